This design comes from an exercise in tuning for small area, a short achievable clock period and few clock cycles on the open sky130 flow, not from production work.
At most, simulation tests tie the RTL to the original design; equivalence was not proved.
The runs stand in the order in which they began. Some may have run side by side, so a run need not build on the results above it, and the first need not be the original design.
The series may have gaps, and a smaller design here may also do less where the tests do not look.
Function not checked in runs 5 to 16, 26, 28, 29, 35 and 43: the RTL went through the layout flow alone.

File: flow/run.sh
#!/bin/bash
# synth_recipe.tcl (not shown) runs the flow's synth.tcl, then flattens the netlist and writes it again
# the make line also repeats each setting of config.mk as NAME=value (left out here)
make -C /OpenROAD-flow-scripts/flow DESIGN_CONFIG=/design/flow/config.mk WORK_HOME=/design/flow/orfs CLKGATE_MAP_FILE= SYNTH_SCRIPT=/design/flow/synth_recipe.tcl finish
File: flow/constraint.sdc
create_clock -name core_clock -period 4.0 [get_ports {clk}]
set_input_delay 0.8000 -clock core_clock [delete_from_list [all_inputs] [get_ports {clk}]]
set_output_delay 0.8000 -clock core_clock [all_outputs]
set_load 0.01 [all_outputs]
File: flow/design.v
module crc16_serial (
    input  wire        clk,
    input  wire        rst,
    input  wire        init,     
    input  wire        start,    
    input  wire [7:0]  din,
    output wire        busy,
    output reg  [15:0] crc
);
    localparam [15:0] CRC_POLY = 16'h1021;
    localparam [15:0] CRC_INIT = 16'h0000;
    reg [7:0] shreg;
    reg [3:0] cnt;
    assign busy = (cnt != 4'd0);
    wire        fb      = crc[15] ^ shreg[7];
    wire [15:0] crc_nxt = {crc[14:0], 1'b0} ^ (fb ? CRC_POLY : 16'h0000);
    always @(posedge clk) begin
        if (rst) begin
            crc   <= CRC_INIT;
            shreg <= 8'h00;
            cnt   <= 4'd0;
        end else if (busy) begin
            crc   <= crc_nxt;
            shreg <= {shreg[6:0], 1'b0};
            cnt   <= cnt - 4'd1;
        end else if (init) begin
            crc   <= CRC_INIT;
        end else if (start) begin
            shreg <= din;
            cnt   <= 4'd8;
        end
    end
endmodule
module frame_encoder (
    input  wire       clk,
    input  wire       rst,
    input  wire       in_valid,
    input  wire [7:0] in_data,
    output wire       in_ready,
    output wire       tx_valid,
    output wire [7:0] tx_data,
    output wire       tx_last,
    input  wire       tx_ready
);
    localparam [7:0] START = 8'h7E;
    localparam [7:0] ESC   = 8'h7D;
    localparam [2:0] E_IDLE = 3'd0,
                     E_OP   = 3'd1,
                     E_LEN  = 3'd2,
                     E_PAY  = 3'd3,
                     E_CRCL = 3'd4,
                     E_CRCH = 3'd5;
    reg [2:0] state;
    reg [7:0] remain;        
    localparam [1:0] S_EMPTY = 2'd0, S_ESC = 2'd1, S_BYTE = 2'd2;
    reg [1:0] ost;
    reg [7:0] obyte;
    reg       olast;
    wire out_empty = (ost == S_EMPTY);
    wire       crc_busy;
    wire [15:0] crc;
    reg        crc_init;
    reg        crc_start;
    crc16_serial u_crc (
        .clk(clk), .rst(rst), .init(crc_init), .start(crc_start),
        .din(in_data), .busy(crc_busy), .crc(crc)
    );
    wire body_state = (state == E_OP) || (state == E_LEN) || (state == E_PAY);
    assign in_ready = body_state && out_empty && !crc_busy;
    wire   take     = in_valid && in_ready;
    assign tx_valid = !out_empty;
    assign tx_data  = (ost == S_ESC) ? ESC : obyte;
    assign tx_last  = (ost == S_BYTE) && olast;
    function is_reserved(input [7:0] b);
        is_reserved = (b == START) || (b == ESC);
    endfunction
    always @(*) begin
        crc_init  = (state == E_IDLE) && in_valid && out_empty;
        crc_start = take;
    end
    always @(posedge clk) begin
        if (rst) begin
            state  <= E_IDLE;
            remain <= 8'd0;
            ost    <= S_EMPTY;
            obyte  <= 8'h00;
            olast  <= 1'b0;
        end else begin
            if (tx_valid && tx_ready) begin
                if (ost == S_ESC) ost <= S_BYTE;
                else              ost <= S_EMPTY;
            end
            case (state)
            E_IDLE: begin
                if (in_valid && out_empty) begin
                    ost   <= S_BYTE;         
                    obyte <= START;
                    olast <= 1'b0;
                    state <= E_OP;
                end
            end
            E_OP, E_LEN, E_PAY: begin
                if (take) begin
                    ost   <= is_reserved(in_data) ? S_ESC : S_BYTE;
                    obyte <= in_data;
                    olast <= 1'b0;
                    if (state == E_OP) begin
                        state <= E_LEN;
                    end else if (state == E_LEN) begin
                        remain <= in_data;
                        state  <= (in_data == 8'd0) ? E_CRCL : E_PAY;
                    end else begin
                        remain <= remain - 8'd1;
                        if (remain == 8'd1) state <= E_CRCL;
                    end
                end
            end
            E_CRCL: begin
                if (out_empty && !crc_busy) begin
                    ost   <= is_reserved(crc[7:0]) ? S_ESC : S_BYTE;
                    obyte <= crc[7:0];
                    olast <= 1'b0;
                    state <= E_CRCH;
                end
            end
            E_CRCH: begin
                if (out_empty) begin
                    ost   <= is_reserved(crc[15:8]) ? S_ESC : S_BYTE;
                    obyte <= crc[15:8];
                    olast <= 1'b1;
                    state <= E_IDLE;
                end
            end
            default: state <= E_IDLE;
            endcase
        end
    end
endmodule
module frame_decoder (
    input  wire       clk,
    input  wire       rst,
    input  wire       rx_valid,
    input  wire [7:0] rx_data,
    input  wire       rx_last,
    output wire       rx_ready,
    output reg        body_valid,
    output reg  [7:0] body_data,
    input  wire       body_ready,
    output reg        res_valid,
    output reg  [2:0] res_cause,
    input  wire       res_ready
);
    localparam [7:0] START = 8'h7E;
    localparam [7:0] ESC   = 8'h7D;
    localparam [2:0] C_OK     = 3'd0,
                     C_MARKER = 3'd1,
                     C_TRUNC  = 3'd2,
                     C_LENGTH = 3'd3,
                     C_CRC    = 3'd4;
    localparam [1:0] D_START = 2'd0, D_BODY = 2'd1, D_DONE = 2'd2, D_ERR = 2'd3;
    reg [1:0] dph;
    reg       escf;
    reg [8:0] n;             
    reg [7:0] len;
    reg [7:0] rcrc_lo;
    reg [2:0] cause;
    wire        crc_busy;
    wire [15:0] crc;
    assign rx_ready = !crc_busy && !body_valid && !res_valid;
    wire   take     = rx_valid && rx_ready;
    wire is_content  = (dph == D_BODY) && (escf || (rx_data != ESC));
    wire in_body     = (n < 9'd2) || (n < ({1'b0, len} + 9'd2));
    wire is_body     = is_content && in_body;
    wire is_crc_hi   = is_content && !in_body && (n == ({1'b0, len} + 9'd3));
    wire crc_ok      = (crc == {rx_data, rcrc_lo});
    crc16_serial u_crc (
        .clk(clk), .rst(rst),
        .init(take && (dph == D_START)),
        .start(take && is_body),
        .din(rx_data), .busy(crc_busy), .crc(crc)
    );
    reg [1:0] dph_nxt;
    reg [2:0] cause_nxt;
    always @(*) begin
        dph_nxt   = dph;
        cause_nxt = cause;
        case (dph)
        D_START: begin
            if (rx_data == START) begin
                dph_nxt = D_BODY;
            end else begin
                dph_nxt   = D_ERR;
                cause_nxt = C_MARKER;
            end
        end
        D_BODY: begin
            if (is_crc_hi) begin
                if (crc_ok) begin
                    dph_nxt = D_DONE;
                end else begin
                    dph_nxt   = D_ERR;
                    cause_nxt = C_CRC;
                end
            end
        end
        D_DONE: begin
            dph_nxt   = D_ERR;
            cause_nxt = C_LENGTH;
        end
        default: ;
        endcase
    end
    always @(posedge clk) begin
        if (rst) begin
            dph        <= D_START;
            escf       <= 1'b0;
            n          <= 9'd0;
            len        <= 8'd0;
            rcrc_lo    <= 8'd0;
            cause      <= C_OK;
            body_valid <= 1'b0;
            body_data  <= 8'h00;
            res_valid  <= 1'b0;
            res_cause  <= C_OK;
        end else begin
            if (body_valid && body_ready) body_valid <= 1'b0;
            if (res_valid && res_ready)   res_valid  <= 1'b0;
            if (take) begin
                if (dph == D_BODY) begin
                    if (escf) escf <= 1'b0;
                    else if (rx_data == ESC) escf <= 1'b1;
                end
                if (dph == D_START) begin
                    n    <= 9'd0;
                    escf <= 1'b0;
                end
                if (is_content) begin
                    n <= n + 9'd1;
                    if (n == 9'd1) len <= rx_data;
                    if (is_body) begin
                        body_valid <= 1'b1;
                        body_data  <= rx_data;
                    end else if (!is_crc_hi) begin
                        rcrc_lo <= rx_data;
                    end
                end
                if (rx_last) begin
                    res_valid <= 1'b1;
                    case (dph_nxt)
                    D_DONE:  res_cause <= C_OK;
                    D_ERR:   res_cause <= cause_nxt;
                    default: res_cause <= C_TRUNC;
                    endcase
                    dph   <= D_START;
                    cause <= C_OK;
                end else begin
                    dph   <= dph_nxt;
                    cause <= cause_nxt;
                end
            end
        end
    end
endmodule
module frame_codec (
    input  wire       clk,
    input  wire       rst,
    input  wire       enc_valid,
    input  wire [7:0] enc_data,
    output wire       enc_ready,
    output wire       tx_valid,
    output wire [7:0] tx_data,
    output wire       tx_last,
    input  wire       tx_ready,
    input  wire       rx_valid,
    input  wire [7:0] rx_data,
    input  wire       rx_last,
    output wire       rx_ready,
    output wire       body_valid,
    output wire [7:0] body_data,
    input  wire       body_ready,
    output wire       res_valid,
    output wire [2:0] res_cause,
    input  wire       res_ready
);
    frame_encoder u_enc (
        .clk(clk), .rst(rst),
        .in_valid(enc_valid), .in_data(enc_data), .in_ready(enc_ready),
        .tx_valid(tx_valid), .tx_data(tx_data), .tx_last(tx_last),
        .tx_ready(tx_ready)
    );
    frame_decoder u_dec (
        .clk(clk), .rst(rst),
        .rx_valid(rx_valid), .rx_data(rx_data), .rx_last(rx_last),
        .rx_ready(rx_ready),
        .body_valid(body_valid), .body_data(body_data), .body_ready(body_ready),
        .res_valid(res_valid), .res_cause(res_cause), .res_ready(res_ready)
    );
endmodule
File: flow/config.mk
export PLATFORM = sky130hd
export DESIGN_NAME = frame_codec
export DESIGN_NICKNAME = frame_codec
export VERILOG_FILES = /design/flow/design.v
export SDC_FILE = /design/flow/constraint.sdc
export NUM_CORES = 4
export LEC_CHECK = 0
export CAP_MARGIN = 20
export CORE_MARGIN = 2
export CORE_UTILIZATION = 40
export SLEW_MARGIN = 20
==> reports/metrics.csv, run 1 <==
metric,value,unit
outcome,no timing/DRC/antenna violations,
rsz0062_at_grt,no,
async_flop_share,0,%
final.min_clock_period,3.441,ns
drc,0,
netlist_area,6256,µm²
slew_violations,0,
n_antenna_cell,0,
worstPathRequired,3.20,ns
largestRegisters,"u_dec.u_crc.crc: 16 flops, u_enc.u_crc.crc: 16 flops, u_dec.n: 9 flops",
cts_resized,0,
crit_fanout,9,
synth_warnings,3,
grtUsageTotal,20.36,%
synth_edf_count,0,
fin_skew,0.01005,ns
grt_first_pass_wirelength,26.97,mm
start_util,41.00,%
slowest_delay,0.69,ns
endpoint_kind,output port,
ys_ff_latch,122,
viasPerCell,5.586,
dp_hpwl,11.47,mm
postCtsHoldBufs,0,
die_y,129.1,µm
synth_seq_area_share,39.04,%
rows,45,
root_buffer,clkbuf_16,
cts.reportedPaths.clkPinSlew,0.06,ns
antenna_left,0,
die_w,129.1,µm
crit_slowest_cell,or4_1,
period_share,86.03,%
synth_ff_type,dfxtp_1,
cp-start-kind,flop,
post-cts-setup-buffers,0,
htree_levels,4,
layout-drive-gt1-share,7.742,%
synth_nets,771,
ioPinCount,49,
maxCapViolCount,0,
path_cells,"or4_1, nor4_4, clkdlybuf4s50_1",
worst_pin_slew,0.9475,ns
setup_viol,0,
dr_total_vias,5508,
criticalPathCategory,reg2out,
fmaxAchievable,290.6,MHz
hold_viol_final,0,
grt_pass1_vias,5419,
grt_antenna_before_repair,0,
areaGrowthSynthToFinish,19.64,%
final_common_cell,dfxtp_1,
avgSynthCellArea,8.558,µm²
maxSlewHeadroom,36.60,%
clock_latency,0.42,ns
netlist_instances,731,
cts_tree,built,
synth_cell_types,61,
drt-total-wl,16.16,mm
drt_pass1_iterations,5,
cts_sinks,122,
cts_buffers,17,
design.die.area,16660,µm²
final_nets,802,
clockBufferDepth,2,
coreArea,15260,µm²
drtIter0Drc,330,
cp.arrival,2.64,ns
grt_max_degree,73,
detail_route.wl_per_cell,16.39,µm
final_cell_mix,"dfxtp_1 (122), nor2_1 (66), a21oi_1 (54), nand2_1 (51), clkdlybuf4s50_1 (47)",
port_buffers,48,
overflow,0,
gp_congestion,0.8706,
fin_setup_tns,0,ns
hold_path.class,reg2reg,
-- routing by layer --
layer	part of all wire [%]	up-vias	wire [µm]	GRT usage, %
met3	4.1	30	660	4.170
met4	2.2	0	359	7.737
met5	0	-	0	0
met2	48	148	7687	34.17
li1	-	2711	-	-
met1	46	2619	7456	25.88
-- final cells by class --
class,instances,area (µm²)
Tap cell,211,264.0
Multi-Input combinational cell,531,3516
Inverter,27,101.3
Sequential cell,122,2442
Clock inverter,11,122.6
Fill cell,1510,7774
Timing Repair Buffer,63,588.1
Clock buffer,21,450.4
-- cells by family (layout without fill, tap and decap cells) --
| kind of cell | after synthesis | count (layout) | synth area share [%] |
|---|---|---|---|
| mux | 28 | 28 | 4.480 |
| buf+inv | 78 | 122 | 4.960 |
| xor+xnor | 44 | 44 | 6.160 |
| flops | 122 | 122 | 39.04 |
| fa+ha+maj | 16 | 16 | 3.200 |
| compound gates | 185 | 185 | 20.54 |
| simple gates | 258 | 258 | 21.62 |
-- per-stage QoR --
step / std cells / hold WS (ns) / util [%] / area, µm² / setup slack, ns
floorplan: 731 / 0.4439 / - / 6256 / 1.359
CTS: 986 / 0.4709 / 49.05 / 7485 / 0.5350
finish: 986 / 0.4702 / 49.05 / 7485 / 0.5588
detailed placement: 954 / 0.4629 / 45.30 / 6912 / 0.7443
global placement: 954 / 0.4509 / 45.30 / 6912 / 0.7418
global route: 986 / 0.4909 / 49.05 / 7485 / 0.4239
-- critical path: cells and delay by family (launching register included) --
| kind | cells | cell delay [ns] |
|---|---|---|
| buffers and inverters | 1 | 0.65 |
| and+or+nand+nor | 2 | 1.22 |
| DFF | 1 | 0.36 |
-- worst paths after layout --
path | to | startpoint | cells past startpoint | slack [ns]
max | enc_ready | u_enc.u_crc.cnt[0] | 3 | 0.56
min | u_dec.u_crc.shreg[1] | u_dec.u_crc.shreg[1] | 2 | 0.47
max reg2reg | u_dec.body_data[4] | u_dec.len[2] | 10 | 0.86
min reg2reg | u_dec.u_crc.shreg[1] | u_dec.u_crc.shreg[1] | 2 | 0.47
-- Yosys cell counts, types with 2 or more instances --
library cell	count	area [µm²]
ha_1	16	200.2
nor2_1	66	247.7
nor4_4	2	42.54
xnor2_1	7	61.31
nand4_1	9	56.30
and4b_1	2	20.02
or3_1	5	31.28
a211oi_1	12	90.09
a21oi_1	54	270.3
o22ai_1	6	37.54
xor2_1	37	324.1
o211a_1	7	70.07
and3_1	5	31.28
inv_1	27	101.4
o21ai_0	22	110.1
and4_1	3	26.28
and2_1	9	56.30
nor2b_1	8	50.05
o221ai_1	8	70.07
dfxtp_1	122	2442
or2_2	2	12.51
clkbuf_1	43	161.4
a22oi_1	10	75.07
a22o_1	31	271.5
or3b_2	2	17.52
mux2i_1	28	280.3
nor3_1	20	100.1
a311oi_1	9	78.83
o221a_2	2	22.52
nand2b_1	16	100.1
a21o_1	2	15.01
nand3_1	32	160.2
o21a_1	4	30.03
nor3b_1	2	15.01
a31oi_1	4	25.02
buf_2	4	20.02
nand2_1	51	191.4
o211ai_1	4	30.03
nor4_1	14	87.58
or4_1	3	22.52
Testbench counts, summed over its fixed seeds: cycles 31,718.
Power of run 1 is not shown: the default activity estimate is doubtful for this run.
==> run 2, diff against run 1 <==
==> flow/design.v (replaced) <==
module crc16_serial (
    input  wire [15:0] crc,
    input  wire [7:0]  din,
    output wire [15:0] nxt
);
    wire [7:0] x0 = crc[15:8] ^ din;
    wire [7:0] x  = x0 ^ {4'h0, x0[7:4]};
    assign nxt = {crc[7:0], 8'h00} ^ {x[3:0], 12'h000} ^ {3'b000, x, 5'b00000} ^ {8'h00, x};
endmodule
module frame_encoder (
    input  wire       clk,
    input  wire       rst,
    input  wire       in_valid,
    input  wire [7:0] in_data,
    output wire       in_ready,
    output wire       tx_valid,
    output wire [7:0] tx_data,
    output wire       tx_last,
    input  wire       tx_ready
);
    localparam [7:0] START = 8'h7E;
    localparam [7:0] ESC   = 8'h7D;
    localparam [2:0] E_START = 3'd0,
                     E_OP    = 3'd1,
                     E_LEN   = 3'd2,
                     E_PAY   = 3'd3,
                     E_CRCL  = 3'd4,
                     E_CRCH  = 3'd5;
    reg  [2:0]  state;
    reg  [7:0]  remain;      
    reg         escd;        
    reg  [15:0] crc;
    wire [15:0] crc_nxt;
    crc16_serial u_crc (.crc(crc), .din(in_data), .nxt(crc_nxt));
    wire body_state = (state == E_OP) || (state == E_LEN) || (state == E_PAY);
    wire crc_state  = (state == E_CRCL) || (state == E_CRCH);
    wire [7:0] src = body_state         ? in_data  :
                     (state == E_CRCL)  ? crc[7:0] :
                     (state == E_CRCH)  ? crc[15:8] : START;
    wire need_esc  = !escd && (body_state || crc_state) &&
                     (src[7:2] == 6'b011111) && (src[1] ^ src[0]);
    assign tx_valid = crc_state || in_valid;
    assign tx_data  = {src[7:2], src[1] & !need_esc, src[0] | need_esc};
    assign tx_last  = (state == E_CRCH) && !need_esc;
    assign in_ready = body_state && tx_ready && !need_esc;
    wire move = tx_valid && tx_ready;
    always @(posedge clk) begin
        if (state == E_START)
            crc <= 16'h0000;
        else if (move && body_state && !need_esc)
            crc <= crc_nxt;
    end
    always @(posedge clk) begin
        if (move && state == E_LEN)
            remain <= in_data;
        else if (move && state == E_PAY && !need_esc)
            remain <= remain - 8'd1;
    end
    always @(posedge clk) begin
        if (rst) begin
            state <= E_START;
            escd  <= 1'b0;
        end else if (move) begin
            escd <= need_esc;
            if (!need_esc) begin
                case (state)
                E_START: state <= E_OP;
                E_OP:    state <= E_LEN;
                E_LEN:   state <= (in_data == 8'd0) ? E_CRCL : E_PAY;
                E_PAY:   if (remain == 8'd1) state <= E_CRCL;
                E_CRCL:  state <= E_CRCH;
                default: state <= E_START;
                endcase
            end
        end
    end
endmodule
module frame_decoder (
    input  wire       clk,
    input  wire       rst,
    input  wire       rx_valid,
    input  wire [7:0] rx_data,
    input  wire       rx_last,
    output wire       rx_ready,
    output wire       body_valid,
    output wire [7:0] body_data,
    input  wire       body_ready,
    output reg        res_valid,
    output reg  [2:0] res_cause,
    input  wire       res_ready
);
    localparam [7:0] START = 8'h7E;
    localparam [7:0] ESC   = 8'h7D;
    localparam [2:0] C_OK     = 3'd0,
                     C_MARKER = 3'd1,
                     C_TRUNC  = 3'd2,
                     C_LENGTH = 3'd3,
                     C_CRC    = 3'd4;
    localparam [3:0] D_START = 4'd0,
                     D_OP    = 4'd1,
                     D_LEN   = 4'd2,
                     D_PAY   = 4'd3,
                     D_CRCL  = 4'd4,
                     D_CRCH  = 4'd5,
                     D_DONE  = 4'd6,
                     D_EMARK = 4'd7,
                     D_ECRC  = 4'd8,
                     D_ELEN  = 4'd9;
    reg  [3:0]  dph;
    reg         escf;
    reg  [7:0]  remain;      
    reg         lo_ok;       
    reg  [15:0] crc;
    wire [15:0] crc_nxt;
    crc16_serial u_crc (.crc(crc), .din(rx_data), .nxt(crc_nxt));
    wire in_frame   = (dph == D_OP) || (dph == D_LEN) || (dph == D_PAY) ||
                      (dph == D_CRCL) || (dph == D_CRCH);
    wire is_esc     = (rx_data == ESC);
    wire is_content = in_frame && (escf || !is_esc);
    wire body_ph    = (dph == D_OP) || (dph == D_LEN) || (dph == D_PAY);
    wire is_body    = body_ph && (escf || !is_esc);
    wire hold       = rx_last && res_valid;
    assign body_valid = rx_valid && is_body && !hold;
    assign body_data  = rx_data;
    assign rx_ready   = !hold && (!is_body || body_ready);
    wire   take       = rx_valid && rx_ready;
    wire hi_ok = (crc[15:8] == rx_data);
    reg [3:0] dph_nxt;
    always @(*) begin
        dph_nxt = dph;
        case (dph)
        D_START: dph_nxt = (rx_data == START) ? D_OP : D_EMARK;
        D_OP:    if (is_content) dph_nxt = D_LEN;
        D_LEN:   if (is_content) dph_nxt = (rx_data == 8'd0) ? D_CRCL : D_PAY;
        D_PAY:   if (is_content && remain == 8'd1) dph_nxt = D_CRCL;
        D_CRCL:  if (is_content) dph_nxt = D_CRCH;
        D_CRCH:  if (is_content) dph_nxt = (lo_ok && hi_ok) ? D_DONE : D_ECRC;
        D_DONE:  dph_nxt = D_ELEN;
        default: ;
        endcase
    end
    reg [2:0] cause_nxt;
    always @(*) begin
        case (dph_nxt)
        D_DONE:  cause_nxt = C_OK;
        D_EMARK: cause_nxt = C_MARKER;
        D_ELEN:  cause_nxt = C_LENGTH;
        D_ECRC:  cause_nxt = C_CRC;
        default: cause_nxt = C_TRUNC;
        endcase
    end
    always @(posedge clk) begin
        if (dph == D_START)
            crc <= 16'h0000;
        else if (take && is_body)
            crc <= crc_nxt;
    end
    always @(posedge clk) begin
        if (take && is_content) begin
            if (dph == D_LEN) remain <= rx_data;
            else if (dph == D_PAY) remain <= remain - 8'd1;
            lo_ok <= (crc[7:0] == rx_data);
        end
    end
    always @(posedge clk) begin
        if (rst) begin
            dph       <= D_START;
            escf      <= 1'b0;
            res_valid <= 1'b0;
            res_cause <= C_OK;
        end else begin
            if (res_valid && res_ready) res_valid <= 1'b0;
            if (take) begin
                escf <= in_frame && !escf && is_esc;
                if (rx_last) begin
                    res_valid <= 1'b1;
                    res_cause <= cause_nxt;
                    dph       <= D_START;
                end else begin
                    dph       <= dph_nxt;
                end
            end
        end
    end
endmodule
module frame_codec (
    input  wire       clk,
    input  wire       rst,
    input  wire       enc_valid,
    input  wire [7:0] enc_data,
    output wire       enc_ready,
    output wire       tx_valid,
    output wire [7:0] tx_data,
    output wire       tx_last,
    input  wire       tx_ready,
    input  wire       rx_valid,
    input  wire [7:0] rx_data,
    input  wire       rx_last,
    output wire       rx_ready,
    output wire       body_valid,
    output wire [7:0] body_data,
    input  wire       body_ready,
    output wire       res_valid,
    output wire [2:0] res_cause,
    input  wire       res_ready
);
    frame_encoder u_enc (
        .clk(clk), .rst(rst),
        .in_valid(enc_valid), .in_data(enc_data), .in_ready(enc_ready),
        .tx_valid(tx_valid), .tx_data(tx_data), .tx_last(tx_last),
        .tx_ready(tx_ready)
    );
    frame_decoder u_dec (
        .clk(clk), .rst(rst),
        .rx_valid(rx_valid), .rx_data(rx_data), .rx_last(rx_last),
        .rx_ready(rx_ready),
        .body_valid(body_valid), .body_data(body_data), .body_ready(body_ready),
        .res_valid(res_valid), .res_cause(res_cause), .res_ready(res_ready)
    );
endmodule
==> run 2 against run 1 <==
Area after synthesis down 33%. Clock skew increased by 0.0015 ns. Count of clock-buffer cells in the layout decreased by 11. Design area decreased by 34%. Utilization decreased by 1.1 points. First-iteration DRC count is 32% lower. Die area decreased by 32%. Worst setup slack worse by 0.36 ns. Non-clock buffer count is 5 higher. Sequential share of layout area fell by 3.9 points.
==> reports/metrics.csv, run 2 <==
metric,value,unit,change
outcome,no timing/DRC/antenna violations,,
design.die.area,11280,µm²,-32%
hold_path.class,reg2reg,,
cts.reportedPaths.clkPinSlew,0.07,ns,about the same
synth_cell_types,76,,+25%
synth_top_cell_area_share,21.55,%,-17 points
largestRegisters,"u_dec.crc: 16 flops, u_enc.crc: 16 flops",,
final.min_clock_period,3.804,ns,+0.3624 ns
period_share,95.09,%,+9.1 points
drc,0,,unchanged
synth_mux_area_share,4.340,%,-0.14 points
port_buffers,48,,unchanged
grt_first_pass_wirelength,16.52,mm,-39%
synth_top_cell_by_area,dfxtp_1,,
layout-drive-gt1-share,11.69,%,+3.9 points
cts_buffers,9,,-8
n_antenna_cell,0,,unchanged
fmaxAchievable,262.9,MHz,-9.5%
areaGrowthSynthToFinish,17.33,%,
clock_latency,0.35,ns,-0.07 ns
rows,37,,-18%
htree_levels,3,,-1
endpoint_kind,output port,,
postCtsHoldBufs,0,,unchanged
synth_comb_area_leader,simple AND/OR/NAND/NOR gates,,
fin_setup_tns,0,ns,unchanged
ys_ff_latch,62,,-49%
antenna_left,0,,unchanged
rsz0062_at_grt,no,,
cp-start-kind,input port,,
cts_resized,0,,unchanged
drt_pass1_iterations,4,,-1
final_common_cell,nor2_1,,
fin_skew,0.01153,ns,+0.001481 ns
clockBufferDepth,2,,unchanged
cp.arrival,3.00,ns,+0.36 ns
grt_pass1_vias,3272,,-40%
coreArea,10230,µm²,-33%
ioPinCount,49,,unchanged
grt_antenna_before_repair,0,,unchanged
synth_seq_area_share,33.76,%,-5.3 points
drt-total-wl,9.932,mm,-39%
dr_total_vias,3466,,-37%
cts_sinks,62,,-49%
grt_max_degree,31,,-58%
worst_pin_slew,0.7225,ns,-0.2250 ns
synth_area_leaders,"dfxtp_1 (22%), edfxtp_1 (12%), xnor2_1 (10%)",,
synth_ff_type,dfxtp_1,,
synth_warnings,2,,-1
worstPathRequired,3.20,ns,about the same
async_flop_share,0,%,unchanged
synth_compound_area_share,15.77,%,-4.8 points
final_cell_mix,"nor2_1 (68), xnor2_1 (48), clkdlybuf4s50_1 (48), dfxtp_1 (45), a21oi_1 (28)",,
synthAdderAreaFrac,1.197,%,-2.0 points
synth_nets,499,,-35%
synth-xor-area-share,14.67,%,+8.5 points
slew_violations,0,,unchanged
cts_tree,built,,
drtIter0Drc,224,,-32%
netlist_area,4180,µm²,-33%
root_buffer,clkbuf_8,,
detail_route.wl_per_cell,15.09,µm,-7.9%
viasPerCell,5.267,,-5.7%
synth-simple-area-share,23.26,%,+1.6 points
die_y,106.2,µm,-18%
avgSynthCellArea,8.875,µm²,+3.7%
hold_viol_final,0,,unchanged
criticalPathCategory,in2out,,
setup_viol,0,,unchanged
grtUsageTotal,18.56,%,-1.8 points
maxSlewHeadroom,51.51,%,+15 points
start_util,40.86,%,-0.14 points
gp_congestion,0.8764,,+0.67%
crit_fanout,5,,-4
die_w,106.2,µm,-18%
final_nets,545,,-32%
overflow,0,,unchanged
netlist_instances,471,,-36%
synth.most_common_cell,nor2_1,,
maxCapViolCount,0,,unchanged
synthTopCellsByCount,"nor2_1 (68), xnor2_1 (48), dfxtp_1 (45), a21oi_1 (28), nand2_1 (26)",,
dp_hpwl,7.483,mm,-35%
post-cts-setup-buffers,0,,unchanged
synth_edf_count,17,,+17
==> run 2: cell count changes after synthesis, moves of 25 or more <==
| cell | change |
|---|---|
| a21oi_1 | -26 |
| a22o_1 | -30 |
| clkbuf_1 | -33 |
| dfxtp_1 | -77 |
| nand2_1 | -25 |
| xnor2_1 | +41 |
==> run 2: worst paths after layout <==
| kind | slack, ns | startpoint | cells past startpoint | endpoint |
|---|---|---|---|---|
| min | 0.46 | u_dec.res_cause[2] | 2 | u_dec.res_cause[2] |
| max | 0.20 | enc_data[2] | 7 | tx_last |
| max reg2reg | 1.30 | u_enc.state[2] | 9 | u_enc.remain[2] |
| min reg2reg | 0.46 | u_dec.res_cause[2] | 2 | u_dec.res_cause[2] |
==> run 2: layout make-up <==
| type | instances | area [µm²] |
|---|---|---|
| Fill cell | 1002 | 5326 |
| Tap cell | 136 | 170.2 |
| Inverter | 11 | 41.29 |
| Multi-Input combinational cell | 365 | 2476 |
| Timing Repair Buffer | 68 | 630.6 |
| Clock buffer | 10 | 137.6 |
| Sequential cell | 62 | 1411 |
| Clock inverter | 6 | 37.54 |
==> run 2: per-stage QoR <==
stage	worst slack, ns	util [%]	std cells	hold WS (ns)	instance area [µm²]
6_report	0.1964	47.94	658	0.4580	4905
5_1_grt	0.04846	47.94	658	0.5082	4905
4_1_cts	0.2126	47.94	658	0.4616	4905
3_5_place_dp	0.2050	46.23	642	0.4512	4730
3_3_place_gp	0.2307	46.23	642	0.4479	4730
2_1_floorplan	1.105	-	471	0.4620	4180
==> run 2: cells by family (layout without fill, tap and decap cells) <==
logic type                 after synthesis  in the layout
adders and majority gates                4              4
and+or+nand+nor                        178            178
xor gates and xnor gates                70             70
DFF                                     62             62
muxes                                   18             18
buffers and inverters                   44             95
AOI/OAI and AO/OA                       95             95
==> run 2: routing by layer <==
metal	wire length, µm	share of wire, %	vias to the layer above	GRT usage, %
met2	4323	44	65	26.56
met5	0	0	-	0
met3	434	4.4	13	4.292
li1	-	-	1760	-
met4	184	1.9	0	7.237
met1	4989	50	1628	26.87
==> run 2: critical path, stage by stage <==
cell and delay (ns):
clkdlybuf4s50_1 0.59, o22ai_1 0.11, a21oi_1 0.24, nor4b_4 0.31, nand3_1 0.23, and3_1 0.25
clkdlybuf4s50_1 0.47
Testbench counts for the RTL of run 2, summed over its fixed seeds: cycles 4,439.
Power of run 2 is not shown: the default activity estimate is doubtful for this run.
==> run 3, diff against run 2 <==
--- a/flow/config.mk
+++ b/flow/config.mk
@@ -6,6 +6,8 @@
 export NUM_CORES = 4
 export LEC_CHECK = 0
+export ABC_CLOCK_PERIOD_IN_PS = 2000
 export CAP_MARGIN = 20
 export CORE_MARGIN = 2
 export CORE_UTILIZATION = 40
+export SETUP_SLACK_MARGIN = 1.2
 export SLEW_MARGIN = 20
==> run 3 against run 2 <==
Clock skew fell by 0.00073 ns. Worst setup slack improved by 0.80 ns. Highest routed layer unchanged. Synthesized cell count did not move. Critical endpoint unchanged. Fmax rose by 26%. Count of clock-buffer cells in the layout rose by 4. Register-to-register slack improved by 0.08 ns. Die area did not move.
==> reports/metrics.csv, run 3 <==
metric,value,unit,change
synth_top_cell_area_share,21.55,%,unchanged
cp.arrival,2.21,ns,-0.79 ns
synthTopCellsByCount,"nor2_1 (68), xnor2_1 (48), dfxtp_1 (45), a21oi_1 (28), nand2_1 (26)",,
n_antenna_cell,0,,unchanged
overflow,0,,unchanged
grt_first_pass_wirelength,18.05,mm,+9.3%
period_share,75.19,%,-20 points
fin_util,53.98,%,+6.0 points
antenna_left,0,,unchanged
drtIter0Drc,186,,-17%
dp_hpwl,7.725,mm,+3.2%
postCtsHoldBufs,0,,unchanged
nFillCells,915,,-8.7%
cts_tree,built,,
fmaxAchievable,332.5,MHz,+26%
cts_buffers,9,,unchanged
final_common_cell,nor2_1,,
hold_viol_final,0,,unchanged
hold_path.class,reg2reg,,
synth_top_cell_by_area,dfxtp_1,,
synth.most_common_cell,nor2_1,,
criticalPathCategory,in2out,,
ioPinCount,49,,unchanged
detail_route.wl_per_cell,16.14,µm,+6.9%
fin_skew,0.01080,ns,-0.0007314 ns
final_nets,583,,+7.0%
largestRegisters,"u_dec.crc: 16 flops, u_enc.crc: 16 flops",,
root_buffer,clkbuf_8,,
final_cell_mix,"nor2_1 (67), xnor2_1 (47), buf_4 (45), dfxtp_1 (42)",,
synth_edf_count,17,,unchanged
grt_max_degree,31,,unchanged
place_area,4725,µm²,-0.11%
port_buffers,48,,unchanged
clock_latency,0.34,ns,about the same
die_y,106.2,µm,unchanged
maxSlewHeadroom,49.71,%,-1.8 points
netlist_instances,471,,unchanged
areaGrowthSynthToFinish,32.12,%,
start_util,40.86,%,unchanged
ys_ff_latch,62,,unchanged
die_w,106.2,µm,unchanged
setup_viol,0,,unchanged
maxCapViolCount,0,,unchanged
design.die.area,11280,µm²,unchanged
clockBufferDepth,2,,unchanged
synth_nets,499,,unchanged
drc,0,,unchanged
grt_antenna_before_repair,0,,unchanged
outcome,no timing/DRC/antenna violations,,
fin_setup_tns,0,ns,unchanged
endpoint_kind,output port,,
cts_sinks,62,,unchanged
worstPathRequired,3.20,ns,about the same
worst_pin_slew,0.7485,ns,+0.02604 ns
rsz0062_at_grt,yes,,
async_flop_share,0,%,unchanged
dp_slack,0.1759,ns,-0.02907 ns
crit_fanout,5,,unchanged
viasPerCell,5.476,,+4.0%
cp-start-kind,input port,,
slew_violations,0,,unchanged
cts.reportedPaths.clkPinSlew,0.07,ns,about the same
drt_pass1_iterations,5,,+1
rows,37,,unchanged
drt-total-wl,11.23,mm,+13%
grt_pass1_vias,3654,,+12%
avgSynthCellArea,8.875,µm²,unchanged
gp_congestion,0.9171,,+4.6%
htree_levels,3,,unchanged
final_area,5523,µm²,+13%
netlist_area,4180,µm²,unchanged
fin_ws,0.9923,ns,+0.7959 ns
grtUsageTotal,20.06,%,+1.5 points
synth_area_leaders,"dfxtp_1 (22%), edfxtp_1 (12%), xnor2_1 (10%)",,
dr_total_vias,3811,,+10%
layout-drive-gt1-share,27.14,%,+15 points
synth_cell_types,76,,unchanged
synth_warnings,2,,unchanged
synth_ff_type,dfxtp_1,,
final.min_clock_period,3.008,ns,-0.7959 ns
synth_seq_area_share,33.76,%,unchanged
coreArea,10230,µm²,unchanged
[run 3: cell counts after synthesis]
No cell type changed its count.
[run 3: final timing paths]
kind                       from            endpoint  slack [ns]  cells past startpoint
max                 enc_data[0]             tx_last        0.99                      8
min          u_dec.res_cause[2]  u_dec.res_cause[2]        0.46                      2
max reg2reg      u_enc.state[2]        u_enc.crc[0]        1.38                     11
min reg2reg  u_dec.res_cause[2]  u_dec.res_cause[2]        0.46                      2
[run 3: per-stage QoR]
stage               hold slack [ns]  cells
CTS                          0.4647    678
global placement             0.4486    640
finish                       0.4602    696
global route                 0.4742    696
floorplan                    0.4620    471
detailed placement           0.4549    640
[run 3: per-layer routing]
metal	GRT usage [%]	share of wire [%]	vias up
met1	28.38	48	1856
met2	30.63	46	106
li1	-	-	1834
met4	6.767	1.5	0
met5	0	0	-
met3	3.801	5.0	15
[run 3: repair_timing]
action | in CTS | in global routing
pin swaps | 18 | 18
setup endpoints to repair | 50 | 19
resized for setup | 101 | 37
setup buffers | 22 | 18
[run 3: cells by family (layout without fill, tap and decap cells)]
| kind of cell | count (synthesis) | in the layout | synth area share, % |
|---|---|---|---|
| AO/OA/AOI/OAI | 95 | 95 | 15.77 |
| adder cells (fa/ha/maj) | 4 | 4 | 1.197 |
| XOR/XNOR | 70 | 70 | 14.67 |
| buffers and inverters | 44 | 133 | 7.004 |
| flip-flops | 62 | 62 | 33.76 |
| multiplexers | 18 | 18 | 4.340 |
| AND/OR/NAND/NOR | 178 | 178 | 23.26 |
[run 3: critical path, stage by stage]
cell             delay, ns
clkdlybuf4s15_1       0.31
a22oi_2               0.26
o21ai_2               0.11
xnor2_2               0.19
nand3_2               0.11
buf_6                 0.14
and3_4                0.17
buf_6                 0.11
[run 3: area by class of cell]
class	instances	area, µm²	area share, %
multi-input cells	365	2739	49.59
well taps	136	170.2	3.081
repair buffers	106	939.7	17.01
inverters	11	45.04	0.8156
clock inverters	2	12.51	0.2266
flip-flops and latches	62	1423	25.76
clock buffers	14	193.9	3.512
Power of run 3 is not shown: the default activity estimate is doubtful for this run.
==> run 4, diff against run 3 <==
--- a/flow/config.mk
+++ b/flow/config.mk
@@ -6,8 +6,7 @@
 export NUM_CORES = 4
 export LEC_CHECK = 0
-export ABC_CLOCK_PERIOD_IN_PS = 2000
 export CAP_MARGIN = 20
 export CORE_MARGIN = 2
 export CORE_UTILIZATION = 40
-export SETUP_SLACK_MARGIN = 1.2
+export SETUP_SLACK_MARGIN = 1.8
 export SLEW_MARGIN = 20
==> run 4 against run 3 <==
Still clean. First-iteration DRC count increased by 54%. Critical path depth fell by 1. Utilization grew 2.3 points. Register-to-register slack got worse by 0.09 ns. Final cell count grew 1.6%. Via count rose by 2.0%. Non-clock buffer count is 12 higher. Synthesized cell count did not move. Worst setup slack gained 0.071 ns. Routed wire length is 8.4% higher. Count of clock-buffer cells in the layout decreased by 2. Critical path type is now reg2out.
==> reports/metrics.csv, run 4 <==
metric,value,unit,change
outcome,no timing/DRC/antenna violations,,
synth.most_common_cell,nor2_1,,
synth_top_cell_area_share,21.55,%,unchanged
final_cell_mix,"nor2_1 (64), buf_4 (56), xnor2_1 (45), dfxtp_1 (40), nand2_1 (24)",,
grt_pass1_vias,3802,,+4.1%
criticalPathCategory,reg2out,,
cp.arrival,2.14,ns,-0.07 ns
areaGrowthSynthToFinish,37.77,%,
rows,37,,unchanged
hold_viol_final,0,,unchanged
slew_violations,0,,unchanged
instances_no_fill,707,,+1.6%
ioPinCount,49,,unchanged
worstPathRequired,3.20,ns,about the same
grtUsageTotal,21.80,%,+1.7 points
final_area,5759,µm²,+4.3%
design.die.area,11280,µm²,unchanged
endpoint_kind,output port,,
viasPerCell,5.498,,+0.41%
dr_total_vias,3887,,+2.0%
setup_viol,0,,unchanged
layout-drive-gt1-share,35.55,%,+8.4 points
die_y,106.2,µm,unchanged
n_antenna_cell,0,,unchanged
synth_warnings,2,,unchanged
netlist_instances,471,,unchanged
coreArea,10230,µm²,unchanged
grt_max_degree,31,,unchanged
synth_seq_area_share,33.76,%,unchanged
avgSynthCellArea,8.875,µm²,unchanged
postCtsHoldBufs,0,,unchanged
drc,0,,unchanged
fmaxAchievable,340.5,MHz,+2.4%
drt-total-wl,12.18,mm,+8.4%
netlist_area,4180,µm²,unchanged
clock_latency,0.34,ns,about the same
grt_first_pass_wirelength,19.55,mm,+8.3%
root_buffer,clkbuf_8,,
ys_ff_latch,62,,unchanged
period_share,73.43,%,-1.8 points
start_util,40.86,%,unchanged
maxSlewHeadroom,53.61,%,+3.9 points
cts_tree,built,,
dp_slack,0.2200,ns,+0.04407 ns
nFillCells,886,,-3.2%
drt_pass1_iterations,5,,unchanged
port_buffers,48,,unchanged
final_nets,595,,+2.1%
hold_path.class,reg2reg,,
fin_setup_tns,0,ns,unchanged
cp-start-kind,flop,,
final.min_clock_period,2.937,ns,-0.07052 ns
die_w,106.2,µm,unchanged
cts.reportedPaths.clkPinSlew,0.07,ns,about the same
overflow,0,,unchanged
final_common_cell,nor2_1,,
synthTopCellsByCount,"nor2_1 (68), xnor2_1 (48), dfxtp_1 (45), a21oi_1 (28), nand2_1 (26)",,
grt_antenna_before_repair,0,,unchanged
async_flop_share,0,%,unchanged
fin_ws,1.063,ns,+0.07052 ns
synth_edf_count,17,,unchanged
maxCapViolCount,0,,unchanged
rsz0062_at_grt,yes,,
synth_nets,499,,unchanged
fin_skew,0.01326,ns,+0.002457 ns
synth_area_leaders,"dfxtp_1 (22%), edfxtp_1 (12%), xnor2_1 (10%)",,
synth_ff_type,dfxtp_1,,
place_inst,637,,-0.47%
place_area,4796,µm²,+1.5%
largestRegisters,"u_dec.crc: 16 flops, u_enc.crc: 16 flops",,
antenna_left,0,,unchanged
detail_route.wl_per_cell,17.23,µm,+6.7%
synth_top_cell_by_area,dfxtp_1,,
worst_pin_slew,0.6936,ns,-0.05489 ns
synth_cell_types,76,,unchanged
cts_buffers,9,,unchanged
htree_levels,3,,unchanged
clockBufferDepth,2,,unchanged
drtIter0Drc,286,,+54%
dp_hpwl,7.843,mm,+1.5%
cts_sinks,62,,unchanged
gp_congestion,0.9674,,+5.5%
crit_fanout,6,,+1
run 4: cell count changes in the layout (fill, tap and decap cells not counted), sizes merged:
cell	delta
buf	+28
clkbuf	-2
clkdlybuf4s18	-1
inv	+1
dlymetal6s2s	-1
clkdlybuf4s50	-14
run 4: kinds of logic after synthesis:
family,synth area share [%]
simple gates,23.26
mux,4.340
xor+xnor,14.67
buf+inv,7.004
fa+ha+maj,1.197
compound gates,15.77
flops,33.76
run 4: what timing repair did:
item                       4_1_cts  5_1_grt
pin swaps                       33       22
setup buffers                   39       15
gates resized for setup        206       33
cloned                           1        0
setup endpoints to repair       83       57
run 4: final timing paths:
check,from,to,slack [ns],cells after the start
worst max register to register,u_enc.state[2],u_enc.crc[3],1.29,12
worst max-delay path,u_enc.state[2],tx_data[1],1.06,7
worst min-delay path,u_dec.res_cause[2],u_dec.res_cause[2],0.46,2
worst min register to register,u_dec.res_cause[2],u_dec.res_cause[2],0.46,2
run 4: per-stage QoR:
step           hold WS, ns  utilization (%)
6_report            0.4610            56.29
5_1_grt             0.4817            56.29
4_1_cts             0.4653            54.05
3_5_place_dp        0.4560            46.88
3_3_place_gp        0.4511            46.88
2_1_floorplan       0.4632                -
run 4: per-layer routing:
| layer | track usage (%) | vias to the layer above | part of all wire (%) |
|---|---|---|---|
| met4 | 6.861 | 0 | 1.9 |
| li1 | - | 1858 | - |
| met1 | 28.29 | 1850 | 43 |
| met5 | 0 | - | 0 |
| met3 | 4.660 | 29 | 5.5 |
| met2 | 36.17 | 150 | 49 |
run 4: area by class of cell:
| class | instances | area [µm²] | share of cell area, % |
|---|---|---|---|
| sequential | 62 | 1425 | 24.74 |
| multi-input combinational | 365 | 2917 | 50.64 |
| clock buffer | 12 | 156.4 | 2.716 |
| tap | 136 | 170.2 | 2.955 |
| clock inverter | 3 | 17.52 | 0.3041 |
| timing repair buffer | 118 | 1025 | 17.79 |
| inverter | 11 | 48.80 | 0.8473 |
run 4: critical path: stages, from the launching register on:
cell     delay, ns
dfxtp_4       0.41
or3b_4        0.45
o22ai_2       0.13
a21o_1        0.17
xnor2_2       0.12
buf_4         0.16
a31oi_1       0.19
buf_2         0.17
Power of run 4 is not shown: the default activity estimate is doubtful for this run.
==> run 5, diff against run 4 <==
--- a/flow/design.v
+++ b/flow/design.v
@@ -14,7 +14,7 @@
     input  wire [7:0] in_data,
     output wire       in_ready,
-    output wire       tx_valid,
-    output wire [7:0] tx_data,
-    output wire       tx_last,
+    output reg        tx_valid,
+    output reg  [7:0] tx_data,
+    output reg        tx_last,
     input  wire       tx_ready
 );
@@ -29,48 +29,90 @@
     reg  [2:0]  state;
     reg  [7:0]  remain;      
-    reg         escd;        
+    reg         pend;        
+    reg         pb;          
+    reg         plast;       
     reg  [15:0] crc;
     wire [15:0] crc_nxt;
     crc16_serial u_crc (.crc(crc), .din(in_data), .nxt(crc_nxt));
     wire body_state = (state == E_OP) || (state == E_LEN) || (state == E_PAY);
-    wire crc_state  = (state == E_CRCL) || (state == E_CRCH);
-    wire [7:0] src = body_state         ? in_data  :
-                     (state == E_CRCL)  ? crc[7:0] :
-                     (state == E_CRCH)  ? crc[15:8] : START;
-    wire need_esc  = !escd && (body_state || crc_state) &&
-                     (src[7:2] == 6'b011111) && (src[1] ^ src[0]);
-    assign tx_valid = crc_state || in_valid;
-    assign tx_data  = {src[7:2], src[1] & !need_esc, src[0] | need_esc};
-    assign tx_last  = (state == E_CRCH) && !need_esc;
-    assign in_ready = body_state && tx_ready && !need_esc;
-    wire move = tx_valid && tx_ready;
+    wire slot       = !tx_valid || tx_ready;
+    assign in_ready = body_state && slot && !pend;
+    wire   take     = in_valid && in_ready;
+    wire res_in = (in_data[7:2]  == 6'b011111) && (in_data[1]  ^ in_data[0]);
+    wire res_lo = (crc[7:2]      == 6'b011111) && (crc[1]      ^ crc[0]);
+    wire res_hi = (crc[15:10]    == 6'b011111) && (crc[9]      ^ crc[8]);
     always @(posedge clk) begin
         if (state == E_START)
             crc <= 16'h0000;
-        else if (move && body_state && !need_esc)
+        else if (take)
             crc <= crc_nxt;
     end
     always @(posedge clk) begin
-        if (move && state == E_LEN)
-            remain <= in_data;
-        else if (move && state == E_PAY && !need_esc)
-            remain <= remain - 8'd1;
+        if (take) begin
+            if (state == E_LEN) remain <= in_data;
+            else                remain <= remain - 8'd1;
+        end
+    end
+    always @(posedge clk) begin
+        if (slot) begin
+            if (pend)
+                tx_data <= {6'b011111, !pb, pb};
+            else case (state)
+                E_START: tx_data <= START;
+                E_CRCL:  tx_data <= res_lo ? ESC : crc[7:0];
+                E_CRCH:  tx_data <= res_hi ? ESC : crc[15:8];
+                default: tx_data <= res_in ? ESC : in_data;
+            endcase
+        end
     end
     always @(posedge clk) begin
         if (rst) begin
-            state <= E_START;
-            escd  <= 1'b0;
-        end else if (move) begin
-            escd <= need_esc;
-            if (!need_esc) begin
+            state    <= E_START;
+            pend     <= 1'b0;
+            tx_valid <= 1'b0;
+            tx_last  <= 1'b0;
+        end else if (slot) begin
+            tx_valid <= 1'b0;
+            tx_last  <= 1'b0;
+            if (pend) begin
+                tx_valid <= 1'b1;
+                tx_last  <= plast;
+                pend     <= 1'b0;
+            end else begin
                 case (state)
-                E_START: state <= E_OP;
-                E_OP:    state <= E_LEN;
-                E_LEN:   state <= (in_data == 8'd0) ? E_CRCL : E_PAY;
-                E_PAY:   if (remain == 8'd1) state <= E_CRCL;
-                E_CRCL:  state <= E_CRCH;
+                E_START: if (in_valid) begin
+                    tx_valid <= 1'b1;
+                    state    <= E_OP;
+                end
+                E_OP, E_LEN, E_PAY: if (in_valid) begin
+                    tx_valid <= 1'b1;
+                    pend     <= res_in;
+                    if (state == E_OP)
+                        state <= E_LEN;
+                    else if (state == E_LEN)
+                        state <= (in_data == 8'd0) ? E_CRCL : E_PAY;
+                    else if (remain == 8'd1)
+                        state <= E_CRCL;
+                end
+                E_CRCL: begin
+                    tx_valid <= 1'b1;
+                    pend     <= res_lo;
+                    state    <= E_CRCH;
+                end
+                E_CRCH: begin
+                    tx_valid <= 1'b1;
+                    tx_last  <= !res_hi;
+                    pend     <= res_hi;
+                    state    <= E_START;
+                end
                 default: state <= E_START;
                 endcase
             end
+        end
+    end
+    always @(posedge clk) begin
+        if (slot && !pend) begin
+            pb    <= (state == E_CRCL) ? crc[0] : (state == E_CRCH) ? crc[8] : in_data[0];
+            plast <= (state == E_CRCH);
         end
     end
@@ -83,6 +125,6 @@
     input  wire       rx_last,
     output wire       rx_ready,
-    output wire       body_valid,
-    output wire [7:0] body_data,
+    output reg        body_valid,
+    output reg  [7:0] body_data,
     input  wire       body_ready,
     output reg        res_valid,
@@ -114,16 +156,13 @@
     wire [15:0] crc_nxt;
     crc16_serial u_crc (.crc(crc), .din(rx_data), .nxt(crc_nxt));
+    assign rx_ready = (!body_valid || body_ready) && (!res_valid || res_ready);
+    wire   take     = rx_valid && rx_ready;
     wire in_frame   = (dph == D_OP) || (dph == D_LEN) || (dph == D_PAY) ||
                       (dph == D_CRCL) || (dph == D_CRCH);
+    wire body_ph    = (dph == D_OP) || (dph == D_LEN) || (dph == D_PAY);
     wire is_esc     = (rx_data == ESC);
     wire is_content = in_frame && (escf || !is_esc);
-    wire body_ph    = (dph == D_OP) || (dph == D_LEN) || (dph == D_PAY);
     wire is_body    = body_ph && (escf || !is_esc);
-    wire hold       = rx_last && res_valid;
-    assign body_valid = rx_valid && is_body && !hold;
-    assign body_data  = rx_data;
-    assign rx_ready   = !hold && (!is_body || body_ready);
-    wire   take       = rx_valid && rx_ready;
-    wire hi_ok = (crc[15:8] == rx_data);
+    wire hi_ok      = (crc[15:8] == rx_data);
     reg [3:0] dph_nxt;
     always @(*) begin
@@ -159,21 +198,26 @@
         if (take && is_content) begin
             if (dph == D_LEN) remain <= rx_data;
-            else if (dph == D_PAY) remain <= remain - 8'd1;
+            else              remain <= remain - 8'd1;
             lo_ok <= (crc[7:0] == rx_data);
         end
     end
     always @(posedge clk) begin
+        if (!body_valid || body_ready) body_data <= rx_data;
+        if (take && rx_last) res_cause <= cause_nxt;
+    end
+    always @(posedge clk) begin
         if (rst) begin
-            dph       <= D_START;
-            escf      <= 1'b0;
-            res_valid <= 1'b0;
-            res_cause <= C_OK;
+            dph        <= D_START;
+            escf       <= 1'b0;
+            body_valid <= 1'b0;
+            res_valid  <= 1'b0;
         end else begin
-            if (res_valid && res_ready) res_valid <= 1'b0;
+            if (body_ready) body_valid <= 1'b0;
+            if (res_ready)  res_valid  <= 1'b0;
             if (take) begin
                 escf <= in_frame && !escf && is_esc;
+                if (is_body) body_valid <= 1'b1;
                 if (rx_last) begin
                     res_valid <= 1'b1;
-                    res_cause <= cause_nxt;
                     dph       <= D_START;
                 end else begin
--- a/flow/config.mk
+++ b/flow/config.mk
@@ -6,7 +6,8 @@
 export NUM_CORES = 4
 export LEC_CHECK = 0
+export ABC_CLOCK_PERIOD_IN_PS = 2000
 export CAP_MARGIN = 20
 export CORE_MARGIN = 2
 export CORE_UTILIZATION = 40
-export SETUP_SLACK_MARGIN = 1.8
+export SETUP_SLACK_MARGIN = 1.6
 export SLEW_MARGIN = 20
==> run 5 against run 4 <==
Area after synthesis grew 9.2%. Non-clock buffer count shrank 51. Via count shrank 4.5%. Highest routed layer unchanged.
==> reports/metrics.csv, run 5 <==
metric,value,unit,change
synthAdderAreaFrac,1.371,%,+0.17 points
endpoint_kind,flop,,
synth_cell_types,62,,-18%
synth_top_cell_area_share,25.00,%,+3.4 points
clockBufferDepth,2,,unchanged
final_cell_mix,"nor2_1 (79), xnor2_1 (51), nand2_1 (41), dfxtp_1 (40), edfxtp_1 (38)",,
cts_buffers,9,,unchanged
cts_sinks,83,,+34%
antenna_left,0,,unchanged
setup_viol,0,,unchanged
synth_seq_area_share,44.74,%,+11 points
detail_route.wl_per_cell,15.56,µm,-9.7%
rows,39,,+5.4%
synthTopCellsByCount,"nor2_1 (79), xnor2_1 (57), dfxtp_1 (45), nand2_1 (43), edfxtp_1 (38)",,
layout-drive-gt1-share,16.04,%,-20 points
hold_path.class,reg2reg,,
netlist_instances,494,,+4.9%
drtIter0Drc,250,,-13%
grt_pass1_vias,3563,,-6.3%
fin_ws,1.664,ns,+0.6011 ns
dp_hpwl,7.749,mm,-1.2%
design.die.area,12280,µm²,+8.8%
drt-total-wl,10.86,mm,-11%
fmaxAchievable,428.1,MHz,+26%
die_y,110.8,µm,+4.3%
cts_tree,built,,
dr_total_vias,3713,,-4.5%
synth.most_common_cell,nor2_1,,
largestRegisters,"u_dec.crc: 16 flops, u_enc.crc: 16 flops",,
htree_levels,3,,unchanged
dp_slack,0.5920,ns,+0.3721 ns
crit_fanout,7,,+1
fin_util,51.20,%,-5.1 points
synth_area_leaders,"edfxtp_1 (25%), dfxtp_1 (20%), xnor2_1 (11%)",,
fin_skew,0.005963,ns,-0.007294 ns
synth_warnings,2,,unchanged
synth_edf_count,38,,+21
synth_nets,523,,+4.8%
synth_mux_area_share,2.193,%,-2.1 points
ioPinCount,49,,unchanged
synth-simple-area-share,20.34,%,-2.9 points
synth_top_cell_by_area,edfxtp_1,,
areaGrowthSynthToFinish,26.45,%,
async_flop_share,0,%,unchanged
die_w,110.8,µm,+4.3%
cp-start-kind,input port,,
n_antenna_cell,0,,unchanged
period_share,58.40,%,-15 points
worstPathRequired,4.08,ns,+0.88 ns
synth_compound_area_share,13.98,%,-1.8 points
synth-xor-area-share,13.73,%,-0.93 points
worst_pin_slew,0.8090,ns,+0.1154 ns
gp_congestion,0.8618,,-11%
synth_comb_area_leader,simple AND/OR/NAND/NOR gates,,
maxSlewHeadroom,45.87,%,-7.7 points
grtUsageTotal,18.23,%,-3.6 points
slew_violations,0,,unchanged
drc,0,,unchanged
coreArea,11270,µm²,+10%
cts.reportedPaths.clkPinSlew,0.06,ns,about the same
avgSynthCellArea,9.240,µm²,+4.1%
netlist_area,4564,µm²,+9.2%
criticalPathCategory,in2reg,,
viasPerCell,5.319,,-3.2%
final_nets,579,,-2.7%
fin_setup_tns,0,ns,unchanged
outcome,no timing/DRC/antenna violations,,
cp.arrival,2.42,ns,+0.28 ns
grt_antenna_before_repair,0,,unchanged
grt_max_degree,26,,-16%
clock_latency,0.34,ns,about the same
root_buffer,clkbuf_16,,
final.min_clock_period,2.336,ns,-0.6011 ns
port_buffers,48,,unchanged
grt_first_pass_wirelength,18.22,mm,-6.8%
synth_ff_type,dfxtp_1,,
final_common_cell,nor2_1,,
overflow,0,,unchanged
ys_ff_latch,83,,+34%
rsz0062_at_grt,yes,,
maxCapViolCount,0,,unchanged
drt_pass1_iterations,4,,-1
hold_viol_final,0,,unchanged
start_util,40.49,%,-0.37 points
==> run 5: repair_timing <==
item | in CTS | in global routing
endpoints found under the setup margin | 55 | 46
pin swaps | 9 | 9
hold buffers | 0 | 0
setup buffers | 10 | 4
hold endpoints to repair | 0 | 0
gates resized for setup | 72 | 32
==> run 5: worst paths after layout <==
check                startpoint                 end  slack (ns)  cells past startpoint
hold / removal    u_enc.tx_last       u_enc.tx_last        0.50                      2
setup reg to reg   u_dec.dph[2]  u_dec.res_cause[1]        1.67                      7
hold reg to reg   u_enc.tx_last       u_enc.tx_last        0.50                      2
setup / recovery     rx_data[7]  u_dec.res_cause[1]        1.66                      8
==> run 5: worst max-delay path, stage by stage <==
cell	delay [ns]
clkbuf_4	0.17
nand4bb_4	0.26
or3_4	0.38
nand2b_2	0.11
a21oi_1	0.08
o32a_4	0.25
nor4_4	0.30
nor2_1	0.07
==> run 5: per-layer routing <==
metal	track usage [%]	vias to the layer above	share of wire, %
li1	-	1863	-
met1	26.70	1748	49
met2	26.58	96	46
met3	2.952	6	4.4
met4	7.833	0	0.74
met5	0	-	0
==> run 5: layout make-up <==
type                    instances  area [µm²]
clock buffers                  11       232.7
fillers                       997        5500
well taps                     143       178.9
multi-input cells             369        2576
flip-flops and latches         83        2056
inverters                      20       78.83
repair buffers                 67       571.8
clock inverters                 5       77.57
==> run 5: cells by family (layout without fill, tap and decap cells) <==
group | count (synthesis) | after routing
AND/OR/NAND/NOR | 188 | 188
AO/OA/AOI/OAI | 97 | 97
flip-flops | 83 | 83
XOR/XNOR | 69 | 69
buffers and inverters | 42 | 103
multiplexers | 10 | 10
adder cells (fa/ha/maj) | 5 | 5
==> run 5: metrics by stage <==
| step | hold WS, ns | instance area (µm²) | cells |
|---|---|---|---|
| after floorplan | 0.4819 | 4636 | 494 |
| after global placement | 0.5014 | 5248 | 668 |
| after detailed placement | 0.4971 | 5248 | 668 |
| after CTS | 0.5057 | 5689 | 694 |
| after global routing | 0.5439 | 5772 | 698 |
| final | 0.5014 | 5772 | 698 |
Power of run 5 is not shown: the default activity estimate is doubtful for this run.
==> run 6, diff against run 5 <==
--- a/flow/config.mk
+++ b/flow/config.mk
@@ -6,8 +6,6 @@
 export NUM_CORES = 4
 export LEC_CHECK = 0
-export ABC_CLOCK_PERIOD_IN_PS = 2000
 export CAP_MARGIN = 20
 export CORE_MARGIN = 2
 export CORE_UTILIZATION = 40
-export SETUP_SLACK_MARGIN = 1.6
 export SLEW_MARGIN = 20
==> run 6 against run 5 <==
Synthesized cell count unchanged. Utilization shrank 2.4 points. Register-to-register slack worse by 0.19 ns. Critical path depth is the same. Design area shrank 4.7%. Area after synthesis unchanged. First-iteration DRC count rose by 19%. Routed wire length is 3.4% lower. Global-route usage is 0.78 points lower. Clock skew shrank 0.00088 ns. Via count is 1.2% lower. Count of clock-buffer cells in the layout stayed put. Critical path type is now in2out.
==> reports/metrics.csv, run 6 <==
metric,value,unit,change
root_buffer,clkbuf_16,,
slew_violations,0,,unchanged
grt_max_degree,26,,unchanged
detail_route.wl_per_cell,15.19,µm,-2.4%
rr_worst_depth,7,,unchanged
timing.rr.start,u_dec.dph[2],,
hold_path.class,reg2reg,,
synth_area_leaders,"edfxtp_1 (25%), dfxtp_1 (20%), xnor2_1 (11%)",,
final.min_clock_period,3.528,ns,+1.192 ns
grt_antenna_before_repair,0,,unchanged
crit_fanout,10,,+3
hold_viol_final,0,,unchanged
min_from,u_enc.tx_last,,
synthTopCellsByCount,"nor2_1 (79), xnor2_1 (57), dfxtp_1 (45), nand2_1 (43), edfxtp_1 (38)",,
final_cell_mix,"nor2_1 (79), xnor2_1 (57), clkdlybuf4s50_1 (48), dfxtp_1 (45), nand2_1 (43)",,
synth_nets,523,,unchanged
grtUsageTotal,17.44,%,-0.78 points
avgSynthCellArea,9.240,µm²,unchanged
netlist_instances,494,,unchanged
synth_cell_types,62,,unchanged
drc,0,,unchanged
postCtsHoldBufs,0,,unchanged
clock_latency,0.34,ns,about the same
design.die.area,12280,µm²,unchanged
cts_resized,0,,-100%
fin_setup_tns,0,ns,unchanged
min_path_cells,2,,unchanged
maxCapViolCount,0,,unchanged
cts_buffers,9,,unchanged
drt_pass1_iterations,4,,unchanged
grt_pass1_vias,3425,,-3.9%
slowest_delay,0.55,ns,+0.17 ns
start_util,40.49,%,unchanged
fin_skew,0.005080,ns,-0.0008830 ns
synth_top_cell_area_share,25.00,%,unchanged
synth_seq_area_share,44.74,%,unchanged
netlist_area,4564,µm²,unchanged
die_y,110.8,µm,unchanged
nFillCells,1028,,+3.1%
holdPathEnd,u_enc.tx_last,,
htree_levels,3,,unchanged
worst_pin_slew,0.8151,ns,+0.006080 ns
synth.most_common_cell,nor2_1,,
cp-start-kind,input port,,
endpoint_kind,output port,,
dr_total_vias,3668,,-1.2%
cts.reportedPaths.clkPinSlew,0.06,ns,about the same
ioPinCount,49,,unchanged
rows,39,,unchanged
synth_warnings,2,,unchanged
period_share,88.20,%,+30 points
n_antenna_cell,0,,unchanged
worstPathRequired,3.20,ns,-0.88 ns
synth_top_cell_by_area,edfxtp_1,,
criticalPathCategory,in2out,,
port_buffers,48,,unchanged
final_nets,572,,-1.2%
fmaxAchievable,283.4,MHz,-34%
r2r_end,u_dec.res_cause[0],,
die_w,110.8,µm,unchanged
crit_slowest_cell,clkdlybuf4s50_1,,
drtIter0Drc,298,,+19%
coreArea,11270,µm²,unchanged
clockBufferDepth,2,,unchanged
maxSlewHeadroom,45.36,%,-0.50 points
largestRegisters,"u_dec.crc: 16 flops, u_enc.crc: 16 flops",,
path_cells,"clkdlybuf4s50_1, nor2b_1, inv_1, nand2_1, inv_1, o21ai_0, nor2_1, clkdlybuf4s50_1",,
overflow,0,,unchanged
cts_sinks,83,,unchanged
synth_ff_type,dfxtp_1,,
dp_hpwl,7.674,mm,-0.97%
antenna_left,0,,unchanged
multiInputGateArea,2362,µm²,-8.3%
async_flop_share,0,%,unchanged
r2r_setup_slack,1.48,ns,-0.19 ns
drt-total-wl,10.49,mm,-3.4%
areaGrowthSynthToFinish,20.50,%,
cp.arrival,2.73,ns,+0.31 ns
synth_edf_count,38,,unchanged
outcome,no timing/DRC/antenna violations,,
cts_tree,built,,
ys_ff_latch,83,,unchanged
viasPerCell,5.308,,-0.21%
register_area,2042,µm²,-0.67%
rsz0062_at_grt,no,,
grt_first_pass_wirelength,17.35,mm,-4.8%
gp_congestion,0.8796,,+2.1%
final_common_cell,nor2_1,,
setup_viol,0,,unchanged
layout-drive-gt1-share,7.847,%,-8.2 points
post-cts-setup-buffers,0,,-10
-- run 6: cells by family (layout without fill, tap and decap cells) --
logic type | Yosys count | after routing | synth area share, %
adder cells (fa/ha/maj) | 5 | 5 | 1.371
XOR/XNOR | 69 | 69 | 13.73
flip-flops | 83 | 83 | 44.74
AND/OR/NAND/NOR | 188 | 188 | 20.34
buffers and inverters | 42 | 96 | 3.646
multiplexers | 10 | 10 | 2.193
AO/OA/AOI/OAI | 97 | 97 | 13.98
-- run 6: per-layer routing --
layer	track usage (%)	vias to the layer above	part of all wire (%)
li1	-	1849	-
met1	25.72	1730	50
met2	25.60	74	44
met3	3.007	15	3.9
met4	6.500	0	1.5
met5	0	-	0
-- run 6: cell type report --
cell class                 count  share of cell area (%)
clock buffer                  11                   4.413
multi-input combinational    369                   42.95
inverter                      20                   1.365
timing repair buffer          60                   10.37
sequential                    83                   37.12
clock inverter                 5                  0.5232
tap                          143                   3.253
-- run 6: stage by stage --
step	std cells	instance area [µm²]	util, %	setup WS (ns)	hold slack, ns
finish	691	5500	48.80	0.4719	0.5116
global route	691	5500	48.80	0.3007	0.5574
CTS	691	5500	48.80	0.4678	0.5103
detailed placement	675	5229	46.39	0.4802	0.4993
global placement	675	5229	46.39	0.5207	0.5000
floorplan	494	4564	-	1.396	0.4819
-- run 6: worst max-delay path by stage --
stage                          start       endpoint  cells after the start
after floorplan           body_ready  u_dec.crc[12]                      7
after global routing        tx_ready      enc_ready                      8
final                       tx_ready      enc_ready                      8
after global placement      tx_ready      enc_ready                      8
after CTS                   tx_ready      enc_ready                      8
after detailed placement    tx_ready      enc_ready                      8
-- run 6: critical path: cells and delay by family --
family	cells	cell delay, ns
and+or+nand+nor	3	0.37
AOI/OAI and AO/OA	1	0.13
buffers and inverters	4	1.43
Power of run 6 is not shown: the default activity estimate is doubtful for this run.
==> run 7, diff against run 6 <==
--- a/flow/config.mk
+++ b/flow/config.mk
@@ -6,6 +6,9 @@
 export NUM_CORES = 4
 export LEC_CHECK = 0
+export ABC_AREA = 1
+export ABC_CLOCK_PERIOD_IN_PS = 2000
 export CAP_MARGIN = 20
 export CORE_MARGIN = 2
 export CORE_UTILIZATION = 40
+export SETUP_SLACK_MARGIN = 1.6
 export SLEW_MARGIN = 20
==> run 7 against run 6 <==
Still clean. Area after synthesis up 1.4%. Fmax up 51%. Hold slack worse by 0.039 ns. Final cell count up 16%. Die area up 1.4%. Critical path depth down 4. Via count up 12%. Critical path type unchanged.
==> reports/metrics.csv, run 7 <==
metric,value,unit,change
cts_sinks,83,,unchanged
setup_viol,0,,unchanged
cts_tree,built,,
slowest_delay,0.44,ns,-0.11 ns
routed.top_layer,met4,,
fmaxAchievable,426.8,MHz,+51%
detail_route.wl_per_cell,13.89,µm,-8.5%
clock_latency,0.34,ns,about the same
synth_area_leaders,"edfxtp_1 (25%), dfxtp_1 (19%), nand2_1 (9.3%)",,
maxSlewHeadroom,52.04,%,+6.7 points
synth_cell_types,39,,-37%
start_util,40.72,%,+0.22 points
grt_pass1_vias,3943,,+15%
routed-wl-met2,4.959,mm,+6.5%
synth-simple-area-share,21.46,%,+1.1 points
drc,0,,unchanged
drtIter0Drc,283,,-5.0%
met1_length,5.300,mm,+0.59%
rows,39,,unchanged
antenna_left,0,,unchanged
slew_violations,0,,unchanged
grt_first_pass_wirelength,19.03,mm,+9.7%
endpoint_kind,output port,,
clockBufferDepth,2,,unchanged
cts_buffers,9,,unchanged
synth_comb_area_leader,simple AND/OR/NAND/NOR gates,,
synth_top_cell_by_area,edfxtp_1,,
htree_levels,3,,unchanged
async_flop_share,0,%,unchanged
die_y,111.6,µm,+0.69%
crit_fanout,2,,-8
drt_pass1_iterations,5,,+1
path_cells,"clkdlybuf4s50_1, o21ai_2, inv_2, buf_6",,
crit_slowest_cell,clkdlybuf4s50_1,,
synth_top_cell_area_share,24.65,%,-0.35 points
synthTopCellsByCount,"nand2_1 (115), inv_1 (84), o21ai_0 (55), nor2_1 (54), a21oi_1 (47)",,
gp_congestion,0.8650,,-1.7%
synth_edf_count,38,,unchanged
synthAdderAreaFrac,1.351,%,-0.019 points
ioPinCount,49,,unchanged
synth.most_common_cell,nand2_1,,
synth_compound_area_share,14.51,%,+0.53 points
grt_max_degree,24,,-7.7%
cts.reportedPaths.clkPinSlew,0.06,ns,about the same
cp.arrival,1.54,ns,-1.19 ns
dr_total_vias,4098,,+12%
ys_ff_latch,83,,unchanged
synth-xor-area-share,10.59,%,-3.1 points
n_antenna_cell,0,,unchanged
coreArea,11370,µm²,+0.87%
worst_pin_slew,0.7167,ns,-0.09838 ns
final_cell_mix,"nand2_1 (114), inv_1 (79), o21ai_0 (50), nor2_1 (49), a21oi_1 (47)",,
criticalPathCategory,in2out,,
worstPathRequired,3.20,ns,about the same
design.die.area,12450,µm²,+1.4%
areaGrowthSynthToFinish,22.03,%,
netlist_instances,592,,+20%
hold_path.class,reg2reg,,
hold_viol_final,0,,unchanged
die_w,111.6,µm,+0.69%
drt-total-wl,11.17,mm,+6.5%
dp_hpwl,8.276,mm,+7.8%
synth_ff_type,dfxtp_1,,
netlist_area,4629,µm²,+1.4%
maxCapViolCount,0,,unchanged
synth_mux_area_share,0,%,-2.2 points
synth_nets,621,,+19%
final_common_cell,nand2_1,,
cp-start-kind,input port,,
overflow,0,,unchanged
wl_met3,571,µm,+41%
fin_setup_tns,0,ns,unchanged
period_share,58.58,%,-30 points
outcome,no timing/DRC/antenna violations,,
fin_skew,0.008133,ns,+0.003054 ns
grtUsageTotal,19.01,%,+1.6 points
grt_antenna_before_repair,0,,unchanged
layout-drive-gt1-share,10.59,%,+2.7 points
largestRegisters,"u_dec.crc: 16 flops, u_enc.crc: 16 flops",,
port_buffers,48,,unchanged
synth_seq_area_share,44.11,%,-0.63 points
avgSynthCellArea,7.820,µm²,-15%
final_nets,685,,+20%
root_buffer,clkbuf_16,,
rsz0062_at_grt,no,,
viasPerCell,5.097,,-4.0%
synth_warnings,2,,unchanged
final.min_clock_period,2.343,ns,-1.185 ns
## run 7: worst paths after layout
path                                          to  slack, ns            from  cells after the start
worst min register to register      u_dec.crc[9]       0.47    u_dec.crc[9]                      2
worst min-delay path                u_dec.crc[9]       0.47    u_dec.crc[9]                      2
worst max register to register  u_enc.tx_data[1]       1.84  u_enc.state[1]                      7
worst max-delay path                    rx_ready       1.66       res_ready                      4
## run 7: per-stage QoR
step                hold WS (ns)  utilization, %  cell area (µm²)  setup slack (ns)  cells
global route              0.5004           49.69             5649             1.603    804
finish                    0.4727           49.69             5649             1.657    804
global placement          0.4569           46.24             5258            0.7912    775
floorplan                 0.4437               -             4629             1.757    592
detailed placement        0.4636           46.24             5258            0.7471    775
CTS                       0.4737           49.19             5593             1.412    796
## run 7: cell families (layout without fill, tap and decap cells)
logic type | count (synthesis) | count (layout)
AND/OR/NAND/NOR | 229 | 229
flip-flops | 83 | 83
buffers and inverters | 96 | 165
adder cells (fa/ha/maj) | 5 | 5
XOR/XNOR | 56 | 56
AO/OA/AOI/OAI | 123 | 123
## run 7: final cells by class
type / count / area, µm²
inverter: 86 / 326.6
sequential: 83 / 2042
timing repair inverter: 3 / 22.52
timing repair buffer: 60 / 529.3
clock inverter: 5 / 52.55
clock buffer: 11 / 242.7
multi-input combinational: 413 / 2255
fill: 1089 / 5720
tap: 143 / 178.9
## run 7: per-layer routing
metal	vias to the layer above	global-route usage, %
li1	2080	-
met1	1890	25.42
met2	99	29.15
met3	29	4.736
met4	0	8.724
met5	-	0
## run 7: what timing repair did
| action | in CTS | in global routing |
|---|---|---|
| hold buffers | 0 | 0 |
| gates cloned | 3 | 1 |
| endpoints found under the hold margin | 0 | 0 |
| pin swaps | 1 | 4 |
| resized for setup | 24 | 35 |
| setup buffers | 2 | 7 |
| setup endpoints to repair | 35 | 19 |
## run 7: critical path, delay by kind of cell
kind	cells	cell delay, ns
buffers and inverters	3	0.61
AO/OA/AOI/OAI	1	0.14
Power of run 7 is not shown: the default activity estimate is doubtful for this run.
==> run 8, diff against run 7 <==
--- a/flow/config.mk
+++ b/flow/config.mk
@@ -11,4 +11,5 @@
 export CORE_MARGIN = 2
 export CORE_UTILIZATION = 40
+export CTS_BUF_LIST = sky130_fd_sc_hd__clkbuf_8
 export SETUP_SLACK_MARGIN = 1.6
 export SLEW_MARGIN = 20
==> run 8 against run 7 <==
Global-route usage unchanged. Critical path type unchanged. Utilization down 0.84 points. Clock skew up 0.0045 ns. Critical path depth unchanged. First-iteration DRC count down 7.4%. Register-to-register slack about the same. Critical endpoint unchanged. Non-clock buffer count unchanged.
==> reports/metrics.csv, run 8 <==
metric,value,unit,change
outcome,no timing/DRC/antenna violations,,
final.min_clock_period,2.340,ns,-0.003100 ns
avgSynthCellArea,7.820,µm²,unchanged
port_buffers,48,,unchanged
synth_area_leaders,"edfxtp_1 (25%), dfxtp_1 (19%), nand2_1 (9.3%)",,
layout-drive-gt1-share,10.59,%,unchanged
path_cells,"clkdlybuf4s50_1, o21ai_2, inv_2, buf_6",,
crit_slowest_cell,clkdlybuf4s50_1,,
fin_util,48.85,%,-0.84 points
timing.critical_path.buf_inv,3,,unchanged
ys_ff_latch,83,,unchanged
synth_nets,621,,unchanged
root_buffer,clkbuf_8,,
nFillCells,1094,,+0.46%
grt_first_pass_wirelength,19.10,mm,+0.36%
synth.most_common_cell,nand2_1,,
design.die.area,12450,µm²,unchanged
grt_use_met3,3.756,%,-0.98 points
place_inst,775,,unchanged
cp-start-kind,input port,,
htree_levels,3,,unchanged
areaGrowthSynthToFinish,19.97,%,
gr-usage-met2,29.67,%,+0.53 points
die_y,111.6,µm,unchanged
rows,39,,unchanged
slew_violations,0,,unchanged
coreArea,11370,µm²,unchanged
drc,0,,unchanged
instances_no_fill,804,,unchanged
rsz0062_at_grt,no,,
postCtsHoldBufs,0,,unchanged
period_share,58.50,%,-0.077 points
worstPathRequired,3.20,ns,about the same
ioPinCount,49,,unchanged
fin_setup_tns,0,ns,unchanged
netlist_area,4629,µm²,unchanged
die_w,111.6,µm,unchanged
grt_pass1_vias,3938,,-0.13%
dr_total_vias,4073,,-0.61%
fmaxAchievable,427.4,MHz,+0.13%
synthTopCellsByCount,"nand2_1 (115), inv_1 (84), o21ai_0 (55), nor2_1 (54), a21oi_1 (47)",,
crit_fanout,2,,unchanged
grt_antenna_before_repair,0,,unchanged
endpoint_kind,output port,,
netlist_instances,592,,unchanged
grt_util_met1,25.39,%,-0.034 points
hold_path.class,reg2reg,,
cts.reportedPaths.clkPinSlew,0.09,ns,+0.03 ns
worst_pin_slew,0.7147,ns,-0.002037 ns
cts_tree,built,,
cts_buffers,9,,unchanged
final_nets,685,,unchanged
hold_viol_final,0,,unchanged
maxSlewHeadroom,52.18,%,+0.14 points
drt-total-wl,11.28,mm,+0.98%
cts_sinks,83,,unchanged
synth_edf_count,38,,unchanged
cp.arrival,1.54,ns,about the same
fin_skew,0.01261,ns,+0.004473 ns
synth_seq_area_share,44.11,%,unchanged
grt-busiest-layer,met2,,
drt_pass1_iterations,4,,-1
gp_congestion,0.8650,,unchanged
n_antenna_cell,0,,unchanged
criticalPathCategory,in2out,,
drtIter0Drc,262,,-7.4%
async_flop_share,0,%,unchanged
slowest_delay,0.43,ns,about the same
largestRegisters,"u_dec.crc: 16 flops, u_enc.crc: 16 flops",,
detail_route.wl_per_cell,14.03,µm,+0.98%
synth_cell_types,39,,unchanged
viasPerCell,5.066,,-0.61%
crit_family,buffers and inverters,,
final_common_cell,nand2_1,,
maxCapViolCount,0,,unchanged
clock_latency,0.37,ns,+0.03 ns
setup_viol,0,,unchanged
overflow,0,,unchanged
antenna_left,0,,unchanged
final_cell_mix,"nand2_1 (114), inv_1 (80), o21ai_0 (52), nor2_1 (49), a21oi_1 (47)",,
grtUsageTotal,19.01,%,unchanged
start_util,40.72,%,unchanged
dp_hpwl,8.276,mm,unchanged
synth_ff_type,dfxtp_1,,
grt_max_degree,24,,unchanged
clockBufferDepth,2,,unchanged
synth_top_cell_area_share,24.65,%,unchanged
synth_top_cell_by_area,edfxtp_1,,
synth_warnings,2,,unchanged
[run 8: timing repair]
item	4_1_cts	5_1_grt
resized for setup	24	34
gates cloned	3	1
setup buffers	2	7
pin swaps	2	4
setup endpoints to repair	33	29
[run 8: final cells by class]
class	instances	area (µm²)	share of cell area (%)
Sequential cell	83	2042	36.77
Timing Repair Buffer	60	529.3	9.529
Tap cell	143	178.9	3.221
Clock buffer	10	137.6	2.478
Clock inverter	6	56.30	1.014
Multi-Input combinational cell	413	2261	40.71
Timing Repair inverter	3	22.52	0.4055
Inverter	86	326.6	5.880
[run 8: per-layer routing]
metal / part of all wire [%] / wire length, µm
met2: 45 / 5087
met5: 0 / 0
met3: 5.1 / 573
met4: 3.0 / 336
met1: 47 / 5281
[run 8: logic make-up after synthesis]
group	after synthesis	synth area share (%)
adders and majority gates	5	1.351
AOI/OAI and AO/OA	123	14.51
and+or+nand+nor	229	21.46
buffers and inverters	96	7.973
xor gates and xnor gates	56	10.59
DFF	83	44.11
[run 8: metrics by stage]
stage	setup WS [ns]	hold slack (ns)	instance area, µm²
floorplan	1.757	0.4437	4629
global placement	0.7912	0.4569	5258
detailed placement	0.7471	0.4636	5258
CTS	1.478	0.4773	5489
global route	1.611	0.5045	5554
finish	1.660	0.4777	5554
[run 8: final timing paths]
path / startpoint / endpoint / slack (ns) / cells after the start
max: res_ready / rx_ready / 1.66 / 4
min: u_dec.crc[9] / u_dec.crc[9] / 0.48 / 2
max reg2reg: u_enc.state[1] / u_enc.tx_data[1] / 1.85 / 7
min reg2reg: u_dec.crc[9] / u_dec.crc[9] / 0.48 / 2
[run 8: worst reg2reg max path, delay by kind of cell (launching register included)]
kind,cells,cell delay [ns]
compound gates,3,0.38
flops,1,0.35
buf+inv,2,0.42
simple gates,2,0.85
Power of run 8 is not shown: the default activity estimate is doubtful for this run.
==> run 9, diff against run 8 <==
--- a/flow/config.mk
+++ b/flow/config.mk
@@ -10,5 +10,5 @@
 export CAP_MARGIN = 20
 export CORE_MARGIN = 2
-export CORE_UTILIZATION = 40
+export CORE_UTILIZATION = 65
 export CTS_BUF_LIST = sky130_fd_sc_hd__clkbuf_8
 export SETUP_SLACK_MARGIN = 1.6
==> run 9 against run 8 <==
Still clean on timing, DRC and antenna. Utilization rose by 32 points. Register-to-register slack got worse by 0.02 ns. Worst setup slack got worse by 0.019 ns.
==> reports/metrics.csv, run 9 <==
metric,value,unit,change
layout-drive-gt1-share,9.256,%,-1.3 points
synth_nets,621,,unchanged
antenna_left,0,,unchanged
fin_setup_tns,0,ns,unchanged
worstPathRequired,3.20,ns,about the same
synth.most_common_cell,nand2_1,,
grtUsageTotal,30.97,%,+12 points
viasPerCell,5.644,,+11%
grt-busiest-layer,met2,,
cts.reportedPaths.clkPinSlew,0.08,ns,about the same
synth_ff_type,dfxtp_1,,
areaGrowthSynthToFinish,19.54,%,
hold_path.class,reg2reg,,
cp.arrival,1.56,ns,+0.02 ns
grt_first_pass_wirelength,18.64,mm,-2.4%
crit_path_start,res_ready,,
grt_pass1_vias,3990,,+1.3%
dp_hpwl,8.273,mm,about the same
detail_route.wl_per_cell,15.38,µm,+9.6%
period_share,58.98,%,+0.48 points
hold_viol_final,0,,unchanged
synth_area_leaders,"edfxtp_1 (25%), dfxtp_1 (19%), nand2_1 (9.3%)",,
final_common_cell,nand2_1,,
rows,30,,-23%
cp-start-kind,input port,,
port_buffers,48,,unchanged
clockBufferDepth,2,,unchanged
crit_fanout,2,,unchanged
grt_util_met1,42.14,%,+17 points
fin_ws,1.641,ns,-0.01909 ns
synth_warnings,2,,unchanged
timing.rr.start,u_dec.remain[2],,
setup_viol,0,,unchanged
ioPinCount,49,,unchanged
final_nets,683,,-0.29%
endpoint_kind,output port,,
avgSynthCellArea,7.820,µm²,unchanged
fin_skew,0.006182,ns,-0.006424 ns
gp_congestion,0.9312,,+7.7%
grt_antenna_before_repair,0,,unchanged
criticalPathCategory,in2out,,
ys_ff_latch,83,,unchanged
worst_pin_slew,0.6184,ns,-0.09632 ns
htree_levels,3,,unchanged
largestRegisters,"u_dec.crc: 16 flops, u_enc.crc: 16 flops",,
synth_edf_count,38,,unchanged
final.min_clock_period,2.359,ns,+0.01909 ns
drt_pass1_iterations,5,,+1
dp_slack,0.7398,ns,-0.007223 ns
die_w,88.40,µm,-21%
maxSlewHeadroom,58.65,%,+6.5 points
drc,0,,unchanged
grt_max_degree,24,,unchanged
async_flop_share,0,%,unchanged
cts_sinks,83,,unchanged
overflow,0,,unchanged
root_buffer,clkbuf_8,,
slew_violations,0,,unchanged
cts_buffers,9,,unchanged
dr_total_vias,4261,,+4.6%
coreArea,6832,µm²,-40%
clock_latency,0.37,ns,about the same
start_util,67.77,%,+27 points
cts_tree,built,,
synth_top_cell_by_area,edfxtp_1,,
grt_use_met3,5.410,%,+1.7 points
fmaxAchievable,423.9,MHz,-0.81%
min_from,u_dec.escf,,
die_y,88.40,µm,-21%
netlist_instances,592,,unchanged
gr-usage-met2,49.97,%,+20 points
synth_cell_types,39,,unchanged
synthTopCellsByCount,"nand2_1 (115), inv_1 (84), o21ai_0 (55), nor2_1 (54), a21oi_1 (47)",,
synth_top_cell_area_share,24.65,%,unchanged
n_antenna_cell,0,,unchanged
final_cell_mix,"nand2_1 (114), inv_1 (81), o21ai_0 (54), nor2_1 (49), a21oi_1 (47)",,
design.die.area,7814,µm²,-37%
outcome,no timing/DRC/antenna violations,,
netlist_area,4629,µm²,unchanged
rsz0062_at_grt,yes,,
maxCapViolCount,0,,unchanged
synth_seq_area_share,44.11,%,unchanged
drtIter0Drc,463,,+77%
drt-total-wl,11.61,mm,+2.9%
[run 9: changes by cell type in the layout (fill, tap and decap cells not counted), sizes merged]
cell / change
clkbuf: -6
dlygate4sd2: +3
bufinv: +2
clkdlybuf4s15: +2
clkinv: -2
buf: -1
[run 9: cells by family after synthesis]
family	Yosys count	synth area share [%]
buffers and inverters	96	7.973
AOI/OAI and AO/OA	123	14.51
adders and majority gates	5	1.351
xor gates and xnor gates	56	10.59
DFF	83	44.11
and+or+nand+nor	229	21.46
[run 9: cell type report]
cell class                      instances  area (µm²)
Clock buffer                            9       123.9
Timing Repair inverter                  2       15.01
Timing Repair Buffer                   59       539.3
Sequential cell                        83        2042
Clock inverter                          7       115.1
Inverter                               86       326.6
Tap cell                               96       120.1
Multi-Input combinational cell        413        2252
Fill cell                             494        1297
[run 9: worst paths after layout]
path | slack [ns] | end | cells past startpoint
hold reg to reg | 0.48 | u_dec.escf | 2
setup / recovery | 1.64 | rx_ready | 4
setup reg to reg | 1.83 | u_dec.res_cause[1] | 12
hold / removal | 0.48 | u_dec.escf | 2
[run 9: metal layers]
metal  wire length, µm  vias up
met4               184        0
met5                 0        -
met1              4895     1973
li1                  -     2077
met3               882       17
met2              5649      194
[run 9: timing repair]
item	in CTS	in global routing
pin swaps	2	2
gates cloned	2	0
endpoints found under the setup margin	32	16
hold endpoints to repair	0	0
hold buffers	0	0
resized for setup	27	15
setup buffers	2	6
[run 9: worst max-delay path: stages]
cell and delay (ns):
clkdlybuf4s50_1 0.41, o21ai_0 0.14, inv_1 0.07, buf_2 0.14
[run 9: stage by stage]
step           hold slack (ns)  utilization, %  cell area [µm²]  cells
3_5_place_dp            0.4653           76.21             5206    729
5_1_grt                 0.4975           81.01             5534    755
4_1_cts                 0.4786           80.29             5485    749
6_report                0.4807           81.01             5534    755
3_3_place_gp            0.4557           76.21             5206    729
2_1_floorplan           0.4437               -             4629    592
Power of run 9 is not shown: the default activity estimate is doubtful for this run.
==> run 10, diff against run 9 <==
--- a/flow/config.mk
+++ b/flow/config.mk
@@ -10,6 +10,8 @@
 export CAP_MARGIN = 20
 export CORE_MARGIN = 2
-export CORE_UTILIZATION = 65
+export CORE_UTILIZATION = 40
 export CTS_BUF_LIST = sky130_fd_sc_hd__clkbuf_8
+export CTS_CLUSTER_DIAMETER = 100
+export CTS_CLUSTER_SIZE = 40
 export SETUP_SLACK_MARGIN = 1.6
 export SLEW_MARGIN = 20
==> run 10 against run 9 <==
Still clean on timing, DRC and antenna. Via count is 4.4% lower. Design area increased by 0.36%. Global-route usage is 12 points lower.
==> reports/metrics.csv, run 10 <==
metric,value,unit,change
final_common_cell,nand2_1,,
grt_pass1_vias,3938,,-1.3%
detail_route.wl_per_cell,14.03,µm,-8.8%
cts.reportedPaths.clkPinSlew,0.09,ns,about the same
maxSlewHeadroom,52.18,%,-6.5 points
async_flop_share,0,%,unchanged
die_y,111.6,µm,+26%
synth_cell_types,39,,unchanged
endpoint_kind,output port,,
ioPinCount,49,,unchanged
final_nets,685,,+0.29%
nFillCells,1094,,+120%
design.die.area,12450,µm²,+59%
postCtsHoldBufs,0,,unchanged
place_area,5258,µm²,+0.99%
clockBufferDepth,2,,unchanged
htree_levels,3,,unchanged
multiInputGateArea,2261,µm²,+0.39%
drt-total-wl,11.28,mm,-2.9%
routed.top_layer,met4,,
drtIter0Drc,262,,-43%
slew_violations,0,,unchanged
antenna_left,0,,unchanged
start_util,40.72,%,-27 points
fin_skew,0.01261,ns,+0.006424 ns
synth_edf_count,38,,unchanged
synthTopCellsByCount,"nand2_1 (115), inv_1 (84), o21ai_0 (55), nor2_1 (54), a21oi_1 (47)",,
hold_path.class,reg2reg,,
largestRegisters,"u_dec.crc: 16 flops, u_enc.crc: 16 flops",,
synth_top_cell_by_area,edfxtp_1,,
ys_ff_latch,83,,unchanged
final_area,5554,µm²,+0.36%
outcome,no timing/DRC/antenna violations,,
grt_max_degree,24,,unchanged
hold_viol_final,0,,unchanged
maxCapViolCount,0,,unchanged
cts_buffers,9,,unchanged
netlist_instances,592,,unchanged
worstPathRequired,3.20,ns,about the same
synth_seq_area_share,44.11,%,unchanged
die_w,111.6,µm,+26%
crit_fanout,2,,unchanged
synth_ff_type,dfxtp_1,,
port_buffers,48,,unchanged
synth_area_leaders,"edfxtp_1 (25%), dfxtp_1 (19%), nand2_1 (9.3%)",,
overflow,0,,unchanged
fmaxAchievable,427.4,MHz,+0.82%
coreArea,11370,µm²,+66%
areaGrowthSynthToFinish,19.97,%,
final_cell_mix,"nand2_1 (114), inv_1 (80), o21ai_0 (52), nor2_1 (49), a21oi_1 (47)",,
cp-start-kind,input port,,
drt_pass1_iterations,4,,-1
grtUsageTotal,19.01,%,-12 points
n_antenna_cell,0,,unchanged
register_area,2042,µm²,unchanged
fin_setup_tns,0,ns,unchanged
root_buffer,clkbuf_8,,
clock_latency,0.37,ns,about the same
wl_met3,573,µm,-35%
cts_tree,built,,
synth_nets,621,,unchanged
grt_first_pass_wirelength,19.10,mm,+2.4%
grt_antenna_before_repair,0,,unchanged
synth_top_cell_area_share,24.65,%,unchanged
cp.arrival,1.54,ns,-0.02 ns
setup_viol,0,,unchanged
r2r_setup_slack,1.85,ns,+0.02 ns
gp_congestion,0.8650,,-7.1%
synth_warnings,2,,unchanged
worst_pin_slew,0.7147,ns,+0.09632 ns
routed-wl-met2,5.087,mm,-9.9%
cts_sinks,83,,unchanged
viasPerCell,5.066,,-10%
met1_length,5.281,mm,+7.9%
layout-drive-gt1-share,10.59,%,+1.3 points
avgSynthCellArea,7.820,µm²,unchanged
netlist_area,4629,µm²,unchanged
dp_hpwl,8.276,mm,about the same
drc,0,,unchanged
rows,39,,+30%
dr_total_vias,4073,,-4.4%
rsz0062_at_grt,no,,
final.min_clock_period,2.340,ns,-0.01909 ns
synth.most_common_cell,nand2_1,,
period_share,58.50,%,-0.48 points
criticalPathCategory,in2out,,
run 10: what timing repair did:
| item | 4_1_cts | 5_1_grt |
|---|---|---|
| resized for setup | 24 | 34 |
| gates cloned | 3 | 1 |
| pin swaps | 2 | 4 |
| setup buffers | 2 | 7 |
| endpoints found under the setup margin | 33 | 29 |
run 10: final cells by class:
cell class,instances,area share (%)
Clock buffer,10,2.478
Clock inverter,6,1.014
Inverter,86,5.880
Multi-Input combinational cell,413,40.71
Sequential cell,83,36.77
Tap cell,143,3.221
Timing Repair Buffer,60,9.529
Timing Repair inverter,3,0.4055
run 10: critical path, cell delays in order:
cell,delay [ns]
clkdlybuf4s50_1,0.43
o21ai_2,0.14
inv_2,0.05
buf_6,0.11
run 10: kinds of logic (layout without fill, tap and decap cells):
group,count (synthesis),after routing,synth area share (%)
compound gates,123,123,14.51
xor+xnor,56,56,10.59
fa+ha+maj,5,5,1.351
buf+inv,96,165,7.973
flops,83,83,44.11
simple gates,229,229,21.46
run 10: worst paths after layout:
check | start | to | depth (start not counted)
max | res_ready | rx_ready | 4
max reg2reg | u_enc.state[1] | u_enc.tx_data[1] | 7
min reg2reg | u_dec.crc[9] | u_dec.crc[9] | 2
min | u_dec.crc[9] | u_dec.crc[9] | 2
run 10: per-layer routing:
metal  vias to the layer above  track usage (%)
li1                       2074                -
met1                      1874            25.39
met2                       100            29.67
met3                        25            3.756
met4                         0            9.218
met5                         -                0
run 10: metrics by stage:
step / util (%) / hold slack (ns) / cells / setup slack (ns)
3_3_place_gp: 46.24 / 0.4569 / 775 / 0.7912
5_1_grt: 48.85 / 0.5045 / 804 / 1.611
3_5_place_dp: 46.24 / 0.4636 / 775 / 0.7471
6_report: 48.85 / 0.4777 / 804 / 1.660
4_1_cts: 48.28 / 0.4773 / 796 / 1.478
2_1_floorplan: - / 0.4437 / 592 / 1.757
Power of run 10 is not shown: the default activity estimate is doubtful for this run.
==> run 11, diff against run 10 <==
==> flow/flow/run.sh (new file) <==
#!/bin/bash
# Standard ORFS layout, with the port buffers inserted as small buf_1 cells
# (the resizer still upsizes any that timing needs).
set -euo pipefail
echo 'export BUFFER_PORTS_ARGS = -buffer_cell sky130_fd_sc_hd__buf_1' >> config.mk
bash standard.sh > standard.log 2>&1
==> flow/standard.sh (new file) <==
#!/bin/bash
# synth_recipe.tcl (not shown) runs the flow's synth.tcl, then flattens the netlist and writes it again
# the make line also repeats each setting of config.mk as NAME=value (left out here)
make -C /OpenROAD-flow-scripts/flow DESIGN_CONFIG=/design/flow/config.mk WORK_HOME=/design/flow/orfs CLKGATE_MAP_FILE= SYNTH_SCRIPT=/design/flow/synth_recipe.tcl "${@:-finish}"
--- a/flow/config.mk
+++ b/flow/config.mk
@@ -12,6 +12,5 @@
 export CORE_UTILIZATION = 40
 export CTS_BUF_LIST = sky130_fd_sc_hd__clkbuf_8
-export CTS_CLUSTER_DIAMETER = 100
-export CTS_CLUSTER_SIZE = 40
 export SETUP_SLACK_MARGIN = 1.6
 export SLEW_MARGIN = 20
+export BUFFER_PORTS_ARGS = -buffer_cell sky130_fd_sc_hd__buf_1
removed: flow/run.sh
==> run 11 against run 10 <==
Via count shrank 1.1%. Clock skew up 0.0081 ns. Utilization shrank 2.3 points. Hold slack lost 0.0011 ns. Routed wire length down 0.58%. Area after synthesis did not move. First-iteration DRC count is 8.0% higher. Design area decreased by 4.8%. Sequential share of layout area up 1.9 points. Global-route usage decreased by 0.48 points.
==> reports/metrics.csv, run 11 <==
metric,value,unit,change
final.min_clock_period,2.308,ns,-0.03240 ns
fmaxAchievable,433.4,MHz,+1.4%
drt_pass1_iterations,5,,+1
rows,39,,unchanged
avgSynthCellArea,7.820,µm²,unchanged
drt-total-wl,11.21,mm,-0.58%
slew_violations,0,,unchanged
async_flop_share,0,%,unchanged
synth_seq_area_share,44.11,%,unchanged
dp_hpwl,8.309,mm,+0.40%
viasPerCell,5.031,,-0.69%
setup_viol,0,,unchanged
final_nets,682,,-0.44%
fin_setup_tns,0,ns,unchanged
synth_warnings,2,,unchanged
period_share,57.69,%,-0.81 points
whs,0.4766,ns,-0.001111 ns
fin_ws,1.692,ns,+0.03240 ns
crit_slowest_cell,inv_2,,
synthTopCellsByCount,"nand2_1 (115), inv_1 (84), o21ai_0 (55), nor2_1 (54), a21oi_1 (47)",,
synth_top_cell_by_area,edfxtp_1,,
largestRegisters,"u_dec.crc: 16 flops, u_enc.crc: 16 flops",,
clock_latency,0.38,ns,about the same
ys_ff_latch,83,,unchanged
hold_path.class,reg2reg,,
synth_top_cell_area_share,24.65,%,unchanged
fin_skew,0.02069,ns,+0.008081 ns
r2r_setup_slack,1.84,ns,about the same
synth_area_leaders,"edfxtp_1 (25%), dfxtp_1 (19%), nand2_1 (9.3%)",,
dp_slack,0.8650,ns,+0.1180 ns
min_from,u_dec.crc[14],,
grt_max_degree,24,,unchanged
crit_fanout,10,,+8
path_cells,"buf_1, nor2_1, inv_2, o21ai_0, inv_1, buf_1",,
grt_first_pass_wirelength,18.60,mm,-2.6%
grt_pass1_vias,3871,,-1.7%
design.die.area,12450,µm²,unchanged
final_common_cell,nand2_1,,
hold_viol_final,0,,unchanged
criticalPathCategory,in2out,,
start_util,40.72,%,unchanged
cts_buffers,9,,unchanged
synth.most_common_cell,nand2_1,,
worst_pin_slew,0.7640,ns,+0.04926 ns
maxCapViolCount,0,,unchanged
detail_route.wl_per_cell,14.00,µm,-0.20%
slowest_delay,0.17,ns,-0.26 ns
synth_cell_types,39,,unchanged
worstPathRequired,3.20,ns,about the same
rsz0062_at_grt,no,,
r2r_end,u_dec.res_cause[1],,
port_buffers,48,,unchanged
multiInputGateArea,2231,µm²,-1.3%
areaGrowthSynthToFinish,14.22,%,
nFillCells,1141,,+4.3%
synth_ff_type,dfxtp_1,,
timing.rr.start,u_dec.dph[2],,
final_cell_mix,"nand2_1 (115), inv_1 (83), o21ai_0 (55), nor2_1 (54), a21oi_1 (47)",,
synth_edf_count,38,,unchanged
netlist_instances,592,,unchanged
drc,0,,unchanged
drtIter0Drc,283,,+8.0%
cts_sinks,83,,unchanged
htree_levels,3,,unchanged
min_path_cells,2,,unchanged
crit_path_frequent_cell,buf_1,,
root_buffer,clkbuf_8,,
register_area,2043,µm²,about the same
dr_total_vias,4030,,-1.1%
outcome,no timing/DRC/antenna violations,,
antenna_left,0,,unchanged
die_w,111.6,µm,unchanged
coreArea,11370,µm²,unchanged
postCtsHoldBufs,0,,unchanged
grt_antenna_before_repair,0,,unchanged
cp.arrival,1.51,ns,-0.03 ns
cts.reportedPaths.clkPinSlew,0.08,ns,about the same
cp-start-kind,input port,,
endpoint_kind,output port,,
maxSlewHeadroom,48.88,%,-3.3 points
grtUsageTotal,18.53,%,-0.48 points
holdPathEnd,u_dec.crc[14],,
cts_tree,built,,
netlist_area,4629,µm²,unchanged
gp_congestion,0.8518,,-1.5%
n_antenna_cell,0,,unchanged
clockBufferDepth,2,,unchanged
ioPinCount,49,,unchanged
rr_worst_depth,10,,+3
layout-drive-gt1-share,7.751,%,-2.8 points
synth_nets,621,,unchanged
overflow,0,,unchanged
die_y,111.6,µm,unchanged
-- run 11: cell counts after synthesis --
Identical to the previous run, type by type.
-- run 11: how the worst max path moves through the flow --
stage          startpoint                 end  slack, ns
2_1_floorplan  body_ready        u_dec.crc[6]       1.76
3_3_place_gp   body_ready       u_dec.crc[10]       1.04
3_5_place_dp   body_ready       u_dec.crc[14]       0.87
4_1_cts        body_ready       u_dec.crc[14]       1.63
5_1_grt        rx_data[0]  u_dec.res_cause[1]       1.60
6_report       body_ready            rx_ready       1.69
-- run 11: metrics by stage --
stage                     utilization (%)  area, µm²  std cells
after floorplan                         -       4629        592
after global placement              43.53       4950        774
after detailed placement            43.53       4950        774
after CTS                           45.50       5174        791
after global routing                46.51       5288        801
final                               46.51       5288        801
-- run 11: cell families after synthesis --
logic type / count (synthesis) / share of synthesized area (%)
XOR/XNOR: 56 / 10.59
flip-flops: 83 / 44.11
AND/OR/NAND/NOR: 229 / 21.46
buffers and inverters: 96 / 7.973
AO/OA/AOI/OAI: 123 / 14.51
adder cells (fa/ha/maj): 5 / 1.351
-- run 11: final cells by class --
| cell class | instances | share of cell area [%] |
|---|---|---|
| clock buffer | 9 | 2.343 |
| clock inverter | 7 | 1.585 |
| inverter | 86 | 6.176 |
| multi-input combinational | 413 | 42.19 |
| sequential | 83 | 38.64 |
| tap | 143 | 3.384 |
| timing repair buffer | 58 | 5.395 |
| timing repair inverter | 2 | 0.2840 |
-- run 11: what timing repair did --
| action | in CTS | in global routing |
|---|---|---|
| setup buffers | 0 | 9 |
| resized for setup | 4 | 7 |
| gates cloned | 1 | 1 |
| setup endpoints to repair | 13 | 15 |
| pin swaps | 0 | 2 |
-- run 11: layer usage --
metal | vias up | GRT usage (%) | wire length, µm
li1 | 2062 | - | -
met1 | 1887 | 24.40 | 5263
met2 | 69 | 30.04 | 5384
met3 | 12 | 3.756 | 409
met4 | 0 | 7.407 | 157
met5 | - | 0 | 0
-- run 11: critical path, delay by kind of cell --
family                 cells  cell delay (ns)
AND/OR/NAND/NOR            1             0.05
buffers and inverters      4             0.52
AO/OA/AOI/OAI              1             0.13
Power of run 11 is not shown: the default activity estimate is doubtful for this run.
==> run 12, diff against run 11 <==
--- a/flow/design.v
+++ b/flow/design.v
@@ -31,5 +31,4 @@
     reg         pend;        
     reg         pb;          
-    reg         plast;       
     reg  [15:0] crc;
     wire [15:0] crc_nxt;
@@ -77,5 +76,5 @@
             if (pend) begin
                 tx_valid <= 1'b1;
-                tx_last  <= plast;
+                tx_last  <= (state == E_START);   
                 pend     <= 1'b0;
             end else begin
@@ -114,5 +113,4 @@
         if (slot && !pend) begin
             pb    <= (state == E_CRCL) ? crc[0] : (state == E_CRCH) ? crc[8] : in_data[0];
-            plast <= (state == E_CRCH);
         end
     end
==> flow/run.sh (new file) <==
#!/bin/bash
# synth_recipe.tcl (not shown) runs the flow's synth.tcl, then flattens the netlist and writes it again
# the make line also repeats each setting of config.mk as NAME=value (left out here)
make -C /OpenROAD-flow-scripts/flow DESIGN_CONFIG=/design/flow/config.mk WORK_HOME=/design/flow/orfs CLKGATE_MAP_FILE= SYNTH_SCRIPT=/design/flow/synth_recipe.tcl finish
--- a/flow/config.mk
+++ b/flow/config.mk
@@ -14,3 +14,2 @@
 export SETUP_SLACK_MARGIN = 1.6
 export SLEW_MARGIN = 20
-export BUFFER_PORTS_ARGS = -buffer_cell sky130_fd_sc_hd__buf_1
removed: flow/flow/run.sh
removed: flow/standard.sh
==> run 12 against run 11 <==
Worst setup slack got worse by 0.032 ns. Die area rose by 0.92%. Via count rose by 3.1%. Still clean.
==> reports/metrics.csv, run 12 <==
metric,value,unit,change
dr_total_vias,4156,,+3.1%
final_common_cell,nand2_1,,
setup_viol,0,,unchanged
cp-start-kind,input port,,
largestRegisters,"u_dec.crc: 16 flops, u_enc.crc: 16 flops",,
port_buffers,48,,unchanged
grt_pass1_vias,4046,,+4.5%
rsz0062_at_grt,yes,,
fin_skew,0.01352,ns,-0.007169 ns
dp_hpwl,8.735,mm,+5.1%
final_cell_mix,"nand2_1 (124), inv_1 (85), o21ai_0 (51), nor2_1 (48), a21oi_1 (48)",,
worst-path-stages,6,,unchanged
min_path_cells,2,,unchanged
crit_fanout,3,,-7
overflow,0,,unchanged
areaGrowthSynthToFinish,19.22,%,
synth_top_cell_by_area,edfxtp_1,,
drc,0,,unchanged
drt_pass1_iterations,5,,unchanged
antenna_left,0,,unchanged
final_nets,701,,+2.8%
synth_ff_type,dfxtp_1,,
synth_area_leaders,"edfxtp_1 (24%), dfxtp_1 (19%), nand2_1 (10%)",,
async_flop_share,0,%,unchanged
period_share,58.50,%,+0.81 points
final_area,5572,µm²,+5.4%
gp_congestion,0.8922,,+4.7%
grt_antenna_before_repair,0,,unchanged
rows,39,,unchanged
cts.reportedPaths.clkPinSlew,0.07,ns,about the same
place_area,5324,µm²,+7.6%
fmaxAchievable,427.3,MHz,-1.4%
netlist_area,4673,µm²,+0.95%
worst_pin_slew,0.7740,ns,+0.01008 ns
start_util,40.93,%,+0.21 points
timing.critical_path.buf_inv,3,,-1
cp.arrival,1.54,ns,+0.03 ns
drtIter0Drc,341,,+20%
fin_setup_tns,0,ns,unchanged
path_cells,"dlygate4sd2_1, nor2_4, nor2_4, inv_2, nor2_4, buf_6",,
crit_path_frequent_cell,nor2_4,,
hold_viol_final,0,,unchanged
cts_sinks,82,,-1.2%
detail_route.wl_per_cell,14.25,µm,+1.8%
grt_first_pass_wirelength,19.72,mm,+6.0%
die_w,112.1,µm,+0.46%
hold_path.class,reg2reg,,
cts_tree,built,,
cts_buffers,9,,unchanged
die_y,112.1,µm,+0.46%
clockBufferDepth,2,,unchanged
root_buffer,clkbuf_8,,
layout-drive-gt1-share,10.78,%,+3.0 points
synth_edf_count,37,,-2.6%
synth_cell_types,43,,+10%
maxSlewHeadroom,48.21,%,-0.67 points
crit_family,buffers and inverters,,
synth_top_cell_area_share,23.78,%,-0.87 points
netlist_instances,603,,+1.9%
ioPinCount,49,,unchanged
synth_warnings,2,,unchanged
design.die.area,12560,µm²,+0.92%
synthTopCellsByCount,"nand2_1 (126), inv_1 (84), nor2_1 (52), o21ai_0 (52), a21oi_1 (48)",,
clock_latency,0.37,ns,about the same
coreArea,11420,µm²,+0.43%
synth.most_common_cell,nand2_1,,
drt-total-wl,11.68,mm,+4.2%
criticalPathCategory,in2out,,
slowest_delay,0.26,ns,+0.09 ns
crit_slowest_cell,dlygate4sd2_1,,
postCtsHoldBufs,0,,unchanged
final.min_clock_period,2.340,ns,+0.03247 ns
viasPerCell,5.068,,+0.74%
worstPathRequired,3.20,ns,about the same
htree_levels,3,,unchanged
grtUsageTotal,19.40,%,+0.87 points
endpoint_kind,output port,,
rr_worst_depth,13,,+3
avgSynthCellArea,7.750,µm²,-0.90%
synth_seq_area_share,43.05,%,-1.1 points
maxCapViolCount,0,,unchanged
slew_violations,0,,unchanged
whs,0.4770,ns,+0.0004200 ns
outcome,no timing/DRC/antenna violations,,
n_antenna_cell,0,,unchanged
synth_nets,632,,+1.8%
grt_max_degree,25,,+4.2%
ys_ff_latch,82,,-1.2%
==> run 12: changes by cell type in the layout (fill, tap and decap cells not counted), moves of 4 or more <==
cell / delta
buf_1: -44
clkdlybuf4s50_1: +36
buf_4: +12
nand2_1: +9
nor2_1: -6
clkbuf_2: +4
clkinvlp_4: -4
inv_2: +4
nor2_4: +4
o21ai_0: -4
==> run 12: cells by family (layout without fill, tap and decap cells) <==
kind of cell               count (synthesis)  count (layout)  synth area share (%)
AOI/OAI and AO/OA                        126             126                 14.81
xor gates and xnor gates                  54              54                 10.44
adders and majority gates                  5               5                 1.339
buffers and inverters                     98             172                 8.059
DFF                                       82              82                 43.05
and+or+nand+nor                          238             238                 22.30
==> run 12: cell type report <==
type | instances | area [µm²]
flip-flops and latches | 82 | 2012
inverters | 88 | 330.3
repair buffers | 68 | 584.3
clock buffers | 9 | 123.9
multi-input cells | 423 | 2315
fillers | 1156 | 5847
well taps | 143 | 178.9
clock inverters | 7 | 27.53
==> run 12: path summary, 6_finish.rpt <==
check,from,to,slack (ns)
max,tx_ready,enc_ready,1.66
min,u_dec.crc[8],u_dec.crc[8],0.48
max reg2reg,u_dec.remain[1],u_dec.res_cause[1],1.81
min reg2reg,u_dec.crc[8],u_dec.crc[8],0.48
==> run 12: metal layers <==
metal	up-vias	part of all wire, %	track usage [%]
met5	-	0	0
met4	0	1.7	6.423
met3	17	5.0	3.996
met2	123	47	31.65
met1	1901	46	25.91
li1	2115	-	-
==> run 12: through the flow <==
stage                     instances  util, %  setup WS [ns]
final                           820    48.79          1.660
after global routing            820    48.79          1.553
after CTS                       820    48.98          1.615
after detailed placement        789    46.63         0.8323
after global placement          789    46.63         0.8296
after floorplan                 603        -          1.738
==> run 12: worst reg2reg max path: cells and delay by family (launching register included) <==
| kind | cells | cell delay [ns] |
|---|---|---|
| AND/OR/NAND/NOR | 10 | 1.24 |
| flip-flops | 1 | 0.39 |
| adder cells (fa/ha/maj) | 1 | 0.15 |
| buffers and inverters | 2 | 0.14 |
==> run 12: timing repair <==
item | in CTS | in global routing
setup buffers | 15 | 0
gates resized for setup | 29 | 20
pin swaps | 4 | 1
setup endpoints to repair | 26 | 11
Power of run 12 is not shown: the default activity estimate is doubtful for this run.
==> run 13, diff against run 12 <==
--- a/flow/design.v
+++ b/flow/design.v
@@ -31,4 +31,5 @@
     reg         pend;        
     reg         pb;          
+    reg         plast;       
     reg  [15:0] crc;
     wire [15:0] crc_nxt;
@@ -76,5 +77,5 @@
             if (pend) begin
                 tx_valid <= 1'b1;
-                tx_last  <= (state == E_START);   
+                tx_last  <= plast;
                 pend     <= 1'b0;
             end else begin
@@ -113,4 +114,5 @@
         if (slot && !pend) begin
             pb    <= (state == E_CRCL) ? crc[0] : (state == E_CRCH) ? crc[8] : in_data[0];
+            plast <= (state == E_CRCH);
         end
     end
==> flow/flow/run.sh (new file) <==
#!/bin/bash
# Standard ORFS layout with small port buffers and no CTS dummy loads.
set -euo pipefail
cat >> config.mk <<'CFG'
export BUFFER_PORTS_ARGS = -buffer_cell sky130_fd_sc_hd__buf_1
export CTS_ARGS = -sink_clustering_enable -repair_clock_nets -buf_list sky130_fd_sc_hd__clkbuf_8 -dont_use_dummy_load
export RECOVER_POWER = 100
CFG
bash standard.sh > standard.log 2>&1
==> flow/standard.sh (new file) <==
#!/bin/bash
# synth_recipe.tcl (not shown) runs the flow's synth.tcl, then flattens the netlist and writes it again
# the make line also repeats each setting of config.mk as NAME=value (left out here)
make -C /OpenROAD-flow-scripts/flow DESIGN_CONFIG=/design/flow/config.mk WORK_HOME=/design/flow/orfs CLKGATE_MAP_FILE= SYNTH_SCRIPT=/design/flow/synth_recipe.tcl "${@:-finish}"
--- a/flow/config.mk
+++ b/flow/config.mk
@@ -14,2 +14,5 @@
 export SETUP_SLACK_MARGIN = 1.6
 export SLEW_MARGIN = 20
+export BUFFER_PORTS_ARGS = -buffer_cell sky130_fd_sc_hd__buf_1
+export CTS_ARGS = -sink_clustering_enable -repair_clock_nets -buf_list sky130_fd_sc_hd__clkbuf_8 -dont_use_dummy_load
+export RECOVER_POWER = 100
removed: flow/run.sh
==> run 13 against run 12 <==
Non-clock buffer count decreased by 10. Routed wire length decreased by 4.1%. Worst setup slack got worse by 0.57 ns. Fmax decreased by 20%. Die area decreased by 0.91%. Utilization decreased by 3.9 points. Critical path depth increased by 6. Hold slack about the same. Count of clock-buffer cells in the layout unchanged. Via count decreased by 3.9%. Final cell count decreased by 3.0%.
==> reports/metrics.csv, run 13 <==
metric,value,unit,change
drt_pass1_iterations,5,,unchanged
synth_ff_type,dfxtp_1,,
final_common_cell,nand2_1,,
layout-drive-gt1-share,3.988,%,-6.8 points
hold_path.class,reg2reg,,
grt_antenna_before_repair,0,,unchanged
drt-total-wl,11.20,mm,-4.1%
drtIter0Drc,329,,-3.5%
fin_skew,0.02453,ns,+0.01102 ns
final_area,5106,µm²,-8.4%
async_flop_share,0,%,unchanged
endpoint_kind,flop,,
r2r_end,u_dec.crc[6],,
dp_slack,0.8650,ns,+0.03270 ns
final_cell_mix,"nand2_1 (118), inv_1 (85), nor2_1 (59), o21ai_0 (55), a21oi_1 (47)",,
final_nets,683,,-2.6%
criticalPathCategory,in2reg,,
start_util,40.72,%,-0.21 points
fin_ws,1.088,ns,-0.5716 ns
fin_util,44.91,%,-3.9 points
design.die.area,12450,µm²,-0.91%
synth_seq_area_share,44.11,%,+1.1 points
cts.reportedPaths.clkPinSlew,0.08,ns,about the same
root_buffer,clkbuf_8,,
port_buffers,48,,unchanged
die_w,111.6,µm,-0.45%
synth_cell_types,39,,-9.3%
cts_tree,built,,
cts_buffers,9,,unchanged
fin_setup_tns,0,ns,unchanged
antenna_left,0,,unchanged
rows,39,,unchanged
slew_violations,0,,unchanged
n_antenna_cell,0,,unchanged
clockBufferDepth,2,,unchanged
synth_area_leaders,"edfxtp_1 (25%), dfxtp_1 (19%), nand2_1 (9.3%)",,
avgSynthCellArea,7.820,µm²,+0.90%
die_y,111.6,µm,-0.45%
setup_viol,0,,unchanged
largestRegisters,"u_dec.crc: 16 flops, u_enc.crc: 16 flops",,
postCtsHoldBufs,0,,unchanged
r2r_setup_slack,1.20,ns,-0.61 ns
grtUsageTotal,18.58,%,-0.82 points
gp_congestion,0.8518,,-4.5%
maxSlewHeadroom,47.09,%,-1.1 points
ys_ff_latch,83,,+1.2%
ioPinCount,49,,unchanged
grt_max_degree,24,,-4.0%
rsz0062_at_grt,no,,
min_from,u_dec.crc[14],,
synth.most_common_cell,nand2_1,,
areaGrowthSynthToFinish,10.30,%,
dr_total_vias,3995,,-3.9%
synth_warnings,2,,unchanged
dp_hpwl,8.309,mm,-4.9%
min_path_cells,2,,unchanged
coreArea,11370,µm²,-0.43%
whs,0.4772,ns,+0.0002010 ns
rr_worst_depth,12,,-1
timing.rr.start,u_dec.body_valid,,
final.min_clock_period,2.912,ns,+0.5716 ns
synthTopCellsByCount,"nand2_1 (115), inv_1 (84), o21ai_0 (55), nor2_1 (54), a21oi_1 (47)",,
cp.arrival,3.21,ns,+1.67 ns
worstPathRequired,4.30,ns,+1.10 ns
fmaxAchievable,343.4,MHz,-20%
period_share,72.79,%,+14 points
htree_levels,3,,unchanged
hold_viol_final,0,,unchanged
worst_pin_slew,0.7907,ns,+0.01662 ns
grt_first_pass_wirelength,18.64,mm,-5.5%
maxCapViolCount,0,,unchanged
grt_pass1_vias,3862,,-4.5%
cts_sinks,83,,+1.2%
place_inst,774,,-1.9%
clock_latency,0.38,ns,about the same
drc,0,,unchanged
crit_fanout,10,,+7
detail_route.wl_per_cell,14.09,µm,-1.1%
cp-start-kind,input port,,
place_area,4950,µm²,-7.0%
synth_top_cell_by_area,edfxtp_1,,
overflow,0,,unchanged
outcome,no timing/DRC/antenna violations,,
synth_nets,621,,-1.7%
synth_edf_count,38,,+2.7%
synth_top_cell_area_share,24.65,%,+0.87 points
instances_no_fill,795,,-3.0%
netlist_area,4629,µm²,-0.94%
holdPathEnd,u_dec.crc[14],,
viasPerCell,5.025,,-0.85%
netlist_instances,592,,-1.8%
[run 13: changes by cell type after synthesis, moves of 2 or more]
cell,change
nor2_1,+2
nor3_1,+2
nand2_1,-11
o21ai_0,+3
xor2_2,-2
nor2_4,-2
a31oi_1,-2
xor2_1,+3
o211ai_1,-2
[run 13: worst max-delay path: stages]
cell        delay, ns
buf_1            0.07
nor2_1           0.04
inv_1            0.29
o21ai_0          0.16
inv_1            0.11
nand2_1          0.21
nor2_1           0.21
inv_1            0.08
nor2_1           0.36
clkbuf_1         0.22
clkinvlp_2       0.39
a21oi_1          0.26
[run 13: cells by family after synthesis]
group | count (synthesis) | synth area share (%)
and+or+nand+nor | 229 | 21.46
DFF | 83 | 44.11
xor gates and xnor gates | 56 | 10.59
buffers and inverters | 96 | 7.973
AOI/OAI and AO/OA | 123 | 14.51
adders and majority gates | 5 | 1.351
[run 13: repair_timing]
action                                  in CTS  in global routing
cloned                                       1                  2
endpoints found under the setup margin      13                 14
setup buffers                                0                  9
pin swaps                                    0                  2
gates resized for setup                      4                  8
[run 13: worst max-delay path by stage]
stage / startpoint / to / slack (ns) / cells past startpoint
after floorplan: body_ready / u_dec.crc[6] / 1.76 / 12
after global placement: body_ready / u_dec.crc[10] / 1.04 / 12
after detailed placement: body_ready / u_dec.crc[14] / 0.87 / 12
after CTS: body_ready / u_dec.crc[14] / 1.64 / 12
after global routing: u_enc.state[1] / u_enc.crc[13] / 0.88 / 10
final: body_ready / u_dec.crc[6] / 1.09 / 12
[run 13: area by class of cell]
| cell class | instances | area (µm²) |
|---|---|---|
| fill | 1172 | 6264 |
| multi-input combinational | 414 | 2181 |
| sequential | 83 | 2042 |
| inverter | 86 | 324.1 |
| timing repair buffer | 58 | 244.0 |
| tap | 143 | 178.9 |
| clock buffer | 9 | 123.9 |
| timing repair inverter | 2 | 12.51 |
[run 13: routing by layer]
metal / part of all wire [%] / GRT usage, % / vias up
met3: 3.2 / 3.375 / 21
met1: 47 / 24.38 / 1854
met2: 47 / 30.12 / 60
met5: 0 / 0 / -
met4: 2.1 / 8.230 / 0
li1: - / - / 2060
Power of run 13 is not shown: the default activity estimate is doubtful for this run.
==> run 14, diff against run 13 <==
--- a/flow/flow/run.sh
+++ b/flow/flow/run.sh
@@ -5,5 +5,4 @@
 export BUFFER_PORTS_ARGS = -buffer_cell sky130_fd_sc_hd__buf_1
 export CTS_ARGS = -sink_clustering_enable -repair_clock_nets -buf_list sky130_fd_sc_hd__clkbuf_8 -dont_use_dummy_load
-export RECOVER_POWER = 100
 CFG
 bash standard.sh > standard.log 2>&1
--- a/flow/config.mk
+++ b/flow/config.mk
@@ -16,3 +16,2 @@
 export BUFFER_PORTS_ARGS = -buffer_cell sky130_fd_sc_hd__buf_1
 export CTS_ARGS = -sink_clustering_enable -repair_clock_nets -buf_list sky130_fd_sc_hd__clkbuf_8 -dont_use_dummy_load
-export RECOVER_POWER = 100
==> run 14 against run 13 <==
Global-route usage stayed put. Clock skew about the same. Utilization rose by 0.72 points. Sequential share of layout area decreased by 0.63 points. Die area is the same. Critical endpoint is now rx_ready. Largest cell class unchanged. Highest routed layer unchanged.
==> reports/metrics.csv, run 14 <==
metric,value,unit,change
synth_seq_area_share,44.11,%,unchanged
coreArea,11370,µm²,unchanged
rsz0062_at_grt,no,,
grt_pass1_vias,3862,,unchanged
async_flop_share,0,%,unchanged
postCtsHoldBufs,0,,unchanged
die_w,111.6,µm,unchanged
grtUsageTotal,18.58,%,unchanged
timing.critical_path.buf_inv,4,,-2
areaGrowthSynthToFinish,12.05,%,
maxSlewHeadroom,47.39,%,+0.30 points
netlist_area,4629,µm²,unchanged
layout-drive-gt1-share,7.515,%,+3.5 points
largestRegisters,"u_dec.crc: 16 flops, u_enc.crc: 16 flops",,
cts_sinks,83,,unchanged
final.min_clock_period,2.311,ns,-0.6003 ns
crit_path_frequent_cell,buf_1,,
drt-total-wl,11.24,mm,+0.38%
grt_max_degree,24,,unchanged
port_buffers,48,,unchanged
dr_total_vias,4047,,+1.3%
viasPerCell,5.091,,+1.3%
crit_slowest_cell,inv_2,,
criticalPathCategory,in2out,,
grt_antenna_before_repair,0,,unchanged
rows,39,,unchanged
routed-wl-met2,5.283,mm,-0.17%
period_share,57.78,%,-15 points
crit_path_start,body_ready,,
met1_length,5.275,mm,-0.53%
cts_buffers,9,,unchanged
synth_cell_types,39,,unchanged
routed.top_layer,met4,,
synth_edf_count,38,,unchanged
synth_warnings,2,,unchanged
gp_congestion,0.8518,,unchanged
outcome,no timing/DRC/antenna violations,,
synthTopCellsByCount,"nand2_1 (115), inv_1 (84), o21ai_0 (55), nor2_1 (54), a21oi_1 (47)",,
htree_levels,3,,unchanged
fin_setup_tns,0,ns,unchanged
cts.reportedPaths.clkPinSlew,0.09,ns,about the same
crit_fanout,10,,unchanged
worstPathRequired,3.20,ns,-1.10 ns
final_common_cell,nand2_1,,
timing.rr.start,u_enc.state[1],,
design.die.area,12450,µm²,unchanged
fin_skew,0.02406,ns,-0.0004767 ns
drt_pass1_iterations,5,,unchanged
n_antenna_cell,0,,unchanged
synth.most_common_cell,nand2_1,,
setup_viol,0,,unchanged
wl_met3,439,µm,+22%
root_buffer,clkbuf_8,,
drtIter0Drc,311,,-5.5%
endpoint_kind,output port,,
avgSynthCellArea,7.820,µm²,unchanged
cp.arrival,1.51,ns,-1.70 ns
antenna_left,0,,unchanged
overflow,0,,unchanged
synth_area_leaders,"edfxtp_1 (25%), dfxtp_1 (19%), nand2_1 (9.3%)",,
detail_route.wl_per_cell,14.14,µm,+0.38%
fmaxAchievable,432.6,MHz,+26%
cts_tree,built,,
hold_viol_final,0,,unchanged
ioPinCount,49,,unchanged
maxCapViolCount,0,,unchanged
final_nets,683,,unchanged
die_y,111.6,µm,unchanged
start_util,40.72,%,unchanged
synth_top_cell_by_area,edfxtp_1,,
min_from,u_dec.crc[11],,
synth_ff_type,dfxtp_1,,
clock_latency,0.38,ns,about the same
worst_pin_slew,0.7862,ns,-0.004488 ns
grt_first_pass_wirelength,18.64,mm,unchanged
crit_family,buffers and inverters,,
drc,0,,unchanged
synth_top_cell_area_share,24.65,%,unchanged
slowest_delay,0.18,ns,-0.21 ns
final_cell_mix,"nand2_1 (115), inv_1 (82), o21ai_0 (55), nor2_1 (53), a21oi_1 (47)",,
hold_path.class,reg2reg,,
slew_violations,0,,unchanged
ys_ff_latch,83,,unchanged
path_cells,"buf_1, nor2_1, inv_2, o21ai_0, inv_1, buf_1",,
clockBufferDepth,2,,unchanged
synth_nets,621,,unchanged
cp-start-kind,input port,,
netlist_instances,592,,unchanged
dp_hpwl,8.309,mm,unchanged
==> run 14: final timing paths <==
kind / endpoint / slack (ns) / cells past startpoint
hold / removal: u_dec.crc[11] / 0.48 / 2
hold reg to reg: u_dec.crc[11] / 0.48 / 2
setup / recovery: rx_ready / 1.69 / 6
setup reg to reg: u_enc.tx_data[1] / 1.84 / 7
==> run 14: worst min-delay path, delay by kind of cell (launching register included) <==
family                 cells  cell delay, ns
buffers and inverters      1            0.06
flip-flops                 1            0.32
AO/OA/AOI/OAI              1            0.05
==> run 14: cell type report <==
| cell class | count | area (µm²) |
|---|---|---|
| clock buffers | 9 | 123.9 |
| multi-input cells | 414 | 2240 |
| inverters | 86 | 326.6 |
| repair buffers | 58 | 261.5 |
| fillers | 1155 | 6182 |
| flip-flops and latches | 83 | 2042 |
| well taps | 143 | 178.9 |
| repair inverters | 2 | 15.01 |
==> run 14: per-layer routing <==
| metal | up-vias | GRT usage [%] |
|---|---|---|
| met2 | 81 | 30.12 |
| li1 | 2066 | - |
| met3 | 21 | 3.375 |
| met4 | 0 | 8.230 |
| met1 | 1879 | 24.38 |
| met5 | - | 0 |
==> run 14: cells by family after synthesis <==
kind of cell / after synthesis / synth area share, %
and+or+nand+nor: 229 / 21.46
AOI/OAI and AO/OA: 123 / 14.51
buffers and inverters: 96 / 7.973
DFF: 83 / 44.11
xor gates and xnor gates: 56 / 10.59
adders and majority gates: 5 / 1.351
==> run 14: what timing repair did <==
| action | 4_1_cts | 5_1_grt |
|---|---|---|
| setup buffers | 0 | 9 |
| pin swaps | 0 | 2 |
| gates resized for setup | 4 | 8 |
| cloned | 1 | 2 |
| setup endpoints to repair | 13 | 14 |
==> run 14: through the flow <==
stage | utilization, % | worst slack (ns) | instance area (µm²) | cells | hold slack [ns]
final | 45.63 | 1.689 | 5187 | 795 | 0.4766
after global placement | 43.53 | 1.040 | 4950 | 774 | 0.4613
after CTS | 44.77 | 1.637 | 5090 | 784 | 0.4783
after floorplan | - | 1.757 | 4629 | 592 | 0.4437
after detailed placement | 43.53 | 0.8650 | 4950 | 774 | 0.4663
after global routing | 45.63 | 1.611 | 5187 | 795 | 0.4991
Power of run 14 is not shown: the default activity estimate is doubtful for this run.
==> run 15, diff against run 14 <==
--- a/flow/design.v
+++ b/flow/design.v
@@ -31,15 +31,48 @@
     reg         pend;        
     reg         pb;          
-    reg         plast;       
     reg  [15:0] crc;
     wire [15:0] crc_nxt;
+    reg         sk_valid;
+    reg  [7:0]  sk_data;
+    reg         sk_last;
     crc16_serial u_crc (.crc(crc), .din(in_data), .nxt(crc_nxt));
     wire body_state = (state == E_OP) || (state == E_LEN) || (state == E_PAY);
-    wire slot       = !tx_valid || tx_ready;
-    assign in_ready = body_state && slot && !pend;
+    wire room       = !sk_valid;
+    assign in_ready = body_state && room && !pend;
     wire   take     = in_valid && in_ready;
     wire res_in = (in_data[7:2]  == 6'b011111) && (in_data[1]  ^ in_data[0]);
     wire res_lo = (crc[7:2]      == 6'b011111) && (crc[1]      ^ crc[0]);
     wire res_hi = (crc[15:10]    == 6'b011111) && (crc[9]      ^ crc[8]);
+    reg       g_valid;
+    reg [7:0] g_data;
+    reg       g_last;
+    always @(*) begin
+        g_valid = 1'b0;
+        g_last  = 1'b0;
+        if (pend) begin
+            g_valid = 1'b1;
+            g_data  = {6'b011111, !pb, pb};
+            g_last  = (state == E_START);    
+        end else case (state)
+            E_START: begin
+                g_valid = in_valid;
+                g_data  = START;
+            end
+            E_CRCL: begin
+                g_valid = 1'b1;
+                g_data  = res_lo ? ESC : crc[7:0];
+            end
+            E_CRCH: begin
+                g_valid = 1'b1;
+                g_data  = res_hi ? ESC : crc[15:8];
+                g_last  = !res_hi;
+            end
+            default: begin
+                g_valid = in_valid;
+                g_data  = res_in ? ESC : in_data;
+            end
+        endcase
+    end
+    wire make = room && g_valid;
     always @(posedge clk) begin
         if (state == E_START)
@@ -55,37 +88,38 @@
     end
     always @(posedge clk) begin
-        if (slot) begin
-            if (pend)
-                tx_data <= {6'b011111, !pb, pb};
-            else case (state)
-                E_START: tx_data <= START;
-                E_CRCL:  tx_data <= res_lo ? ESC : crc[7:0];
-                E_CRCH:  tx_data <= res_hi ? ESC : crc[15:8];
-                default: tx_data <= res_in ? ESC : in_data;
-            endcase
-        end
-    end
-    always @(posedge clk) begin
-        if (rst) begin
-            state    <= E_START;
-            pend     <= 1'b0;
+        if (room && !pend)
+            pb <= (state == E_CRCL) ? crc[0] : (state == E_CRCH) ? crc[8] : in_data[0];
+    end
+    always @(posedge clk) begin
+        if (!tx_valid || tx_ready) begin
+            tx_data <= sk_valid ? sk_data : g_data;
+            tx_last <= sk_valid ? sk_last : g_last;
+        end
+        if (room) begin
+            sk_data <= g_data;
+            sk_last <= g_last;
+        end
+    end
+    always @(posedge clk) begin
+        if (rst) begin
             tx_valid <= 1'b0;
-            tx_last  <= 1'b0;
-        end else if (slot) begin
-            tx_valid <= 1'b0;
-            tx_last  <= 1'b0;
+            sk_valid <= 1'b0;
+        end else begin
+            tx_valid <= sk_valid || make || (tx_valid && !tx_ready);
+            sk_valid <= tx_valid && !tx_ready && (sk_valid || make);
+        end
+    end
+    always @(posedge clk) begin
+        if (rst) begin
+            state <= E_START;
+            pend  <= 1'b0;
+        end else if (make) begin
             if (pend) begin
-                tx_valid <= 1'b1;
-                tx_last  <= plast;
-                pend     <= 1'b0;
+                pend <= 1'b0;
             end else begin
                 case (state)
-                E_START: if (in_valid) begin
-                    tx_valid <= 1'b1;
-                    state    <= E_OP;
-                end
-                E_OP, E_LEN, E_PAY: if (in_valid) begin
-                    tx_valid <= 1'b1;
-                    pend     <= res_in;
+                E_START: state <= E_OP;
+                E_OP, E_LEN, E_PAY: begin
+                    pend <= res_in;
                     if (state == E_OP)
                         state <= E_LEN;
@@ -96,23 +130,14 @@
                 end
                 E_CRCL: begin
-                    tx_valid <= 1'b1;
-                    pend     <= res_lo;
-                    state    <= E_CRCH;
+                    pend  <= res_lo;
+                    state <= E_CRCH;
                 end
                 E_CRCH: begin
-                    tx_valid <= 1'b1;
-                    tx_last  <= !res_hi;
-                    pend     <= res_hi;
-                    state    <= E_START;
+                    pend  <= res_hi;
+                    state <= E_START;
                 end
                 default: state <= E_START;
                 endcase
             end
-        end
-    end
-    always @(posedge clk) begin
-        if (slot && !pend) begin
-            pb    <= (state == E_CRCL) ? crc[0] : (state == E_CRCH) ? crc[8] : in_data[0];
-            plast <= (state == E_CRCH);
         end
     end
@@ -145,8 +170,8 @@
                      D_CRCL  = 4'd4,
                      D_CRCH  = 4'd5,
-                     D_DONE  = 4'd6,
-                     D_EMARK = 4'd7,
-                     D_ECRC  = 4'd8,
-                     D_ELEN  = 4'd9;
+                     D_DONE  = {1'b1, C_OK},
+                     D_EMARK = {1'b1, C_MARKER},
+                     D_ELEN  = {1'b1, C_LENGTH},
+                     D_ECRC  = {1'b1, C_CRC};
     reg  [3:0]  dph;
     reg         escf;
@@ -155,6 +180,10 @@
     reg  [15:0] crc;
     wire [15:0] crc_nxt;
+    reg         bs_valid;
+    reg  [7:0]  bs_data;
+    reg         rs_valid;
+    reg  [2:0]  rs_cause;
     crc16_serial u_crc (.crc(crc), .din(rx_data), .nxt(crc_nxt));
-    assign rx_ready = (!body_valid || body_ready) && (!res_valid || res_ready);
+    assign rx_ready = !bs_valid && !rs_valid;
     wire   take     = rx_valid && rx_ready;
     wire in_frame   = (dph == D_OP) || (dph == D_LEN) || (dph == D_PAY) ||
@@ -179,18 +208,11 @@
         endcase
     end
-    reg [2:0] cause_nxt;
-    always @(*) begin
-        case (dph_nxt)
-        D_DONE:  cause_nxt = C_OK;
-        D_EMARK: cause_nxt = C_MARKER;
-        D_ELEN:  cause_nxt = C_LENGTH;
-        D_ECRC:  cause_nxt = C_CRC;
-        default: cause_nxt = C_TRUNC;
-        endcase
-    end
+    wire [2:0] cause_nxt = dph_nxt[3] ? dph_nxt[2:0] : C_TRUNC;
+    wire push_b = take && is_body;
+    wire push_r = take && rx_last;
     always @(posedge clk) begin
         if (dph == D_START)
             crc <= 16'h0000;
-        else if (take && is_body)
+        else if (push_b)
             crc <= crc_nxt;
     end
@@ -203,26 +225,29 @@
     end
     always @(posedge clk) begin
-        if (!body_valid || body_ready) body_data <= rx_data;
-        if (take && rx_last) res_cause <= cause_nxt;
-    end
-    always @(posedge clk) begin
-        if (rst) begin
-            dph        <= D_START;
-            escf       <= 1'b0;
+        if (!body_valid || body_ready) body_data <= bs_valid ? bs_data : rx_data;
+        if (!bs_valid)                 bs_data   <= rx_data;
+        if (!res_valid || res_ready)   res_cause <= rs_valid ? rs_cause : cause_nxt;
+        if (!rs_valid)                 rs_cause  <= cause_nxt;
+    end
+    always @(posedge clk) begin
+        if (rst) begin
             body_valid <= 1'b0;
+            bs_valid   <= 1'b0;
             res_valid  <= 1'b0;
+            rs_valid   <= 1'b0;
         end else begin
-            if (body_ready) body_valid <= 1'b0;
-            if (res_ready)  res_valid  <= 1'b0;
-            if (take) begin
-                escf <= in_frame && !escf && is_esc;
-                if (is_body) body_valid <= 1'b1;
-                if (rx_last) begin
-                    res_valid <= 1'b1;
-                    dph       <= D_START;
-                end else begin
-                    dph       <= dph_nxt;
-                end
-            end
+            body_valid <= bs_valid || push_b || (body_valid && !body_ready);
+            bs_valid   <= body_valid && !body_ready && (bs_valid || push_b);
+            res_valid  <= rs_valid || push_r || (res_valid && !res_ready);
+            rs_valid   <= res_valid && !res_ready && (rs_valid || push_r);
+        end
+    end
+    always @(posedge clk) begin
+        if (rst) begin
+            dph  <= D_START;
+            escf <= 1'b0;
+        end else if (take) begin
+            escf <= in_frame && !escf && is_esc;
+            dph  <= rx_last ? D_START : dph_nxt;
         end
     end
--- a/flow/config.mk
+++ b/flow/config.mk
@@ -11,6 +11,5 @@
 export CORE_MARGIN = 2
 export CORE_UTILIZATION = 40
-export CTS_BUF_LIST = sky130_fd_sc_hd__clkbuf_8
-export SETUP_SLACK_MARGIN = 1.6
+export SETUP_SLACK_MARGIN = 2.0
 export SLEW_MARGIN = 20
 export BUFFER_PORTS_ARGS = -buffer_cell sky130_fd_sc_hd__buf_1
==> run 15 against run 14 <==
Global-route usage down 0.68 points. Area after synthesis up 13%. Register-to-register slack better by 0.29 ns. Sequential share of layout area up 3.7 points. Die area up 13%. First-iteration DRC count up 28%. Sequential cell count up 22. Worst setup slack better by 0.25 ns. Highest routed layer unchanged.
==> reports/metrics.csv, run 15 <==
metric,value,unit,change
die_y,118.6,µm,+6.3%
areaGrowthSynthToFinish,10.55,%,
synth_cell_types,46,,+18%
grt_first_pass_wirelength,20.08,mm,+7.7%
maxSlewHeadroom,55.71,%,+8.3 points
grt_antenna_before_repair,0,,unchanged
port_buffers,48,,unchanged
dr_total_vias,4260,,+5.3%
fin_setup_tns,0,ns,unchanged
crit_fanout,5,,-5
viasPerCell,5.012,,-1.5%
n_antenna_cell,0,,unchanged
crit_family,flip-flops,,
grtUsageTotal,17.90,%,-0.68 points
fin_skew,0.02017,ns,-0.003891 ns
clock_latency,0.37,ns,about the same
rows,41,,+5.1%
grt_util_met1,25.96,%,+1.6 points
postCtsHoldBufs,0,,unchanged
layout-drive-gt1-share,10.32,%,+2.8 points
criticalPathCategory,reg2out,,
final.min_clock_period,2.062,ns,-0.2494 ns
antenna_left,0,,unchanged
setup_viol,0,,unchanged
worstPathRequired,3.20,ns,about the same
slew_violations,0,,unchanged
period_share,51.55,%,-6.2 points
grt_use_met3,3.330,%,-0.045 points
crit_path_start,u_enc.state[1],,
path_cells,"nor2_4, nor2_1, inv_1, nor2_2, buf_2",,
ys_ff_latch,105,,+27%
cts_sinks,105,,+27%
gp_congestion,0.9115,,+7.0%
cts_tree,built,,
routed.top_layer,met4,,
rr_worst_depth,9,,+2
dp_hpwl,9.017,mm,+8.5%
htree_levels,3,,unchanged
drtIter0Drc,399,,+28%
maxCapViolCount,0,,unchanged
cts.reportedPaths.clkPinSlew,0.10,ns,about the same
worst_pin_slew,0.6643,ns,-0.1219 ns
hold_viol_final,0,,unchanged
netlist_instances,627,,+5.9%
coreArea,12720,µm²,+12%
avgSynthCellArea,8.377,µm²,+7.1%
endpoint_kind,output port,,
clockBufferDepth,2,,unchanged
synth_seq_area_share,47.26,%,+3.2 points
met1_length,6.131,mm,+16%
netlist_area,5253,µm²,+13%
grt_pass1_vias,4038,,+4.6%
async_flop_share,0,%,unchanged
worst-path-stages,5,,-1
r2r_end,u_enc.crc[12],,
r2r_setup_slack,2.13,ns,+0.29 ns
final_cell_mix,"nand2_1 (125), inv_1 (73), dfxtp_1 (61), o21ai_0 (51), a21oi_1 (42)",,
slowest_delay,0.39,ns,+0.21 ns
routed-wl-met2,5.225,mm,-1.1%
crit_slowest_cell,dfxtp_4,,
ioPinCount,49,,unchanged
drt-total-wl,12.18,mm,+8.4%
synth_warnings,2,,unchanged
crit_end,enc_ready,,
timing.critical_path.buf_inv,2,,-2
grt_max_degree,22,,-8.3%
cp.arrival,1.26,ns,-0.25 ns
outcome,no timing/DRC/antenna violations,,
wl_met3,574,µm,+31%
rsz0062_at_grt,yes,,
synth_area_leaders,"dfxtp_1 (26%), edfxtp_1 (22%), nand2_1 (8.9%)",,
synth_nets,656,,+5.6%
hold_path.class,reg2reg,,
final_nets,709,,+3.8%
synthTopCellsByCount,"nand2_1 (125), inv_1 (74), dfxtp_1 (67), o21ai_0 (51), nor2_1 (45)",,
synth_top_cell_by_area,dfxtp_1,,
synth_ff_type,dfxtp_1,,
timing.rr.start,u_enc.state[1],,
grt-busiest-layer,met2,,
start_util,41.29,%,+0.57 points
synth.most_common_cell,nand2_1,,
design.die.area,14060,µm²,+13%
root_buffer,clkbuf_8,,
synth_edf_count,38,,unchanged
synth_top_cell_area_share,25.54,%,+0.89 points
cp-start-kind,flop,,
die_w,118.6,µm,+6.3%
drt_pass1_iterations,5,,unchanged
drc,0,,unchanged
fmaxAchievable,485.0,MHz,+12%
overflow,0,,unchanged
largestRegisters,"u_dec.crc: 16 flops, u_enc.crc: 16 flops",,
detail_route.wl_per_cell,14.33,µm,+1.3%
final_common_cell,nand2_1,,
cts_buffers,9,,unchanged
gr-usage-met2,26.29,%,-3.8 points
## run 15: cell types whose count changed in the layout (fill, tap and decap cells not counted), sizes merged, moves of 3 or more
cell / before / now
nor2: 62 / 52
clkinvlp: 3 / 0
xor2: 37 / 33
inv: 85 / 81
nor3: 10 / 17
xnor2: 19 / 26
o22ai: 2 / 5
dfxtp: 45 / 67
nand3: 28 / 22
a21oi: 47 / 42
o32a: 0 / 3
nand2: 119 / 133
## run 15: cells by family (layout without fill, tap and decap cells)
kind of cell / after synthesis / count (layout) / share of synthesized area, %
AOI/OAI and AO/OA: 124 / 124 / 13.39
xor gates and xnor gates: 59 / 59 / 10.12
adders and majority gates: 5 / 5 / 1.191
buffers and inverters: 97 / 148 / 7.385
DFF: 105 / 105 / 47.26
muxes: 1 / 1 / 0.2144
and+or+nand+nor: 236 / 236 / 20.44
## run 15: repair_timing
action | CTS | global route
setup endpoints to repair | 38 | 35
cloned | 0 | 0
resized for setup | 6 | 18
pin swaps | 2 | 3
setup buffers | 2 | 8
## run 15: how the worst min path moves through the flow
stage / startpoint / slack (ns) / depth (start not counted) / end
floorplan: u_dec.rs_cause[0] / 0.42 / 2 / u_dec.rs_cause[0]
global placement: u_dec.rs_cause[2] / 0.44 / 2 / u_dec.rs_cause[2]
detailed placement: u_dec.rs_cause[0] / 0.44 / 2 / u_dec.rs_cause[0]
CTS: u_dec.rs_cause[0] / 0.46 / 2 / u_dec.rs_cause[0]
global route: u_dec.rs_cause[0] / 0.50 / 2 / u_dec.rs_cause[0]
finish: u_dec.rs_cause[0] / 0.46 / 2 / u_dec.rs_cause[0]
## run 15: final cells by class
cell class                      count  area (µm²)
Fill cell                        1324        6915
Sequential cell                   105        2500
Multi-Input combinational cell    425        2397
Inverter                           81       306.5
Timing Repair Buffer               58       264.0
Tap cell                          172       215.2
Clock buffer                        9       123.9
## run 15: per-stage QoR
step                      hold slack [ns]  cells  setup slack (ns)  instance area, µm²  utilization (%)
final                              0.4564    850             1.938                5807            45.64
after detailed placement           0.4389    831             1.518                5567            43.75
after CTS                          0.4636    842             1.846                5719            44.95
after floorplan                    0.4184    627             1.998                5255                -
after global placement             0.4362    831             1.654                5567            43.75
after global routing               0.4972    850             1.889                5807            45.64
## run 15: worst reg2reg max path: cells and delay by family (launching register included)
family	cells	cell delay, ns
compound gates	1	0.08
buf+inv	3	0.52
flops	1	0.39
simple gates	5	0.78
Power of run 15 is not shown: the default activity estimate is doubtful for this run.
==> run 16, diff against run 15 <==
--- a/flow/config.mk
+++ b/flow/config.mk
@@ -7,9 +7,9 @@
 export LEC_CHECK = 0
 export ABC_AREA = 1
-export ABC_CLOCK_PERIOD_IN_PS = 2000
+export ABC_CLOCK_PERIOD_IN_PS = 1700
 export CAP_MARGIN = 20
 export CORE_MARGIN = 2
 export CORE_UTILIZATION = 40
-export SETUP_SLACK_MARGIN = 2.0
+export SETUP_SLACK_MARGIN = 2.3
 export SLEW_MARGIN = 20
 export BUFFER_PORTS_ARGS = -buffer_cell sky130_fd_sc_hd__buf_1
==> run 16 against run 15 <==
Non-clock buffer count rose by 34. Critical endpoint unchanged. Routed wire length rose by 8.9%. Design area rose by 13%. Count of clock-buffer cells in the layout did not move. Largest cell class is now multi-input gates. Clock skew fell by 0.0020 ns.
==> reports/metrics.csv, run 16 <==
metric,value,unit,change
synth_top_cell_area_share,25.54,%,unchanged
whs,0.4505,ns,-0.005881 ns
criticalPathCategory,reg2out,,
fmaxAchievable,509.7,MHz,+5.1%
crit_slowest_cell,dfxtp_4,,
die_w,118.6,µm,unchanged
fin_skew,0.01815,ns,-0.002017 ns
gp_congestion,0.9032,,-0.91%
areaGrowthSynthToFinish,25.42,%,
wl_met3,726,µm,+26%
dp_hpwl,9.049,mm,+0.36%
path_cells,"nor2_4, inv_2, nor2_4, buf_6",,
rows,41,,unchanged
synth_seq_area_share,47.26,%,unchanged
fin_setup_tns,0,ns,unchanged
final_common_cell,nand2_1,,
drt_pass1_iterations,5,,unchanged
viasPerCell,5.125,,+2.3%
synthTopCellsByCount,"nand2_1 (125), inv_1 (74), dfxtp_1 (67), o21ai_0 (51), nor2_1 (45)",,
crit_fanout,5,,unchanged
htree_levels,3,,unchanged
routed-wl-met2,5.980,mm,+14%
ioPinCount,49,,unchanged
cts_sinks,105,,unchanged
synth_edf_count,38,,unchanged
synth_ff_type,dfxtp_1,,
grtUsageTotal,18.77,%,+0.88 points
period_share,49.05,%,-2.5 points
clock_latency,0.38,ns,about the same
avgSynthCellArea,8.377,µm²,unchanged
cp.arrival,1.16,ns,-0.10 ns
netlist_instances,627,,unchanged
synth_warnings,2,,unchanged
ys_ff_latch,105,,unchanged
routed.top_layer,met4,,
synth_top_cell_by_area,dfxtp_1,,
cts_tree,built,,
async_flop_share,0,%,unchanged
layout-drive-gt1-share,29.83,%,+20 points
final_cell_mix,"nand2_1 (109), inv_1 (59), dfxtp_1 (53), o21ai_0 (49), buf_4 (39)",,
root_buffer,clkbuf_8,,
slowest_delay,0.38,ns,about the same
final_nets,745,,+5.1%
synth_nets,656,,unchanged
grt_first_pass_wirelength,20.93,mm,+4.3%
overflow,0,,unchanged
cts.reportedPaths.clkPinSlew,0.10,ns,about the same
grt_pass1_vias,4207,,+4.2%
synth.most_common_cell,nand2_1,,
setup_viol,0,,unchanged
cp-start-kind,flop,,
coreArea,12720,µm²,unchanged
postCtsHoldBufs,0,,unchanged
drc,0,,unchanged
outcome,no timing/DRC/antenna violations,,
drtIter0Drc,351,,-12%
drt-total-wl,13.26,mm,+8.9%
synth_cell_types,46,,unchanged
hold_viol_final,0,,unchanged
clockBufferDepth,2,,unchanged
grt_max_degree,22,,unchanged
detail_route.wl_per_cell,14.97,µm,+4.5%
final.min_clock_period,1.962,ns,-0.1001 ns
grt_antenna_before_repair,0,,unchanged
slew_violations,0,,unchanged
largestRegisters,"u_dec.crc: 16 flops, u_enc.crc: 16 flops",,
nFillCells,1207,,-8.8%
worstPathRequired,3.20,ns,about the same
n_antenna_cell,0,,unchanged
start_util,41.29,%,unchanged
crit_path_frequent_cell,nor2_4,,
rsz0062_at_grt,yes,,
cts_buffers,9,,unchanged
dr_total_vias,4541,,+6.6%
netlist_area,5253,µm²,unchanged
endpoint_kind,output port,,
maxCapViolCount,0,,unchanged
worst_pin_slew,0.7682,ns,+0.1039 ns
met1_length,6.216,mm,+1.4%
hold_path.class,reg2reg,,
port_buffers,48,,unchanged
synth_area_leaders,"dfxtp_1 (26%), edfxtp_1 (22%), nand2_1 (8.9%)",,
design.die.area,14060,µm²,unchanged
maxSlewHeadroom,48.78,%,-6.9 points
die_y,118.6,µm,unchanged
antenna_left,0,,unchanged
[run 16: cell counts after synthesis]
No cell type changed its count.
[run 16: final timing paths]
check	slack, ns	endpoint	startpoint	cells past startpoint
min	0.45	u_dec.rs_cause[0]	u_dec.rs_cause[0]	2
min reg2reg	0.45	u_dec.rs_cause[0]	u_dec.rs_cause[0]	2
max	2.04	enc_ready	u_enc.pend	4
max reg2reg	2.22	u_enc.crc[12]	u_enc.pend	8
[run 16: metrics by stage]
stage / area (µm²) / cells / worst slack [ns] / utilization (%)
after global placement: 5649 / 831 / 1.626 / 44.40
final: 6588 / 886 / 2.038 / 51.78
after CTS: 6087 / 859 / 1.969 / 47.85
after global routing: 6588 / 886 / 1.978 / 51.78
after floorplan: 5358 / 627 / 2.074 / -
after detailed placement: 5649 / 831 / 1.517 / 44.40
[run 16: kinds of logic (layout without fill, tap and decap cells)]
logic type / after synthesis / in the layout / synth area share (%)
fa+ha+maj: 5 / 5 / 1.191
flops: 105 / 105 / 47.26
simple gates: 236 / 236 / 20.44
compound gates: 124 / 124 / 13.39
buf+inv: 97 / 184 / 7.385
mux: 1 / 1 / 0.2144
xor+xnor: 59 / 59 / 10.12
[run 16: area by class of cell]
cell class / count / area [µm²] / area share, %
Multi-Input combinational cell: 425 / 2704 / 41.04
Sequential cell: 105 / 2522 / 38.29
Timing Repair Buffer: 92 / 655.6 / 9.953
Inverter: 81 / 352.8 / 5.356
Tap cell: 172 / 215.2 / 3.267
Clock buffer: 9 / 123.9 / 1.880
Timing Repair inverter: 2 / 13.76 / 0.2089
[run 16: repair_timing]
item                                    in CTS  in global routing
cloned                                       0                  3
pin swaps                                   22                 33
setup buffers                               19                 24
gates resized for setup                     76                105
endpoints found under the setup margin      95                 80
[run 16: worst max-delay path, delay by kind of cell (launching register included)]
kind	cells	cell delay (ns)
AND/OR/NAND/NOR	2	0.24
buffers and inverters	2	0.17
flip-flops	1	0.38
[run 16: routing by layer]
layer  GRT usage, %  vias up
met2          29.13      127
met3          4.971       31
met5              0        -
met1          25.05     2138
li1               -     2245
met4          7.068        0
Power of run 16 is not shown: the default activity estimate is doubtful for this run.
==> run 17, diff against run 16 <==
--- a/flow/design.v
+++ b/flow/design.v
@@ -13,5 +13,5 @@
     input  wire       in_valid,
     input  wire [7:0] in_data,
-    output wire       in_ready,
+    output reg        in_ready,
     output reg        tx_valid,
     output reg  [7:0] tx_data,
@@ -39,5 +39,4 @@
     wire body_state = (state == E_OP) || (state == E_LEN) || (state == E_PAY);
     wire room       = !sk_valid;
-    assign in_ready = body_state && room && !pend;
     wire   take     = in_valid && in_ready;
     wire res_in = (in_data[7:2]  == 6'b011111) && (in_data[1]  ^ in_data[0]);
@@ -101,43 +100,52 @@
         end
     end
+    reg [2:0] state_n;
+    reg       pend_n;
+    always @(*) begin
+        state_n = state;
+        pend_n  = pend;
+        if (make) begin
+            if (pend) begin
+                pend_n = 1'b0;
+            end else begin
+                case (state)
+                E_START: state_n = E_OP;
+                E_OP, E_LEN, E_PAY: begin
+                    pend_n = res_in;
+                    if (state == E_OP)
+                        state_n = E_LEN;
+                    else if (state == E_LEN)
+                        state_n = (in_data == 8'd0) ? E_CRCL : E_PAY;
+                    else if (remain == 8'd1)
+                        state_n = E_CRCL;
+                end
+                E_CRCL: begin
+                    pend_n  = res_lo;
+                    state_n = E_CRCH;
+                end
+                E_CRCH: begin
+                    pend_n  = res_hi;
+                    state_n = E_START;
+                end
+                default: state_n = E_START;
+                endcase
+            end
+        end
+    end
+    wire sk_valid_n = tx_valid && !tx_ready && (sk_valid || make);
     always @(posedge clk) begin
         if (rst) begin
+            state    <= E_START;
+            pend     <= 1'b0;
             tx_valid <= 1'b0;
             sk_valid <= 1'b0;
+            in_ready <= 1'b0;
         end else begin
+            state    <= state_n;
+            pend     <= pend_n;
             tx_valid <= sk_valid || make || (tx_valid && !tx_ready);
-            sk_valid <= tx_valid && !tx_ready && (sk_valid || make);
-        end
-    end
-    always @(posedge clk) begin
-        if (rst) begin
-            state <= E_START;
-            pend  <= 1'b0;
-        end else if (make) begin
-            if (pend) begin
-                pend <= 1'b0;
-            end else begin
-                case (state)
-                E_START: state <= E_OP;
-                E_OP, E_LEN, E_PAY: begin
-                    pend <= res_in;
-                    if (state == E_OP)
-                        state <= E_LEN;
-                    else if (state == E_LEN)
-                        state <= (in_data == 8'd0) ? E_CRCL : E_PAY;
-                    else if (remain == 8'd1)
-                        state <= E_CRCL;
-                end
-                E_CRCL: begin
-                    pend  <= res_lo;
-                    state <= E_CRCH;
-                end
-                E_CRCH: begin
-                    pend  <= res_hi;
-                    state <= E_START;
-                end
-                default: state <= E_START;
-                endcase
-            end
+            sk_valid <= sk_valid_n;
+            in_ready <= !sk_valid_n && !pend_n &&
+                        ((state_n == E_OP) || (state_n == E_LEN) || (state_n == E_PAY));
         end
     end
@@ -149,5 +157,5 @@
     input  wire [7:0] rx_data,
     input  wire       rx_last,
-    output wire       rx_ready,
+    output reg        rx_ready,
     output reg        body_valid,
     output reg  [7:0] body_data,
@@ -185,5 +193,4 @@
     reg  [2:0]  rs_cause;
     crc16_serial u_crc (.crc(crc), .din(rx_data), .nxt(crc_nxt));
-    assign rx_ready = !bs_valid && !rs_valid;
     wire   take     = rx_valid && rx_ready;
     wire in_frame   = (dph == D_OP) || (dph == D_LEN) || (dph == D_PAY) ||
@@ -224,4 +231,6 @@
         end
     end
+    wire bs_valid_n = body_valid && !body_ready && (bs_valid || push_b);
+    wire rs_valid_n = res_valid && !res_ready && (rs_valid || push_r);
     always @(posedge clk) begin
         if (!body_valid || body_ready) body_data <= bs_valid ? bs_data : rx_data;
@@ -236,9 +245,11 @@
             res_valid  <= 1'b0;
             rs_valid   <= 1'b0;
+            rx_ready   <= 1'b1;
         end else begin
             body_valid <= bs_valid || push_b || (body_valid && !body_ready);
-            bs_valid   <= body_valid && !body_ready && (bs_valid || push_b);
+            bs_valid   <= bs_valid_n;
             res_valid  <= rs_valid || push_r || (res_valid && !res_ready);
-            rs_valid   <= res_valid && !res_ready && (rs_valid || push_r);
+            rs_valid   <= rs_valid_n;
+            rx_ready   <= !bs_valid_n && !rs_valid_n;
         end
     end
==> flow/flow/run.sh (replaced) <==
#!/bin/bash
# Standard ORFS layout with small port buffers and no CTS dummy loads.
set -euo pipefail
cat >> config.mk <<'CFG'
export BUFFER_PORTS_ARGS = -buffer_cell sky130_fd_sc_hd__buf_1
export CTS_ARGS = -sink_clustering_enable -repair_clock_nets -buf_list sky130_fd_sc_hd__clkbuf_8 -dont_use_dummy_load -sink_clustering_size 40 -sink_clustering_max_diameter 200
CFG
bash standard.sh > standard.log 2>&1
==> flow/config.mk (replaced) <==
export PLATFORM = sky130hd
export DESIGN_NAME = frame_codec
export DESIGN_NICKNAME = frame_codec
export VERILOG_FILES = /design/flow/design.v
export SDC_FILE = /design/flow/constraint.sdc
export NUM_CORES = 4
export LEC_CHECK = 0
export ABC_AREA = 1
export ABC_CLOCK_PERIOD_IN_PS = 2000
export CAP_MARGIN = 20
export CORE_MARGIN = 2
export CORE_UTILIZATION = 40
export SETUP_SLACK_MARGIN = 2.1
export SLEW_MARGIN = 20
export BUFFER_PORTS_ARGS = -buffer_cell sky130_fd_sc_hd__buf_1
export CTS_ARGS = -sink_clustering_enable -repair_clock_nets -buf_list sky130_fd_sc_hd__clkbuf_8 -dont_use_dummy_load -sink_clustering_size 40 -sink_clustering_max_diameter 200
==> run 17 against run 16 <==
Non-clock buffer count down 34. Count of clock-buffer cells in the layout unchanged. Final cell count down 0.79%. Sequential share of layout area up 3.4 points. Utilization down 5.9 points. Hold slack better by 0.013 ns. Sequential cell count up 2. Area after synthesis up 2.3%. Fmax up 6.3%.
==> reports/metrics.csv, run 17 <==
metric,value,unit,change
synth_cell_types,49,,+6.5%
root_buffer,clkbuf_8,,
grtUsageTotal,18.56,%,-0.21 points
largestRegisters,"u_dec.crc: 16 flops, u_enc.crc: 16 flops",,
synthTopCellsByCount,"nand2_1 (143), inv_1 (70), dfxtp_1 (69), nor2_1 (53), o21ai_0 (50)",,
hold_path.class,reg2reg,,
dr_total_vias,4460,,-1.8%
fmaxAchievable,541.6,MHz,+6.3%
grt_antenna_before_repair,0,,unchanged
final_common_cell,nand2_1,,
cp-start-kind,input port,,
synthAdderAreaFrac,1.164,%,-0.027 points
detail_route.wl_per_cell,14.42,µm,-3.7%
synth_warnings,2,,unchanged
grt_pass1_vias,4407,,+4.8%
cts_tree,built,,
worstPathRequired,4.28,ns,+1.08 ns
port_buffers,48,,unchanged
async_flop_share,0,%,unchanged
slew_violations,0,,unchanged
maxSlewHeadroom,52.01,%,+3.2 points
ys_ff_latch,107,,+1.9%
layout-drive-gt1-share,14.51,%,-15 points
htree_levels,3,,unchanged
register_area,2526,µm²,+0.15%
dp_hpwl,9.428,mm,+4.2%
cts_sinks,107,,+1.9%
synth_seq_area_share,46.94,%,-0.32 points
synth-xor-area-share,9.360,%,-0.76 points
rsz0062_at_grt,yes,,
antenna_left,0,,unchanged
maxCapViolCount,0,,unchanged
netlist_area,5374,µm²,+2.3%
n_antenna_cell,0,,unchanged
outcome,no timing/DRC/antenna violations,,
final_cell_mix,"nand2_1 (134), inv_1 (66), dfxtp_1 (66), o21ai_0 (49), nor2_1 (47)",,
place_area,5734,µm²,+1.5%
r2r_end,u_enc.tx_data[6],,
clockBufferDepth,2,,unchanged
gp_congestion,0.8632,,-4.4%
rr_worst_depth,7,,-1
die_y,119.9,µm,+1.1%
final_area,6053,µm²,-8.1%
synth_compound_area_share,13.48,%,+0.093 points
timing.rr.start,u_enc.state[1],,
final.min_clock_period,1.846,ns,-0.1157 ns
hold_viol_final,0,,unchanged
r2r_setup_slack,2.21,ns,about the same
nFillCells,1320,,+9.4%
final_nets,734,,-1.5%
fin_util,45.89,%,-5.9 points
ioPinCount,49,,unchanged
synth_edf_count,38,,unchanged
setup_viol,0,,unchanged
crit_path_start,enc_data[1],,
whs,0.4635,ns,+0.01303 ns
drc,0,,unchanged
crit_fanout,3,,-2
clock_latency,0.38,ns,about the same
synth.most_common_cell,nand2_1,,
rows,42,,+2.4%
synth-simple-area-share,21.56,%,+1.1 points
synth_area_leaders,"dfxtp_1 (26%), edfxtp_1 (21%), nand2_1 (10%)",,
synth_top_cell_by_area,dfxtp_1,,
drtIter0Drc,284,,-19%
worst_pin_slew,0.7199,ns,-0.04835 ns
cts.reportedPaths.clkPinSlew,0.09,ns,about the same
drt-total-wl,12.68,mm,-4.4%
fin_setup_tns,0,ns,unchanged
endpoint_kind,flop,,
design.die.area,14380,µm²,+2.2%
synth_comb_area_leader,simple AND/OR/NAND/NOR gates,,
viasPerCell,5.074,,-1.0%
cts_buffers,9,,unchanged
crit_end,u_enc.in_ready,,
die_w,119.9,µm,+1.1%
synth_top_cell_area_share,25.70,%,+0.17 points
criticalPathCategory,in2reg,,
synth_ff_type,dfxtp_1,,
overflow,0,,unchanged
drt_pass1_iterations,5,,unchanged
fin_skew,0.02290,ns,+0.004755 ns
avgSynthCellArea,8.268,µm²,-1.3%
multiInputGateArea,2572,µm²,-4.9%
areaGrowthSynthToFinish,12.64,%,
netlist_instances,650,,+3.7%
synth_mux_area_share,0,%,-0.21 points
period_share,46.16,%,-2.9 points
synth_nets,679,,+3.5%
grt_first_pass_wirelength,21.29,mm,+1.7%
postCtsHoldBufs,0,,unchanged
coreArea,13190,µm²,+3.7%
grt_max_degree,21,,-4.5%
start_util,40.74,%,-0.54 points
cp.arrival,2.13,ns,+0.97 ns
-- run 17: logic make-up after synthesis --
| kind of cell | Yosys count |
|---|---|
| XOR/XNOR | 54 |
| adder cells (fa/ha/maj) | 5 |
| buffers and inverters | 99 |
| AO/OA/AOI/OAI | 122 |
| AND/OR/NAND/NOR | 263 |
| flip-flops | 107 |
-- run 17: metal layers --
metal  share of wire [%]  vias up  GRT usage (%)
met5                   0        -              0
met4                 1.8        0          5.515
met3                 4.3       21          4.990
met2                  50       94          31.82
met1                  44     2112          22.81
li1                    -     2233              -
-- run 17: through the flow --
step / setup WS [ns] / instances
floorplan: 2.082 / 650
global placement: 1.294 / 859
detailed placement: 1.213 / 859
CTS: 2.073 / 871
global route: 2.042 / 879
finish: 2.154 / 879
-- run 17: worst max-delay path: stages --
cell     delay, ns
buf_2         0.12
inv_1         0.07
ha_1          0.28
nand4_1       0.15
nor4_4        0.20
buf_4         0.16
nand2_1       0.04
nand3_1       0.10
a22oi_2       0.08
nand2_1       0.09
nor2_1        0.04
-- run 17: final cells by class --
| cell class | count | area share [%] |
|---|---|---|
| timing repair buffer | 58 | 4.465 |
| timing repair inverter | 1 | 0.1240 |
| clock buffer | 9 | 2.046 |
| multi-input combinational | 444 | 42.50 |
| inverter | 84 | 5.498 |
| sequential | 107 | 41.73 |
| tap | 176 | 3.638 |
-- run 17: what timing repair did --
action,4_1_cts,5_1_grt
setup buffers,2,8
gates cloned,1,0
pin swaps,3,9
gates resized for setup,17,28
setup endpoints to repair,59,45
-- run 17: worst min-delay path by stage --
stage	start	end	slack [ns]	cells after the start
CTS	u_enc.sk_data[1]	u_enc.sk_data[1]	0.47	2
global route	u_enc.sk_data[1]	u_enc.sk_data[1]	0.50	2
global placement	u_dec.bs_data[1]	u_dec.bs_data[1]	0.44	2
detailed placement	u_enc.sk_data[1]	u_enc.sk_data[1]	0.44	2
finish	u_dec.rs_cause[0]	u_dec.rs_cause[0]	0.46	2
floorplan	u_dec.rs_cause[0]	u_dec.rs_cause[0]	0.42	2
Testbench counts for the RTL of run 17, summed over its fixed seeds: cycles 4,443.
Power of run 17 is not shown: the default activity estimate is doubtful for this run.
==> run 18, diff against run 17 <==
==> flow/flow/run.sh (replaced) <==
#!/bin/bash
# Standard ORFS layout with small port buffers and no CTS dummy loads.
set -euo pipefail
cat >> config.mk <<'CFG'
export BUFFER_PORTS_ARGS = -buffer_cell sky130_fd_sc_hd__buf_1
export CTS_ARGS = -sink_clustering_enable -repair_clock_nets -buf_list sky130_fd_sc_hd__clkbuf_8 -dont_use_dummy_load
CFG
bash standard.sh > standard.log 2>&1
--- a/flow/config.mk
+++ b/flow/config.mk
@@ -14,3 +14,3 @@
 export SLEW_MARGIN = 20
 export BUFFER_PORTS_ARGS = -buffer_cell sky130_fd_sc_hd__buf_1
-export CTS_ARGS = -sink_clustering_enable -repair_clock_nets -buf_list sky130_fd_sc_hd__clkbuf_8 -dont_use_dummy_load -sink_clustering_size 40 -sink_clustering_max_diameter 200
+export CTS_ARGS = -sink_clustering_enable -repair_clock_nets -buf_list sky130_fd_sc_hd__clkbuf_8 -dont_use_dummy_load
==> run 18 against run 17 <==
Global-route usage unchanged. Critical path depth did not move. Design area unchanged. Synthesized cell count stayed put. Routed wire length did not move. Sequential share of layout area unchanged. Hold slack did not move. Still clean. Final cell count did not move.
==> reports/metrics.csv, run 18 <==
metric,value,unit,change
dp_slack,1.213,ns,unchanged
die_w,119.9,µm,unchanged
final_cell_mix,"nand2_1 (134), inv_1 (66), dfxtp_1 (66), o21ai_0 (49), nor2_1 (47)",,
grt_pass1_vias,4407,,unchanged
postCtsHoldBufs,0,,unchanged
ioPinCount,49,,unchanged
crit_path_frequent_cell,nand2_1,,
die_y,119.9,µm,unchanged
synth_area_leaders,"dfxtp_1 (26%), edfxtp_1 (21%), nand2_1 (10%)",,
rows,42,,unchanged
synth_seq_area_share,46.94,%,unchanged
period_share,46.16,%,unchanged
timing.critical_path.buf_inv,3,,unchanged
fin_util,45.89,%,unchanged
final_nets,734,,unchanged
drc,0,,unchanged
drt_pass1_iterations,5,,unchanged
hold_path.class,reg2reg,,
worst_pin_slew,0.7199,ns,unchanged
fin_setup_tns,0,ns,unchanged
rr_worst_depth,7,,unchanged
crit_slowest_cell,ha_1,,
holdPathEnd,u_dec.rs_cause[0],,
maxCapViolCount,0,,unchanged
detail_route.wl_per_cell,14.42,µm,unchanged
maxSlewHeadroom,52.01,%,unchanged
synth_edf_count,38,,unchanged
grtUsageTotal,18.56,%,unchanged
drtIter0Drc,284,,unchanged
async_flop_share,0,%,unchanged
worstPathRequired,4.28,ns,about the same
min_path_cells,2,,unchanged
synth_warnings,2,,unchanged
r2r_setup_slack,2.21,ns,about the same
final_common_cell,nand2_1,,
synth_cell_types,49,,unchanged
cp-start-kind,input port,,
design.die.area,14380,µm²,unchanged
cts_tree,built,,
netlist_instances,650,,unchanged
fmaxAchievable,541.6,MHz,unchanged
hold_viol_final,0,,unchanged
largestRegisters,"u_dec.crc: 16 flops, u_enc.crc: 16 flops",,
dp_hpwl,9.428,mm,unchanged
cts_buffers,9,,unchanged
cts.reportedPaths.clkPinSlew,0.09,ns,about the same
htree_levels,3,,unchanged
avgSynthCellArea,8.268,µm²,unchanged
cp.arrival,2.13,ns,about the same
nFillCells,1320,,unchanged
synth_nets,679,,unchanged
setup_viol,0,,unchanged
worst-path-stages,11,,unchanged
antenna_left,0,,unchanged
netlist_area,5374,µm²,unchanged
root_buffer,clkbuf_8,,
endpoint_kind,flop,,
synth_ff_type,dfxtp_1,,
clock_latency,0.38,ns,about the same
dr_total_vias,4460,,unchanged
ys_ff_latch,107,,unchanged
overflow,0,,unchanged
fin_skew,0.02290,ns,unchanged
synthTopCellsByCount,"nand2_1 (143), inv_1 (70), dfxtp_1 (69), nor2_1 (53), o21ai_0 (50)",,
clockBufferDepth,2,,unchanged
grt_first_pass_wirelength,21.29,mm,unchanged
slew_violations,0,,unchanged
timing.rr.start,u_enc.state[1],,
n_antenna_cell,0,,unchanged
min_from,u_dec.rs_cause[0],,
cts_sinks,107,,unchanged
synth.most_common_cell,nand2_1,,
crit_family,simple AND/OR/NAND/NOR gates,,
r2r_end,u_enc.tx_data[6],,
gp_congestion,0.8632,,unchanged
synth_top_cell_area_share,25.70,%,unchanged
start_util,40.74,%,unchanged
slowest_delay,0.28,ns,about the same
coreArea,13190,µm²,unchanged
rsz0062_at_grt,yes,,
outcome,no timing/DRC/antenna violations,,
crit_fanout,3,,unchanged
fin_ws,2.154,ns,unchanged
viasPerCell,5.074,,unchanged
areaGrowthSynthToFinish,12.64,%,unchanged
criticalPathCategory,in2reg,,
synth_top_cell_by_area,dfxtp_1,,
grt_antenna_before_repair,0,,unchanged
final.min_clock_period,1.846,ns,unchanged
grt_max_degree,21,,unchanged
path_cells,"buf_2, inv_1, ha_1, nand4_1, nor4_4, buf_4, nand2_1, nand3_1, a22oi_2, nand2_1, nor2_1",,
drt-total-wl,12.68,mm,unchanged
port_buffers,48,,unchanged
layout-drive-gt1-share,14.51,%,unchanged
-- run 18: stage by stage --
stage | instances | area (µm²) | hold slack (ns)
floorplan | 650 | 5421 | 0.4184
global placement | 859 | 5734 | 0.4385
detailed placement | 859 | 5734 | 0.4446
CTS | 871 | 5921 | 0.4667
global route | 879 | 6053 | 0.4954
finish | 879 | 6053 | 0.4635
-- run 18: how the worst max path moves through the flow --
stage               slack, ns               end           start
global route             2.04    u_enc.in_ready     enc_data[1]
floorplan                2.08  u_enc.tx_data[1]     enc_data[0]
CTS                      2.07  u_enc.tx_data[6]  u_enc.state[1]
finish                   2.15    u_enc.in_ready     enc_data[1]
global placement         1.29    u_dec.rx_ready      rx_data[7]
detailed placement       1.21    u_dec.rx_ready      rx_data[7]
-- run 18: what timing repair did --
item / in CTS / in global routing
cloned: 1 / 0
setup buffers: 2 / 8
pin swaps: 3 / 9
endpoints found under the setup margin: 59 / 45
resized for setup: 17 / 28
-- run 18: routing by layer --
metal | global-route usage (%) | vias to the layer above | routed length (µm)
li1 | - | 2233 | -
met1 | 22.81 | 2112 | 5605
met2 | 31.82 | 94 | 6291
met3 | 4.990 | 21 | 548
met4 | 5.515 | 0 | 229
met5 | 0 | - | 0
-- run 18: logic make-up (layout without fill, tap and decap cells) --
| logic type | Yosys count | in the layout | share of synthesized area [%] |
|---|---|---|---|
| and+or+nand+nor | 263 | 263 | 21.56 |
| DFF | 107 | 107 | 46.94 |
| buffers and inverters | 99 | 152 | 7.497 |
| AOI/OAI and AO/OA | 122 | 122 | 13.48 |
| adders and majority gates | 5 | 5 | 1.164 |
| xor gates and xnor gates | 54 | 54 | 9.360 |
-- run 18: layout make-up --
| class | count | area (µm²) | share of cell area [%] |
|---|---|---|---|
| multi-input cells | 444 | 2572 | 42.50 |
| repair buffers | 58 | 270.3 | 4.465 |
| repair inverters | 1 | 7.507 | 0.1240 |
| flip-flops and latches | 107 | 2526 | 41.73 |
| well taps | 176 | 220.2 | 3.638 |
| clock buffers | 9 | 123.9 | 2.046 |
| inverters | 84 | 332.8 | 5.498 |
-- run 18: tightest hold or removal path, cell delays in order (launching register included) --
cell     delay [ns]
dfxtp_1        0.31
nand2_1        0.05
nand2_1        0.06
Power of run 18 is not shown: the default activity estimate is doubtful for this run.
==> run 19, diff against run 18 <==
--- a/flow/config.mk
+++ b/flow/config.mk
@@ -7,9 +7,9 @@
 export LEC_CHECK = 0
 export ABC_AREA = 1
-export ABC_CLOCK_PERIOD_IN_PS = 2000
+export ABC_CLOCK_PERIOD_IN_PS = 1600
 export CAP_MARGIN = 20
 export CORE_MARGIN = 2
 export CORE_UTILIZATION = 40
-export SETUP_SLACK_MARGIN = 2.1
+export SETUP_SLACK_MARGIN = 2.35
 export SLEW_MARGIN = 20
 export BUFFER_PORTS_ARGS = -buffer_cell sky130_fd_sc_hd__buf_1
==> run 19 against run 18 <==
Still clean on timing, DRC and antenna. Synthesized cell count is the same. Count of clock-buffer cells in the layout is the same. Area after synthesis is the same. Register-to-register slack gained 0.07 ns. Critical path depth grew 2. Sequential cell count is the same. Fmax grew 3.3%. Clock skew grew 0.011 ns. Via count grew 5.3%. Non-clock buffer count grew 48. Design area grew 16%. Final cell count grew 5.6%. Largest cell class unchanged. Highest routed layer unchanged.
==> reports/metrics.csv, run 19 <==
metric,value,unit,change
rr_worst_depth,10,,+3
areaGrowthSynthToFinish,30.50,%,
dp_slack,1.155,ns,-0.05784 ns
drtIter0Drc,299,,+5.3%
hold_viol_final,0,,unchanged
crit_fanout,4,,+1
final_area,7013,µm²,+16%
clockBufferDepth,2,,unchanged
final_common_cell,nand2_1,,
outcome,no timing/DRC/antenna violations,,
netlist_instances,650,,unchanged
root_buffer,clkbuf_8,,
port_buffers,48,,unchanged
worst_pin_slew,0.9183,ns,+0.1984 ns
place_area,5826,µm²,+1.6%
worstPathRequired,4.15,ns,-0.13 ns
crit_slowest_cell,nand3_1,,
fin_ws,2.213,ns,+0.05920 ns
antenna_left,0,,unchanged
slowest_delay,0.16,ns,-0.12 ns
criticalPathCategory,in2reg,,
detail_route.wl_per_cell,15.19,µm,+5.3%
cts_tree,built,,
timing.rr.start,u_dec.remain[2],,
die_y,119.9,µm,unchanged
cp.arrival,1.93,ns,-0.20 ns
min_path_cells,2,,unchanged
slew_violations,0,,unchanged
coreArea,13190,µm²,unchanged
overflow,0,,unchanged
fin_setup_tns,0,ns,unchanged
async_flop_share,0,%,unchanged
netlist_area,5374,µm²,unchanged
grt_first_pass_wirelength,22.02,mm,+3.4%
synth_area_leaders,"dfxtp_1 (26%), edfxtp_1 (21%), nand2_1 (10%)",,
clock_latency,0.40,ns,+0.02 ns
grt_max_degree,19,,-9.5%
dr_total_vias,4695,,+5.3%
postCtsHoldBufs,0,,unchanged
synth_top_cell_by_area,dfxtp_1,,
final_cell_mix,"nand2_1 (120), inv_1 (58), dfxtp_1 (57), buf_4 (48), o21ai_0 (44)",,
avgSynthCellArea,8.268,µm²,unchanged
grtUsageTotal,19.57,%,+1.0 points
timing.critical_path.buf_inv,2,,-1
drt-total-wl,14.09,mm,+11%
start_util,40.74,%,unchanged
synth.most_common_cell,nand2_1,,
n_antenna_cell,0,,unchanged
htree_levels,3,,unchanged
cts_buffers,9,,unchanged
synth_warnings,2,,unchanged
period_share,44.68,%,-1.5 points
synthTopCellsByCount,"nand2_1 (143), inv_1 (70), dfxtp_1 (69), nor2_1 (53), o21ai_0 (50)",,
synth_ff_type,dfxtp_1,,
min_from,u_enc.sk_data[1],,
drt_pass1_iterations,4,,-1
dp_hpwl,9.276,mm,-1.6%
grt_pass1_vias,4644,,+5.4%
r2r_setup_slack,2.28,ns,+0.07 ns
grt_antenna_before_repair,0,,unchanged
endpoint_kind,flop,,
drc,0,,unchanged
ioPinCount,49,,unchanged
maxSlewHeadroom,38.78,%,-13 points
gp_congestion,0.8301,,-3.8%
hold_path.class,reg2reg,,
final_nets,783,,+6.7%
holdPathEnd,u_enc.sk_data[1],,
largestRegisters,"u_dec.crc: 16 flops, u_enc.crc: 16 flops",,
synth_top_cell_area_share,25.70,%,unchanged
crit_family,simple AND/OR/NAND/NOR gates,,
rows,42,,unchanged
setup_viol,0,,unchanged
synth_cell_types,49,,unchanged
synth_seq_area_share,46.94,%,unchanged
path_cells,"buf_12, inv_16, nand2_1, nand2_2, nand2_1, nor2_1, nand3_1, nand2_2, nand2_1, nand2_1, nand3_2, nand2_2, nand2_2",,
die_w,119.9,µm,unchanged
design.die.area,14380,µm²,unchanged
cts_sinks,107,,unchanged
synth_edf_count,38,,unchanged
synth_nets,679,,unchanged
maxCapViolCount,0,,unchanged
layout-drive-gt1-share,32.05,%,+18 points
cp-start-kind,input port,,
worst-path-stages,13,,+2
ys_ff_latch,107,,unchanged
final.min_clock_period,1.787,ns,-0.05920 ns
fmaxAchievable,559.6,MHz,+3.3%
rsz0062_at_grt,yes,,
fin_skew,0.03366,ns,+0.01076 ns
viasPerCell,5.059,,-0.29%
r2r_end,u_dec.res_cause[1],,
cts.reportedPaths.clkPinSlew,0.08,ns,about the same
-- run 19: cells by family after synthesis --
family,after synthesis,synth area share [%]
and+or+nand+nor,263,21.56
AOI/OAI and AO/OA,122,13.48
DFF,107,46.94
buffers and inverters,99,7.497
xor gates and xnor gates,54,9.360
adders and majority gates,5,1.164
-- run 19: metal layers --
layer	routed length, µm	global-route usage (%)	vias up
met1	6072	22.63	2231
li1	-	-	2339
met3	475	3.660	25
met2	7228	35.01	100
met4	315	8.676	0
met5	0	0	-
-- run 19: how the worst max path moves through the flow --
stage / start / endpoint / slack [ns]
after floorplan: rx_data[7] / u_dec.res_cause[1] / 2.10
after global placement: rx_data[7] / u_dec.rx_ready / 1.24
after detailed placement: rx_data[7] / u_dec.rx_ready / 1.16
after CTS: u_enc.tx_last / tx_last / 2.23
after global routing: rx_data[7] / u_dec.res_cause[2] / 2.11
final: rx_data[7] / u_dec.res_cause[2] / 2.21
-- run 19: final cells by class --
type	count	area, µm²
inverters	84	390.4
repair buffers	106	852.1
fillers	1190	6177
clock buffers	9	123.9
well taps	176	220.2
multi-input cells	444	2865
flip-flops and latches	107	2542
repair inverters	2	18.77
-- run 19: what timing repair did --
| action | in CTS | in global routing |
|---|---|---|
| pin swaps | 21 | 31 |
| setup endpoints to repair | 102 | 87 |
| setup buffers | 28 | 28 |
| gates cloned | 3 | 0 |
| endpoints found under the hold margin | 0 | 0 |
| gates resized for setup | 107 | 93 |
-- run 19: metrics by stage --
stage	util, %	instances	hold WS (ns)
4_1_cts	49.20	900	0.4574
3_3_place_gp	44.17	860	0.4341
3_5_place_dp	44.17	860	0.4389
5_1_grt	53.17	928	0.4873
2_1_floorplan	-	650	0.4184
6_report	53.17	928	0.4512
-- run 19: worst register-to-register path, stage by stage (launching register included) --
cell and delay [ns]:
edfxtp_1 0.41, nor2_2 0.20, nand2_2 0.10, nor2_4 0.16, nand3_2 0.07, nand2_1 0.08, inv_1 0.07, a21oi_2 0.11
nand3_2 0.09, o22ai_1 0.12, inv_1 0.07
Power of run 19 is not shown: the default activity estimate is doubtful for this run.
==> run 20, diff against run 19 <==
--- a/flow/config.mk
+++ b/flow/config.mk
@@ -6,10 +6,10 @@
 export NUM_CORES = 4
 export LEC_CHECK = 0
-export ABC_AREA = 1
-export ABC_CLOCK_PERIOD_IN_PS = 1600
+export ABC_AREA = 0
+export ABC_CLOCK_PERIOD_IN_PS = 2000
 export CAP_MARGIN = 20
 export CORE_MARGIN = 2
 export CORE_UTILIZATION = 40
-export SETUP_SLACK_MARGIN = 2.35
+export SETUP_SLACK_MARGIN = 2.1
 export SLEW_MARGIN = 20
 export BUFFER_PORTS_ARGS = -buffer_cell sky130_fd_sc_hd__buf_1
==> run 20 against run 19 <==
Still clean on timing, DRC and antenna. Count of clock-buffer cells in the layout is the same. Worst setup slack worse by 0.33 ns. Register-to-register slack got worse by 0.31 ns. Routed wire length shrank 5.3%. Clock skew shrank 0.017 ns. Sequential cell count did not move. Sequential share of layout area grew 1.4 points. Non-clock buffer count decreased by 21. Critical path depth down 5. Utilization decreased by 2.6 points. Critical endpoint is now u_enc.state[2]. Largest cell class unchanged. Highest routed layer unchanged.
==> reports/metrics.csv, run 20 <==
metric,value,unit,change
timing.critical_path.buf_inv,2,,unchanged
netlist_area,5474,µm²,+1.9%
areaGrowthSynthToFinish,22.93,%,
synth_edf_count,38,,unchanged
cp.arrival,2.45,ns,+0.52 ns
htree_levels,3,,unchanged
cts_sinks,107,,unchanged
hold_path.class,reg2reg,,
overflow,0,,unchanged
synth_area_leaders,"dfxtp_1 (25%), edfxtp_1 (21%), xnor2_1 (6.2%)",,
drtIter0Drc,284,,-5.0%
maxSlewHeadroom,29.47,%,-9.3 points
synth_cell_types,67,,+37%
ys_ff_latch,107,,unchanged
clock_latency,0.39,ns,about the same
cts_tree,built,,
drc,0,,unchanged
synthTopCellsByCount,"dfxtp_1 (69), nand2_1 (60), nor2_1 (57), xnor2_1 (39), edfxtp_1 (38)",,
final_common_cell,dfxtp_1,,
routed.top_layer,met4,,
fin_skew,0.01716,ns,-0.01650 ns
synth_seq_area_share,46.08,%,-0.86 points
setup_viol,0,,unchanged
endpoint_kind,flop,,
drt-total-wl,13.35,mm,-5.3%
synth_nets,598,,-12%
clockBufferDepth,2,,unchanged
dp_hpwl,8.989,mm,-3.1%
gp_congestion,0.8297,,about the same
slew_violations,0,,unchanged
rows,42,,unchanged
avgSynthCellArea,9.620,µm²,+16%
drt_pass1_iterations,4,,unchanged
crit_family,simple AND/OR/NAND/NOR gates,,
netlist_instances,569,,-12%
cts_buffers,9,,unchanged
final_nets,660,,-16%
maxCapViolCount,0,,unchanged
ioPinCount,49,,unchanged
wl_met3,525,µm,+11%
criticalPathCategory,in2reg,,
port_buffers,48,,unchanged
met1_length,6.522,mm,+7.4%
detail_route.wl_per_cell,16.58,µm,+9.2%
synth.most_common_cell,dfxtp_1,,
nFillCells,1221,,+2.6%
fin_setup_tns,0,ns,unchanged
cts.reportedPaths.clkPinSlew,0.10,ns,+0.02 ns
postCtsHoldBufs,0,,unchanged
cp-start-kind,input port,,
grtUsageTotal,18.59,%,-0.98 points
fmaxAchievable,471.8,MHz,-16%
crit_fanout,2,,-2
final.min_clock_period,2.119,ns,+0.3324 ns
design.die.area,14640,µm²,+1.8%
grt_first_pass_wirelength,21.41,mm,-2.8%
start_util,41.17,%,+0.43 points
antenna_left,0,,unchanged
synth_top_cell_by_area,dfxtp_1,,
path_cells,"buf_12, inv_12, ha_4, or4b_4, o41a_1, nand2b_4, o41ai_4, and2_1",,
synth_warnings,2,,unchanged
largestRegisters,"u_dec.crc: 16 flops, u_enc.crc: 16 flops",,
period_share,52.99,%,+8.3 points
grt_max_degree,26,,+7
layout-drive-gt1-share,22.26,%,-9.8 points
die_y,121.0,µm,+0.89%
worst_pin_slew,1.050,ns,+0.1317 ns
die_w,121.0,µm,+0.89%
synth_top_cell_area_share,25.23,%,-0.47 points
async_flop_share,0,%,unchanged
viasPerCell,5.383,,+6.4%
rsz0062_at_grt,yes,,
hold_viol_final,0,,unchanged
outcome,no timing/DRC/antenna violations,,
routed-wl-met2,5.997,mm,-17%
synth_ff_type,dfxtp_1,,
grt_pass1_vias,4131,,-11%
final_cell_mix,"dfxtp_1 (63), nand2_1 (58), nor2_1 (46), edfxtp_1 (38), xnor2_1 (37)",,
n_antenna_cell,0,,unchanged
root_buffer,clkbuf_8,,
slowest_delay,0.46,ns,+0.30 ns
crit_slowest_cell,or4b_4,,
worstPathRequired,4.33,ns,+0.18 ns
dr_total_vias,4333,,-7.7%
coreArea,13300,µm²,+0.80%
grt_antenna_before_repair,0,,unchanged
-- run 20: path summary, 6_finish.rpt --
| check | startpoint | cells past startpoint | to | slack [ns] |
|---|---|---|---|---|
| worst max-delay path | enc_data[0] | 8 | u_enc.state[2] | 1.88 |
| worst min-delay path | u_enc.sk_data[4] | 2 | u_enc.sk_data[4] | 0.47 |
| worst max register to register | u_enc.remain[0] | 6 | u_enc.in_ready | 1.97 |
| worst min register to register | u_enc.sk_data[4] | 2 | u_enc.sk_data[4] | 0.47 |
-- run 20: layer usage --
metal  global-route usage [%]  vias to the layer above
met5                        0                        -
met4                    7.122                        0
met3                    3.383                       27
met2                    28.44                       99
met1                    26.07                     2074
li1                         -                     2133
-- run 20: per-stage QoR --
step	setup WS, ns	std cells	hold WS [ns]	instance area [µm²]	utilization, %
floorplan	1.738	569	0.4170	5608	-
global placement	1.296	761	0.4432	5846	43.97
detailed placement	1.200	761	0.4403	5846	43.97
CTS	1.884	783	0.4707	6339	47.68
global route	1.824	805	0.4832	6729	50.61
finish	1.881	805	0.4692	6729	50.61
-- run 20: layout make-up --
class                      count  area (µm²)  area share [%]
clock buffer                   9       123.9           1.841
inverter                      17       82.58           1.227
multi-input combinational    410        3079           45.76
sequential                   107        2535           37.67
tap                          176       220.2           3.273
timing repair buffer          85       680.7           10.12
timing repair inverter         1       7.507          0.1116
-- run 20: logic make-up (layout without fill, tap and decap cells) --
logic type	after synthesis	in the layout	synth area share, %
xor gates and xnor gates	68	68	10.88
adders and majority gates	5	5	1.143
and+or+nand+nor	198	198	18.51
AOI/OAI and AO/OA	118	118	15.15
DFF	107	107	46.08
buffers and inverters	52	112	4.183
muxes	21	21	4.046
-- run 20: timing repair --
action | CTS | global route
endpoints found under the setup margin | 86 | 26
setup buffers | 12 | 19
cloned | 1 | 3
pin swaps | 13 | 17
gates resized for setup | 67 | 34
-- run 20: worst register-to-register path, cell delays in order, from the launching register on --
cell      delay, ns
edfxtp_1       0.50
ha_1           0.24
nor3b_1        0.13
a21boi_0       0.64
a32o_1         0.24
nor2_2         0.06
a211oi_2       0.16
Power of run 20 is not shown: the default activity estimate is doubtful for this run.
==> run 21, diff against run 20 <==
--- a/flow/config.mk
+++ b/flow/config.mk
@@ -6,10 +6,10 @@
 export NUM_CORES = 4
 export LEC_CHECK = 0
-export ABC_AREA = 0
+export ABC_AREA = 1
 export ABC_CLOCK_PERIOD_IN_PS = 2000
 export CAP_MARGIN = 20
 export CORE_MARGIN = 2
 export CORE_UTILIZATION = 40
-export SETUP_SLACK_MARGIN = 2.1
+export SETUP_SLACK_MARGIN = 1.9
 export SLEW_MARGIN = 20
 export BUFFER_PORTS_ARGS = -buffer_cell sky130_fd_sc_hd__buf_1
==> run 21 against run 20 <==
Via count up 1.7%. Clock skew up 0.0088 ns. Non-clock buffer count down 36. Routed wire length down 5.1%. Critical endpoint is now u_dec.res_cause[2]. Die area down 1.8%. Critical path depth up 5. Design area down 13%. Sequential cell count unchanged. Hold slack worse by 0.013 ns. Sequential share of layout area up 5.3 points.
==> reports/metrics.csv, run 21 <==
metric,value,unit,change
grt_antenna_before_repair,0,,unchanged
final.min_clock_period,1.974,ns,-0.1453 ns
synth_seq_area_share,46.94,%,+0.86 points
timing.rr.start,u_dec.dph[3],,
async_flop_share,0,%,unchanged
clock_latency,0.39,ns,about the same
final_common_cell,nand2_1,,
cp.arrival,2.11,ns,-0.34 ns
areaGrowthSynthToFinish,9.104,%,
final_cell_mix,"nand2_1 (142), inv_1 (69), dfxtp_1 (69), nor2_1 (51), o21ai_0 (50)",,
drt_pass1_iterations,5,,+1
synth_top_cell_area_share,25.70,%,+0.47 points
hold_viol_final,0,,unchanged
drc,0,,unchanged
nFillCells,1349,,+10%
dp_hpwl,9.644,mm,+7.3%
htree_levels,3,,unchanged
clockBufferDepth,2,,unchanged
avgSynthCellArea,8.268,µm²,-14%
fin_setup_tns,0,ns,unchanged
place_inst,859,,+13%
root_buffer,clkbuf_8,,
drt-total-wl,12.67,mm,-5.1%
fin_ws,2.026,ns,+0.1453 ns
start_util,40.74,%,-0.43 points
netlist_instances,650,,+14%
maxSlewHeadroom,53.96,%,+24 points
fmaxAchievable,506.6,MHz,+7.4%
rows,42,,unchanged
crit_path_start,rx_data[6],,
coreArea,13190,µm²,-0.79%
setup_viol,0,,unchanged
cts_sinks,107,,unchanged
min_from,u_dec.bs_data[1],,
place_area,5693,µm²,-2.6%
min_path_cells,2,,unchanged
crit_slowest_cell,nand2_1,,
slew_violations,0,,unchanged
final_nets,725,,+9.8%
netlist_area,5374,µm²,-1.8%
cts.reportedPaths.clkPinSlew,0.09,ns,about the same
r2r_setup_slack,2.09,ns,+0.12 ns
synth_edf_count,38,,unchanged
worst_pin_slew,0.6906,ns,-0.3595 ns
crit_fanout,4,,+2
timing.critical_path.buf_inv,2,,unchanged
antenna_left,0,,unchanged
instances_no_fill,870,,+8.1%
r2r_end,u_dec.res_cause[1],,
worstPathRequired,4.14,ns,-0.19 ns
port_buffers,48,,unchanged
grt_pass1_vias,4290,,+3.8%
crit_family,simple AND/OR/NAND/NOR gates,,
maxCapViolCount,0,,unchanged
largestRegisters,"u_dec.crc: 16 flops, u_enc.crc: 16 flops",,
slowest_delay,0.22,ns,-0.24 ns
die_w,119.9,µm,-0.88%
synth_warnings,2,,unchanged
crit_path_frequent_cell,nand2_1,,
synth_cell_types,49,,-27%
dp_slack,1.254,ns,+0.05349 ns
grtUsageTotal,18.65,%,+0.064 points
synth_area_leaders,"dfxtp_1 (26%), edfxtp_1 (21%), nand2_1 (10%)",,
grt_first_pass_wirelength,21.11,mm,-1.4%
cts_tree,built,,
gp_congestion,0.8951,,+7.9%
n_antenna_cell,0,,unchanged
die_y,119.9,µm,-0.88%
criticalPathCategory,in2reg,,
holdPathEnd,u_dec.bs_data[1],,
synthTopCellsByCount,"nand2_1 (143), inv_1 (70), dfxtp_1 (69), nor2_1 (53), o21ai_0 (50)",,
cp-start-kind,input port,,
rr_worst_depth,8,,+2
drtIter0Drc,306,,+7.7%
overflow,0,,unchanged
rsz0062_at_grt,no,,
layout-drive-gt1-share,9.366,%,-13 points
outcome,no timing/DRC/antenna violations,,
grt_max_degree,31,,+19%
fin_skew,0.02597,ns,+0.008815 ns
period_share,49.35,%,-3.6 points
synth.most_common_cell,nand2_1,,
design.die.area,14380,µm²,-1.8%
ioPinCount,49,,unchanged
detail_route.wl_per_cell,14.56,µm,-12%
dr_total_vias,4408,,+1.7%
ys_ff_latch,107,,unchanged
path_cells,"buf_1, inv_1, nand2_1, nand2_1, nand2_1, nor2_1, nand3_1, nand2_1, nand2_1, nand2_1, nand3_1, nand2_1, nand2_1",,
synth_nets,679,,+14%
synth_ff_type,dfxtp_1,,
viasPerCell,5.067,,-5.9%
hold_path.class,reg2reg,,
synth_top_cell_by_area,dfxtp_1,,
final_area,5863,µm²,-13%
endpoint_kind,flop,,
cts_buffers,9,,unchanged
[run 21: cell count changes after synthesis, moves of 14 or more]
| cell | previous run | this run |
|---|---|---|
| xnor2_1 | 39 | 25 |
| inv_1 | 17 | 70 |
| clkbuf_1 | 23 | 8 |
| nand2_1 | 60 | 143 |
| o21ai_0 | 27 | 50 |
| nand3_1 | 8 | 25 |
[run 21: how the worst max path moves through the flow]
stage / endpoint / slack, ns / cells after the start
global placement: u_dec.rx_ready / 1.37 / 10
detailed placement: u_dec.rx_ready / 1.25 / 12
global route: u_dec.res_cause[2] / 1.90 / 13
floorplan: u_dec.lo_ok / 1.98 / 5
CTS: u_enc.tx_data[1] / 1.91 / 8
finish: u_dec.res_cause[2] / 2.03 / 13
[run 21: logic make-up after synthesis]
family,Yosys count,share of synthesized area [%]
simple gates,263,21.56
compound gates,122,13.48
flops,107,46.94
buf+inv,99,7.497
xor+xnor,54,9.360
fa+ha+maj,5,1.164
[run 21: area by class of cell]
class	count	area (µm²)	area share, %
Multi-Input combinational cell	444	2474	42.19
Sequential cell	107	2522	43.02
Timing Repair Buffer	49	192.7	3.286
Inverter	84	322.8	5.506
Timing Repair inverter	1	7.507	0.1280
Clock buffer	9	123.9	2.113
Tap cell	176	220.2	3.756
[run 21: stage by stage]
step	hold slack, ns	utilization (%)
6_report	0.4565	44.45
2_1_floorplan	0.4184	-
4_1_cts	0.4615	44.22
3_5_place_dp	0.4381	43.16
5_1_grt	0.4756	44.45
3_3_place_gp	0.4376	43.16
[run 21: worst min-delay path, cell delays in order (launching register included)]
cell and delay [ns]:
dfxtp_1 0.32, nand2_1 0.05, nand2_1 0.07
[run 21: timing repair]
action | in CTS | in global routing
hold buffers | 0 | 0
setup endpoints to repair | 21 | 28
gates resized for setup | 3 | 9
pin swaps | 1 | 0
setup buffers | 1 | 0
cloned | 0 | 1
[run 21: layer usage]
metal  GRT usage, %  routed length (µm)  vias to the layer above
met2          31.57                6236                       96
met4          7.426                 224                        0
met5              0                   0                        -
li1               -                   -                     2227
met1          23.64                5710                     2072
met3          3.184                 499                       13
Power of run 21 is not shown: the default activity estimate is doubtful for this run.
==> run 22, diff against run 21 <==
--- a/flow/design.v
+++ b/flow/design.v
@@ -43,34 +43,14 @@
     wire res_lo = (crc[7:2]      == 6'b011111) && (crc[1]      ^ crc[0]);
     wire res_hi = (crc[15:10]    == 6'b011111) && (crc[9]      ^ crc[8]);
-    reg       g_valid;
-    reg [7:0] g_data;
-    reg       g_last;
-    always @(*) begin
-        g_valid = 1'b0;
-        g_last  = 1'b0;
-        if (pend) begin
-            g_valid = 1'b1;
-            g_data  = {6'b011111, !pb, pb};
-            g_last  = (state == E_START);    
-        end else case (state)
-            E_START: begin
-                g_valid = in_valid;
-                g_data  = START;
-            end
-            E_CRCL: begin
-                g_valid = 1'b1;
-                g_data  = res_lo ? ESC : crc[7:0];
-            end
-            E_CRCH: begin
-                g_valid = 1'b1;
-                g_data  = res_hi ? ESC : crc[15:8];
-                g_last  = !res_hi;
-            end
-            default: begin
-                g_valid = in_valid;
-                g_data  = res_in ? ESC : in_data;
-            end
-        endcase
-    end
+    wire       crcl  = (state == E_CRCL);
+    wire       crch  = (state == E_CRCH);
+    wire [7:0] src   = pend                ? {6'b011111, !pb, pb} :
+                       (state == E_START)  ? START :
+                       crcl                ? crc[7:0] :
+                       crch                ? crc[15:8] : in_data;
+    wire       esc   = !pend && (crcl ? res_lo : crch ? res_hi : (body_state && res_in));
+    wire [7:0] g_data  = {src[7:2], src[1] && !esc, src[0] || esc};
+    wire       g_valid = pend || crcl || crch || in_valid;
+    wire       g_last  = pend ? (state == E_START) : (crch && !res_hi);
     wire make = room && g_valid;
     always @(posedge clk) begin
--- a/flow/config.mk
+++ b/flow/config.mk
@@ -11,5 +11,5 @@
 export CORE_MARGIN = 2
 export CORE_UTILIZATION = 40
-export SETUP_SLACK_MARGIN = 1.9
+export SETUP_SLACK_MARGIN = 2.1
 export SLEW_MARGIN = 20
 export BUFFER_PORTS_ARGS = -buffer_cell sky130_fd_sc_hd__buf_1
==> run 22 against run 21 <==
Still clean. Non-clock buffer count grew 5. Register-to-register slack gained 0.17 ns. Count of clock-buffer cells in the layout is the same. Synthesized cell count grew 0.46%. Via count shrank 0.45%. Sequential share of layout area shrank 1.0 points. Design area grew 2.5%. Die area grew 0.18%. Sequential cell count is the same. Worst setup slack gained 0.11 ns. Highest routed layer unchanged.
==> reports/metrics.csv, run 22 <==
metric,value,unit,change
root_buffer,clkbuf_8,,
period_share,46.71,%,-2.6 points
worstPathRequired,4.14,ns,about the same
criticalPathCategory,in2reg,,
ioPinCount,49,,unchanged
dr_total_vias,4388,,-0.45%
die_y,120.0,µm,about the same
netlist_area,5384,µm²,+0.19%
fin_setup_tns,0,ns,unchanged
grtUsageTotal,17.32,%,-1.3 points
areaGrowthSynthToFinish,11.60,%,
synth_top_cell_area_share,25.66,%,-0.048 points
worst_pin_slew,0.7671,ns,+0.07648 ns
postCtsHoldBufs,0,,unchanged
cp-start-kind,input port,,
grt_pass1_vias,4082,,-4.8%
largestRegisters,"u_dec.crc: 16 flops, u_enc.crc: 16 flops",,
final_cell_mix,"nand2_1 (130), dfxtp_1 (68), inv_1 (67), nor2_1 (54), a21oi_1 (47)",,
drt_pass1_iterations,5,,unchanged
synth_seq_area_share,46.85,%,-0.087 points
clock_latency,0.38,ns,about the same
cts_sinks,107,,unchanged
grt_antenna_before_repair,0,,unchanged
slew_violations,0,,unchanged
drc,0,,unchanged
cts_tree,built,,
hold_path.class,reg2reg,,
final_nets,732,,+0.97%
drtIter0Drc,317,,+3.6%
netlist_instances,653,,+0.46%
coreArea,13190,µm²,unchanged
crit_family,simple AND/OR/NAND/NOR gates,,
grt_max_degree,32,,+3.2%
crit_slowest_cell,nor2_2,,
synth.most_common_cell,nand2_1,,
synth_ff_type,dfxtp_1,,
grt_first_pass_wirelength,19.95,mm,-5.5%
synth_area_leaders,"dfxtp_1 (26%), edfxtp_1 (21%), nand2_1 (9.3%)",,
crit_fanout,4,,unchanged
endpoint_kind,flop,,
antenna_left,0,,unchanged
synth_warnings,2,,unchanged
fmaxAchievable,535.2,MHz,+5.7%
hold_viol_final,0,,unchanged
ys_ff_latch,107,,unchanged
cts_buffers,9,,unchanged
gp_congestion,0.8821,,-1.5%
avgSynthCellArea,8.245,µm²,-0.27%
min_path_cells,2,,unchanged
outcome,no timing/DRC/antenna violations,,
fin_skew,0.02452,ns,-0.001449 ns
rsz0062_at_grt,no,,
maxCapViolCount,0,,unchanged
viasPerCell,5.003,,-1.2%
rr_worst_depth,10,,+2
worst-path-stages,11,,-2
design.die.area,14400,µm²,+0.18%
start_util,40.82,%,+0.076 points
setup_viol,0,,unchanged
dp_hpwl,8.727,mm,-9.5%
htree_levels,3,,unchanged
die_w,120.0,µm,about the same
n_antenna_cell,0,,unchanged
rows,42,,unchanged
clockBufferDepth,2,,unchanged
timing.critical_path.buf_inv,2,,unchanged
nFillCells,1308,,-3.0%
overflow,0,,unchanged
synth_cell_types,45,,-8.2%
layout-drive-gt1-share,12.27,%,+2.9 points
async_flop_share,0,%,unchanged
synth_top_cell_by_area,dfxtp_1,,
synth_nets,682,,+0.44%
cts.reportedPaths.clkPinSlew,0.09,ns,about the same
path_cells,"clkbuf_2, inv_2, nand2_2, nor2_2, nand3_2, nand2_2, nand2_1, nand2_1, nand4_1, a21oi_2, nor2_1",,
synth_edf_count,38,,unchanged
port_buffers,48,,unchanged
drt-total-wl,12.05,mm,-4.9%
synthTopCellsByCount,"nand2_1 (133), inv_1 (72), dfxtp_1 (69), nor2_1 (58), a21oi_1 (47)",,
maxSlewHeadroom,48.86,%,-5.1 points
cp.arrival,2.00,ns,-0.11 ns
slowest_delay,0.16,ns,-0.06 ns
final_common_cell,nand2_1,,
detail_route.wl_per_cell,13.74,µm,-5.7%
final.min_clock_period,1.868,ns,-0.1058 ns
run 22: what timing repair did:
item,4_1_cts,5_1_grt
gates cloned,2,1
setup buffers,1,5
resized for setup,14,26
endpoints found under the setup margin,40,54
pin swaps,2,2
endpoints found under the hold margin,0,0
run 22: area by class of cell:
| type | count | area [µm²] | area share, % |
|---|---|---|---|
| Multi-Input combinational cell | 449 | 2560 | 42.61 |
| Sequential cell | 107 | 2524 | 42.00 |
| Inverter | 80 | 307.8 | 5.123 |
| Timing Repair Buffer | 54 | 257.7 | 4.290 |
| Tap cell | 176 | 220.2 | 3.665 |
| Clock buffer | 9 | 123.9 | 2.062 |
| Timing Repair inverter | 2 | 15.01 | 0.2499 |
run 22: metrics by stage:
step	worst slack, ns	hold WS, ns	std cells	util [%]	cell area [µm²]
2_1_floorplan	2.084	0.4110	653	-	5408
3_3_place_gp	1.385	0.4389	859	43.08	5683
3_5_place_dp	1.315	0.4424	859	43.08	5683
4_1_cts	2.056	0.4679	871	44.45	5863
5_1_grt	2.081	0.4870	877	45.55	6008
6_report	2.132	0.4598	877	45.55	6008
run 22: path summary, 6_finish.rpt:
| kind | from | endpoint | slack, ns |
|---|---|---|---|
| setup / recovery | rx_data[7] | u_dec.res_cause[1] | 2.13 |
| setup reg to reg | u_dec.remain[2] | u_dec.res_cause[0] | 2.26 |
| hold reg to reg | u_enc.sk_data[0] | u_enc.sk_data[0] | 0.46 |
| hold / removal | u_enc.sk_data[0] | u_enc.sk_data[0] | 0.46 |
run 22: per-layer routing:
layer / up-vias / wire, µm / GRT usage, %
met2: 120 / 5204 / 25.18
met1: 2012 / 6044 / 25.59
met4: 0 / 152 / 5.735
met3: 15 / 649 / 3.470
li1: 2241 / - / -
met5: - / 0 / 0
run 22: cell families (layout without fill, tap and decap cells):
logic type	after synthesis	after routing	synth area share, %
adder cells (fa/ha/maj)	5	5	1.162
XOR/XNOR	53	53	9.528
buffers and inverters	98	145	7.599
AND/OR/NAND/NOR	268	269	22.31
AO/OA/AOI/OAI	122	122	12.55
flip-flops	107	107	46.85
run 22: worst reg2reg max path, cell delays in order, from the launching register on:
cell	delay (ns)
edfxtp_1	0.43
nor2_1	0.20
nand2_1	0.07
nor2_1	0.18
nand3_1	0.10
nand2_1	0.10
nand2_1	0.06
nor2_1	0.12
nand2_1	0.08
nand2_1	0.09
o21ai_2	0.07
Testbench counts for the RTL of run 22, summed over its fixed seeds: cycles 4,443.
Power of run 22 is not shown: the default activity estimate is doubtful for this run.
==> run 23, diff against run 22 <==
--- a/flow/design.v
+++ b/flow/design.v
@@ -43,14 +43,34 @@
     wire res_lo = (crc[7:2]      == 6'b011111) && (crc[1]      ^ crc[0]);
     wire res_hi = (crc[15:10]    == 6'b011111) && (crc[9]      ^ crc[8]);
-    wire       crcl  = (state == E_CRCL);
-    wire       crch  = (state == E_CRCH);
-    wire [7:0] src   = pend                ? {6'b011111, !pb, pb} :
-                       (state == E_START)  ? START :
-                       crcl                ? crc[7:0] :
-                       crch                ? crc[15:8] : in_data;
-    wire       esc   = !pend && (crcl ? res_lo : crch ? res_hi : (body_state && res_in));
-    wire [7:0] g_data  = {src[7:2], src[1] && !esc, src[0] || esc};
-    wire       g_valid = pend || crcl || crch || in_valid;
-    wire       g_last  = pend ? (state == E_START) : (crch && !res_hi);
+    reg       g_valid;
+    reg [7:0] g_data;
+    reg       g_last;
+    always @(*) begin
+        g_valid = 1'b0;
+        g_last  = 1'b0;
+        if (pend) begin
+            g_valid = 1'b1;
+            g_data  = {6'b011111, !pb, pb};
+            g_last  = (state == E_START);    
+        end else case (state)
+            E_START: begin
+                g_valid = in_valid;
+                g_data  = START;
+            end
+            E_CRCL: begin
+                g_valid = 1'b1;
+                g_data  = res_lo ? ESC : crc[7:0];
+            end
+            E_CRCH: begin
+                g_valid = 1'b1;
+                g_data  = res_hi ? ESC : crc[15:8];
+                g_last  = !res_hi;
+            end
+            default: begin
+                g_valid = in_valid;
+                g_data  = res_in ? ESC : in_data;
+            end
+        endcase
+    end
     wire make = room && g_valid;
     always @(posedge clk) begin
--- a/flow/config.mk
+++ b/flow/config.mk
@@ -11,5 +11,5 @@
 export CORE_MARGIN = 2
 export CORE_UTILIZATION = 40
-export SETUP_SLACK_MARGIN = 2.1
+export SETUP_SLACK_MARGIN = 2.2
 export SLEW_MARGIN = 20
 export BUFFER_PORTS_ARGS = -buffer_cell sky130_fd_sc_hd__buf_1
==> run 23 against run 22 <==
Still clean. Register-to-register slack better by 0.03 ns. Routed wire length rose by 10%. Largest cell class unchanged. Via count increased by 3.5%.
==> reports/metrics.csv, run 23 <==
metric,value,unit,change
outcome,no timing/DRC/antenna violations,,
path_cells,"buf_4, inv_4, nor2_4, nand3_4, inv_4, nor3_4, clkinv_4, clkbuf_2, o21ai_1, a21oi_2",,
cts_tree,built,,
crit_slowest_cell,nor3_4,,
layout-drive-gt1-share,18.54,%,+6.3 points
synth_cell_types,49,,+8.9%
cp.arrival,2.07,ns,+0.07 ns
synth_seq_area_share,46.94,%,+0.087 points
crit_path_frequent_cell,inv_4,,
timing.critical_path.buf_inv,5,,+3
nFillCells,1272,,-2.8%
netlist_area,5374,µm²,-0.19%
fmaxAchievable,559.7,MHz,+4.6%
start_util,40.74,%,-0.076 points
synth_edf_count,38,,unchanged
crit_family,buffers and inverters,,
clock_latency,0.40,ns,+0.02 ns
drc,0,,unchanged
setup_viol,0,,unchanged
cts_sinks,107,,unchanged
synth_top_cell_area_share,25.70,%,+0.048 points
cts_buffers,9,,unchanged
htree_levels,3,,unchanged
drt_pass1_iterations,5,,unchanged
cts.reportedPaths.clkPinSlew,0.10,ns,about the same
drt-total-wl,13.26,mm,+10%
dp_hpwl,9.492,mm,+8.8%
final.min_clock_period,1.787,ns,-0.08174 ns
gp_congestion,0.8752,,-0.78%
grt_max_degree,21,,-34%
synth_warnings,2,,unchanged
root_buffer,clkbuf_8,,
die_w,119.9,µm,about the same
viasPerCell,5.114,,+2.2%
slew_violations,0,,unchanged
grt_first_pass_wirelength,21.07,mm,+5.6%
maxCapViolCount,0,,unchanged
ys_ff_latch,107,,unchanged
grt_antenna_before_repair,0,,unchanged
detail_route.wl_per_cell,14.94,µm,+8.7%
rows,42,,unchanged
hold_viol_final,0,,unchanged
worstPathRequired,4.28,ns,+0.14 ns
coreArea,13190,µm²,unchanged
avgSynthCellArea,8.268,µm²,+0.27%
netlist_instances,650,,-0.46%
async_flop_share,0,%,unchanged
cp-start-kind,input port,,
dr_total_vias,4541,,+3.5%
grtUsageTotal,18.58,%,+1.3 points
fin_setup_tns,0,ns,unchanged
endpoint_kind,flop,,
port_buffers,48,,unchanged
antenna_left,0,,unchanged
die_y,119.9,µm,about the same
synth_top_cell_by_area,dfxtp_1,,
largestRegisters,"u_dec.crc: 16 flops, u_enc.crc: 16 flops",,
final_nets,743,,+1.5%
synth_area_leaders,"dfxtp_1 (26%), edfxtp_1 (21%), nand2_1 (10%)",,
synth_nets,679,,-0.44%
overflow,0,,unchanged
n_antenna_cell,0,,unchanged
worst_pin_slew,0.7799,ns,+0.01283 ns
design.die.area,14380,µm²,-0.17%
drtIter0Drc,288,,-9.1%
rsz0062_at_grt,yes,,
crit_fanout,7,,+3
maxSlewHeadroom,48.01,%,-0.86 points
criticalPathCategory,in2reg,,
slowest_delay,0.26,ns,+0.10 ns
synthTopCellsByCount,"nand2_1 (143), inv_1 (70), dfxtp_1 (69), nor2_1 (53), o21ai_0 (50)",,
synth_ff_type,dfxtp_1,,
ioPinCount,49,,unchanged
clockBufferDepth,2,,unchanged
final_common_cell,nand2_1,,
fin_skew,0.02572,ns,+0.001195 ns
areaGrowthSynthToFinish,16.95,%,
period_share,44.67,%,-2.0 points
synth.most_common_cell,nand2_1,,
hold_path.class,reg2reg,,
final_cell_mix,"nand2_1 (133), dfxtp_1 (64), inv_1 (60), o21ai_0 (49), nor2_1 (43)",,
grt_pass1_vias,4372,,+7.1%
## run 23: changes by cell type in the layout (fill, tap and decap cells not counted), sizes merged, moves of 3 or more
| cell | change |
|---|---|
| buf | +14 |
| a21oi | -13 |
| nand2 | +8 |
| nand3 | -7 |
| nor2 | -6 |
| o21ai | +6 |
| inv | +4 |
| or2 | -4 |
| nor3 | +3 |
## run 23: what timing repair did
item                       4_1_cts  5_1_grt
gates cloned                     1        1
resized for setup               36       52
pin swaps                       10       15
setup buffers                    8        9
hold buffers                     0        0
setup endpoints to repair       68       33
## run 23: through the flow
step / setup slack (ns) / hold slack, ns / area (µm²) / utilization, % / instances
detailed placement: 1.160 / 0.4424 / 5781 / 43.82 / 860
CTS: 2.165 / 0.4652 / 6066 / 45.99 / 878
global route: 2.131 / 0.4983 / 6285 / 47.65 / 888
floorplan: 2.102 / 0.4184 / 5465 / - / 650
finish: 2.213 / 0.4608 / 6285 / 47.65 / 888
global placement: 1.213 / 0.4351 / 5781 / 43.82 / 860
## run 23: cell families (layout without fill, tap and decap cells)
| group | Yosys count | count (layout) | share of synthesized area [%] |
|---|---|---|---|
| flip-flops | 107 | 107 | 46.94 |
| AND/OR/NAND/NOR | 263 | 263 | 21.56 |
| XOR/XNOR | 54 | 54 | 9.360 |
| adder cells (fa/ha/maj) | 5 | 5 | 1.164 |
| buffers and inverters | 99 | 161 | 7.497 |
| AO/OA/AOI/OAI | 122 | 122 | 13.48 |
## run 23: final cells by class
cell class | instances | area, µm² | area share [%]
flip-flops and latches | 107 | 2531 | 40.27
inverters | 84 | 366.6 | 5.833
clock buffers | 9 | 123.9 | 1.971
repair inverters | 2 | 12.51 | 0.1991
well taps | 176 | 220.2 | 3.504
repair buffers | 66 | 394.1 | 6.271
multi-input cells | 444 | 2636 | 41.95
## run 23: final timing paths
path,start,endpoint,slack [ns],depth (start not counted)
setup reg to reg,u_enc.state[1],u_enc.in_ready,2.29,9
hold / removal,u_dec.rs_cause[0],u_dec.rs_cause[0],0.46,2
setup / recovery,rx_data[0],u_dec.crc[14],2.21,10
hold reg to reg,u_dec.rs_cause[0],u_dec.rs_cause[0],0.46,2
## run 23: metal layers
metal	track usage [%]	vias up	share of wire (%)
met5	0	-	0
met4	8.235	0	2.6
met1	22.50	2133	44
met2	32.60	122	50
li1	-	2258	-
met3	2.757	28	3.6
Testbench counts for the RTL of run 23, summed over its fixed seeds: cycles 4,443.
Power of run 23 is not shown: the default activity estimate is doubtful for this run.
==> run 24, diff against run 23 <==
--- a/flow/design.v
+++ b/flow/design.v
@@ -43,34 +43,14 @@
     wire res_lo = (crc[7:2]      == 6'b011111) && (crc[1]      ^ crc[0]);
     wire res_hi = (crc[15:10]    == 6'b011111) && (crc[9]      ^ crc[8]);
-    reg       g_valid;
-    reg [7:0] g_data;
-    reg       g_last;
-    always @(*) begin
-        g_valid = 1'b0;
-        g_last  = 1'b0;
-        if (pend) begin
-            g_valid = 1'b1;
-            g_data  = {6'b011111, !pb, pb};
-            g_last  = (state == E_START);    
-        end else case (state)
-            E_START: begin
-                g_valid = in_valid;
-                g_data  = START;
-            end
-            E_CRCL: begin
-                g_valid = 1'b1;
-                g_data  = res_lo ? ESC : crc[7:0];
-            end
-            E_CRCH: begin
-                g_valid = 1'b1;
-                g_data  = res_hi ? ESC : crc[15:8];
-                g_last  = !res_hi;
-            end
-            default: begin
-                g_valid = in_valid;
-                g_data  = res_in ? ESC : in_data;
-            end
-        endcase
-    end
+    wire       crcl  = (state == E_CRCL);
+    wire       crch  = (state == E_CRCH);
+    wire [7:0] src   = pend                ? {6'b011111, !pb, pb} :
+                       (state == E_START)  ? START :
+                       crcl                ? crc[7:0] :
+                       crch                ? crc[15:8] : in_data;
+    wire       esc   = !pend && (crcl ? res_lo : crch ? res_hi : (body_state && res_in));
+    wire [7:0] g_data  = {src[7:2], src[1] && !esc, src[0] || esc};
+    wire       g_valid = pend || crcl || crch || in_valid;
+    wire       g_last  = pend ? (state == E_START) : (crch && !res_hi);
     wire make = room && g_valid;
     always @(posedge clk) begin
--- a/flow/config.mk
+++ b/flow/config.mk
@@ -11,5 +11,5 @@
 export CORE_MARGIN = 2
 export CORE_UTILIZATION = 40
-export SETUP_SLACK_MARGIN = 2.2
+export SETUP_SLACK_MARGIN = 2.3
 export SLEW_MARGIN = 20
 export BUFFER_PORTS_ARGS = -buffer_cell sky130_fd_sc_hd__buf_1
==> run 24 against run 23 <==
Synthesized cell count is 0.46% higher. Die area is 0.18% higher. Clock skew is essentially flat. Non-clock buffer count is 21 higher. Sequential share of layout area is 1.7 points lower. Area after synthesis rose by 0.19%. Design area increased by 5.1%. Count of clock-buffer cells in the layout unchanged. Critical path type unchanged. Critical endpoint is now u_dec.res_cause[1]. Largest cell class unchanged.
==> reports/metrics.csv, run 24 <==
metric,value,unit,change
outcome,no timing/DRC/antenna violations,,
min_from,u_enc.sk_data[0],,
netlist_area,5384,µm²,+0.19%
setup_viol,0,,unchanged
crit_path_start,rx_data[7],,
final_cell_mix,"nand2_1 (118), inv_1 (63), dfxtp_1 (58), nor2_1 (45), a21oi_1 (45)",,
crit_path_frequent_cell,nand2_4,,
place_inst,859,,-0.12%
worst-path-stages,11,,+1
final.min_clock_period,1.725,ns,-0.06138 ns
fin_ws,2.275,ns,+0.06138 ns
clockBufferDepth,2,,unchanged
viasPerCell,5.042,,-1.4%
synth_top_cell_area_share,25.66,%,-0.048 points
largestRegisters,"u_dec.crc: 16 flops, u_enc.crc: 16 flops",,
cts_buffers,9,,unchanged
maxCapViolCount,0,,unchanged
fin_setup_tns,0,ns,unchanged
fin_skew,0.02602,ns,+0.0003062 ns
root_buffer,clkbuf_8,,
avgSynthCellArea,8.245,µm²,-0.27%
fin_util,50.06,%,+2.4 points
synth_top_cell_by_area,dfxtp_1,,
grt_util_met1,24.31,%,+1.8 points
whs,0.4658,ns,+0.005042 ns
path_cells,"buf_6, inv_4, nand2_4, nor2_4, nand3_4, nand2_4, nand2_2, nand2_1, nand4_1, a21oi_2, nor2_2",,
grt_antenna_before_repair,0,,unchanged
grt-busiest-layer,met2,,
ys_ff_latch,107,,unchanged
cts_sinks,107,,unchanged
crit_family,simple AND/OR/NAND/NOR gates,,
grt_use_met3,3.755,%,+1.0 points
gr-usage-met2,29.33,%,-3.3 points
synthTopCellsByCount,"nand2_1 (133), inv_1 (72), dfxtp_1 (69), nor2_1 (58), a21oi_1 (47)",,
port_buffers,48,,unchanged
rr_worst_depth,10,,+1
r2r_end,u_dec.res_cause[0],,
cp.arrival,1.87,ns,-0.20 ns
synth_cell_types,45,,-8.2%
final_nets,764,,+2.8%
drc,0,,unchanged
synth_nets,682,,+0.44%
dp_slack,1.396,ns,+0.2362 ns
period_share,43.13,%,-1.5 points
instances_no_fill,909,,+2.4%
hold_viol_final,0,,unchanged
cts.reportedPaths.clkPinSlew,0.09,ns,about the same
synth_warnings,2,,unchanged
htree_levels,3,,unchanged
start_util,40.82,%,+0.076 points
slowest_delay,0.19,ns,-0.07 ns
r2r_setup_slack,2.31,ns,+0.02 ns
drtIter0Drc,267,,-7.3%
design.die.area,14400,µm²,+0.18%
grt_pass1_vias,4289,,-1.9%
die_w,120.0,µm,about the same
place_area,5749,µm²,-0.54%
antenna_left,0,,unchanged
endpoint_kind,flop,,
rows,42,,unchanged
final_common_cell,nand2_1,,
coreArea,13190,µm²,unchanged
ioPinCount,49,,unchanged
grt_first_pass_wirelength,20.81,mm,-1.2%
nFillCells,1252,,-1.6%
drt_pass1_iterations,5,,unchanged
dp_hpwl,8.911,mm,-6.1%
overflow,0,,unchanged
crit_end,u_dec.res_cause[1],,
gp_congestion,0.8790,,+0.43%
die_y,120.0,µm,about the same
synth_seq_area_share,46.85,%,-0.087 points
cts_tree,built,,
hold_path.class,reg2reg,,
timing.rr.start,u_dec.remain[2],,
synth_area_leaders,"dfxtp_1 (26%), edfxtp_1 (21%), nand2_1 (9.3%)",,
final_area,6603,µm²,+5.1%
synth.most_common_cell,nand2_1,,
clock_latency,0.39,ns,about the same
areaGrowthSynthToFinish,22.64,%,
cp-start-kind,input port,,
crit_slowest_cell,a21oi_2,,
layout-drive-gt1-share,26.19,%,+7.7 points
crit_fanout,4,,-3
slew_violations,0,,unchanged
n_antenna_cell,0,,unchanged
dr_total_vias,4583,,+0.92%
worstPathRequired,4.14,ns,-0.14 ns
rsz0062_at_grt,yes,,
worst_pin_slew,0.7534,ns,-0.02649 ns
drt-total-wl,12.81,mm,-3.4%
fmaxAchievable,579.6,MHz,+3.6%
criticalPathCategory,in2reg,,
netlist_instances,653,,+0.46%
maxSlewHeadroom,49.77,%,+1.8 points
async_flop_share,0,%,unchanged
grtUsageTotal,18.19,%,-0.39 points
grt_max_degree,18,,-14%
detail_route.wl_per_cell,14.09,µm,-5.7%
synth_edf_count,38,,unchanged
timing.critical_path.buf_inv,2,,-3
synth_ff_type,dfxtp_1,,
## run 24: cell types whose count changed after synthesis, moves of 5 or more
cell	previous run	this run
a21oi_1	27	47
a21oi_2	8	1
inv_2	13	7
nand2_1	143	133
nor2_1	53	58
o21ai_0	50	41
xnor2_1	25	20
## run 24: cell type report
cell class | instances | area (µm²) | share of cell area [%]
clock buffers | 9 | 123.9 | 1.876
inverters | 80 | 335.3 | 5.079
multi-input cells | 449 | 2763 | 41.84
flip-flops and latches | 107 | 2544 | 38.53
well taps | 176 | 220.2 | 3.335
repair buffers | 87 | 609.3 | 9.229
repair inverters | 1 | 7.507 | 0.1137
## run 24: worst register-to-register path: cells and delay by family, from the launching register on
family	cells	cell delay, ns
AO/OA/AOI/OAI	1	0.06
flip-flops	1	0.45
AND/OR/NAND/NOR	9	0.93
## run 24: kinds of logic (layout without fill, tap and decap cells)
| family | count (synthesis) | after routing | synth area share (%) |
|---|---|---|---|
| simple gates | 268 | 269 | 22.31 |
| buf+inv | 98 | 177 | 7.599 |
| fa+ha+maj | 5 | 5 | 1.162 |
| xor+xnor | 53 | 53 | 9.528 |
| flops | 107 | 107 | 46.85 |
| compound gates | 122 | 122 | 12.55 |
## run 24: worst min path at each step
stage	end	slack, ns	depth (start not counted)
after detailed placement	u_enc.sk_data[1]	0.45	2
after floorplan	u_enc.sk_data[0]	0.41	2
after global routing	u_enc.sk_data[1]	0.48	2
after global placement	u_dec.bs_data[4]	0.44	2
final	u_enc.sk_data[0]	0.47	2
after CTS	u_enc.sk_data[1]	0.47	2
## run 24: routing by layer
layer | wire length (µm) | share of wire (%) | vias up
met5 | 0 | 0 | -
met2 | 6055 | 47 | 110
met1 | 5982 | 47 | 2151
met3 | 541 | 4.2 | 19
met4 | 227 | 1.8 | 0
li1 | - | - | 2303
## run 24: what timing repair did
action / 4_1_cts / 5_1_grt
hold buffers: 0 / 0
gates cloned: 2 / 0
pin swaps: 11 / 27
setup endpoints to repair: 104 / 69
hold endpoints to repair: 0 / 0
setup buffers: 13 / 26
resized for setup: 56 / 84
Testbench counts for the RTL of run 24, summed over its fixed seeds: cycles 4,443.
Power of run 24 is not shown: the default activity estimate is doubtful for this run.
==> run 25, diff against run 24 <==
--- a/flow/config.mk
+++ b/flow/config.mk
@@ -11,5 +11,6 @@
 export CORE_MARGIN = 2
 export CORE_UTILIZATION = 40
-export SETUP_SLACK_MARGIN = 2.3
+export GPL_TIMING_DRIVEN = 0
+export SETUP_SLACK_MARGIN = 2.2
 export SLEW_MARGIN = 20
 export BUFFER_PORTS_ARGS = -buffer_cell sky130_fd_sc_hd__buf_1
==> run 25 against run 24 <==
Critical path depth stayed put. Worst setup slack worse by 0.025 ns. Highest routed layer unchanged. Area after synthesis stayed put. Routed wire length is 3.4% lower. Fmax is 1.4% lower. First-iteration DRC count is 19% lower. Hold slack worse by 0.0093 ns. Still clean on timing, DRC and antenna. Synthesized cell count stayed put. Clock skew is 0.0066 ns higher. Critical endpoint unchanged. Via count is 3.4% lower.
==> reports/metrics.csv, run 25 <==
metric,value,unit,change
fin_setup_tns,0,ns,unchanged
coreArea,13190,µm²,unchanged
rr_worst_depth,10,,unchanged
final_area,6166,µm²,-6.6%
grt_pass1_vias,4128,,-3.8%
ioPinCount,49,,unchanged
maxSlewHeadroom,65.76,%,+16 points
dp_hpwl,9.182,mm,+3.0%
cts_tree,built,,
grtUsageTotal,18.02,%,-0.17 points
overflow,0,,unchanged
hold_path.class,reg2reg,,
async_flop_share,0,%,unchanged
fin_skew,0.03266,ns,+0.006638 ns
min_path_cells,2,,unchanged
viasPerCell,4.985,,-1.1%
root_buffer,clkbuf_8,,
detail_route.wl_per_cell,13.93,µm,-1.1%
postCtsHoldBufs,0,,unchanged
synth_edf_count,38,,unchanged
port_buffers,43,,-10%
rsz0062_at_grt,yes,,
rows,42,,unchanged
n_antenna_cell,0,,unchanged
cts.reportedPaths.clkPinSlew,0.07,ns,-0.02 ns
cp.arrival,1.89,ns,+0.02 ns
areaGrowthSynthToFinish,14.52,%,
timing.rr.start,u_dec.dph[3],,
outcome,no timing/DRC/antenna violations,,
drt_pass1_iterations,5,,unchanged
final_cell_mix,"nand2_1 (129), inv_1 (66), dfxtp_1 (65), nor2_1 (47), a21oi_1 (47)",,
crit_family,simple AND/OR/NAND/NOR gates,,
grt_antenna_before_repair,0,,unchanged
crit_fanout,5,,+1
clockBufferDepth,2,,unchanged
synth_seq_area_share,46.85,%,unchanged
crit_slowest_cell,a21oi_2,,
final_common_cell,nand2_1,,
synth_top_cell_by_area,dfxtp_1,,
cp-start-kind,input port,,
antenna_left,0,,unchanged
synthTopCellsByCount,"nand2_1 (133), inv_1 (72), dfxtp_1 (69), nor2_1 (58), a21oi_1 (47)",,
holdPathEnd,u_dec.rs_cause[0],,
grt_max_degree,19,,+1
min_from,u_dec.rs_cause[0],,
criticalPathCategory,in2reg,,
drt-total-wl,12.37,mm,-3.4%
synth.most_common_cell,nand2_1,,
largestRegisters,"u_dec.crc: 16 flops, u_enc.crc: 16 flops",,
synth_cell_types,45,,unchanged
gp_congestion,0.8559,,-2.6%
synth_nets,682,,unchanged
netlist_instances,653,,unchanged
synth_area_leaders,"dfxtp_1 (26%), edfxtp_1 (21%), nand2_1 (9.3%)",,
htree_levels,3,,unchanged
r2r_setup_slack,2.31,ns,about the same
r2r_end,u_dec.res_cause[2],,
synth_top_cell_area_share,25.66,%,unchanged
ys_ff_latch,107,,unchanged
die_w,120.0,µm,unchanged
path_cells,"clkbuf_4, inv_4, nand2_2, nor2_4, nand3_4, nand2_4, nand2_1, nand2_1, nand4_1, a21oi_2, nor2_1",,
grt_first_pass_wirelength,20.41,mm,-1.9%
worst_pin_slew,0.5130,ns,-0.2403 ns
maxCapViolCount,0,,unchanged
fmaxAchievable,571.5,MHz,-1.4%
worstPathRequired,4.14,ns,about the same
period_share,43.75,%,+0.62 points
design.die.area,14400,µm²,unchanged
synth_warnings,2,,unchanged
hold_viol_final,0,,unchanged
final_nets,743,,-2.7%
drtIter0Drc,216,,-19%
die_y,120.0,µm,unchanged
place_area,5827,µm²,+1.3%
synth_ff_type,dfxtp_1,,
layout-drive-gt1-share,15.03,%,-11 points
start_util,40.82,%,unchanged
avgSynthCellArea,8.245,µm²,unchanged
crit_path_frequent_cell,nand2_1,,
cts_buffers,9,,unchanged
final.min_clock_period,1.750,ns,+0.02466 ns
timing.critical_path.buf_inv,2,,unchanged
dr_total_vias,4427,,-3.4%
cts_sinks,107,,unchanged
drc,0,,unchanged
setup_viol,0,,unchanged
netlist_area,5384,µm²,unchanged
slowest_delay,0.18,ns,about the same
endpoint_kind,flop,,
slew_violations,0,,unchanged
clock_latency,0.40,ns,about the same
run 25: cell count changes in the layout (fill, tap and decap cells not counted), moves of 7 or more:
cell      delta
buf_1       +23
buf_4       -30
clkbuf_2    -19
dfxtp_1      +7
nand2_1     +11
nand2_2      -7
o21ai_0     +10
o21ai_1      -8
run 25: how the worst max path moves through the flow:
stage                     start                 end  slack, ns  cells past startpoint
floorplan            rx_data[6]  u_dec.res_cause[1]       2.08                     10
global placement     rx_data[0]  u_dec.res_cause[2]       1.58                     12
detailed placement  enc_data[0]    u_enc.tx_data[1]       1.58                     10
CTS                  rx_data[7]  u_dec.res_cause[2]       2.21                     12
global route         rx_data[7]  u_dec.res_cause[1]       2.14                     11
finish               rx_data[7]  u_dec.res_cause[1]       2.25                     11
run 25: layout make-up:
| type | instances | area, µm² |
|---|---|---|
| plain buffers | 18 | 146.4 |
| clock buffers | 9 | 123.9 |
| fillers | 1336 | 7024 |
| inverters | 80 | 317.8 |
| multi-input cells | 448 | 2592 |
| flip-flops and latches | 107 | 2527 |
| well taps | 176 | 220.2 |
| repair buffers | 50 | 237.7 |
run 25: stage by stage:
stage | utilization, % | hold WS, ns | worst slack [ns] | cells
final | 46.75 | 0.4564 | 2.250 | 888
after global routing | 46.75 | 0.4890 | 2.145 | 888
after CTS | 45.28 | 0.4662 | 2.208 | 882
after detailed placement | 44.18 | 0.4397 | 1.577 | 872
after global placement | 44.18 | 0.4303 | 1.582 | 872
after floorplan | - | 0.4110 | 2.084 | 653
run 25: layer usage:
layer  global-route usage, %  wire (µm)
met2                   27.02       5444
met1                   24.97       6107
met5                       0          0
met3                   4.278        575
met4                   7.279        246
run 25: worst min-delay path: cells and delay by family (launching register included):
| family | cells | cell delay [ns] |
|---|---|---|
| flip-flops | 1 | 0.31 |
| AND/OR/NAND/NOR | 1 | 0.06 |
| AO/OA/AOI/OAI | 1 | 0.06 |
run 25: kinds of logic (layout without fill, tap and decap cells):
logic type,count (synthesis),in the layout,share of synthesized area (%)
xor+xnor,53,53,9.528
simple gates,268,268,22.31
compound gates,122,122,12.55
fa+ha+maj,5,5,1.162
buf+inv,98,157,7.599
flops,107,107,46.85
run 25: what timing repair did:
action / CTS / global route
pin swaps: 2 / 9
gates resized for setup: 10 / 42
setup endpoints to repair: 40 / 50
setup buffers: 1 / 6
Power of run 25 is not shown: the default activity estimate is doubtful for this run.
==> run 26, diff against run 25 <==
--- a/flow/design.v
+++ b/flow/design.v
@@ -213,4 +213,5 @@
     wire bs_valid_n = body_valid && !body_ready && (bs_valid || push_b);
     wire rs_valid_n = res_valid && !res_ready && (rs_valid || push_r);
+    wire bs_may    = body_valid && !body_ready && (bs_valid || take);
     always @(posedge clk) begin
         if (!body_valid || body_ready) body_data <= bs_valid ? bs_data : rx_data;
@@ -231,5 +232,5 @@
             res_valid  <= rs_valid || push_r || (res_valid && !res_ready);
             rs_valid   <= rs_valid_n;
-            rx_ready   <= !bs_valid_n && !rs_valid_n;
+            rx_ready   <= !bs_may && !rs_valid_n;
         end
     end
--- a/flow/config.mk
+++ b/flow/config.mk
@@ -11,5 +11,4 @@
 export CORE_MARGIN = 2
 export CORE_UTILIZATION = 40
-export GPL_TIMING_DRIVEN = 0
 export SETUP_SLACK_MARGIN = 2.2
 export SLEW_MARGIN = 20
==> run 26 against run 25 <==
Still clean. Clock skew is 0.0033 ns lower. Routed wire length is 4.0% higher. Utilization is 0.24 points lower. Sequential share of layout area is 0.070 points higher. Area after synthesis is 0.44% higher. Global-route usage is 0.30 points higher. Critical endpoint is now u_dec.res_cause[0]. Highest routed layer unchanged.
==> reports/metrics.csv, run 26 <==
metric,value,unit,change
die_y,120.3,µm,+0.21%
min_path_cells,2,,unchanged
crit_fanout,7,,+2
nFillCells,1350,,+1.0%
hold_viol_final,0,,unchanged
min_from,u_enc.sk_data[7],,
largestRegisters,"u_dec.crc: 16 flops, u_enc.crc: 16 flops",,
worstPathRequired,4.14,ns,about the same
synth-simple-area-share,21.84,%,-0.47 points
hold_path.class,reg2reg,,
synthAdderAreaFrac,1.157,%,-0.0051 points
drc,0,,unchanged
cp.arrival,1.92,ns,+0.03 ns
root_buffer,clkbuf_8,,
postCtsHoldBufs,0,,unchanged
cts.reportedPaths.clkPinSlew,0.10,ns,+0.03 ns
gr-usage-met2,29.97,%,+2.9 points
grtUsageTotal,18.32,%,+0.30 points
synth_nets,686,,+0.59%
dp_hpwl,9.267,mm,+0.93%
ys_ff_latch,107,,unchanged
final_area,6158,µm²,-0.12%
start_util,40.84,%,about the same
design.die.area,14460,µm²,+0.43%
grt_pass1_vias,4276,,+3.6%
r2r_end,u_dec.res_cause[1],,
ioPinCount,49,,unchanged
instances_no_fill,886,,-0.23%
avgSynthCellArea,8.231,µm²,-0.17%
outcome,no timing/DRC/antenna violations,,
place_inst,863,,-1.0%
slowest_delay,0.21,ns,+0.03 ns
synth.most_common_cell,nand2_1,,
whs,0.4618,ns,+0.005352 ns
rsz0062_at_grt,yes,,
holdPathEnd,u_enc.sk_data[7],,
cts_sinks,107,,unchanged
viasPerCell,5.012,,+0.54%
rows,42,,unchanged
overflow,0,,unchanged
dp_slack,1.486,ns,-0.09100 ns
synth_cell_types,44,,-2.2%
grt_max_degree,23,,+4
synth_seq_area_share,46.65,%,-0.21 points
areaGrowthSynthToFinish,13.88,%,
die_w,120.3,µm,+0.21%
synth_mux_area_share,0,%,unchanged
dr_total_vias,4441,,+0.32%
clock_latency,0.39,ns,about the same
fin_skew,0.02933,ns,-0.003330 ns
maxCapViolCount,0,,unchanged
fin_setup_tns,0,ns,unchanged
netlist_instances,657,,+0.61%
slew_violations,0,,unchanged
netlist_area,5408,µm²,+0.44%
detail_route.wl_per_cell,14.52,µm,+4.2%
synthTopCellsByCount,"nand2_1 (133), inv_1 (77), dfxtp_1 (69), nor2_1 (59)",,
drt_pass1_iterations,5,,unchanged
timing.rr.start,u_dec.dph[3],,
drt-total-wl,12.86,mm,+4.0%
final_common_cell,nand2_1,,
clockBufferDepth,2,,unchanged
period_share,44.58,%,+0.83 points
fin_util,46.50,%,-0.24 points
synth_top_cell_area_share,25.54,%,-0.11 points
synth_edf_count,38,,unchanged
synth_compound_area_share,13.17,%,+0.62 points
cp-start-kind,input port,,
rr_worst_depth,10,,unchanged
n_antenna_cell,0,,unchanged
grt_util_met1,24.84,%,-0.13 points
fin_ws,2.217,ns,-0.03317 ns
cts_buffers,9,,unchanged
worst_pin_slew,0.8674,ns,+0.3544 ns
antenna_left,0,,unchanged
synth_warnings,2,,unchanged
final_cell_mix,"nand2_1 (122), inv_1 (68), dfxtp_1 (64), nor2_1 (53), a21oi_1 (42)",,
grt_first_pass_wirelength,21.00,mm,+2.9%
grt_antenna_before_repair,0,,unchanged
layout-drive-gt1-share,14.93,%,-0.099 points
htree_levels,3,,unchanged
synth-xor-area-share,9.209,%,-0.32 points
cts_tree,built,,
synth_top_cell_by_area,dfxtp_1,,
endpoint_kind,flop,,
place_area,5733,µm²,-1.6%
r2r_setup_slack,2.30,ns,about the same
grt_use_met3,4.151,%,-0.13 points
final_nets,741,,-0.27%
synth_ff_type,dfxtp_1,,
grt-busiest-layer,met2,,
synth_area_leaders,"dfxtp_1 (26%), edfxtp_1 (21%), nand2_1 (9.2%)",,
coreArea,13240,µm²,+0.40%
maxSlewHeadroom,42.17,%,-24 points
async_flop_share,0,%,unchanged
port_buffers,48,,+12%
gp_congestion,0.8333,,-2.6%
drtIter0Drc,337,,+56%
fmaxAchievable,560.8,MHz,-1.9%
path_cells,"buf_2, nand2_2, nor2_4, nand4_1, o21ai_1, nand3_1, nand2_2, o21ai_1",,
synth_comb_area_leader,simple AND/OR/NAND/NOR gates,,
final.min_clock_period,1.783,ns,+0.03317 ns
setup_viol,0,,unchanged
crit_slowest_cell,buf_2,,
criticalPathCategory,in2reg,,
[run 26: cell types whose count changed after synthesis, moves of 2 or more]
cell / before / now
xnor2_2: 4 / 2
o211ai_1: 4 / 6
o21ai_1: 9 / 11
or2_2: 4 / 1
nand3_2: 3 / 1
inv_1: 72 / 77
xor2_1: 28 / 30
nor3_1: 8 / 6
nand2_2: 6 / 2
a21oi_1: 47 / 42
a221oi_1: 2 / 4
a31oi_1: 3 / 7
nand3_1: 29 / 31
[run 26: repair_timing]
| item | in CTS | in global routing |
|---|---|---|
| resized for setup | 21 | 48 |
| setup buffers | 2 | 11 |
| gates cloned | 1 | 0 |
| setup endpoints to repair | 70 | 49 |
| pin swaps | 4 | 19 |
[run 26: layout make-up]
| cell class | instances | area, µm² | share of cell area [%] |
|---|---|---|---|
| Timing Repair Buffer | 61 | 311.5 | 5.059 |
| Tap cell | 176 | 220.2 | 3.576 |
| Multi-Input combinational cell | 447 | 2621 | 42.56 |
| Sequential cell | 107 | 2529 | 41.06 |
| Clock buffer | 9 | 123.9 | 2.011 |
| Timing Repair inverter | 1 | 7.507 | 0.1219 |
| Inverter | 85 | 345.3 | 5.607 |
[run 26: worst max-delay path by stage]
| stage | start | end | cells after the start | slack (ns) |
|---|---|---|---|---|
| final | rx_data[4] | u_dec.res_cause[0] | 8 | 2.22 |
| after global routing | u_dec.remain[2] | u_dec.res_cause[0] | 10 | 2.15 |
| after CTS | enc_valid | u_enc.crc[11] | 6 | 2.20 |
| after detailed placement | enc_valid | u_enc.crc[15] | 6 | 1.49 |
| after global placement | enc_valid | u_enc.crc[8] | 6 | 1.55 |
| after floorplan | rx_data[6] | u_dec.res_cause[1] | 10 | 2.07 |
[run 26: cells by family (layout without fill, tap and decap cells)]
logic type,count (synthesis),count (layout)
fa+ha+maj,5,5
flops,107,107
compound gates,126,126
buf+inv,103,156
simple gates,263,263
xor+xnor,53,53
[run 26: critical path: cells and delay by family]
family | cells | cell delay (ns)
buffers and inverters | 1 | 0.21
AND/OR/NAND/NOR | 5 | 0.65
AO/OA/AOI/OAI | 2 | 0.26
[run 26: per-layer routing]
| layer | vias up | part of all wire, % |
|---|---|---|
| li1 | 2266 | - |
| met1 | 2079 | 48 |
| met2 | 85 | 47 |
| met3 | 11 | 3.7 |
| met4 | 0 | 0.88 |
| met5 | - | 0 |
Power of run 26 is not shown: the default activity estimate is doubtful for this run.
==> run 27, diff against run 26 <==
--- a/flow/design.v
+++ b/flow/design.v
@@ -213,5 +213,4 @@
     wire bs_valid_n = body_valid && !body_ready && (bs_valid || push_b);
     wire rs_valid_n = res_valid && !res_ready && (rs_valid || push_r);
-    wire bs_may    = body_valid && !body_ready && (bs_valid || take);
     always @(posedge clk) begin
         if (!body_valid || body_ready) body_data <= bs_valid ? bs_data : rx_data;
@@ -232,5 +231,5 @@
             res_valid  <= rs_valid || push_r || (res_valid && !res_ready);
             rs_valid   <= rs_valid_n;
-            rx_ready   <= !bs_may && !rs_valid_n;
+            rx_ready   <= !bs_valid_n && !rs_valid_n;
         end
     end
==> run 27 against run 26 <==
Highest routed layer unchanged. Utilization grew 0.63 points. Final cell count stayed put. Count of clock-buffer cells in the layout unchanged. Sequential cell count did not move. Register-to-register slack hardly changed. Sequential share of layout area decreased by 0.41 points. Still clean. Routed wire length unchanged.
==> reports/metrics.csv, run 27 <==
metric,value,unit,change
netlist_instances,653,,-0.61%
final.min_clock_period,1.756,ns,-0.02722 ns
cts_sinks,107,,unchanged
port_buffers,48,,unchanged
synth_cell_types,45,,+2.3%
cts.reportedPaths.clkPinSlew,0.11,ns,about the same
slew_violations,0,,unchanged
coreArea,13190,µm²,-0.40%
endpoint_kind,flop,,
dr_total_vias,4536,,+2.1%
hold_viol_final,0,,unchanged
fin_skew,0.02716,ns,-0.002176 ns
synth_edf_count,38,,unchanged
maxCapViolCount,0,,unchanged
grt_max_degree,20,,-13%
final_nets,741,,unchanged
synth_top_cell_by_area,dfxtp_1,,
criticalPathCategory,in2reg,,
grt_first_pass_wirelength,21.02,mm,about the same
gp_congestion,0.8806,,+5.7%
final_cell_mix,"nand2_1 (127), dfxtp_1 (65), inv_1 (62), a21oi_1 (47), nor2_1 (41)",,
synth_seq_area_share,46.85,%,+0.21 points
outcome,no timing/DRC/antenna violations,,
start_util,40.82,%,about the same
die_w,120.0,µm,-0.21%
synth_warnings,2,,unchanged
synth.most_common_cell,nand2_1,,
viasPerCell,5.120,,+2.1%
die_y,120.0,µm,-0.21%
fin_util,47.14,%,+0.63 points
setup_viol,0,,unchanged
grtUsageTotal,18.22,%,-0.10 points
async_flop_share,0,%,unchanged
hold_path.class,reg2reg,,
worst_pin_slew,0.7576,ns,-0.1098 ns
areaGrowthSynthToFinish,15.48,%,
synth_top_cell_area_share,25.66,%,+0.11 points
n_antenna_cell,0,,unchanged
netlist_area,5384,µm²,-0.44%
detail_route.wl_per_cell,14.52,µm,unchanged
synth_area_leaders,"dfxtp_1 (26%), edfxtp_1 (21%), nand2_1 (9.3%)",,
layout-drive-gt1-share,17.32,%,+2.4 points
grt_antenna_before_repair,0,,unchanged
rsz0062_at_grt,yes,,
ioPinCount,49,,unchanged
instances_no_fill,886,,unchanged
design.die.area,14400,µm²,-0.42%
grt_pass1_vias,4343,,+1.6%
cp.arrival,2.00,ns,+0.08 ns
fin_ws,2.244,ns,+0.02722 ns
maxSlewHeadroom,49.49,%,+7.3 points
cts_tree,built,,
drt_pass1_iterations,5,,unchanged
drt-total-wl,12.86,mm,unchanged
dp_hpwl,9.106,mm,-1.7%
synth_nets,682,,-0.58%
ys_ff_latch,107,,unchanged
cts_buffers,9,,unchanged
drtIter0Drc,327,,-3.0%
htree_levels,3,,unchanged
dp_slack,1.347,ns,-0.1386 ns
largestRegisters,"u_dec.crc: 16 flops, u_enc.crc: 16 flops",,
place_inst,859,,-0.46%
synthTopCellsByCount,"nand2_1 (133), inv_1 (72), dfxtp_1 (69), nor2_1 (58), a21oi_1 (47)",,
fmaxAchievable,569.5,MHz,+1.6%
antenna_left,0,,unchanged
period_share,43.90,%,-0.68 points
final_common_cell,nand2_1,,
crit_fanout,3,,-4
fin_setup_tns,0,ns,unchanged
nFillCells,1284,,-4.9%
clockBufferDepth,2,,unchanged
drc,0,,unchanged
avgSynthCellArea,8.245,µm²,+0.17%
cp-start-kind,input port,,
worstPathRequired,4.24,ns,+0.10 ns
root_buffer,clkbuf_8,,
rows,42,,unchanged
clock_latency,0.39,ns,about the same
overflow,0,,unchanged
synth_ff_type,dfxtp_1,,
[run 27: cell count changes after synthesis, moves of 3 or more]
cell | before | now
a21oi_1 | 42 | 47
a31oi_1 | 7 | 3
inv_1 | 77 | 72
nand2_2 | 2 | 6
or2_2 | 1 | 4
[run 27: final cells by class]
type                            count  area (µm²)  area share [%]
Multi-Input combinational cell    449        2663           42.83
Clock buffer                        9       123.9           1.992
Timing Repair inverter              1       7.507          0.1207
Tap cell                          176       220.2           3.542
Inverter                           80       332.8           5.353
Timing Repair Buffer               64       342.8           5.514
Sequential cell                   107        2527           40.65
[run 27: through the flow]
stage | cell area, µm² | hold slack (ns)
6_report | 6217 | 0.4579
5_1_grt | 6217 | 0.4771
4_1_cts | 5957 | 0.4630
3_5_place_dp | 5710 | 0.4351
3_3_place_gp | 5710 | 0.4275
2_1_floorplan | 5445 | 0.4110
[run 27: worst max-delay path: stages]
cell and delay (ns):
buf_4 0.15, inv_12 0.04, ha_4 0.24, nand2_1 0.05
nor3_1 0.19, nand3_1 0.11, nand3_2 0.09, nand2_1 0.07
nand4_1 0.09, o21ai_1 0.08, inv_1 0.07
[run 27: repair_timing]
item / in CTS / in global routing
setup endpoints to repair: 71 / 36
setup buffers: 5 / 11
pin swaps: 3 / 15
hold buffers: 0 / 0
cloned: 2 / 0
resized for setup: 27 / 55
[run 27: metal layers]
metal,share of wire [%],GRT usage [%]
met1,47,25.43
met2,45,27.88
met3,5.1,2.852
met4,2.0,8.015
met5,0,0
[run 27: kinds of logic (layout without fill, tap and decap cells)]
group / count (synthesis) / count (layout) / synth area share (%)
and+or+nand+nor: 268 / 269 / 22.31
buffers and inverters: 98 / 154 / 7.599
adders and majority gates: 5 / 5 / 1.162
AOI/OAI and AO/OA: 122 / 122 / 12.55
xor gates and xnor gates: 53 / 53 / 9.528
DFF: 107 / 107 / 46.85
[run 27: path summary, 6_finish.rpt]
check,start,endpoint,slack (ns),cells after the start
setup / recovery,enc_data[0],u_enc.tx_data[0],2.24,11
setup reg to reg,u_enc.state[2],u_enc.tx_data[1],2.31,7
hold / removal,u_enc.sk_data[1],u_enc.sk_data[1],0.46,2
hold reg to reg,u_enc.sk_data[1],u_enc.sk_data[1],0.46,2
Testbench counts for the RTL of run 27, summed over its fixed seeds: cycles 4,443.
Power of run 27 is not shown: the default activity estimate is doubtful for this run.
==> run 28, diff against run 27 <==
==> flow/design.v: back to that of run 5 <==
--- a/flow/config.mk
+++ b/flow/config.mk
@@ -11,5 +11,5 @@
 export CORE_MARGIN = 2
 export CORE_UTILIZATION = 40
-export SETUP_SLACK_MARGIN = 2.2
+export SETUP_SLACK_MARGIN = 2.0
 export SLEW_MARGIN = 20
 export BUFFER_PORTS_ARGS = -buffer_cell sky130_fd_sc_hd__buf_1
==> run 28 against run 27 <==
Critical path depth is 7 lower. Critical path type is now in2out. Worst setup slack worse by 0.32 ns. Routed wire length is 9.7% lower.
==> reports/metrics.csv, run 28 <==
metric,value,unit,change
drtIter0Drc,386,,+18%
whs,0.4813,ns,+0.02336 ns
hold_viol_final,0,,unchanged
htree_levels,3,,unchanged
drt_pass1_iterations,5,,unchanged
port_buffers,48,,unchanged
cts_sinks,83,,-22%
synth_top_cell_area_share,24.65,%,-1.0 points
synth_top_cell_by_area,edfxtp_1,,
final.min_clock_period,2.075,ns,+0.3195 ns
cts.reportedPaths.clkPinSlew,0.09,ns,-0.02 ns
slew_violations,0,,unchanged
maxCapViolCount,0,,unchanged
drt-total-wl,11.61,mm,-9.7%
synth.most_common_cell,nand2_1,,
cts_buffers,9,,unchanged
dp_hpwl,8.283,mm,-9.0%
grt_max_degree,24,,+20%
final_cell_mix,"nand2_1 (100), inv_1 (75), o21ai_0 (46), a21oi_1 (46), dfxtp_1 (42)",,
rows,39,,-7.1%
n_antenna_cell,0,,unchanged
synth_ff_type,dfxtp_1,,
root_buffer,clkbuf_8,,
grt_pass1_vias,3957,,-8.9%
synth_area_leaders,"edfxtp_1 (25%), dfxtp_1 (19%), nand2_1 (9.3%)",,
dp_slack,1.062,ns,-0.2849 ns
grt_first_pass_wirelength,18.82,mm,-10%
start_util,40.72,%,-0.10 points
synth_warnings,2,,unchanged
avgSynthCellArea,7.820,µm²,-5.2%
synth_nets,621,,-8.9%
async_flop_share,0,%,unchanged
synth_edf_count,38,,unchanged
areaGrowthSynthToFinish,21.16,%,
antenna_left,0,,unchanged
outcome,no timing/DRC/antenna violations,,
overflow,0,,unchanged
hold_path.class,reg2reg,,
crit_fanout,5,,+2
cp.arrival,1.28,ns,-0.72 ns
synth_seq_area_share,44.11,%,-2.7 points
dr_total_vias,4135,,-8.8%
netlist_area,4629,µm²,-14%
design.die.area,12450,µm²,-14%
drc,0,,unchanged
fin_setup_tns,0,ns,unchanged
ioPinCount,49,,unchanged
largestRegisters,"u_dec.crc: 16 flops, u_enc.crc: 16 flops",,
period_share,51.88,%,+8.0 points
synthTopCellsByCount,"nand2_1 (115), inv_1 (84), o21ai_0 (55), nor2_1 (54), a21oi_1 (47)",,
layout-drive-gt1-share,18.86,%,+1.5 points
grtUsageTotal,18.79,%,+0.57 points
cp-start-kind,input port,,
gp_congestion,0.8963,,+1.8%
worst_pin_slew,0.6522,ns,-0.1055 ns
final_common_cell,nand2_1,,
criticalPathCategory,in2out,,
netlist_instances,592,,-9.3%
final_nets,699,,-5.7%
worstPathRequired,3.20,ns,-1.04 ns
maxSlewHeadroom,56.52,%,+7.0 points
fin_skew,0.01709,ns,-0.01006 ns
die_y,111.6,µm,-7.0%
fmaxAchievable,481.8,MHz,-15%
synth_cell_types,39,,-13%
coreArea,11370,µm²,-14%
endpoint_kind,output port,,
clockBufferDepth,2,,unchanged
detail_route.wl_per_cell,14.32,µm,-1.4%
grt_antenna_before_repair,0,,unchanged
viasPerCell,5.099,,-0.41%
rsz0062_at_grt,yes,,
fin_ws,1.925,ns,-0.3195 ns
postCtsHoldBufs,0,,unchanged
setup_viol,0,,unchanged
clock_latency,0.38,ns,about the same
die_w,111.6,µm,-7.0%
cts_tree,built,,
ys_ff_latch,83,,-22%
run 28: path summary, 6_finish.rpt:
kind	from	endpoint	slack [ns]	cells past startpoint
max	tx_ready	enc_ready	1.92	4
min	u_dec.crc[9]	u_dec.crc[9]	0.48	2
min reg2reg	u_dec.crc[9]	u_dec.crc[9]	0.48	2
max reg2reg	u_dec.remain[3]	u_dec.res_cause[1]	2.03	12
run 28: layout make-up:
cell class	count	area, µm²
Tap cell	143	178.9
Multi-Input combinational cell	413	2432
Timing Repair Buffer	74	446.7
Fill cell	1113	5761
Timing Repair inverter	3	22.52
Sequential cell	83	2051
Clock buffer	9	123.9
Inverter	86	354.1
run 28: per-layer routing:
metal | vias up | GRT usage [%] | routed length, µm
met5 | - | 0 | 0
met4 | 0 | 8.724 | 246
met3 | 17 | 3.811 | 488
met2 | 100 | 31.26 | 5592
met1 | 1920 | 23.56 | 5283
li1 | 2098 | - | -
run 28: per-stage QoR:
stage | instance area [µm²] | cells | utilization (%)
floorplan | 4701 | 592 | -
global placement | 5015 | 774 | 44.11
detailed placement | 5015 | 774 | 44.11
CTS | 5335 | 801 | 46.92
global route | 5609 | 811 | 49.33
finish | 5609 | 811 | 49.33
run 28: timing repair:
| item | in CTS | in global routing |
|---|---|---|
| setup endpoints to repair | 36 | 21 |
| pin swaps | 11 | 28 |
| setup buffers | 15 | 10 |
| resized for setup | 32 | 70 |
| cloned | 3 | 0 |
run 28: kinds of logic (layout without fill, tap and decap cells):
kind of cell             count (synthesis)  in the layout  synth area share, %
AND/OR/NAND/NOR                        229            229                21.46
AO/OA/AOI/OAI                          123            123                14.51
buffers and inverters                   96            172                7.973
flip-flops                              83             83                44.11
XOR/XNOR                                56             56                10.59
adder cells (fa/ha/maj)                  5              5                1.351
run 28: critical path, stage by stage:
cell and delay [ns]:
buf_8 0.08, nor2_4 0.04, nor3_4 0.19, buf_2 0.16
Power of run 28 is not shown: the default activity estimate is doubtful for this run.
==> run 29, diff against run 28 <==
==> flow/design.v (replaced) <==
module crc16_serial (
    input  wire [15:0] crc,
    input  wire [7:0]  din,
    input  wire        feed,
    output wire [15:0] nxt
);
    wire [7:0] x0 = (crc[15:8] ^ din) & {8{feed}};
    wire [7:0] x  = x0 ^ {4'h0, x0[7:4]};
    assign nxt = {crc[7:0], 8'h00} ^ {x[3:0], 12'h000} ^ {3'b000, x, 5'b00000} ^ {8'h00, x};
endmodule
module frame_encoder (
    input  wire       clk,
    input  wire       rst,
    input  wire       in_valid,
    input  wire [7:0] in_data,
    output reg        in_ready,
    output reg        tx_valid,
    output reg  [7:0] tx_data,
    output reg        tx_last,
    input  wire       tx_ready
);
    localparam [7:0] START = 8'h7E;
    localparam [7:0] ESC   = 8'h7D;
    localparam [2:0] E_START = 3'd0,
                     E_OP    = 3'd1,
                     E_LEN   = 3'd2,
                     E_PAY   = 3'd3,
                     E_CRCL  = 3'd4,
                     E_CRCH  = 3'd5;
    reg  [2:0]  state;
    reg  [7:0]  remain;      
    reg         pend;        
    reg         pb;          
    reg  [15:0] crc;
    wire [15:0] crc_nxt;
    reg         sk_valid;
    reg  [7:0]  sk_data;
    reg         sk_last;
    crc16_serial u_crc (.crc(crc), .din(in_data), .feed(body_state && !rst), .nxt(crc_nxt));
    wire body_state = (state == E_OP) || (state == E_LEN) || (state == E_PAY);
    wire room       = !sk_valid;
    wire   take     = in_valid && in_ready;
    wire res_in = (in_data[7:2]  == 6'b011111) && (in_data[1]  ^ in_data[0]);
    wire res_lo = (crc[7:2]      == 6'b011111) && (crc[1]      ^ crc[0]);
    wire res_hi = (crc[15:10]    == 6'b011111) && (crc[9]      ^ crc[8]);
    wire       crcl  = (state == E_CRCL);
    wire       crch  = (state == E_CRCH);
    wire [7:0] src   = pend                ? {6'b011111, !pb, pb} :
                       (state == E_START)  ? START :
                       crcl                ? crc[7:0] :
                       crch                ? crc[15:8] : in_data;
    wire       esc   = !pend && (crcl ? res_lo : crch ? res_hi : (body_state && res_in));
    wire [7:0] g_data  = {src[7:2], src[1] && !esc, src[0] || esc};
    wire       g_valid = pend || crcl || crch || in_valid;
    wire       g_last  = pend ? (state == E_START) : (crch && !res_hi);
    wire make = room && g_valid;
    always @(posedge clk) begin
        if (take || rst || (state == E_START) || (crch && make && !pend))
            crc <= crc_nxt;
    end
    always @(posedge clk) begin
        if (take) begin
            if (state == E_LEN) remain <= in_data;
            else                remain <= remain - 8'd1;
        end
    end
    always @(posedge clk) begin
        if (room && !pend)
            pb <= (state == E_CRCL) ? crc[0] : (state == E_CRCH) ? crc[8] : in_data[0];
    end
    always @(posedge clk) begin
        if (!tx_valid || tx_ready) begin
            tx_data <= sk_valid ? sk_data : g_data;
            tx_last <= sk_valid ? sk_last : g_last;
        end
        if (room) begin
            sk_data <= g_data;
            sk_last <= g_last;
        end
    end
    reg [2:0] state_n;
    reg       pend_n;
    always @(*) begin
        state_n = state;
        pend_n  = pend;
        if (make) begin
            if (pend) begin
                pend_n = 1'b0;
            end else begin
                case (state)
                E_START: state_n = E_OP;
                E_OP, E_LEN, E_PAY: begin
                    pend_n = res_in;
                    if (state == E_OP)
                        state_n = E_LEN;
                    else if (state == E_LEN)
                        state_n = (in_data == 8'd0) ? E_CRCL : E_PAY;
                    else if (remain == 8'd1)
                        state_n = E_CRCL;
                end
                E_CRCL: begin
                    pend_n  = res_lo;
                    state_n = E_CRCH;
                end
                E_CRCH: begin
                    pend_n  = res_hi;
                    state_n = E_START;
                end
                default: state_n = E_START;
                endcase
            end
        end
    end
    wire sk_valid_n = tx_valid && !tx_ready && (sk_valid || make);
    always @(posedge clk) begin
        if (rst) begin
            state    <= E_START;
            pend     <= 1'b0;
            tx_valid <= 1'b0;
            sk_valid <= 1'b0;
            in_ready <= 1'b0;
        end else begin
            state    <= state_n;
            pend     <= pend_n;
            tx_valid <= sk_valid || make || (tx_valid && !tx_ready);
            sk_valid <= sk_valid_n;
            in_ready <= !sk_valid_n && !pend_n &&
                        ((state_n == E_OP) || (state_n == E_LEN) || (state_n == E_PAY));
        end
    end
endmodule
module frame_decoder (
    input  wire       clk,
    input  wire       rst,
    input  wire       rx_valid,
    input  wire [7:0] rx_data,
    input  wire       rx_last,
    output reg        rx_ready,
    output reg        body_valid,
    output reg  [7:0] body_data,
    input  wire       body_ready,
    output reg        res_valid,
    output reg  [2:0] res_cause,
    input  wire       res_ready
);
    localparam [7:0] START = 8'h7E;
    localparam [7:0] ESC   = 8'h7D;
    localparam [2:0] C_OK     = 3'd0,
                     C_MARKER = 3'd1,
                     C_TRUNC  = 3'd2,
                     C_LENGTH = 3'd3,
                     C_CRC    = 3'd4;
    localparam [3:0] D_START = 4'd0,
                     D_OP    = 4'd1,
                     D_LEN   = 4'd2,
                     D_PAY   = 4'd3,
                     D_CRCL  = 4'd4,
                     D_CRCH  = 4'd5,
                     D_DONE  = {1'b1, C_OK},
                     D_EMARK = {1'b1, C_MARKER},
                     D_ELEN  = {1'b1, C_LENGTH},
                     D_ECRC  = {1'b1, C_CRC};
    reg  [3:0]  dph;
    reg         escf;
    reg  [7:0]  remain;      
    reg         lo_ok;       
    reg  [15:0] crc;
    wire [15:0] crc_nxt;
    reg         bs_valid;
    reg  [7:0]  bs_data;
    reg         rs_valid;
    reg  [2:0]  rs_cause;
    wire crc_feed;
    crc16_serial u_crc (.crc(crc), .din(rx_data), .feed(crc_feed), .nxt(crc_nxt));
    wire   take     = rx_valid && rx_ready;
    wire in_frame   = (dph == D_OP) || (dph == D_LEN) || (dph == D_PAY) ||
                      (dph == D_CRCL) || (dph == D_CRCH);
    wire body_ph    = (dph == D_OP) || (dph == D_LEN) || (dph == D_PAY);
    wire is_esc     = (rx_data == ESC);
    wire is_content = in_frame && (escf || !is_esc);
    wire is_body    = body_ph && (escf || !is_esc);
    wire hi_ok      = (crc[15:8] == rx_data);
    reg [3:0] dph_nxt;
    always @(*) begin
        dph_nxt = dph;
        case (dph)
        D_START: dph_nxt = (rx_data == START) ? D_OP : D_EMARK;
        D_OP:    if (is_content) dph_nxt = D_LEN;
        D_LEN:   if (is_content) dph_nxt = (rx_data == 8'd0) ? D_CRCL : D_PAY;
        D_PAY:   if (is_content && remain == 8'd1) dph_nxt = D_CRCL;
        D_CRCL:  if (is_content) dph_nxt = D_CRCH;
        D_CRCH:  if (is_content) dph_nxt = (lo_ok && hi_ok) ? D_DONE : D_ECRC;
        D_DONE:  dph_nxt = D_ELEN;
        default: ;
        endcase
    end
    wire [2:0] cause_nxt = dph_nxt[3] ? dph_nxt[2:0] : C_TRUNC;
    wire push_b = take && is_body;
    wire push_r = take && rx_last;
    wire crc_shift = rst || (take && (rx_last || (dph == D_START)));
    assign crc_feed = !rst && !rx_last && (dph != D_START);
    always @(posedge clk) begin
        if (push_b || crc_shift)
            crc <= crc_nxt;
    end
    always @(posedge clk) begin
        if (take && is_content) begin
            if (dph == D_LEN) remain <= rx_data;
            else              remain <= remain - 8'd1;
            lo_ok <= (crc[7:0] == rx_data);
        end
    end
    wire bs_valid_n = body_valid && !body_ready && (bs_valid || push_b);
    wire rs_valid_n = res_valid && !res_ready && (rs_valid || push_r);
    always @(posedge clk) begin
        if (!body_valid || body_ready) body_data <= bs_valid ? bs_data : rx_data;
        if (!bs_valid)                 bs_data   <= rx_data;
        if (!res_valid || res_ready)   res_cause <= rs_valid ? rs_cause : cause_nxt;
        if (!rs_valid)                 rs_cause  <= cause_nxt;
    end
    always @(posedge clk) begin
        if (rst) begin
            body_valid <= 1'b0;
            bs_valid   <= 1'b0;
            res_valid  <= 1'b0;
            rs_valid   <= 1'b0;
            rx_ready   <= 1'b1;
        end else begin
            body_valid <= bs_valid || push_b || (body_valid && !body_ready);
            bs_valid   <= bs_valid_n;
            res_valid  <= rs_valid || push_r || (res_valid && !res_ready);
            rs_valid   <= rs_valid_n;
            rx_ready   <= !bs_valid_n && !rs_valid_n;
        end
    end
    always @(posedge clk) begin
        if (rst) begin
            dph  <= D_START;
            escf <= 1'b0;
        end else if (take) begin
            escf <= in_frame && !escf && is_esc;
            dph  <= rx_last ? D_START : dph_nxt;
        end
    end
endmodule
module frame_codec (
    input  wire       clk,
    input  wire       rst,
    input  wire       enc_valid,
    input  wire [7:0] enc_data,
    output wire       enc_ready,
    output wire       tx_valid,
    output wire [7:0] tx_data,
    output wire       tx_last,
    input  wire       tx_ready,
    input  wire       rx_valid,
    input  wire [7:0] rx_data,
    input  wire       rx_last,
    output wire       rx_ready,
    output wire       body_valid,
    output wire [7:0] body_data,
    input  wire       body_ready,
    output wire       res_valid,
    output wire [2:0] res_cause,
    input  wire       res_ready
);
    frame_encoder u_enc (
        .clk(clk), .rst(rst),
        .in_valid(enc_valid), .in_data(enc_data), .in_ready(enc_ready),
        .tx_valid(tx_valid), .tx_data(tx_data), .tx_last(tx_last),
        .tx_ready(tx_ready)
    );
    frame_decoder u_dec (
        .clk(clk), .rst(rst),
        .rx_valid(rx_valid), .rx_data(rx_data), .rx_last(rx_last),
        .rx_ready(rx_ready),
        .body_valid(body_valid), .body_data(body_data), .body_ready(body_ready),
        .res_valid(res_valid), .res_cause(res_cause), .res_ready(res_ready)
    );
endmodule
--- a/flow/config.mk
+++ b/flow/config.mk
@@ -11,5 +11,5 @@
 export CORE_MARGIN = 2
 export CORE_UTILIZATION = 40
-export SETUP_SLACK_MARGIN = 2.0
+export SETUP_SLACK_MARGIN = 2.2
 export SLEW_MARGIN = 20
 export BUFFER_PORTS_ARGS = -buffer_cell sky130_fd_sc_hd__buf_1
==> run 29 against run 28 <==
Via count shrank 0.70%. Design area grew 11%. Final cell count rose by 2.5%. First-iteration DRC count down 26%. Worst setup slack improved by 0.31 ns. Global-route usage down 1.8 points. Clock skew grew 0.0096 ns. Critical path depth rose by 7. Highest routed layer unchanged. Hold slack got worse by 0.023 ns. Still clean on timing, DRC and antenna. Synthesized cell count rose by 0.84%.
==> reports/metrics.csv, run 29 <==
metric,value,unit,change
clockBufferDepth,2,,unchanged
grtUsageTotal,16.96,%,-1.8 points
netlist_instances,597,,+0.84%
min_path_cells,2,,unchanged
overflow,0,,unchanged
slew_violations,0,,unchanged
dp_slack,1.567,ns,+0.5044 ns
maxSlewHeadroom,64.94,%,+8.4 points
criticalPathCategory,in2reg,,
layout-drive-gt1-share,17.71,%,-1.2 points
period_share,44.03,%,-7.9 points
antenna_left,0,,unchanged
rr_worst_depth,6,,-6
final_common_cell,nand2_1,,
timing.rr.start,u_dec.remain[2],,
drt_pass1_iterations,4,,-1
n_antenna_cell,0,,unchanged
cp.arrival,1.90,ns,+0.62 ns
root_buffer,clkbuf_8,,
timing.critical_path.buf_inv,2,,unchanged
areaGrowthSynthToFinish,14.02,%,
fin_setup_tns,0,ns,unchanged
die_y,120.7,µm,+8.2%
grt_max_degree,19,,-21%
detail_route.wl_per_cell,13.90,µm,-2.9%
clock_latency,0.38,ns,about the same
synth_top_cell_by_area,edfxtp_1,,
nFillCells,1300,,+17%
viasPerCell,4.941,,-3.1%
rsz0062_at_grt,yes,,
cts_tree,built,,
drc,0,,unchanged
ioPinCount,49,,unchanged
design.die.area,14560,µm²,+17%
synth_cell_types,45,,+15%
maxCapViolCount,0,,unchanged
setup_viol,0,,unchanged
synth_top_cell_area_share,38.60,%,+14 points
crit_family,simple AND/OR/NAND/NOR gates,,
synth_warnings,2,,unchanged
synth_area_leaders,"edfxtp_1 (39%), dfxtp_1 (14%), nand2_1 (9.0%)",,
coreArea,13240,µm²,+16%
htree_levels,3,,unchanged
ys_ff_latch,107,,+29%
min_from,u_dec.rs_cause[2],,
fin_util,46.88,%,-2.5 points
r2r_setup_slack,2.24,ns,+0.21 ns
final.min_clock_period,1.761,ns,-0.3142 ns
grt_first_pass_wirelength,19.30,mm,+2.5%
avgSynthCellArea,9.121,µm²,+17%
port_buffers,48,,unchanged
dr_total_vias,4106,,-0.70%
gp_congestion,0.8657,,-3.4%
path_cells,"buf_4, nor2_1, nand3_1, nor2_2, nand3_2, nand2_1, nand2_1, nor2_1, nand2_1, o22ai_2, inv_1",,
grt_antenna_before_repair,0,,unchanged
netlist_area,5445,µm²,+18%
cp-start-kind,input port,,
drt-total-wl,11.55,mm,-0.55%
cts_buffers,9,,unchanged
crit_fanout,6,,+1
synthTopCellsByCount,"nand2_1 (131), edfxtp_1 (70), inv_1 (70), nor2_1 (54), dfxtp_1 (37)",,
synth_nets,626,,+0.81%
crit_path_frequent_cell,nand2_1,,
worstPathRequired,4.14,ns,+0.94 ns
cts_sinks,107,,+29%
holdPathEnd,u_dec.rs_cause[2],,
dp_hpwl,8.727,mm,+5.4%
final_nets,686,,-1.9%
whs,0.4581,ns,-0.02314 ns
slowest_delay,0.14,ns,-0.05 ns
rows,42,,+7.7%
fin_ws,2.239,ns,+0.3142 ns
fin_skew,0.02665,ns,+0.009558 ns
fmaxAchievable,567.8,MHz,+18%
postCtsHoldBufs,0,,unchanged
largestRegisters,"u_dec.crc: 16 flops, u_enc.crc: 16 flops",,
die_w,120.7,µm,+8.2%
crit_slowest_cell,buf_4,,
cts.reportedPaths.clkPinSlew,0.09,ns,about the same
synth_seq_area_share,52.21,%,+8.1 points
hold_viol_final,0,,unchanged
async_flop_share,0,%,unchanged
synth_ff_type,edfxtp_1,,
hold_path.class,reg2reg,,
worst_pin_slew,0.5251,ns,-0.1271 ns
grt_pass1_vias,3925,,-0.81%
synth_edf_count,70,,+84%
endpoint_kind,flop,,
drtIter0Drc,286,,-26%
final_cell_mix,"nand2_1 (123), edfxtp_1 (70), inv_1 (60), nor2_1 (48), buf_1 (32)",,
outcome,no timing/DRC/antenna violations,,
synth.most_common_cell,nand2_1,,
r2r_end,u_dec.remain[7],,
start_util,41.12,%,+0.40 points
[run 29: logic make-up (layout without fill, tap and decap cells)]
family,Yosys count,after routing,share of synthesized area [%]
AND/OR/NAND/NOR,260,260,22.59
flip-flops,107,107,52.21
buffers and inverters,92,150,6.687
AO/OA/AOI/OAI,78,78,8.042
XOR/XNOR,55,55,9.329
adder cells (fa/ha/maj),5,5,1.149
[run 29: area by class of cell]
type	count	area, µm²	area share (%)
Clock buffer	9	123.9	1.995
Inverter	84	327.8	5.280
Multi-Input combinational cell	398	2379	38.31
Sequential cell	107	2856	46.01
Tap cell	176	220.2	3.547
Timing Repair Buffer	57	301.5	4.857
[run 29: timing repair]
item / in CTS / in global routing
endpoints found under the setup margin: 52 / 41
setup buffers: 3 / 4
pin swaps: 2 / 15
resized for setup: 13 / 53
endpoints found under the hold margin: 0 / 0
[run 29: worst max path at each step]
stage | from | end | slack [ns] | cells after the start
after floorplan | rx_valid | u_dec.crc[0] | 1.87 | 2
after global placement | rx_data[7] | u_dec.remain[6] | 1.64 | 7
after detailed placement | rx_data[7] | u_dec.remain[6] | 1.57 | 7
after CTS | enc_data[1] | u_enc.tx_data[0] | 2.21 | 7
after global routing | u_dec.remain[2] | u_dec.remain[7] | 2.19 | 6
final | rx_data[4] | u_dec.res_cause[1] | 2.24 | 11
[run 29: per-layer routing]
layer,track usage [%],vias to the layer above,routed length (µm)
met5,0,-,0
met1,23.25,1898,5457
met4,5.741,0,172
li1,-,2075,-
met3,4.104,14,635
met2,26.31,119,5282
[run 29: metrics by stage]
step,instance area [µm²],std cells
6_report,6208,831
5_1_grt,6208,831
4_1_cts,6053,827
3_5_place_dp,5872,815
3_3_place_gp,5872,815
2_1_floorplan,5507,597
[run 29: worst min-delay path: stages, from the launching register on]
cell	delay, ns
dfxtp_1	0.32
nand2_1	0.06
nand2_2	0.06
Power of run 29 is not shown: the default activity estimate is doubtful for this run.
==> run 30, diff against run 29 <==
--- a/flow/design.v
+++ b/flow/design.v
@@ -66,5 +66,5 @@
     end
     always @(posedge clk) begin
-        if (room && !pend)
+        if (!pend)
             pb <= (state == E_CRCL) ? crc[0] : (state == E_CRCH) ? crc[8] : in_data[0];
     end
@@ -235,11 +235,12 @@
     end
     always @(posedge clk) begin
-        if (rst) begin
-            dph  <= D_START;
-            escf <= 1'b0;
-        end else if (take) begin
+        if (take)
             escf <= in_frame && !escf && is_esc;
-            dph  <= rx_last ? D_START : dph_nxt;
-        end
+    end
+    always @(posedge clk) begin
+        if (rst)
+            dph <= D_START;
+        else if (take)
+            dph <= rx_last ? D_START : dph_nxt;
     end
 endmodule
==> run 30 against run 29 <==
Utilization up 0.34 points. Worst setup slack lost 0.015 ns. Critical endpoint is now u_enc.crc[12]. Still clean on timing, DRC and antenna. Critical path type unchanged. Design area shrank 0.46%. Synthesized cell count down 2.3%. Count of clock-buffer cells in the layout unchanged. Die area is 2.6% lower. Sequential share of layout area grew 0.40 points.
==> reports/metrics.csv, run 30 <==
metric,value,unit,change
die_w,119.1,µm,-1.3%
htree_levels,3,,unchanged
final_common_cell,nand2_1,,
min_path_cells,2,,unchanged
largestRegisters,"u_dec.crc: 16 flops, u_enc.crc: 16 flops",,
layout-drive-gt1-share,17.87,%,+0.16 points
synth_area_leaders,"edfxtp_1 (40%), dfxtp_1 (14%), nand2_1 (9.6%)",,
worstPathRequired,4.11,ns,-0.03 ns
ioPinCount,49,,unchanged
synth_ff_type,edfxtp_1,,
final.min_clock_period,1.776,ns,+0.01452 ns
root_buffer,clkbuf_8,,
grtUsageTotal,17.30,%,+0.34 points
design.die.area,14180,µm²,-2.6%
synth.most_common_cell,nand2_1,,
outcome,no timing/DRC/antenna violations,,
hold_viol_final,0,,unchanged
grt_pass1_vias,3906,,-0.48%
start_util,40.49,%,-0.63 points
detail_route.wl_per_cell,14.32,µm,+3.1%
gp_congestion,0.9081,,+4.9%
setup_viol,0,,unchanged
final_cell_mix,"nand2_1 (120), edfxtp_1 (71), inv_1 (66), buf_1 (38), nor2_1 (37)",,
worst_pin_slew,0.5199,ns,-0.005188 ns
n_antenna_cell,0,,unchanged
slew_violations,0,,unchanged
synth_edf_count,71,,+1.4%
maxCapViolCount,0,,unchanged
dr_total_vias,4069,,-0.90%
maxSlewHeadroom,65.29,%,+0.35 points
synth_nets,612,,-2.2%
drt-total-wl,11.81,mm,+2.3%
cts_sinks,107,,unchanged
clockBufferDepth,2,,unchanged
die_y,119.1,µm,-1.3%
cp-start-kind,input port,,
grt_first_pass_wirelength,19.18,mm,-0.61%
clock_latency,0.38,ns,about the same
crit_fanout,5,,-1
drc,0,,unchanged
cts.reportedPaths.clkPinSlew,0.10,ns,about the same
synth_top_cell_area_share,40.25,%,+1.6 points
rr_worst_depth,6,,unchanged
netlist_area,5298,µm²,-2.7%
coreArea,13090,µm²,-1.2%
endpoint_kind,flop,,
cts_buffers,9,,unchanged
ys_ff_latch,107,,unchanged
postCtsHoldBufs,0,,unchanged
avgSynthCellArea,9.087,µm²,-0.38%
port_buffers,48,,unchanged
viasPerCell,4.932,,-0.18%
antenna_left,0,,unchanged
hold_path.class,reg2reg,,
final_nets,680,,-0.87%
cts_tree,built,,
synth_cell_types,37,,-18%
synth_seq_area_share,53.85,%,+1.6 points
synth_warnings,2,,unchanged
fin_skew,0.01569,ns,-0.01096 ns
areaGrowthSynthToFinish,16.65,%,
drt_pass1_iterations,4,,unchanged
criticalPathCategory,in2reg,,
synth_top_cell_by_area,edfxtp_1,,
grt_antenna_before_repair,0,,unchanged
drtIter0Drc,282,,-1.4%
grt_max_degree,19,,unchanged
cp.arrival,1.89,ns,about the same
fmaxAchievable,563.2,MHz,-0.82%
async_flop_share,0,%,unchanged
overflow,0,,unchanged
synthTopCellsByCount,"nand2_1 (136), inv_1 (78), edfxtp_1 (71), nor2_1 (47), dfxtp_1 (36)",,
period_share,44.39,%,+0.36 points
rsz0062_at_grt,yes,,
dp_hpwl,8.683,mm,-0.50%
fin_setup_tns,0,ns,unchanged
netlist_instances,583,,-2.3%
rows,42,,unchanged
## run 30: cell types whose count changed in the layout (fill, tap and decap cells not counted), moves of 4 or more
cell / before / now
a21oi_1: 24 / 16
buf_1: 32 / 38
buf_4: 8 / 18
clkbuf_2: 8 / 1
inv_1: 60 / 66
inv_2: 17 / 11
nand2_2: 11 / 17
nor2_1: 48 / 37
o21ai_1: 7 / 3
o221ai_1: 0 / 5
o22a_1: 0 / 4
## run 30: layout make-up
cell class                      instances  area [µm²]
Clock buffer                            9       123.9
Sequential cell                       107        2868
Tap cell                              176       220.2
Multi-Input combinational cell        387        2303
Inverter                               81       319.1
Fill cell                            1279        6905
Timing Repair Buffer                   65       345.3
## run 30: stage by stage
step	cell area [µm²]	worst slack [ns]	hold WS [ns]	util [%]	cells
after floorplan	5414	1.895	0.4117	-	583
after global placement	5756	1.571	0.4316	43.99	800
after detailed placement	5756	1.523	0.4354	43.99	800
after CTS	5954	2.205	0.4610	45.51	813
after global routing	6180	2.165	0.4809	47.23	825
final	6180	2.224	0.4561	47.23	825
## run 30: worst paths after layout
check / start / endpoint / slack [ns]
worst max-delay path: enc_data[4] / u_enc.crc[12] / 2.22
worst min-delay path: u_dec.rs_cause[2] / u_dec.rs_cause[2] / 0.46
worst max register to register: u_dec.remain[2] / u_dec.remain[7] / 2.26
worst min register to register: u_dec.rs_cause[2] / u_dec.rs_cause[2] / 0.46
## run 30: cell families (layout without fill, tap and decap cells)
family          count (synthesis)  count (layout)  synth area share [%]
compound gates                 74              74                 8.148
fa+ha+maj                       5               5                 1.181
xor+xnor                       55              55                 9.235
flops                         107             107                 53.85
simple gates                  252             253                 21.04
buf+inv                        90             155                 6.542
## run 30: per-layer routing
layer	vias up	track usage (%)	share of wire, %
met5	-	0	0
met2	70	28.70	49
met3	17	3.352	2.6
met1	1928	21.74	46
li1	2054	-	-
met4	0	8.185	2.2
## run 30: what timing repair did
item,4_1_cts,5_1_grt
pin swaps,2,18
gates cloned,0,1
endpoints found under the setup margin,60,76
gates resized for setup,17,56
hold endpoints to repair,0,0
setup buffers,4,11
## run 30: worst max-delay path, cell delays in order
cell	delay [ns]
buf_1	0.27
xor2_1	0.28
xor2_1	0.28
nor3_4	0.09
xor2_1	0.15
Testbench counts for the RTL of run 30, summed over its fixed seeds: cycles 4,443.
Power of run 30 is not shown: the default activity estimate is doubtful for this run.
==> run 31, diff against run 30 <==
==> flow/design.v: back to that of run 22 <==
--- a/flow/config.mk
+++ b/flow/config.mk
@@ -13,4 +13,5 @@
 export SETUP_SLACK_MARGIN = 2.2
 export SLEW_MARGIN = 20
+export TNS_END_PERCENT = 0
 export BUFFER_PORTS_ARGS = -buffer_cell sky130_fd_sc_hd__buf_1
 export CTS_ARGS = -sink_clustering_enable -repair_clock_nets -buf_list sky130_fd_sc_hd__clkbuf_8 -dont_use_dummy_load
==> run 31 against run 30 <==
Die area rose by 1.6%. Count of clock-buffer cells in the layout did not move. Worst setup slack got worse by 0.061 ns. Highest routed layer unchanged. Critical endpoint is now u_dec.crc[12].
==> reports/metrics.csv, run 31 <==
metric,value,unit,change
drtIter0Drc,271,,-3.9%
fin_skew,0.03694,ns,+0.02125 ns
largestRegisters,"u_dec.crc: 16 flops, u_enc.crc: 16 flops",,
nFillCells,1319,,+3.1%
hold_viol_final,0,,unchanged
min_path_cells,2,,unchanged
criticalPathCategory,in2reg,,
netlist_instances,653,,+12%
hold_path.class,reg2reg,,
coreArea,13190,µm²,+0.80%
r2r_setup_slack,2.24,ns,-0.02 ns
path_cells,"buf_1, nand2_1, inv_1, nand3_1, nor2_4, nor2_4, nand3_4, clkinvlp_4, buf_4, o21ai_1, a21oi_1",,
cp-start-kind,input port,,
post-cts-setup-buffers,3,,-1
fin_setup_tns,0,ns,unchanged
met1_length,5.908,mm,+9.6%
final_nets,731,,+7.5%
fmaxAchievable,544.5,MHz,-3.3%
routed.top_layer,met4,,
grtUsageTotal,17.46,%,+0.16 points
n_antenna_cell,0,,unchanged
maxCapViolCount,0,,unchanged
synth_seq_area_share,46.85,%,-7.0 points
design.die.area,14400,µm²,+1.6%
timing.rr.start,u_dec.dph[0],,
antenna_left,0,,unchanged
netlist_area,5384,µm²,+1.6%
worstPathRequired,4.29,ns,+0.18 ns
avgSynthCellArea,8.245,µm²,-9.3%
final.min_clock_period,1.837,ns,+0.06098 ns
final_cell_mix,"nand2_1 (131), dfxtp_1 (69), inv_1 (68), nor2_1 (56), a21oi_1 (47)",,
rsz0062_at_grt,yes,,
synth_warnings,2,,unchanged
ys_ff_latch,107,,unchanged
layout-drive-gt1-share,10.71,%,-7.2 points
synth.most_common_cell,nand2_1,,
cts_tree,built,,
grt_first_pass_wirelength,20.14,mm,+5.0%
cts.reportedPaths.clkPinSlew,0.11,ns,about the same
synth_cell_types,45,,+22%
viasPerCell,5.038,,+2.1%
grt_antenna_before_repair,0,,unchanged
cts_sinks,107,,unchanged
rr_worst_depth,6,,unchanged
holdPathEnd,u_enc.sk_data[1],,
root_buffer,clkbuf_8,,
postCtsHoldBufs,0,,unchanged
wl_met3,754,µm,+140%
htree_levels,3,,unchanged
synth_top_cell_by_area,dfxtp_1,,
synth_area_leaders,"dfxtp_1 (26%), edfxtp_1 (21%), nand2_1 (9.3%)",,
crit_path_frequent_cell,nor2_4,,
clockBufferDepth,2,,unchanged
die_y,120.0,µm,+0.79%
ioPinCount,49,,unchanged
final_common_cell,nand2_1,,
grt_max_degree,32,,+13
slew_violations,0,,unchanged
cp.arrival,2.12,ns,+0.23 ns
synth_top_cell_area_share,25.66,%,-15 points
crit_fanout,7,,+2
rows,42,,unchanged
dp_hpwl,8.771,mm,+1.0%
cts_buffers,9,,unchanged
slowest_delay,0.19,ns,-0.09 ns
synthTopCellsByCount,"nand2_1 (133), inv_1 (72), dfxtp_1 (69), nor2_1 (58), a21oi_1 (47)",,
endpoint_kind,flop,,
overflow,0,,unchanged
die_w,120.0,µm,+0.79%
drc,0,,unchanged
maxSlewHeadroom,49.86,%,-15 points
port_buffers,48,,unchanged
cts_resized,11,,-6
areaGrowthSynthToFinish,10.13,%,
drt_pass1_iterations,5,,+1
outcome,no timing/DRC/antenna violations,,
setup_viol,0,,unchanged
start_util,40.82,%,+0.33 points
async_flop_share,0,%,unchanged
detail_route.wl_per_cell,13.77,µm,-3.9%
worst_pin_slew,0.7521,ns,+0.2321 ns
synth_ff_type,dfxtp_1,,
crit_slowest_cell,buf_1,,
clock_latency,0.39,ns,about the same
grt_pass1_vias,4107,,+5.1%
min_from,u_enc.sk_data[1],,
drt-total-wl,12.06,mm,+2.1%
synth_edf_count,38,,-46%
period_share,45.92,%,+1.5 points
gp_congestion,0.8728,,-3.9%
routed-wl-met2,5.242,mm,-10%
synth_nets,682,,+11%
r2r_end,u_dec.remain[1],,
dr_total_vias,4413,,+8.5%
run 31: cell count changes after synthesis, moves of 5 or more:
cell	previous run	this run
nor2_1	47	58
dfxtp_1	36	69
xnor2_1	25	20
o21ai_0	33	41
inv_1	78	72
o21ai_1	2	9
edfxtp_1	71	38
a21oi_1	17	47
run 31: per-stage QoR:
| stage | util [%] | setup slack (ns) | instances | hold slack [ns] | area (µm²) |
|---|---|---|---|---|---|
| 6_report | 44.95 | 2.163 | 876 | 0.4626 | 5929 |
| 5_1_grt | 44.95 | 2.046 | 876 | 0.4841 | 5929 |
| 4_1_cts | 44.46 | 2.050 | 872 | 0.4708 | 5864 |
| 3_5_place_dp | 43.08 | 1.250 | 859 | 0.4407 | 5683 |
| 3_3_place_gp | 43.08 | 1.398 | 859 | 0.4383 | 5683 |
| 2_1_floorplan | - | 2.084 | 653 | 0.4110 | 5408 |
run 31: layer usage:
metal / global-route usage (%) / vias up
met5: 0 / -
met4: 5.221 / 0
met3: 4.800 / 13
met2: 26.35 / 127
met1: 24.38 / 2036
li1: - / 2237
run 31: worst max-delay path: cells and delay by family:
family | cells | cell delay [ns]
and+or+nand+nor | 5 | 0.60
AOI/OAI and AO/OA | 2 | 0.16
buffers and inverters | 4 | 0.56
run 31: cell type report:
class,instances,area [µm²],area share [%]
Inverter,80,307.8,5.191
Timing Repair inverter,1,7.507,0.1266
Multi-Input combinational cell,449,2511,42.35
Tap cell,176,220.2,3.714
Timing Repair Buffer,54,236.5,3.988
Clock buffer,9,123.9,2.089
Sequential cell,107,2522,42.54
run 31: worst max-delay path by stage:
| stage | start | to | slack [ns] | depth (start not counted) |
|---|---|---|---|---|
| final | rx_data[3] | u_dec.crc[12] | 2.16 | 11 |
| after global routing | rx_data[7] | u_dec.res_cause[2] | 2.05 | 12 |
| after CTS | rx_data[1] | u_dec.crc[6] | 2.05 | 10 |
| after detailed placement | rx_data[5] | u_dec.crc[1] | 1.25 | 8 |
| after global placement | rx_data[5] | u_dec.crc[1] | 1.40 | 8 |
| after floorplan | rx_data[6] | u_dec.res_cause[1] | 2.08 | 10 |
run 31: logic make-up after synthesis:
group	share of synthesized area [%]
simple gates	22.31
flops	46.85
xor+xnor	9.528
fa+ha+maj	1.162
buf+inv	7.599
compound gates	12.55
Testbench counts for the RTL of run 31, summed over its fixed seeds: cycles 4,443.
Power of run 31 is not shown: the default activity estimate is doubtful for this run.
==> run 32, diff against run 31 <==
==> flow/design.v: back to that of run 30 <==
--- a/flow/config.mk
+++ b/flow/config.mk
@@ -11,5 +11,5 @@
 export CORE_MARGIN = 2
 export CORE_UTILIZATION = 40
-export SETUP_SLACK_MARGIN = 2.2
+export SETUP_SLACK_MARGIN = 2.3
 export SLEW_MARGIN = 20
 export TNS_END_PERCENT = 0
==> run 32 against run 31 <==
Still clean on timing, DRC and antenna. Routed wire length is 0.90% lower. Final cell count decreased by 5.4%. Synthesized cell count fell by 11%. Utilization increased by 3.3 points. Critical path depth unchanged. Non-clock buffer count grew 15. Highest routed layer unchanged.
==> reports/metrics.csv, run 32 <==
metric,value,unit,change
antenna_left,0,,unchanged
avgSynthCellArea,9.087,µm²,+10%
drt_pass1_iterations,4,,-1
grtUsageTotal,17.28,%,-0.19 points
design.die.area,14180,µm²,-1.6%
grt_antenna_before_repair,0,,unchanged
n_antenna_cell,0,,unchanged
die_y,119.1,µm,-0.78%
grt_first_pass_wirelength,19.16,mm,-4.9%
fin_skew,0.02079,ns,-0.01616 ns
dr_total_vias,4152,,-5.9%
synth_cell_types,37,,-18%
detail_route.wl_per_cell,14.42,µm,+4.7%
port_buffers,48,,unchanged
synth_warnings,2,,unchanged
crit_slowest_cell,buf_4,,
overflow,0,,unchanged
largestRegisters,"u_dec.crc: 16 flops, u_enc.crc: 16 flops",,
rows,42,,unchanged
areaGrowthSynthToFinish,19.11,%,
die_w,119.1,µm,-0.78%
cts.reportedPaths.clkPinSlew,0.08,ns,-0.03 ns
layout-drive-gt1-share,18.84,%,+8.1 points
path_cells,"buf_4, nor2_4, nand3_2, nor2_4, nand3_2, nand2_2, nand2_2, nor2_1, nand2_1, o22ai_1, inv_1",,
coreArea,13090,µm²,-0.80%
setup_viol,0,,unchanged
fin_setup_tns,0,ns,unchanged
synth.most_common_cell,nand2_1,,
cts_tree,built,,
rr_worst_depth,7,,+1
hold_viol_final,0,,unchanged
maxSlewHeadroom,65.40,%,+16 points
grt_max_degree,19,,-41%
maxCapViolCount,0,,unchanged
ys_ff_latch,107,,unchanged
drt-total-wl,11.95,mm,-0.90%
synth_nets,612,,-10%
synth_area_leaders,"edfxtp_1 (40%), dfxtp_1 (14%), nand2_1 (9.6%)",,
worst_pin_slew,0.5183,ns,-0.2338 ns
synth_edf_count,71,,+87%
final_nets,684,,-6.4%
period_share,43.31,%,-2.6 points
endpoint_kind,flop,,
netlist_instances,583,,-11%
synth_top_cell_area_share,40.25,%,+15 points
synth_top_cell_by_area,edfxtp_1,,
async_flop_share,0,%,unchanged
synth_seq_area_share,53.85,%,+7.0 points
r2r_setup_slack,2.31,ns,+0.07 ns
cts_sinks,107,,unchanged
dp_hpwl,8.678,mm,-1.1%
root_buffer,clkbuf_8,,
clock_latency,0.38,ns,about the same
synthTopCellsByCount,"nand2_1 (136), inv_1 (78), edfxtp_1 (71), nor2_1 (47), dfxtp_1 (36)",,
gp_congestion,0.8601,,-1.5%
htree_levels,3,,unchanged
final_cell_mix,"nand2_1 (122), edfxtp_1 (71), inv_1 (68), buf_1 (37), nor2_1 (34)",,
criticalPathCategory,in2reg,,
min_from,u_dec.rs_cause[2],,
worstPathRequired,4.12,ns,-0.17 ns
slew_violations,0,,unchanged
synth_ff_type,edfxtp_1,,
cp.arrival,1.85,ns,-0.27 ns
drtIter0Drc,236,,-13%
hold_path.class,reg2reg,,
drc,0,,unchanged
final_common_cell,nand2_1,,
netlist_area,5298,µm²,-1.6%
min_path_cells,2,,unchanged
cts_buffers,9,,unchanged
rsz0062_at_grt,yes,,
fmaxAchievable,577.3,MHz,+6.0%
slowest_delay,0.15,ns,-0.04 ns
clockBufferDepth,2,,unchanged
timing.rr.start,u_enc.state[0],,
ioPinCount,49,,unchanged
holdPathEnd,u_dec.rs_cause[2],,
start_util,40.49,%,-0.33 points
viasPerCell,5.008,,-0.58%
cp-start-kind,input port,,
outcome,no timing/DRC/antenna violations,,
final.min_clock_period,1.732,ns,-0.1044 ns
crit_fanout,6,,-1
grt_pass1_vias,4080,,-0.66%
r2r_end,u_enc.crc[12],,
## run 32: kinds of logic (layout without fill, tap and decap cells)
logic type                 Yosys count  in the layout  synth area share (%)
buffers and inverters               90            159                 6.542
AOI/OAI and AO/OA                   74             74                 8.148
DFF                                107            107                 53.85
xor gates and xnor gates            55             55                 9.235
adders and majority gates            5              5                 1.181
and+or+nand+nor                    252            253                 21.04
## run 32: worst max-delay path by stage
stage	start	end	slack, ns	depth (start not counted)
floorplan	rx_valid	u_dec.crc[0]	1.90	2
global placement	rx_data[7]	u_dec.remain[7]	1.54	7
detailed placement	rx_data[7]	u_dec.remain[7]	1.50	7
CTS	u_enc.tx_last	tx_last	2.23	1
global route	u_dec.remain[5]	u_dec.res_cause[1]	2.19	10
finish	rx_data[5]	u_dec.res_cause[1]	2.27	11
## run 32: timing repair
item | CTS | global route
gates resized for setup | 30 | 82
pin swaps | 5 | 23
setup buffers | 6 | 13
cloned | 0 | 1
hold buffers | 0 | 0
endpoints found under the setup margin | 98 | 104
## run 32: worst max-delay path: cells and delay by family
| kind | cells | cell delay (ns) |
|---|---|---|
| buffers and inverters | 2 | 0.21 |
| AO/OA/AOI/OAI | 1 | 0.13 |
| AND/OR/NAND/NOR | 8 | 0.70 |
## run 32: layer usage
| layer | part of all wire, % | global-route usage (%) |
|---|---|---|
| met5 | 0 | 0 |
| met4 | 2.2 | 7.217 |
| met3 | 4.8 | 5.077 |
| met2 | 51 | 29.63 |
| met1 | 42 | 20.14 |
## run 32: through the flow
stage | instance area (µm²) | utilization, % | std cells | hold WS, ns | setup WS, ns
finish | 6310 | 48.22 | 829 | 0.4613 | 2.268
global route | 6310 | 48.22 | 829 | 0.5066 | 2.188
CTS | 5962 | 45.56 | 815 | 0.4656 | 2.232
detailed placement | 5703 | 43.58 | 800 | 0.4448 | 1.498
global placement | 5703 | 43.58 | 800 | 0.4407 | 1.540
floorplan | 5341 | - | 583 | 0.4184 | 1.895
## run 32: cell type report
cell class | instances | area, µm²
clock buffers | 9 | 123.9
fillers | 1244 | 6775
inverters | 81 | 321.6
multi-input cells | 387 | 2365
flip-flops and latches | 107 | 2869
well taps | 176 | 220.2
repair buffers | 69 | 410.4
Testbench counts for the RTL of run 32, summed over its fixed seeds: cycles 4,443.
Power of run 32 is not shown: the default activity estimate is doubtful for this run.
==> run 33, diff against run 32 <==
--- a/flow/config.mk
+++ b/flow/config.mk
@@ -11,5 +11,5 @@
 export CORE_MARGIN = 2
 export CORE_UTILIZATION = 40
-export SETUP_SLACK_MARGIN = 2.3
+export SETUP_SLACK_MARGIN = 2.2
 export SLEW_MARGIN = 20
 export TNS_END_PERCENT = 0
==> run 33 against run 32 <==
Critical path depth shrank 6. Highest routed layer unchanged. Utilization decreased by 1.4 points. Area after synthesis unchanged.
==> reports/metrics.csv, run 33 <==
metric,value,unit,change
maxSlewHeadroom,65.18,%,-0.22 points
synth_cell_types,37,,unchanged
grt_pass1_vias,3995,,-2.1%
fmaxAchievable,565.9,MHz,-2.0%
cts_sinks,107,,unchanged
synth_warnings,2,,unchanged
hold_viol_final,0,,unchanged
gr-usage-met2,29.31,%,-0.32 points
die_w,119.1,µm,unchanged
period_share,44.18,%,+0.87 points
synth_seq_area_share,53.85,%,unchanged
clockBufferDepth,2,,unchanged
largestRegisters,"u_dec.crc: 16 flops, u_enc.crc: 16 flops",,
die_y,119.1,µm,unchanged
detail_route.wl_per_cell,14.33,µm,-0.63%
timing.critical_path.buf_inv,1,,-1
synth_edf_count,71,,unchanged
start_util,40.49,%,unchanged
timing.rr.start,u_dec.dph[0],,
grt_util_met1,19.99,%,-0.15 points
cp-start-kind,input port,,
synth-xor-area-share,9.235,%,unchanged
cp.arrival,1.87,ns,+0.02 ns
final_nets,677,,-1.0%
cts.reportedPaths.clkPinSlew,0.08,ns,about the same
slew_violations,0,,unchanged
drt-total-wl,11.78,mm,-1.5%
htree_levels,3,,unchanged
worst_pin_slew,0.5216,ns,+0.003355 ns
cts_tree,built,,
final_cell_mix,"nand2_1 (126), edfxtp_1 (71), inv_1 (68), buf_1 (39), nor2_1 (36)",,
cts_buffers,9,,unchanged
criticalPathCategory,in2reg,,
clock_latency,0.38,ns,about the same
synth_nets,612,,unchanged
synth.most_common_cell,nand2_1,,
crit_path_frequent_cell,xor2_1,,
avgSynthCellArea,9.087,µm²,unchanged
synth-simple-area-share,21.04,%,unchanged
synthAdderAreaFrac,1.181,%,unchanged
fin_skew,0.01660,ns,-0.004189 ns
crit_family,XOR/XNOR gates,,
synth_mux_area_share,0,%,unchanged
grt_first_pass_wirelength,18.90,mm,-1.4%
outcome,no timing/DRC/antenna violations,,
worstPathRequired,4.10,ns,-0.02 ns
areaGrowthSynthToFinish,15.59,%,
dp_hpwl,8.678,mm,unchanged
setup_viol,0,,unchanged
grt-busiest-layer,met2,,
n_antenna_cell,0,,unchanged
crit_path_start,enc_data[4],,
layout-drive-gt1-share,15.63,%,-3.2 points
overflow,0,,unchanged
synth_comb_area_leader,simple AND/OR/NAND/NOR gates,,
rsz0062_at_grt,yes,,
root_buffer,clkbuf_8,,
async_flop_share,0,%,unchanged
slowest_delay,0.28,ns,+0.13 ns
synth_ff_type,edfxtp_1,,
antenna_left,0,,unchanged
synth_area_leaders,"edfxtp_1 (40%), dfxtp_1 (14%), nand2_1 (9.6%)",,
viasPerCell,4.945,,-1.3%
grtUsageTotal,17.06,%,-0.22 points
endpoint_kind,flop,,
final.min_clock_period,1.767,ns,+0.03483 ns
path_cells,"buf_1, xor2_1, xor2_1, nor3_2, xor2_1",,
nFillCells,1267,,+1.8%
design.die.area,14180,µm²,unchanged
grt_antenna_before_repair,0,,unchanged
crit_slowest_cell,xor2_1,,
fin_setup_tns,0,ns,unchanged
dr_total_vias,4065,,-2.1%
drtIter0Drc,226,,-4.2%
crit_fanout,5,,-1
port_buffers,48,,unchanged
ys_ff_latch,107,,unchanged
netlist_instances,583,,unchanged
gp_congestion,0.8601,,unchanged
synthTopCellsByCount,"nand2_1 (136), inv_1 (78), edfxtp_1 (71), nor2_1 (47), dfxtp_1 (36)",,
rows,42,,unchanged
synth_top_cell_by_area,edfxtp_1,,
postCtsHoldBufs,0,,unchanged
coreArea,13090,µm²,unchanged
final_common_cell,nand2_1,,
grt_max_degree,19,,unchanged
ioPinCount,49,,unchanged
drc,0,,unchanged
synth_compound_area_share,8.148,%,unchanged
drt_pass1_iterations,4,,unchanged
netlist_area,5298,µm²,unchanged
grt_use_met3,5.029,%,-0.048 points
hold_path.class,reg2reg,,
min_from,u_dec.rs_cause[2],,
synth_top_cell_area_share,40.25,%,unchanged
maxCapViolCount,0,,unchanged
## run 33: cell counts after synthesis
No cell type changed its count.
## run 33: what timing repair did
item / 4_1_cts / 5_1_grt
pin swaps: 1 / 19
setup buffers: 1 / 11
gates resized for setup: 10 / 66
cloned: 0 / 1
endpoints found under the setup margin: 72 / 77
## run 33: metal layers
| layer | wire (µm) | up-vias |
|---|---|---|
| met5 | 0 | - |
| met4 | 245 | 0 |
| met3 | 461 | 21 |
| met2 | 5955 | 92 |
| met1 | 5113 | 1906 |
| li1 | - | 2046 |
## run 33: area by class of cell
| class | instances | area [µm²] | area share (%) |
|---|---|---|---|
| Timing Repair Buffer | 62 | 325.3 | 5.313 |
| Tap cell | 176 | 220.2 | 3.596 |
| Clock buffer | 9 | 123.9 | 2.023 |
| Multi-Input combinational cell | 387 | 2283 | 37.29 |
| Sequential cell | 107 | 2859 | 46.69 |
| Inverter | 81 | 311.5 | 5.088 |
## run 33: cell families (layout without fill, tap and decap cells)
kind of cell,count (synthesis),after routing
and+or+nand+nor,252,253
AOI/OAI and AO/OA,74,74
adders and majority gates,5,5
xor gates and xnor gates,55,55
DFF,107,107
buffers and inverters,90,152
## run 33: through the flow
step | cells | instance area, µm² | util [%] | setup slack, ns | hold slack [ns]
3_5_place_dp | 800 | 5703 | 43.58 | 1.498 | 0.4448
3_3_place_gp | 800 | 5703 | 43.58 | 1.540 | 0.4407
2_1_floorplan | 583 | 5341 | - | 1.895 | 0.4184
5_1_grt | 822 | 6123 | 46.80 | 2.145 | 0.5066
4_1_cts | 810 | 5892 | 45.03 | 2.082 | 0.4656
6_report | 822 | 6123 | 46.80 | 2.233 | 0.4609
## run 33: path summary, 6_finish.rpt
path	slack, ns	end	cells past startpoint
setup / recovery	2.23	u_enc.crc[12]	5
hold / removal	0.46	u_dec.rs_cause[2]	2
setup reg to reg	2.28	u_dec.res_cause[1]	11
hold reg to reg	0.46	u_dec.rs_cause[2]	2
## run 33: worst register-to-register path: stages (launching register included)
cell	delay, ns
dfxtp_2	0.42
inv_2	0.08
nand2_2	0.11
nand2_1	0.11
nand2_2	0.14
nand3_2	0.11
nand2_2	0.07
nand2_1	0.06
nor2_1	0.10
nand2_1	0.08
o22ai_1	0.12
inv_1	0.06
Power of run 33 is not shown: the default activity estimate is doubtful for this run.
==> run 34, diff against run 33 <==
==> flow/flow/run.sh (replaced) <==
#!/bin/bash
# Standard ORFS layout with small port buffers and no CTS dummy loads.
set -euo pipefail
cat >> config.mk <<'CFG'
export BUFFER_PORTS_ARGS = -buffer_cell sky130_fd_sc_hd__buf_1
export CTS_ARGS = -sink_clustering_enable -repair_clock_nets -buf_list "sky130_fd_sc_hd__clkbuf_4 sky130_fd_sc_hd__clkbuf_8" -dont_use_dummy_load
CFG
bash standard.sh > standard.log 2>&1
--- a/flow/config.mk
+++ b/flow/config.mk
@@ -15,3 +15,3 @@
 export TNS_END_PERCENT = 0
 export BUFFER_PORTS_ARGS = -buffer_cell sky130_fd_sc_hd__buf_1
-export CTS_ARGS = -sink_clustering_enable -repair_clock_nets -buf_list sky130_fd_sc_hd__clkbuf_8 -dont_use_dummy_load
+export CTS_ARGS = -sink_clustering_enable -repair_clock_nets -buf_list "sky130_fd_sc_hd__clkbuf_4 sky130_fd_sc_hd__clkbuf_8" -dont_use_dummy_load
==> run 34 against run 33 <==
Routed wire length did not move. Critical endpoint unchanged. Register-to-register slack barely moved. Worst setup slack did not move. Via count did not move. Still clean. Critical path depth did not move. Non-clock buffer count did not move. Highest routed layer unchanged.
==> reports/metrics.csv, run 34 <==
metric,value,unit,change
dp_slack,1.498,ns,unchanged
final.min_clock_period,1.767,ns,unchanged
synth_nets,612,,unchanged
maxSlewHeadroom,65.18,%,unchanged
outcome,no timing/DRC/antenna violations,,
grtUsageTotal,17.06,%,unchanged
synth_seq_area_share,53.85,%,unchanged
worst_pin_slew,0.5216,ns,unchanged
antenna_left,0,,unchanged
cts.reportedPaths.clkPinSlew,0.08,ns,about the same
cp.arrival,1.87,ns,about the same
synth_edf_count,71,,unchanged
period_share,44.18,%,unchanged
root_buffer,clkbuf_8,,
netlist_area,5298,µm²,unchanged
whs,0.4609,ns,unchanged
netlist_instances,583,,unchanged
drc,0,,unchanged
overflow,0,,unchanged
grt_pass1_vias,3995,,unchanged
criticalPathCategory,in2reg,,
rows,42,,unchanged
crit_path_frequent_cell,xor2_1,,
viasPerCell,4.945,,unchanged
synth_top_cell_area_share,40.25,%,unchanged
fmaxAchievable,565.9,MHz,unchanged
areaGrowthSynthToFinish,15.59,%,unchanged
design.die.area,14180,µm²,unchanged
crit_slowest_cell,xor2_1,,
final_cell_mix,"nand2_1 (126), edfxtp_1 (71), inv_1 (68), buf_1 (39), nor2_1 (36)",,
cts_tree,built,,
cts_sinks,107,,unchanged
synth_area_leaders,"edfxtp_1 (40%), dfxtp_1 (14%), nand2_1 (9.6%)",,
worstPathRequired,4.10,ns,about the same
rsz0062_at_grt,yes,,
final_common_cell,nand2_1,,
synth.most_common_cell,nand2_1,,
dp_hpwl,8.678,mm,unchanged
synth_warnings,2,,unchanged
n_antenna_cell,0,,unchanged
largestRegisters,"u_dec.crc: 16 flops, u_enc.crc: 16 flops",,
drt_pass1_iterations,4,,unchanged
fin_ws,2.233,ns,unchanged
htree_levels,3,,unchanged
cp-start-kind,input port,,
final_nets,677,,unchanged
synth_cell_types,37,,unchanged
dr_total_vias,4065,,unchanged
hold_viol_final,0,,unchanged
setup_viol,0,,unchanged
avgSynthCellArea,9.087,µm²,unchanged
grt_max_degree,19,,unchanged
slowest_delay,0.28,ns,about the same
synth_ff_type,edfxtp_1,,
die_w,119.1,µm,unchanged
drt-total-wl,11.78,mm,unchanged
gp_congestion,0.8601,,unchanged
detail_route.wl_per_cell,14.33,µm,unchanged
hold_path.class,reg2reg,,
maxCapViolCount,0,,unchanged
async_flop_share,0,%,unchanged
drtIter0Drc,226,,unchanged
ys_ff_latch,107,,unchanged
layout-drive-gt1-share,15.63,%,unchanged
timing.critical_path.buf_inv,1,,unchanged
crit_fanout,5,,unchanged
die_y,119.1,µm,unchanged
slew_violations,0,,unchanged
fin_setup_tns,0,ns,unchanged
grt_antenna_before_repair,0,,unchanged
clock_latency,0.38,ns,about the same
start_util,40.49,%,unchanged
crit_family,XOR/XNOR gates,,
synth_top_cell_by_area,edfxtp_1,,
endpoint_kind,flop,,
coreArea,13090,µm²,unchanged
clockBufferDepth,2,,unchanged
port_buffers,48,,unchanged
path_cells,"buf_1, xor2_1, xor2_1, nor3_2, xor2_1",,
grt_first_pass_wirelength,18.90,mm,unchanged
synthTopCellsByCount,"nand2_1 (136), inv_1 (78), edfxtp_1 (71), nor2_1 (47), dfxtp_1 (36)",,
ioPinCount,49,,unchanged
fin_skew,0.01660,ns,unchanged
cts_buffers,9,,unchanged
## run 34: cell counts after synthesis
Identical to the previous run, type by type.
## run 34: final timing paths
check / endpoint / start / slack [ns] / cells after the start
worst min register to register: u_dec.rs_cause[2] / u_dec.rs_cause[2] / 0.46 / 2
worst min-delay path: u_dec.rs_cause[2] / u_dec.rs_cause[2] / 0.46 / 2
worst max-delay path: u_enc.crc[12] / enc_data[4] / 2.23 / 5
worst max register to register: u_dec.res_cause[1] / u_dec.dph[0] / 2.28 / 11
## run 34: layer usage
metal	track usage [%]	vias to the layer above	wire [µm]
li1	-	2046	-
met2	29.31	92	5955
met4	6.771	0	245
met1	19.99	1906	5113
met5	0	-	0
met3	5.029	21	461
## run 34: stage by stage
step           util (%)  cell area (µm²)  instances
6_report          46.80             6123        822
5_1_grt           46.80             6123        822
4_1_cts           45.03             5892        810
3_5_place_dp      43.58             5703        800
3_3_place_gp      43.58             5703        800
2_1_floorplan         -             5341        583
## run 34: tightest hold or removal path: cells and delay by family, from the launching register on
kind / cells / cell delay [ns]
flops: 1 / 0.31
simple gates: 2 / 0.12
## run 34: cells by family after synthesis
logic type,count (synthesis),share of synthesized area [%]
simple gates,252,21.04
xor+xnor,55,9.235
flops,107,53.85
compound gates,74,8.148
buf+inv,90,6.542
fa+ha+maj,5,1.181
## run 34: cell type report
cell class,instances,area [µm²]
multi-input cells,387,2283
clock buffers,9,123.9
repair buffers,62,325.3
fillers,1267,6962
inverters,81,311.5
well taps,176,220.2
flip-flops and latches,107,2859
## run 34: what timing repair did
item	in CTS	in global routing
cloned	0	1
setup endpoints to repair	72	77
endpoints found under the hold margin	0	0
pin swaps	1	19
setup buffers	1	11
hold buffers	0	0
gates resized for setup	10	66
Power of run 34 is not shown: the default activity estimate is doubtful for this run.
==> run 35, diff against run 34 <==
--- a/flow/design.v
+++ b/flow/design.v
@@ -154,6 +154,5 @@
                      D_OP    = 4'd1,
                      D_LEN   = 4'd2,
-                     D_PAY   = 4'd3,
-                     D_CRCL  = 4'd4,
+                     D_PAY   = 4'd3,      
                      D_CRCH  = 4'd5,
                      D_DONE  = {1'b1, C_OK},
@@ -175,6 +174,7 @@
     wire   take     = rx_valid && rx_ready;
     wire in_frame   = (dph == D_OP) || (dph == D_LEN) || (dph == D_PAY) ||
-                      (dph == D_CRCL) || (dph == D_CRCH);
-    wire body_ph    = (dph == D_OP) || (dph == D_LEN) || (dph == D_PAY);
+                      (dph == D_CRCH);
+    wire pay_left   = (remain != 8'd0);
+    wire body_ph    = (dph == D_OP) || (dph == D_LEN) || ((dph == D_PAY) && pay_left);
     wire is_esc     = (rx_data == ESC);
     wire is_content = in_frame && (escf || !is_esc);
@@ -187,7 +187,6 @@
         D_START: dph_nxt = (rx_data == START) ? D_OP : D_EMARK;
         D_OP:    if (is_content) dph_nxt = D_LEN;
-        D_LEN:   if (is_content) dph_nxt = (rx_data == 8'd0) ? D_CRCL : D_PAY;
-        D_PAY:   if (is_content && remain == 8'd1) dph_nxt = D_CRCL;
-        D_CRCL:  if (is_content) dph_nxt = D_CRCH;
+        D_LEN:   if (is_content) dph_nxt = D_PAY;
+        D_PAY:   if (is_content && !pay_left) dph_nxt = D_CRCH;
         D_CRCH:  if (is_content) dph_nxt = (lo_ok && hi_ok) ? D_DONE : D_ECRC;
         D_DONE:  dph_nxt = D_ELEN;
==> flow/flow/run.sh (replaced) <==
#!/bin/bash
# Standard ORFS layout with small port buffers and no CTS dummy loads.
set -euo pipefail
cat >> config.mk <<'CFG'
export BUFFER_PORTS_ARGS = -buffer_cell sky130_fd_sc_hd__buf_1
export CTS_ARGS = -sink_clustering_enable -repair_clock_nets -buf_list sky130_fd_sc_hd__clkbuf_8 -dont_use_dummy_load
CFG
bash standard.sh > standard.log 2>&1
--- a/flow/config.mk
+++ b/flow/config.mk
@@ -15,3 +15,3 @@
 export TNS_END_PERCENT = 0
 export BUFFER_PORTS_ARGS = -buffer_cell sky130_fd_sc_hd__buf_1
-export CTS_ARGS = -sink_clustering_enable -repair_clock_nets -buf_list "sky130_fd_sc_hd__clkbuf_4 sky130_fd_sc_hd__clkbuf_8" -dont_use_dummy_load
+export CTS_ARGS = -sink_clustering_enable -repair_clock_nets -buf_list sky130_fd_sc_hd__clkbuf_8 -dont_use_dummy_load
==> run 35 against run 34 <==
Sequential share of layout area up 0.54 points. Design area down 0.80%. Worst setup slack worse by 0.10 ns. Synthesized cell count decreased by 1.2%.
==> reports/metrics.csv, run 35 <==
metric,value,unit,change
largestRegisters,"u_dec.crc: 16 flops, u_enc.crc: 16 flops",,
synth_nets,604,,-1.3%
synth_top_cell_by_area,edfxtp_1,,
final_common_cell,nand2_1,,
cts_sinks,107,,unchanged
nFillCells,1230,,-2.9%
timing.rr.start,u_dec.dph[2],,
grtUsageTotal,17.03,%,-0.034 points
crit_fanout,5,,unchanged
dp_hpwl,8.808,mm,+1.5%
final_cell_mix,"nand2_1 (127), edfxtp_1 (71), inv_1 (67), nor2_1 (46), buf_1 (37)",,
rr_worst_depth,7,,-4
synth_top_cell_area_share,40.81,%,+0.57 points
netlist_area,5224,µm²,-1.4%
final.min_clock_period,1.870,ns,+0.1032 ns
min_path_cells,2,,unchanged
die_w,118.3,µm,-0.68%
layout-drive-gt1-share,15.76,%,+0.12 points
fin_skew,0.03036,ns,+0.01377 ns
cp.arrival,1.97,ns,+0.10 ns
synth_seq_area_share,54.61,%,+0.76 points
r2r_setup_slack,2.25,ns,-0.03 ns
outcome,no timing/DRC/antenna violations,,
grt_first_pass_wirelength,18.84,mm,-0.33%
synth_warnings,2,,unchanged
cp-start-kind,input port,,
grt_pass1_vias,3737,,-6.5%
final_nets,671,,-0.89%
clockBufferDepth,2,,unchanged
htree_levels,3,,unchanged
min_from,u_enc.sk_data[1],,
rsz0062_at_grt,yes,,
coreArea,12670,µm²,-3.2%
cts.reportedPaths.clkPinSlew,0.10,ns,+0.02 ns
avgSynthCellArea,9.069,µm²,-0.20%
overflow,0,,unchanged
maxSlewHeadroom,65.87,%,+0.69 points
place_area,5649,µm²,-0.94%
async_flop_share,0,%,unchanged
drtIter0Drc,360,,+59%
ioPinCount,49,,unchanged
slew_violations,0,,unchanged
worst_pin_slew,0.5112,ns,-0.01040 ns
synth_ff_type,edfxtp_1,,
rows,41,,-2.4%
port_buffers,48,,unchanged
drt-total-wl,11.85,mm,+0.60%
grt_antenna_before_repair,0,,unchanged
die_y,118.3,µm,-0.68%
synthTopCellsByCount,"nand2_1 (136), inv_1 (73), edfxtp_1 (71), nor2_1 (57), dfxtp_1 (36)",,
synth_cell_types,37,,unchanged
gp_congestion,0.8769,,+2.0%
maxCapViolCount,0,,unchanged
ys_ff_latch,107,,unchanged
dr_total_vias,4017,,-1.2%
design.die.area,13990,µm²,-1.3%
hold_viol_final,0,,unchanged
cts_buffers,9,,unchanged
final_area,6075,µm²,-0.80%
start_util,41.23,%,+0.74 points
hold_path.class,reg2reg,,
clock_latency,0.37,ns,about the same
setup_viol,0,,unchanged
synth_area_leaders,"edfxtp_1 (41%), dfxtp_1 (14%), nand2_1 (9.8%)",,
endpoint_kind,flop,,
fin_setup_tns,0,ns,unchanged
drt_pass1_iterations,5,,+1
drc,0,,unchanged
multiInputGateArea,2252,µm²,-1.4%
detail_route.wl_per_cell,14.57,µm,+1.7%
cts_tree,built,,
n_antenna_cell,0,,unchanged
fmaxAchievable,534.7,MHz,-5.5%
period_share,46.76,%,+2.6 points
register_area,2869,µm²,+0.35%
worstPathRequired,4.10,ns,about the same
netlist_instances,576,,-1.2%
criticalPathCategory,in2reg,,
r2r_end,u_dec.crc[11],,
root_buffer,clkbuf_8,,
synth_edf_count,71,,unchanged
synth.most_common_cell,nand2_1,,
antenna_left,0,,unchanged
holdPathEnd,u_enc.sk_data[1],,
grt_max_degree,21,,+2
viasPerCell,4.941,,about the same
areaGrowthSynthToFinish,16.29,%,
==> run 35: timing repair <==
item / in CTS / in global routing
cloned: 0 / 1
hold buffers: 0 / 0
endpoints found under the hold margin: 0 / 0
endpoints found under the setup margin: 82 / 86
resized for setup: 6 / 64
pin swaps: 1 / 8
setup buffers: 3 / 10
==> run 35: area by class of cell <==
type | count | share of cell area (%)
Sequential cell | 107 | 47.23
Tap cell | 172 | 3.543
Clock buffer | 9 | 2.039
Multi-Input combinational cell | 387 | 37.08
Inverter | 76 | 4.902
Timing Repair Buffer | 62 | 5.211
==> run 35: kinds of logic (layout without fill, tap and decap cells) <==
kind of cell               after synthesis  in the layout  share of synthesized area (%)
DFF                                    107            107                          54.61
xor gates and xnor gates                53             53                          9.030
and+or+nand+nor                        261            262                          21.89
buffers and inverters                   83            147                          5.964
adders and majority gates                4              4                         0.9581
AOI/OAI and AO/OA                       68             68                          7.545
==> run 35: stage by stage <==
| stage | cells | setup WS [ns] | util [%] | hold slack [ns] |
|---|---|---|---|---|
| floorplan | 576 | 1.962 | - | 0.4143 |
| global placement | 790 | 1.377 | 44.58 | 0.4348 |
| detailed placement | 790 | 1.311 | 44.58 | 0.4485 |
| CTS | 802 | 1.981 | 46.00 | 0.4693 |
| global route | 813 | 2.142 | 47.94 | 0.4981 |
| finish | 813 | 2.130 | 47.94 | 0.4675 |
==> run 35: layer usage <==
| metal | share of wire (%) | GRT usage [%] | vias to the layer above | routed length, µm |
|---|---|---|---|---|
| met2 | 46 | 26.48 | 93 | 5459 |
| li1 | - | - | 2035 | - |
| met4 | 1.1 | 5.196 | 0 | 136 |
| met5 | 0 | 0 | - | 0 |
| met1 | 48 | 24.11 | 1876 | 5719 |
| met3 | 4.5 | 3.137 | 13 | 532 |
==> run 35: critical path: stages <==
cell and delay (ns):
buf_1 0.24, xor2_1 0.31, xor2_1 0.12, nor3_2 0.35, xor2_1 0.14
==> run 35: worst max-delay path by stage <==
stage,from,endpoint,depth (start not counted)
final,enc_data[4],u_enc.crc[12],5
after global placement,rst,u_dec.crc[2],2
after CTS,rst,u_dec.crc[11],5
after global routing,u_dec.dph[0],u_dec.crc[15],8
after detailed placement,rst,u_dec.crc[7],2
after floorplan,rx_data[7],u_dec.crc[0],6
Power of run 35 is not shown: the default activity estimate is doubtful for this run.
==> run 36, diff against run 35 <==
--- a/flow/design.v
+++ b/flow/design.v
@@ -154,5 +154,6 @@
                      D_OP    = 4'd1,
                      D_LEN   = 4'd2,
-                     D_PAY   = 4'd3,      
+                     D_PAY   = 4'd3,
+                     D_CRCL  = 4'd4,
                      D_CRCH  = 4'd5,
                      D_DONE  = {1'b1, C_OK},
@@ -174,7 +175,6 @@
     wire   take     = rx_valid && rx_ready;
     wire in_frame   = (dph == D_OP) || (dph == D_LEN) || (dph == D_PAY) ||
-                      (dph == D_CRCH);
-    wire pay_left   = (remain != 8'd0);
-    wire body_ph    = (dph == D_OP) || (dph == D_LEN) || ((dph == D_PAY) && pay_left);
+                      (dph == D_CRCL) || (dph == D_CRCH);
+    wire body_ph    = (dph == D_OP) || (dph == D_LEN) || (dph == D_PAY);
     wire is_esc     = (rx_data == ESC);
     wire is_content = in_frame && (escf || !is_esc);
@@ -187,6 +187,7 @@
         D_START: dph_nxt = (rx_data == START) ? D_OP : D_EMARK;
         D_OP:    if (is_content) dph_nxt = D_LEN;
-        D_LEN:   if (is_content) dph_nxt = D_PAY;
-        D_PAY:   if (is_content && !pay_left) dph_nxt = D_CRCH;
+        D_LEN:   if (is_content) dph_nxt = (rx_data == 8'd0) ? D_CRCL : D_PAY;
+        D_PAY:   if (is_content && remain == 8'd1) dph_nxt = D_CRCL;
+        D_CRCL:  if (is_content) dph_nxt = D_CRCH;
         D_CRCH:  if (is_content) dph_nxt = (lo_ok && hi_ok) ? D_DONE : D_ECRC;
         D_DONE:  dph_nxt = D_ELEN;
==> flow/flow/run.sh (replaced) <==
#!/bin/bash
# Standard ORFS layout with three changes:
#  - synthesis is the standard flow's own script, except that the ABC mapping step runs
#    flow/deep.abc (deeper AIG optimisation, area mapping) in place of
#    abc_area.script; registers are mapped before ABC and are untouched,
#  - the port buffers are inserted as small buf_1 cells (the resizer still
#    upsizes any that timing needs),
#  - clock tree synthesis with clkbuf_8 and no dummy loads.
# Each tool's log is under orfs/logs; make's output is in standard.log.
set -euo pipefail
cat >> config.mk <<'CFG'
export BUFFER_PORTS_ARGS = -buffer_cell sky130_fd_sc_hd__buf_1
export CTS_ARGS = -sink_clustering_enable -repair_clock_nets -buf_list sky130_fd_sc_hd__clkbuf_8 -dont_use_dummy_load
CFG
export MY_ABC_SCRIPT="$PWD/flow/deep.abc"
{
  cat <<'TCL'
proc abc {args} {
  set i [lsearch -exact $args -script]
  if {$i >= 0} { set args [lreplace $args [expr {$i+1}] [expr {$i+1}] $::env(MY_ABC_SCRIPT)] }
  yosys abc {*}$args
}
TCL
  cat synth_recipe.tcl
} > my_synth.tcl
sed "s|SYNTH_SCRIPT=[^ ]*synth_recipe.tcl|SYNTH_SCRIPT=$PWD/my_synth.tcl|" standard.sh > my_standard.sh
grep -q "SYNTH_SCRIPT=$PWD/my_synth.tcl" my_standard.sh
bash my_standard.sh > standard.log 2>&1
==> flow/flow/deep.abc (new file) <==
strash
&get -n
&deepsyn -T 60
&put
dch -f
map -a
topo
stime -c
buffer -c
upsize -c
dnsize -c
==> run 36 against run 35 <==
Largest cell class unchanged. Routed wire length fell by 7.1%. Design area fell by 5.5%. Area after synthesis fell by 6.1%. Worst setup slack got worse by 0.028 ns.
==> reports/metrics.csv, run 36 <==
metric,value,unit,change
die_y,114.8,µm,-3.0%
crit_fanout,5,,unchanged
synth-simple-area-share,15.07,%,-6.8 points
dp_hpwl,8.060,mm,-8.5%
synth_edf_count,71,,unchanged
crit_path_frequent_cell,nand2_2,,
r2r_setup_slack,2.16,ns,-0.09 ns
criticalPathCategory,in2reg,,
cts_buffers,9,,unchanged
routed.top_layer,met4,,
drt-total-wl,11.00,mm,-7.1%
drc,0,,unchanged
htree_levels,3,,unchanged
synthAdderAreaFrac,1.275,%,+0.32 points
netlist_area,4907,µm²,-6.1%
place_inst,675,,-15%
setup_viol,0,,unchanged
antenna_left,0,,unchanged
grt_max_degree,19,,-9.5%
final_common_cell,edfxtp_1,,
async_flop_share,0,%,unchanged
slew_violations,0,,unchanged
min_from,u_dec.bs_data[1],,
synth.most_common_cell,edfxtp_1,,
final_cell_mix,"edfxtp_1 (71), nand2_1 (56), inv_1 (55), nor2_1 (47), buf_1 (37)",,
cp-start-kind,input port,,
cp.arrival,2.01,ns,+0.04 ns
ioPinCount,49,,unchanged
fin_skew,0.02715,ns,-0.003212 ns
synth_ff_type,edfxtp_1,,
postCtsHoldBufs,0,,unchanged
cts_tree,built,,
synth_area_leaders,"edfxtp_1 (43%), dfxtp_1 (15%), xnor2_1 (6.2%)",,
clockBufferDepth,2,,unchanged
met1_length,5.168,mm,-9.6%
areaGrowthSynthToFinish,17.03,%,
routed-wl-met2,5.178,mm,-5.1%
grt_antenna_before_repair,0,,unchanged
slowest_delay,0.34,ns,about the same
final_nets,580,,-14%
overflow,0,,unchanged
netlist_instances,484,,-16%
rows,40,,-2.4%
clock_latency,0.38,ns,about the same
drtIter0Drc,221,,-39%
instances_no_fill,696,,-14%
synth_cell_types,37,,unchanged
drt_pass1_iterations,4,,-1
outcome,no timing/DRC/antenna violations,,
period_share,47.46,%,+0.71 points
r2r_end,u_dec.res_cause[2],,
root_buffer,clkbuf_8,,
fin_setup_tns,0,ns,unchanged
timing.critical_path.buf_inv,1,,unchanged
rsz0062_at_grt,yes,,
viasPerCell,5.098,,+3.2%
synth_warnings,2,,unchanged
hold_viol_final,0,,unchanged
min_path_cells,2,,unchanged
dr_total_vias,3548,,-12%
avgSynthCellArea,10.14,µm²,+12%
synth_mux_area_share,0,%,unchanged
synth-xor-area-share,9.638,%,+0.61 points
path_cells,"buf_4, nand4_1, nor3_2, nand2_1, nand2_2, nor2_4, a221o_1, nand2_2, o21ai_2",,
synth_comb_area_leader,simple AND/OR/NAND/NOR gates,,
wl_met3,537,µm,+0.94%
synth_top_cell_area_share,43.45,%,+2.6 points
maxCapViolCount,0,,unchanged
crit_slowest_cell,a221o_1,,
detail_route.wl_per_cell,15.80,µm,+8.5%
cts.reportedPaths.clkPinSlew,0.10,ns,about the same
die_w,114.8,µm,-3.0%
coreArea,12010,µm²,-5.2%
maxSlewHeadroom,65.29,%,-0.59 points
grt_pass1_vias,3425,,-8.3%
hold_path.class,reg2reg,,
design.die.area,13170,µm²,-5.9%
synth_seq_area_share,58.13,%,+3.5 points
n_antenna_cell,0,,unchanged
register_area,2861,µm²,-0.26%
port_buffers,48,,unchanged
multiInputGateArea,1957,µm²,-13%
start_util,40.85,%,-0.37 points
layout-drive-gt1-share,16.58,%,+0.82 points
fmaxAchievable,526.7,MHz,-1.5%
largestRegisters,"u_dec.crc: 16 flops, u_enc.crc: 16 flops",,
rr_worst_depth,11,,+4
timing.rr.start,u_dec.dph[1],,
synth_compound_area_share,10.20,%,+2.7 points
synthTopCellsByCount,"edfxtp_1 (71), nand2_1 (61), inv_1 (58), nor2_1 (52), dfxtp_1 (36)",,
gp_congestion,0.9265,,+5.7%
grt_first_pass_wirelength,17.33,mm,-8.0%
endpoint_kind,flop,,
final.min_clock_period,1.899,ns,+0.02826 ns
holdPathEnd,u_dec.bs_data[1],,
worstPathRequired,4.11,ns,about the same
grtUsageTotal,17.07,%,+0.042 points
nFillCells,1114,,-9.4%
cts_sinks,107,,unchanged
synth_nets,513,,-15%
worst_pin_slew,0.5179,ns,+0.006652 ns
ys_ff_latch,107,,unchanged
crit_family,simple AND/OR/NAND/NOR gates,,
synth_top_cell_by_area,edfxtp_1,,
run 36: final cells by class:
class,count,area share [%]
Clock buffer,9,2.157
Inverter,69,4.641
Multi-Input combinational cell,303,34.07
Sequential cell,107,49.83
Tap cell,147,3.203
Timing Repair Buffer,61,6.100
run 36: timing repair:
item	in CTS	in global routing
gates resized for setup	34	37
setup endpoints to repair	63	66
setup buffers	7	5
pin swaps	9	16
run 36: logic make-up after synthesis:
logic type,count (synthesis)
xor+xnor,54
buf+inv,74
flops,107
compound gates,79
fa+ha+maj,5
simple gates,165
run 36: worst max path at each step:
stage,start,slack [ns],to,cells past startpoint
after floorplan,rx_data[7],1.96,u_dec.res_cause[2],9
after global placement,rst,1.49,u_dec.crc[7],5
after detailed placement,rst,1.42,u_dec.crc[7],5
after CTS,rx_data[7],2.09,u_dec.res_cause[0],10
after global routing,u_dec.dph[1],2.02,u_dec.res_cause[2],11
final,rx_data[5],2.10,u_dec.res_cause[2],9
run 36: per-layer routing:
| layer | global-route usage (%) | vias to the layer above |
|---|---|---|
| met3 | 4.850 | 11 |
| li1 | - | 1782 |
| met4 | 4.016 | 0 |
| met2 | 27.18 | 84 |
| met1 | 23.34 | 1671 |
| met5 | 0 | - |
run 36: worst reg2reg max path: cells and delay by family, from the launching register on:
family          cells  cell delay (ns)
buf+inv             1             0.05
flops               1             0.38
compound gates      4             0.71
simple gates        6             0.55
run 36: stage by stage:
stage	cell area, µm²	setup WS (ns)	hold WS [ns]	util [%]
6_report	5743	2.101	0.4628	47.81
4_1_cts	5587	2.089	0.4635	46.51
2_1_floorplan	4949	1.965	0.4184	-
3_3_place_gp	5296	1.493	0.4349	44.09
5_1_grt	5743	2.019	0.4770	47.81
3_5_place_dp	5296	1.420	0.4378	44.09
Testbench counts for the RTL of run 36, summed over its fixed seeds: cycles 4,443.
Power of run 36 is not shown: the default activity estimate is doubtful for this run.
==> run 37, diff against run 36 <==
--- a/flow/config.mk
+++ b/flow/config.mk
@@ -11,7 +11,7 @@
 export CORE_MARGIN = 2
 export CORE_UTILIZATION = 40
-export SETUP_SLACK_MARGIN = 2.2
+export SETUP_SLACK_MARGIN = 2.3
 export SLEW_MARGIN = 20
-export TNS_END_PERCENT = 0
+export TNS_END_PERCENT = 100
 export BUFFER_PORTS_ARGS = -buffer_cell sky130_fd_sc_hd__buf_1
 export CTS_ARGS = -sink_clustering_enable -repair_clock_nets -buf_list sky130_fd_sc_hd__clkbuf_8 -dont_use_dummy_load
==> run 37 against run 36 <==
First-iteration DRC count decreased by 33%. Sequential share of layout area decreased by 4.1 points. Utilization increased by 4.5 points. Count of clock-buffer cells in the layout unchanged. Fmax decreased by 3.0%. Sequential cell count unchanged. Largest cell class unchanged. Highest routed layer unchanged.
==> reports/metrics.csv, run 37 <==
metric,value,unit,change
outcome,no timing/DRC/antenna violations,,
grt_max_degree,17,,-2
largestRegisters,"u_dec.crc: 16 flops, u_enc.crc: 16 flops",,
dr_total_vias,3720,,+4.8%
netlist_instances,484,,unchanged
drc,0,,unchanged
drt_pass1_iterations,4,,unchanged
final.min_clock_period,1.957,ns,+0.05809 ns
layout-drive-gt1-share,31.22,%,+15 points
detail_route.wl_per_cell,16.54,µm,+4.7%
cts.reportedPaths.clkPinSlew,0.10,ns,about the same
timing.critical_path.buf_inv,2,,+1
gp_congestion,0.8785,,-5.2%
areaGrowthSynthToFinish,28.02,%,
cp.arrival,2.09,ns,+0.08 ns
cp-start-kind,input port,,
grtUsageTotal,17.84,%,+0.77 points
slowest_delay,0.39,ns,+0.05 ns
grt_pass1_vias,3642,,+6.3%
design.die.area,13170,µm²,unchanged
rsz0062_at_grt,yes,,
fin_ws,2.043,ns,-0.05809 ns
final_area,6282,µm²,+9.4%
crit_slowest_cell,a221o_1,,
hold_path.class,reg2reg,,
clockBufferDepth,2,,unchanged
rows,40,,unchanged
crit_path_frequent_cell,nand2_2,,
synth_area_leaders,"edfxtp_1 (43%), dfxtp_1 (15%), xnor2_1 (6.2%)",,
synth_seq_area_share,58.13,%,unchanged
fin_skew,0.02018,ns,-0.006969 ns
async_flop_share,0,%,unchanged
worst_pin_slew,0.5204,ns,+0.002541 ns
cts_sinks,107,,unchanged
synth.most_common_cell,edfxtp_1,,
worstPathRequired,4.14,ns,+0.03 ns
htree_levels,3,,unchanged
port_buffers,48,,unchanged
cts_buffers,9,,unchanged
ys_ff_latch,107,,unchanged
synth_cell_types,37,,unchanged
avgSynthCellArea,10.14,µm²,unchanged
setup_viol,0,,unchanged
path_cells,"buf_12, inv_12, nand4_1, nor3_4, nand2_2, nand2_2, nor2_2, a221o_1, nand2_2, o21ai_2",,
crit_family,simple AND/OR/NAND/NOR gates,,
overflow,0,,unchanged
hold_viol_final,0,,unchanged
viasPerCell,5.210,,+2.2%
maxSlewHeadroom,65.22,%,-0.065 points
coreArea,12010,µm²,unchanged
postCtsHoldBufs,0,,unchanged
die_y,114.8,µm,unchanged
criticalPathCategory,in2reg,,
cts_tree,built,,
synth_edf_count,71,,unchanged
final_common_cell,edfxtp_1,,
die_w,114.8,µm,unchanged
synth_warnings,2,,unchanged
nFillCells,1074,,-3.6%
final_nets,598,,+3.1%
dp_hpwl,8.431,mm,+4.6%
synth_top_cell_by_area,edfxtp_1,,
r2r_setup_slack,2.07,ns,-0.09 ns
period_share,48.92,%,+1.5 points
synthTopCellsByCount,"edfxtp_1 (71), nand2_1 (61), inv_1 (58), nor2_1 (52), dfxtp_1 (36)",,
endpoint_kind,flop,,
final_cell_mix,"edfxtp_1 (71), nand2_1 (54), inv_1 (51), nor2_1 (41)",,
netlist_area,4907,µm²,unchanged
drtIter0Drc,149,,-33%
place_area,5492,µm²,+3.7%
antenna_left,0,,unchanged
fmaxAchievable,511.1,MHz,-3.0%
clock_latency,0.37,ns,about the same
start_util,40.85,%,unchanged
root_buffer,clkbuf_8,,
synth_top_cell_area_share,43.45,%,unchanged
fin_setup_tns,0,ns,unchanged
grt_first_pass_wirelength,17.96,mm,+3.6%
drt-total-wl,11.81,mm,+7.4%
grt_antenna_before_repair,0,,unchanged
dp_slack,1.340,ns,-0.08056 ns
synth_nets,513,,unchanged
slew_violations,0,,unchanged
maxCapViolCount,0,,unchanged
crit_fanout,4,,-1
synth_ff_type,edfxtp_1,,
n_antenna_cell,0,,unchanged
ioPinCount,49,,unchanged
[run 37: logic make-up after synthesis]
kind of cell,after synthesis,share of synthesized area (%)
and+or+nand+nor,165,15.07
adders and majority gates,5,1.275
xor gates and xnor gates,54,9.638
buffers and inverters,74,5.686
DFF,107,58.13
AOI/OAI and AO/OA,79,10.20
[run 37: area by class of cell]
class,instances,area (µm²),share of cell area [%]
flip-flops and latches,107,2872,45.71
multi-input cells,303,2223,35.39
repair buffers,79,576.8,9.181
inverters,69,302.8,4.820
well taps,147,183.9,2.928
clock buffers,9,123.9,1.972
[run 37: final timing paths]
| kind | start | to | cells past startpoint |
|---|---|---|---|
| max | rx_data[7] | u_dec.res_cause[2] | 10 |
| min | u_dec.rs_cause[2] | u_dec.rs_cause[2] | 2 |
| max reg2reg | u_dec.dph[2] | u_dec.res_cause[2] | 11 |
| min reg2reg | u_dec.rs_cause[2] | u_dec.rs_cause[2] | 2 |
[run 37: worst reg2reg max path, stage by stage (launching register included)]
cell      delay (ns)
dfxtp_4         0.40
inv_4           0.05
nand2_4         0.07
nor2_4          0.04
a211oi_2        0.27
nand2_2         0.10
nor2_2          0.14
nand2_1         0.09
o21ai_2         0.11
nand2_1         0.13
a22o_1          0.24
o21ai_2         0.13
[run 37: what timing repair did]
action / in CTS / in global routing
pin swaps: 20 / 33
setup endpoints to repair: 105 / 99
setup buffers: 10 / 20
gates resized for setup: 52 / 83
gates cloned: 0 / 1
[run 37: stage by stage]
step	instances	util, %	hold WS (ns)
floorplan	484	-	0.4184
global placement	674	45.72	0.4362
detailed placement	674	45.72	0.4391
CTS	693	48.66	0.4626
global route	714	52.30	0.4875
finish	714	52.30	0.4579
[run 37: routing by layer]
layer | global-route usage (%) | part of all wire, % | up-vias
met5 | 0 | 0 | -
met4 | 5.622 | 1.4 | 0
met3 | 4.902 | 3.7 | 13
met2 | 31.91 | 53 | 84
met1 | 20.88 | 42 | 1800
li1 | - | - | 1823
Power of run 37 is not shown: the default activity estimate is doubtful for this run.
==> run 38, diff against run 37 <==
--- a/flow/config.mk
+++ b/flow/config.mk
@@ -11,7 +11,7 @@
 export CORE_MARGIN = 2
 export CORE_UTILIZATION = 40
-export SETUP_SLACK_MARGIN = 2.3
+export SETUP_SLACK_MARGIN = 2.35
 export SLEW_MARGIN = 20
-export TNS_END_PERCENT = 100
+export TNS_END_PERCENT = 0
 export BUFFER_PORTS_ARGS = -buffer_cell sky130_fd_sc_hd__buf_1
 export CTS_ARGS = -sink_clustering_enable -repair_clock_nets -buf_list sky130_fd_sc_hd__clkbuf_8 -dont_use_dummy_load
==> run 38 against run 37 <==
Still clean on timing, DRC and antenna. Count of clock-buffer cells in the layout is the same. Highest routed layer unchanged. Sequential cell count is the same. Sequential share of layout area is 4.1 points higher. Via count is 4.6% lower. Non-clock buffer count down 18. Critical path depth fell by 1. Largest cell class unchanged. Die area stayed put.
==> reports/metrics.csv, run 38 <==
metric,value,unit,change
outcome,no timing/DRC/antenna violations,,
drtIter0Drc,221,,+48%
worstPathRequired,4.11,ns,-0.03 ns
maxCapViolCount,0,,unchanged
cts_tree,built,,
fin_setup_tns,0,ns,unchanged
final.min_clock_period,1.899,ns,-0.05809 ns
criticalPathCategory,in2reg,,
ys_ff_latch,107,,unchanged
cp-start-kind,input port,,
synth_area_leaders,"edfxtp_1 (43%), dfxtp_1 (15%), xnor2_1 (6.2%)",,
drt-total-wl,11.00,mm,-6.9%
final_common_cell,edfxtp_1,,
fmaxAchievable,526.7,MHz,+3.1%
synth_seq_area_share,58.13,%,unchanged
n_antenna_cell,0,,unchanged
drc,0,,unchanged
grt_pass1_vias,3425,,-6.0%
grt-busiest-layer,met2,,
antenna_left,0,,unchanged
drt_pass1_iterations,4,,unchanged
endpoint_kind,flop,,
worst_pin_slew,0.5179,ns,-0.002541 ns
detail_route.wl_per_cell,15.80,µm,-4.5%
hold_path.class,reg2reg,,
period_share,47.46,%,-1.5 points
root_buffer,clkbuf_8,,
coreArea,12010,µm²,unchanged
netlist_area,4907,µm²,unchanged
rsz0062_at_grt,yes,,
start_util,40.85,%,unchanged
instances_no_fill,696,,-2.5%
fin_skew,0.02715,ns,+0.006969 ns
netlist_instances,484,,unchanged
final_area,5743,µm²,-8.6%
nFillCells,1114,,+3.7%
grt_max_degree,19,,+2
grt_antenna_before_repair,0,,unchanged
overflow,0,,unchanged
gr-usage-met2,27.18,%,-4.7 points
grt_use_met3,4.850,%,-0.053 points
async_flop_share,0,%,unchanged
dp_hpwl,8.060,mm,-4.4%
synth_ff_type,edfxtp_1,,
synth_edf_count,71,,unchanged
place_area,5296,µm²,-3.6%
synthTopCellsByCount,"edfxtp_1 (71), nand2_1 (61), inv_1 (58), nor2_1 (52), dfxtp_1 (36)",,
slew_violations,0,,unchanged
htree_levels,3,,unchanged
synth_warnings,2,,unchanged
synth_nets,513,,unchanged
areaGrowthSynthToFinish,17.03,%,
grt_util_met1,23.34,%,+2.5 points
final_nets,580,,-3.0%
design.die.area,13170,µm²,unchanged
hold_viol_final,0,,unchanged
gp_congestion,0.9265,,+5.5%
layout-drive-gt1-share,16.58,%,-15 points
avgSynthCellArea,10.14,µm²,unchanged
cts_buffers,9,,unchanged
ioPinCount,49,,unchanged
cp.arrival,2.01,ns,-0.08 ns
clock_latency,0.38,ns,about the same
cts.reportedPaths.clkPinSlew,0.10,ns,about the same
dr_total_vias,3548,,-4.6%
synth_top_cell_area_share,43.45,%,unchanged
clockBufferDepth,2,,unchanged
r2r_setup_slack,2.16,ns,+0.09 ns
rows,40,,unchanged
grt_first_pass_wirelength,17.33,mm,-3.5%
synth.most_common_cell,edfxtp_1,,
cts_sinks,107,,unchanged
whs,0.4628,ns,+0.004959 ns
viasPerCell,5.098,,-2.2%
final_cell_mix,"edfxtp_1 (71), nand2_1 (56), inv_1 (55), nor2_1 (47), buf_1 (37)",,
setup_viol,0,,unchanged
grtUsageTotal,17.07,%,-0.77 points
maxSlewHeadroom,65.29,%,+0.065 points
crit_fanout,5,,+1
synth_cell_types,37,,unchanged
largestRegisters,"u_dec.crc: 16 flops, u_enc.crc: 16 flops",,
die_w,114.8,µm,unchanged
die_y,114.8,µm,unchanged
synth_top_cell_by_area,edfxtp_1,,
place_inst,675,,+0.15%
port_buffers,48,,unchanged
run 38: cell counts after synthesis:
No cell type changed its count.
run 38: repair_timing:
| item | CTS | global route |
|---|---|---|
| hold buffers | 0 | 0 |
| setup buffers | 7 | 5 |
| pin swaps | 9 | 16 |
| setup endpoints to repair | 114 | 130 |
| resized for setup | 34 | 37 |
run 38: path summary, 6_finish.rpt:
check,start,cells after the start,endpoint
max,rx_data[5],9,u_dec.res_cause[2]
min,u_dec.bs_data[1],2,u_dec.bs_data[1]
max reg2reg,u_dec.dph[1],11,u_dec.res_cause[2]
min reg2reg,u_dec.bs_data[1],2,u_dec.bs_data[1]
run 38: area by class of cell:
cell class | count | area (µm²) | share of cell area, %
Clock buffer | 9 | 123.9 | 2.157
Multi-Input combinational cell | 303 | 1957 | 34.07
Sequential cell | 107 | 2861 | 49.83
Inverter | 69 | 266.5 | 4.641
Tap cell | 147 | 183.9 | 3.203
Timing Repair Buffer | 61 | 350.3 | 6.100
run 38: cell families (layout without fill, tap and decap cells):
group,after synthesis,count (layout),synth area share (%)
buf+inv,74,139,5.686
fa+ha+maj,5,5,1.275
flops,107,107,58.13
compound gates,79,79,10.20
xor+xnor,54,54,9.638
simple gates,165,165,15.07
run 38: metrics by stage:
step / utilization, % / worst slack (ns)
final: 47.81 / 2.101
after global routing: 47.81 / 2.019
after CTS: 46.51 / 2.089
after detailed placement: 44.09 / 1.420
after global placement: 44.09 / 1.493
after floorplan: - / 1.965
run 38: per-layer routing:
| metal | routed length (µm) | share of wire, % |
|---|---|---|
| met1 | 5168 | 47 |
| met4 | 116 | 1.1 |
| met2 | 5178 | 47 |
| met5 | 0 | 0 |
| met3 | 537 | 4.9 |
run 38: critical path, stage by stage:
cell     delay (ns)
buf_4          0.14
nand4_1        0.11
nor3_2         0.16
nand2_1        0.11
nand2_2        0.11
nor2_4         0.05
a221o_1        0.34
nand2_2        0.11
o21ai_2        0.07
Power of run 38 is not shown: the default activity estimate is doubtful for this run.
==> run 39, diff against run 38 <==
==> flow/flow/deep.abc (replaced) <==
strash
&get -n
&deepsyn -T 60
&put
dch -f
map -a
strash
dch
map -B 0.9
topo
stime -c
buffer -c
upsize -c
dnsize -c
--- a/flow/config.mk
+++ b/flow/config.mk
@@ -11,5 +11,5 @@
 export CORE_MARGIN = 2
 export CORE_UTILIZATION = 40
-export SETUP_SLACK_MARGIN = 2.35
+export SETUP_SLACK_MARGIN = 2.2
 export SLEW_MARGIN = 20
 export TNS_END_PERCENT = 0
==> run 39 against run 38 <==
Die area is 5.0% higher. Sequential cell count unchanged. Non-clock buffer count decreased by 7. Global-route usage shrank 0.33 points. Area after synthesis is 5.2% higher. Critical path depth increased by 1. Worst setup slack improved by 0.083 ns. Sequential share of layout area decreased by 0.57 points. Final cell count up 11%. Via count is 7.5% higher. Hold slack improved by 0.00087 ns. Highest routed layer unchanged.
==> reports/metrics.csv, run 39 <==
metric,value,unit,change
endpoint_kind,flop,,
holdPathEnd,u_enc.sk_data[1],,
clock_latency,0.39,ns,about the same
timing.rr.start,u_enc.state[2],,
synth_seq_area_share,55.29,%,-2.8 points
cp.arrival,1.94,ns,-0.07 ns
areaGrowthSynthToFinish,12.25,%,
min_from,u_enc.sk_data[1],,
ioPinCount,49,,unchanged
final_common_cell,nand2_1,,
min_path_cells,2,,unchanged
ys_ff_latch,107,,unchanged
grt_max_degree,20,,+1
fin_skew,0.02524,ns,-0.001909 ns
drtIter0Drc,276,,+25%
cts_sinks,107,,unchanged
grt_util_met1,23.42,%,+0.084 points
cp-start-kind,input port,,
overflow,0,,unchanged
cts_tree,built,,
outcome,no timing/DRC/antenna violations,,
final_nets,630,,+8.6%
final.min_clock_period,1.816,ns,-0.08270 ns
synth_ff_type,edfxtp_1,,
r2r_setup_slack,2.25,ns,+0.09 ns
avgSynthCellArea,9.520,µm²,-6.1%
layout-drive-gt1-share,12.69,%,-3.9 points
synth_top_cell_by_area,edfxtp_1,,
die_w,117.6,µm,+2.5%
synth-xor-area-share,9.117,%,-0.52 points
dp_hpwl,8.320,mm,+3.2%
grt_first_pass_wirelength,18.46,mm,+6.5%
largestRegisters,"u_dec.crc: 16 flops, u_enc.crc: 16 flops",,
slew_violations,0,,unchanged
grt_antenna_before_repair,0,,unchanged
async_flop_share,0,%,unchanged
start_util,40.89,%,about the same
drc,0,,unchanged
synth_compound_area_share,7.881,%,-2.3 points
synthTopCellsByCount,"nand2_1 (104), inv_1 (77), edfxtp_1 (71), nor2_1 (49), dfxtp_1 (36)",,
synth_area_leaders,"edfxtp_1 (41%), dfxtp_1 (14%), nand2_1 (7.6%)",,
synth_top_cell_area_share,41.32,%,-2.1 points
viasPerCell,4.946,,-3.0%
synth_comb_area_leader,simple AND/OR/NAND/NOR gates,,
n_antenna_cell,0,,unchanged
rows,41,,+2.5%
coreArea,12620,µm²,+5.1%
cts.reportedPaths.clkPinSlew,0.08,ns,-0.02 ns
synth_nets,571,,+11%
postCtsHoldBufs,0,,unchanged
drt-total-wl,11.00,mm,about the same
root_buffer,clkbuf_8,,
period_share,45.40,%,-2.1 points
crit_fanout,4,,-1
netlist_instances,542,,+12%
maxCapViolCount,0,,unchanged
grt_use_met3,3.682,%,-1.2 points
grt-busiest-layer,met2,,
hold_path.class,reg2reg,,
r2r_end,u_enc.crc[4],,
synth_warnings,2,,unchanged
synthAdderAreaFrac,1.212,%,-0.062 points
port_buffers,48,,unchanged
hold_viol_final,0,,unchanged
worst_pin_slew,0.5475,ns,+0.02959 ns
clockBufferDepth,2,,unchanged
synth.most_common_cell,nand2_1,,
htree_levels,3,,unchanged
final_cell_mix,"nand2_1 (99), inv_1 (74), edfxtp_1 (71), nor2_1 (46), buf_1 (39)",,
gp_congestion,0.8433,,-9.0%
maxSlewHeadroom,63.40,%,-1.9 points
synth-simple-area-share,20.00,%,+4.9 points
fmaxAchievable,550.7,MHz,+4.6%
drt_pass1_iterations,4,,unchanged
die_y,117.6,µm,+2.5%
cts_buffers,9,,unchanged
rr_worst_depth,8,,-3
synth_cell_types,39,,+5.4%
dr_total_vias,3813,,+7.5%
antenna_left,0,,unchanged
design.die.area,13820,µm²,+5.0%
grt_pass1_vias,3758,,+9.7%
criticalPathCategory,in2reg,,
synth_edf_count,71,,unchanged
setup_viol,0,,unchanged
rsz0062_at_grt,yes,,
netlist_area,5160,µm²,+5.2%
synth_mux_area_share,0,%,unchanged
detail_route.wl_per_cell,14.27,µm,-9.7%
gr-usage-met2,25.69,%,-1.5 points
grtUsageTotal,16.74,%,-0.33 points
fin_setup_tns,0,ns,unchanged
worstPathRequired,4.12,ns,about the same
[run 39: changes by cell type after synthesis, moves of 5 or more]
cell	previous run	this run
nand2_1	61	104
inv_1	58	77
xnor2_1	35	20
xor2_1	19	30
nand3_1	12	22
o21ai_1	8	1
inv_2	9	3
a21oi_1	15	20
nand2_2	2	7
o22ai_1	14	9
[run 39: worst max path at each step]
stage                               start            endpoint  slack [ns]  cells past startpoint
final                          rx_data[2]  u_dec.res_cause[2]        2.18                     10
after global routing      u_dec.remain[1]  u_dec.res_cause[2]        2.08                     11
after CTS                      rx_data[1]  u_dec.res_cause[2]        2.09                     10
after detailed placement       rx_data[1]        u_dec.crc[5]        1.41                      9
after global placement         rx_data[1]       u_dec.crc[12]        1.46                      9
after floorplan                rx_data[3]        u_dec.crc[0]        1.96                      8
[run 39: kinds of logic after synthesis]
| kind of cell | count (synthesis) |
|---|---|
| adder cells (fa/ha/maj) | 5 |
| flip-flops | 107 |
| XOR/XNOR | 52 |
| AO/OA/AOI/OAI | 69 |
| buffers and inverters | 87 |
| AND/OR/NAND/NOR | 222 |
[run 39: cell type report]
cell class	instances	area (µm²)
clock buffers	9	123.9
flip-flops and latches	107	2853
well taps	172	215.2
inverters	81	305.3
multi-input cells	348	2046
repair buffers	54	249.0
fillers	1244	6828
[run 39: metal layers]
layer  routed length [µm]  vias to the layer above
li1                     -                     1897
met1                 5358                     1780
met2                 4833                      117
met3                  580                       19
met4                  230                        0
met5                    0                        -
[run 39: worst max-delay path: stages]
cell and delay, ns:
buf_1 0.24, nand2_2 0.10, nor2_2 0.12, nand3_2 0.12, nand4_1 0.12, nand2_1 0.10
nand2_1 0.09, nand2_1 0.08, nand3_1 0.09, nand2_1 0.07
[run 39: what timing repair did]
item                       in CTS  in global routing
cloned                          0                  0
setup endpoints to repair      47                 65
resized for setup               4                 18
pin swaps                       2                  6
setup buffers                   2                  4
[run 39: stage by stage]
| stage | hold WS (ns) | cell area [µm²] | util (%) | worst slack (ns) | instances |
|---|---|---|---|---|---|
| floorplan | 0.4184 | 5211 | - | 1.964 | 542 |
| global placement | 0.4373 | 5559 | 44.05 | 1.462 | 756 |
| detailed placement | 0.4366 | 5559 | 44.05 | 1.414 | 756 |
| CTS | 0.4582 | 5723 | 45.35 | 2.087 | 767 |
| global route | 0.4660 | 5792 | 45.90 | 2.081 | 771 |
| finish | 0.4637 | 5792 | 45.90 | 2.184 | 771 |
Power of run 39 is not shown: the default activity estimate is doubtful for this run.
==> run 40, diff against run 39 <==
==> flow/flow/deep.abc (replaced) <==
strash
&get -n
&deepsyn -T 60
&put
dch
map -B 0.9
topo
stime -c
buffer -c
upsize -c
dnsize -c
==> run 40 against run 39 <==
Register-to-register slack better by 0.02 ns. Die area down 0.84%. Hold slack worse by 0.0055 ns. Count of clock-buffer cells in the layout unchanged. Worst setup slack worse by 0.0039 ns. Area after synthesis down 0.87%. Sequential cell count unchanged. Critical endpoint is now u_enc.crc[14]. Utilization up 0.34 points.
==> reports/metrics.csv, run 40 <==
metric,value,unit,change
dr_total_vias,3814,,+0.026%
coreArea,12570,µm²,-0.41%
hold_path.class,reg2reg,,
synth_edf_count,71,,unchanged
overflow,0,,unchanged
htree_levels,3,,unchanged
synth_ff_type,edfxtp_1,,
synth.most_common_cell,nand2_1,,
drt-total-wl,11.23,mm,+2.1%
worstPathRequired,4.10,ns,-0.02 ns
cts_tree,built,,
cp-start-kind,input port,,
dp_hpwl,8.405,mm,+1.0%
async_flop_share,0,%,unchanged
final_area,5811,µm²,+0.32%
design.die.area,13710,µm²,-0.84%
clock_latency,0.39,ns,about the same
drtIter0Drc,242,,-12%
place_inst,753,,-0.40%
outcome,no timing/DRC/antenna violations,,
viasPerCell,4.960,,+0.29%
cp.arrival,1.92,ns,-0.02 ns
instances_no_fill,769,,-0.26%
hold_viol_final,0,,unchanged
criticalPathCategory,in2reg,,
synth_top_cell_area_share,41.68,%,+0.36 points
endpoint_kind,flop,,
rsz0062_at_grt,yes,,
start_util,40.70,%,-0.19 points
rows,41,,unchanged
port_buffers,48,,unchanged
antenna_left,0,,unchanged
synth_cell_types,39,,unchanged
worst_pin_slew,0.5965,ns,+0.04900 ns
die_y,117.1,µm,-0.42%
final_common_cell,nand2_1,,
netlist_instances,543,,+0.18%
maxSlewHeadroom,60.12,%,-3.3 points
synth_nets,572,,+0.18%
grt_first_pass_wirelength,17.74,mm,-3.9%
period_share,45.50,%,+0.098 points
layout-drive-gt1-share,13.57,%,+0.88 points
synth_seq_area_share,55.77,%,+0.49 points
avgSynthCellArea,9.420,µm²,-1.1%
drc,0,,unchanged
largestRegisters,"u_dec.crc: 16 flops, u_enc.crc: 16 flops",,
final_cell_mix,"nand2_1 (103), edfxtp_1 (71), inv_1 (63), nor2_1 (57)",,
areaGrowthSynthToFinish,13.60,%,
final.min_clock_period,1.820,ns,+0.003920 ns
ys_ff_latch,107,,unchanged
cts_buffers,9,,unchanged
postCtsHoldBufs,0,,unchanged
final_nets,628,,-0.32%
detail_route.wl_per_cell,14.60,µm,+2.3%
grt_antenna_before_repair,0,,unchanged
place_area,5493,µm²,-1.2%
ioPinCount,49,,unchanged
slew_violations,0,,unchanged
grt_max_degree,20,,unchanged
grtUsageTotal,16.98,%,+0.25 points
cts_sinks,107,,unchanged
gp_congestion,0.9382,,+11%
synth_area_leaders,"edfxtp_1 (42%), dfxtp_1 (14%), nand2_1 (8.4%)",,
netlist_area,5115,µm²,-0.87%
drt_pass1_iterations,4,,unchanged
synth_warnings,2,,unchanged
maxCapViolCount,0,,unchanged
synthTopCellsByCount,"nand2_1 (115), edfxtp_1 (71), inv_1 (66), nor2_1 (61), dfxtp_1 (36)",,
crit_fanout,5,,+1
n_antenna_cell,0,,unchanged
clockBufferDepth,2,,unchanged
fin_setup_tns,0,ns,unchanged
cts.reportedPaths.clkPinSlew,0.08,ns,about the same
fmaxAchievable,549.5,MHz,-0.22%
root_buffer,clkbuf_8,,
synth_top_cell_by_area,edfxtp_1,,
die_w,117.1,µm,-0.42%
setup_viol,0,,unchanged
grt_pass1_vias,3584,,-4.6%
fin_skew,0.02954,ns,+0.004295 ns
-- run 40: changes by cell type in the layout (fill, tap and decap cells not counted), moves of 4 or more --
cell / before / now
inv_1: 74 / 63
nor2_1: 46 / 57
xor2_1: 30 / 21
xnor2_1: 20 / 28
nand2_1: 99 / 103
nand2_2: 11 / 15
nand3_1: 20 / 16
nor2_2: 10 / 6
o22ai_1: 9 / 13
-- run 40: cell type report --
type | instances | area, µm²
Tap cell | 172 | 215.2
Multi-Input combinational cell | 357 | 2097
Timing Repair Buffer | 55 | 262.8
Sequential cell | 107 | 2853
Inverter | 69 | 259.0
Clock buffer | 9 | 123.9
Fill cell | 1180 | 6758
-- run 40: critical path, stage by stage --
cell,delay [ns]
buf_1,0.20
xnor2_1,0.37
xnor2_1,0.16
nor2_1,0.29
xor2_1,0.11
-- run 40: repair_timing --
| action | CTS | global route |
|---|---|---|
| endpoints found under the hold margin | 0 | 0 |
| setup buffers | 1 | 6 |
| endpoints found under the setup margin | 54 | 63 |
| gates resized for setup | 3 | 41 |
| pin swaps | 2 | 11 |
-- run 40: kinds of logic after synthesis --
group,count (synthesis),synth area share [%]
AO/OA/AOI/OAI,68,8.121
XOR/XNOR,53,9.516
adder cells (fa/ha/maj),5,1.223
buffers and inverters,79,5.969
flip-flops,107,55.77
AND/OR/NAND/NOR,231,19.40
-- run 40: final timing paths --
check	start	endpoint	slack, ns	cells after the start
setup reg to reg	u_enc.state[2]	u_enc.crc[5]	2.27	6
hold reg to reg	u_dec.bs_data[6]	u_dec.bs_data[6]	0.46	2
setup / recovery	enc_data[6]	u_enc.crc[14]	2.18	5
hold / removal	u_dec.bs_data[6]	u_dec.bs_data[6]	0.46	2
-- run 40: through the flow --
stage / util, % / worst slack [ns] / hold slack, ns
4_1_cts: 44.84 / 2.069 / 0.4580
5_1_grt: 46.23 / 2.127 / 0.4911
3_3_place_gp: 43.70 / 1.500 / 0.4326
3_5_place_dp: 43.70 / 1.430 / 0.4416
6_report: 46.23 / 2.180 / 0.4582
2_1_floorplan: - / 1.934 / 0.4143
-- run 40: metal layers --
| metal | share of wire [%] | vias up | global-route usage, % |
|---|---|---|---|
| met3 | 4.1 | 18 | 2.626 |
| met5 | 0 | - | 0 |
| met1 | 48 | 1797 | 23.85 |
| met2 | 45 | 94 | 26.09 |
| li1 | - | 1905 | - |
| met4 | 2.2 | 0 | 7.608 |
Power of run 40 is not shown: the default activity estimate is doubtful for this run.
==> run 41, diff against run 40 <==
--- a/flow/config.mk
+++ b/flow/config.mk
@@ -11,5 +11,5 @@
 export CORE_MARGIN = 2
 export CORE_UTILIZATION = 40
-export SETUP_SLACK_MARGIN = 2.2
+export SETUP_SLACK_MARGIN = 2.5
 export SLEW_MARGIN = 20
 export TNS_END_PERCENT = 0
==> run 41 against run 40 <==
Utilization increased by 0.080 points. Critical path depth increased by 6. Synthesized cell count unchanged. Design area increased by 0.17%. Hold slack got worse by 0.0057 ns. Register-to-register slack got worse by 0.02 ns. Clock skew increased by 0.00051 ns. Non-clock buffer count unchanged. Sequential share of layout area decreased by 0.063 points. Count of clock-buffer cells in the layout unchanged. Sequential cell count unchanged. Critical path type unchanged. Largest cell class unchanged. Highest routed layer unchanged.
==> reports/metrics.csv, run 41 <==
metric,value,unit,change
min_from,u_dec.bs_data[6],,
hold_path.class,reg2reg,,
grt_max_degree,20,,unchanged
n_antenna_cell,0,,unchanged
setup_viol,0,,unchanged
cts.reportedPaths.clkPinSlew,0.11,ns,+0.03 ns
synth_top_cell_by_area,edfxtp_1,,
design.die.area,13710,µm²,unchanged
synth_ff_type,edfxtp_1,,
fin_setup_tns,0,ns,unchanged
rsz0062_at_grt,yes,,
wl_met3,564,µm,+22%
maxCapViolCount,0,,unchanged
maxSlewHeadroom,61.20,%,+1.1 points
crit_path_frequent_cell,nand2_2,,
cp-start-kind,input port,,
rows,41,,unchanged
coreArea,12570,µm²,unchanged
final_cell_mix,"nand2_1 (104), edfxtp_1 (71), inv_1 (63), nor2_1 (55), buf_1 (36)",,
dp_hpwl,8.405,mm,unchanged
dp_slack,1.430,ns,unchanged
largestRegisters,"u_dec.crc: 16 flops, u_enc.crc: 16 flops",,
drt-total-wl,11.21,mm,-0.18%
fin_util,46.31,%,+0.080 points
met1_length,5.283,mm,-2.5%
areaGrowthSynthToFinish,13.80,%,
synth_nets,572,,unchanged
routed.top_layer,met4,,
cts_tree,built,,
final_common_cell,nand2_1,,
postCtsHoldBufs,0,,unchanged
synth_warnings,2,,unchanged
fmaxAchievable,563.9,MHz,+2.6%
slew_violations,0,,unchanged
timing.rr.start,u_dec.remain[1],,
cp.arrival,1.93,ns,about the same
period_share,44.33,%,-1.2 points
avgSynthCellArea,9.420,µm²,unchanged
outcome,no timing/DRC/antenna violations,,
rr_worst_depth,11,,+5
fin_skew,0.03005,ns,+0.0005131 ns
endpoint_kind,flop,,
die_w,117.1,µm,unchanged
hold_viol_final,0,,unchanged
netlist_instances,543,,unchanged
crit_path_start,rx_data[7],,
nFillCells,1184,,+0.34%
root_buffer,clkbuf_8,,
synthTopCellsByCount,"nand2_1 (115), edfxtp_1 (71), inv_1 (66), nor2_1 (61), dfxtp_1 (36)",,
viasPerCell,4.948,,-0.24%
clockBufferDepth,2,,unchanged
die_y,117.1,µm,unchanged
gp_congestion,0.9382,,unchanged
synth.most_common_cell,nand2_1,,
synth_edf_count,71,,unchanged
drt_pass1_iterations,6,,+2
final_nets,628,,unchanged
clock_latency,0.39,ns,about the same
grt_pass1_vias,3613,,+0.81%
fin_ws,2.227,ns,+0.04656 ns
routed-wl-met2,5.097,mm,about the same
crit_fanout,5,,unchanged
cts_sinks,107,,unchanged
grt_antenna_before_repair,0,,unchanged
synth_area_leaders,"edfxtp_1 (42%), dfxtp_1 (14%), nand2_1 (8.4%)",,
drc,0,,unchanged
criticalPathCategory,in2reg,,
port_buffers,48,,unchanged
min_path_cells,2,,unchanged
final.min_clock_period,1.773,ns,-0.04656 ns
crit_slowest_cell,nand4_1,,
worst_pin_slew,0.5803,ns,-0.01614 ns
netlist_area,5115,µm²,unchanged
grtUsageTotal,17.11,%,+0.12 points
start_util,40.70,%,unchanged
synth_top_cell_area_share,41.68,%,unchanged
ys_ff_latch,107,,unchanged
async_flop_share,0,%,unchanged
grt_first_pass_wirelength,17.88,mm,+0.82%
detail_route.wl_per_cell,14.58,µm,-0.18%
htree_levels,3,,unchanged
layout-drive-gt1-share,14.07,%,+0.50 points
synth_cell_types,39,,unchanged
synth_seq_area_share,55.77,%,unchanged
antenna_left,0,,unchanged
overflow,0,,unchanged
ioPinCount,49,,unchanged
path_cells,"buf_2, inv_1, nand2_1, nor2_2, nand3_2, nand4_1, nand2_2, nand2_2, nand2_2, nand3_2, nand2_2",,
dr_total_vias,3805,,-0.24%
worstPathRequired,4.16,ns,+0.06 ns
drtIter0Drc,258,,+6.6%
slowest_delay,0.18,ns,-0.19 ns
cts_buffers,9,,unchanged
run 41: cell counts after synthesis:
No cell type changed its count.
run 41: timing repair:
| item | in CTS | in global routing |
|---|---|---|
| setup buffers | 4 | 3 |
| gates resized for setup | 23 | 23 |
| endpoints found under the hold margin | 0 | 0 |
| endpoints found under the setup margin | 129 | 144 |
| pin swaps | 7 | 12 |
run 41: routing by layer:
| layer | track usage (%) | vias to the layer above |
|---|---|---|
| met3 | 2.626 | 18 |
| met4 | 7.843 | 0 |
| met1 | 24.05 | 1771 |
| met5 | 0 | - |
| met2 | 26.17 | 113 |
| li1 | - | 1903 |
run 41: cell type report:
| class | count | area [µm²] | share of cell area (%) |
|---|---|---|---|
| clock buffers | 9 | 123.9 | 2.128 |
| inverters | 69 | 259.0 | 4.450 |
| multi-input cells | 357 | 2103 | 36.14 |
| flip-flops and latches | 107 | 2854 | 49.03 |
| well taps | 172 | 215.2 | 3.697 |
| repair buffers | 55 | 265.3 | 4.557 |
run 41: final timing paths:
| kind | slack [ns] | endpoint |
|---|---|---|
| worst max-delay path | 2.23 | u_dec.res_cause[2] |
| worst max register to register | 2.25 | u_dec.res_cause[2] |
| worst min register to register | 0.45 | u_dec.bs_data[6] |
| worst min-delay path | 0.45 | u_dec.bs_data[6] |
run 41: worst max-delay path, delay by kind of cell:
family	cells	cell delay, ns
simple gates	9	0.88
buf+inv	2	0.24
run 41: logic make-up after synthesis:
family,after synthesis,synth area share [%]
XOR/XNOR,53,9.516
AO/OA/AOI/OAI,68,8.121
flip-flops,107,55.77
adder cells (fa/ha/maj),5,1.223
buffers and inverters,79,5.969
AND/OR/NAND/NOR,231,19.40
run 41: per-stage QoR:
stage,instance area (µm²),hold WS [ns],std cells
after floorplan,5180,0.4143,543
after global placement,5493,0.4326,753
after detailed placement,5493,0.4416,753
after CTS,5718,0.4580,766
after global routing,5821,0.4911,769
final,5821,0.4526,769
Power of run 41 is not shown: the default activity estimate is doubtful for this run.
==> run 42, diff against run 41 <==
--- a/flow/config.mk
+++ b/flow/config.mk
@@ -7,9 +7,9 @@
 export LEC_CHECK = 0
 export ABC_AREA = 1
-export ABC_CLOCK_PERIOD_IN_PS = 2000
+export ABC_CLOCK_PERIOD_IN_PS = 1500
 export CAP_MARGIN = 20
 export CORE_MARGIN = 2
 export CORE_UTILIZATION = 40
-export SETUP_SLACK_MARGIN = 2.5
+export SETUP_SLACK_MARGIN = 2.35
 export SLEW_MARGIN = 20
 export TNS_END_PERCENT = 0
==> run 42 against run 41 <==
Routed wire length did not move. Synthesized cell count did not move. Count of clock-buffer cells in the layout did not move. Sequential cell count did not move. Worst setup slack did not move. Sequential share of layout area did not move. Clock skew did not move. Non-clock buffer count did not move. Die area did not move. Critical path depth did not move. Fmax did not move.
==> reports/metrics.csv, run 42 <==
metric,value,unit,change
outcome,no timing/DRC/antenna violations,,
grt_pass1_vias,3613,,unchanged
path_cells,"buf_2, inv_1, nand2_1, nor2_2, nand3_2, nand4_1, nand2_2, nand2_2, nand2_2, nand3_2, nand2_2",,
viasPerCell,4.948,,unchanged
cts_sinks,107,,unchanged
synth.most_common_cell,nand2_1,,
grtUsageTotal,17.11,%,unchanged
timing.rr.start,u_dec.remain[1],,
fmaxAchievable,563.9,MHz,unchanged
maxCapViolCount,0,,unchanged
die_y,117.1,µm,unchanged
ioPinCount,49,,unchanged
ys_ff_latch,107,,unchanged
maxSlewHeadroom,61.20,%,unchanged
rr_worst_depth,11,,unchanged
setup_viol,0,,unchanged
dr_total_vias,3805,,unchanged
root_buffer,clkbuf_8,,
dp_hpwl,8.405,mm,unchanged
grt_antenna_before_repair,0,,unchanged
htree_levels,3,,unchanged
synth_nets,572,,unchanged
coreArea,12570,µm²,unchanged
areaGrowthSynthToFinish,13.80,%,unchanged
overflow,0,,unchanged
final_cell_mix,"nand2_1 (104), edfxtp_1 (71), inv_1 (63), nor2_1 (55), buf_1 (36)",,
r2r_end,u_dec.res_cause[2],,
synth_warnings,2,,unchanged
hold_path.class,reg2reg,,
crit_fanout,5,,unchanged
multiInputGateArea,2103,µm²,unchanged
port_buffers,48,,unchanged
netlist_area,5115,µm²,unchanged
worst_pin_slew,0.5803,ns,unchanged
fin_setup_tns,0,ns,unchanged
grt_first_pass_wirelength,17.88,mm,unchanged
final_area,5821,µm²,unchanged
timing.critical_path.buf_inv,2,,unchanged
avgSynthCellArea,9.420,µm²,unchanged
slew_violations,0,,unchanged
synth_seq_area_share,55.77,%,unchanged
gp_congestion,0.9382,,unchanged
hold_viol_final,0,,unchanged
drtIter0Drc,258,,unchanged
nFillCells,1184,,unchanged
met1_length,5.283,mm,unchanged
r2r_setup_slack,2.25,ns,about the same
synth_top_cell_area_share,41.68,%,unchanged
wl_met3,564,µm,unchanged
crit_path_start,rx_data[7],,
worst-path-stages,11,,unchanged
endpoint_kind,flop,,
period_share,44.33,%,unchanged
rsz0062_at_grt,yes,,
cts_tree,built,,
routed-wl-met2,5.097,mm,unchanged
slowest_delay,0.18,ns,about the same
netlist_instances,543,,unchanged
cp-start-kind,input port,,
largestRegisters,"u_dec.crc: 16 flops, u_enc.crc: 16 flops",,
drc,0,,unchanged
synthTopCellsByCount,"nand2_1 (115), edfxtp_1 (71), inv_1 (66), nor2_1 (61), dfxtp_1 (36)",,
criticalPathCategory,in2reg,,
clockBufferDepth,2,,unchanged
n_antenna_cell,0,,unchanged
synth_top_cell_by_area,edfxtp_1,,
drt_pass1_iterations,6,,unchanged
routed.top_layer,met4,,
crit_slowest_cell,nand4_1,,
crit_path_frequent_cell,nand2_2,,
drt-total-wl,11.21,mm,unchanged
final_common_cell,nand2_1,,
synth_area_leaders,"edfxtp_1 (42%), dfxtp_1 (14%), nand2_1 (8.4%)",,
cp.arrival,1.93,ns,about the same
register_area,2854,µm²,unchanged
async_flop_share,0,%,unchanged
crit_end,u_dec.res_cause[2],,
rows,41,,unchanged
synth_ff_type,edfxtp_1,,
start_util,40.70,%,unchanged
cts_buffers,9,,unchanged
worstPathRequired,4.16,ns,about the same
grt_max_degree,20,,unchanged
fin_skew,0.03005,ns,unchanged
clock_latency,0.39,ns,about the same
crit_family,simple AND/OR/NAND/NOR gates,,
final_nets,628,,unchanged
final.min_clock_period,1.773,ns,unchanged
die_w,117.1,µm,unchanged
antenna_left,0,,unchanged
synth_cell_types,39,,unchanged
detail_route.wl_per_cell,14.58,µm,unchanged
place_area,5493,µm²,unchanged
cts.reportedPaths.clkPinSlew,0.11,ns,about the same
layout-drive-gt1-share,14.07,%,unchanged
synth_edf_count,71,,unchanged
design.die.area,13710,µm²,unchanged
==> run 42: cell counts after synthesis <==
No cell type changed its count.
==> run 42: cells by family (layout without fill, tap and decap cells) <==
group	after synthesis	after routing	share of synthesized area [%]
AND/OR/NAND/NOR	231	231	19.40
AO/OA/AOI/OAI	68	68	8.121
flip-flops	107	107	55.77
buffers and inverters	79	133	5.969
adder cells (fa/ha/maj)	5	5	1.223
XOR/XNOR	53	53	9.516
==> run 42: layer usage <==
| metal | vias to the layer above | global-route usage [%] |
|---|---|---|
| li1 | 1903 | - |
| met2 | 113 | 26.17 |
| met1 | 1771 | 24.05 |
| met5 | - | 0 |
| met3 | 18 | 2.626 |
| met4 | 0 | 7.843 |
==> run 42: worst min-delay path by stage <==
| stage | from | to | slack, ns | cells after the start |
|---|---|---|---|---|
| floorplan | u_dec.bs_data[6] | u_dec.bs_data[6] | 0.41 | 2 |
| global placement | u_dec.bs_data[4] | u_dec.bs_data[4] | 0.43 | 2 |
| detailed placement | u_dec.bs_data[4] | u_dec.bs_data[4] | 0.44 | 2 |
| CTS | u_dec.bs_data[6] | u_dec.bs_data[6] | 0.46 | 2 |
| global route | u_dec.bs_data[4] | u_dec.bs_data[4] | 0.49 | 2 |
| finish | u_dec.bs_data[6] | u_dec.bs_data[6] | 0.45 | 2 |
==> run 42: repair_timing <==
item,4_1_cts,5_1_grt
pin swaps,7,12
resized for setup,23,23
setup endpoints to repair,112,106
endpoints found under the hold margin,0,0
setup buffers,4,3
hold buffers,0,0
==> run 42: final cells by class <==
cell class	instances	share of cell area, %
repair buffers	55	4.557
clock buffers	9	2.128
multi-input cells	357	36.14
well taps	172	3.697
inverters	69	4.450
flip-flops and latches	107	49.03
==> run 42: worst min-delay path: stages (launching register included) <==
cell and delay (ns):
dfxtp_1 0.31, nand2_1 0.05, nand2_1 0.05
==> run 42: per-stage QoR <==
stage / hold WS, ns / setup WS, ns / utilization (%) / cells
CTS: 0.4580 / 2.235 / 45.50 / 766
detailed placement: 0.4416 / 1.430 / 43.70 / 753
global placement: 0.4326 / 1.500 / 43.70 / 753
finish: 0.4526 / 2.227 / 46.31 / 769
floorplan: 0.4143 / 1.934 / - / 543
global route: 0.4911 / 2.126 / 46.31 / 769
Power of run 42 is not shown: the default activity estimate is doubtful for this run.
==> run 43, diff against run 42 <==
--- a/flow/design.v
+++ b/flow/design.v
@@ -154,6 +154,5 @@
                      D_OP    = 4'd1,
                      D_LEN   = 4'd2,
-                     D_PAY   = 4'd3,
-                     D_CRCL  = 4'd4,
+                     D_PAY   = 4'd3,      
                      D_CRCH  = 4'd5,
                      D_DONE  = {1'b1, C_OK},
@@ -175,6 +174,7 @@
     wire   take     = rx_valid && rx_ready;
     wire in_frame   = (dph == D_OP) || (dph == D_LEN) || (dph == D_PAY) ||
-                      (dph == D_CRCL) || (dph == D_CRCH);
-    wire body_ph    = (dph == D_OP) || (dph == D_LEN) || (dph == D_PAY);
+                      (dph == D_CRCH);
+    wire pay_left   = (remain != 8'd0);
+    wire body_ph    = (dph == D_OP) || (dph == D_LEN) || ((dph == D_PAY) && pay_left);
     wire is_esc     = (rx_data == ESC);
     wire is_content = in_frame && (escf || !is_esc);
@@ -187,7 +187,6 @@
         D_START: dph_nxt = (rx_data == START) ? D_OP : D_EMARK;
         D_OP:    if (is_content) dph_nxt = D_LEN;
-        D_LEN:   if (is_content) dph_nxt = (rx_data == 8'd0) ? D_CRCL : D_PAY;
-        D_PAY:   if (is_content && remain == 8'd1) dph_nxt = D_CRCL;
-        D_CRCL:  if (is_content) dph_nxt = D_CRCH;
+        D_LEN:   if (is_content) dph_nxt = D_PAY;
+        D_PAY:   if (is_content && !pay_left) dph_nxt = D_CRCH;
         D_CRCH:  if (is_content) dph_nxt = (lo_ok && hi_ok) ? D_DONE : D_ECRC;
         D_DONE:  dph_nxt = D_ELEN;
--- a/flow/config.mk
+++ b/flow/config.mk
@@ -7,5 +7,5 @@
 export LEC_CHECK = 0
 export ABC_AREA = 1
-export ABC_CLOCK_PERIOD_IN_PS = 1500
+export ABC_CLOCK_PERIOD_IN_PS = 2000
 export CAP_MARGIN = 20
 export CORE_MARGIN = 2
==> run 43 against run 42 <==
Fmax down 6.0%. Design area down 0.45%. Routed wire length up 0.49%. Critical path type is now reg2reg. Still clean. Largest cell class unchanged. Critical endpoint is now u_dec.crc[5]. Hold slack better by 0.0083 ns. Worst setup slack worse by 0.11 ns.
==> reports/metrics.csv, run 43 <==
metric,value,unit,change
start_util,41.34,%,+0.64 points
fin_setup_tns,0,ns,unchanged
grt_max_degree,19,,-5.0%
holdPathEnd,u_enc.sk_data[1],,
cts_tree,built,,
areaGrowthSynthToFinish,15.26,%,
synth_ff_type,edfxtp_1,,
period_share,47.14,%,+2.8 points
layout-drive-gt1-share,14.68,%,+0.61 points
synthTopCellsByCount,"nand2_1 (86), edfxtp_1 (71), inv_1 (71), nor2_1 (44), dfxtp_1 (36)",,
drtIter0Drc,300,,+16%
path_cells,"inv_2, ha_4, nand3_4, nor2_4, nand4_1, o21ai_2, nand2_2, nand3_4, o21ai_4",,
htree_levels,3,,unchanged
rsz0062_at_grt,yes,,
synth_seq_area_share,56.74,%,+0.97 points
synth_warnings,2,,unchanged
cp.arrival,1.96,ns,+0.03 ns
maxCapViolCount,0,,unchanged
drt-total-wl,11.26,mm,+0.49%
overflow,0,,unchanged
r2r_setup_slack,2.11,ns,-0.14 ns
cp-start-kind,flop,,
synth.most_common_cell,nand2_1,,
maxSlewHeadroom,60.62,%,-0.59 points
die_w,116.1,µm,-0.83%
grt_pass1_vias,3620,,+0.19%
cts_sinks,107,,unchanged
worstPathRequired,4.07,ns,-0.09 ns
design.die.area,13480,µm²,-1.7%
whs,0.4608,ns,+0.008278 ns
port_buffers,48,,unchanged
fmaxAchievable,530.4,MHz,-6.0%
min_path_cells,2,,unchanged
drt_pass1_iterations,5,,-1
synth_top_cell_by_area,edfxtp_1,,
rows,40,,-2.4%
grtUsageTotal,17.60,%,+0.50 points
grt_antenna_before_repair,0,,unchanged
dr_total_vias,3716,,-2.3%
synth_edf_count,71,,unchanged
fin_skew,0.03025,ns,+0.0002042 ns
drc,0,,unchanged
cts_buffers,9,,unchanged
rr_worst_depth,9,,-2
synth_cell_types,42,,+7.7%
netlist_instances,513,,-5.5%
detail_route.wl_per_cell,15.08,µm,+3.5%
dp_slack,1.282,ns,-0.1480 ns
fin_util,47.64,%,+1.3 points
final_common_cell,nand2_1,,
min_from,u_enc.sk_data[1],,
root_buffer,clkbuf_8,,
clockBufferDepth,2,,unchanged
hold_viol_final,0,,unchanged
die_y,116.1,µm,-0.83%
final_cell_mix,"nand2_1 (83), edfxtp_1 (71), inv_1 (63), nor2_1 (42), buf_1 (37)",,
worst_pin_slew,0.5886,ns,+0.008257 ns
coreArea,12160,µm²,-3.2%
slew_violations,0,,unchanged
ys_ff_latch,107,,unchanged
hold_path.class,reg2reg,,
gp_congestion,0.9301,,-0.86%
crit_path_frequent_cell,nand3_4,,
cts.reportedPaths.clkPinSlew,0.11,ns,about the same
largestRegisters,"u_dec.crc: 16 flops, u_enc.crc: 16 flops",,
ioPinCount,49,,unchanged
final.min_clock_period,1.886,ns,+0.1123 ns
n_antenna_cell,0,,unchanged
endpoint_kind,flop,,
criticalPathCategory,reg2reg,,
antenna_left,0,,unchanged
setup_viol,0,,unchanged
fin_ws,2.114,ns,-0.1123 ns
viasPerCell,4.975,,+0.54%
synth_area_leaders,"edfxtp_1 (42%), dfxtp_1 (14%), nand2_1 (6.4%)",,
netlist_area,5027,µm²,-1.7%
r2r_end,u_dec.crc[5],,
outcome,no timing/DRC/antenna violations,,
crit_slowest_cell,edfxtp_1,,
timing.rr.start,u_dec.remain[0],,
postCtsHoldBufs,0,,unchanged
final_nets,609,,-3.0%
crit_fanout,8,,+3
slowest_delay,0.45,ns,+0.27 ns
grt_first_pass_wirelength,18.15,mm,+1.5%
avgSynthCellArea,9.800,µm²,+4.0%
synth_top_cell_area_share,42.41,%,+0.73 points
dp_hpwl,8.130,mm,-3.3%
synth_nets,541,,-5.4%
clock_latency,0.36,ns,-0.03 ns
async_flop_share,0,%,unchanged
[run 43: how the worst max path moves through the flow]
stage	depth (start not counted)	startpoint	to	slack, ns
final	9	u_dec.remain[0]	u_dec.crc[5]	2.11
after global routing	9	u_dec.remain[0]	u_dec.crc[9]	2.02
after CTS	5	rst	u_dec.crc[0]	2.19
after detailed placement	9	rx_data[1]	u_dec.crc[7]	1.28
after global placement	9	rx_data[1]	u_dec.crc[7]	1.29
after floorplan	8	rx_data[1]	u_dec.crc[0]	1.86
[run 43: critical path, delay by kind of cell, from the launching register on]
family | cells | cell delay (ns)
compound gates | 2 | 0.34
buf+inv | 1 | 0.11
fa+ha+maj | 1 | 0.15
simple gates | 5 | 0.53
flops | 1 | 0.45
[run 43: per-stage QoR]
stage          area [µm²]  instances
2_1_floorplan        5055        513
3_3_place_gp         5433        726
3_5_place_dp         5433        726
4_1_cts              5766        744
5_1_grt              5794        747
6_report             5794        747
[run 43: cell type report]
cell class	count	area (µm²)
inverter	80	314.1
tap	168	210.2
multi-input combinational	324	1984
timing repair buffer	59	309.0
clock buffer	9	123.9
sequential	107	2853
fill	1139	6367
[run 43: kinds of logic after synthesis]
group                    synth area share [%]
adder cells (fa/ha/maj)                0.9956
buffers and inverters                   6.222
flip-flops                              56.74
AO/OA/AOI/OAI                           10.20
XOR/XNOR                                9.358
AND/OR/NAND/NOR                         16.48
[run 43: per-layer routing]
| metal | track usage, % | share of wire (%) | vias up |
|---|---|---|---|
| li1 | - | - | 1857 |
| met1 | 24.41 | 48 | 1724 |
| met2 | 26.90 | 44 | 113 |
| met3 | 3.736 | 5.4 | 22 |
| met4 | 7.619 | 2.1 | 0 |
| met5 | 0 | 0 | - |
[run 43: repair_timing]
action | in CTS | in global routing
setup endpoints to repair | 107 | 111
resized for setup | 45 | 1
setup buffers | 8 | 3
pin swaps | 18 | 5
cloned | 1 | 0
Power of run 43 is not shown: the default activity estimate is doubtful for this run.
==> run 44, diff against run 43 <==
--- a/flow/design.v
+++ b/flow/design.v
@@ -154,5 +154,6 @@
                      D_OP    = 4'd1,
                      D_LEN   = 4'd2,
-                     D_PAY   = 4'd3,      
+                     D_PAY   = 4'd3,
+                     D_CRCL  = 4'd4,
                      D_CRCH  = 4'd5,
                      D_DONE  = {1'b1, C_OK},
@@ -174,7 +175,6 @@
     wire   take     = rx_valid && rx_ready;
     wire in_frame   = (dph == D_OP) || (dph == D_LEN) || (dph == D_PAY) ||
-                      (dph == D_CRCH);
-    wire pay_left   = (remain != 8'd0);
-    wire body_ph    = (dph == D_OP) || (dph == D_LEN) || ((dph == D_PAY) && pay_left);
+                      (dph == D_CRCL) || (dph == D_CRCH);
+    wire body_ph    = (dph == D_OP) || (dph == D_LEN) || (dph == D_PAY);
     wire is_esc     = (rx_data == ESC);
     wire is_content = in_frame && (escf || !is_esc);
@@ -187,6 +187,7 @@
         D_START: dph_nxt = (rx_data == START) ? D_OP : D_EMARK;
         D_OP:    if (is_content) dph_nxt = D_LEN;
-        D_LEN:   if (is_content) dph_nxt = D_PAY;
-        D_PAY:   if (is_content && !pay_left) dph_nxt = D_CRCH;
+        D_LEN:   if (is_content) dph_nxt = (rx_data == 8'd0) ? D_CRCL : D_PAY;
+        D_PAY:   if (is_content && remain == 8'd1) dph_nxt = D_CRCL;
+        D_CRCL:  if (is_content) dph_nxt = D_CRCH;
         D_CRCH:  if (is_content) dph_nxt = (lo_ok && hi_ok) ? D_DONE : D_ECRC;
         D_DONE:  dph_nxt = D_ELEN;
==> run 44 against run 43 <==
Critical path type is now in2reg. Routed wire length decreased by 0.49%. Critical endpoint is now u_dec.res_cause[2]. Utilization decreased by 1.3 points. First-iteration DRC count decreased by 14%. Sequential share of layout area decreased by 0.20 points. Via count increased by 2.4%. Still clean on timing, DRC and antenna.
==> reports/metrics.csv, run 44 <==
metric,value,unit,change
areaGrowthSynthToFinish,13.80,%,
synth_area_leaders,"edfxtp_1 (42%), dfxtp_1 (14%), nand2_1 (8.4%)",,
drc,0,,unchanged
layout-drive-gt1-share,14.07,%,-0.61 points
clockBufferDepth,2,,unchanged
port_buffers,48,,unchanged
multiInputGateArea,2103,µm²,+6.0%
clock_latency,0.39,ns,+0.03 ns
gp_congestion,0.9382,,+0.87%
die_y,117.1,µm,+0.84%
grt_max_degree,20,,+1
worstPathRequired,4.16,ns,+0.09 ns
cts_buffers,9,,unchanged
drt_pass1_iterations,6,,+1
fin_util,46.31,%,-1.3 points
start_util,40.70,%,-0.64 points
synth_warnings,2,,unchanged
final_cell_mix,"nand2_1 (104), edfxtp_1 (71), inv_1 (63), nor2_1 (55), buf_1 (36)",,
final_common_cell,nand2_1,,
synthTopCellsByCount,"nand2_1 (115), edfxtp_1 (71), inv_1 (66), nor2_1 (61), dfxtp_1 (36)",,
drt-total-wl,11.21,mm,-0.49%
dp_hpwl,8.405,mm,+3.4%
ys_ff_latch,107,,unchanged
avgSynthCellArea,9.420,µm²,-3.9%
hold_viol_final,0,,unchanged
grt_antenna_before_repair,0,,unchanged
synth_nets,572,,+5.7%
routed.top_layer,met4,,
detail_route.wl_per_cell,14.58,µm,-3.3%
synth.most_common_cell,nand2_1,,
wl_met3,564,µm,-7.7%
design.die.area,13710,µm²,+1.7%
hold_path.class,reg2reg,,
final_nets,628,,+3.1%
endpoint_kind,flop,,
rows,41,,+2.5%
nFillCells,1184,,+4.0%
overflow,0,,unchanged
fin_setup_tns,0,ns,unchanged
viasPerCell,4.948,,-0.53%
die_w,117.1,µm,+0.84%
cp.arrival,1.93,ns,-0.03 ns
final.min_clock_period,1.773,ns,-0.1123 ns
dr_total_vias,3805,,+2.4%
netlist_area,5115,µm²,+1.7%
cts_tree,built,,
synth_edf_count,71,,unchanged
antenna_left,0,,unchanged
place_inst,753,,+3.7%
cts.reportedPaths.clkPinSlew,0.11,ns,about the same
setup_viol,0,,unchanged
worst_pin_slew,0.5803,ns,-0.008257 ns
grtUsageTotal,17.11,%,-0.50 points
drtIter0Drc,258,,-14%
grt_pass1_vias,3613,,-0.19%
fmaxAchievable,563.9,MHz,+6.3%
async_flop_share,0,%,unchanged
grt_first_pass_wirelength,17.88,mm,-1.5%
synth_top_cell_area_share,41.68,%,-0.73 points
instances_no_fill,769,,+2.9%
routed-wl-met2,5.097,mm,+2.5%
largestRegisters,"u_dec.crc: 16 flops, u_enc.crc: 16 flops",,
crit_fanout,5,,-3
cts_sinks,107,,unchanged
synth_ff_type,edfxtp_1,,
slew_violations,0,,unchanged
outcome,no timing/DRC/antenna violations,,
synth_top_cell_by_area,edfxtp_1,,
maxSlewHeadroom,61.20,%,+0.59 points
period_share,44.33,%,-2.8 points
htree_levels,3,,unchanged
root_buffer,clkbuf_8,,
met1_length,5.283,mm,-2.9%
cp-start-kind,input port,,
coreArea,12570,µm²,+3.3%
ioPinCount,49,,unchanged
criticalPathCategory,in2reg,,
synth_cell_types,39,,-7.1%
synth_seq_area_share,55.77,%,-0.97 points
maxCapViolCount,0,,unchanged
n_antenna_cell,0,,unchanged
rsz0062_at_grt,yes,,
fin_skew,0.03005,ns,-0.0002042 ns
register_area,2854,µm²,about the same
netlist_instances,543,,+5.8%
==> run 44: final timing paths <==
kind / start / to / slack, ns / cells after the start
min: u_dec.bs_data[6] / u_dec.bs_data[6] / 0.45 / 2
max: rx_data[7] / u_dec.res_cause[2] / 2.23 / 11
max reg2reg: u_dec.remain[1] / u_dec.res_cause[2] / 2.25 / 11
min reg2reg: u_dec.bs_data[6] / u_dec.bs_data[6] / 0.45 / 2
==> run 44: critical path, cell delays in order <==
cell,delay [ns]
buf_2,0.15
inv_1,0.09
nand2_1,0.07
nor2_2,0.14
nand3_2,0.11
nand4_1,0.18
nand2_2,0.11
nand2_2,0.09
nand2_2,0.06
nand3_2,0.07
nand2_2,0.05
==> run 44: what timing repair did <==
item,CTS,global route
pin swaps,7,12
hold buffers,0,0
setup buffers,4,3
resized for setup,23,23
setup endpoints to repair,112,106
==> run 44: through the flow <==
| step | setup slack, ns | area, µm² | hold WS, ns |
|---|---|---|---|
| floorplan | 1.934 | 5180 | 0.4143 |
| global route | 2.126 | 5821 | 0.4911 |
| detailed placement | 1.430 | 5493 | 0.4416 |
| global placement | 1.500 | 5493 | 0.4326 |
| CTS | 2.235 | 5718 | 0.4580 |
| finish | 2.227 | 5821 | 0.4526 |
==> run 44: cell type report <==
cell class / count / area share (%)
sequential: 107 / 49.03
multi-input combinational: 357 / 36.14
timing repair buffer: 55 / 4.557
inverter: 69 / 4.450
tap: 172 / 3.697
clock buffer: 9 / 2.128
==> run 44: cell families (layout without fill, tap and decap cells) <==
logic type | Yosys count | in the layout | share of synthesized area [%]
xor gates and xnor gates | 53 | 53 | 9.516
AOI/OAI and AO/OA | 68 | 68 | 8.121
buffers and inverters | 79 | 133 | 5.969
adders and majority gates | 5 | 5 | 1.223
and+or+nand+nor | 231 | 231 | 19.40
DFF | 107 | 107 | 55.77
==> run 44: routing by layer <==
metal	track usage (%)	vias to the layer above
met5	0	-
met4	7.843	0
met3	2.626	18
met2	26.17	113
met1	24.05	1771
li1	-	1903
Testbench counts for the RTL of run 44, summed over its fixed seeds: cycles 4,443.
Power of run 44 is not shown: the default activity estimate is doubtful for this run.
==> run 45, diff against run 44 <==
==> flow/design.v: back to that of run 22 <==
==> run 45 against run 44 <==
Still clean on timing, DRC and antenna. Design area is 5.9% higher. Fmax up 3.0%. Synthesized cell count rose by 16%. Critical path type is now reg2out. Critical endpoint is now tx_data[6].
==> reports/metrics.csv, run 45 <==
metric,value,unit,change
outcome,no timing/DRC/antenna violations,,
final_nets,724,,+15%
period_share,43.06,%,-1.3 points
worstPathRequired,3.20,ns,-0.96 ns
synth_edf_count,38,,-46%
cts_tree,built,,
rr_worst_depth,5,,-6
drc,0,,unchanged
rows,42,,+2.4%
worst_pin_slew,0.6065,ns,+0.02614 ns
synth_top_cell_by_area,dfxtp_1,,
layout-drive-gt1-share,17.03,%,+3.0 points
synth_ff_type,dfxtp_1,,
areaGrowthSynthToFinish,14.69,%,
rsz0062_at_grt,yes,,
synth_top_cell_area_share,25.70,%,-16 points
grt_first_pass_wirelength,21.78,mm,+22%
hold_viol_final,0,,unchanged
antenna_left,0,,unchanged
synth_area_leaders,"dfxtp_1 (26%), edfxtp_1 (21%), nand2_1 (8.5%)",,
slowest_delay,0.39,ns,+0.21 ns
crit_fanout,1,,-4
async_flop_share,0,%,unchanged
final.min_clock_period,1.722,ns,-0.05088 ns
grtUsageTotal,19.17,%,+2.1 points
synth_seq_area_share,46.94,%,-8.8 points
avgSynthCellArea,8.503,µm²,-9.7%
drt_pass1_iterations,5,,-1
criticalPathCategory,reg2out,,
path_cells,clkbuf_2,,
hold_path.class,reg2reg,,
port_buffers,48,,unchanged
synth_warnings,2,,unchanged
grt_antenna_before_repair,0,,unchanged
root_buffer,clkbuf_8,,
worst-path-stages,1,,-10
n_antenna_cell,0,,unchanged
cts_buffers,9,,unchanged
endpoint_kind,output port,,
coreArea,13190,µm²,+4.9%
final_common_cell,nand2_1,,
cts_sinks,107,,unchanged
detail_route.wl_per_cell,15.33,µm,+5.2%
die_y,119.9,µm,+2.4%
overflow,0,,unchanged
drt-total-wl,13.32,mm,+19%
slew_violations,0,,unchanged
crit_slowest_cell,edfxtp_1,,
netlist_instances,632,,+16%
maxSlewHeadroom,59.57,%,-1.6 points
synth.most_common_cell,nand2_1,,
cts.reportedPaths.clkPinSlew,0.12,ns,about the same
setup_viol,0,,unchanged
dp_hpwl,9.511,mm,+13%
synth_cell_types,48,,+23%
grt_max_degree,20,,unchanged
design.die.area,14380,µm²,+4.9%
postCtsHoldBufs,0,,unchanged
ioPinCount,49,,unchanged
clockBufferDepth,2,,unchanged
cp-start-kind,flop,,
fin_setup_tns,0,ns,unchanged
htree_levels,3,,unchanged
synthTopCellsByCount,"nand2_1 (122), inv_1 (85), dfxtp_1 (69), nor2_1 (64), edfxtp_1 (38)",,
clock_latency,0.39,ns,about the same
grt_pass1_vias,4301,,+19%
ys_ff_latch,107,,unchanged
drtIter0Drc,249,,-3.5%
fmaxAchievable,580.6,MHz,+3.0%
viasPerCell,5.175,,+4.6%
synth_nets,661,,+16%
largestRegisters,"u_dec.crc: 16 flops, u_enc.crc: 16 flops",,
timing.critical_path.buf_inv,1,,-1
dr_total_vias,4497,,+18%
maxCapViolCount,0,,unchanged
min_path_cells,2,,unchanged
die_w,119.9,µm,+2.4%
start_util,40.74,%,+0.045 points
gp_congestion,0.9322,,-0.64%
netlist_area,5374,µm²,+5.1%
final_cell_mix,"nand2_1 (116), inv_1 (81), dfxtp_1 (66), nor2_1 (61), edfxtp_1 (38)",,
crit_family,flip-flops,,
cp.arrival,0.92,ns,-1.01 ns
fin_skew,0.03514,ns,+0.005090 ns
-- run 45: worst paths after layout --
kind	startpoint	endpoint	slack, ns
min reg2reg	u_dec.rs_cause[2]	u_dec.rs_cause[2]	0.47
min	u_dec.rs_cause[2]	u_dec.rs_cause[2]	0.47
max	u_enc.tx_data[6]	tx_data[6]	2.28
max reg2reg	u_dec.dph[1]	u_dec.remain[2]	2.36
-- run 45: cells by family (layout without fill, tap and decap cells) --
family,after synthesis,count (layout),share of synthesized area (%)
AOI/OAI and AO/OA,93,93,10.59
buffers and inverters,101,158,7.986
adders and majority gates,5,5,1.164
DFF,107,107,46.94
and+or+nand+nor,289,293,27.15
xor gates and xnor gates,37,37,6.170
-- run 45: layout make-up --
class,instances,area [µm²]
inverters,90,349.1
multi-input cells,428,2621
well taps,176,220.2
flip-flops and latches,107,2526
clock buffers,9,123.9
repair buffers,59,322.8
fillers,1310,7027
-- run 45: metal layers --
layer / GRT usage (%) / routed length, µm
met5: 0 / 0
met4: 7.353 / 280
met3: 2.852 / 687
met2: 29.44 / 5977
met1: 27.23 / 6376
-- run 45: what timing repair did --
| item | CTS | global route |
|---|---|---|
| pin swaps | 5 | 12 |
| gates resized for setup | 25 | 36 |
| setup buffers | 8 | 3 |
| setup endpoints to repair | 84 | 96 |
| cloned | 4 | 0 |
-- run 45: stage by stage --
step	instance area (µm²)	worst slack (ns)	instances	utilization, %	hold WS, ns
3_5_place_dp	5705	1.576	845	43.26	0.4410
3_3_place_gp	5705	1.607	845	43.26	0.4361
6_report	6163	2.278	869	46.73	0.4655
5_1_grt	6163	2.230	869	46.73	0.5056
4_1_cts	6023	2.241	866	45.67	0.4712
2_1_floorplan	5420	2.172	632	-	0.4184
Testbench counts for the RTL of run 45, summed over its fixed seeds: cycles 4,443.
Power of run 45 is not shown: the default activity estimate is doubtful for this run.
==> run 46, diff against run 45 <==
--- a/flow/design.v
+++ b/flow/design.v
@@ -2,7 +2,8 @@
     input  wire [15:0] crc,
     input  wire [7:0]  din,
+    input  wire        feed,
     output wire [15:0] nxt
 );
-    wire [7:0] x0 = crc[15:8] ^ din;
+    wire [7:0] x0 = (crc[15:8] ^ din) & {8{feed}};
     wire [7:0] x  = x0 ^ {4'h0, x0[7:4]};
     assign nxt = {crc[7:0], 8'h00} ^ {x[3:0], 12'h000} ^ {3'b000, x, 5'b00000} ^ {8'h00, x};
@@ -36,5 +37,5 @@
     reg  [7:0]  sk_data;
     reg         sk_last;
-    crc16_serial u_crc (.crc(crc), .din(in_data), .nxt(crc_nxt));
+    crc16_serial u_crc (.crc(crc), .din(in_data), .feed(body_state && !rst), .nxt(crc_nxt));
     wire body_state = (state == E_OP) || (state == E_LEN) || (state == E_PAY);
     wire room       = !sk_valid;
@@ -55,7 +56,5 @@
     wire make = room && g_valid;
     always @(posedge clk) begin
-        if (state == E_START)
-            crc <= 16'h0000;
-        else if (take)
+        if (take || rst || (state == E_START) || (crch && make && !pend))
             crc <= crc_nxt;
     end
@@ -67,5 +66,5 @@
     end
     always @(posedge clk) begin
-        if (room && !pend)
+        if (!pend)
             pb <= (state == E_CRCL) ? crc[0] : (state == E_CRCH) ? crc[8] : in_data[0];
     end
@@ -172,5 +171,6 @@
     reg         rs_valid;
     reg  [2:0]  rs_cause;
-    crc16_serial u_crc (.crc(crc), .din(rx_data), .nxt(crc_nxt));
+    wire crc_feed;
+    crc16_serial u_crc (.crc(crc), .din(rx_data), .feed(crc_feed), .nxt(crc_nxt));
     wire   take     = rx_valid && rx_ready;
     wire in_frame   = (dph == D_OP) || (dph == D_LEN) || (dph == D_PAY) ||
@@ -195,11 +195,18 @@
         endcase
     end
-    wire [2:0] cause_nxt = dph_nxt[3] ? dph_nxt[2:0] : C_TRUNC;
+    wire crch_c  = (dph == D_CRCH) && is_content;
+    wire good    = lo_ok && hi_ok;
+    wire mark_n  = (dph == D_START) && (rx_data != START);
+    wire len_n   = (dph == D_DONE) || (dph == D_ELEN);
+    wire [2:0] cause_nxt;
+    assign cause_nxt[2] = (dph == D_ECRC) || (crch_c && !good);
+    assign cause_nxt[1] = len_n || ((dph == D_START) && !mark_n) || (in_frame && !crch_c);
+    assign cause_nxt[0] = len_n || mark_n || (dph == D_EMARK);
     wire push_b = take && is_body;
     wire push_r = take && rx_last;
-    always @(posedge clk) begin
-        if (dph == D_START)
-            crc <= 16'h0000;
-        else if (push_b)
+    wire crc_shift = rst || (take && (rx_last || (dph == D_START)));
+    assign crc_feed = !rst && !rx_last && (dph != D_START);
+    always @(posedge clk) begin
+        if (push_b || crc_shift)
             crc <= crc_nxt;
     end
@@ -235,11 +242,12 @@
     end
     always @(posedge clk) begin
-        if (rst) begin
-            dph  <= D_START;
-            escf <= 1'b0;
-        end else if (take) begin
+        if (take)
             escf <= in_frame && !escf && is_esc;
-            dph  <= rx_last ? D_START : dph_nxt;
-        end
+    end
+    always @(posedge clk) begin
+        if (rst)
+            dph <= D_START;
+        else if (take)
+            dph <= rx_last ? D_START : dph_nxt;
     end
 endmodule
==> run 46 against run 45 <==
Area after synthesis down 3.4%. Register-to-register slack better by 0.03 ns. First-iteration DRC count increased by 13%. Worst setup slack improved by 0.013 ns. Synthesized cell count is 11% lower. Highest routed layer unchanged. Design area down 4.4%. Final cell count decreased by 8.6%. Utilization shrank 0.059 points. Via count down 13%.
==> reports/metrics.csv, run 46 <==
metric,value,unit,change
crit_path_start,u_enc.tx_data[7],,
endpoint_kind,output port,,
gp_congestion,0.8830,,-5.3%
cts_sinks,107,,unchanged
cp.arrival,0.91,ns,about the same
antenna_left,0,,unchanged
dp_hpwl,8.587,mm,-9.7%
postCtsHoldBufs,0,,unchanged
maxSlewHeadroom,65.21,%,+5.6 points
slew_violations,0,,unchanged
drt-total-wl,11.50,mm,-14%
drt_pass1_iterations,4,,-1
min_from,u_dec.rs_cause[2],,
drc,0,,unchanged
setup_viol,0,,unchanged
criticalPathCategory,reg2out,,
crit_family,flip-flops,,
rows,41,,-2.4%
design.die.area,13900,µm²,-3.3%
synth_edf_count,71,,+87%
synth_seq_area_share,54.97,%,+8.0 points
synth_cell_types,42,,-13%
die_y,117.9,µm,-1.7%
grt_max_degree,19,,-5.0%
timing.rr.start,u_enc.state[0],,
slowest_delay,0.40,ns,about the same
synth_warnings,2,,unchanged
crit_fanout,1,,unchanged
layout-drive-gt1-share,16.56,%,-0.47 points
drtIter0Drc,281,,+13%
final.min_clock_period,1.710,ns,-0.01279 ns
crit_slowest_cell,edfxtp_1,,
maxCapViolCount,0,,unchanged
grt_pass1_vias,3745,,-13%
start_util,41.13,%,+0.38 points
timing.critical_path.buf_inv,1,,unchanged
rsz0062_at_grt,yes,,
synth_ff_type,edfxtp_1,,
areaGrowthSynthToFinish,13.48,%,
htree_levels,3,,unchanged
outcome,no timing/DRC/antenna violations,,
synthTopCellsByCount,"nand2_1 (129), edfxtp_1 (71), inv_1 (61), nor2_1 (52), dfxtp_1 (36)",,
fin_skew,0.03051,ns,-0.004626 ns
final_common_cell,nand2_1,,
worst_pin_slew,0.5211,ns,-0.08537 ns
period_share,42.74,%,-0.32 points
avgSynthCellArea,9.235,µm²,+8.6%
n_antenna_cell,0,,unchanged
path_cells,buf_1,,
hold_path.class,reg2reg,,
final_cell_mix,"nand2_1 (122), edfxtp_1 (71), inv_1 (60), nor2_1 (46), dfxtp_1 (34)",,
grt_antenna_before_repair,0,,unchanged
final_nets,653,,-9.8%
fin_setup_tns,0,ns,unchanged
detail_route.wl_per_cell,14.48,µm,-5.5%
cts_tree,built,,
port_buffers,48,,unchanged
netlist_area,5190,µm²,-3.4%
clock_latency,0.38,ns,about the same
hold_viol_final,0,,unchanged
ioPinCount,49,,unchanged
synth_top_cell_by_area,edfxtp_1,,
synth_nets,591,,-11%
root_buffer,clkbuf_8,,
netlist_instances,562,,-11%
coreArea,12620,µm²,-4.3%
synth.most_common_cell,nand2_1,,
largestRegisters,"u_dec.crc: 16 flops, u_enc.crc: 16 flops",,
cp-start-kind,flop,,
grt_first_pass_wirelength,18.62,mm,-14%
dr_total_vias,3930,,-13%
clockBufferDepth,2,,unchanged
grtUsageTotal,16.84,%,-2.3 points
synth_top_cell_area_share,41.08,%,+15 points
synth_area_leaders,"edfxtp_1 (41%), dfxtp_1 (14%), nand2_1 (9.3%)",,
cts_buffers,9,,unchanged
die_w,117.9,µm,-1.7%
ys_ff_latch,107,,unchanged
async_flop_share,0,%,unchanged
overflow,0,,unchanged
worstPathRequired,3.20,ns,about the same
cts.reportedPaths.clkPinSlew,0.09,ns,-0.03 ns
fmaxAchievable,584.9,MHz,+0.75%
viasPerCell,4.950,,-4.4%
==> run 46: kinds of logic after synthesis <==
| logic type | Yosys count | synth area share [%] |
|---|---|---|
| AO/OA/AOI/OAI | 72 | 8.100 |
| AND/OR/NAND/NOR | 254 | 21.99 |
| buffers and inverters | 82 | 6.075 |
| adder cells (fa/ha/maj) | 5 | 1.205 |
| XOR/XNOR | 42 | 7.667 |
| flip-flops | 107 | 54.97 |
==> run 46: final timing paths <==
path / to / slack, ns / cells after the start
worst max register to register: u_enc.tx_data[2] / 2.39 / 5
worst min-delay path: u_dec.rs_cause[2] / 0.45 / 2
worst max-delay path: tx_data[7] / 2.29 / 1
worst min register to register: u_dec.rs_cause[2] / 0.45 / 2
==> run 46: layout make-up <==
class / instances / area, µm²
fill: 1241 / 6730
tap: 172 / 215.2
clock buffer: 9 / 123.9
inverter: 79 / 301.5
sequential: 107 / 2855
timing repair buffer: 52 / 240.2
multi-input combinational: 375 / 2153
==> run 46: through the flow <==
stage	area [µm²]	utilization, %	std cells	worst slack (ns)	hold slack, ns
floorplan	5235	-	562	2.093	0.4184
global placement	5607	44.43	779	1.618	0.4427
detailed placement	5607	44.43	779	1.573	0.4481
CTS	5769	45.72	790	2.238	0.4617
global route	5889	46.67	794	2.245	0.4936
finish	5889	46.67	794	2.290	0.4545
==> run 46: metal layers <==
metal  up-vias  global-route usage (%)  share of wire [%]
met5         -                       0                  0
met4         0                   5.648                1.4
met3        15                   4.409                6.0
met2        99                   24.35                 43
met1      1835                   24.43                 49
li1       1981                       -                  -
==> run 46: timing repair <==
item | CTS | global route
setup buffers | 2 | 2
setup endpoints to repair | 102 | 101
resized for setup | 12 | 33
pin swaps | 1 | 11
gates cloned | 0 | 2
Testbench counts for the RTL of run 46, summed over its fixed seeds: cycles 4,443.
Power of run 46 is not shown: the default activity estimate is doubtful for this run.
==> run 47, diff against run 46 <==
--- a/flow/config.mk
+++ b/flow/config.mk
@@ -11,5 +11,5 @@
 export CORE_MARGIN = 2
 export CORE_UTILIZATION = 40
-export SETUP_SLACK_MARGIN = 2.35
+export SETUP_SLACK_MARGIN = 2.5
 export SLEW_MARGIN = 20
 export TNS_END_PERCENT = 0
==> run 47 against run 46 <==
Worst setup slack worse by 0.00093 ns. Register-to-register slack is essentially flat. Sequential share of layout area is 0.11 points lower. Critical path type is now in2reg. Fmax is essentially flat. First-iteration DRC count rose by 11%. Final cell count is 0.25% higher. Global-route usage increased by 0.17 points. Sequential cell count is the same. Count of clock-buffer cells in the layout did not move.
==> reports/metrics.csv, run 47 <==
metric,value,unit,change
outcome,no timing/DRC/antenna violations,,
final_cell_mix,"nand2_1 (122), edfxtp_1 (71), inv_1 (60), nor2_1 (46), dfxtp_1 (34)",,
maxSlewHeadroom,65.37,%,+0.15 points
synth.most_common_cell,nand2_1,,
cp.arrival,1.84,ns,+0.93 ns
cts_buffers,9,,unchanged
crit_slowest_cell,xnor2_1,,
synth_ff_type,edfxtp_1,,
synth_warnings,2,,unchanged
postCtsHoldBufs,0,,unchanged
synth_area_leaders,"edfxtp_1 (41%), dfxtp_1 (14%), nand2_1 (9.3%)",,
antenna_left,0,,unchanged
async_flop_share,0,%,unchanged
layout-drive-gt1-share,16.67,%,+0.11 points
grt_pass1_vias,3790,,+1.2%
n_antenna_cell,0,,unchanged
ys_ff_latch,107,,unchanged
dp_hpwl,8.587,mm,unchanged
rows,41,,unchanged
final_nets,655,,+0.31%
hold_path.class,reg2reg,,
design.die.area,13900,µm²,unchanged
worstPathRequired,4.13,ns,+0.93 ns
largestRegisters,"u_dec.crc: 16 flops, u_enc.crc: 16 flops",,
slew_violations,0,,unchanged
setup_viol,0,,unchanged
drc,0,,unchanged
overflow,0,,unchanged
synth_top_cell_by_area,edfxtp_1,,
path_cells,"buf_1, xnor2_1, xnor2_1, nor2_1, xor2_1",,
clockBufferDepth,2,,unchanged
areaGrowthSynthToFinish,13.74,%,
crit_fanout,5,,+4
synth_cell_types,42,,unchanged
nFillCells,1241,,unchanged
fin_setup_tns,0,ns,unchanged
detail_route.wl_per_cell,14.42,µm,-0.43%
crit_path_frequent_cell,xnor2_1,,
fmaxAchievable,584.6,MHz,about the same
grt_first_pass_wirelength,18.77,mm,+0.81%
die_y,117.9,µm,unchanged
synth_comb_area_leader,simple AND/OR/NAND/NOR gates,,
cp-start-kind,input port,,
maxCapViolCount,0,,unchanged
grt_antenna_before_repair,0,,unchanged
wl_met3,699,µm,+1.0%
drt-total-wl,11.48,mm,-0.18%
period_share,42.76,%,about the same
htree_levels,3,,unchanged
hold_viol_final,0,,unchanged
dr_total_vias,3948,,+0.46%
ioPinCount,49,,unchanged
synth_edf_count,71,,unchanged
grt_max_degree,19,,unchanged
endpoint_kind,flop,,
synth_mux_area_share,0,%,unchanged
start_util,41.13,%,unchanged
met1_length,5.616,mm,-0.99%
grtUsageTotal,17.01,%,+0.17 points
root_buffer,clkbuf_8,,
synth-simple-area-share,21.99,%,unchanged
netlist_instances,562,,unchanged
netlist_area,5190,µm²,unchanged
drt_pass1_iterations,5,,+1
routed-wl-met2,5.016,mm,+0.80%
final_common_cell,nand2_1,,
gp_congestion,0.8830,,unchanged
worst_pin_slew,0.5188,ns,-0.002270 ns
routed.top_layer,met4,,
synthAdderAreaFrac,1.205,%,unchanged
rsz0062_at_grt,yes,,
avgSynthCellArea,9.235,µm²,unchanged
synth_seq_area_share,54.97,%,unchanged
coreArea,12620,µm²,unchanged
port_buffers,48,,unchanged
cts_sinks,107,,unchanged
fin_skew,0.03102,ns,+0.0005063 ns
synthTopCellsByCount,"nand2_1 (129), edfxtp_1 (71), inv_1 (61), nor2_1 (52), dfxtp_1 (36)",,
criticalPathCategory,in2reg,,
synth_nets,591,,unchanged
final.min_clock_period,1.711,ns,+0.0009300 ns
viasPerCell,4.960,,+0.21%
slowest_delay,0.32,ns,-0.08 ns
cts_tree,built,,
synth_compound_area_share,8.100,%,unchanged
drtIter0Drc,312,,+11%
cts.reportedPaths.clkPinSlew,0.09,ns,about the same
synth_top_cell_area_share,41.08,%,unchanged
clock_latency,0.38,ns,about the same
synth-xor-area-share,7.666,%,unchanged
die_w,117.9,µm,unchanged
==> run 47: metal layers <==
| metal | vias to the layer above | global-route usage, % |
|---|---|---|
| met5 | - | 0 |
| met1 | 1836 | 24.46 |
| met4 | 0 | 5.648 |
| met3 | 15 | 4.409 |
| met2 | 114 | 24.89 |
| li1 | 1983 | - |
==> run 47: path summary, 6_finish.rpt <==
check,from,to,slack [ns],cells past startpoint
worst max-delay path,enc_data[2],u_enc.crc[14],2.29,5
worst min register to register,u_dec.rs_cause[2],u_dec.rs_cause[2],0.45,2
worst max register to register,u_enc.state[0],u_enc.tx_data[2],2.39,5
worst min-delay path,u_dec.rs_cause[2],u_dec.rs_cause[2],0.45,2
==> run 47: area by class of cell <==
type | instances | area, µm² | area share (%)
flip-flops and latches | 107 | 2855 | 48.37
multi-input cells | 375 | 2153 | 36.48
inverters | 79 | 301.5 | 5.108
repair buffers | 54 | 254.0 | 4.303
well taps | 172 | 215.2 | 3.646
clock buffers | 9 | 123.9 | 2.098
==> run 47: critical path: cells and delay by family <==
family        cells  cell delay (ns)
buf+inv           1             0.30
xor+xnor          3             0.63
simple gates      1             0.12
==> run 47: cells by family after synthesis <==
kind of cell,Yosys count
fa+ha+maj,5
simple gates,254
compound gates,72
flops,107
buf+inv,82
xor+xnor,42
==> run 47: through the flow <==
stage               instance area, µm²  util (%)  setup slack, ns  std cells  hold WS, ns
CTS                               5799     45.95            2.273        793       0.4617
finish                            5903     46.78            2.290        796       0.4545
floorplan                         5235         -            2.093        562       0.4184
global route                      5903     46.78            2.245        796       0.4936
detailed placement                5607     44.43            1.573        779       0.4481
global placement                  5607     44.43            1.618        779       0.4427
==> run 47: repair_timing <==
item                       CTS  global route
setup endpoints to repair  127           136
pin swaps                    3             9
cloned                       1             1
setup buffers                4             2
gates resized for setup     19            23
Power of run 47 is not shown: the default activity estimate is doubtful for this run.
==> run 48, diff against run 47 <==
==> flow/flow/deep.abc (replaced) <==
strash
&get -n
&deepsyn -T 120
&put
dch
map -B 0.9
topo
stime -c
buffer -c
upsize -c
dnsize -c
--- a/flow/config.mk
+++ b/flow/config.mk
@@ -11,5 +11,5 @@
 export CORE_MARGIN = 2
 export CORE_UTILIZATION = 40
-export SETUP_SLACK_MARGIN = 2.5
+export SETUP_SLACK_MARGIN = 2.35
 export SLEW_MARGIN = 20
 export TNS_END_PERCENT = 0
==> run 48 against run 47 <==
Still clean. Die area unchanged. Fmax about the same. Count of clock-buffer cells in the layout unchanged. Register-to-register slack hardly changed. Sequential share of layout area rose by 0.11 points. Utilization shrank 0.11 points. Worst setup slack improved by 0.00093 ns. Critical path type is now reg2out.
==> reports/metrics.csv, run 48 <==
metric,value,unit,change
outcome,no timing/DRC/antenna violations,,
setup_viol,0,,unchanged
synth_seq_area_share,54.97,%,unchanged
ioPinCount,49,,unchanged
antenna_left,0,,unchanged
coreArea,12620,µm²,unchanged
clock_latency,0.38,ns,about the same
timing.critical_path.buf_inv,1,,unchanged
worstPathRequired,3.20,ns,-0.93 ns
final_nets,653,,-0.31%
gp_congestion,0.8830,,unchanged
min_from,u_dec.rs_cause[2],,
cp-start-kind,flop,,
dr_total_vias,3930,,-0.46%
hold_path.class,reg2reg,,
synth_top_cell_by_area,edfxtp_1,,
maxSlewHeadroom,65.21,%,-0.15 points
rsz0062_at_grt,yes,,
crit_family,flip-flops,,
timing.rr.start,u_enc.state[0],,
netlist_instances,562,,unchanged
overflow,0,,unchanged
slowest_delay,0.40,ns,+0.08 ns
dp_hpwl,8.587,mm,unchanged
netlist_area,5190,µm²,unchanged
slew_violations,0,,unchanged
grt_first_pass_wirelength,18.62,mm,-0.80%
grt_max_degree,19,,unchanged
cts_tree,built,,
final_cell_mix,"nand2_1 (122), edfxtp_1 (71), inv_1 (60), nor2_1 (46), dfxtp_1 (34)",,
port_buffers,48,,unchanged
fin_skew,0.03051,ns,-0.0005063 ns
crit_path_start,u_enc.tx_data[7],,
cts.reportedPaths.clkPinSlew,0.09,ns,about the same
rr_worst_depth,5,,unchanged
areaGrowthSynthToFinish,13.48,%,
root_buffer,clkbuf_8,,
worst-path-stages,1,,-4
synth_area_leaders,"edfxtp_1 (41%), dfxtp_1 (14%), nand2_1 (9.3%)",,
cts_sinks,107,,unchanged
grt_antenna_before_repair,0,,unchanged
cts_buffers,9,,unchanged
drtIter0Drc,281,,-9.9%
design.die.area,13900,µm²,unchanged
clockBufferDepth,2,,unchanged
r2r_end,u_enc.tx_data[2],,
grt_pass1_vias,3745,,-1.2%
avgSynthCellArea,9.235,µm²,unchanged
synth_edf_count,71,,unchanged
grtUsageTotal,16.84,%,-0.17 points
r2r_setup_slack,2.39,ns,about the same
worst_pin_slew,0.5211,ns,+0.002270 ns
die_y,117.9,µm,unchanged
viasPerCell,4.950,,-0.21%
crit_fanout,1,,-4
start_util,41.13,%,unchanged
period_share,42.74,%,about the same
largestRegisters,"u_dec.crc: 16 flops, u_enc.crc: 16 flops",,
synth_warnings,2,,unchanged
n_antenna_cell,0,,unchanged
holdPathEnd,u_dec.rs_cause[2],,
final.min_clock_period,1.710,ns,-0.0009300 ns
synth_cell_types,42,,unchanged
synth_top_cell_area_share,41.08,%,unchanged
path_cells,buf_1,,
final_common_cell,nand2_1,,
detail_route.wl_per_cell,14.48,µm,+0.44%
min_path_cells,2,,unchanged
ys_ff_latch,107,,unchanged
synth_nets,591,,unchanged
fmaxAchievable,584.9,MHz,about the same
drt_pass1_iterations,4,,-1
postCtsHoldBufs,0,,unchanged
synth_ff_type,edfxtp_1,,
synth.most_common_cell,nand2_1,,
drt-total-wl,11.50,mm,+0.18%
cp.arrival,0.91,ns,-0.93 ns
drc,0,,unchanged
crit_slowest_cell,edfxtp_1,,
async_flop_share,0,%,unchanged
criticalPathCategory,reg2out,,
maxCapViolCount,0,,unchanged
htree_levels,3,,unchanged
endpoint_kind,output port,,
synthTopCellsByCount,"nand2_1 (129), edfxtp_1 (71), inv_1 (61), nor2_1 (52), dfxtp_1 (36)",,
hold_viol_final,0,,unchanged
die_w,117.9,µm,unchanged
layout-drive-gt1-share,16.56,%,-0.11 points
fin_setup_tns,0,ns,unchanged
rows,41,,unchanged
-- run 48: cell counts after synthesis --
Identical to the previous run, type by type.
-- run 48: per-stage QoR --
step	setup slack, ns	cells	utilization, %	cell area [µm²]	hold slack (ns)
after floorplan	2.093	562	-	5235	0.4184
after global placement	1.618	779	44.43	5607	0.4427
after detailed placement	1.573	779	44.43	5607	0.4481
after CTS	2.238	790	45.72	5769	0.4617
after global routing	2.245	794	46.67	5889	0.4936
final	2.290	794	46.67	5889	0.4545
-- run 48: kinds of logic (layout without fill, tap and decap cells) --
kind of cell	Yosys count	count (layout)	share of synthesized area (%)
AO/OA/AOI/OAI	72	72	8.100
XOR/XNOR	42	42	7.667
adder cells (fa/ha/maj)	5	5	1.205
buffers and inverters	82	140	6.075
flip-flops	107	107	54.97
AND/OR/NAND/NOR	254	256	21.99
-- run 48: timing repair --
item                       4_1_cts  5_1_grt
cloned                           0        2
resized for setup               12       33
pin swaps                        1       11
setup buffers                    2        2
setup endpoints to repair      102      101
-- run 48: area by class of cell --
class / instances / area (µm²)
well taps: 172 / 215.2
repair buffers: 52 / 240.2
inverters: 79 / 301.5
multi-input cells: 375 / 2153
flip-flops and latches: 107 / 2855
clock buffers: 9 / 123.9
fillers: 1241 / 6730
-- run 48: layer usage --
metal | track usage (%) | up-vias | wire length (µm)
met5 | 0 | - | 0
met4 | 5.648 | 0 | 160
met3 | 4.409 | 15 | 692
met2 | 24.35 | 99 | 4976
met1 | 24.43 | 1835 | 5672
li1 | - | 1981 | -
-- run 48: worst max-delay path by stage --
stage	slack, ns	end
2_1_floorplan	2.09	u_dec.crc[0]
3_3_place_gp	1.62	u_dec.crc[15]
3_5_place_dp	1.57	u_dec.crc[8]
4_1_cts	2.24	tx_valid
5_1_grt	2.24	u_dec.res_cause[2]
6_report	2.29	tx_data[7]
Power of run 48 is not shown: the default activity estimate is doubtful for this run.
==> run 49, diff against run 48 <==
==> flow/flow/deep.abc (replaced) <==
strash
&get -n
&deepsyn -T 60
&put
dch
map -B 0.9
topo
stime -c
buffer -c
upsize -c
dnsize -c
--- a/flow/config.mk
+++ b/flow/config.mk
@@ -11,7 +11,7 @@
 export CORE_MARGIN = 2
 export CORE_UTILIZATION = 40
-export SETUP_SLACK_MARGIN = 2.35
+export SETUP_SLACK_MARGIN = 2.3
 export SLEW_MARGIN = 20
-export TNS_END_PERCENT = 0
+export TNS_END_PERCENT = 20
 export BUFFER_PORTS_ARGS = -buffer_cell sky130_fd_sc_hd__buf_1
 export CTS_ARGS = -sink_clustering_enable -repair_clock_nets -buf_list sky130_fd_sc_hd__clkbuf_8 -dont_use_dummy_load
==> run 49 against run 48 <==
Design area increased by 0.68%. Count of clock-buffer cells in the layout unchanged. Area after synthesis unchanged. Synthesized cell count unchanged. Utilization increased by 0.32 points. Routed wire length decreased by 1.7%. Worst setup slack got worse by 0.023 ns. Critical path depth unchanged. First-iteration DRC count decreased by 0.71%. Final cell count decreased by 0.13%. Critical path type unchanged. Highest routed layer unchanged.
==> reports/metrics.csv, run 49 <==
metric,value,unit,change
grt_max_degree,19,,unchanged
synth_cell_types,42,,unchanged
synth.most_common_cell,nand2_1,,
drc,0,,unchanged
root_buffer,clkbuf_8,,
hold_viol_final,0,,unchanged
gp_congestion,0.8830,,unchanged
nFillCells,1233,,-0.64%
start_util,41.13,%,unchanged
timing.critical_path.buf_inv,1,,unchanged
grt_pass1_vias,3764,,+0.51%
grt_first_pass_wirelength,18.75,mm,+0.67%
postCtsHoldBufs,0,,unchanged
cts_buffers,9,,unchanged
crit_fanout,3,,+2
final_common_cell,nand2_1,,
endpoint_kind,output port,,
dp_hpwl,8.587,mm,unchanged
netlist_instances,562,,unchanged
largestRegisters,"u_dec.crc: 16 flops, u_enc.crc: 16 flops",,
cts_sinks,107,,unchanged
n_antenna_cell,0,,unchanged
fmaxAchievable,577.3,MHz,-1.3%
final_nets,652,,-0.15%
overflow,0,,unchanged
areaGrowthSynthToFinish,14.25,%,
synth_warnings,2,,unchanged
worst_pin_slew,0.5071,ns,-0.01394 ns
final.min_clock_period,1.732,ns,+0.02267 ns
synth_area_leaders,"edfxtp_1 (41%), dfxtp_1 (14%), nand2_1 (9.3%)",,
ioPinCount,49,,unchanged
synth_top_cell_area_share,41.08,%,unchanged
design.die.area,13900,µm²,unchanged
drtIter0Drc,279,,-0.71%
synth_mux_area_share,0,%,unchanged
synth_top_cell_by_area,edfxtp_1,,
crit_slowest_cell,dfxtp_1,,
synth_compound_area_share,8.100,%,unchanged
netlist_area,5190,µm²,unchanged
criticalPathCategory,reg2out,,
htree_levels,3,,unchanged
layout-drive-gt1-share,17.55,%,+0.99 points
path_cells,buf_1,,
ys_ff_latch,107,,unchanged
drt_pass1_iterations,5,,+1
viasPerCell,4.927,,-0.46%
synth_comb_area_leader,simple AND/OR/NAND/NOR gates,,
maxSlewHeadroom,66.14,%,+0.93 points
drt-total-wl,11.31,mm,-1.7%
port_buffers,48,,unchanged
fin_util,46.99,%,+0.32 points
clockBufferDepth,2,,unchanged
grtUsageTotal,16.98,%,+0.15 points
crit_family,flip-flops,,
fin_setup_tns,0,ns,unchanged
synth_edf_count,71,,unchanged
slowest_delay,0.38,ns,-0.02 ns
async_flop_share,0,%,unchanged
synth_seq_area_share,54.97,%,unchanged
die_w,117.9,µm,unchanged
cp.arrival,0.93,ns,+0.02 ns
detail_route.wl_per_cell,14.26,µm,-1.5%
dr_total_vias,3907,,-0.59%
synthAdderAreaFrac,1.205,%,unchanged
rsz0062_at_grt,yes,,
coreArea,12620,µm²,unchanged
maxCapViolCount,0,,unchanged
cp-start-kind,flop,,
min_path_cells,2,,unchanged
fin_skew,0.03300,ns,+0.002489 ns
hold_path.class,reg2reg,,
die_y,117.9,µm,unchanged
cts_tree,built,,
worst-path-stages,1,,unchanged
cts.reportedPaths.clkPinSlew,0.08,ns,about the same
synth_nets,591,,unchanged
rows,41,,unchanged
avgSynthCellArea,9.235,µm²,unchanged
setup_viol,0,,unchanged
clock_latency,0.38,ns,about the same
slew_violations,0,,unchanged
antenna_left,0,,unchanged
synth-simple-area-share,21.99,%,unchanged
grt_antenna_before_repair,0,,unchanged
outcome,no timing/DRC/antenna violations,,
synth_ff_type,edfxtp_1,,
rr_worst_depth,7,,+2
period_share,43.31,%,+0.57 points
synthTopCellsByCount,"nand2_1 (129), edfxtp_1 (71), inv_1 (61), nor2_1 (52), dfxtp_1 (36)",,
worstPathRequired,3.20,ns,about the same
synth-xor-area-share,7.666,%,unchanged
final_cell_mix,"nand2_1 (120), edfxtp_1 (71), inv_1 (56), nor2_1 (46), dfxtp_1 (35)",,
[run 49: changes by cell type in the layout (fill, tap and decap cells not counted), sizes merged]
cell	previous run	this run
nand3	23	22
[run 49: cell type report]
type	count	area, µm²	share of cell area (%)
Clock buffer	9	123.9	2.089
Inverter	79	306.5	5.170
Multi-Input combinational cell	374	2168	36.57
Sequential cell	107	2854	48.13
Tap cell	172	215.2	3.629
Timing Repair Buffer	52	261.5	4.410
[run 49: final timing paths]
kind | start | to | slack [ns]
worst max-delay path | u_enc.tx_valid | tx_valid | 2.27
worst min-delay path | u_dec.rs_cause[2] | u_dec.rs_cause[2] | 0.45
worst max register to register | u_enc.state[1] | u_enc.crc[6] | 2.36
worst min register to register | u_dec.rs_cause[2] | u_dec.rs_cause[2] | 0.45
[run 49: cells by family after synthesis]
group                    Yosys count
AO/OA/AOI/OAI                     72
XOR/XNOR                          42
flip-flops                       107
buffers and inverters             82
adder cells (fa/ha/maj)            5
AND/OR/NAND/NOR                  254
[run 49: metrics by stage]
| step | hold WS (ns) | instances | worst slack [ns] | instance area, µm² |
|---|---|---|---|---|
| final | 0.4545 | 793 | 2.268 | 5929 |
| after global routing | 0.4855 | 793 | 2.192 | 5929 |
| after CTS | 0.4617 | 791 | 2.213 | 5784 |
| after detailed placement | 0.4481 | 779 | 1.573 | 5607 |
| after global placement | 0.4427 | 779 | 1.618 | 5607 |
| after floorplan | 0.4184 | 562 | 2.093 | 5235 |
[run 49: timing repair]
action,4_1_cts,5_1_grt
setup endpoints to repair,76,78
gates cloned,1,0
pin swaps,2,15
gates resized for setup,15,50
setup buffers,2,2
[run 49: worst min-delay path: stages (launching register included)]
cell and delay, ns:
dfxtp_1 0.30, nand2_1 0.05, o21ai_1 0.06
[run 49: layer usage]
layer / track usage [%] / vias up / share of wire [%] / wire (µm)
li1: - / 1974 / - / -
met1: 24.52 / 1810 / 50 / 5603
met4: 5.648 / 0 / 1.5 / 167
met2: 24.75 / 105 / 43 / 4875
met5: 0 / - / 0 / 0
met3: 4.409 / 18 / 5.9 / 663
Power of run 49 is not shown: the default activity estimate is doubtful for this run.
==> run 50, diff against run 49 <==
--- a/flow/config.mk
+++ b/flow/config.mk
@@ -10,8 +10,8 @@
 export CAP_MARGIN = 20
 export CORE_MARGIN = 2
-export CORE_UTILIZATION = 40
-export SETUP_SLACK_MARGIN = 2.3
+export CORE_UTILIZATION = 55
+export SETUP_SLACK_MARGIN = 2.35
 export SLEW_MARGIN = 20
-export TNS_END_PERCENT = 20
+export TNS_END_PERCENT = 0
 export BUFFER_PORTS_ARGS = -buffer_cell sky130_fd_sc_hd__buf_1
 export CTS_ARGS = -sink_clustering_enable -repair_clock_nets -buf_list sky130_fd_sc_hd__clkbuf_8 -dont_use_dummy_load
==> run 50 against run 49 <==
Utilization rose by 17 points. Via count increased by 0.77%. Design area decreased by 1.4%. Count of clock-buffer cells in the layout stayed put. Worst setup slack improved by 0.013 ns. Die area decreased by 26%. Register-to-register slack hardly changed. Final cell count decreased by 7.3%. Critical path depth did not move. Largest cell class unchanged. Highest routed layer unchanged.
==> reports/metrics.csv, run 50 <==
metric,value,unit,change
crit_family,flip-flops,,
grt_antenna_before_repair,0,,unchanged
final.min_clock_period,1.719,ns,-0.01349 ns
synth_top_cell_area_share,41.08,%,unchanged
holdPathEnd,u_enc.sk_data[1],,
root_buffer,clkbuf_8,,
synth_warnings,2,,unchanged
synthTopCellsByCount,"nand2_1 (129), edfxtp_1 (71), inv_1 (61), nor2_1 (52), dfxtp_1 (36)",,
layout-drive-gt1-share,16.19,%,-1.4 points
overflow,0,,unchanged
synth-xor-area-share,7.666,%,unchanged
final_nets,655,,+0.46%
drc,0,,unchanged
fin_skew,0.03177,ns,-0.001232 ns
cp.arrival,0.92,ns,about the same
synth_nets,591,,unchanged
synth.most_common_cell,nand2_1,,
cts_sinks,107,,unchanged
timing.rr.start,u_dec.dph[1],,
synthAdderAreaFrac,1.205,%,unchanged
fin_setup_tns,0,ns,unchanged
synth_seq_area_share,54.97,%,unchanged
timing.critical_path.buf_inv,1,,unchanged
worstPathRequired,3.20,ns,about the same
postCtsHoldBufs,0,,unchanged
cts.reportedPaths.clkPinSlew,0.10,ns,+0.02 ns
dp_hpwl,8.883,mm,+3.4%
endpoint_kind,output port,,
cts_tree,built,,
antenna_left,0,,unchanged
port_buffers,48,,unchanged
setup_viol,0,,unchanged
outcome,no timing/DRC/antenna violations,,
grt_first_pass_wirelength,18.03,mm,-3.8%
start_util,56.44,%,+15 points
final_cell_mix,"nand2_1 (122), edfxtp_1 (71), inv_1 (60), nor2_1 (47), dfxtp_1 (35)",,
path_cells,buf_1,,
synth_area_leaders,"edfxtp_1 (41%), dfxtp_1 (14%), nand2_1 (9.3%)",,
n_antenna_cell,0,,unchanged
rr_worst_depth,10,,+3
r2r_end,u_dec.crc[12],,
viasPerCell,5.356,,+8.7%
maxCapViolCount,0,,unchanged
min_from,u_enc.sk_data[1],,
clock_latency,0.37,ns,about the same
htree_levels,3,,unchanged
final_area,5844,µm²,-1.4%
ioPinCount,49,,unchanged
place_area,5530,µm²,-1.4%
avgSynthCellArea,9.235,µm²,unchanged
areaGrowthSynthToFinish,12.61,%,
largestRegisters,"u_dec.crc: 16 flops, u_enc.crc: 16 flops",,
rows,35,,-15%
period_share,42.97,%,-0.34 points
r2r_setup_slack,2.35,ns,about the same
die_w,101.1,µm,-14%
drt_pass1_iterations,4,,-1
synth_mux_area_share,0,%,unchanged
ys_ff_latch,107,,unchanged
drt-total-wl,11.69,mm,+3.4%
hold_path.class,reg2reg,,
final_common_cell,nand2_1,,
clockBufferDepth,2,,unchanged
cp-start-kind,flop,,
min_path_cells,2,,unchanged
synth_edf_count,71,,unchanged
maxSlewHeadroom,55.38,%,-11 points
synth_ff_type,edfxtp_1,,
coreArea,9196,µm²,-27%
crit_slowest_cell,edfxtp_1,,
die_y,101.1,µm,-14%
rsz0062_at_grt,yes,,
synth-simple-area-share,21.99,%,unchanged
grt_max_degree,20,,+1
dr_total_vias,3937,,+0.77%
synth_cell_types,42,,unchanged
worst_pin_slew,0.6684,ns,+0.1613 ns
slew_violations,0,,unchanged
gp_congestion,0.8498,,-3.8%
synth_top_cell_by_area,edfxtp_1,,
cts_buffers,9,,unchanged
synth_comb_area_leader,simple AND/OR/NAND/NOR gates,,
crit_fanout,1,,-2
async_flop_share,0,%,unchanged
grt_pass1_vias,3748,,-0.43%
slowest_delay,0.41,ns,+0.03 ns
netlist_instances,562,,unchanged
criticalPathCategory,reg2out,,
detail_route.wl_per_cell,15.90,µm,+12%
drtIter0Drc,161,,-42%
design.die.area,10230,µm²,-26%
netlist_area,5190,µm²,unchanged
fmaxAchievable,581.8,MHz,+0.79%
grtUsageTotal,23.34,%,+6.4 points
synth_compound_area_share,8.100,%,unchanged
hold_viol_final,0,,unchanged
run 50: cell counts after synthesis:
Identical to the previous run, type by type.
run 50: how the worst max path moves through the flow:
stage                  startpoint                 end  slack (ns)  cells after the start
finish              u_enc.tx_last             tx_last        2.28                      1
floorplan              rx_data[7]        u_dec.crc[0]        2.09                      7
global placement              rst        u_dec.crc[1]        1.66                      5
detailed placement            rst        u_dec.crc[4]        1.59                      5
global route           rx_data[0]  u_dec.res_cause[2]        2.20                     10
CTS                    rx_data[4]       u_dec.crc[12]        2.22                      9
run 50: logic make-up (layout without fill, tap and decap cells):
group / count (synthesis) / count (layout)
xor+xnor: 42 / 42
fa+ha+maj: 5 / 5
buf+inv: 82 / 143
simple gates: 254 / 255
flops: 107 / 107
compound gates: 72 / 72
run 50: layout make-up:
class                      count  area [µm²]
fill                         809        3352
inverter                      79       301.5
multi-input combinational    374        2141
sequential                   107        2854
timing repair buffer          55       285.3
tap                          111       138.9
clock buffer                   9       123.9
run 50: timing repair:
| action | in CTS | in global routing |
|---|---|---|
| endpoints found under the setup margin | 102 | 106 |
| gates resized for setup | 12 | 34 |
| setup buffers | 2 | 5 |
| pin swaps | 3 | 14 |
| cloned | 0 | 1 |
run 50: metrics by stage:
step,utilization (%),cells,setup slack [ns],hold slack [ns]
3_5_place_dp,60.14,718,1.586,0.4409
2_1_floorplan,-,562,2.093,0.4184
5_1_grt,63.55,735,2.204,0.4765
6_report,63.55,735,2.281,0.4549
3_3_place_gp,60.14,718,1.659,0.4414
4_1_cts,61.90,729,2.225,0.4616
run 50: per-layer routing:
layer  routed length [µm]  up-vias  global-route usage (%)
met5                    0        -                       0
met4                  317        0                   9.044
met3                  360       22                   3.175
met2                 6303       84                   44.32
met1                 4708     1842                   26.35
li1                     -     1989                       -
Power of run 50 is not shown: the default activity estimate is doubtful for this run.
==> run 51, diff against run 50 <==
--- a/flow/config.mk
+++ b/flow/config.mk
@@ -10,5 +10,6 @@
 export CAP_MARGIN = 20
 export CORE_MARGIN = 2
-export CORE_UTILIZATION = 55
+export CORE_UTILIZATION = 40
+export GPL_TIMING_DRIVEN = 0
 export SETUP_SLACK_MARGIN = 2.35
 export SLEW_MARGIN = 20
==> run 51 against run 50 <==
Fmax rose by 0.88%. First-iteration DRC count rose by 60%. Design area rose by 3.2%. Final cell count rose by 8.8%. Hold slack got worse by 0.0022 ns. Die area rose by 36%. Non-clock buffer count rose by 3. Global-route usage fell by 6.6 points. Via count fell by 0.28%. Area after synthesis did not move. Clock skew fell by 0.0051 ns. Critical path type unchanged. Sequential cell count did not move.
==> reports/metrics.csv, run 51 <==
metric,value,unit,change
fin_skew,0.02666,ns,-0.005107 ns
die_y,117.9,µm,+17%
die_w,117.9,µm,+17%
final.min_clock_period,1.704,ns,-0.01503 ns
maxSlewHeadroom,66.27,%,+11 points
clockBufferDepth,2,,unchanged
synth_cell_types,42,,unchanged
worstPathRequired,3.20,ns,about the same
grt_antenna_before_repair,0,,unchanged
design.die.area,13900,µm²,+36%
slew_violations,0,,unchanged
antenna_left,0,,unchanged
timing.critical_path.buf_inv,1,,unchanged
nFillCells,1219,,+51%
cts_tree,built,,
ioPinCount,49,,unchanged
drtIter0Drc,257,,+60%
n_antenna_cell,0,,unchanged
cp.arrival,0.90,ns,-0.02 ns
slowest_delay,0.39,ns,-0.02 ns
synth_ff_type,edfxtp_1,,
avgSynthCellArea,9.235,µm²,unchanged
areaGrowthSynthToFinish,16.20,%,
worst_pin_slew,0.4996,ns,-0.1689 ns
worst-path-stages,1,,unchanged
ys_ff_latch,107,,unchanged
cts_sinks,107,,unchanged
setup_viol,0,,unchanged
largestRegisters,"u_dec.crc: 16 flops, u_enc.crc: 16 flops",,
rsz0062_at_grt,yes,,
drt-total-wl,11.49,mm,-1.7%
netlist_area,5190,µm²,unchanged
min_path_cells,2,,unchanged
drc,0,,unchanged
synth.most_common_cell,nand2_1,,
synth_top_cell_area_share,41.08,%,unchanged
gp_congestion,0.8726,,+2.7%
dr_total_vias,3926,,-0.28%
maxCapViolCount,0,,unchanged
coreArea,12620,µm²,+37%
final_common_cell,nand2_1,,
htree_levels,3,,unchanged
rows,41,,+17%
grtUsageTotal,16.75,%,-6.6 points
outcome,no timing/DRC/antenna violations,,
fin_setup_tns,0,ns,unchanged
final_nets,659,,+0.61%
synth_nets,591,,unchanged
async_flop_share,0,%,unchanged
grt_first_pass_wirelength,18.62,mm,+3.3%
cp-start-kind,flop,,
period_share,42.59,%,-0.38 points
crit_fanout,1,,unchanged
min_from,u_dec.rs_cause[2],,
crit_family,flip-flops,,
rr_worst_depth,7,,-3
synthTopCellsByCount,"nand2_1 (129), edfxtp_1 (71), inv_1 (61), nor2_1 (52), dfxtp_1 (36)",,
hold_viol_final,0,,unchanged
port_buffers,47,,-2.1%
clock_latency,0.38,ns,about the same
dp_hpwl,8.400,mm,-5.4%
crit_path_start,u_enc.tx_data[4],,
hold_path.class,reg2reg,,
synth_top_cell_by_area,edfxtp_1,,
grt_max_degree,17,,-15%
layout-drive-gt1-share,19.75,%,+3.6 points
fmaxAchievable,587.0,MHz,+0.88%
start_util,41.13,%,-15 points
viasPerCell,4.908,,-8.4%
synth_warnings,2,,unchanged
root_buffer,clkbuf_8,,
netlist_instances,562,,unchanged
cts.reportedPaths.clkPinSlew,0.10,ns,about the same
synth_edf_count,71,,unchanged
detail_route.wl_per_cell,14.36,µm,-9.7%
cts_buffers,9,,unchanged
timing.rr.start,u_dec.remain[0],,
synth_seq_area_share,54.97,%,unchanged
postCtsHoldBufs,0,,unchanged
grt_pass1_vias,3919,,+4.6%
drt_pass1_iterations,4,,unchanged
crit_slowest_cell,edfxtp_1,,
criticalPathCategory,reg2out,,
path_cells,clkbuf_2,,
synth_area_leaders,"edfxtp_1 (41%), dfxtp_1 (14%), nand2_1 (9.3%)",,
final_cell_mix,"nand2_1 (119), edfxtp_1 (71), inv_1 (57), nor2_1 (44)",,
overflow,0,,unchanged
endpoint_kind,output port,,
==> run 51: cell counts after synthesis <==
No cell type changed its count.
==> run 51: routing by layer <==
| layer | part of all wire (%) | vias to the layer above | global-route usage [%] |
|---|---|---|---|
| li1 | - | 1994 | - |
| met4 | 1.5 | 0 | 5.723 |
| met5 | 0 | - | 0 |
| met2 | 46 | 102 | 26.53 |
| met3 | 5.6 | 15 | 3.779 |
| met1 | 47 | 1815 | 22.65 |
==> run 51: cells by family (layout without fill, tap and decap cells) <==
group / Yosys count / count (layout) / share of synthesized area (%)
DFF: 107 / 107 / 54.97
xor gates and xnor gates: 42 / 42 / 7.667
adders and majority gates: 5 / 5 / 1.205
AOI/OAI and AO/OA: 72 / 72 / 8.100
buffers and inverters: 82 / 146 / 6.075
and+or+nand+nor: 254 / 256 / 21.99
==> run 51: repair_timing <==
action                                  CTS  global route
gates cloned                              0             2
resized for setup                        13            57
pin swaps                                 1            22
hold endpoints to repair                  0             0
setup buffers                             2             6
endpoints found under the setup margin   92            99
==> run 51: stage by stage <==
stage,area [µm²],std cells,utilization (%),hold slack (ns),setup WS [ns]
final,6031,800,47.79,0.4528,2.296
after global routing,6031,800,47.79,0.4733,2.224
after CTS,5803,792,45.98,0.4718,2.230
after detailed placement,5627,781,44.59,0.4536,1.581
after global placement,5627,781,44.59,0.4377,1.596
after floorplan,5235,562,-,0.4184,2.093
==> run 51: final timing paths <==
check	to	slack [ns]
max	tx_data[4]	2.30
min	u_dec.rs_cause[2]	0.45
max reg2reg	u_dec.remain[6]	2.39
min reg2reg	u_dec.rs_cause[2]	0.45
==> run 51: layout make-up <==
type	instances	area, µm²	share of cell area (%)
Multi-Input combinational cell	375	2216	36.74
Clock buffer	9	123.9	2.054
Buffer	3	23.77	0.3942
Tap cell	172	215.2	3.568
Sequential cell	107	2859	47.41
Inverter	79	306.5	5.083
Timing Repair Buffer	55	286.5	4.751
Power of run 51 is not shown: the default activity estimate is doubtful for this run.
==> run 52, diff against run 51 <==
--- a/flow/flow/run.sh
+++ b/flow/flow/run.sh
@@ -4,5 +4,5 @@
 #    flow/deep.abc (deeper AIG optimisation, area mapping) in place of
 #    abc_area.script; registers are mapped before ABC and are untouched,
-#  - the port buffers are inserted as small buf_1 cells (the resizer still
+#  - the port buffers are inserted as buf_2 cells (the resizer still
 #    upsizes any that timing needs),
 #  - clock tree synthesis with clkbuf_8 and no dummy loads.
@@ -10,5 +10,5 @@
 set -euo pipefail
 cat >> config.mk <<'CFG'
-export BUFFER_PORTS_ARGS = -buffer_cell sky130_fd_sc_hd__buf_1
+export BUFFER_PORTS_ARGS = -buffer_cell sky130_fd_sc_hd__buf_2
 export CTS_ARGS = -sink_clustering_enable -repair_clock_nets -buf_list sky130_fd_sc_hd__clkbuf_8 -dont_use_dummy_load
 CFG
--- a/flow/config.mk
+++ b/flow/config.mk
@@ -11,8 +11,7 @@
 export CORE_MARGIN = 2
 export CORE_UTILIZATION = 40
-export GPL_TIMING_DRIVEN = 0
 export SETUP_SLACK_MARGIN = 2.35
 export SLEW_MARGIN = 20
 export TNS_END_PERCENT = 0
-export BUFFER_PORTS_ARGS = -buffer_cell sky130_fd_sc_hd__buf_1
+export BUFFER_PORTS_ARGS = -buffer_cell sky130_fd_sc_hd__buf_2
 export CTS_ARGS = -sink_clustering_enable -repair_clock_nets -buf_list sky130_fd_sc_hd__clkbuf_8 -dont_use_dummy_load
==> run 52 against run 51 <==
Design area fell by 2.8%. Utilization decreased by 1.3 points. Sequential cell count is the same. Global-route usage increased by 0.48 points. Worst setup slack got worse by 0.034 ns. Area after synthesis stayed put. Still clean on timing, DRC and antenna. Largest cell class unchanged. Non-clock buffer count shrank 8. First-iteration DRC count increased by 2.7%. Critical path depth grew 8.
==> reports/metrics.csv, run 52 <==
metric,value,unit,change
outcome,no timing/DRC/antenna violations,,
maxSlewHeadroom,64.64,%,-1.6 points
final_cell_mix,"nand2_1 (124), edfxtp_1 (71), inv_1 (60), nor2_1 (47), buf_2 (46)",,
rows,41,,unchanged
maxCapViolCount,0,,unchanged
drt-total-wl,11.45,mm,-0.37%
overflow,0,,unchanged
setup_viol,0,,unchanged
n_antenna_cell,0,,unchanged
grt_pass1_vias,3785,,-3.4%
worst_pin_slew,0.5238,ns,+0.02421 ns
ys_ff_latch,107,,unchanged
port_buffers,48,,+2.1%
clockBufferDepth,2,,unchanged
final_common_cell,nand2_1,,
root_buffer,clkbuf_8,,
design.die.area,13900,µm²,unchanged
gr-usage-met2,26.85,%,+0.33 points
start_util,41.13,%,unchanged
criticalPathCategory,in2reg,,
synth_nets,591,,unchanged
detail_route.wl_per_cell,14.49,µm,+0.90%
synth_edf_count,71,,unchanged
dp_hpwl,8.669,mm,+3.2%
async_flop_share,0,%,unchanged
largestRegisters,"u_dec.crc: 16 flops, u_enc.crc: 16 flops",,
gp_congestion,0.8961,,+2.7%
synth_area_leaders,"edfxtp_1 (41%), dfxtp_1 (14%), nand2_1 (9.3%)",,
rr_worst_depth,7,,unchanged
synth_cell_types,42,,unchanged
die_w,117.9,µm,unchanged
period_share,43.45,%,+0.86 points
netlist_area,5190,µm²,unchanged
grt-busiest-layer,met2,,
hold_path.class,reg2reg,,
avgSynthCellArea,9.235,µm²,unchanged
synthTopCellsByCount,"nand2_1 (129), edfxtp_1 (71), inv_1 (61), nor2_1 (52), dfxtp_1 (36)",,
ioPinCount,49,,unchanged
min_from,u_enc.sk_last,,
grt_util_met1,23.71,%,+1.1 points
crit_fanout,4,,+3
grt_first_pass_wirelength,19.02,mm,+2.1%
instances_no_fill,790,,-1.3%
htree_levels,3,,unchanged
fin_skew,0.03706,ns,+0.01040 ns
final.min_clock_period,1.738,ns,+0.03441 ns
synth_top_cell_by_area,edfxtp_1,,
place_inst,779,,-0.26%
synth_top_cell_area_share,41.08,%,unchanged
coreArea,12620,µm²,unchanged
timing.rr.start,u_dec.dph[2],,
cp.arrival,1.85,ns,+0.95 ns
die_y,117.9,µm,unchanged
layout-drive-gt1-share,19.74,%,about the same
drc,0,,unchanged
cts.reportedPaths.clkPinSlew,0.08,ns,-0.02 ns
grt_antenna_before_repair,0,,unchanged
grt_use_met3,4.506,%,+0.73 points
viasPerCell,4.966,,+1.2%
rsz0062_at_grt,yes,,
hold_viol_final,0,,unchanged
clock_latency,0.39,ns,about the same
cts_buffers,9,,unchanged
synth_warnings,2,,unchanged
synth_ff_type,edfxtp_1,,
final_nets,649,,-1.5%
fin_setup_tns,0,ns,unchanged
antenna_left,0,,unchanged
slew_violations,0,,unchanged
min_path_cells,2,,unchanged
postCtsHoldBufs,0,,unchanged
r2r_end,u_dec.crc[15],,
holdPathEnd,u_enc.sk_last,,
fmaxAchievable,575.3,MHz,-2.0%
areaGrowthSynthToFinish,12.99,%,
endpoint_kind,flop,,
drtIter0Drc,264,,+2.7%
grtUsageTotal,17.22,%,+0.48 points
cts_tree,built,,
cp-start-kind,input port,,
grt_max_degree,20,,+3
synth_seq_area_share,54.97,%,unchanged
worstPathRequired,4.11,ns,+0.91 ns
synth.most_common_cell,nand2_1,,
dr_total_vias,3923,,-0.076%
netlist_instances,562,,unchanged
drt_pass1_iterations,5,,+1
r2r_setup_slack,2.27,ns,-0.12 ns
cts_sinks,107,,unchanged
[run 52: cell count changes in the layout (fill, tap and decap cells not counted), sizes merged]
cell | before | now
clkbuf | 17 | 9
nand2 | 138 | 137
nand3 | 23 | 22
[run 52: layout make-up]
cell class                      count  area (µm²)
Multi-Input combinational cell    373        2097
Sequential cell                   107        2854
Inverter                           79       301.5
Timing Repair Buffer               50       272.8
Clock buffer                        9       123.9
Fill cell                        1230        6755
Tap cell                          172       215.2
[run 52: kinds of logic after synthesis]
| logic type | synth area share (%) |
|---|---|
| AND/OR/NAND/NOR | 21.99 |
| XOR/XNOR | 7.667 |
| adder cells (fa/ha/maj) | 1.205 |
| buffers and inverters | 6.075 |
| flip-flops | 54.97 |
| AO/OA/AOI/OAI | 8.100 |
[run 52: critical path: stages]
cell,delay [ns]
buf_4,0.12
inv_1,0.05
ha_1,0.27
nand3_1,0.08
nor2_1,0.05
nand2_1,0.07
nand3_2,0.08
o21bai_1,0.21
a21oi_1,0.12
[run 52: worst max path at each step]
stage / endpoint / startpoint / depth (start not counted)
after global routing: u_enc.tx_data[2] / u_enc.state[0] / 5
after floorplan: u_dec.crc[0] / rx_data[7] / 7
after detailed placement: u_dec.crc[15] / rx_data[3] / 8
after CTS: body_data[5] / u_dec.body_data[5] / 1
after global placement: u_dec.crc[15] / rx_data[6] / 8
final: u_enc.tx_data[0] / enc_data[0] / 9
[run 52: repair_timing]
item / in CTS / in global routing
resized for setup: 9 / 4
pin swaps: 5 / 0
endpoints found under the setup margin: 68 / 85
setup buffers: 2 / 0
[run 52: per-stage QoR]
step	hold WS, ns	utilization, %	instance area [µm²]	setup WS, ns
finish	0.4665	46.47	5864	2.262
global route	0.4962	46.47	5864	2.188
CTS	0.4713	46.33	5847	2.277
detailed placement	0.4494	44.90	5667	1.743
global placement	0.4401	44.90	5667	1.784
floorplan	0.4184	-	5235	2.093
[run 52: layer usage]
layer | vias to the layer above | share of wire, %
li1 | 1970 | -
met5 | - | 0
met1 | 1834 | 49
met2 | 108 | 44
met4 | 0 | 1.3
met3 | 11 | 5.0
Power of run 52 is not shown: the default activity estimate is doubtful for this run.
==> run 53, diff against run 52 <==
--- a/flow/flow/run.sh
+++ b/flow/flow/run.sh
@@ -4,5 +4,5 @@
 #    flow/deep.abc (deeper AIG optimisation, area mapping) in place of
 #    abc_area.script; registers are mapped before ABC and are untouched,
-#  - the port buffers are inserted as buf_2 cells (the resizer still
+#  - the port buffers are inserted as small buf_1 cells (the resizer still
 #    upsizes any that timing needs),
 #  - clock tree synthesis with clkbuf_8 and no dummy loads.
@@ -10,5 +10,5 @@
 set -euo pipefail
 cat >> config.mk <<'CFG'
-export BUFFER_PORTS_ARGS = -buffer_cell sky130_fd_sc_hd__buf_2
+export BUFFER_PORTS_ARGS = -buffer_cell sky130_fd_sc_hd__buf_1
 export CTS_ARGS = -sink_clustering_enable -repair_clock_nets -buf_list sky130_fd_sc_hd__clkbuf_8 -dont_use_dummy_load
 CFG
--- a/flow/config.mk
+++ b/flow/config.mk
@@ -11,7 +11,7 @@
 export CORE_MARGIN = 2
 export CORE_UTILIZATION = 40
-export SETUP_SLACK_MARGIN = 2.35
+export SETUP_SLACK_MARGIN = 2.2
 export SLEW_MARGIN = 20
 export TNS_END_PERCENT = 0
-export BUFFER_PORTS_ARGS = -buffer_cell sky130_fd_sc_hd__buf_2
+export BUFFER_PORTS_ARGS = -buffer_cell sky130_fd_sc_hd__buf_1
 export CTS_ARGS = -sink_clustering_enable -repair_clock_nets -buf_list sky130_fd_sc_hd__clkbuf_8 -dont_use_dummy_load
==> run 53 against run 52 <==
Still clean. Via count down 1.5%. Routed wire length down 4.2%. Count of clock-buffer cells in the layout unchanged. Critical path type unchanged. Highest routed layer unchanged.
==> reports/metrics.csv, run 53 <==
metric,value,unit,change
clockBufferDepth,2,,unchanged
drt-total-wl,10.97,mm,-4.2%
dp_slack,1.526,ns,-0.2165 ns
synth.most_common_cell,nand2_1,,
largestRegisters,"u_dec.crc: 16 flops, u_enc.crc: 16 flops",,
antenna_left,0,,unchanged
areaGrowthSynthToFinish,11.21,%,
start_util,41.13,%,unchanged
dp_hpwl,8.359,mm,-3.6%
synth_warnings,2,,unchanged
final.min_clock_period,1.755,ns,+0.01730 ns
design.die.area,13900,µm²,unchanged
fin_util,45.74,%,-0.73 points
grt_antenna_before_repair,0,,unchanged
cts_tree,built,,
rows,41,,unchanged
cp-start-kind,input port,,
cts_sinks,107,,unchanged
n_antenna_cell,0,,unchanged
outcome,no timing/DRC/antenna violations,,
fin_skew,0.03261,ns,-0.004454 ns
maxSlewHeadroom,64.18,%,-0.46 points
drt_pass1_iterations,5,,unchanged
cts_buffers,9,,unchanged
fin_setup_tns,0,ns,unchanged
final_nets,649,,unchanged
slowest_delay,0.28,ns,about the same
htree_levels,3,,unchanged
dr_total_vias,3864,,-1.5%
netlist_instances,562,,unchanged
maxCapViolCount,0,,unchanged
drtIter0Drc,267,,+1.1%
worst_pin_slew,0.5365,ns,+0.01276 ns
synth_top_cell_by_area,edfxtp_1,,
slew_violations,0,,unchanged
grtUsageTotal,16.53,%,-0.69 points
fin_ws,2.245,ns,-0.01730 ns
synth_cell_types,42,,unchanged
drc,0,,unchanged
period_share,43.89,%,+0.43 points
async_flop_share,0,%,unchanged
die_w,117.9,µm,unchanged
worstPathRequired,4.12,ns,about the same
grt_max_degree,18,,-10%
cts.reportedPaths.clkPinSlew,0.08,ns,about the same
crit_slowest_cell,ha_1,,
setup_viol,0,,unchanged
endpoint_kind,flop,,
criticalPathCategory,in2reg,,
port_buffers,48,,unchanged
ys_ff_latch,107,,unchanged
synth_seq_area_share,54.97,%,unchanged
hold_path.class,reg2reg,,
fmaxAchievable,569.7,MHz,-0.99%
crit_fanout,4,,unchanged
viasPerCell,4.891,,-1.5%
synth_top_cell_area_share,41.08,%,unchanged
rsz0062_at_grt,yes,,
synth_area_leaders,"edfxtp_1 (41%), dfxtp_1 (14%), nand2_1 (9.3%)",,
grt_first_pass_wirelength,18.17,mm,-4.5%
cp.arrival,1.88,ns,+0.03 ns
clock_latency,0.39,ns,about the same
avgSynthCellArea,9.235,µm²,unchanged
detail_route.wl_per_cell,13.89,µm,-4.2%
gp_congestion,0.8933,,-0.31%
ioPinCount,49,,unchanged
final_cell_mix,"nand2_1 (126), edfxtp_1 (71), inv_1 (61), nor2_1 (50), buf_1 (37)",,
root_buffer,clkbuf_8,,
netlist_area,5190,µm²,unchanged
synth_ff_type,edfxtp_1,,
synth_edf_count,71,,unchanged
postCtsHoldBufs,0,,unchanged
path_cells,"clkbuf_2, inv_1, ha_1, nand3_1, nor2_1, nand2_1, nand3_2, o21bai_2, a21oi_2",,
layout-drive-gt1-share,12.62,%,-7.1 points
synth_nets,591,,unchanged
final_common_cell,nand2_1,,
coreArea,12620,µm²,unchanged
grt_pass1_vias,3690,,-2.5%
synthTopCellsByCount,"nand2_1 (129), edfxtp_1 (71), inv_1 (61), nor2_1 (52), dfxtp_1 (36)",,
hold_viol_final,0,,unchanged
overflow,0,,unchanged
die_y,117.9,µm,unchanged
nFillCells,1254,,+2.0%
[run 53: path summary, 6_finish.rpt]
kind	start	endpoint	slack, ns	cells past startpoint
setup reg to reg	u_dec.dph[2]	u_dec.crc[8]	2.28	7
hold reg to reg	u_dec.rs_cause[2]	u_dec.rs_cause[2]	0.47	2
hold / removal	u_dec.rs_cause[2]	u_dec.rs_cause[2]	0.47	2
setup / recovery	enc_data[0]	u_enc.tx_data[0]	2.24	9
[run 53: worst max-delay path, delay by kind of cell]
kind | cells | cell delay [ns]
adder cells (fa/ha/maj) | 1 | 0.28
buffers and inverters | 2 | 0.21
AND/OR/NAND/NOR | 4 | 0.31
AO/OA/AOI/OAI | 2 | 0.28
[run 53: layout make-up]
type | count | area, µm² | area share (%)
multi-input combinational | 373 | 2069 | 35.86
clock buffer | 9 | 123.9 | 2.146
inverter | 79 | 301.5 | 5.224
tap | 172 | 215.2 | 3.729
timing repair buffer | 50 | 209.0 | 3.620
sequential | 107 | 2853 | 49.43
[run 53: per-stage QoR]
| stage | std cells | hold WS, ns | instance area (µm²) |
|---|---|---|---|
| after global routing | 790 | 0.5018 | 5772 |
| final | 790 | 0.4657 | 5772 |
| after detailed placement | 779 | 0.4457 | 5592 |
| after CTS | 790 | 0.4718 | 5739 |
| after floorplan | 562 | 0.4184 | 5216 |
| after global placement | 779 | 0.4397 | 5592 |
[run 53: cells by family (layout without fill, tap and decap cells)]
| group | count (synthesis) | in the layout | synth area share [%] |
|---|---|---|---|
| flops | 107 | 107 | 54.97 |
| compound gates | 72 | 72 | 8.100 |
| simple gates | 254 | 254 | 21.99 |
| xor+xnor | 42 | 42 | 7.667 |
| fa+ha+maj | 5 | 5 | 1.205 |
| buf+inv | 82 | 138 | 6.075 |
[run 53: per-layer routing]
| metal | vias up | global-route usage, % | part of all wire (%) |
|---|---|---|---|
| met5 | - | 0 | 0 |
| met4 | 0 | 6.099 | 1.6 |
| met3 | 13 | 3.731 | 4.7 |
| met2 | 99 | 24.24 | 44 |
| met1 | 1781 | 23.85 | 50 |
| li1 | 1971 | - | - |
[run 53: what timing repair did]
item	CTS	global route
pin swaps	1	3
setup buffers	2	0
resized for setup	2	16
setup endpoints to repair	48	56
Power of run 53 is not shown: the default activity estimate is doubtful for this run.
==> run 54, diff against run 53 <==
--- a/flow/config.mk
+++ b/flow/config.mk
@@ -11,5 +11,5 @@
 export CORE_MARGIN = 2
 export CORE_UTILIZATION = 40
-export SETUP_SLACK_MARGIN = 2.2
+export SETUP_SLACK_MARGIN = 2.1
 export SLEW_MARGIN = 20
 export TNS_END_PERCENT = 0
==> run 54 against run 53 <==
Still clean on timing, DRC and antenna. Area after synthesis hardly changed. Global-route usage is 1.0 points higher. Hold slack better by 0.0097 ns. Die area hardly changed. Critical path type unchanged.
==> reports/metrics.csv, run 54 <==
metric,value,unit,change
grt_pass1_vias,3830,,+3.8%
fin_ws,2.150,ns,-0.09461 ns
synth_top_cell_by_area,edfxtp_1,,
netlist_instances,568,,+1.1%
drt-total-wl,11.85,mm,+8.0%
synth_edf_count,71,,unchanged
final_area,5748,µm²,-0.41%
dp_hpwl,9.017,mm,+7.9%
dr_total_vias,3938,,+1.9%
fmaxAchievable,540.5,MHz,-5.1%
dp_slack,1.501,ns,-0.02508 ns
synth_area_leaders,"edfxtp_1 (41%), dfxtp_1 (14%), nand2_1 (9.2%)",,
start_util,41.09,%,about the same
hold_viol_final,0,,unchanged
synth_seq_area_share,55.02,%,about the same
layout-drive-gt1-share,8.989,%,-3.6 points
drc,0,,unchanged
synth.most_common_cell,nand2_1,,
root_buffer,clkbuf_8,,
wl_met3,432,µm,-17%
coreArea,12620,µm²,unchanged
period_share,46.25,%,+2.4 points
routed-wl-met2,5.539,mm,+16%
maxSlewHeadroom,61.60,%,-2.6 points
routed.top_layer,met4,,
n_antenna_cell,0,,unchanged
async_flop_share,0,%,unchanged
rr_worst_depth,7,,unchanged
holdPathEnd,u_dec.dph[3],,
cts_buffers,9,,unchanged
grt_antenna_before_repair,0,,unchanged
instances_no_fill,795,,+0.63%
die_y,117.9,µm,about the same
cts.reportedPaths.clkPinSlew,0.08,ns,about the same
endpoint_kind,flop,,
final_cell_mix,"nand2_1 (124), inv_1 (72), edfxtp_1 (71), nor2_1 (66), buf_1 (42)",,
ioPinCount,49,,unchanged
port_buffers,48,,unchanged
cts_tree,built,,
maxCapViolCount,0,,unchanged
r2r_end,u_dec.remain[3],,
rsz0062_at_grt,yes,,
clock_latency,0.39,ns,about the same
final.min_clock_period,1.850,ns,+0.09461 ns
criticalPathCategory,in2reg,,
rows,41,,unchanged
cp.arrival,1.97,ns,+0.09 ns
synth_top_cell_area_share,41.12,%,about the same
synth_cell_types,46,,+9.5%
synth_ff_type,edfxtp_1,,
setup_viol,0,,unchanged
fin_skew,0.03082,ns,-0.001784 ns
r2r_setup_slack,2.20,ns,-0.08 ns
timing.rr.start,u_dec.dph[1],,
grt_max_degree,18,,unchanged
htree_levels,3,,unchanged
final_nets,654,,+0.77%
min_path_cells,2,,unchanged
nFillCells,1251,,-0.24%
drtIter0Drc,171,,-36%
viasPerCell,4.953,,+1.3%
slew_violations,0,,unchanged
cts_sinks,107,,unchanged
worstPathRequired,4.12,ns,about the same
design.die.area,13890,µm²,about the same
met1_length,5.727,mm,+4.1%
crit_fanout,5,,+1
die_w,117.9,µm,about the same
detail_route.wl_per_cell,14.91,µm,+7.4%
clockBufferDepth,2,,unchanged
avgSynthCellArea,9.128,µm²,-1.2%
fin_setup_tns,0,ns,unchanged
largestRegisters,"u_dec.crc: 16 flops, u_enc.crc: 16 flops",,
cp-start-kind,input port,,
gp_congestion,0.8659,,-3.1%
drt_pass1_iterations,5,,unchanged
netlist_area,5185,µm²,about the same
worst_pin_slew,0.5746,ns,+0.03808 ns
min_from,u_dec.dph[3],,
synth_warnings,2,,unchanged
ys_ff_latch,107,,unchanged
overflow,0,,unchanged
synth_nets,597,,+1.0%
place_inst,782,,+0.39%
areaGrowthSynthToFinish,10.86,%,
grt_first_pass_wirelength,19.38,mm,+6.6%
grtUsageTotal,17.58,%,+1.0 points
synthTopCellsByCount,"nand2_1 (127), inv_1 (74), edfxtp_1 (71), nor2_1 (67), dfxtp_1 (36)",,
place_area,5555,µm²,-0.65%
final_common_cell,nand2_1,,
outcome,no timing/DRC/antenna violations,,
hold_path.class,reg2reg,,
antenna_left,0,,unchanged
run 54: area by class of cell:
cell class,count,area [µm²],share of cell area [%]
Tap cell,172,215.2,3.744
Clock buffer,9,123.9,2.155
Inverter,79,296.5,5.159
Multi-Input combinational cell,376,2028,35.29
Timing Repair Buffer,52,230.2,4.005
Sequential cell,107,2854,49.65
run 54: worst max path at each step:
stage | start | to | depth (start not counted)
2_1_floorplan | rx_data[3] | u_dec.crc[0] | 7
3_3_place_gp | rst | u_dec.crc[15] | 5
3_5_place_dp | rst | u_dec.crc[8] | 5
4_1_cts | rx_data[7] | u_dec.crc[7] | 7
5_1_grt | rx_data[7] | u_dec.res_cause[2] | 11
6_report | rx_data[1] | u_dec.res_cause[2] | 10
run 54: through the flow:
step | utilization [%] | hold WS, ns
finish | 45.55 | 0.4755
global route | 45.55 | 0.5026
CTS | 45.27 | 0.4734
detailed placement | 44.02 | 0.4582
global placement | 44.02 | 0.4404
floorplan | - | 0.4184
run 54: critical path: stages:
cell and delay, ns:
buf_1 0.22, inv_1 0.17, nor2_1 0.12, nand3_1 0.10, nand2_1 0.08, nand2_1 0.07
nand2_1 0.06, nand3_1 0.14, nand3_1 0.10, o21ai_0 0.10
run 54: logic make-up (layout without fill, tap and decap cells):
group                    after synthesis  after routing  synth area share [%]
flip-flops                           107            107                 55.02
AND/OR/NAND/NOR                      256            256                 21.60
XOR/XNOR                              37             37                 6.395
AO/OA/AOI/OAI                         78             78                 9.387
adder cells (fa/ha/maj)                5              5                 1.207
buffers and inverters                 85            140                 6.395
run 54: what timing repair did:
action                                 in CTS  in global routing
setup endpoints to repair                  40                 56
hold buffers                                0                  0
resized for setup                           3                 10
setup buffers                               2                  2
endpoints found under the hold margin       0                  0
pin swaps                                   1                  1
run 54: metal layers:
metal  up-vias  global-route usage [%]
li1       1992                       -
met1      1847                   23.62
met2        88                   28.42
met3        11                   2.955
met4         0                   6.777
met5         -                       0
Power of run 54 is not shown: the default activity estimate is doubtful for this run.

-- separate check: timing with driven ports --
The results above use ideal ports. As a check the final layouts listed here were re-extracted and re-timed, cells and wires unchanged. Step 1 (the two cells are an assumption about what drives the block):
set clk [get_ports {clk}]
set_driving_cell -lib_cell sky130_fd_sc_hd__clkbuf_16 $clk
set_driving_cell -lib_cell sky130_fd_sc_hd__buf_2 [delete_from_list [all_inputs] $clk]
Step 2 times the ports against the registers' clock, not the clock port: input delays grow and output delays shrink by t, the midpoint of the rising clock arrivals with the driver on. Slacks: no drivers / after step 1 / after step 2; pairs: no drivers / after step 1.
run | t, ns | setup WS [ns] | latest minus earliest clock arrival (ns) | worst register clock-pin slew, ns | cell pins on the clock port's net
run 1 | 0.456 | 0.559 / 0.515 / 0.673 | 0.011 / 0.010 | 0.06 / 0.06 | 1
run 2 | 0.377 | 0.196 / 0.174 / 0.174 | 0.011 / 0.012 | 0.07 / 0.07 | 1
run 3 | 0.364 | 0.992 / 0.972 / 0.897 | 0.011 / 0.011 | 0.07 / 0.07 | 1
run 4 | 0.369 | 1.063 / 1.030 / 0.925 | 0.013 / 0.014 | 0.08 / 0.08 | 1
run 5 | 0.371 | 1.664 / 1.670 / 1.310 | 0.006 / 0.006 | 0.06 / 0.06 | 1
run 6 | 0.372 | 0.472 / 0.448 / 0.448 | 0.005 / 0.005 | 0.06 / 0.06 | 1
run 7 | 0.374 | 1.657 / 1.633 / 1.358 | 0.008 / 0.008 | 0.06 / 0.06 | 1
run 8 | 0.393 | 1.660 / 1.637 / 1.373 | 0.013 / 0.012 | 0.09 / 0.09 | 1
run 9 | 0.396 | 1.641 / 1.619 / 1.300 | 0.006 / 0.006 | 0.09 / 0.09 | 1
run 10 | 0.393 | 1.660 / 1.637 / 1.373 | 0.013 / 0.012 | 0.09 / 0.09 | 1
run 11 | 0.404 | 1.692 / 1.671 / 1.375 | 0.020 / 0.021 | 0.10 / 0.10 | 1
run 12 | 0.392 | 1.660 / 1.640 / 1.407 | 0.016 / 0.016 | 0.09 / 0.09 | 1
run 13 | 0.398 | 1.088 / 1.100 / 0.702 | 0.024 / 0.024 | 0.09 / 0.09 | 1
run 14 | 0.398 | 1.689 / 1.667 / 1.387 | 0.024 / 0.024 | 0.09 / 0.09 | 1
run 15 | 0.399 | 1.938 / 1.903 / 1.736 | 0.022 / 0.022 | 0.10 / 0.10 | 1
run 16 | 0.409 | 2.038 / 2.001 / 1.832 | 0.020 / 0.020 | 0.10 / 0.10 | 1
run 17 | 0.406 | 2.154 / 2.166 / 1.760 | 0.023 / 0.023 | 0.09 / 0.09 | 1
run 18 | 0.406 | 2.154 / 2.166 / 1.760 | 0.023 / 0.023 | 0.09 / 0.09 | 1
run 19 | 0.421 | 2.213 / 2.201 / 1.784 | 0.033 / 0.034 | 0.11 / 0.11 | 1
run 20 | 0.413 | 1.881 / 1.863 / 1.450 | 0.017 / 0.017 | 0.10 / 0.10 | 1
run 21 | 0.410 | 2.026 / 2.043 / 1.633 | 0.026 / 0.026 | 0.10 / 0.10 | 1
run 22 | 0.408 | 2.132 / 2.145 / 1.736 | 0.025 / 0.025 | 0.10 / 0.10 | 1
run 23 | 0.417 | 2.213 / 2.221 / 1.804 | 0.029 / 0.029 | 0.11 / 0.11 | 1
run 24 | 0.415 | 2.275 / 2.253 / 1.865 | 0.026 / 0.026 | 0.10 / 0.10 | 1
run 25 | 0.417 | 2.250 / 2.236 / 1.848 | 0.033 / 0.033 | 0.10 / 0.10 | 1
run 26 | 0.408 | 2.217 / 2.229 / 1.821 | 0.031 / 0.031 | 0.11 / 0.11 | 1
run 27 | 0.409 | 2.244 / 2.239 / 1.846 | 0.028 / 0.027 | 0.11 / 0.11 | 1
run 28 | 0.401 | 1.925 / 1.874 / 1.660 | 0.017 / 0.017 | 0.09 / 0.09 | 1
run 29 | 0.407 | 2.239 / 2.240 / 1.839 | 0.027 / 0.028 | 0.10 / 0.10 | 1
run 30 | 0.403 | 2.224 / 2.218 / 1.835 | 0.017 / 0.017 | 0.10 / 0.10 | 1
run 31 | 0.407 | 2.163 / 2.179 / 1.771 | 0.037 / 0.037 | 0.11 / 0.11 | 1
run 32 | 0.402 | 2.268 / 2.249 / 1.849 | 0.021 / 0.021 | 0.10 / 0.10 | 1
run 33 | 0.406 | 2.233 / 2.200 / 1.838 | 0.016 / 0.016 | 0.10 / 0.10 | 1
run 34 | 0.406 | 2.233 / 2.200 / 1.838 | 0.016 / 0.016 | 0.10 / 0.10 | 1
run 35 | 0.396 | 2.130 / 2.140 / 1.744 | 0.031 / 0.032 | 0.10 / 0.10 | 1
run 36 | 0.400 | 2.101 / 2.109 / 1.709 | 0.031 / 0.031 | 0.10 / 0.10 | 1
run 37 | 0.399 | 2.043 / 2.028 / 1.629 | 0.021 / 0.022 | 0.10 / 0.10 | 1
run 38 | 0.400 | 2.101 / 2.109 / 1.709 | 0.031 / 0.031 | 0.10 / 0.10 | 1
run 39 | 0.409 | 2.184 / 2.198 / 1.788 | 0.027 / 0.027 | 0.11 / 0.11 | 1
run 40 | 0.402 | 2.180 / 2.192 / 1.790 | 0.030 / 0.029 | 0.11 / 0.11 | 1
run 41 | 0.403 | 2.227 / 2.217 / 1.825 | 0.030 / 0.030 | 0.11 / 0.11 | 1
run 42 | 0.403 | 2.227 / 2.217 / 1.825 | 0.030 / 0.030 | 0.11 / 0.11 | 1
run 43 | 0.387 | 2.114 / 2.114 / 1.781 | 0.036 / 0.037 | 0.11 / 0.11 | 1
run 44 | 0.403 | 2.227 / 2.217 / 1.825 | 0.030 / 0.030 | 0.11 / 0.11 | 1
run 45 | 0.410 | 2.278 / 2.240 / 1.883 | 0.035 / 0.035 | 0.12 / 0.12 | 1
run 46 | 0.400 | 2.290 / 2.254 / 1.904 | 0.031 / 0.030 | 0.10 / 0.10 | 1
run 47 | 0.399 | 2.289 / 2.256 / 1.902 | 0.032 / 0.031 | 0.10 / 0.10 | 1
run 48 | 0.400 | 2.290 / 2.254 / 1.904 | 0.031 / 0.030 | 0.10 / 0.10 | 1
run 49 | 0.399 | 2.268 / 2.233 / 1.895 | 0.034 / 0.033 | 0.10 / 0.10 | 1
run 50 | 0.387 | 2.281 / 2.249 / 1.906 | 0.034 / 0.034 | 0.10 / 0.10 | 1
run 51 | 0.405 | 2.296 / 2.262 / 1.922 | 0.027 / 0.027 | 0.10 / 0.10 | 1
run 52 | 0.402 | 2.262 / 2.256 / 1.870 | 0.037 / 0.037 | 0.11 / 0.11 | 1
run 53 | 0.409 | 2.245 / 2.233 / 1.847 | 0.033 / 0.033 | 0.11 / 0.11 | 1
run 54 | 0.410 | 2.150 / 2.158 / 1.748 | 0.031 / 0.031 | 0.11 / 0.11 | 1
After both steps setup and hold are still met in every run listed. The setup slack of run 20, which loses most, moves by -0.018 ns with the drivers and by -0.431 ns with both steps.
